Source: an optimization exercise on an open RTL-to-GDS flow (aim: small area, a short achievable clock period and few clock cycles per item). Production flows keep margins and buffers that such runs may drop.
RTL that was checked went through simulation tests only; none was proved equivalent to the original.
The runs stand in the order in which they began. Some may have run side by side, so a run need not build on the results above it, and the first need not be the original design.
Some runs may be left out. An edit can pass the tests and still lose a function that they never use.
No functional check of the RTL was part of runs 2 to 7, 12 to 14 and 23 to 25.
In runs 17, 19 to 29 and 31 to 33 the design's own scripts or RTL, not TritonCTS, make the clock network.
The flow treats the clock pin as an ideal source. Dropping or thinning the clock tree relies on that and would not hold on a real chip.
Power figures rest on the tool's default switching activity, not on a simulated workload.

===== config.mk =====
export PLATFORM = sky130hd
export DESIGN_NAME = pxit_cksum
export DESIGN_NICKNAME = pxit_cksum
export VERILOG_FILES = /design/flow/design.v
export SDC_FILE = /design/flow/constraint.sdc
export NUM_CORES = 4
export LEC_CHECK = 0
export CAP_MARGIN = 20
export CORE_MARGIN = 2
export CORE_UTILIZATION = 30
export PLACE_DENSITY = 0.5
export SLEW_MARGIN = 20

===== constraint.sdc =====
create_clock -name core_clock -period 15.0 [get_ports {clk}]
set_input_delay 3.0000 -clock core_clock [delete_from_list [all_inputs] [get_ports {clk}]]
set_output_delay 3.0000 -clock core_clock [all_outputs]
set_load 0.01 [all_outputs]

===== design.v =====
module pxit_cksum (
  input             clk,
  input             rst,           
  input             cfg_valid,
  output            cfg_ready,
  input      [31:0] cfg_seeds,
  input             in_valid,
  output            in_ready,
  input       [7:0] in_data,
  output reg        out_valid,
  output reg [31:0] out_cksum,     
  output reg        out_ok,
  output     [31:0] poly
);
  localparam PKTSIZE = 337;
  localparam NDATA   = PKTSIZE - 4;    
  function automatic [7:0] gf_exp(input [7:0] i);
    case (i)
      8'd0: gf_exp = 8'h01;
      8'd1: gf_exp = 8'h02;
      8'd2: gf_exp = 8'h04;
      8'd3: gf_exp = 8'h08;
      8'd4: gf_exp = 8'h10;
      8'd5: gf_exp = 8'h20;
      8'd6: gf_exp = 8'h40;
      8'd7: gf_exp = 8'h80;
      8'd8: gf_exp = 8'h87;
      8'd9: gf_exp = 8'h89;
      8'd10: gf_exp = 8'h95;
      8'd11: gf_exp = 8'hAD;
      8'd12: gf_exp = 8'hDD;
      8'd13: gf_exp = 8'h3D;
      8'd14: gf_exp = 8'h7A;
      8'd15: gf_exp = 8'hF4;
      8'd16: gf_exp = 8'h6F;
      8'd17: gf_exp = 8'hDE;
      8'd18: gf_exp = 8'h3B;
      8'd19: gf_exp = 8'h76;
      8'd20: gf_exp = 8'hEC;
      8'd21: gf_exp = 8'h5F;
      8'd22: gf_exp = 8'hBE;
      8'd23: gf_exp = 8'hFB;
      8'd24: gf_exp = 8'h71;
      8'd25: gf_exp = 8'hE2;
      8'd26: gf_exp = 8'h43;
      8'd27: gf_exp = 8'h86;
      8'd28: gf_exp = 8'h8B;
      8'd29: gf_exp = 8'h91;
      8'd30: gf_exp = 8'hA5;
      8'd31: gf_exp = 8'hCD;
      8'd32: gf_exp = 8'h1D;
      8'd33: gf_exp = 8'h3A;
      8'd34: gf_exp = 8'h74;
      8'd35: gf_exp = 8'hE8;
      8'd36: gf_exp = 8'h57;
      8'd37: gf_exp = 8'hAE;
      8'd38: gf_exp = 8'hDB;
      8'd39: gf_exp = 8'h31;
      8'd40: gf_exp = 8'h62;
      8'd41: gf_exp = 8'hC4;
      8'd42: gf_exp = 8'h0F;
      8'd43: gf_exp = 8'h1E;
      8'd44: gf_exp = 8'h3C;
      8'd45: gf_exp = 8'h78;
      8'd46: gf_exp = 8'hF0;
      8'd47: gf_exp = 8'h67;
      8'd48: gf_exp = 8'hCE;
      8'd49: gf_exp = 8'h1B;
      8'd50: gf_exp = 8'h36;
      8'd51: gf_exp = 8'h6C;
      8'd52: gf_exp = 8'hD8;
      8'd53: gf_exp = 8'h37;
      8'd54: gf_exp = 8'h6E;
      8'd55: gf_exp = 8'hDC;
      8'd56: gf_exp = 8'h3F;
      8'd57: gf_exp = 8'h7E;
      8'd58: gf_exp = 8'hFC;
      8'd59: gf_exp = 8'h7F;
      8'd60: gf_exp = 8'hFE;
      8'd61: gf_exp = 8'h7B;
      8'd62: gf_exp = 8'hF6;
      8'd63: gf_exp = 8'h6B;
      8'd64: gf_exp = 8'hD6;
      8'd65: gf_exp = 8'h2B;
      8'd66: gf_exp = 8'h56;
      8'd67: gf_exp = 8'hAC;
      8'd68: gf_exp = 8'hDF;
      8'd69: gf_exp = 8'h39;
      8'd70: gf_exp = 8'h72;
      8'd71: gf_exp = 8'hE4;
      8'd72: gf_exp = 8'h4F;
      8'd73: gf_exp = 8'h9E;
      8'd74: gf_exp = 8'hBB;
      8'd75: gf_exp = 8'hF1;
      8'd76: gf_exp = 8'h65;
      8'd77: gf_exp = 8'hCA;
      8'd78: gf_exp = 8'h13;
      8'd79: gf_exp = 8'h26;
      8'd80: gf_exp = 8'h4C;
      8'd81: gf_exp = 8'h98;
      8'd82: gf_exp = 8'hB7;
      8'd83: gf_exp = 8'hE9;
      8'd84: gf_exp = 8'h55;
      8'd85: gf_exp = 8'hAA;
      8'd86: gf_exp = 8'hD3;
      8'd87: gf_exp = 8'h21;
      8'd88: gf_exp = 8'h42;
      8'd89: gf_exp = 8'h84;
      8'd90: gf_exp = 8'h8F;
      8'd91: gf_exp = 8'h99;
      8'd92: gf_exp = 8'hB5;
      8'd93: gf_exp = 8'hED;
      8'd94: gf_exp = 8'h5D;
      8'd95: gf_exp = 8'hBA;
      8'd96: gf_exp = 8'hF3;
      8'd97: gf_exp = 8'h61;
      8'd98: gf_exp = 8'hC2;
      8'd99: gf_exp = 8'h03;
      8'd100: gf_exp = 8'h06;
      8'd101: gf_exp = 8'h0C;
      8'd102: gf_exp = 8'h18;
      8'd103: gf_exp = 8'h30;
      8'd104: gf_exp = 8'h60;
      8'd105: gf_exp = 8'hC0;
      8'd106: gf_exp = 8'h07;
      8'd107: gf_exp = 8'h0E;
      8'd108: gf_exp = 8'h1C;
      8'd109: gf_exp = 8'h38;
      8'd110: gf_exp = 8'h70;
      8'd111: gf_exp = 8'hE0;
      8'd112: gf_exp = 8'h47;
      8'd113: gf_exp = 8'h8E;
      8'd114: gf_exp = 8'h9B;
      8'd115: gf_exp = 8'hB1;
      8'd116: gf_exp = 8'hE5;
      8'd117: gf_exp = 8'h4D;
      8'd118: gf_exp = 8'h9A;
      8'd119: gf_exp = 8'hB3;
      8'd120: gf_exp = 8'hE1;
      8'd121: gf_exp = 8'h45;
      8'd122: gf_exp = 8'h8A;
      8'd123: gf_exp = 8'h93;
      8'd124: gf_exp = 8'hA1;
      8'd125: gf_exp = 8'hC5;
      8'd126: gf_exp = 8'h0D;
      8'd127: gf_exp = 8'h1A;
      8'd128: gf_exp = 8'h34;
      8'd129: gf_exp = 8'h68;
      8'd130: gf_exp = 8'hD0;
      8'd131: gf_exp = 8'h27;
      8'd132: gf_exp = 8'h4E;
      8'd133: gf_exp = 8'h9C;
      8'd134: gf_exp = 8'hBF;
      8'd135: gf_exp = 8'hF9;
      8'd136: gf_exp = 8'h75;
      8'd137: gf_exp = 8'hEA;
      8'd138: gf_exp = 8'h53;
      8'd139: gf_exp = 8'hA6;
      8'd140: gf_exp = 8'hCB;
      8'd141: gf_exp = 8'h11;
      8'd142: gf_exp = 8'h22;
      8'd143: gf_exp = 8'h44;
      8'd144: gf_exp = 8'h88;
      8'd145: gf_exp = 8'h97;
      8'd146: gf_exp = 8'hA9;
      8'd147: gf_exp = 8'hD5;
      8'd148: gf_exp = 8'h2D;
      8'd149: gf_exp = 8'h5A;
      8'd150: gf_exp = 8'hB4;
      8'd151: gf_exp = 8'hEF;
      8'd152: gf_exp = 8'h59;
      8'd153: gf_exp = 8'hB2;
      8'd154: gf_exp = 8'hE3;
      8'd155: gf_exp = 8'h41;
      8'd156: gf_exp = 8'h82;
      8'd157: gf_exp = 8'h83;
      8'd158: gf_exp = 8'h81;
      8'd159: gf_exp = 8'h85;
      8'd160: gf_exp = 8'h8D;
      8'd161: gf_exp = 8'h9D;
      8'd162: gf_exp = 8'hBD;
      8'd163: gf_exp = 8'hFD;
      8'd164: gf_exp = 8'h7D;
      8'd165: gf_exp = 8'hFA;
      8'd166: gf_exp = 8'h73;
      8'd167: gf_exp = 8'hE6;
      8'd168: gf_exp = 8'h4B;
      8'd169: gf_exp = 8'h96;
      8'd170: gf_exp = 8'hAB;
      8'd171: gf_exp = 8'hD1;
      8'd172: gf_exp = 8'h25;
      8'd173: gf_exp = 8'h4A;
      8'd174: gf_exp = 8'h94;
      8'd175: gf_exp = 8'hAF;
      8'd176: gf_exp = 8'hD9;
      8'd177: gf_exp = 8'h35;
      8'd178: gf_exp = 8'h6A;
      8'd179: gf_exp = 8'hD4;
      8'd180: gf_exp = 8'h2F;
      8'd181: gf_exp = 8'h5E;
      8'd182: gf_exp = 8'hBC;
      8'd183: gf_exp = 8'hFF;
      8'd184: gf_exp = 8'h79;
      8'd185: gf_exp = 8'hF2;
      8'd186: gf_exp = 8'h63;
      8'd187: gf_exp = 8'hC6;
      8'd188: gf_exp = 8'h0B;
      8'd189: gf_exp = 8'h16;
      8'd190: gf_exp = 8'h2C;
      8'd191: gf_exp = 8'h58;
      8'd192: gf_exp = 8'hB0;
      8'd193: gf_exp = 8'hE7;
      8'd194: gf_exp = 8'h49;
      8'd195: gf_exp = 8'h92;
      8'd196: gf_exp = 8'hA3;
      8'd197: gf_exp = 8'hC1;
      8'd198: gf_exp = 8'h05;
      8'd199: gf_exp = 8'h0A;
      8'd200: gf_exp = 8'h14;
      8'd201: gf_exp = 8'h28;
      8'd202: gf_exp = 8'h50;
      8'd203: gf_exp = 8'hA0;
      8'd204: gf_exp = 8'hC7;
      8'd205: gf_exp = 8'h09;
      8'd206: gf_exp = 8'h12;
      8'd207: gf_exp = 8'h24;
      8'd208: gf_exp = 8'h48;
      8'd209: gf_exp = 8'h90;
      8'd210: gf_exp = 8'hA7;
      8'd211: gf_exp = 8'hC9;
      8'd212: gf_exp = 8'h15;
      8'd213: gf_exp = 8'h2A;
      8'd214: gf_exp = 8'h54;
      8'd215: gf_exp = 8'hA8;
      8'd216: gf_exp = 8'hD7;
      8'd217: gf_exp = 8'h29;
      8'd218: gf_exp = 8'h52;
      8'd219: gf_exp = 8'hA4;
      8'd220: gf_exp = 8'hCF;
      8'd221: gf_exp = 8'h19;
      8'd222: gf_exp = 8'h32;
      8'd223: gf_exp = 8'h64;
      8'd224: gf_exp = 8'hC8;
      8'd225: gf_exp = 8'h17;
      8'd226: gf_exp = 8'h2E;
      8'd227: gf_exp = 8'h5C;
      8'd228: gf_exp = 8'hB8;
      8'd229: gf_exp = 8'hF7;
      8'd230: gf_exp = 8'h69;
      8'd231: gf_exp = 8'hD2;
      8'd232: gf_exp = 8'h23;
      8'd233: gf_exp = 8'h46;
      8'd234: gf_exp = 8'h8C;
      8'd235: gf_exp = 8'h9F;
      8'd236: gf_exp = 8'hB9;
      8'd237: gf_exp = 8'hF5;
      8'd238: gf_exp = 8'h6D;
      8'd239: gf_exp = 8'hDA;
      8'd240: gf_exp = 8'h33;
      8'd241: gf_exp = 8'h66;
      8'd242: gf_exp = 8'hCC;
      8'd243: gf_exp = 8'h1F;
      8'd244: gf_exp = 8'h3E;
      8'd245: gf_exp = 8'h7C;
      8'd246: gf_exp = 8'hF8;
      8'd247: gf_exp = 8'h77;
      8'd248: gf_exp = 8'hEE;
      8'd249: gf_exp = 8'h5B;
      8'd250: gf_exp = 8'hB6;
      8'd251: gf_exp = 8'hEB;
      8'd252: gf_exp = 8'h51;
      8'd253: gf_exp = 8'hA2;
      8'd254: gf_exp = 8'hC3;
      default: gf_exp = 8'h01;
    endcase
  endfunction
  function automatic [7:0] gf_log(input [7:0] e);
    case (e)
      8'h01: gf_log = 8'd0;
      8'h02: gf_log = 8'd1;
      8'h03: gf_log = 8'd99;
      8'h04: gf_log = 8'd2;
      8'h05: gf_log = 8'd198;
      8'h06: gf_log = 8'd100;
      8'h07: gf_log = 8'd106;
      8'h08: gf_log = 8'd3;
      8'h09: gf_log = 8'd205;
      8'h0A: gf_log = 8'd199;
      8'h0B: gf_log = 8'd188;
      8'h0C: gf_log = 8'd101;
      8'h0D: gf_log = 8'd126;
      8'h0E: gf_log = 8'd107;
      8'h0F: gf_log = 8'd42;
      8'h10: gf_log = 8'd4;
      8'h11: gf_log = 8'd141;
      8'h12: gf_log = 8'd206;
      8'h13: gf_log = 8'd78;
      8'h14: gf_log = 8'd200;
      8'h15: gf_log = 8'd212;
      8'h16: gf_log = 8'd189;
      8'h17: gf_log = 8'd225;
      8'h18: gf_log = 8'd102;
      8'h19: gf_log = 8'd221;
      8'h1A: gf_log = 8'd127;
      8'h1B: gf_log = 8'd49;
      8'h1C: gf_log = 8'd108;
      8'h1D: gf_log = 8'd32;
      8'h1E: gf_log = 8'd43;
      8'h1F: gf_log = 8'd243;
      8'h20: gf_log = 8'd5;
      8'h21: gf_log = 8'd87;
      8'h22: gf_log = 8'd142;
      8'h23: gf_log = 8'd232;
      8'h24: gf_log = 8'd207;
      8'h25: gf_log = 8'd172;
      8'h26: gf_log = 8'd79;
      8'h27: gf_log = 8'd131;
      8'h28: gf_log = 8'd201;
      8'h29: gf_log = 8'd217;
      8'h2A: gf_log = 8'd213;
      8'h2B: gf_log = 8'd65;
      8'h2C: gf_log = 8'd190;
      8'h2D: gf_log = 8'd148;
      8'h2E: gf_log = 8'd226;
      8'h2F: gf_log = 8'd180;
      8'h30: gf_log = 8'd103;
      8'h31: gf_log = 8'd39;
      8'h32: gf_log = 8'd222;
      8'h33: gf_log = 8'd240;
      8'h34: gf_log = 8'd128;
      8'h35: gf_log = 8'd177;
      8'h36: gf_log = 8'd50;
      8'h37: gf_log = 8'd53;
      8'h38: gf_log = 8'd109;
      8'h39: gf_log = 8'd69;
      8'h3A: gf_log = 8'd33;
      8'h3B: gf_log = 8'd18;
      8'h3C: gf_log = 8'd44;
      8'h3D: gf_log = 8'd13;
      8'h3E: gf_log = 8'd244;
      8'h3F: gf_log = 8'd56;
      8'h40: gf_log = 8'd6;
      8'h41: gf_log = 8'd155;
      8'h42: gf_log = 8'd88;
      8'h43: gf_log = 8'd26;
      8'h44: gf_log = 8'd143;
      8'h45: gf_log = 8'd121;
      8'h46: gf_log = 8'd233;
      8'h47: gf_log = 8'd112;
      8'h48: gf_log = 8'd208;
      8'h49: gf_log = 8'd194;
      8'h4A: gf_log = 8'd173;
      8'h4B: gf_log = 8'd168;
      8'h4C: gf_log = 8'd80;
      8'h4D: gf_log = 8'd117;
      8'h4E: gf_log = 8'd132;
      8'h4F: gf_log = 8'd72;
      8'h50: gf_log = 8'd202;
      8'h51: gf_log = 8'd252;
      8'h52: gf_log = 8'd218;
      8'h53: gf_log = 8'd138;
      8'h54: gf_log = 8'd214;
      8'h55: gf_log = 8'd84;
      8'h56: gf_log = 8'd66;
      8'h57: gf_log = 8'd36;
      8'h58: gf_log = 8'd191;
      8'h59: gf_log = 8'd152;
      8'h5A: gf_log = 8'd149;
      8'h5B: gf_log = 8'd249;
      8'h5C: gf_log = 8'd227;
      8'h5D: gf_log = 8'd94;
      8'h5E: gf_log = 8'd181;
      8'h5F: gf_log = 8'd21;
      8'h60: gf_log = 8'd104;
      8'h61: gf_log = 8'd97;
      8'h62: gf_log = 8'd40;
      8'h63: gf_log = 8'd186;
      8'h64: gf_log = 8'd223;
      8'h65: gf_log = 8'd76;
      8'h66: gf_log = 8'd241;
      8'h67: gf_log = 8'd47;
      8'h68: gf_log = 8'd129;
      8'h69: gf_log = 8'd230;
      8'h6A: gf_log = 8'd178;
      8'h6B: gf_log = 8'd63;
      8'h6C: gf_log = 8'd51;
      8'h6D: gf_log = 8'd238;
      8'h6E: gf_log = 8'd54;
      8'h6F: gf_log = 8'd16;
      8'h70: gf_log = 8'd110;
      8'h71: gf_log = 8'd24;
      8'h72: gf_log = 8'd70;
      8'h73: gf_log = 8'd166;
      8'h74: gf_log = 8'd34;
      8'h75: gf_log = 8'd136;
      8'h76: gf_log = 8'd19;
      8'h77: gf_log = 8'd247;
      8'h78: gf_log = 8'd45;
      8'h79: gf_log = 8'd184;
      8'h7A: gf_log = 8'd14;
      8'h7B: gf_log = 8'd61;
      8'h7C: gf_log = 8'd245;
      8'h7D: gf_log = 8'd164;
      8'h7E: gf_log = 8'd57;
      8'h7F: gf_log = 8'd59;
      8'h80: gf_log = 8'd7;
      8'h81: gf_log = 8'd158;
      8'h82: gf_log = 8'd156;
      8'h83: gf_log = 8'd157;
      8'h84: gf_log = 8'd89;
      8'h85: gf_log = 8'd159;
      8'h86: gf_log = 8'd27;
      8'h87: gf_log = 8'd8;
      8'h88: gf_log = 8'd144;
      8'h89: gf_log = 8'd9;
      8'h8A: gf_log = 8'd122;
      8'h8B: gf_log = 8'd28;
      8'h8C: gf_log = 8'd234;
      8'h8D: gf_log = 8'd160;
      8'h8E: gf_log = 8'd113;
      8'h8F: gf_log = 8'd90;
      8'h90: gf_log = 8'd209;
      8'h91: gf_log = 8'd29;
      8'h92: gf_log = 8'd195;
      8'h93: gf_log = 8'd123;
      8'h94: gf_log = 8'd174;
      8'h95: gf_log = 8'd10;
      8'h96: gf_log = 8'd169;
      8'h97: gf_log = 8'd145;
      8'h98: gf_log = 8'd81;
      8'h99: gf_log = 8'd91;
      8'h9A: gf_log = 8'd118;
      8'h9B: gf_log = 8'd114;
      8'h9C: gf_log = 8'd133;
      8'h9D: gf_log = 8'd161;
      8'h9E: gf_log = 8'd73;
      8'h9F: gf_log = 8'd235;
      8'hA0: gf_log = 8'd203;
      8'hA1: gf_log = 8'd124;
      8'hA2: gf_log = 8'd253;
      8'hA3: gf_log = 8'd196;
      8'hA4: gf_log = 8'd219;
      8'hA5: gf_log = 8'd30;
      8'hA6: gf_log = 8'd139;
      8'hA7: gf_log = 8'd210;
      8'hA8: gf_log = 8'd215;
      8'hA9: gf_log = 8'd146;
      8'hAA: gf_log = 8'd85;
      8'hAB: gf_log = 8'd170;
      8'hAC: gf_log = 8'd67;
      8'hAD: gf_log = 8'd11;
      8'hAE: gf_log = 8'd37;
      8'hAF: gf_log = 8'd175;
      8'hB0: gf_log = 8'd192;
      8'hB1: gf_log = 8'd115;
      8'hB2: gf_log = 8'd153;
      8'hB3: gf_log = 8'd119;
      8'hB4: gf_log = 8'd150;
      8'hB5: gf_log = 8'd92;
      8'hB6: gf_log = 8'd250;
      8'hB7: gf_log = 8'd82;
      8'hB8: gf_log = 8'd228;
      8'hB9: gf_log = 8'd236;
      8'hBA: gf_log = 8'd95;
      8'hBB: gf_log = 8'd74;
      8'hBC: gf_log = 8'd182;
      8'hBD: gf_log = 8'd162;
      8'hBE: gf_log = 8'd22;
      8'hBF: gf_log = 8'd134;
      8'hC0: gf_log = 8'd105;
      8'hC1: gf_log = 8'd197;
      8'hC2: gf_log = 8'd98;
      8'hC3: gf_log = 8'd254;
      8'hC4: gf_log = 8'd41;
      8'hC5: gf_log = 8'd125;
      8'hC6: gf_log = 8'd187;
      8'hC7: gf_log = 8'd204;
      8'hC8: gf_log = 8'd224;
      8'hC9: gf_log = 8'd211;
      8'hCA: gf_log = 8'd77;
      8'hCB: gf_log = 8'd140;
      8'hCC: gf_log = 8'd242;
      8'hCD: gf_log = 8'd31;
      8'hCE: gf_log = 8'd48;
      8'hCF: gf_log = 8'd220;
      8'hD0: gf_log = 8'd130;
      8'hD1: gf_log = 8'd171;
      8'hD2: gf_log = 8'd231;
      8'hD3: gf_log = 8'd86;
      8'hD4: gf_log = 8'd179;
      8'hD5: gf_log = 8'd147;
      8'hD6: gf_log = 8'd64;
      8'hD7: gf_log = 8'd216;
      8'hD8: gf_log = 8'd52;
      8'hD9: gf_log = 8'd176;
      8'hDA: gf_log = 8'd239;
      8'hDB: gf_log = 8'd38;
      8'hDC: gf_log = 8'd55;
      8'hDD: gf_log = 8'd12;
      8'hDE: gf_log = 8'd17;
      8'hDF: gf_log = 8'd68;
      8'hE0: gf_log = 8'd111;
      8'hE1: gf_log = 8'd120;
      8'hE2: gf_log = 8'd25;
      8'hE3: gf_log = 8'd154;
      8'hE4: gf_log = 8'd71;
      8'hE5: gf_log = 8'd116;
      8'hE6: gf_log = 8'd167;
      8'hE7: gf_log = 8'd193;
      8'hE8: gf_log = 8'd35;
      8'hE9: gf_log = 8'd83;
      8'hEA: gf_log = 8'd137;
      8'hEB: gf_log = 8'd251;
      8'hEC: gf_log = 8'd20;
      8'hED: gf_log = 8'd93;
      8'hEE: gf_log = 8'd248;
      8'hEF: gf_log = 8'd151;
      8'hF0: gf_log = 8'd46;
      8'hF1: gf_log = 8'd75;
      8'hF2: gf_log = 8'd185;
      8'hF3: gf_log = 8'd96;
      8'hF4: gf_log = 8'd15;
      8'hF5: gf_log = 8'd237;
      8'hF6: gf_log = 8'd62;
      8'hF7: gf_log = 8'd229;
      8'hF8: gf_log = 8'd246;
      8'hF9: gf_log = 8'd135;
      8'hFA: gf_log = 8'd165;
      8'hFB: gf_log = 8'd23;
      8'hFC: gf_log = 8'd58;
      8'hFD: gf_log = 8'd163;
      8'hFE: gf_log = 8'd60;
      8'hFF: gf_log = 8'd183;
      default: gf_log = 8'd0;
    endcase
  endfunction
  function automatic [7:0] gf_mul(input [7:0] a, input [7:0] b);
    reg [8:0] s;
    begin
      if (a == 8'd0 || b == 8'd0) begin
        gf_mul = 8'd0;
      end else begin
        s = {1'b0, gf_log(a)} + {1'b0, gf_log(b)};
        if (s >= 9'd255)
          s = s - 9'd255;
        gf_mul = gf_exp(s[7:0]);
      end
    end
  endfunction
  reg  [7:0] p0, p1, p2, p3;
  reg        configured;
  reg        cfg_busy;
  reg  [1:0] cfg_step;
  reg [31:0] seeds;
  reg  [8:0] count;          
  wire [7:0] seed_e = seeds[8*cfg_step +: 8];
  assign cfg_ready = !cfg_busy && (count == 9'd0);
  assign in_ready  = configured && !cfg_busy;
  assign poly      = {p3, p2, p1, p0};
  always @(posedge clk) begin
    if (rst) begin
      p0         <= 8'd0;
      p1         <= 8'd0;
      p2         <= 8'd0;
      p3         <= 8'd0;
      configured <= 1'b0;
      cfg_busy   <= 1'b0;
      cfg_step   <= 2'd0;
      seeds      <= 32'd0;
    end else if (cfg_busy) begin
      p0 <= gf_mul(seed_e, p0);
      p1 <= p0 ^ gf_mul(seed_e, p1);
      p2 <= p1 ^ gf_mul(seed_e, p2);
      p3 <= p2 ^ gf_mul(seed_e, p3);
      cfg_step <= cfg_step + 2'd1;
      if (cfg_step == 2'd3) begin
        cfg_busy   <= 1'b0;
        configured <= 1'b1;
      end
    end else if (cfg_valid && cfg_ready) begin
      p0         <= 8'd1;
      p1         <= 8'd0;
      p2         <= 8'd0;
      p3         <= 8'd0;
      seeds      <= cfg_seeds;
      cfg_step   <= 2'd0;
      cfg_busy   <= 1'b1;
      configured <= 1'b0;
    end
  end
  reg  [7:0] w0, w1, w2, w3;
  reg  [7:0] first;          
  reg        uniform;        
  reg [23:0] rx_ck;          
  wire       take    = in_valid && in_ready;
  wire [7:0] shift_b = (count < NDATA) ? in_data : 8'd0;
  wire [7:0] m       = w0;
  wire [7:0] w0_n = w1 ^ gf_mul(m, p3);
  wire [7:0] w1_n = w2 ^ gf_mul(m, p2);
  wire [7:0] w2_n = w3 ^ gf_mul(m, p1);
  wire [7:0] w3_n = shift_b ^ gf_mul(m, p0);
  wire       uniform_n = (count == 9'd0) ? 1'b1 : (uniform && (in_data == first));
  wire [31:0] ck_n     = {w0_n, w1_n, w2_n, w3_n};
  wire [31:0] rx_ck_n  = {rx_ck, in_data};
  always @(posedge clk) begin
    if (rst) begin
      w0        <= 8'd0;
      w1        <= 8'd0;
      w2        <= 8'd0;
      w3        <= 8'd0;
      first     <= 8'd0;
      uniform   <= 1'b0;
      rx_ck     <= 24'd0;
      count     <= 9'd0;
      out_valid <= 1'b0;
      out_cksum <= 32'd0;
      out_ok    <= 1'b0;
    end else begin
      out_valid <= 1'b0;
      if (take) begin
        uniform <= uniform_n;
        if (count == 9'd0)
          first <= in_data;
        if (count >= NDATA)
          rx_ck <= rx_ck_n[23:0];
        if (count == PKTSIZE - 1) begin
          count     <= 9'd0;
          w0        <= 8'd0;
          w1        <= 8'd0;
          w2        <= 8'd0;
          w3        <= 8'd0;
          out_valid <= 1'b1;
          out_cksum <= ck_n;
          out_ok    <= (rx_ck_n == ck_n) && !uniform_n;
        end else begin
          count <= count + 9'd1;
          w0    <= w0_n;
          w1    <= w1_n;
          w2    <= w2_n;
          w3    <= w3_n;
        end
      end
    end
  end
endmodule

===== run.sh =====
#!/bin/bash
# synth_recipe.tcl (not shown) runs the flow's synth.tcl, then flattens the netlist and writes it again
# the make line also repeats each setting of config.mk as NAME=value (left out here)
make -C /OpenROAD-flow-scripts/flow DESIGN_CONFIG=/design/flow/config.mk WORK_HOME=/design/flow/orfs CLKGATE_MAP_FILE= SYNTH_SCRIPT=/design/flow/synth_recipe.tcl finish

==> reports/results.txt, run 1 <==
Clk latency of the worst-skew pair - 670 ps
RSZ-0062 raised after global routing - false
Final setup TNS - 0 ps
Final Core Density - 32.5%
Min Clock Period, post-route - 14270 ps
Logic pwr share - 90.9%
Fmax - 0.0701 GHz
# IOs - 112
H-tree levels - 1
MaxCap Viol Count - 0
Core area - 0.217 mm2
DIE WIDTH - 471 um
DP Wirelength - 302000 um
Synth top area cells - nand2_1, dfxtp_1, a21oi_1, ha_1, nor2_1
Clock skew - 28.7 ps
Met2 Use GR - 52.0%
Num CTS Buffers - 30
Asr flop ratio synth - 0%
Tightest Hold Check Type - reg -> reg
Synth top cells by count - nand2_1, nor2_1, a21oi_1, o21ai_0, clkbuf_1
Yosys top cell area share - 6.74%
Most frequent CP cell - inv_1
Busiest metal layer after global routing - met2
Most frequent cell after synthesis - nand2_1
Antenna-violating nets left - 0
Fraction of layout cells with a size suffix above 1 - 8.45%
Sw Share - 68.2%
Number of flops mapped to enable cells by yosys - 0
Final period utilization - 95.1%
Net Sw Power - 11900 uW
Slew Limit Fails - 0
Worst Path Max Fanout - 23
Slew margin rel. - 17.1%
Total gr overflow - 0
Static Leak - 0.0242 uW
Worst Tran Pin Value - 1240 ps
Final Setup Violations - 0
DR vias/cell - 7.39
Max IR drop VDD - 0.173 mV
Critical Path RT - 15550 ps
Crit path DAT - 14810 ps
Wirelength, routed - 424000 um
DRT Pass-1 Iters - 11
Max clock buf depth - 3
Status - finished clean
IO buf count - 111
Die height - 471 um
Clock Root Buffer - clkbuf_16
Total number of vias - 93900
Worst path max stage delay - 870 ps
Final nets - 10200
Wire per inst - 33.4 um
Starting Density - 30.1%
CTS tree - built
CP endpoint kind - flop
Clk pin slew, worst setup/hold paths - 60 ps
Critical path class - reg -> reg
Largest delay contributor family on the critical path - compound AO/OA/AOI/OAI gates
Fillers - 23900
Area Overhead vs Synth - 7.75%
Vias in the first global route - 85400
Hold Buf Count CTS - 0
Post-route setup slack - 734 ps
Largest net degree at the start of global routing - 90
Critical path launch point type - flop
Final Hold Fails - 0
Row cnt - 171
First-pass GRT wire length - 611000 um
Syn Inst Count - 10300
Seq pwr share - 4.3%
Mapped Area - 0.0653 mm2
Slowest CP cell - xnor2_1
Placer Congestion - 1.06
Net Count, Synth - 10600
CP Buf/Inv Count - 7
Initial detailed-routing violation count - 18300
Cell taking the most area after synthesis - nand2_1
Sequential-to-total area share from yosys stat - 6.62%
Yosys cell types - 135
Met1 GRT Util - 47.0%
Ys Warns - 1
Initial antenna violation count - 20
GRT Overall Usage - 35.6%
PD cells - 248 mW/mm2
FF+latch count, synth - 216
Die footprint - 0.221 mm2
DRC - 0
Clock share of power - 4.7%
Clock sink total - 216
GRT met3 Usage - 10.1%
Synth Area per Inst - 6.37 um2
Pint - 5550 uW
Place WS - 1090 ps
Post-synth top flop - dfxtp_1
==> cell usage in the layout (no fill, tap or decap), types with 92 or more instances in the layout <==
master,netlist,final
nand2_1,1172,1165
nor2_1,1017,1004
a21oi_1,831,824
o21ai_0,746,744
buf_4,49,441
nand3_1,415,415
nor3_1,398,394
a211oi_1,320,320
ha_1,320,320
o211ai_1,287,287
a31oi_1,248,242
dfxtp_1,216,215
inv_1,182,179
o22ai_1,139,138
a311oi_1,137,136
a221oi_1,134,134
nor4_1,122,122
o311ai_0,116,115
xnor2_1,118,114
clkdlybuf4s50_1,0,110
o221ai_1,106,106
mux2i_1,103,96
nand4_1,92,92
==> cells by family (layout without fill, tap and decap cells) <==
logic type	after synthesis	in the layout	synth area share, %
mux	139	139	2.29
buf+inv	1250	835	8.33
other cells	0	9	0
flops	216	216	6.62
fa+ha+maj	328	328	6.38
xor+xnor	177	177	2.50
simple gates	3734	3734	26.5
compound gates	4411	4411	47.4
==> per-layer routing <==
metal  part of all wire (%)  wire length (um)
met1                     39            164000
met2                     40            171000
met3                     14             58300
met4                    7.1             30100
met5                  0.047               201
==> final timing paths <==
| path | start | to | slack [ps] | cells past startpoint |
|---|---|---|---|---|
| setup / recovery | cfg_step[1]$_SDFFE_PP0N_ | flop | 730 | 37 |
| hold / removal | seeds[18]$_SDFFE_PP0P_ | seeds[18]$_SDFFE_PP0P_ | 450 | 2 |
| hold reg to reg | seeds[18]$_SDFFE_PP0P_ | seeds[18]$_SDFFE_PP0P_ | 450 | 2 |
| setup reg to reg | cfg_step[1]$_SDFFE_PP0N_ | flop | 730 | 37 |
==> worst register-to-register path, delay by kind of cell (launching register included) <==
kind            cells  cell delay (ps)
compound gates     13             3780
xor+xnor            1              870
fa+ha+maj           5             2970
buf+inv             7             2320
flops               1              510
mux                 1              630
simple gates       10             3070
==> power groups by stage <==
stage	logic, uW	clock network (uW)	registers (uW)
6_report	15900	829	753
5_1_grt	16300	868	752
4_1_cts	14900	855	750
3_5_place_dp	14800	0	762
3_3_place_gp	15200	0	764
2_1_floorplan	9470	0	665
==> layout make-up <==
class                           count  area [um2]  area share [%]
Multi-Input combinational cell   8789       56000            79.6
Timing Repair Buffer              559        4550            6.47
Sequential cell                   216        4330            6.15
Tap cell                         2854        3570            5.08
Inverter                          221         832            1.18
Clock buffer                       43         830            1.18
Clock inverter                     12         246           0.350
Antenna cell                        9        22.5          0.0320
==> repair_timing <==
item / 4_1_cts / 5_1_grt
setup buffers: 0 / 0
setup endpoints to repair: 0 / 1
resized for setup: 0 / 1
==> metrics by stage <==
stage	cell area [um2]	hold WS [ps]	instances	power (uW)
after floorplan	65300	428	10300	10100
after global placement	69200	435	12600	15900
after detailed placement	69200	444	12600	15600
after CTS	70300	453	12700	16500
after global routing	70300	462	12700	17900
final	70400	451	12700	17500
Testbench counts, summed over its fixed seeds: cycles 32,352, packets 96.
==> inputs of run 2 (changes only) <==
==> design.v (replaced) <==
module pxit_cksum (
  input             clk,
  input             rst,           
  input             cfg_valid,
  output            cfg_ready,
  input      [31:0] cfg_seeds,
  input             in_valid,
  output            in_ready,
  input       [7:0] in_data,
  output reg        out_valid,
  output     [31:0] out_cksum,     
  output reg        out_ok,
  output     [31:0] poly
);
  localparam PKTSIZE = 337;
  localparam NDATA   = PKTSIZE - 4;    
  function automatic [7:0] xtime(input [7:0] a);
    xtime = {a[6:0], 1'b0} ^ (a[7] ? 8'h87 : 8'h00);
  endfunction
  reg        in_ready_r, cfg_ready_r;
  reg        configured, busy;
  reg  [1:0] step;
  reg  [8:0] cnt;            
  reg  [7:0] d_r;            
  reg        v_r;            
  reg        g_w0;           
  reg        g_d;            
  reg        g_f;            
  reg        g_rot;          
  reg        c_first, c_333, c_last;
  assign in_ready  = in_ready_r;
  assign cfg_ready = cfg_ready_r;
  wire take    = in_valid && in_ready_r;
  wire cfg_acc = cfg_valid && cfg_ready_r;
  wire cnt0    = (cnt == 9'd0);
  wire cntck   = (cnt >= NDATA);
  wire cntlast = (cnt == PKTSIZE - 1);
  wire busy_n       = cfg_acc || (busy && step != 2'd2);
  wire configured_n = !cfg_acc && (configured || (busy && step == 2'd2));
  always @(posedge clk) begin
    d_r <= in_data;
    if (rst) begin
      in_ready_r  <= 1'b0;
      cfg_ready_r <= 1'b1;
      configured  <= 1'b0;
      busy        <= 1'b0;
      step        <= 2'd0;
      cnt         <= 9'd0;
      v_r         <= 1'b0;
      g_w0        <= 1'b1;
      g_d         <= 1'b0;
      g_f         <= 1'b1;
      g_rot       <= 1'b0;
      c_first     <= 1'b0;
      c_333       <= 1'b0;
      c_last      <= 1'b0;
      out_valid   <= 1'b0;
    end else begin
      configured  <= configured_n;
      busy        <= busy_n;
      step        <= cfg_acc ? 2'd0 : step + {1'b0, busy};
      in_ready_r  <= configured_n && !busy_n;
      cfg_ready_r <= !busy_n && !take && cnt0;
      if (take)
        cnt <= cntlast ? 9'd0 : cnt + 9'd1;
      v_r         <= take;
      g_w0        <= !(take && (cnt0 || cntck));
      g_d         <= take && !cntck;
      g_f         <= !(take && cnt0);
      g_rot       <= take && cntck;
      c_first     <= take && cnt0;
      c_333       <= take && (cnt == NDATA);
      c_last      <= take && cntlast;
      out_valid   <= v_r && c_last;
    end
  end
  reg  [7:0] p0, p1, p2, p3;
  reg  [7:0] w0, w1, w2, w3;
  reg  [7:0] first;          
  reg        uniform;        
  reg        match;          
  assign poly      = {p3, p2, p1, p0};
  assign out_cksum = {w0, w1, w2, w3};
  wire [7:0] m = (w0 & {8{g_w0}}) ^ (d_r & {8{g_d}});
  wire [7:0] mx0 = m;
  wire [7:0] mx1 = xtime(mx0);
  wire [7:0] mx2 = xtime(mx1);
  wire [7:0] mx3 = xtime(mx2);
  wire [7:0] mx4 = xtime(mx3);
  wire [7:0] mx5 = xtime(mx4);
  wire [7:0] mx6 = xtime(mx5);
  wire [7:0] mx7 = xtime(mx6);
  function automatic [7:0] prod(input [7:0] c,
                                input [7:0] a0, input [7:0] a1, input [7:0] a2, input [7:0] a3,
                                input [7:0] a4, input [7:0] a5, input [7:0] a6, input [7:0] a7);
    prod = (a0 & {8{c[0]}}) ^ (a1 & {8{c[1]}}) ^ (a2 & {8{c[2]}}) ^ (a3 & {8{c[3]}}) ^
           (a4 & {8{c[4]}}) ^ (a5 & {8{c[5]}}) ^ (a6 & {8{c[6]}}) ^ (a7 & {8{c[7]}});
  endfunction
  wire [7:0] mp3 = prod(p3, mx0, mx1, mx2, mx3, mx4, mx5, mx6, mx7);
  wire [7:0] mp2 = prod(p2, mx0, mx1, mx2, mx3, mx4, mx5, mx6, mx7);
  wire [7:0] mp1 = prod(p1, mx0, mx1, mx2, mx3, mx4, mx5, mx6, mx7);
  wire [7:0] mp0 = prod(p0, mx0, mx1, mx2, mx3, mx4, mx5, mx6, mx7);
  wire       eq_w = (d_r == w0);
  wire       eq_f = (d_r == first);
  always @(posedge clk) begin
    if (cfg_acc) begin
      p3 <= 8'd0;
      p2 <= 8'd0;
      p1 <= 8'd1;
      p0 <= cfg_seeds[7:0];
    end else if (busy) begin
      p3 <= p2 ^ mp3;
      p2 <= p1 ^ mp2;
      p1 <= p0 ^ mp1;
      p0 <= mp0;
    end
    if (cfg_acc) begin
      w0 <= cfg_seeds[15:8];
      w1 <= cfg_seeds[23:16];
      w2 <= cfg_seeds[31:24];
    end else if (v_r || busy) begin
      w0 <= (w1 & {8{g_f}}) ^ mp3;
      w1 <= (w2 & {8{g_f}}) ^ mp2;
      w2 <= (w3 & {8{g_f}}) ^ mp1;
      w3 <= mp0 ^ (w0 & {8{g_rot}});
    end
    if (v_r && c_first)
      first <= d_r;
    if (v_r)
      uniform <= c_first || (uniform && eq_f);
    if (v_r && g_rot)
      match <= (c_333 || match) && eq_w;
    out_ok <= match && eq_w && !(uniform && eq_f);
  end
endmodule
==> reports/results.txt, run 2 <==
Status - finished clean
Vias in the first global route - 7433 (-91%)
Antenna-violating nets left - 0 (unchanged)
Number of flops mapped to enable cells by yosys - 50 (+50)
Fmax - 0.199 GHz (+180%)
Most frequent cell after synthesis - nand2_1
Core area - 0.0296 mm2 (-86%)
Row cnt - 63 (-63%)
Die footprint - 0.0315 mm2 (-86%)
Crit path DAT - 4890 ps (-9920 ps)
Most common cell after layout, fill and taps aside - nand2_1
Ys Warns - 1 (unchanged)
Multi-input logic area - 0.00603 mm2 (-89%)
Total gr overflow - 0 (unchanged)
Final Core Density - 36.4% (+4.0 points)
Starting Density - 30.4% (+0.31 points)
Clock Root Buffer - clkbuf_16
Hold path cells - 1 (-1)
Clk latency of the worst-skew pair - 380 ps (-290 ps)
Slowest CP cell - nand2_1
First-pass GRT wire length - 46200 um (-92%)
Hold Buf Count CTS - 0 (unchanged)
GRT Overall Usage - 19.6% (-16 points)
DP Wirelength - 21900 um (-93%)
Clock skew - 15.1 ps (-13.7 ps)
DR vias/cell - 4.96 (-33%)
R2r startpoint - g_w0$_SDFF_PP1_
Worst Tran Pin Value - 1090 ps (-155 ps)
Inst Count DP - 1555 (-88%)
Synth top area cells - xnor2_1, edfxtp_1, dfxtp_1, nand2_1, xor2_1
# Post-CTS Setup Buffers - 0 (unchanged)
Worst path max stage delay - 830 ps (-40 ps)
Hold WS - 484 ps (+32.5 ps)
Tightest Hold Check Type - reg -> reg
Post-synth top flop - dfxtp_1
Register with the most flip-flops - cnt
Worst Path Max Fanout - 61 (+170%)
Clk pin slew, worst setup/hold paths - 80 ps (+20 ps)
Min Clock Period, post-route - 5020 ps (-9250 ps)
Worst Hold Launch - c_last$_SDFF_PP0_
Final period utilization - 33.4% (-62 points)
FF+latch count, synth - 107 (-50%)
MaxCap Viol Count - 0 (unchanged)
Initial antenna violation count - 0 (-100%)
Placer Congestion - 0.806 (-24%)
Worst hold endpoint - out_valid$_SDFF_PP0_
Reg2reg setup slack - 10410 ps (+9680 ps)
Slew margin rel. - 27.3% (+10 points)
Synth top cells by count - nand2_1, xnor2_1, xor2_1, nor2_1, clkbuf_1
CTS resizes - 0 (unchanged)
Critical path launch point type - input pin
CP endpoint kind - flop
Most frequent cells in the layout - nand2_1, xnor2_1, clkdlybuf4s50_1, xor2_1, nor2_1
Max reg flops - 9
ANT cells - 0 (-9)
Fraction of layout cells with a size suffix above 1 - 4.74% (-3.7 points)
Critical Path RT - 14870 ps (-680 ps)
Fillers - 3105 (-87%)
Max clock buf depth - 2 (-1)
Critical path class - in -> reg
Die height - 177 um (-62%)
CTS tree - built
Asr flop ratio synth - 0% (unchanged)
DRT Pass-1 Iters - 7 (-4)
Register area - 0.00264 mm2 (-39%)
IO buf count - 111 (unchanged)
Reg2Reg Capture Point - w0[2]$_DFFE_PP_
Total number of vias - 7799 (-92%)
Worst R2R Path Depth - 10 (-73%)
Synth Area per Inst - 8.05 um2 (+26%)
Non-filler cells, final - 1571 (-88%)
Yosys cell types - 70 (-48%)
H-tree levels - 3 (+2)
DRC - 0 (unchanged)
Final Hold Fails - 0 (unchanged)
Area Overhead vs Synth - 19.7%
Clock sink total - 107 (-50%)
Wire per inst - 19.4 um (-42%)
Net Count, Synth - 1169 (-89%)
Final setup TNS - 0 ps (unchanged)
Num CTS Buffers - 9 (-70%)
# IOs - 112 (unchanged)
Yosys top cell area share - 18.4% (+12 points)
Largest net degree at the start of global routing - 62 (-31%)
Syn Inst Count - 1121 (-89%)
Wirelength, routed - 30500 um (-93%)
DIE WIDTH - 177 um (-62%)
CP Cell Sequence - clkdlybuf4s50_1, nand2_2, buf_4, nand2_1
Cell taking the most area after synthesis - xnor2_1
Sequential-to-total area share from yosys stat - 29.3% (+23 points)
Slew Limit Fails - 0 (unchanged)
Final nets - 1224 (-88%)
Mapped Area - 0.00902 mm2 (-86%)
RSZ-0062 raised after global routing - false
Initial detailed-routing violation count - 524 (-97%)
Final Setup Violations - 0 (unchanged)
Crit path from - cfg_valid
[run 2: cell count changes in the layout (fill, tap and decap cells not counted), moves of 134 or more]
cell	change
ha_1	-316
nand2_1	-877
a211oi_1	-315
inv_1	-166
a31oi_1	-241
a21oi_1	-782
nor3_1	-378
buf_4	-422
o21ai_0	-704
nand3_1	-401
a311oi_1	-134
dfxtp_1	-158
nor2_1	-927
o211ai_1	-268
[run 2: final cells by class]
cell class / count / share of cell area [%]
inverter: 14 / 0.487
sequential: 107 / 24.5
tap: 390 / 4.52
multi-input combinational: 914 / 55.8
clock inverter: 7 / 0.973
clock buffer: 9 / 2.09
timing repair buffer: 130 / 11.6
[run 2: how the worst max path moves through the flow]
stage / end / slack, ps / cells after the start
global placement: w1[4]$_DFFE_PP_ / 9620 / 4
CTS: w1[4]$_DFFE_PP_ / 9970 / 4
floorplan: w0[0]$_DFFE_PP_ / 10670 / 3
detailed placement: w1[5]$_DFFE_PP_ / 9590 / 4
finish: w1[3]$_DFFE_PP_ / 9980 / 4
global route: w0[7]$_DFFE_PP_ / 9870 / 4
[run 2: per-layer routing]
| layer | up-vias | routed length, um | track usage, % |
|---|---|---|---|
| li1 | 3802 | - | - |
| met1 | 3739 | 13800 | 27.2 |
| met2 | 218 | 14300 | 31.4 |
| met3 | 40 | 1560 | 2.46 |
| met4 | 0 | 821 | 6.28 |
| met5 | - | 0 | 0 |
[run 2: cells by family (layout without fill, tap and decap cells)]
logic type | after synthesis | after routing | share of synthesized area, %
adders and majority gates | 4 | 4 | 0.555
DFF | 107 | 107 | 29.3
buffers and inverters | 100 | 160 | 4.36
AOI/OAI and AO/OA | 155 | 155 | 11.0
and+or+nand+nor | 436 | 436 | 20.0
xor gates and xnor gates | 299 | 299 | 32.5
muxes | 20 | 20 | 2.26
[run 2: critical path, delay by kind of cell]
family | cells | cell delay, ps
AND/OR/NAND/NOR | 2 | 900
buffers and inverters | 2 | 920
[run 2: stage by stage]
stage / cell area [um2] / worst slack (ps)
2_1_floorplan: 9020 / 10670
3_3_place_gp: 10500 / 9620
3_5_place_dp: 10500 / 9590
4_1_cts: 10800 / 9970
5_1_grt: 10800 / 9870
6_report: 10800 / 9980
Power of run 2 is not shown: default switching activity piles up to over one toggle a cycle in this logic, so the estimate is an artifact.
==> inputs of run 3 (changes only) <==
--- a/config.mk
+++ b/config.mk
@@ -7,3 +7,3 @@
 export LEC_CHECK = 0
-export CAP_MARGIN = 20
+export CAP_MARGIN = 80
 export CORE_MARGIN = 2
@@ -11,2 +11,2 @@
 export PLACE_DENSITY = 0.5
-export SLEW_MARGIN = 20
+export SLEW_MARGIN = 80
==> reports/results.txt, run 3 <==
Status - finished clean
Place WS - 10420 ps (+827 ps)
R2r startpoint - w0[4]$_DFFE_PP_
Worst hold endpoint - out_valid$_SDFF_PP0_
H-tree levels - 3 (unchanged)
Most common cell after layout, fill and taps aside - nand2_1
Sequential-to-total area share from yosys stat - 29.3% (unchanged)
# Post-CTS Setup Buffers - 0 (unchanged)
Worst R2R Path Depth - 13 (+3)
Worst Hold Launch - c_last$_SDFF_PP0_
Final Hold Fails - 0 (unchanged)
Synth top cells by count - nand2_1, xnor2_1, xor2_1, nor2_1, clkbuf_1
DRT Pass-1 Iters - 5 (-2)
Hold path cells - 1 (unchanged)
Tightest Hold Check Type - reg -> reg
Placer Congestion - 0.806 (unchanged)
Final period utilization - 32.2% (-1.2 points)
GRT Overall Usage - 19.9% (+0.31 points)
ANT cells - 0 (unchanged)
Yosys top cell area share - 18.4% (unchanged)
Synth Area per Inst - 8.05 um2 (unchanged)
Num CTS Buffers - 9 (unchanged)
Most frequent cells in the layout - nand2_1, xnor2_1, clkdlybuf4s50_1, nor2_1, xor2_1
Antenna-violating nets left - 0 (unchanged)
Final Setup Violations - 0 (unchanged)
# IOs - 112 (unchanged)
Fillers - 2970 (-4.3%)
Clock Root Buffer - clkbuf_16
Synth top area cells - xnor2_1, edfxtp_1, dfxtp_1, nand2_1, xor2_1
DR vias/cell - 4.94 (-0.52%)
Crit path DAT - 1830 ps (-3060 ps)
Net Count, Synth - 1169 (unchanged)
Number of flops mapped to enable cells by yosys - 50 (unchanged)
Post-synth top flop - dfxtp_1
Clk latency of the worst-skew pair - 370 ps (about the same)
Asr flop ratio synth - 0% (unchanged)
CP endpoint kind - output port
Area post-placement - 0.0118 mm2 (+13%)
Final setup TNS - 0 ps (unchanged)
Wirelength, routed - 31200 um (+2.4%)
RSZ-0062 raised after global routing - false
Vias in the first global route - 7793 (+4.8%)
Core area - 0.0296 mm2 (unchanged)
Die height - 177 um (unchanged)
MaxCap Viol Count - 0 (unchanged)
Most frequent cell after synthesis - nand2_1
Row cnt - 63 (unchanged)
Area Overhead vs Synth - 36.9%
Critical Path RT - 12000 ps (-2870 ps)
DP Wirelength - 23600 um (+8.1%)
DRC - 0 (unchanged)
Worst Tran Pin Value - 302 ps (-786 ps)
Ys Warns - 1 (unchanged)
FF+latch count, synth - 107 (unchanged)
CTS resizes - 0 (unchanged)
Total gr overflow - 0 (unchanged)
Register with the most flip-flops - cnt
Reg2Reg Capture Point - w0[2]$_DFFE_PP_
Inst Count DP - 1634 (+5.1%)
Fmax - 0.207 GHz (+3.9%)
Initial detailed-routing violation count - 625 (+19%)
CTS tree - built
Clock sink total - 107 (unchanged)
Slew margin rel. - 79.7% (+52 points)
Max clock buf depth - 2 (unchanged)
Post-route setup slack - 10170 ps (+186 ps)
First-pass GRT wire length - 47000 um (+1.7%)
Worst Path Max Fanout - 5 (-92%)
IO buf count - 111 (unchanged)
Total number of vias - 8168 (+4.7%)
Min Clock Period, post-route - 4830 ps (-186 ps)
Post-Layout Inst Area - 0.0124 mm2 (+14%)
Max reg flops - 9 (unchanged)
Hold Buf Count CTS - 0 (unchanged)
Reg2reg setup slack - 10680 ps (+270 ps)
DIE WIDTH - 177 um (unchanged)
Yosys cell types - 70 (unchanged)
Die footprint - 0.0315 mm2 (unchanged)
Fraction of layout cells with a size suffix above 1 - 20.4% (+16 points)
Syn Inst Count - 1121 (unchanged)
Clk pin slew, worst setup/hold paths - 80 ps (about the same)
Mapped Area - 0.00902 mm2 (unchanged)
Non-filler cells, final - 1654 (+5.3%)
Critical path class - reg -> out
Critical path launch point type - flop
Cell taking the most area after synthesis - xnor2_1
Clock skew - 9.48 ps (-5.58 ps)
Wire per inst - 18.9 um (-2.8%)
Slew Limit Fails - 0 (unchanged)
Final nets - 1307 (+6.8%)
Largest net degree at the start of global routing - 35 (-44%)
Initial antenna violation count - 1 (+1)
Starting Density - 30.4% (unchanged)
-- run 3: layer usage --
metal / track usage [%] / vias up / routed length [um]
met5: 0 / - / 13
met4: 5.57 / 2 / 593
met3: 2.63 / 32 / 1680
met2: 32.9 / 222 / 15000
met1: 27.0 / 3952 / 13900
li1: - / 3960 / -
-- run 3: per-stage QoR --
step / utilization, % / hold slack, ps
floorplan: - / 403
global placement: 35.3 / 479
detailed placement: 39.9 / 472
CTS: 41.0 / 502
global route: 41.7 / 513
finish: 41.7 / 509
-- run 3: critical path, cell delays in order (launching register included) --
cell and delay (ps):
edfxtp_1 440, buf_2 190, clkdlybuf4s18_2 270, clkdlybuf4s50_1 550
-- run 3: worst max-delay path by stage --
| stage | from | to |
|---|---|---|
| finish | p0[7]$_DFFE_PP_ | poly[7] |
| global placement | cfg_valid | w1[4]$_DFFE_PP_ |
| floorplan | cfg_valid | w0[0]$_DFFE_PP_ |
| detailed placement | cfg_valid | w1[0]$_DFFE_PP_ |
| CTS | p0[7]$_DFFE_PP_ | poly[7] |
| global route | p0[7]$_DFFE_PP_ | poly[7] |
-- run 3: kinds of logic after synthesis --
logic type | count (synthesis) | synth area share, %
buf+inv | 100 | 4.36
simple gates | 436 | 20.0
compound gates | 155 | 11.0
fa+ha+maj | 4 | 0.555
mux | 20 | 2.26
xor+xnor | 299 | 32.5
flops | 107 | 29.3
-- run 3: layout make-up --
cell class / count / area (um2) / share of cell area [%]
Clock buffer: 9 / 225 / 1.82
Clock inverter: 7 / 80.1 / 0.648
Inverter: 14 / 56.3 / 0.456
Multi-Input combinational cell: 914 / 6880 / 55.7
Sequential cell: 107 / 2740 / 22.1
Tap cell: 390 / 488 / 3.95
Timing Repair Buffer: 213 / 1880 / 15.2
Power of run 3 is left out for the same reason.
==> inputs of run 4 (changes only) <==
==> flow/run.sh (new file) <==
#!/bin/bash
# The standard layout, with the ports buffered by plain buffers instead of the
# delay buffers buffer_ports picks by default.
set -euo pipefail
export BUFFER_PORTS_ARGS="-buffer_cell sky130_fd_sc_hd__buf_2"
bash standard.sh finish > standard.log 2>&1
==> standard.sh (new file) <==
#!/bin/bash
# synth_recipe.tcl (not shown) runs the flow's synth.tcl, then flattens the netlist and writes it again
# the make line also repeats each setting of config.mk as NAME=value (left out here)
make -C /OpenROAD-flow-scripts/flow DESIGN_CONFIG=/design/flow/config.mk WORK_HOME=/design/flow/orfs CLKGATE_MAP_FILE= SYNTH_SCRIPT=/design/flow/synth_recipe.tcl "${@:-finish}"
--- a/config.mk
+++ b/config.mk
@@ -7,3 +7,3 @@
 export LEC_CHECK = 0
-export CAP_MARGIN = 80
+export CAP_MARGIN = 20
 export CORE_MARGIN = 2
@@ -11,2 +11,2 @@
 export PLACE_DENSITY = 0.5
-export SLEW_MARGIN = 80
+export SLEW_MARGIN = 20
removed: run.sh
==> reports/results.txt, run 4 <==
Status - finished clean
Clock Root Buffer - clkbuf_16
Final nets - 1226 (-6.2%)
Placer Congestion - 0.834 (+3.6%)
Critical Path RT - 12000 ps (about the same)
Synth Area per Inst - 8.05 um2 (unchanged)
Hold Buf Count CTS - 0 (unchanged)
Hold WS - 490 ps (-18.4 ps)
DRT Pass-1 Iters - 5 (unchanged)
Yosys top cell area share - 18.4% (unchanged)
Most common cell after layout, fill and taps aside - nand2_1
Worst Tran Pin Value - 968 ps (+666 ps)
Clk latency of the worst-skew pair - 370 ps (about the same)
IO buf count - 111 (unchanged)
DP Wirelength - 21900 um (-7.2%)
Final Hold Fails - 0 (unchanged)
Sequential-to-total area share from yosys stat - 29.3% (unchanged)
Critical path class - reg -> out
DRC - 0 (unchanged)
Mapped Area - 0.00902 mm2 (unchanged)
Clock skew - 21.6 ps (+12.2 ps)
Wire per inst - 19.3 um (+2.5%)
Final period utilization - 30.6% (-1.6 points)
Num CTS Buffers - 9 (unchanged)
CP endpoint kind - output port
Synth top cells by count - nand2_1, xnor2_1, xor2_1, nor2_1, clkbuf_1
Worst path max stage delay - 940 ps (+390 ps)
DR vias/cell - 4.99 (+1.0%)
ANT cells - 0 (unchanged)
Post-synth top flop - dfxtp_1
Initial detailed-routing violation count - 626 (+0.16%)
Antenna-violating nets left - 0 (unchanged)
Total number of vias - 7848 (-3.9%)
# Post-CTS Setup Buffers - 0 (unchanged)
Crit path DAT - 1590 ps (-240 ps)
Slew Limit Fails - 0 (unchanged)
Clock sink total - 107 (unchanged)
Fillers - 3197 (+7.6%)
Asr flop ratio synth - 0% (unchanged)
Min Clock Period, post-route - 4590 ps (-244 ps)
Final Setup Violations - 0 (unchanged)
Cell taking the most area after synthesis - xnor2_1
Final Core Density - 34.4% (-7.2 points)
Yosys cell types - 70 (unchanged)
Initial antenna violation count - 0 (-1)
Number of flops mapped to enable cells by yosys - 50 (unchanged)
Post-route setup slack - 10410 ps (+244 ps)
Slew margin rel. - 35.0% (-45 points)
Wirelength, routed - 30400 um (-2.5%)
MaxCap Viol Count - 0 (unchanged)
Most frequent cell after synthesis - nand2_1
RSZ-0062 raised after global routing - false
# IOs - 112 (unchanged)
Largest delay contributor family on the critical path - flip-flops
Core area - 0.0296 mm2 (unchanged)
Final setup TNS - 0 ps (unchanged)
Row cnt - 63 (unchanged)
Die height - 177 um (unchanged)
First-pass GRT wire length - 46500 um (-1.0%)
GRT Overall Usage - 19.6% (-0.23 points)
Register with the most flip-flops - cnt
Reg2reg setup slack - 10600 ps (-80 ps)
Vias in the first global route - 7433 (-4.6%)
FF+latch count, synth - 107 (unchanged)
CP Buf/Inv Count - 1 (-2)
Fmax - 0.218 GHz (+5.3%)
Tightest Hold Check Type - reg -> reg
Starting Density - 30.4% (unchanged)
CP Cell Sequence - buf_2
Worst Path Max Fanout - 20 (+15)
Most frequent cells in the layout - nand2_1, xnor2_1, buf_2, xor2_1, nor2_1
Die footprint - 0.0315 mm2 (unchanged)
Critical path launch point type - flop
Ys Warns - 1 (unchanged)
Clk pin slew, worst setup/hold paths - 90 ps (about the same)
Synth top area cells - xnor2_1, edfxtp_1, dfxtp_1, nand2_1, xor2_1
Place WS - 9950 ps (-469 ps)
H-tree levels - 3 (unchanged)
Largest net degree at the start of global routing - 62 (+77%)
Fraction of layout cells with a size suffix above 1 - 14.2% (-6.2 points)
Area Overhead vs Synth - 13.2%
DIE WIDTH - 177 um (unchanged)
Max clock buf depth - 2 (unchanged)
Total gr overflow - 0 (unchanged)
CTS tree - built
CTS resizes - 0 (unchanged)
Net Count, Synth - 1169 (unchanged)
Syn Inst Count - 1121 (unchanged)
Slowest CP cell - dfxtp_1
Max reg flops - 9 (unchanged)
run 4: logic make-up (layout without fill, tap and decap cells):
logic type / count (synthesis) / in the layout / share of synthesized area [%]
and+or+nand+nor: 436 / 436 / 20.0
xor gates and xnor gates: 299 / 299 / 32.5
AOI/OAI and AO/OA: 155 / 155 / 11.0
DFF: 107 / 107 / 29.3
buffers and inverters: 100 / 162 / 4.36
muxes: 20 / 20 / 2.26
adders and majority gates: 4 / 4 / 0.555
run 4: path summary, 6_finish.rpt:
| path | startpoint | to | depth (start not counted) |
|---|---|---|---|
| max | p1[4]$_SDFFE_PP0P_ | poly[12] | 1 |
| min | c_last$_SDFF_PP0_ | out_valid$_SDFF_PP0_ | 1 |
| max reg2reg | g_w0$_SDFF_PP1_ | p0[7]$_DFFE_PP_ | 10 |
| min reg2reg | c_last$_SDFF_PP0_ | out_valid$_SDFF_PP0_ | 1 |
run 4: cell type report:
cell class / count / area (um2) / area share [%]
clock buffers: 9 / 225 / 2.21
clock inverters: 7 / 62.6 / 0.613
inverters: 14 / 52.6 / 0.515
multi-input cells: 914 / 6020 / 58.9
flip-flops and latches: 107 / 2640 / 25.9
well taps: 390 / 488 / 4.78
repair buffers: 132 / 721 / 7.06
run 4: through the flow:
stage,instance area [um2],instances
floorplan,9020,1121
global placement,9910,1556
detailed placement,9910,1556
CTS,10200,1572
global route,10200,1573
finish,10200,1573
run 4: metal layers:
layer,GRT usage [%],vias to the layer above,share of wire (%)
met3,2.93,39,5.1
li1,-,3790,-
met4,7.07,0,3.2
met1,27.9,3795,47
met2,30.1,224,45
met5,0,-,0
run 4: worst reg2reg max path, stage by stage, from the launching register on:
cell,delay (ps)
dfxtp_1,600
nand2_1,250
xor2_4,700
xnor3_1,870
xnor2_1,280
xnor2_1,520
nand2_1,150
xnor2_1,240
xnor2_1,120
xnor2_1,300
a21oi_1,110
Power of run 4 is left out for the same reason.
==> inputs of run 5 (changes only) <==
==> flow/run.sh (replaced) <==
#!/bin/bash
# The standard layout, with the ports buffered by plain buffers instead of the
# delay buffers buffer_ports picks by default, and timing repair asked for
# extra setup margin.
set -euo pipefail
export BUFFER_PORTS_ARGS="-buffer_cell sky130_fd_sc_hd__buf_2"
export SETUP_SLACK_MARGIN=11.3
bash standard.sh finish > standard.log 2>&1
==> reports/results.txt, run 5 <==
Non-filler cells, final - 1651 (+5.0%)
Slew margin rel. - 34.2% (-0.82 points)
Worst path max stage delay - 480 ps (-460 ps)
Total number of vias - 8246 (+5.1%)
Critical Path RT - 12000 ps (about the same)
Simple-Gate Fraction of Synth Area - 20.0% (unchanged)
Fillers - 3085 (-3.5%)
CP Cell Sequence - buf_2
Die height - 177 um (unchanged)
Min Clock Period, post-route - 4040 ps (-544 ps)
Slew Limit Fails - 0 (unchanged)
Synth top area cells - xnor2_1, edfxtp_1, dfxtp_1, nand2_1, xor2_1
Tightest Hold Check Type - reg -> reg
FF+latch count, synth - 107 (unchanged)
Post-synth top flop - dfxtp_1
CP Buf/Inv Count - 1 (unchanged)
Worst Tran Pin Value - 986 ps (+17.9 ps)
Largest delay contributor family on the critical path - flip-flops
Hold Buf Count CTS - 0 (unchanged)
Final nets - 1304 (+6.4%)
IO buf count - 111 (unchanged)
Wire per inst - 19.8 um (+2.3%)
Total gr overflow - 0 (unchanged)
Num CTS Buffers - 9 (unchanged)
Area Overhead vs Synth - 26.4%
Antenna-violating nets left - 0 (unchanged)
Post-synthesis xor/xnor area fraction - 32.5% (unchanged)
Wirelength, routed - 32700 um (+7.4%)
Most frequent cells in the layout - nand2_1, xnor2_1, buf_4, xor2_1, buf_2
First-pass GRT wire length - 48600 um (+4.5%)
Final setup TNS - 0 ps (unchanged)
DRC - 0 (unchanged)
Register with the most flip-flops - cnt
Max clock buf depth - 2 (unchanged)
Syn Inst Count - 1121 (unchanged)
Fmax - 0.247 GHz (+13%)
Clk latency of the worst-skew pair - 380 ps (about the same)
Vias in the first global route - 7612 (+2.4%)
GRT Overall Usage - 20.9% (+1.3 points)
Adder-cell share of the synthesized area - 0.555% (unchanged)
Final Hold Fails - 0 (unchanged)
Synth top cells by count - nand2_1, xnor2_1, xor2_1, nor2_1, clkbuf_1
Placer Congestion - 0.845 (+1.3%)
Most common cell after layout, fill and taps aside - nand2_1
Main combinational cell family by area after synthesis - XOR/XNOR gates
Final Setup Violations - 0 (unchanged)
Mapped Area - 0.00902 mm2 (unchanged)
Yosys top cell area share - 18.4% (unchanged)
Synth Area per Inst - 8.05 um2 (unchanged)
Clk pin slew, worst setup/hold paths - 80 ps (about the same)
ANT cells - 0 (unchanged)
Core area - 0.0296 mm2 (unchanged)
RSZ-0062 raised after global routing - true
Asr flop ratio synth - 0% (unchanged)
Ys Warns - 1 (unchanged)
Starting Density - 30.4% (unchanged)
DP Wirelength - 22000 um (+0.36%)
Die footprint - 0.0315 mm2 (unchanged)
Inst Count DP - 1555 (-0.064%)
Row cnt - 63 (unchanged)
Critical path class - reg -> out
CTS tree - built
Largest net degree at the start of global routing - 35 (-44%)
Fraction of layout cells with a size suffix above 1 - 23.4% (+9.2 points)
Post-synthesis compound-gate area fraction - 11.0% (unchanged)
MaxCap Viol Count - 0 (unchanged)
Post-route setup slack - 10960 ps (+544 ps)
H-tree levels - 3 (unchanged)
Initial detailed-routing violation count - 715 (+14%)
Sequential-to-total area share from yosys stat - 29.3% (unchanged)
Clock Root Buffer - clkbuf_16
Most frequent cell after synthesis - nand2_1
DIE WIDTH - 177 um (unchanged)
CP endpoint kind - output port
Slowest CP cell - edfxtp_1
Clock sink total - 107 (unchanged)
Initial antenna violation count - 0 (unchanged)
Max reg flops - 9 (unchanged)
Cell taking the most area after synthesis - xnor2_1
Net Count, Synth - 1169 (unchanged)
Worst Path Max Fanout - 2 (-90%)
Crit path DAT - 1040 ps (-550 ps)
Final period utilization - 26.9% (-3.6 points)
Status - finished clean
DRT Pass-1 Iters - 5 (unchanged)
Clock skew - 9.42 ps (-12.2 ps)
Multiplexer area fraction after synthesis - 2.26% (unchanged)
Place WS - 10540 ps (+597 ps)
Number of flops mapped to enable cells by yosys - 50 (unchanged)
# IOs - 112 (unchanged)
DR vias/cell - 4.99 (+0.11%)
Critical path launch point type - flop
Yosys cell types - 70 (unchanged)
-- run 5: cell families (layout without fill, tap and decap cells) --
family          after synthesis  in the layout
compound gates              155            155
buf+inv                     100            240
simple gates                436            436
flops                       107            107
mux                          20             20
xor+xnor                    299            299
fa+ha+maj                     4              4
-- run 5: repair_timing --
action,4_1_cts,5_1_grt
setup buffers,61,16
setup endpoints to repair,154,88
resized for setup,106,14
gates cloned,3,0
pin swaps,2,3
-- run 5: worst paths after layout --
path                startpoint              endpoint  slack, ps  depth (start not counted)
max            w3[7]$_DFFE_PP_          out_cksum[7]      10960                          1
min reg2reg  c_last$_SDFF_PP0_  out_valid$_SDFF_PP0_        500                          1
min          c_last$_SDFF_PP0_  out_valid$_SDFF_PP0_        500                          1
max reg2reg    w0[4]$_DFFE_PP_       w0[2]$_DFFE_PP_      11460                         11
-- run 5: layer usage --
layer,GRT usage [%],share of wire [%]
met2,33.4,47
met3,3.13,5.8
met5,0,0
met1,29.4,46
met4,5.33,1.8
-- run 5: area by class of cell --
class / instances / area, um2 / area share [%]
well taps: 390 / 488 / 4.28
clock buffers: 9 / 225 / 1.98
multi-input cells: 914 / 6190 / 54.3
flip-flops and latches: 107 / 2740 / 24.0
clock inverters: 7 / 80.1 / 0.702
inverters: 14 / 55.1 / 0.483
repair buffers: 210 / 1620 / 14.2
-- run 5: metrics by stage --
step	hold slack, ps	instance area (um2)	util [%]
6_report	495	11400	38.5
5_1_grt	528	11400	38.5
4_1_cts	500	11200	37.7
3_5_place_dp	469	9970	33.6
3_3_place_gp	475	9970	33.6
2_1_floorplan	403	9150	-
Power of run 5 is left out for the same reason.
==> inputs of run 6 (changes only) <==
==> design.v (replaced) <==
module pxit_cksum (
  input             clk,
  input             rst,           
  input             cfg_valid,
  output            cfg_ready,
  input      [31:0] cfg_seeds,
  input             in_valid,
  output            in_ready,
  input       [7:0] in_data,
  output reg        out_valid,
  output     [31:0] out_cksum,     
  output reg        out_ok,
  output     [31:0] poly
);
  localparam PKTSIZE = 337;
  localparam NDATA   = PKTSIZE - 4;    
  function automatic [7:0] xtime(input [7:0] a);
    xtime = {a[6:0], 1'b0} ^ (a[7] ? 8'h87 : 8'h00);
  endfunction
  reg        in_ready_r, cfg_ready_r;
  reg        configured, busy;
  reg  [1:0] step;
  reg  [8:0] cnt;            
  reg  [7:0] d_r;            
  reg        v_r;            
  reg        c_first;        
  reg        c_ck;           
  reg        g_d;            
  reg        uniform;        
  assign in_ready  = in_ready_r;
  assign cfg_ready = cfg_ready_r;
  wire take    = in_valid && in_ready_r;
  wire cfg_acc = cfg_valid && cfg_ready_r;
  wire cnt0    = (cnt == 9'd0);
  wire cntck   = (cnt >= NDATA);
  wire cntlast = (cnt == PKTSIZE - 1);
  wire busy_n       = cfg_acc || (busy && step != 2'd2);
  wire configured_n = !cfg_acc && (configured || (busy && step == 2'd2));
  always @(posedge clk) begin
    if (take)
      d_r <= in_data;
    if (take)
      uniform <= cnt0 || (uniform && (in_data == d_r));
    if (rst) begin
      in_ready_r  <= 1'b0;
      cfg_ready_r <= 1'b1;
      configured  <= 1'b0;
      busy        <= 1'b0;
      step        <= 2'd0;
      cnt         <= 9'd0;
      v_r         <= 1'b0;
      c_first     <= 1'b0;
      c_ck        <= 1'b0;
      g_d         <= 1'b0;
      out_valid   <= 1'b0;
    end else begin
      configured  <= configured_n;
      busy        <= busy_n;
      step        <= cfg_acc ? 2'd0 : step + {1'b0, busy};
      in_ready_r  <= configured_n && !busy_n;
      cfg_ready_r <= !busy_n && !take && cnt0;
      if (take)
        cnt <= cntlast ? 9'd0 : cnt + 9'd1;
      v_r         <= take;
      c_first     <= take && cnt0;
      c_ck        <= take && cntck;
      g_d         <= take && !cntck;
      out_valid   <= c_ck && cnt0;    
    end
  end
  reg  [7:0] p0, p1, p2, p3;
  reg  [7:0] w0, w1, w2, w3;
  reg        match;          
  assign poly      = {p3, p2, p1, p0};
  assign out_cksum = {w0, w1, w2, w3};
  wire       g_w0 = !(c_first || c_ck);
  wire [7:0] m = (w0 & {8{g_w0}}) ^ (d_r & {8{g_d}});
  wire [7:0] mx [0:7];
  wire [63:0] mxc;
  assign mx[0] = m;
  genvar j;
  generate
    for (j = 1; j < 8; j = j + 1) begin : g_x
      assign mx[j] = xtime(mx[j-1]);
    end
  endgenerate
  genvar k, b;
  generate
    for (j = 0; j < 8; j = j + 1) begin : g_j
      for (b = 0; b < 8; b = b + 1) begin : g_b
        assign mxc[8*b + j] = mx[j][b];
      end
    end
  endgenerate
  wire [31:0] feed = {w1 & {8{!c_first}}, w2 & {8{!c_first}}, w3 & {8{!c_first}},
                      w0 & {8{c_ck}}};
  wire [31:0] pk   = {p3, p2, p1, p0};
  wire [31:0] mp;            
  wire [31:0] wn = feed ^ mp;    
  generate
    for (k = 0; k < 4; k = k + 1) begin : g_k
      for (b = 0; b < 8; b = b + 1) begin : g_b
        pxit_cksum_dot u_dot (.c(pk[8*k +: 8]), .v(mxc[8*b +: 8]), .y(mp[8*k + b]));
      end
    end
  endgenerate
  wire       eq_w = (d_r == w0);
  always @(posedge clk) begin
    if (cfg_acc) begin
      p3 <= 8'd0;
      p2 <= 8'd0;
      p1 <= 8'd1;
      p0 <= cfg_seeds[7:0];
    end else if (busy) begin
      p3 <= p2 ^ mp[31:24];
      p2 <= p1 ^ mp[23:16];
      p1 <= p0 ^ mp[15:8];
      p0 <= mp[7:0];
    end
    if (cfg_acc) begin
      w0 <= cfg_seeds[15:8];
      w1 <= cfg_seeds[23:16];
      w2 <= cfg_seeds[31:24];
    end else if (v_r || busy) begin
      w0 <= wn[31:24];
      w1 <= wn[23:16];
      w2 <= wn[15:8];
      w3 <= wn[7:0];
    end
    if (c_ck)
      match <= (cnt == NDATA + 1 || match) && eq_w;    
    out_ok <= match && eq_w && !uniform;
  end
endmodule
module pxit_cksum_dot (
  input  [7:0] c,
  input  [7:0] v,
  output       y
);
  assign y = ^(c & v);
endmodule
==> flow/run.sh (replaced) <==
#!/bin/bash
# The standard layout, with the ports buffered by plain buffers instead of the
# delay buffers buffer_ports picks by default.
set -euo pipefail
export BUFFER_PORTS_ARGS="-buffer_cell sky130_fd_sc_hd__buf_1"
bash standard.sh finish > standard.log 2>&1
--- a/config.mk
+++ b/config.mk
@@ -12 +12,3 @@
 export SLEW_MARGIN = 20
+export SYNTH_HIERARCHICAL = 1
+export SYNTH_MINIMUM_KEEP_SIZE = 0
==> reports/results.txt, run 6 <==
Most frequent CP cell - xnor2_1
Fillers - 2689 (-13%)
Worst R2R Path Depth - 12 (+1)
Total gr overflow - 0 (unchanged)
Status - finished clean
Clock sink total - 95 (-11%)
Clk latency of the worst-skew pair - 360 ps (-20 ps)
GRT met3 Usage - 3.19% (+0.062 points)
Asr flop ratio synth - 0% (unchanged)
IO buf count - 111 (unchanged)
Max reg flops - 9 (unchanged)
Final Setup Violations - 0 (unchanged)
Min Clock Period, post-route - 4780 ps (+736 ps)
Area Overhead vs Synth - 13.7%
Most frequent cells in the layout - nand2_1, xnor2_1, buf_1, xor2_1, edfxtp_1
Register with the most flip-flops - cnt
Clock Root Buffer - clkbuf_16
Most common cell after layout, fill and taps aside - nand2_1
Crit path from - c_ck$_SDFF_PP0_
RSZ-0062 raised after global routing - false
R2r startpoint - c_ck$_SDFF_PP0_
Placer Congestion - 0.810 (-4.1%)
Post-Layout Inst Area - 0.00879 mm2 (-23%)
H-tree levels - 3 (unchanged)
Crit path DAT - 5020 ps (+3980 ps)
CP endpoint kind - flop
DP Wirelength - 18100 um (-18%)
Largest delay contributor family on the critical path - XOR/XNOR gates
Slew margin rel. - 31.8% (-2.4 points)
GRT Overall Usage - 18.7% (-2.2 points)
DR vias/cell - 4.71 (-5.6%)
Slowest CP cell - dfxtp_1
Antenna-violating nets left - 0 (unchanged)
DIE WIDTH - 164 um (-7.3%)
Max clock buf depth - 2 (unchanged)
ANT cells - 0 (unchanged)
Met1 GRT Util - 26.4% (-2.9 points)
Post-route setup slack - 10220 ps (-736 ps)
Critical path class - reg -> reg
Reg2reg setup slack - 10220 ps (-1240 ps)
Hold Buf Count CTS - 0 (unchanged)
First-pass GRT wire length - 37800 um (-22%)
Met2 Use GR - 29.8% (-3.6 points)
Clk pin slew, worst setup/hold paths - 70 ps (about the same)
Worst hold endpoint - out_ok$_DFF_P_
Net Count, Synth - 993 (-15%)
Worst Hold Launch - uniform$_DFFE_PP_
CP Buf/Inv Count - 0 (-1)
Mapped Area - 0.00773 mm2 (-14%)
Synth top area cells - xnor2_1, edfxtp_1, nand2_1, dfxtp_1, xor2_1
DRC - 0 (unchanged)
Syn Inst Count - 944 (-16%)
Synth Area per Inst - 8.18 um2 (+1.7%)
Yosys top cell area share - 30.3% (+12 points)
Die footprint - 0.0271 mm2 (-14%)
Slew Limit Fails - 0 (unchanged)
Critical Path RT - 15250 ps (+3250 ps)
Largest net degree at the start of global routing - 88 (+150%)
Synth top cells by count - nand2_1, xnor2_1, xor2_1, edfxtp_1, dfxtp_1
Worst Path Max Fanout - 18 (+16)
Initial antenna violation count - 0 (unchanged)
Reg2Reg Capture Point - p1[0]$_SDFFE_PP1P_
Final setup TNS - 0 ps (unchanged)
Non-filler cells, final - 1383 (-16%)
Cell taking the most area after synthesis - xnor2_1
Initial detailed-routing violation count - 408 (-43%)
Wire per inst - 17.8 um (-9.9%)
Tightest Hold Check Type - reg -> reg
Most frequent cell after synthesis - nand2_1
Die height - 164 um (-7.3%)
Fraction of layout cells with a size suffix above 1 - 4.37% (-19 points)
# Post-CTS Setup Buffers - 0 (-100%)
DRT Pass-1 Iters - 5 (unchanged)
Ys Warns - 7 (+6)
Core area - 0.0253 mm2 (-15%)
Place WS - 10030 ps (-512 ps)
Fmax - 0.209 GHz (-15%)
CTS resizes - 0 (-100%)
Vias in the first global route - 6183 (-19%)
FF+latch count, synth - 95 (-11%)
Final Hold Fails - 0 (unchanged)
CP Cell Sequence - nor3b_2, xnor2_2, xnor3_2, xnor3_2, xnor2_1, nand2_1, xnor2_1, xnor2_1, xnor2_1, xnor2_1, a21oi_1, or2_2
Worst Tran Pin Value - 1020 ps (+37.9 ps)
Inst Count DP - 1367 (-12%)
Final nets - 1097 (-16%)
MaxCap Viol Count - 0 (unchanged)
Total number of vias - 6520 (-21%)
CTS tree - built
Worst path max stage delay - 750 ps (+270 ps)
Multi-input logic area - 0.00519 mm2 (-16%)
Sequential-to-total area share from yosys stat - 31.1% (+1.8 points)
Num CTS Buffers - 9 (unchanged)
Clock skew - 11.3 ps (+1.85 ps)
Starting Density - 30.6% (+0.16 points)
Register area - 0.00240 mm2 (-12%)
Row cnt - 58 (-7.9%)
Wirelength, routed - 24700 um (-25%)
Number of flops mapped to enable cells by yosys - 50 (unchanged)
Critical path launch point type - flop
Hold path cells - 1 (unchanged)
Post-synth top flop - edfxtp_1
Yosys cell types - 37 (-47%)
# IOs - 112 (unchanged)
Area post-placement - 0.00852 mm2 (-15%)
Final period utilization - 31.8% (+4.9 points)
Busiest metal layer after global routing - met2
## run 6: kinds of logic (layout without fill, tap and decap cells)
group                      Yosys count  after routing  synth area share (%)
xor gates and xnor gates           327            327                  37.9
muxes                                8              8                  1.17
adders and majority gates            5              5                 0.810
AOI/OAI and AO/OA                   65             65                  5.13
and+or+nand+nor                    407            407                  22.0
buffers and inverters               37            146                  1.91
DFF                                 95             95                  31.1
## run 6: worst max-delay path by stage
stage / to / slack [ps] / cells past startpoint
finish: p1[0]$_SDFFE_PP1P_ / 10220 / 12
global route: w1[3]$_DFFE_PP_ / 9900 / 12
CTS: p1[0]$_SDFFE_PP1P_ / 10260 / 12
detailed placement: w0[3]$_DFFE_PP_ / 10030 / 4
global placement: w1[4]$_DFFE_PP_ / 9670 / 4
floorplan: w0[0]$_DFFE_PP_ / 10410 / 4
## run 6: layout make-up
| type | count | area share [%] |
|---|---|---|
| Multi-Input combinational cell | 812 | 59.1 |
| Sequential cell | 95 | 27.3 |
| Timing Repair Buffer | 117 | 5.25 |
| Tap cell | 330 | 4.70 |
| Clock buffer | 10 | 2.61 |
| Inverter | 13 | 0.555 |
| Clock inverter | 6 | 0.427 |
## run 6: stage by stage
step	utilization (%)	hold WS [ps]
final	34.8	468
after global placement	33.7	458
after floorplan	-	415
after global routing	34.8	491
after CTS	34.8	465
after detailed placement	33.7	454
## run 6: layer usage
layer  up-vias  part of all wire, %
met5         -                    0
met1      3135                   49
met4         0                  1.4
met2       149                   46
met3        17                  4.5
li1       3219                    -
## run 6: Yosys stat by module (local to each module, per instance)
| module | area, um2 | copies in the design | cells inside | flops+latches |
|---|---|---|---|---|
| pxit_cksum_dot | 91.3 | 32 | 15 | 0 |
| pxit_cksum | 4800 | 1 | 464 | 95 |
Power of run 6 is left out for the same reason.
==> inputs of run 7 (changes only) <==
--- a/flow/run.sh
+++ b/flow/run.sh
@@ -4,3 +4,3 @@
 set -euo pipefail
-export BUFFER_PORTS_ARGS="-buffer_cell sky130_fd_sc_hd__buf_1"
+export BUFFER_PORTS_ARGS="-buffer_cell sky130_fd_sc_hd__buf_2"
 bash standard.sh finish > standard.log 2>&1
==> reports/results.txt, run 7 <==
Post-synth top flop - edfxtp_1
Worst Tran Pin Value - 1060 ps (+32.7 ps)
Tightest Hold Check Type - reg -> reg
# Post-CTS Setup Buffers - 0 (unchanged)
RSZ-0062 raised after global routing - false
GRT Overall Usage - 18.8% (+0.11 points)
Synth top cells by count - nand2_1, xnor2_1, xor2_1, edfxtp_1, dfxtp_1
Final Setup Violations - 0 (unchanged)
Vias in the first global route - 6139 (-0.71%)
Slew Limit Fails - 0 (unchanged)
Max reg flops - 9 (unchanged)
Synth Area per Inst - 8.18 um2 (unchanged)
H-tree levels - 3 (unchanged)
Min Clock Period, post-route - 4800 ps (+20.9 ps)
Placer Congestion - 0.801 (-1.1%)
Net Count, Synth - 993 (unchanged)
Most frequent cells in the layout - nand2_1, xnor2_1, buf_2, xor2_1, edfxtp_1
Total gr overflow - 0 (unchanged)
Clock skew - 8.39 ps (-2.88 ps)
Initial detailed-routing violation count - 413 (+1.2%)
Sequential-to-total area share from yosys stat - 31.1% (unchanged)
Area Overhead vs Synth - 15.9%
Post-route setup slack - 10200 ps (-20.9 ps)
Wire per inst - 17.9 um (+0.57%)
Clk latency of the worst-skew pair - 360 ps (about the same)
Largest net degree at the start of global routing - 88 (unchanged)
CP endpoint kind - flop
IO buf count - 111 (unchanged)
Max clock buf depth - 2 (unchanged)
Wirelength, routed - 24800 um (+0.57%)
Row cnt - 58 (unchanged)
Detail Route met3 WL - 983 um (-11%)
CP Cell Sequence - nor3b_2, xnor2_2, xnor3_2, xnor3_2, xnor2_1, nand2_1, xnor2_1, xnor2_1, xnor2_1, xnor2_1, a21oi_1, or2_2
Yosys top cell area share - 30.3% (unchanged)
# IOs - 112 (unchanged)
Final setup TNS - 0 ps (unchanged)
FF+latch count, synth - 95 (unchanged)
Die footprint - 0.0271 mm2 (unchanged)
Clk pin slew, worst setup/hold paths - 70 ps (about the same)
Number of flops mapped to enable cells by yosys - 50 (unchanged)
DRT met1 WL - 12200 um (+1.7%)
Die height - 164 um (unchanged)
Asr flop ratio synth - 0% (unchanged)
Initial antenna violation count - 0 (unchanged)
Register with the most flip-flops - cnt
Mapped Area - 0.00773 mm2 (unchanged)
First-pass GRT wire length - 38000 um (+0.66%)
DP Wirelength - 18100 um (+0.38%)
Crit path DAT - 5040 ps (+20 ps)
Yosys cell types - 37 (unchanged)
Starting Density - 30.6% (unchanged)
DIE WIDTH - 164 um (unchanged)
DRT Pass-1 Iters - 5 (unchanged)
MaxCap Viol Count - 0 (unchanged)
Hold Buf Count CTS - 0 (unchanged)
Most common cell after layout, fill and taps aside - nand2_1
ANT cells - 0 (unchanged)
Fraction of layout cells with a size suffix above 1 - 14.9% (+11 points)
DR vias/cell - 4.72 (about the same)
Met2 WL - 11300 um (+0.41%)
Status - finished clean
Slew margin rel. - 29.5% (-2.3 points)
CTS tree - built
Final Hold Fails - 0 (unchanged)
Fmax - 0.208 GHz (-0.44%)
Place WS - 10020 ps (-14.1 ps)
Core area - 0.0253 mm2 (unchanged)
Worst path max stage delay - 750 ps (about the same)
Num CTS Buffers - 9 (unchanged)
DRC - 0 (unchanged)
Critical path launch point type - flop
Ys Warns - 7 (unchanged)
Clock sink total - 95 (unchanged)
Final period utilization - 32.0% (+0.14 points)
Antenna-violating nets left - 0 (unchanged)
Critical Path RT - 15250 ps (about the same)
Slowest CP cell - dfxtp_1
CTS resizes - 0 (unchanged)
Most frequent cell after synthesis - nand2_1
Critical path class - reg -> reg
Most frequent CP cell - xnor2_1
Top layer in use - met4
Synth top area cells - xnor2_1, edfxtp_1, nand2_1, dfxtp_1, xor2_1
Cell taking the most area after synthesis - xnor2_1
Total number of vias - 6525 (+0.077%)
Worst Path Max Fanout - 18 (unchanged)
Clock Root Buffer - clkbuf_16
Syn Inst Count - 944 (unchanged)
Final nets - 1097 (unchanged)
[run 7: cell counts after synthesis]
No cell type changed its count.
[run 7: final cells by class]
class / instances / area (um2)
clock buffer: 11 / 254
clock inverter: 5 / 37.5
fill: 2682 / 16300
inverter: 13 / 48.8
multi-input combinational: 812 / 5190
sequential: 95 / 2400
tap: 330 / 413
timing repair buffer: 117 / 601
[run 7: modules after synthesis (local to each module, per instance)]
module	times used	cell area (um2)
pxit_cksum_dot	32	91.3
pxit_cksum	1	4800
[run 7: worst paths after layout]
path | from | to | slack, ps | depth (start not counted)
worst max register to register | c_ck$_SDFF_PP0_ | p1[0]$_SDFFE_PP1P_ | 10200 | 12
worst max-delay path | c_ck$_SDFF_PP0_ | p1[0]$_SDFFE_PP1P_ | 10200 | 12
worst min-delay path | uniform$_DFFE_PP_ | out_ok$_DFF_P_ | 480 | 1
worst min register to register | uniform$_DFFE_PP_ | out_ok$_DFF_P_ | 480 | 1
[run 7: critical path: cells and delay by family, from the launching register on]
| kind | cells | cell delay (ps) |
|---|---|---|
| AO/OA/AOI/OAI | 1 | 80 |
| XOR/XNOR | 8 | 3280 |
| flip-flops | 1 | 750 |
| AND/OR/NAND/NOR | 3 | 570 |
[run 7: per-layer routing]
metal / GRT usage [%] / vias up
met5: 0 / -
met4: 3.99 / 0
met3: 2.79 / 22
met1: 27.3 / 3133
li1: - / 3215
met2: 29.5 / 155
[run 7: cell families after synthesis]
logic type / after synthesis / share of synthesized area (%)
buffers and inverters: 37 / 1.91
adder cells (fa/ha/maj): 5 / 0.810
multiplexers: 8 / 1.17
XOR/XNOR: 327 / 37.9
AND/OR/NAND/NOR: 407 / 22.0
AO/OA/AOI/OAI: 65 / 5.13
flip-flops: 95 / 31.1
[run 7: through the flow]
stage	hold WS (ps)	util (%)	instance area [um2]	cells
6_report	477	35.4	8950	1383
5_1_grt	493	35.4	8950	1383
4_1_cts	471	35.4	8950	1383
3_5_place_dp	461	34.3	8660	1367
3_3_place_gp	459	34.3	8660	1367
2_1_floorplan	415	-	7730	944
Power of run 7 is left out for the same reason.
==> inputs of run 8 (changes only) <==
--- a/design.v
+++ b/design.v
@@ -20,4 +20,4 @@
   reg        in_ready_r, cfg_ready_r;
-  reg        configured, busy;
-  reg  [1:0] step;
+  reg        busy;           
+  reg  [2:0] step;           
   reg  [8:0] cnt;            
@@ -25,2 +25,3 @@
   reg        v_r;            
+  reg        eq_r;           
   reg        c_first;        
@@ -28,3 +29,3 @@
   reg        g_d;            
-  reg        uniform;        
+  reg        g_w0;           
   assign in_ready  = in_ready_r;
@@ -36,4 +37,4 @@
   wire cntlast = (cnt == PKTSIZE - 1);
-  wire busy_n       = cfg_acc || (busy && step != 2'd2);
-  wire configured_n = !cfg_acc && (configured || (busy && step == 2'd2));
+  wire cfg_step = busy && step != 3'd0;    
+  wire cfg_end  = busy && step == 3'd4;
   always @(posedge clk) begin
@@ -41,4 +42,3 @@
       d_r <= in_data;
-    if (take)
-      uniform <= cnt0 || (uniform && (in_data == d_r));
+    eq_r <= (in_data == d_r);
     if (rst) begin
@@ -46,5 +46,4 @@
       cfg_ready_r <= 1'b1;
-      configured  <= 1'b0;
       busy        <= 1'b0;
-      step        <= 2'd0;
+      step        <= 3'd0;
       cnt         <= 9'd0;
@@ -54,9 +53,9 @@
       g_d         <= 1'b0;
+      g_w0        <= 1'b1;
       out_valid   <= 1'b0;
     end else begin
-      configured  <= configured_n;
-      busy        <= busy_n;
-      step        <= cfg_acc ? 2'd0 : step + {1'b0, busy};
-      in_ready_r  <= configured_n && !busy_n;
-      cfg_ready_r <= !busy_n && !take && cnt0;
+      busy        <= cfg_acc || (busy && !cfg_end);
+      step        <= busy ? step + 3'd1 : 3'd0;
+      in_ready_r  <= !cfg_acc && (in_ready_r || cfg_end);
+      cfg_ready_r <= !cfg_acc && !(busy && !cfg_end) && !take && cnt0;
       if (take)
@@ -67,2 +66,3 @@
       g_d         <= take && !cntck;
+      g_w0        <= !(take && (cnt0 || cntck));
       out_valid   <= c_ck && cnt0;    
@@ -72,2 +72,3 @@
   reg  [7:0] w0, w1, w2, w3;
+  reg        uniform;        
   reg        match;          
@@ -75,8 +76,7 @@
   assign out_cksum = {w0, w1, w2, w3};
-  wire       g_w0 = !(c_first || c_ck);
   wire [7:0] m = (w0 & {8{g_w0}}) ^ (d_r & {8{g_d}});
-  wire [7:0] mx [0:7];
+  wire [7:0]  mx [0:7];
   wire [63:0] mxc;
   assign mx[0] = m;
-  genvar j;
+  genvar j, k, b;
   generate
@@ -85,5 +85,2 @@
     end
-  endgenerate
-  genvar k, b;
-  generate
     for (j = 0; j < 8; j = j + 1) begin : g_j
@@ -94,7 +91,4 @@
   endgenerate
-  wire [31:0] feed = {w1 & {8{!c_first}}, w2 & {8{!c_first}}, w3 & {8{!c_first}},
-                      w0 & {8{c_ck}}};
-  wire [31:0] pk   = {p3, p2, p1, p0};
-  wire [31:0] mp;            
-  wire [31:0] wn = feed ^ mp;    
+  wire [31:0] pk = {p3, p2, p1, p0};
+  wire [31:0] mp;
   generate
@@ -106,10 +100,13 @@
   endgenerate
-  wire       eq_w = (d_r == w0);
+  wire [31:0] feed = {w1 & {8{!c_first}}, w2 & {8{!c_first}}, w3 & {8{!c_first}},
+                      w0 & {8{c_ck}}};
+  wire [31:0] wn   = feed ^ mp;
+  wire        eq_w = (d_r == w0);
   always @(posedge clk) begin
-    if (cfg_acc) begin
+    if (busy && step == 3'd0) begin
       p3 <= 8'd0;
       p2 <= 8'd0;
-      p1 <= 8'd1;
-      p0 <= cfg_seeds[7:0];
-    end else if (busy) begin
+      p1 <= 8'd0;
+      p0 <= 8'd1;
+    end else if (cfg_step) begin
       p3 <= p2 ^ mp[31:24];
@@ -119,15 +116,11 @@
     end
-    if (cfg_acc) begin
-      w0 <= cfg_seeds[15:8];
-      w1 <= cfg_seeds[23:16];
-      w2 <= cfg_seeds[31:24];
-    end else if (v_r || busy) begin
-      w0 <= wn[31:24];
-      w1 <= wn[23:16];
-      w2 <= wn[15:8];
-      w3 <= wn[7:0];
-    end
+    if (cfg_ready_r)
+      {w3, w2, w1, w0} <= cfg_seeds;
+    else if (v_r || cfg_step)
+      {w0, w1, w2, w3} <= wn;
+    if (v_r)
+      uniform <= c_first || (uniform && eq_r);
     if (c_ck)
       match <= (cnt == NDATA + 1 || match) && eq_w;    
-    out_ok <= match && eq_w && !uniform;
+    out_ok <= match && eq_w && !(uniform && eq_r);
   end
--- a/flow/run.sh
+++ b/flow/run.sh
@@ -4,3 +4,3 @@
 set -euo pipefail
-export BUFFER_PORTS_ARGS="-buffer_cell sky130_fd_sc_hd__buf_2"
+export BUFFER_PORTS_ARGS="-buffer_cell sky130_fd_sc_hd__buf_1"
 bash standard.sh finish > standard.log 2>&1
==> reports/results.txt, run 8 <==
Worst Path Max Fanout - 10 (-8)
ANT cells - 0 (unchanged)
Slowest CP cell - xor2_1
CTS resizes - 0 (unchanged)
Total number of vias - 6636 (+1.7%)
Hold Buf Count CTS - 0 (unchanged)
Worst Tran Pin Value - 980 ps (-75.7 ps)
Critical path launch point type - flop
Fmax - 0.227 GHz (+9.1%)
Core area - 0.0253 mm2 (unchanged)
Syn Inst Count - 976 (+3.4%)
Non-filler cells, final - 1425 (+3.0%)
DP Wirelength - 18300 um (+0.80%)
Net Sw Power - 559 uW
Initial antenna violation count - 0 (unchanged)
Most frequent cells in the layout - nand2_1, xnor2_1, buf_1, xor2_1, dfxtp_1
CTS tree - built
Row cnt - 58 (unchanged)
Sequential-to-total area share from yosys stat - 30.5% (-0.62 points)
Static Leak - 0.00267 uW
Max reg flops - 9 (unchanged)
Synth top area cells - xnor2_1, edfxtp_1, nand2_1, dfxtp_1, xor2_1
Inst Count DP - 1409 (+3.1%)
CP endpoint kind - flop
Die footprint - 0.0271 mm2 (+0.33%)
Slew margin rel. - 34.5% (+5.0 points)
H-tree levels - 3 (unchanged)
Synth Area per Inst - 7.94 um2 (-2.9%)
Max IR drop VDD - 0.0630 mV
Clock sink total - 97 (+2.1%)
Min Clock Period, post-route - 4400 ps (-398 ps)
Most frequent CP cell - xnor2_1
CP Buf/Inv Count - 0 (unchanged)
Clock skew - 11.0 ps (+2.60 ps)
Worst R2R Path Depth - 11 (-1)
Slew Limit Fails - 0 (unchanged)
Most common cell after layout, fill and taps aside - nand2_1
Worst hold endpoint - step[0]$_SDFF_PP0_
Worst path max stage delay - 700 ps (-50 ps)
Critical Path RT - 15090 ps (-160 ps)
DR vias/cell - 4.66 (-1.3%)
Max clock buf depth - 2 (unchanged)
IO buf count - 111 (unchanged)
Reg2reg setup slack - 10600 ps (+400 ps)
Asr flop ratio synth - 0% (unchanged)
Initial detailed-routing violation count - 471 (+14%)
Clk latency of the worst-skew pair - 360 ps (about the same)
Vias in the first global route - 6327 (+3.1%)
DIE WIDTH - 165 um (+0.16%)
Final Setup Violations - 0 (unchanged)
R2r startpoint - g_w0$_SDFF_PP1_
Synth top cells by count - nand2_1, xnor2_1, xor2_1, dfxtp_1, edfxtp_1
Logic pwr share - 50.0%
MaxCap Viol Count - 0 (unchanged)
Net Count, Synth - 1026 (+3.3%)
Area Overhead vs Synth - 15.3%
Largest net degree at the start of global routing - 68 (-23%)
FF+latch count, synth - 97 (+2.1%)
Starting Density - 30.7% (+0.10 points)
Wirelength, routed - 25600 um (+3.4%)
DRT Pass-1 Iters - 5 (unchanged)
Seq pwr share - 30.3%
Wire per inst - 18.0 um (+0.31%)
GRT Overall Usage - 19.1% (+0.32 points)
Mapped Area - 0.00775 mm2 (+0.34%)
Ys Warns - 7 (unchanged)
# Post-CTS Setup Buffers - 0 (unchanged)
Fraction of layout cells with a size suffix above 1 - 3.74% (-11 points)
Crit path DAT - 4490 ps (-550 ps)
Critical path class - reg -> reg
Final setup TNS - 0 ps (unchanged)
Yosys top cell area share - 29.8% (-0.44 points)
Pint - 690 uW
Final period utilization - 29.3% (-2.7 points)
Largest delay contributor family on the critical path - XOR/XNOR gates
Cell taking the most area after synthesis - xnor2_1
Placer Congestion - 0.839 (+4.7%)
Post-synth top flop - dfxtp_1
Yosys cell types - 39 (+5.4%)
Critical Path Stages - 11 (-1)
Worst Hold Launch - step[0]$_SDFF_PP0_
Register with the most flip-flops - cnt
Most frequent cell after synthesis - nand2_1
Final Hold Fails - 0 (unchanged)
Status - finished clean
Clk pin slew, worst setup/hold paths - 80 ps (about the same)
Clock share of power - 19.7%
RSZ-0062 raised after global routing - false
Final nets - 1140 (+3.9%)
Sw Share - 44.7%
Number of flops mapped to enable cells by yosys - 42 (-16%)
Reg2Reg Capture Point - w0[2]$_DFFE_PP_
Total gr overflow - 0 (unchanged)
Hold path cells - 1 (unchanged)
First-pass GRT wire length - 38600 um (+1.6%)
# IOs - 112 (unchanged)
Antenna-violating nets left - 0 (unchanged)
Tightest Hold Check Type - reg -> reg
CP Cell Sequence - nand2_1, xnor2_1, xnor3_1, xor2_1, xor2_1, nand2_1, xnor2_1, xnor2_1, xnor2_1, xnor2_1, o21ai_0
PD cells - 140 mW/mm2
DRC - 0 (unchanged)
Clock Root Buffer - clkbuf_16
Die height - 165 um (+0.16%)
Num CTS Buffers - 9 (unchanged)
==> run 8: cell count changes in the layout (fill, tap and decap cells not counted), sizes merged, moves of 5 or more <==
cell    delta
a211oi    -22
a21oi      -5
buf        +8
dfxtp     +10
edfxtp     -8
inv       +28
mux2       -8
nand2     +22
nor2      -20
nor3b      -9
o21ai     +13
o22ai     +24
xor2      +11
==> run 8: worst max path at each step <==
stage	startpoint	to	slack, ps
2_1_floorplan	in_valid	cnt[1]$_SDFFE_PP0P_	10880
6_report	g_w0$_SDFF_PP1_	w0[2]$_DFFE_PP_	10600
3_3_place_gp	in_valid	cnt[1]$_SDFFE_PP0P_	10580
3_5_place_dp	in_valid	cnt[1]$_SDFFE_PP0P_	10560
4_1_cts	g_w0$_SDFF_PP1_	w2[3]$_DFFE_PP_	10640
5_1_grt	g_w0$_SDFF_PP1_	w3[3]$_DFFE_PP_	10330
==> run 8: area by class of cell <==
cell class              instances  area, um2
inverters                      41        154
well taps                     330        413
clock inverters                 6       57.6
flip-flops and latches         97       2360
fillers                      2740      16300
multi-input cells             816       5180
clock buffers                  10        250
repair buffers                125        522
==> run 8: modules after synthesis (local to each module, per instance) <==
module / cells / times used
pxit_cksum: 496 / 1
pxit_cksum_dot: 15 / 32
==> run 8: kinds of logic after synthesis <==
| kind of cell | count (synthesis) | synth area share (%) |
|---|---|---|
| AO/OA/AOI/OAI | 77 | 5.70 |
| XOR/XNOR | 334 | 38.8 |
| adder cells (fa/ha/maj) | 6 | 0.968 |
| buffers and inverters | 63 | 3.20 |
| flip-flops | 97 | 30.5 |
| AND/OR/NAND/NOR | 399 | 20.9 |
==> run 8: worst register-to-register path, cell delays in order, from the launching register on <==
cell and delay (ps):
dfxtp_1 530, nand2_1 120, xnor2_1 380, xnor3_1 690
xor2_1 700, xor2_1 680, nand2_1 140, xnor2_1 230
xnor2_1 110, xnor2_1 310, xnor2_1 160, o21ai_0 80
==> run 8: per-layer routing <==
metal  vias up  wire length [um]  GRT usage [%]
li1       3306                 -              -
met1      3144             11800           25.7
met2       155             11900           31.4
met3        31              1170           2.96
met4         0               705           6.21
met5         -                 0              0
==> run 8: power groups by stage <==
stage / Clock [uW] / Combinational, uW / Sequential [uW]
2_1_floorplan: 0 / 425 / 372
3_3_place_gp: 0 / 621 / 384
3_5_place_dp: 0 / 625 / 384
4_1_cts: 250 / 627 / 378
5_1_grt: 259 / 674 / 384
6_report: 246 / 624 / 379
==> run 8: per-stage QoR <==
stage	utilization, %	area (um2)	hold slack, ps	power, uW	setup WS [ps]
4_1_cts	35.4	8940	454	1260	10640
3_3_place_gp	34.2	8630	433	1010	10580
3_5_place_dp	34.2	8630	444	1010	10560
5_1_grt	35.4	8940	490	1320	10330
2_1_floorplan	-	7750	417	797	10880
6_report	35.4	8940	449	1250	10600
Testbench counts for the RTL of run 8, summed over its fixed seeds: cycles 32,360, packets 96.
==> inputs of run 9 (changes only) <==
==> flow/run.sh (replaced) <==
#!/bin/bash
# The standard layout, with the ports buffered by plain buffers instead of the
# delay buffers buffer_ports picks by default, and timing repair asked for
# extra setup margin.
set -euo pipefail
export BUFFER_PORTS_ARGS="-buffer_cell sky130_fd_sc_hd__buf_1"
export SETUP_SLACK_MARGIN=11.8
bash standard.sh finish > standard.log 2>&1
==> reports/results.txt, run 9 <==
CP Cell Sequence - clkbuf_2
PD cells - 139 mW/mm2 (-0.40%)
Max clock buf depth - 2 (unchanged)
Max reg flops - 9 (unchanged)
Most frequent cells in the layout - nand2_1, xnor2_1, buf_4, xnor2_2, buf_6
Ys Warns - 7 (unchanged)
Slew Limit Fails - 0 (unchanged)
Num CTS Buffers - 9 (unchanged)
Worst Path Max Fanout - 2 (-8)
Sw Share - 42.5% (-2.2 points)
Final Setup Violations - 0 (unchanged)
First-pass GRT wire length - 42600 um (+10%)
Cell taking the most area after synthesis - xnor2_1
Fraction of layout cells with a size suffix above 1 - 37.5% (+34 points)
Syn Inst Count - 976 (unchanged)
Tightest Hold Check Type - reg -> reg
Sequential-to-total area share from yosys stat - 30.5% (unchanged)
Clock Root Buffer - clkbuf_16
Critical path launch point type - flop
GRT Overall Usage - 21.3% (+2.2 points)
Slowest CP cell - edfxtp_1
Core area - 0.0253 mm2 (unchanged)
Die footprint - 0.0271 mm2 (unchanged)
Logic pwr share - 64.6% (+15 points)
Largest delay contributor family on the critical path - flip-flops
H-tree levels - 3 (unchanged)
Fmax - 0.252 GHz (+11%)
DR vias/cell - 4.77 (+2.5%)
Initial antenna violation count - 0 (unchanged)
Total gr overflow - 0 (unchanged)
Pint - 954 uW (+38%)
Final Core Density - 47.2% (+12 points)
Total number of vias - 7361 (+11%)
Worst path max stage delay - 450 ps (-250 ps)
Final period utilization - 26.5% (-2.9 points)
RSZ-0062 raised after global routing - true
Seq pwr share - 20.9% (-9.4 points)
Area Overhead vs Synth - 53.7%
Wirelength, routed - 29200 um (+14%)
Critical Path RT - 12000 ps (-3090 ps)
Vias in the first global route - 6947 (+9.8%)
Net Count, Synth - 1026 (unchanged)
DRC - 0 (unchanged)
DIE WIDTH - 165 um (unchanged)
CP Buf/Inv Count - 1 (+1)
Die height - 165 um (unchanged)
Placer Congestion - 0.863 (+3.0%)
Synth top cells by count - nand2_1, xnor2_1, xor2_1, dfxtp_1, edfxtp_1
Clock sink total - 97 (unchanged)
Yosys cell types - 39 (unchanged)
Most frequent cell after synthesis - nand2_1
Clock share of power - 14.5% (-5.2 points)
Number of flops mapped to enable cells by yosys - 42 (unchanged)
Clk pin slew, worst setup/hold paths - 80 ps (about the same)
Final nets - 1257 (+10%)
DP Wirelength - 18600 um (+2.0%)
# IOs - 112 (unchanged)
Clock skew - 9.67 ps (-1.32 ps)
FF+latch count, synth - 97 (unchanged)
Static Leak - 0.00444 uW (+67%)
IO buf count - 111 (unchanged)
Starting Density - 30.7% (unchanged)
Status - finished clean
Max IR drop VDD - 0.0593 mV (-5.7%)
Net Sw Power - 705 uW (+26%)
Antenna-violating nets left - 0 (unchanged)
Mapped Area - 0.00775 mm2 (unchanged)
CTS tree - built
Critical path class - reg -> out
Clk latency of the worst-skew pair - 360 ps (about the same)
ANT cells - 0 (unchanged)
Most common cell after layout, fill and taps aside - nand2_1
Wire per inst - 19.0 um (+5.4%)
Hold Buf Count CTS - 0 (unchanged)
Min Clock Period, post-route - 3970 ps (-430 ps)
Slew margin rel. - 28.7% (-5.9 points)
Post-synth top flop - dfxtp_1
Final Hold Fails - 0 (unchanged)
Asr flop ratio synth - 0% (unchanged)
Crit path DAT - 970 ps (-3520 ps)
Register with the most flip-flops - cnt
Synth Area per Inst - 7.94 um2 (unchanged)
Row cnt - 58 (unchanged)
Final setup TNS - 0 ps (unchanged)
Worst Tran Pin Value - 1070 ps (+89.5 ps)
Largest net degree at the start of global routing - 55 (-19%)
MaxCap Viol Count - 0 (unchanged)
DRT Pass-1 Iters - 5 (unchanged)
Initial detailed-routing violation count - 534 (+13%)
Synth top area cells - xnor2_1, edfxtp_1, nand2_1, dfxtp_1, xor2_1
CP endpoint kind - output port
Yosys top cell area share - 29.8% (unchanged)
==> run 9: through the flow <==
step / hold WS [ps] / cell area (um2) / setup slack, ps / std cells / power, uW
2_1_floorplan: 417 / 8290 / 11320 / 976 / 819
3_3_place_gp: 437 / 9100 / 10560 / 1408 / 1030
3_5_place_dp: 436 / 9100 / 10620 / 1408 / 1030
4_1_cts: 452 / 11000 / 11010 / 1510 / 1490
5_1_grt: 469 / 11900 / 11000 / 1542 / 1730
6_report: 452 / 11900 / 11030 / 1542 / 1660
==> run 9: logic make-up (layout without fill, tap and decap cells) <==
logic type,Yosys count,in the layout,synth area share (%)
compound gates,77,78,5.70
simple gates,399,399,20.9
xor+xnor,334,334,38.8
flops,97,97,30.5
buf+inv,63,298,3.20
fa+ha+maj,6,6,0.968
==> run 9: power by group through the flow <==
stage | clock network, uW | logic [uW] | registers (uW)
6_report | 240 | 1070 | 346
5_1_grt | 254 | 1130 | 350
4_1_cts | 246 | 902 | 346
3_5_place_dp | 0 | 640 | 391
3_3_place_gp | 0 | 640 | 390
2_1_floorplan | 0 | 444 | 375
==> run 9: path summary, 6_finish.rpt <==
kind,start,to,slack (ps),cells past startpoint
worst max register to register,w0[7]$_DFFE_PP_,w1[7]$_DFFE_PP_,11540,16
worst max-delay path,w3[5]$_DFFE_PP_,out_cksum[5],11030,1
worst min-delay path,step[0]$_SDFF_PP0_,step[0]$_SDFF_PP0_,450,1
worst min register to register,step[0]$_SDFF_PP0_,step[0]$_SDFF_PP0_,450,1
==> run 9: per-layer routing <==
layer	global-route usage (%)	part of all wire (%)
met5	0	0
met1	27.3	42
met2	36.8	49
met4	6.80	2.9
met3	3.24	5.8
==> run 9: per-module statistics from Yosys, one instance, submodules excluded <==
module | cell area, um2 | flops+latches
pxit_cksum | 4830 | 97
pxit_cksum_dot | 91.3 | 0
==> run 9: repair_timing <==
item                       CTS  global route
pin swaps                   60            95
gates resized for setup    205           149
setup endpoints to repair  146           142
cloned                       2             2
setup buffers               84            30
==> run 9: cell type report <==
class	count	area, um2
inverters	41	170
clock buffers	10	239
clock inverters	6	62.6
flip-flops and latches	97	2490
multi-input cells	817	6610
fillers	2403	13300
well taps	330	413
repair buffers	240	1920
repair inverters	1	11.3
==> inputs of run 10 (changes only) <==
--- a/flow/run.sh
+++ b/flow/run.sh
@@ -6,3 +6,3 @@
 export BUFFER_PORTS_ARGS="-buffer_cell sky130_fd_sc_hd__buf_1"
-export SETUP_SLACK_MARGIN=11.8
+export SETUP_SLACK_MARGIN=11.4
 bash standard.sh finish > standard.log 2>&1
==> reports/results.txt, run 10 <==
Clock Root Buffer - clkbuf_16
DRT Pass-1 Iters - 5 (unchanged)
Clock skew - 12.4 ps (+2.74 ps)
Worst path max stage delay - 490 ps (+40 ps)
Hold Buf Count CTS - 0 (unchanged)
Yosys cell types - 39 (unchanged)
Yosys top cell area share - 29.8% (unchanged)
Net Count, Synth - 1026 (unchanged)
RSZ-0062 raised after global routing - true
Inst Count DP - 1407 (-0.071%)
Min Clock Period, post-route - 4020 ps (+51.8 ps)
IO buf count - 111 (unchanged)
CTS tree - built
H-tree levels - 3 (unchanged)
Max IR drop VDD - 0.0661 mV (+11%)
Worst Tran Pin Value - 872 ps (-197 ps)
Largest net degree at the start of global routing - 38 (-31%)
Post-synth top flop - dfxtp_1
Clk pin slew, worst setup/hold paths - 70 ps (about the same)
Multi-input logic area - 0.00547 mm2 (-17%)
Ys Warns - 7 (unchanged)
Max clock buf depth - 2 (unchanged)
Core area - 0.0253 mm2 (unchanged)
Final Hold Fails - 0 (unchanged)
Placer Congestion - 0.896 (+3.8%)
PD cells - 138 mW/mm2 (-0.67%)
Total number of vias - 7089 (-3.7%)
Wirelength, routed - 28700 um (-1.7%)
Final period utilization - 26.8% (+0.35 points)
Initial antenna violation count - 0 (unchanged)
DRC - 0 (unchanged)
Final setup TNS - 0 ps (unchanged)
Static Leak - 0.00364 uW (-18%)
Wire per inst - 19.0 um (+0.38%)
Register area - 0.00249 mm2 (unchanged)
Critical path launch point type - flop
MaxCap Viol Count - 0 (unchanged)
Num CTS Buffers - 9 (unchanged)
Slowest CP cell - edfxtp_1
Synth Area per Inst - 7.94 um2 (unchanged)
Register with the most flip-flops - cnt
DR vias/cell - 4.69 (-1.7%)
CP endpoint kind - output port
Fillers - 2581 (+7.4%)
# IOs - 112 (unchanged)
Number of flops mapped to enable cells by yosys - 42 (unchanged)
DP Wirelength - 18300 um (-1.8%)
Die height - 165 um (unchanged)
Synth top cells by count - nand2_1, xnor2_1, xor2_1, dfxtp_1, edfxtp_1
Largest delay contributor family on the critical path - flip-flops
Max reg flops - 9 (unchanged)
Area post-placement - 0.00865 mm2 (-4.9%)
Vias in the first global route - 6697 (-3.6%)
Asr flop ratio synth - 0% (unchanged)
Slew Limit Fails - 0 (unchanged)
Syn Inst Count - 976 (unchanged)
DIE WIDTH - 165 um (unchanged)
Mapped Area - 0.00775 mm2 (unchanged)
Synth top area cells - xnor2_1, edfxtp_1, nand2_1, dfxtp_1, xor2_1
Initial detailed-routing violation count - 504 (-5.6%)
Critical Path RT - 12000 ps (about the same)
Clk latency of the worst-skew pair - 360 ps (about the same)
Total gr overflow - 0 (unchanged)
Non-filler cells, final - 1510 (-2.1%)
Die footprint - 0.0271 mm2 (unchanged)
Most frequent cell after synthesis - nand2_1
CP Buf/Inv Count - 1 (unchanged)
Tightest Hold Check Type - reg -> reg
Worst Path Max Fanout - 2 (unchanged)
CP Cell Sequence - clkbuf_2
Post-Layout Inst Area - 0.0105 mm2 (-12%)
Cell taking the most area after synthesis - xnor2_1
ANT cells - 0 (unchanged)
GRT Overall Usage - 21.1% (-0.23 points)
Status - finished clean
Final Setup Violations - 0 (unchanged)
Area Overhead vs Synth - 35.0%
Most frequent cells in the layout - nand2_1, xnor2_1, buf_4, xor2_1
Clock sink total - 97 (unchanged)
Total power - 1450 uW (-13%)
Row cnt - 58 (unchanged)
Starting Density - 30.7% (unchanged)
Hold WS - 451 ps (-0.396 ps)
First-pass GRT wire length - 41800 um (-1.9%)
Most common cell after layout, fill and taps aside - nand2_1
Slew margin rel. - 41.8% (+13 points)
Critical path class - reg -> out
Fmax - 0.249 GHz (-1.3%)
Sequential-to-total area share from yosys stat - 30.5% (unchanged)
FF+latch count, synth - 97 (unchanged)
Antenna-violating nets left - 0 (unchanged)
Crit path DAT - 1020 ps (+50 ps)
Fraction of layout cells with a size suffix above 1 - 22.6% (-15 points)
Final nets - 1225 (-2.5%)
## run 10: metal layers
metal	track usage (%)	vias up	share of wire [%]
li1	-	3466	-
met1	26.2	3337	42
met2	35.1	231	47
met3	4.82	55	6.5
met4	8.66	0	4.3
met5	0	-	0
## run 10: power by group
group / total [uW] / internal (uW) / switching [uW]
Clock: 253 / 140 / 113
Sequential: 349 / 317 / 31.5
Combinational: 844 / 383 / 462
Total: 1450 / 840 / 606
## run 10: what timing repair did
item	in CTS	in global routing
cloned	2	1
resized for setup	162	68
pin swaps	2	26
endpoints found under the setup margin	117	106
setup buffers	58	26
## run 10: worst paths after layout
path,start,end,slack (ps),depth (start not counted)
worst min register to register,step[0]$_SDFF_PP0_,step[0]$_SDFF_PP0_,450,1
worst max-delay path,w0[3]$_DFFE_PP_,out_cksum[27],10980,1
worst min-delay path,step[0]$_SDFF_PP0_,step[0]$_SDFF_PP0_,450,1
worst max register to register,w0[3]$_DFFE_PP_,w0[2]$_DFFE_PP_,11470,14
## run 10: per-stage QoR
step / setup slack, ps / util [%]
finish: 10980 / 41.4
global route: 10970 / 41.4
CTS: 10980 / 39.5
detailed placement: 10760 / 34.3
global placement: 10860 / 34.3
floorplan: 11310 / -
## run 10: kinds of logic after synthesis
family,synth area share (%)
buffers and inverters,3.20
and+or+nand+nor,20.9
xor gates and xnor gates,38.8
AOI/OAI and AO/OA,5.70
adders and majority gates,0.968
DFF,30.5
## run 10: area by class of cell
type / count / area share [%]
multi-input cells: 816 / 52.3
flip-flops and latches: 97 / 23.8
repair buffers: 210 / 15.2
well taps: 330 / 3.95
clock buffers: 12 / 2.76
inverters: 41 / 1.59
clock inverters: 4 / 0.335
## run 10: worst reg2reg max path, stage by stage, from the launching register on
cell	delay, ps
edfxtp_1	460
buf_4	180
nand2_2	80
xor2_4	200
buf_12	160
xnor2_2	250
xnor3_2	460
buf_4	170
xnor2_2	340
nand2_1	140
xnor2_1	250
xnor2_1	200
xnor2_2	170
xnor2_1	130
o21ai_0	80
## run 10: per-module statistics from Yosys (local to each module, per instance)
module / cell area [um2] / copies in the design
pxit_cksum: 4830 / 1
pxit_cksum_dot: 91.3 / 32
==> inputs of run 11 (changes only) <==
--- a/flow/run.sh
+++ b/flow/run.sh
@@ -6,3 +6,3 @@
 export BUFFER_PORTS_ARGS="-buffer_cell sky130_fd_sc_hd__buf_1"
-export SETUP_SLACK_MARGIN=11.4
+export SETUP_SLACK_MARGIN=10.8
 bash standard.sh finish > standard.log 2>&1
==> reports/results.txt, run 11 <==
Status - finished clean
Synth top cells by count - nand2_1, xnor2_1, xor2_1, dfxtp_1, edfxtp_1
Multi-input logic area - 0.00521 mm2 (-4.8%)
Total gr overflow - 0 (unchanged)
Synth top area cells - xnor2_1, edfxtp_1, nand2_1, dfxtp_1, xor2_1
Largest net degree at the start of global routing - 68 (+79%)
Number of flops mapped to enable cells by yosys - 42 (unchanged)
Net Count, Synth - 1026 (unchanged)
CTS tree - built
Non-filler cells, final - 1427 (-5.5%)
DP Wirelength - 18300 um (-0.10%)
Worst Path Max Fanout - 11 (+9)
Mapped Area - 0.00775 mm2 (unchanged)
Busiest metal layer after global routing - met2
ANT cells - 0 (unchanged)
Worst Tran Pin Value - 988 ps (+116 ps)
Starting Density - 30.7% (unchanged)
Clk pin slew, worst setup/hold paths - 80 ps (about the same)
RSZ-0062 raised after global routing - true
Clock Root Buffer - clkbuf_16
Final Setup Violations - 0 (unchanged)
Wirelength, routed - 25600 um (-11%)
GRT Overall Usage - 19.2% (-1.9 points)
Post-synth top flop - dfxtp_1
# IOs - 112 (unchanged)
Area post-placement - 0.00863 mm2 (-0.26%)
Seq pwr share - 30.3% (+6.2 points)
CP Buf/Inv Count - 1 (unchanged)
DIE WIDTH - 165 um (unchanged)
Slew Limit Fails - 0 (unchanged)
Final setup TNS - 0 ps (unchanged)
Max IR drop VDD - 0.0628 mV (-4.9%)
Final period utilization - 27.4% (+0.60 points)
Syn Inst Count - 976 (unchanged)
Initial antenna violation count - 0 (unchanged)
Fraction of layout cells with a size suffix above 1 - 6.93% (-16 points)
Total number of vias - 6651 (-6.2%)
Ys Warns - 7 (unchanged)
Die footprint - 0.0271 mm2 (unchanged)
Core area - 0.0253 mm2 (unchanged)
Logic pwr share - 50.2% (-8.2 points)
Pint - 696 uW (-17%)
GRT met3 Usage - 3.01% (-1.8 points)
Static Leak - 0.00270 uW (-26%)
Sw Share - 44.7% (+2.8 points)
FF+latch count, synth - 97 (unchanged)
Placer Congestion - 0.839 (-6.4%)
Most frequent cells in the layout - nand2_1, xnor2_1, buf_1, xor2_1, edfxtp_1
Most common cell after layout, fill and taps aside - nand2_1
Yosys cell types - 39 (unchanged)
MaxCap Viol Count - 0 (unchanged)
Most frequent cell after synthesis - nand2_1
Initial detailed-routing violation count - 445 (-12%)
Tightest Hold Check Type - reg -> reg
Clock sink total - 97 (unchanged)
Vias in the first global route - 6335 (-5.4%)
CP endpoint kind - output port
Crit path DAT - 1110 ps (+90 ps)
CP Cell Sequence - buf_1
Register area - 0.00240 mm2 (-3.7%)
Wire per inst - 18.0 um (-5.6%)
Max reg flops - 9 (unchanged)
Row cnt - 58 (unchanged)
Fmax - 0.243 GHz (-2.2%)
Area Overhead vs Synth - 16.3%
Die height - 165 um (unchanged)
Post-Layout Inst Area - 0.00902 mm2 (-14%)
Inst Count DP - 1409 (+0.14%)
Fillers - 2740 (+6.2%)
IO buf count - 111 (unchanged)
DRT Pass-1 Iters - 7 (+2)
Largest delay contributor family on the critical path - flip-flops
Met2 Use GR - 31.4% (-3.8 points)
Register with the most flip-flops - cnt
First-pass GRT wire length - 38700 um (-7.3%)
Slowest CP cell - dfxtp_2
Cell taking the most area after synthesis - xnor2_1
Asr flop ratio synth - 0% (unchanged)
Min Clock Period, post-route - 4110 ps (+89.5 ps)
Critical Path RT - 12000 ps (about the same)
Worst path max stage delay - 540 ps (+50 ps)
Clock skew - 10.7 ps (-1.67 ps)
Final nets - 1142 (-6.8%)
Max clock buf depth - 2 (unchanged)
Final Hold Fails - 0 (unchanged)
Num CTS Buffers - 9 (unchanged)
Sequential-to-total area share from yosys stat - 30.5% (unchanged)
Critical path launch point type - flop
Synth Area per Inst - 7.94 um2 (unchanged)
Critical path class - reg -> out
Slew margin rel. - 34.0% (-7.8 points)
DRC - 0 (unchanged)
Clk latency of the worst-skew pair - 360 ps (about the same)
Net Sw Power - 562 uW (-7.3%)
Clock share of power - 19.5% (+2.0 points)
Antenna-violating nets left - 0 (unchanged)
Yosys top cell area share - 29.8% (unchanged)
Met1 GRT Util - 25.8% (-0.41 points)
H-tree levels - 3 (unchanged)
PD cells - 139 mW/mm2 (+0.91%)
DR vias/cell - 4.66 (-0.72%)
## run 11: cell counts after synthesis
Identical to the previous run, type by type.
## run 11: cells by family (layout without fill, tap and decap cells)
| group | after synthesis | count (layout) | share of synthesized area [%] |
|---|---|---|---|
| adders and majority gates | 6 | 6 | 0.968 |
| DFF | 97 | 97 | 30.5 |
| xor gates and xnor gates | 334 | 334 | 38.8 |
| and+or+nand+nor | 399 | 399 | 20.9 |
| AOI/OAI and AO/OA | 77 | 77 | 5.70 |
| buffers and inverters | 63 | 184 | 3.20 |
## run 11: power groups by stage
stage                     logic (uW)  registers, uW  clock network (uW)
after floorplan                  425            372                   0
after global placement           621            384                   0
after detailed placement         625            384                   0
after CTS                        628            380                 250
after global routing             681            386                 259
final                            631            381                 245
## run 11: timing repair
action                     CTS  global route
setup endpoints to repair   33            32
pin swaps                    0             1
hold buffers                 0             0
resized for setup           23            11
setup buffers                0             2
gates cloned                 0             0
## run 11: worst reg2reg max path: stages (launching register included)
cell     delay, ps
dfxtp_1        520
nand2_1        110
xnor2_1        380
xnor3_1        740
xor2_1         590
buf_4          290
nand2_1         80
xnor2_1        210
xnor2_1        110
xnor2_1        440
xnor2_1        170
o21ai_0         90
## run 11: modules after synthesis (local to each module, per instance)
module	times used	cells	cell area [um2]	flops+latches
pxit_cksum	1	496	4830	97
pxit_cksum_dot	32	15	91.3	0
## run 11: layer usage
metal | routed length, um | part of all wire (%)
met5 | 0 | 0
met3 | 1410 | 5.5
met4 | 753 | 2.9
met1 | 11600 | 45
met2 | 11800 | 46
## run 11: final cells by class
| class | instances | share of cell area, % |
|---|---|---|
| Clock inverter | 6 | 0.638 |
| Multi-Input combinational cell | 816 | 57.7 |
| Clock buffer | 10 | 2.77 |
| Timing Repair Buffer | 127 | 5.95 |
| Inverter | 41 | 1.71 |
| Sequential cell | 97 | 26.6 |
| Tap cell | 330 | 4.58 |
## run 11: worst paths after layout
kind | startpoint | depth (start not counted) | to | slack, ps
setup / recovery | p2[3]$_SDFFE_PP0P_ | 1 | poly[19] | 10890
hold / removal | step[0]$_SDFF_PP0_ | 1 | step[0]$_SDFF_PP0_ | 450
setup reg to reg | g_w0$_SDFF_PP1_ | 11 | w1[4]$_DFFE_PP_ | 10980
hold reg to reg | step[0]$_SDFF_PP0_ | 1 | step[0]$_SDFF_PP0_ | 450
## run 11: stage by stage
step	power [uW]	utilization [%]	setup WS, ps	hold slack (ps)
3_5_place_dp	1010	34.2	10560	444
2_1_floorplan	797	-	10880	417
5_1_grt	1330	35.7	10790	490
6_report	1260	35.7	10890	449
4_1_cts	1260	35.5	10810	454
3_3_place_gp	1010	34.2	10580	433
==> inputs of run 12 (changes only) <==
--- a/design.v
+++ b/design.v
@@ -34,7 +34,10 @@
   wire cfg_acc = cfg_valid && cfg_ready_r;
-  wire cnt0    = (cnt == 9'd0);
-  wire cntck   = (cnt >= NDATA);
+  wire cnt333  = (cnt == NDATA);
   wire cntlast = (cnt == PKTSIZE - 1);
+  wire cnt0_n  = v_r ? cntlast : (cnt == 9'd0);    
+  wire nx_first = cntlast;
+  wire nx_ck    = (cnt >= NDATA - 1) && !cntlast;
   wire cfg_step = busy && step != 3'd0;    
   wire cfg_end  = busy && step == 3'd4;
+  wire busy_n   = cfg_acc || (busy && !cfg_end);
   always @(posedge clk) begin
@@ -50,20 +53,30 @@
       v_r         <= 1'b0;
-      c_first     <= 1'b0;
-      c_ck        <= 1'b0;
-      g_d         <= 1'b0;
-      g_w0        <= 1'b1;
       out_valid   <= 1'b0;
     end else begin
-      busy        <= cfg_acc || (busy && !cfg_end);
+      busy        <= busy_n;
       step        <= busy ? step + 3'd1 : 3'd0;
       in_ready_r  <= !cfg_acc && (in_ready_r || cfg_end);
-      cfg_ready_r <= !cfg_acc && !(busy && !cfg_end) && !take && cnt0;
-      if (take)
+      cfg_ready_r <= !busy_n && !take && cnt0_n;
+      if (v_r)
         cnt <= cntlast ? 9'd0 : cnt + 9'd1;
       v_r         <= take;
-      c_first     <= take && cnt0;
-      c_ck        <= take && cntck;
-      g_d         <= take && !cntck;
-      g_w0        <= !(take && (cnt0 || cntck));
-      out_valid   <= c_ck && cnt0;    
+      out_valid   <= v_r && cntlast;
+    end
+  end
+  always @(posedge clk) begin
+    if (rst || (busy && !busy_n)) begin
+      c_first <= 1'b1;
+      c_ck    <= 1'b0;
+      g_d     <= 1'b1;
+      g_w0    <= 1'b0;
+    end else if (busy_n) begin
+      c_first <= 1'b0;
+      c_ck    <= 1'b0;
+      g_d     <= 1'b0;
+      g_w0    <= 1'b1;
+    end else if (v_r) begin
+      c_first <= nx_first;
+      c_ck    <= nx_ck;
+      g_d     <= !nx_ck;
+      g_w0    <= !(nx_first || nx_ck);
     end
@@ -122,4 +135,4 @@
       uniform <= c_first || (uniform && eq_r);
-    if (c_ck)
-      match <= (cnt == NDATA + 1 || match) && eq_w;    
+    if (v_r && c_ck)
+      match <= (cnt333 || match) && eq_w;
     out_ok <= match && eq_w && !(uniform && eq_r);
==> reports/results.txt, run 12 <==
Status - finished clean
Worst path max stage delay - 590 ps (+50 ps)
Cell taking the most area after synthesis - xnor2_1
Starting Density - 30.7% (about the same)
Clock Root Buffer - clkbuf_16
Most common cell after layout, fill and taps aside - nand2_1
Clock sink total - 97 (unchanged)
Final Setup Violations - 0 (unchanged)
Total number of vias - 6604 (-0.71%)
Seq pwr share - 34.5% (+4.2 points)
Wire per inst - 17.8 um (-0.86%)
Hold Buf Count CTS - 0 (unchanged)
Final setup TNS - 0 ps (unchanged)
Slew Limit Fails - 0 (unchanged)
Static Leak - 0.00268 uW (-0.47%)
CP endpoint kind - output port
H-tree levels - 3 (unchanged)
Wirelength, routed - 25600 um (-0.30%)
CP Buf/Inv Count - 1 (unchanged)
Sequential-to-total area share from yosys stat - 30.4% (-0.11 points)
Total power - 1040 uW (-17%)
Number of flops mapped to enable cells by yosys - 42 (unchanged)
Clk latency of the worst-skew pair - 360 ps (about the same)
Ys Warns - 7 (unchanged)
Clock share of power - 23.0% (+3.5 points)
# IOs - 112 (unchanged)
Post-synth top flop - dfxtp_1
Critical path class - reg -> out
Sw Share - 42.2% (-2.4 points)
Slew margin rel. - 29.8% (-4.2 points)
Area Overhead vs Synth - 16.2%
Yosys cell types - 43 (+10%)
Logic pwr share - 42.4% (-7.8 points)
RSZ-0062 raised after global routing - false
Largest net degree at the start of global routing - 67 (-1.5%)
Yosys top cell area share - 29.9% (+0.12 points)
Worst Tran Pin Value - 1050 ps (+61.0 ps)
Most frequent cell after synthesis - nand2_1
Slowest CP cell - dfxtp_1
Core area - 0.0253 mm2 (+0.29%)
GRT Overall Usage - 19.0% (-0.20 points)
Fmax - 0.242 GHz (-0.66%)
First-pass GRT wire length - 38700 um (about the same)
PD cells - 115 mW/mm2 (-17%)
Worst Path Max Fanout - 10 (-1)
Post-Layout Inst Area - 0.00904 mm2 (+0.22%)
Initial detailed-routing violation count - 569 (+28%)
CTS tree - built
Net Sw Power - 440 uW (-22%)
Synth top cells by count - nand2_1, xnor2_1, xor2_1, dfxtp_1, edfxtp_1
Initial antenna violation count - 0 (unchanged)
Mapped Area - 0.00778 mm2 (+0.36%)
Tightest Hold Check Type - reg -> reg
MaxCap Viol Count - 0 (unchanged)
Worst Hold Launch - step[0]$_SDFF_PP0_
CP Cell Sequence - buf_1
Synth Area per Inst - 7.91 um2 (-0.46%)
Synth top area cells - xnor2_1, edfxtp_1, nand2_1, dfxtp_1, xor2_1
IO buf count - 111 (unchanged)
Clk pin slew, worst setup/hold paths - 80 ps (about the same)
Crit path from - p3[4]$_SDFFE_PP0P_
DR vias/cell - 4.60 (-1.3%)
Final nets - 1149 (+0.61%)
DRC - 0 (unchanged)
Max IR drop VDD - 0.0594 mV (-5.5%)
Pint - 603 uW (-13%)
Fraction of layout cells with a size suffix above 1 - 7.15% (+0.22 points)
FF+latch count, synth - 97 (unchanged)
Max reg flops - 9 (unchanged)
DP Wirelength - 18300 um (about the same)
Crit path DAT - 1140 ps (+30 ps)
Largest delay contributor family on the critical path - flip-flops
DIE WIDTH - 165 um (+0.17%)
Num CTS Buffers - 9 (unchanged)
Die footprint - 0.0272 mm2 (+0.35%)
Post-route setup slack - 10860 ps (-27.3 ps)
Most frequent cells in the layout - nand2_1, xnor2_1, buf_1, xor2_1, edfxtp_1
Final period utilization - 27.6% (+0.18 points)
Row cnt - 58 (unchanged)
Total gr overflow - 0 (unchanged)
Min Clock Period, post-route - 4140 ps (+27.3 ps)
Critical path launch point type - flop
Vias in the first global route - 6124 (-3.3%)
Clock skew - 12.5 ps (+1.81 ps)
Fillers - 2682 (-2.1%)
R2r startpoint - w0[4]$_DFFE_PP_
Die height - 165 um (+0.17%)
Final Hold Fails - 0 (unchanged)
Syn Inst Count - 984 (+0.82%)
DRT Pass-1 Iters - 5 (-2)
Max clock buf depth - 2 (unchanged)
Reg2reg setup slack - 11170 ps (+190 ps)
Register with the most flip-flops - cnt
Net Count, Synth - 1033 (+0.68%)
Asr flop ratio synth - 0% (unchanged)
Place WS - 10720 ps (+164 ps)
Final Core Density - 35.7% (about the same)
Area post-placement - 0.00865 mm2 (+0.16%)
Critical Path RT - 12000 ps (about the same)
Placer Congestion - 0.810 (-3.4%)
ANT cells - 0 (unchanged)
Antenna-violating nets left - 0 (unchanged)
==> run 12: cell type report <==
| class | instances | area [um2] | area share, % |
|---|---|---|---|
| clock inverters | 6 | 57.6 | 0.637 |
| repair buffers | 128 | 544 | 6.02 |
| multi-input cells | 823 | 5230 | 57.9 |
| inverters | 41 | 154 | 1.70 |
| clock buffers | 10 | 239 | 2.64 |
| flip-flops and latches | 97 | 2400 | 26.6 |
| well taps | 330 | 413 | 4.57 |
==> run 12: worst paths after layout <==
path,to,cells past startpoint
worst max register to register,w2[0]$_DFFE_PP_,11
worst min register to register,step[0]$_SDFF_PP0_,1
worst max-delay path,poly[28],1
worst min-delay path,step[0]$_SDFF_PP0_,1
==> run 12: timing repair <==
action,CTS,global route
endpoints found under the setup margin,33,26
setup buffers,0,3
gates resized for setup,27,8
pin swaps,0,1
gates cloned,0,0
==> run 12: logic make-up after synthesis <==
kind of cell,after synthesis,synth area share [%]
flip-flops,97,30.4
XOR/XNOR,332,38.2
AO/OA/AOI/OAI,81,6.02
buffers and inverters,64,3.22
adder cells (fa/ha/maj),5,0.804
AND/OR/NAND/NOR,404,21.3
multiplexers,1,0.129
==> run 12: power groups by stage <==
stage / clock, uW / sequential (uW) / combinational, uW
global route: 254 / 364 / 479
floorplan: 0 / 351 / 290
CTS: 245 / 359 / 440
global placement: 0 / 363 / 431
finish: 240 / 360 / 443
detailed placement: 0 / 363 / 433
==> run 12: stage by stage <==
stage | std cells | hold WS, ps
2_1_floorplan | 984 | 417
3_3_place_gp | 1416 | 432
3_5_place_dp | 1416 | 446
4_1_cts | 1432 | 459
5_1_grt | 1435 | 488
6_report | 1435 | 453
==> run 12: per-layer routing <==
layer	vias to the layer above	wire [um]	GRT usage (%)
met5	-	0	0
met3	13	1470	2.64
li1	3337	-	-
met4	0	258	3.75
met2	189	10900	27.9
met1	3065	13000	29.2
==> run 12: per-module statistics from Yosys, one instance, submodules excluded <==
module          flops+latches  times used  cell area [um2]  cells
pxit_cksum                 97           1             4860    504
pxit_cksum_dot              0          32             91.3     15
==> inputs of run 13 (changes only) <==
--- a/config.mk
+++ b/config.mk
@@ -9,4 +9,5 @@
 export CORE_MARGIN = 2
-export CORE_UTILIZATION = 30
-export PLACE_DENSITY = 0.5
+export CORE_UTILIZATION = 45
+export CTS_BUF_LIST = sky130_fd_sc_hd__clkbuf_8
+export PLACE_DENSITY = 0.65
 export SLEW_MARGIN = 20
==> reports/results.txt, run 13 <==
Status - finished clean
Yosys top cell area share - 29.9% (unchanged)
Clk latency of the worst-skew pair - 400 ps (+40 ps)
Final nets - 1148 (-0.087%)
Post-synth top flop - dfxtp_1
IO buf count - 111 (unchanged)
Antenna-violating nets left - 0 (unchanged)
Worst Path Max Fanout - 10 (unchanged)
Worst path max stage delay - 570 ps (-20 ps)
Syn Inst Count - 984 (unchanged)
Pint - 548 uW (-9.1%)
Critical path launch point type - flop
Ys Warns - 7 (unchanged)
Row cnt - 48 (-17%)
Net Sw Power - 425 uW (-3.5%)
DP Wirelength - 16400 um (-10%)
Max reg flops - 9 (unchanged)
Clock share of power - 18.5% (-4.5 points)
ANT cells - 0 (unchanged)
Critical path class - reg -> out
CP Buf/Inv Count - 1 (unchanged)
# IOs - 112 (unchanged)
Crit path DAT - 1170 ps (+30 ps)
Synth top area cells - xnor2_1, edfxtp_1, nand2_1, dfxtp_1, xor2_1
DR vias/cell - 5.21 (+13%)
Total gr overflow - 0 (unchanged)
Max IR drop VDD - 0.0465 mV (-22%)
Wire per inst - 17.8 um (about the same)
Asr flop ratio synth - 0% (unchanged)
Max clock buf depth - 2 (unchanged)
Worst Tran Pin Value - 980 ps (-69.1 ps)
Area Overhead vs Synth - 13.4%
Final setup TNS - 0 ps (unchanged)
Register with the most flip-flops - cnt
Die height - 135 um (-18%)
Largest net degree at the start of global routing - 40 (-40%)
Post-route setup slack - 10830 ps (-27.2 ps)
DRT Pass-1 Iters - 5 (unchanged)
Seq pwr share - 36.9% (+2.4 points)
DRC - 0 (unchanged)
Total number of vias - 6924 (+4.8%)
Fraction of layout cells with a size suffix above 1 - 7.16% (about the same)
Area post-placement - 0.00851 mm2 (-1.6%)
Wirelength, routed - 23700 um (-7.3%)
Static Leak - 0.00265 uW (-1.1%)
Initial antenna violation count - 0 (unchanged)
Mapped Area - 0.00778 mm2 (unchanged)
Vias in the first global route - 6218 (+1.5%)
CTS tree - built
Largest delay contributor family on the critical path - flip-flops
Clock sink total - 97 (unchanged)
Place WS - 10740 ps (+13.5 ps)
Final Setup Violations - 0 (unchanged)
Clk pin slew, worst setup/hold paths - 120 ps (+40 ps)
Min Clock Period, post-route - 4170 ps (+27.2 ps)
Yosys cell types - 43 (unchanged)
RSZ-0062 raised after global routing - true
Fillers - 1711 (-36%)
Post-Layout Inst Area - 0.00882 mm2 (-2.4%)
Sequential-to-total area share from yosys stat - 30.4% (unchanged)
FF+latch count, synth - 97 (unchanged)
Fmax - 0.240 GHz (-0.65%)
Number of flops mapped to enable cells by yosys - 42 (unchanged)
Sw Share - 43.7% (+1.5 points)
Final period utilization - 27.8% (+0.18 points)
Final Hold Fails - 0 (unchanged)
Most common cell after layout, fill and taps aside - nand2_1
PD cells - 110 mW/mm2 (-4.4%)
Core area - 0.0171 mm2 (-32%)
Most frequent cells in the layout - nand2_1, xnor2_1, buf_1, xor2_1, edfxtp_1
Initial detailed-routing violation count - 779 (+37%)
Clock Root Buffer - clkbuf_8
Die footprint - 0.0184 mm2 (-33%)
Synth top cells by count - nand2_1, xnor2_1, xor2_1, dfxtp_1, edfxtp_1
Net Count, Synth - 1033 (unchanged)
Clock skew - 12.0 ps (-0.538 ps)
Tightest Hold Check Type - reg -> reg
Cell taking the most area after synthesis - xnor2_1
Placer Congestion - 0.879 (+8.5%)
H-tree levels - 3 (unchanged)
Critical Path RT - 12000 ps (about the same)
First-pass GRT wire length - 35900 um (-7.3%)
CP Cell Sequence - buf_1
GRT Overall Usage - 25.6% (+6.7 points)
Synth Area per Inst - 7.91 um2 (unchanged)
Slowest CP cell - dfxtp_1
CP endpoint kind - output port
Slew margin rel. - 34.4% (+4.6 points)
Starting Density - 45.5% (+15 points)
Logic pwr share - 44.6% (+2.2 points)
MaxCap Viol Count - 0 (unchanged)
Most frequent cell after synthesis - nand2_1
Num CTS Buffers - 9 (unchanged)
Slew Limit Fails - 0 (unchanged)
DIE WIDTH - 135 um (-18%)
==> run 13: Yosys stat by module, one instance, submodules excluded <==
module	cells inside	copies in the design
pxit_cksum	504	1
pxit_cksum_dot	15	32
==> run 13: kinds of logic (layout without fill, tap and decap cells) <==
kind of cell	Yosys count	count (layout)	synth area share (%)
simple gates	404	404	21.3
compound gates	81	81	6.02
flops	97	97	30.4
fa+ha+maj	5	5	0.804
xor+xnor	332	332	38.2
mux	1	1	0.129
buf+inv	64	184	3.22
==> run 13: per-layer routing <==
layer	vias to the layer above	track usage (%)	part of all wire [%]
met5	-	0	0
met4	0	7.18	1.9
met3	29	2.62	8.5
met2	307	38.2	43
met1	3255	39.2	46
li1	3333	-	-
==> run 13: per-stage QoR <==
step / utilization [%] / cells / hold slack [ps] / power [uW]
finish: 51.5 / 1329 / 449 / 973
floorplan: - / 984 / 417 / 641
global placement: 49.7 / 1311 / 433 / 772
CTS: 51.2 / 1328 / 453 / 961
detailed placement: 49.7 / 1311 / 433 / 778
global route: 51.5 / 1329 / 500 / 1020
==> run 13: layout make-up <==
type | instances | area, um2 | share of cell area [%]
Clock inverter | 7 | 71.3 | 0.809
Timing Repair Buffer | 127 | 553 | 6.27
Tap cell | 225 | 282 | 3.19
Inverter | 41 | 154 | 1.74
Sequential cell | 97 | 2400 | 27.3
Clock buffer | 9 | 124 | 1.40
Multi-Input combinational cell | 823 | 5230 | 59.3
==> run 13: path summary, 6_finish.rpt <==
check | end | slack [ps] | cells after the start | from
worst max-delay path | poly[28] | 10830 | 1 | p3[4]$_SDFFE_PP0P_
worst min-delay path | step[0]$_SDFF_PP0_ | 450 | 1 | step[0]$_SDFF_PP0_
worst max register to register | w0[7]$_DFFE_PP_ | 10900 | 11 | g_d$_SDFFE_PP1P_
worst min register to register | step[0]$_SDFF_PP0_ | 450 | 1 | step[0]$_SDFF_PP0_
==> run 13: power by group through the flow <==
stage,Clock [uW],Sequential (uW),Combinational (uW)
floorplan,0,351,290
global placement,0,363,408
detailed placement,0,364,415
CTS,182,358,421
global route,191,362,468
finish,180,358,434
==> run 13: timing repair <==
| item | in CTS | in global routing |
|---|---|---|
| hold endpoints to repair | 0 | 0 |
| setup endpoints to repair | 34 | 28 |
| gates resized for setup | 30 | 8 |
| gates cloned | 0 | 0 |
| hold buffers | 0 | 0 |
| setup buffers | 1 | 1 |
==> inputs of run 14 (changes only) <==
--- a/config.mk
+++ b/config.mk
@@ -9,5 +9,6 @@
 export CORE_MARGIN = 2
-export CORE_UTILIZATION = 45
-export CTS_BUF_LIST = sky130_fd_sc_hd__clkbuf_8
-export PLACE_DENSITY = 0.65
+export CORE_UTILIZATION = 30
+export CTS_CLUSTER_DIAMETER = 200
+export CTS_CLUSTER_SIZE = 60
+export PLACE_DENSITY = 0.5
 export SLEW_MARGIN = 20
==> reports/results.txt, run 14 <==
Wire per inst - 17.8 um (about the same)
Hold Buf Count CTS - 0 (unchanged)
Post-synth top flop - dfxtp_1
Starting Density - 30.7% (-15 points)
Critical path class - reg -> out
Most frequent cells in the layout - nand2_1, xnor2_1, buf_1, xor2_1, edfxtp_1
Mapped Area - 0.00778 mm2 (unchanged)
Clk pin slew, worst setup/hold paths - 80 ps (-40 ps)
Wirelength, routed - 25600 um (+7.9%)
Final period utilization - 27.6% (-0.18 points)
Largest delay contributor family on the critical path - flip-flops
IO buf count - 111 (unchanged)
# IOs - 112 (unchanged)
Synth top cells by count - nand2_1, xnor2_1, xor2_1, dfxtp_1, edfxtp_1
Yosys cell types - 43 (unchanged)
Register area - 0.00240 mm2 (-0.16%)
Fraction of layout cells with a size suffix above 1 - 7.15% (about the same)
Most common cell after layout, fill and taps aside - nand2_1
Die footprint - 0.0272 mm2 (+48%)
GRT Overall Usage - 19.0% (-6.7 points)
Clock Root Buffer - clkbuf_16
Reg2reg setup slack - 11170 ps (+270 ps)
Final Setup Violations - 0 (unchanged)
DRC - 0 (unchanged)
Sequential-to-total area share from yosys stat - 30.4% (unchanged)
MaxCap Viol Count - 0 (unchanged)
DIE WIDTH - 165 um (+22%)
DR vias/cell - 4.60 (-12%)
H-tree levels - 3 (unchanged)
CP Cell Sequence - buf_1
Total gr overflow - 0 (unchanged)
Ys Warns - 7 (unchanged)
Clock skew - 12.5 ps (+0.538 ps)
Antenna-violating nets left - 0 (unchanged)
Slew Limit Fails - 0 (unchanged)
First-pass GRT wire length - 38700 um (+7.9%)
CTS tree - built
RSZ-0062 raised after global routing - false
Tightest Hold Check Type - reg -> reg
ANT cells - 0 (unchanged)
Area Overhead vs Synth - 16.2%
CP endpoint kind - output port
Slowest CP cell - dfxtp_1
Final setup TNS - 0 ps (unchanged)
Multi-input logic area - 0.00523 mm2 (unchanged)
DRT Pass-1 Iters - 5 (unchanged)
Worst Tran Pin Value - 1050 ps (+69.1 ps)
Max IR drop VDD - 0.0594 mV (+28%)
CP Buf/Inv Count - 1 (unchanged)
Syn Inst Count - 984 (unchanged)
Slew margin rel. - 29.8% (-4.6 points)
Initial detailed-routing violation count - 569 (-27%)
Static Leak - 0.00268 uW (+1.1%)
Placer Congestion - 0.810 (-7.9%)
Min Clock Period, post-route - 4140 ps (-27.2 ps)
Net Count, Synth - 1033 (unchanged)
Status - finished clean
Largest net degree at the start of global routing - 67 (+68%)
Final nets - 1149 (+0.087%)
Max clock buf depth - 2 (unchanged)
Hold WS - 453 ps (+4.17 ps)
Worst Path Max Fanout - 10 (unchanged)
Synth top area cells - xnor2_1, edfxtp_1, nand2_1, dfxtp_1, xor2_1
Fmax - 0.242 GHz (+0.66%)
Final Hold Fails - 0 (unchanged)
Most frequent cell after synthesis - nand2_1
PD cells - 115 mW/mm2 (+4.6%)
Yosys top cell area share - 29.9% (unchanged)
Register with the most flip-flops - cnt
Row cnt - 58 (+21%)
Num CTS Buffers - 9 (unchanged)
Vias in the first global route - 6124 (-1.5%)
Cell taking the most area after synthesis - xnor2_1
DP Wirelength - 18300 um (+12%)
FF+latch count, synth - 97 (unchanged)
Synth Area per Inst - 7.91 um2 (unchanged)
Worst path max stage delay - 590 ps (+20 ps)
Critical path launch point type - flop
Asr flop ratio synth - 0% (unchanged)
Initial antenna violation count - 0 (unchanged)
Fillers - 2682 (+57%)
Clock sink total - 97 (unchanged)
Core area - 0.0253 mm2 (+48%)
Max reg flops - 9 (unchanged)
Die height - 165 um (+22%)
Total number of vias - 6604 (-4.6%)
Clk latency of the worst-skew pair - 360 ps (-40 ps)
Number of flops mapped to enable cells by yosys - 42 (unchanged)
Crit path DAT - 1140 ps (-30 ps)
Critical Path RT - 12000 ps (about the same)
## run 14: kinds of logic (layout without fill, tap and decap cells)
family | count (synthesis) | after routing | synth area share (%)
simple gates | 404 | 404 | 21.3
mux | 1 | 1 | 0.129
flops | 97 | 97 | 30.4
fa+ha+maj | 5 | 5 | 0.804
xor+xnor | 332 | 332 | 38.2
compound gates | 81 | 81 | 6.02
buf+inv | 64 | 185 | 3.22
## run 14: final timing paths
check | endpoint | cells past startpoint | from
worst min-delay path | step[0]$_SDFF_PP0_ | 1 | step[0]$_SDFF_PP0_
worst min register to register | step[0]$_SDFF_PP0_ | 1 | step[0]$_SDFF_PP0_
worst max register to register | w2[0]$_DFFE_PP_ | 11 | w0[4]$_DFFE_PP_
worst max-delay path | poly[28] | 1 | p3[4]$_SDFFE_PP0P_
## run 14: layout make-up
class | instances | area share, %
sequential | 97 | 26.6
multi-input combinational | 823 | 57.9
clock inverter | 6 | 0.637
clock buffer | 10 | 2.64
inverter | 41 | 1.70
timing repair buffer | 128 | 6.02
tap | 330 | 4.57
## run 14: where the power goes
group	internal, uW	leakage [uW]	switching, uW
Sequential	308	0.000882	51.4
Clock	121	0.000147	119
Combinational	173	0.00165	270
## run 14: Yosys stat by module, one instance, submodules excluded
module	flip-flops and latches	cells inside	times used	area, um2
pxit_cksum_dot	0	15	32	91.3
pxit_cksum	97	504	1	4860
## run 14: through the flow
step           total power, uW  std cells  setup slack (ps)  util [%]  instance area (um2)
6_report                  1040       1435             10860      35.7                 9040
5_1_grt                   1100       1435             10810      35.7                 9040
4_1_cts                   1040       1432             10800      35.5                 8990
3_5_place_dp               796       1416             10720      34.1                 8650
3_3_place_gp               794       1416             10780      34.1                 8650
2_1_floorplan              641        984             11170         -                 7780
## run 14: timing repair
action | in CTS | in global routing
pin swaps | 0 | 1
gates resized for setup | 27 | 8
endpoints found under the setup margin | 33 | 26
setup buffers | 0 | 3
## run 14: routing by layer
metal  vias to the layer above  track usage, %  part of all wire, %
met5                         -               0                    0
met4                         0            3.75                  1.0
met3                        13            2.64                  5.8
met2                       189            27.9                   42
met1                      3065            29.2                   51
li1                       3337               -                    -
==> inputs of run 15 (changes only) <==
--- a/design.v
+++ b/design.v
@@ -89,3 +89,3 @@
   assign out_cksum = {w0, w1, w2, w3};
-  wire [7:0] m = (w0 & {8{g_w0}}) ^ (d_r & {8{g_d}});
+  wire [7:0] m = (w0 & {8{g_w0}}) ^ (d_r & {8{g_d && v_r}});
   wire [7:0]  mx [0:7];
@@ -113,4 +113,5 @@
   endgenerate
-  wire [31:0] feed = {w1 & {8{!c_first}}, w2 & {8{!c_first}}, w3 & {8{!c_first}},
-                      w0 & {8{c_ck}}};
+  wire [31:0] seeds = {cfg_seeds[7:0], cfg_seeds[15:8], cfg_seeds[23:16], cfg_seeds[31:24]};
+  wire [31:0] feed  = {w1 & {8{!c_first}}, w2 & {8{!c_first}}, w3 & {8{!c_first}},
+                       w0 & {8{c_ck}}} | (seeds & {32{cfg_ready_r}});
   wire [31:0] wn   = feed ^ mp;
@@ -129,5 +130,3 @@
     end
-    if (cfg_ready_r)
-      {w3, w2, w1, w0} <= cfg_seeds;
-    else if (v_r || cfg_step)
+    if (cfg_ready_r || v_r || cfg_step)
       {w0, w1, w2, w3} <= wn;
--- a/config.mk
+++ b/config.mk
@@ -10,4 +10,2 @@
 export CORE_UTILIZATION = 30
-export CTS_CLUSTER_DIAMETER = 200
-export CTS_CLUSTER_SIZE = 60
 export PLACE_DENSITY = 0.5
==> reports/results.txt, run 15 <==
Synth top area cells - xnor2_1, edfxtp_1, dfxtp_1, nand2_1, xor2_1
DP Wirelength - 17500 um (-4.2%)
DRC - 0 (unchanged)
# Post-CTS Setup Buffers - 0 (unchanged)
Register with the most flip-flops - cnt
Synth top cells by count - nand2_1, xnor2_1, dfxtp_1, xor2_1, edfxtp_1
RSZ-0062 raised after global routing - false
Min Clock Period, post-route - 4120 ps (-17.8 ps)
Met2 Use GR - 27.5% (-0.41 points)
Cell taking the most area after synthesis - xnor2_1
Critical path class - reg -> out
DIE WIDTH - 162 um (-1.7%)
Final Hold Fails - 0 (unchanged)
Clk latency of the worst-skew pair - 370 ps (about the same)
GRT met3 Usage - 3.83% (+1.2 points)
Starting Density - 30.7% (about the same)
CP endpoint kind - output port
Yosys top cell area share - 31.7% (+1.7 points)
Final setup TNS - 0 ps (unchanged)
Worst Tran Pin Value - 704 ps (-345 ps)
Initial detailed-routing violation count - 505 (-11%)
Sequential-to-total area share from yosys stat - 31.4% (+1.1 points)
Static Leak - 0.00252 uW (-6.0%)
Mapped Area - 0.00752 mm2 (-3.4%)
First-pass GRT wire length - 38000 um (-1.9%)
Clk pin slew, worst setup/hold paths - 80 ps (about the same)
Ys Warns - 7 (unchanged)
Number of flops mapped to enable cells by yosys - 42 (unchanged)
Largest delay contributor family on the critical path - flip-flops
Post-synth top flop - dfxtp_1
Slew Limit Fails - 0 (unchanged)
Antenna-violating nets left - 0 (unchanged)
Clock skew - 12.3 ps (-0.264 ps)
Area Overhead vs Synth - 16.7%
Total number of vias - 6375 (-3.5%)
ANT cells - 0 (unchanged)
Status - finished clean
CP Buf/Inv Count - 1 (unchanged)
# IOs - 112 (unchanged)
Fmax - 0.243 GHz (+0.43%)
Final Core Density - 35.9% (+0.17 points)
Post-Layout Inst Area - 0.00877 mm2 (-3.0%)
Max reg flops - 9 (unchanged)
Post-route setup slack - 10880 ps (+17.8 ps)
Worst path max stage delay - 560 ps (-30 ps)
Net Count, Synth - 958 (-7.3%)
Place WS - 10310 ps (-411 ps)
Initial antenna violation count - 0 (unchanged)
Busiest metal layer after global routing - met1
Max clock buf depth - 2 (unchanged)
Met1 GRT Util - 28.5% (-0.69 points)
Most frequent cells in the layout - nand2_1, xnor2_1, buf_1, xor2_1, edfxtp_1
Yosys cell types - 43 (unchanged)
Largest net degree at the start of global routing - 39 (-42%)
H-tree levels - 3 (unchanged)
Tightest Hold Check Type - reg -> reg
FF+latch count, synth - 97 (unchanged)
Final Setup Violations - 0 (unchanged)
Most frequent cell after synthesis - nand2_1
DRT Pass-1 Iters - 5 (unchanged)
CP Cell Sequence - buf_1
Most common cell after layout, fill and taps aside - nand2_1
Slowest CP cell - dfxtp_2
Max IR drop VDD - 0.0665 mV (+12%)
GRT Overall Usage - 19.0% (+0.073 points)
Core area - 0.0245 mm2 (-3.4%)
DR vias/cell - 4.71 (+2.3%)
Row cnt - 57 (-1.7%)
Placer Congestion - 0.801 (-1.0%)
IO buf count - 111 (unchanged)
Total gr overflow - 0 (unchanged)
Die footprint - 0.0263 mm2 (-3.3%)
Synth Area per Inst - 8.27 um2 (+4.6%)
Asr flop ratio synth - 0% (unchanged)
Wire per inst - 18.2 um (+2.2%)
Area post-placement - 0.00838 mm2 (-3.1%)
PD cells - 98.0 mW/mm2 (-15%)
Critical Path RT - 12000 ps (about the same)
Wirelength, routed - 24700 um (-3.6%)
Final nets - 1074 (-6.5%)
Final period utilization - 27.5% (-0.12 points)
Slew margin rel. - 52.9% (+23 points)
Num CTS Buffers - 9 (unchanged)
Clock sink total - 97 (unchanged)
MaxCap Viol Count - 0 (unchanged)
Crit path DAT - 1120 ps (-20 ps)
Die height - 162 um (-1.7%)
Clock Root Buffer - clkbuf_16
Fraction of layout cells with a size suffix above 1 - 7.67% (+0.52 points)
Syn Inst Count - 909 (-7.6%)
Worst Path Max Fanout - 11 (+1)
Critical path launch point type - flop
CTS tree - built
Hold Buf Count CTS - 0 (unchanged)
Vias in the first global route - 5991 (-2.2%)
-- run 15: Yosys stat by module (local to each module, per instance) --
module          flops+latches  copies in the design  cells inside
pxit_cksum                 97                     1           429
pxit_cksum_dot              0                    32            15
-- run 15: metal layers --
layer,part of all wire [%],wire [um]
met5,0,0
met4,1.8,436
met3,6.9,1710
met2,41,10200
met1,50,12300
-- run 15: area by class of cell --
class                      instances  area [um2]
fill                            2563       15700
clock inverter                     7        70.1
multi-input combinational        751        4990
sequential                        97        2400
inverter                          42         158
timing repair buffer             124         514
tap                              324         405
clock buffer                       9         225
-- run 15: path summary, 6_finish.rpt --
kind / startpoint / to / slack [ps] / cells past startpoint
min reg2reg: step[0]$_SDFF_PP0_ / step[0]$_SDFF_PP0_ / 460 / 1
min: step[0]$_SDFF_PP0_ / step[0]$_SDFF_PP0_ / 460 / 1
max reg2reg: g_d$_SDFFE_PP1P_ / w0[7]$_DFFE_PP_ / 11150 / 10
max: p1[2]$_SDFFE_PP0P_ / poly[10] / 10880 / 1
-- run 15: logic make-up after synthesis --
group                      count (synthesis)  share of synthesized area (%)
and+or+nand+nor                          337                           18.0
DFF                                       97                           31.4
muxes                                      1                          0.150
buffers and inverters                     61                           3.20
AOI/OAI and AO/OA                         79                           7.21
xor gates and xnor gates                 329                           39.2
adders and majority gates                  5                          0.832
-- run 15: report_power, final --
part / leakage [uW] / switching (uW) / internal (uW)
combinational: 0.00150 / 171 / 94.7
sequential: 0.000879 / 39.2 / 312
clock: 0.000147 / 124 / 118
total: 0.00252 / 334 / 525
-- run 15: stage by stage --
stage | power [uW] | instances | hold slack [ps]
2_1_floorplan | 512 | 909 | 417
3_3_place_gp | 620 | 1338 | 434
3_5_place_dp | 621 | 1338 | 446
4_1_cts | 867 | 1354 | 459
6_report | 860 | 1354 | 457
5_1_grt | 904 | 1354 | 496
-- run 15: timing repair --
item                                    CTS  global route
gates resized for setup                  26            13
endpoints found under the setup margin   53            35
cloned                                    0             0
hold endpoints to repair                  0             0
Testbench counts for the RTL of run 15, summed over its fixed seeds: cycles 32,360, packets 96.
==> inputs of run 16 (changes only) <==
--- a/flow/run.sh
+++ b/flow/run.sh
@@ -6,3 +6,3 @@
 export BUFFER_PORTS_ARGS="-buffer_cell sky130_fd_sc_hd__buf_1"
-export SETUP_SLACK_MARGIN=10.8
+export SETUP_SLACK_MARGIN=11.0
 bash standard.sh finish > standard.log 2>&1
==> reports/results.txt, run 16 <==
Yosys cell types - 43 (unchanged)
Critical path class - reg -> out
ANT cells - 0 (unchanged)
DIE WIDTH - 162 um (unchanged)
Adder-cell share of the synthesized area - 0.832% (unchanged)
Place WS - 10310 ps (unchanged)
Slowest CP cell - edfxtp_1
Clk latency of the worst-skew pair - 370 ps (about the same)
Most common cell after layout, fill and taps aside - nand2_1
Post-route setup slack - 10990 ps (+113 ps)
Clk pin slew, worst setup/hold paths - 80 ps (about the same)
Worst Hold Launch - step[0]$_SDFF_PP0_
CTS tree - built
Fmax - 0.249 GHz (+2.8%)
Clock skew - 9.64 ps (-2.64 ps)
Number of flops mapped to enable cells by yosys - 42 (unchanged)
Slew margin rel. - 53.4% (+0.50 points)
Critical path launch point type - flop
Net Count, Synth - 958 (unchanged)
Worst Tran Pin Value - 697 ps (-7.52 ps)
Yosys top cell area share - 31.7% (unchanged)
Final Setup Violations - 0 (unchanged)
Synth Area per Inst - 8.27 um2 (unchanged)
DRT Pass-1 Iters - 5 (unchanged)
Placer Congestion - 0.801 (unchanged)
Status - finished clean
Most frequent cells in the layout - nand2_1, xnor2_1, buf_1, buf_4, xor2_1
Worst R2R Path Depth - 10 (unchanged)
DR vias/cell - 4.71 (about the same)
Max reg flops - 9 (unchanged)
Final period utilization - 26.7% (-0.75 points)
Mapped Area - 0.00752 mm2 (unchanged)
Synth top area cells - xnor2_1, edfxtp_1, dfxtp_1, nand2_1, xor2_1
Reg2reg setup slack - 11270 ps (+120 ps)
CP Buf/Inv Count - 1 (unchanged)
Met2 WL - 10800 um (+5.7%)
Slew Limit Fails - 0 (unchanged)
RSZ-0062 raised after global routing - true
FF+latch count, synth - 97 (unchanged)
Simple-Gate Fraction of Synth Area - 18.0% (unchanged)
Asr flop ratio synth - 0% (unchanged)
H-tree levels - 3 (unchanged)
Most frequent cell after synthesis - nand2_1
Final setup TNS - 0 ps (unchanged)
DRC - 0 (unchanged)
Ys Warns - 7 (unchanged)
Max IR drop VDD - 0.0678 mV (+1.9%)
Syn Inst Count - 909 (unchanged)
MaxCap Viol Count - 0 (unchanged)
Reg2Reg Capture Point - w0[7]$_DFFE_PP_
# IOs - 112 (unchanged)
Detail Route met3 WL - 1950 um (+14%)
Final Core Density - 38.2% (+2.3 points)
Vias in the first global route - 6063 (+1.2%)
Initial detailed-routing violation count - 535 (+5.9%)
Worst hold endpoint - step[0]$_SDFF_PP0_
Post-synthesis xor/xnor area fraction - 39.2% (unchanged)
DRT met1 WL - 12600 um (+2.8%)
Wirelength, routed - 25700 um (+4.4%)
R2r startpoint - g_d$_SDFFE_PP1P_
Crit path DAT - 1010 ps (-110 ps)
Min Clock Period, post-route - 4010 ps (-113 ps)
Initial antenna violation count - 0 (unchanged)
Wire per inst - 18.2 um (-0.15%)
Max clock buf depth - 2 (unchanged)
Largest delay contributor family on the critical path - flip-flops
Static Leak - 0.00294 uW (+17%)
First-pass GRT wire length - 38700 um (+1.9%)
Fraction of layout cells with a size suffix above 1 - 14.7% (+7.1 points)
Die height - 162 um (unchanged)
Row cnt - 57 (unchanged)
Total number of vias - 6663 (+4.5%)
Main combinational cell family by area after synthesis - XOR/XNOR gates
Largest net degree at the start of global routing - 39 (unchanged)
Num CTS Buffers - 9 (unchanged)
Final Hold Fails - 0 (unchanged)
Post-synthesis compound-gate area fraction - 7.21% (unchanged)
Register with the most flip-flops - cnt
CP endpoint kind - output port
Tightest Hold Check Type - reg -> reg
DP Wirelength - 17500 um (unchanged)
Clock Root Buffer - clkbuf_16
Post-Layout Inst Area - 0.00934 mm2 (+6.5%)
Critical Path RT - 12000 ps (about the same)
Area post-placement - 0.00838 mm2 (unchanged)
CP Cell Sequence - clkbuf_2
Worst Path Max Fanout - 2 (-9)
Total gr overflow - 0 (unchanged)
Clock sink total - 97 (unchanged)
IO buf count - 111 (unchanged)
Starting Density - 30.7% (unchanged)
Core area - 0.0245 mm2 (unchanged)
Worst path max stage delay - 470 ps (-90 ps)
Final nets - 1136 (+5.8%)
GRT Overall Usage - 19.5% (+0.43 points)
Hold Buf Count CTS - 0 (unchanged)
Top layer in use - met4
Hold path cells - 1 (unchanged)
PD cells - 94.3 mW/mm2 (-3.8%)
Die footprint - 0.0263 mm2 (unchanged)
Synth top cells by count - nand2_1, xnor2_1, dfxtp_1, xor2_1, edfxtp_1
Cell taking the most area after synthesis - xnor2_1
Antenna-violating nets left - 0 (unchanged)
Sequential-to-total area share from yosys stat - 31.4% (unchanged)
Area Overhead vs Synth - 24.2%
Multiplexer area fraction after synthesis - 0.150% (unchanged)
Fillers - 2533 (-1.2%)
Post-synth top flop - dfxtp_1
run 16: cell counts after synthesis:
No cell type changed its count.
run 16: per-stage QoR:
step                      total power [uW]  instances  hold WS (ps)
after floorplan                        512        909           417
after global routing                   921       1416           496
after CTS                              873       1369           459
after global placement                 620       1338           434
after detailed placement               621       1338           446
final                                  881       1416           457
run 16: worst reg2reg max path: stages (launching register included):
cell and delay (ps):
dfxtp_1 520, nand3_1 190, xnor2_2 350, xnor3_2 560, xnor3_2 540, xnor2_1 360
nand2_1 110, xnor2_1 250, xnor2_1 170, xnor2_2 320, xnor2_1 120
run 16: kinds of logic (layout without fill, tap and decap cells):
family,count (synthesis),in the layout
compound gates,79,79
xor+xnor,329,329
fa+ha+maj,5,5
buf+inv,61,244
flops,97,97
mux,1,1
simple gates,337,337
run 16: layer usage:
metal  global-route usage [%]  vias to the layer above
li1                         -                     3273
met1                     29.0                     3135
met2                     28.4                      237
met3                     4.24                       18
met4                     4.83                        0
met5                        0                        -
run 16: cell type report:
cell class,instances,area [um2],area share (%)
clock buffer,9,225,2.41
inverter,42,158,1.69
timing repair buffer,186,1000,10.8
multi-input combinational,751,4990,53.5
clock inverter,7,70.1,0.750
sequential,97,2480,26.6
tap,324,405,4.34
run 16: report_power, final:
group / switching, uW / internal (uW) / leakage [uW] / total [uW]
clock: 126 / 118 / 0.000147 / 244
sequential: 25.9 / 308 / 0.000888 / 334
combinational: 192 / 110 / 0.00190 / 302
run 16: timing repair:
item / CTS / global route
endpoints found under the setup margin: 87 / 58
pin swaps: 0 / 2
setup buffers: 15 / 47
resized for setup: 85 / 5
run 16: worst max-delay path by stage:
stage | cells past startpoint | startpoint | end
6_report | 1 | w2[2]$_DFFE_PP_ | out_cksum[10]
5_1_grt | 1 | w2[2]$_DFFE_PP_ | out_cksum[10]
4_1_cts | 1 | w0[1]$_DFFE_PP_ | out_cksum[25]
3_5_place_dp | 10 | v_r$_SDFF_PP0_ | w1[2]$_DFFE_PP_
3_3_place_gp | 10 | v_r$_SDFF_PP0_ | w2[2]$_DFFE_PP_
2_1_floorplan | 11 | v_r$_SDFF_PP0_ | w0[0]$_DFFE_PP_
run 16: per-module statistics from Yosys (local to each module, per instance):
module / cell area (um2) / times used / flip-flops and latches
pxit_cksum_dot: 91.3 / 32 / 0
pxit_cksum: 4600 / 1 / 97
==> inputs of run 17 (changes only) <==
==> flow/run.sh (replaced) <==
#!/bin/bash
# The standard layout with three changes:
# - the ports are buffered by plain buffers instead of the delay buffers
#   buffer_ports picks by default;
# - timing repair is asked for extra setup margin;
# - the clock tree is a single level of buffers (flow/cts_tree.tcl).
set -euo pipefail
export BUFFER_PORTS_ARGS="-buffer_cell sky130_fd_sc_hd__buf_1"
export SETUP_SLACK_MARGIN=11.1
export PRE_CTS_TCL="$(pwd)/flow/cts_tree.tcl"
bash standard.sh finish > standard.log 2>&1
==> flow/cts_tree.tcl (new file) <==
# A shallow clock tree: the clock port drives four clkbuf_16 buffers, each
# placed at the centre of a quarter of the flip-flops and driving only that
# group. Every flip-flop is one buffer away from the clock port, so the tree
# is balanced. Sourced as PRE_CTS_TCL; it stands in for clock_tree_synthesis
# and the rest of the CTS step (placement legalisation, timing repair) runs
# as usual.

proc my_build_clock_tree {} {
  set block [ord::get_db_block]
  set db [ord::get_db]
  set master [$db findMaster sky130_fd_sc_hd__clkbuf_16]
  set clk_net [$block findNet clk]

  # clock pins of the flip-flops on the clock net
  set sinks {}
  foreach it [$clk_net getITerms] {
    if {[$it isInputSignal]} { lappend sinks $it }
  }
  set n [llength $sinks]
  puts "my_build_clock_tree: $n sinks"

  # positions
  set xs {}
  set ys {}
  foreach it $sinks {
    set b [[$it getInst] getBBox]
    lappend xs [expr {([$b xMin] + [$b xMax]) / 2.0}]
    lappend ys [expr {([$b yMin] + [$b yMax]) / 2.0}]
  }

  # four groups of equal size: halves by x, then each half by y
  set ngroups 4
  set assign [lrepeat $n 0]
  set order [lsort -real -indices $xs]
  set half [expr {$n / 2}]
  set left [lrange $order 0 [expr {$half - 1}]]
  set right [lrange $order $half end]
  set g 0
  foreach part [list $left $right] {
    set pys {}
    foreach i $part { lappend pys [lindex $ys $i] }
    set porder [lsort -real -indices $pys]
    set m [expr {[llength $part] / 2}]
    set k 0
    foreach j $porder {
      lset assign [lindex $part $j] [expr {$g + ($k < $m ? 0 : 1)}]
      incr k
    }
    incr g 2
  }
  set cx {}
  set cy {}
  for {set g 0} {$g < $ngroups} {incr g} {
    set sx 0.0; set sy 0.0; set c 0
    for {set i 0} {$i < $n} {incr i} {
      if {[lindex $assign $i] == $g} {
        set sx [expr {$sx + [lindex $xs $i]}]
        set sy [expr {$sy + [lindex $ys $i]}]
        incr c
      }
    }
    lappend cx [expr {$sx / $c}]
    lappend cy [expr {$sy / $c}]
  }

  # one buffer per group
  for {set g 0} {$g < $ngroups} {incr g} {
    set inst [odb::dbInst_create $block $master "clkbuf_bench_$g"]
    set net [odb::dbNet_create $block "clknet_bench_$g"]
    $net setSigType CLOCK
    [$inst findITerm A] connect $clk_net
    [$inst findITerm X] connect $net
    set w [$master getWidth]
    set h [$master getHeight]
    $inst setLocation [expr {int([lindex $cx $g] - $w / 2)}] [expr {int([lindex $cy $g] - $h / 2)}]
    $inst setPlacementStatus PLACED
    set c 0
    for {set i 0} {$i < $n} {incr i} {
      if {[lindex $assign $i] == $g} {
        set it [lindex $sinks $i]
        $it disconnect
        $it connect $net
        incr c
      }
    }
    puts "my_build_clock_tree: group $g: $c sinks at ([lindex $cx $g], [lindex $cy $g])"
  }
  $clk_net setSigType CLOCK
  set_propagated_clock [all_clocks]
}

rename clock_tree_synthesis my_tritoncts
proc clock_tree_synthesis {args} {
  my_build_clock_tree
}
==> reports/results.txt, run 17 <==
Crit path DAT - 880 ps (-130 ps)
Synth top area cells - xnor2_1, edfxtp_1, dfxtp_1, nand2_1, xor2_1
Worst path max stage delay - 510 ps (+40 ps)
Worst Path Max Fanout - 10 (+8)
Fmax - 0.258 GHz (+3.4%)
Slew margin rel. - 53.2% (-0.20 points)
Final Setup Violations - 0 (unchanged)
Seq pwr share - 45.9% (+7.9 points)
RSZ-0062 raised after global routing - false
# IOs - 112 (unchanged)
Vias in the first global route - 5913 (-2.5%)
DR vias/cell - 4.72 (+0.23%)
Core area - 0.0245 mm2 (unchanged)
Asr flop ratio synth - 0% (unchanged)
MaxCap Viol Count - 0 (unchanged)
ANT cells - 0 (unchanged)
Sw Share - 38.5% (-0.54 points)
Wirelength, routed - 24600 um (-4.5%)
DRT Pass-1 Iters - 4 (-1)
Initial detailed-routing violation count - 542 (+1.3%)
Largest delay contributor family on the critical path - flip-flops
Critical path launch point type - flop
Worst R2R Path Depth - 10 (unchanged)
Total power - 751 uW (-15%)
Post-synth top flop - dfxtp_1
Post-Layout Inst Area - 0.00875 mm2 (-6.3%)
PD cells - 85.8 mW/mm2 (-9.0%)
FF+latch count, synth - 97 (unchanged)
Reg2Reg Capture Point - w0[7]$_DFFE_PP_
Synth Area per Inst - 8.27 um2 (unchanged)
CP Buf/Inv Count - 1 (unchanged)
Clk pin slew, worst setup/hold paths - 120 ps (+40 ps)
Slowest CP cell - dfxtp_2
Area post-placement - 0.00838 mm2 (unchanged)
Tightest Hold Check Type - reg -> reg
Mapped Area - 0.00752 mm2 (unchanged)
DP Wirelength - 17500 um (unchanged)
Worst Tran Pin Value - 700 ps (+2.92 ps)
Largest net degree at the start of global routing - 39 (unchanged)
Initial antenna violation count - 0 (unchanged)
Antenna-violating nets left - 0 (unchanged)
Placer Congestion - 0.801 (unchanged)
Static Leak - 0.00250 uW (-15%)
Max IR drop VDD - 0.0533 mV (-21%)
Yosys top cell area share - 31.7% (unchanged)
Yosys cell types - 43 (unchanged)
Multi-input logic area - 0.00502 mm2 (+0.60%)
Worst hold endpoint - step[0]$_SDFF_PP0_
Clk latency of the worst-skew pair - 180 ps (-190 ps)
CP endpoint kind - output port
Ys Warns - 7 (unchanged)
Syn Inst Count - 909 (unchanged)
Critical path class - reg -> out
Synth top cells by count - nand2_1, xnor2_1, dfxtp_1, xor2_1, edfxtp_1
Hold Buf Count CTS - 0 (unchanged)
Net Sw Power - 289 uW (-16%)
Max reg flops - 9 (unchanged)
Crit path from - p3[3]$_SDFFE_PP0P_
Cell taking the most area after synthesis - xnor2_1
Final nets - 1080 (-4.9%)
Fillers - 2559 (+1.0%)
Slew Limit Fails - 0 (unchanged)
Final setup TNS - 0 ps (unchanged)
Register with the most flip-flops - cnt
Register area - 0.00246 mm2 (-0.71%)
Area Overhead vs Synth - 16.4%
Final Hold Fails - 0 (unchanged)
Row cnt - 57 (unchanged)
Most common cell after layout, fill and taps aside - nand2_1
Fraction of layout cells with a size suffix above 1 - 7.97% (-6.8 points)
Number of flops mapped to enable cells by yosys - 42 (unchanged)
Status - finished clean
Most frequent cell after synthesis - nand2_1
Most frequent cells in the layout - nand2_1, xnor2_1, buf_1, xor2_1, edfxtp_1
Final period utilization - 25.8% (-0.88 points)
Sequential-to-total area share from yosys stat - 31.4% (unchanged)
Critical Path Stages - 1 (unchanged)
Total number of vias - 6381 (-4.2%)
Net Count, Synth - 958 (unchanged)
Critical Path RT - 12000 ps (about the same)
First-pass GRT wire length - 37700 um (-2.6%)
Starting Density - 30.7% (unchanged)
GRT Overall Usage - 18.3% (-1.1 points)
DIE WIDTH - 162 um (unchanged)
Die footprint - 0.0263 mm2 (unchanged)
Worst Hold Launch - step[0]$_SDFF_PP0_
Clock share of power - 16.4% (-11 points)
Clock skew - 26.0 ps (+16.4 ps)
Logic pwr share - 37.6% (+3.3 points)
CP Cell Sequence - buf_1
Min Clock Period, post-route - 3880 ps (-132 ps)
IO buf count - 111 (unchanged)
Wire per inst - 18.2 um (about the same)
Die height - 162 um (unchanged)
Total gr overflow - 0 (unchanged)
Hold path cells - 1 (unchanged)
DRC - 0 (unchanged)
R2r startpoint - g_d$_SDFFE_PP1P_
Reg2reg setup slack - 11290 ps (+20 ps)
Pint - 462 uW (-14%)
==> run 17: power groups by stage <==
| stage | combinational, uW | clock [uW] | sequential [uW] |
|---|---|---|---|
| 3_3_place_gp | 262 | 0 | 358 |
| 2_1_floorplan | 160 | 0 | 352 |
| 4_1_cts | 273 | 129 | 348 |
| 5_1_grt | 307 | 135 | 348 |
| 3_5_place_dp | 264 | 0 | 357 |
| 6_report | 283 | 123 | 345 |
==> run 17: logic make-up after synthesis <==
| logic type | Yosys count | synth area share [%] |
|---|---|---|
| buffers and inverters | 61 | 3.20 |
| adders and majority gates | 5 | 0.832 |
| and+or+nand+nor | 337 | 18.0 |
| xor gates and xnor gates | 329 | 39.2 |
| muxes | 1 | 0.150 |
| DFF | 97 | 31.4 |
| AOI/OAI and AO/OA | 79 | 7.21 |
==> run 17: how the worst max path moves through the flow <==
stage,slack [ps],endpoint
after detailed placement,10310,w1[2]$_DFFE_PP_
final,11120,poly[27]
after global routing,11100,p3[3]$_SDFFE_PP0P_
after floorplan,11260,w0[0]$_DFFE_PP_
after CTS,11100,poly[4]
after global placement,10440,w2[2]$_DFFE_PP_
==> run 17: through the flow <==
stage	worst slack, ps	hold WS (ps)	util, %	cells
detailed placement	10310	446	34.3	1338
global route	11100	500	35.8	1353
floorplan	11260	417	-	909
global placement	10440	434	34.3	1338
finish	11120	460	35.8	1353
CTS	11100	464	35.3	1344
==> run 17: layer usage <==
layer | part of all wire (%) | GRT usage, %
met4 | 2.4 | 3.34
met1 | 49 | 28.2
met5 | 0 | 0
met3 | 7.0 | 2.43
met2 | 41 | 27.4
==> run 17: modules after synthesis, one instance, submodules excluded <==
| module | area [um2] | times used |
|---|---|---|
| pxit_cksum_dot | 91.3 | 32 |
| pxit_cksum | 4600 | 1 |
==> run 17: timing repair <==
item	4_1_cts	5_1_grt
endpoints found under the setup margin	81	46
gates cloned	0	0
pin swaps	0	2
setup buffers	2	9
gates resized for setup	55	13
==> run 17: layout make-up <==
cell class | count | area share, %
Multi-Input combinational cell | 751 | 57.4
Tap cell | 324 | 4.63
Sequential cell | 97 | 28.2
Inverter | 42 | 1.80
Timing Repair Buffer | 135 | 6.83
Buffer | 4 | 1.14
==> inputs of run 18 (changes only) <==
==> flow/run.sh (replaced) <==
#!/bin/bash
# The standard layout, with the ports buffered by plain buffers instead of the
# delay buffers buffer_ports picks by default, and timing repair asked for
# extra setup margin.
set -euo pipefail
export BUFFER_PORTS_ARGS="-buffer_cell sky130_fd_sc_hd__buf_1"
export SETUP_SLACK_MARGIN=10.6
bash standard.sh finish > standard.log 2>&1
removed: flow/cts_tree.tcl
==> reports/results.txt, run 18 <==
Hold path cells - 1 (unchanged)
Post-route setup slack - 10660 ps (-461 ps)
Wirelength, routed - 24600 um (+0.13%)
PD cells - 98.6 mW/mm2 (+15%)
Pint - 525 uW (+14%)
DP Wirelength - 17500 um (unchanged)
Mapped Area - 0.00752 mm2 (unchanged)
Critical path launch point type - flop
Slew Limit Fails - 0 (unchanged)
Max reg flops - 9 (unchanged)
Total number of vias - 6405 (+0.38%)
Initial antenna violation count - 0 (unchanged)
CTS tree - built
Worst Path Max Fanout - 11 (+1)
Max clock buf depth - 2
GRT Overall Usage - 19.0% (+0.70 points)
ANT cells - 0 (unchanged)
Row cnt - 57 (unchanged)
Worst R2R Path Depth - 10 (unchanged)
Antenna-violating nets left - 0 (unchanged)
Most frequent cell after synthesis - nand2_1
Cell taking the most area after synthesis - xnor2_1
Clk latency of the worst-skew pair - 370 ps (+190 ps)
Final setup TNS - 0 ps (unchanged)
Clk pin slew, worst setup/hold paths - 80 ps (-40 ps)
IO buf count - 111 (unchanged)
Total power - 860 uW (+15%)
Net Sw Power - 335 uW (+16%)
Core area - 0.0245 mm2 (unchanged)
Worst Tran Pin Value - 707 ps (+6.71 ps)
DR vias/cell - 4.73 (+0.30%)
R2r startpoint - v_r$_SDFF_PP0_
Fraction of layout cells with a size suffix above 1 - 4.56% (-3.4 points)
MaxCap Viol Count - 0 (unchanged)
Initial detailed-routing violation count - 538 (-0.74%)
Final period utilization - 28.9% (+3.1 points)
FF+latch count, synth - 97 (unchanged)
Worst path max stage delay - 760 ps (+250 ps)
Worst Hold Launch - step[0]$_SDFF_PP0_
Vias in the first global route - 5995 (+1.4%)
Most common cell after layout, fill and taps aside - nand2_1
Logic pwr share - 31.0% (-6.6 points)
Starting Density - 30.7% (unchanged)
Largest delay contributor family on the critical path - flip-flops
Clock skew - 11.0 ps (-15.1 ps)
Critical Path RT - 12000 ps (about the same)
Final nets - 1074 (-0.56%)
Yosys cell types - 43 (unchanged)
Slowest CP cell - dfxtp_1
Worst hold endpoint - step[0]$_SDFF_PP0_
Synth top cells by count - nand2_1, xnor2_1, dfxtp_1, xor2_1, edfxtp_1
CP Buf/Inv Count - 1 (unchanged)
Min Clock Period, post-route - 4340 ps (+461 ps)
Reg2Reg Capture Point - w0[7]$_DFFE_PP_
Most frequent cells in the layout - nand2_1, xnor2_1, buf_1, dfxtp_1, xor2_1
Asr flop ratio synth - 0% (unchanged)
Final Setup Violations - 0 (unchanged)
Total gr overflow - 0 (unchanged)
Sw Share - 39.0% (+0.49 points)
Max IR drop VDD - 0.0666 mV (+25%)
Number of flops mapped to enable cells by yosys - 42 (unchanged)
Area Overhead vs Synth - 16.0%
Critical path class - reg -> out
DRC - 0 (unchanged)
Static Leak - 0.00250 uW (about the same)
Crit path DAT - 1340 ps (+460 ps)
# IOs - 112 (unchanged)
Tightest Hold Check Type - reg -> reg
Place WS - 10310 ps (unchanged)
# Post-CTS Setup Buffers - 0 (-2)
First-pass GRT wire length - 38000 um (+0.81%)
Seq pwr share - 40.8% (-5.1 points)
Yosys top cell area share - 31.7% (unchanged)
RSZ-0062 raised after global routing - false
Die footprint - 0.0263 mm2 (unchanged)
Die height - 162 um (unchanged)
Synth Area per Inst - 8.27 um2 (unchanged)
Register with the most flip-flops - cnt
Wire per inst - 18.2 um (about the same)
Hold Buf Count CTS - 0 (unchanged)
DIE WIDTH - 162 um (unchanged)
Clock sink total - 97
DRT Pass-1 Iters - 5 (+1)
Sequential-to-total area share from yosys stat - 31.4% (unchanged)
Fillers - 2574 (+0.59%)
CP endpoint kind - output port
Reg2reg setup slack - 10900 ps (-390 ps)
Num CTS Buffers - 9
Synth top area cells - xnor2_1, edfxtp_1, dfxtp_1, nand2_1, xor2_1
Placer Congestion - 0.801 (unchanged)
Hold WS - 457 ps (-2.94 ps)
CP Cell Sequence - buf_1
CTS resizes - 2 (-96%)
Fmax - 0.231 GHz (-11%)
Slew margin rel. - 52.7% (-0.45 points)
H-tree levels - 3
Syn Inst Count - 909 (unchanged)
Post-synth top flop - dfxtp_1
Ys Warns - 7 (unchanged)
Final Hold Fails - 0 (unchanged)
Clock share of power - 28.2% (+12 points)
Clock Root Buffer - clkbuf_16
Net Count, Synth - 958 (unchanged)
Status - finished clean
Largest net degree at the start of global routing - 39 (unchanged)
[run 18: cell counts after synthesis]
No cell type changed its count.
[run 18: area by class of cell]
type | instances | area (um2) | share of cell area, %
Multi-Input combinational cell | 751 | 4990 | 57.2
Sequential cell | 97 | 2360 | 27.1
Timing Repair Buffer | 124 | 514 | 5.90
Tap cell | 324 | 405 | 4.65
Clock buffer | 9 | 225 | 2.58
Inverter | 42 | 158 | 1.81
Clock inverter | 7 | 70.1 | 0.803
[run 18: logic make-up after synthesis]
family          Yosys count  synth area share [%]
compound gates           79                  7.21
xor+xnor                329                  39.2
fa+ha+maj                 5                 0.832
buf+inv                  61                  3.20
flops                    97                  31.4
mux                       1                 0.150
simple gates            337                  18.0
[run 18: per-layer routing]
metal  track usage [%]  routed length (um)  up-vias
met4              5.35                 436        0
met1              28.5               12200     3012
met2              27.5               10100      226
met3              3.83                1830       21
li1                  -                   -     3146
met5                 0                   0        -
[run 18: worst max-delay path by stage]
stage	start	endpoint	slack, ps	cells past startpoint
2_1_floorplan	v_r$_SDFF_PP0_	w0[0]$_DFFE_PP_	11260	11
3_3_place_gp	v_r$_SDFF_PP0_	w2[2]$_DFFE_PP_	10440	10
3_5_place_dp	v_r$_SDFF_PP0_	w1[2]$_DFFE_PP_	10310	10
4_1_cts	v_r$_SDFF_PP0_	w0[7]$_DFFE_PP_	10630	10
5_1_grt	p1[2]$_SDFFE_PP0P_	poly[10]	10620	1
6_report	p1[2]$_SDFFE_PP0P_	poly[10]	10660	1
[run 18: modules after synthesis (local to each module, per instance)]
module,flops+latches,cells inside
pxit_cksum_dot,0,15
pxit_cksum,97,429
[run 18: power by group through the flow]
stage	combinational (uW)	clock (uW)	sequential [uW]
after floorplan	160	0	352
after global placement	262	0	358
after detailed placement	264	0	357
after CTS	265	248	351
after global routing	290	258	354
final	267	242	351
[run 18: per-stage QoR]
step / instances / util, % / cell area (um2)
finish: 1354 / 35.7 / 8720
global placement: 1338 / 34.3 / 8380
CTS: 1354 / 35.5 / 8690
floorplan: 909 / - / 7520
global route: 1354 / 35.7 / 8720
detailed placement: 1338 / 34.3 / 8380
==> inputs of run 19 (changes only) <==
==> flow/run.sh (replaced) <==
#!/bin/bash
# The standard layout with three changes:
# - the ports are buffered by plain buffers instead of the delay buffers
#   buffer_ports picks by default;
# - timing repair is asked for extra setup margin;
# - the clock tree is a single level of buffers (flow/cts_tree.tcl).
set -euo pipefail
export BUFFER_PORTS_ARGS="-buffer_cell sky130_fd_sc_hd__buf_1"
export SETUP_SLACK_MARGIN=11.4
export PRE_CTS_TCL="$(pwd)/flow/cts_tree.tcl"
bash standard.sh finish > standard.log 2>&1
==> flow/cts_tree.tcl (new file) <==
# A shallow clock tree: the clock port drives four clkbuf_16 buffers, each
# placed at the centre of a group of about a quarter of the flip-flops, the
# nearest ones, and driving only that group. Every flip-flop is one buffer away from the clock port, so the tree
# is balanced. Sourced as PRE_CTS_TCL; it stands in for clock_tree_synthesis
# and the rest of the CTS step (placement legalisation, timing repair) runs
# as usual.

proc my_build_clock_tree {} {
  set block [ord::get_db_block]
  set db [ord::get_db]
  set master [$db findMaster sky130_fd_sc_hd__clkbuf_16]
  set clk_net [$block findNet clk]

  # clock pins of the flip-flops on the clock net
  set sinks {}
  foreach it [$clk_net getITerms] {
    if {[$it isInputSignal]} { lappend sinks $it }
  }
  set n [llength $sinks]
  puts "my_build_clock_tree: $n sinks"

  # positions
  set xs {}
  set ys {}
  foreach it $sinks {
    set b [[$it getInst] getBBox]
    lappend xs [expr {([$b xMin] + [$b xMax]) / 2.0}]
    lappend ys [expr {([$b yMin] + [$b yMax]) / 2.0}]
  }

  # four groups of equal size: halves by x, then each half by y
  set ngroups 4
  set assign [lrepeat $n 0]
  set order [lsort -real -indices $xs]
  set half [expr {$n / 2}]
  set left [lrange $order 0 [expr {$half - 1}]]
  set right [lrange $order $half end]
  set g 0
  foreach part [list $left $right] {
    set pys {}
    foreach i $part { lappend pys [lindex $ys $i] }
    set porder [lsort -real -indices $pys]
    set m [expr {[llength $part] / 2}]
    set k 0
    foreach j $porder {
      lset assign [lindex $part $j] [expr {$g + ($k < $m ? 0 : 1)}]
      incr k
    }
    incr g 2
  }
  # then balanced k-means: each group holds at most cap sinks; the sinks
  # that lose most by not getting their nearest group choose first
  set cap [expr {($n + $ngroups - 1) / $ngroups + 2}]
  for {set iter 0} {$iter < 20} {incr iter} {
    set cx {}
    set cy {}
    for {set g 0} {$g < $ngroups} {incr g} {
      set sx 0.0; set sy 0.0; set c 0
      for {set i 0} {$i < $n} {incr i} {
        if {[lindex $assign $i] == $g} {
          set sx [expr {$sx + [lindex $xs $i]}]
          set sy [expr {$sy + [lindex $ys $i]}]
          incr c
        }
      }
      lappend cx [expr {$sx / $c}]
      lappend cy [expr {$sy / $c}]
    }
    if {$iter == 19} break
    set keys {}
    for {set i 0} {$i < $n} {incr i} {
      set ds {}
      for {set g 0} {$g < $ngroups} {incr g} {
        lappend ds [expr {abs([lindex $xs $i] - [lindex $cx $g]) + abs([lindex $ys $i] - [lindex $cy $g])}]
      }
      set sd [lsort -real $ds]
      lappend keys [list $i [expr {[lindex $sd 1] - [lindex $sd 0]}] $ds]
    }
    set count [lrepeat $ngroups 0]
    foreach key [lsort -real -decreasing -index 1 $keys] {
      lassign $key i gain ds
      set best -1
      set bd 1e30
      for {set g 0} {$g < $ngroups} {incr g} {
        if {[lindex $count $g] < $cap && [lindex $ds $g] < $bd} {
          set bd [lindex $ds $g]
          set best $g
        }
      }
      lset assign $i $best
      lset count $best [expr {[lindex $count $best] + 1}]
    }
  }

  # one buffer per group
  for {set g 0} {$g < $ngroups} {incr g} {
    set inst [odb::dbInst_create $block $master "clkbuf_bench_$g"]
    set net [odb::dbNet_create $block "clknet_bench_$g"]
    $net setSigType CLOCK
    [$inst findITerm A] connect $clk_net
    [$inst findITerm X] connect $net
    set w [$master getWidth]
    set h [$master getHeight]
    $inst setLocation [expr {int([lindex $cx $g] - $w / 2)}] [expr {int([lindex $cy $g] - $h / 2)}]
    $inst setPlacementStatus PLACED
    set c 0
    for {set i 0} {$i < $n} {incr i} {
      if {[lindex $assign $i] == $g} {
        set it [lindex $sinks $i]
        $it disconnect
        $it connect $net
        incr c
      }
    }
    puts "my_build_clock_tree: group $g: $c sinks at ([lindex $cx $g], [lindex $cy $g])"
  }
  $clk_net setSigType CLOCK
  set_propagated_clock [all_clocks]
}

rename clock_tree_synthesis my_tritoncts
proc clock_tree_synthesis {args} {
  my_build_clock_tree
}
==> reports/results.txt, run 19 <==
Worst hold endpoint - step[0]$_SDFF_PP0_
Syn Inst Count - 909 (unchanged)
Most frequent cell after synthesis - nand2_1
Area Overhead vs Synth - 27.2%
Wirelength, routed - 26600 um (+8.1%)
Worst Hold Launch - step[0]$_SDFF_PP0_
Die footprint - 0.0263 mm2 (unchanged)
Hold path cells - 1 (unchanged)
Row cnt - 57 (unchanged)
Placer Congestion - 0.809 (+0.99%)
Reg2reg setup slack - 11520 ps (+620 ps)
Register area - 0.00249 mm2 (+5.3%)
Final nets - 1129 (+5.1%)
Wire per inst - 19.0 um (+4.4%)
Ys Warns - 7 (unchanged)
Critical path class - reg -> out
Most frequent cells in the layout - nand2_1, xnor2_1, buf_4, buf_1, edfxtp_1
Starting Density - 30.7% (unchanged)
# IOs - 112 (unchanged)
Net Sw Power - 305 uW (-8.9%)
Asr flop ratio synth - 0% (unchanged)
Post-synth top flop - dfxtp_1
Yosys top cell area share - 31.7% (unchanged)
Critical Path RT - 12000 ps (about the same)
Min Clock Period, post-route - 3870 ps (-470 ps)
Core area - 0.0245 mm2 (unchanged)
Max reg flops - 9 (unchanged)
Final period utilization - 25.8% (-3.1 points)
Sw Share - 38.1% (-0.91 points)
Synth top cells by count - nand2_1, xnor2_1, dfxtp_1, xor2_1, edfxtp_1
Final setup TNS - 0 ps (unchanged)
DIE WIDTH - 162 um (unchanged)
Number of flops mapped to enable cells by yosys - 42 (unchanged)
Worst Path Max Fanout - 2 (-9)
GRT Overall Usage - 19.7% (+0.66 points)
R2r startpoint - w0[7]$_DFFE_PP_
DRC - 0 (unchanged)
Status - finished clean
MaxCap Viol Count - 0 (unchanged)
Largest delay contributor family on the critical path - flip-flops
Cell taking the most area after synthesis - xnor2_1
Die height - 162 um (unchanged)
Clk pin slew, worst setup/hold paths - 110 ps (+30 ps)
Worst path max stage delay - 520 ps (-240 ps)
Worst Tran Pin Value - 641 ps (-65.4 ps)
Crit path DAT - 870 ps (-470 ps)
DR vias/cell - 4.72 (-0.12%)
Yosys cell types - 43 (unchanged)
CP Cell Sequence - buf_1
ANT cells - 0 (unchanged)
Reg2Reg Capture Point - p3[7]$_SDFFE_PP0P_
Total gr overflow - 0 (unchanged)
Slew Limit Fails - 0 (unchanged)
Met1 GRT Util - 29.4% (+0.87 points)
Clk latency of the worst-skew pair - 170 ps (-200 ps)
Mapped Area - 0.00752 mm2 (unchanged)
Area post-placement - 0.00840 mm2 (+0.19%)
Final Setup Violations - 0 (unchanged)
Sequential-to-total area share from yosys stat - 31.4% (unchanged)
Final Hold Fails - 0 (unchanged)
Pint - 497 uW (-5.3%)
Fmax - 0.259 GHz (+12%)
DP Wirelength - 17600 um (+0.53%)
IO buf count - 111 (unchanged)
Seq pwr share - 41.7% (+0.9 points)
Net Count, Synth - 958 (unchanged)
Post-Layout Inst Area - 0.00956 mm2 (+9.6%)
Max IR drop VDD - 0.0521 mV (-22%)
Slowest CP cell - edfxtp_1
GRT met3 Usage - 2.43% (-1.4 points)
Fillers - 2463 (-4.3%)
Vias in the first global route - 6205 (+3.5%)
Busiest metal layer after global routing - met2
Met2 Use GR - 31.1% (+3.6 points)
Initial antenna violation count - 0 (unchanged)
Initial detailed-routing violation count - 618 (+15%)
Total number of vias - 6624 (+3.4%)
First-pass GRT wire length - 39800 um (+4.8%)
Synth Area per Inst - 8.27 um2 (unchanged)
Register with the most flip-flops - cnt
Logic pwr share - 43.0% (+12 points)
Tightest Hold Check Type - reg -> reg
CP Buf/Inv Count - 1 (unchanged)
Slew margin rel. - 57.0% (+4.2 points)
Fraction of layout cells with a size suffix above 1 - 19.5% (+15 points)
Antenna-violating nets left - 0 (unchanged)
RSZ-0062 raised after global routing - true
FF+latch count, synth - 97 (unchanged)
Largest net degree at the start of global routing - 39 (unchanged)
DRT Pass-1 Iters - 5 (unchanged)
CP endpoint kind - output port
Clock skew - 14.3 ps (+3.33 ps)
Static Leak - 0.00306 uW (+23%)
Critical path launch point type - flop
Most common cell after layout, fill and taps aside - nand2_1
Worst R2R Path Depth - 13 (+3)
PD cells - 83.9 mW/mm2 (-15%)
Multi-input logic area - 0.00514 mm2 (+3.0%)
Synth top area cells - xnor2_1, edfxtp_1, dfxtp_1, nand2_1, xor2_1
Clock share of power - 15.3% (-13 points)
## run 19: layer usage
metal,share of wire [%],routed length (um)
met3,7.5,1990
met1,47,12400
met2,44,11800
met5,0,0
met4,1.7,448
## run 19: what timing repair did
action                     4_1_cts  5_1_grt
resized for setup              160       39
hold buffers                     0        0
setup buffers                   50       10
setup endpoints to repair      134      111
pin swaps                        2        5
## run 19: area by class of cell
| class | count | area share, % |
|---|---|---|
| inverter | 42 | 1.65 |
| sequential | 97 | 26.0 |
| buffer | 4 | 1.05 |
| timing repair buffer | 184 | 13.3 |
| multi-input combinational | 751 | 53.7 |
| tap | 324 | 4.24 |
## run 19: through the flow
step / hold slack (ps) / instances / setup slack, ps / util (%) / power, uW
3_3_place_gp: 433 / 1338 / 10500 / 34.3 / 622
2_1_floorplan: 417 / 909 / 11420 / - / 513
6_report: 462 / 1402 / 11130 / 39.1 / 802
4_1_cts: 472 / 1392 / 11140 / 38.2 / 783
3_5_place_dp: 454 / 1338 / 10370 / 34.3 / 625
5_1_grt: 484 / 1402 / 11130 / 39.1 / 837
## run 19: cell families (layout without fill, tap and decap cells)
kind of cell             count (synthesis)  in the layout  synth area share [%]
adder cells (fa/ha/maj)                  5              5                 0.832
AO/OA/AOI/OAI                           79             79                  7.21
AND/OR/NAND/NOR                        337            337                  18.0
buffers and inverters                   61            230                  3.20
multiplexers                             1              1                 0.150
flip-flops                              97             97                  31.4
XOR/XNOR                               329            329                  39.2
## run 19: how the worst max path moves through the flow
| stage | from | endpoint | slack (ps) | cells after the start |
|---|---|---|---|---|
| 3_3_place_gp | v_r$_SDFF_PP0_ | p3[7]$_SDFFE_PP0P_ | 10500 | 11 |
| 2_1_floorplan | cfg_valid | g_w0$_SDFFE_PP0P_ | 11420 | 3 |
| 4_1_cts | w0[2]$_DFFE_PP_ | out_cksum[26] | 11140 | 1 |
| 6_report | w0[3]$_DFFE_PP_ | out_cksum[27] | 11130 | 1 |
| 5_1_grt | w0[2]$_DFFE_PP_ | out_cksum[26] | 11130 | 1 |
| 3_5_place_dp | v_r$_SDFF_PP0_ | w0[3]$_DFFE_PP_ | 10370 | 10 |
## run 19: power by group through the flow
stage	clock, uW	combinational (uW)	sequential [uW]
detailed placement	0	266	358
finish	123	345	335
global placement	0	264	359
floorplan	0	161	352
global route	133	367	337
CTS	127	322	334
## run 19: modules after synthesis, one instance, submodules excluded
| module | cell area (um2) | flops+latches | copies in the design | cells |
|---|---|---|---|---|
| pxit_cksum | 4600 | 97 | 1 | 429 |
| pxit_cksum_dot | 91.3 | 0 | 32 | 15 |
==> inputs of run 20 (changes only) <==
--- a/flow/run.sh
+++ b/flow/run.sh
@@ -8,3 +8,3 @@
 export BUFFER_PORTS_ARGS="-buffer_cell sky130_fd_sc_hd__buf_1"
-export SETUP_SLACK_MARGIN=11.4
+export SETUP_SLACK_MARGIN=11.25
 export PRE_CTS_TCL="$(pwd)/flow/cts_tree.tcl"
==> reports/results.txt, run 20 <==
Worst path max stage delay - 490 ps (-30 ps)
CP Buf/Inv Count - 1 (unchanged)
Post-route setup slack - 11180 ps (+44.4 ps)
Largest delay contributor family on the critical path - flip-flops
Antenna-violating nets left - 0 (unchanged)
First-pass GRT wire length - 39600 um (-0.62%)
CP endpoint kind - output port
Sw Share - 38.4% (+0.34 points)
Area Overhead vs Synth - 21.6%
CP Cell Sequence - buf_1
Max IR drop VDD - 0.0572 mV (+10%)
Starting Density - 30.7% (unchanged)
PD cells - 84.7 mW/mm2 (+0.94%)
Post-synthesis xor/xnor area fraction - 39.2% (unchanged)
Cell taking the most area after synthesis - xnor2_1
Crit path DAT - 820 ps (-50 ps)
Final nets - 1119 (-0.89%)
Syn Inst Count - 909 (unchanged)
Final Setup Violations - 0 (unchanged)
Total gr overflow - 0 (unchanged)
Pint - 477 uW (-4.0%)
Max reg flops - 9 (unchanged)
Worst Tran Pin Value - 720 ps (+78.6 ps)
Slew Limit Fails - 0 (unchanged)
Largest net degree at the start of global routing - 39 (unchanged)
Fmax - 0.262 GHz (+1.2%)
Synth top cells by count - nand2_1, xnor2_1, dfxtp_1, xor2_1, edfxtp_1
Post-synth top flop - dfxtp_1
Synth Area per Inst - 8.27 um2 (unchanged)
Asr flop ratio synth - 0% (unchanged)
DRT Pass-1 Iters - 5 (unchanged)
Initial detailed-routing violation count - 607 (-1.8%)
Seq pwr share - 42.9% (+1.2 points)
Most frequent cell after synthesis - nand2_1
Most common cell after layout, fill and taps aside - nand2_1
Critical path class - reg -> out
Tightest Hold Check Type - reg -> reg
Mapped Area - 0.00752 mm2 (unchanged)
Clk latency of the worst-skew pair - 170 ps (about the same)
DRC - 0 (unchanged)
Final Hold Fails - 0 (unchanged)
Post-synthesis compound-gate area fraction - 7.21% (unchanged)
Vias in the first global route - 6145 (-0.97%)
Critical path launch point type - flop
Initial antenna violation count - 0 (unchanged)
Total number of vias - 6649 (+0.38%)
Busiest metal layer after global routing - met1
Final period utilization - 25.5% (-0.30 points)
Core area - 0.0245 mm2 (unchanged)
Met1 GRT Util - 29.9% (+0.53 points)
Final setup TNS - 0 ps (unchanged)
ANT cells - 0 (unchanged)
Synth top area cells - xnor2_1, edfxtp_1, dfxtp_1, nand2_1, xor2_1
Critical Path RT - 12000 ps (about the same)
Place WS - 10310 ps (-63.1 ps)
Worst Path Max Fanout - 2 (unchanged)
Main combinational cell family by area after synthesis - XOR/XNOR gates
Multiplexer area fraction after synthesis - 0.150% (unchanged)
GRT Overall Usage - 19.5% (-0.18 points)
RSZ-0062 raised after global routing - true
Clk pin slew, worst setup/hold paths - 110 ps (about the same)
GRT met3 Usage - 2.27% (-0.15 points)
Clock skew - 11.4 ps (-2.87 ps)
Yosys top cell area share - 31.7% (unchanged)
Die footprint - 0.0263 mm2 (unchanged)
Number of flops mapped to enable cells by yosys - 42 (unchanged)
Static Leak - 0.00285 uW (-6.9%)
Clock share of power - 16.0% (+0.7 points)
Ys Warns - 7 (unchanged)
Placer Congestion - 0.801 (-0.98%)
MaxCap Viol Count - 0 (unchanged)
Most frequent cells in the layout - nand2_1, xnor2_1, buf_1, buf_4, xor2_1
Slowest CP cell - edfxtp_1
Row cnt - 57 (unchanged)
Fraction of layout cells with a size suffix above 1 - 15.4% (-4.1 points)
Net Count, Synth - 958 (unchanged)
Wire per inst - 18.9 um (-0.36%)
Logic pwr share - 41.1% (-1.9 points)
Die height - 162 um (unchanged)
Wirelength, routed - 26300 um (-1.1%)
Min Clock Period, post-route - 3820 ps (-44.4 ps)
Sequential-to-total area share from yosys stat - 31.4% (unchanged)
IO buf count - 111 (unchanged)
DP Wirelength - 17500 um (-0.53%)
Met2 Use GR - 29.7% (-1.4 points)
DIE WIDTH - 162 um (unchanged)
DR vias/cell - 4.78 (+1.1%)
Register with the most flip-flops - cnt
FF+latch count, synth - 97 (unchanged)
Adder-cell share of the synthesized area - 0.832% (unchanged)
# IOs - 112 (unchanged)
Slew margin rel. - 51.7% (-5.3 points)
Status - finished clean
Yosys cell types - 43 (unchanged)
Net Sw Power - 297 uW (-2.7%)
Simple-Gate Fraction of Synth Area - 18.0% (unchanged)
==> run 20: path summary, 6_finish.rpt <==
path	startpoint	to	slack (ps)	cells past startpoint
setup / recovery	w0[1]$_DFFE_PP_	out_cksum[25]	11180	1
hold / removal	step[0]$_SDFF_PP0_	step[0]$_SDFF_PP0_	460	1
setup reg to reg	g_w0$_SDFFE_PP0P_	w1[2]$_DFFE_PP_	11450	10
hold reg to reg	step[0]$_SDFF_PP0_	step[0]$_SDFF_PP0_	460	1
==> run 20: cell type report <==
class	instances	area [um2]
flip-flops and latches	97	2480
plain buffers	4	100
repair buffers	174	937
inverters	42	158
multi-input cells	751	5050
well taps	324	405
fillers	2544	15300
==> run 20: kinds of logic (layout without fill, tap and decap cells) <==
logic type	Yosys count	after routing
AO/OA/AOI/OAI	79	79
multiplexers	1	1
XOR/XNOR	329	329
buffers and inverters	61	220
flip-flops	97	97
adder cells (fa/ha/maj)	5	5
AND/OR/NAND/NOR	337	337
==> run 20: metal layers <==
layer / up-vias / part of all wire, %
met5: - / 0
met4: 0 / 2.1
met3: 21 / 6.3
met2: 237 / 42
met1: 3162 / 49
li1: 3229 / -
==> run 20: per-module statistics from Yosys, one instance, submodules excluded <==
module	cells inside	flip-flops and latches	copies in the design	area (um2)
pxit_cksum	429	97	1	4600
pxit_cksum_dot	15	0	32	91.3
==> run 20: timing repair <==
item,4_1_cts,5_1_grt
pin swaps,2,2
cloned,0,0
gates resized for setup,90,29
setup buffers,45,5
hold buffers,0,0
setup endpoints to repair,108,65
==> run 20: through the flow <==
stage               hold WS, ps  power, uW  util, %  instance area (um2)  std cells
floorplan                   417        512        -                 7520        909
global placement            434        620     34.3                 8380       1338
detailed placement          446        621     34.3                 8380       1338
CTS                         465        762     36.9                 9020       1387
global route                501        811     37.4                 9140       1392
finish                      461        774     37.4                 9140       1392
==> run 20: worst reg2reg max path, delay by kind of cell (launching register included) <==
kind                      cells  cell delay [ps]
xor gates and xnor gates      8             2460
DFF                           1              520
and+or+nand+nor               2              340
==> run 20: power by group through the flow <==
| stage | clock network (uW) | logic [uW] | registers [uW] |
|---|---|---|---|
| after global placement | 0 | 262 | 358 |
| after detailed placement | 0 | 264 | 357 |
| after global routing | 135 | 342 | 334 |
| final | 124 | 318 | 332 |
| after floorplan | 0 | 160 | 352 |
| after CTS | 129 | 301 | 332 |
==> inputs of run 21 (changes only) <==
--- a/flow/run.sh
+++ b/flow/run.sh
@@ -8,3 +8,3 @@
 export BUFFER_PORTS_ARGS="-buffer_cell sky130_fd_sc_hd__buf_1"
-export SETUP_SLACK_MARGIN=11.25
+export SETUP_SLACK_MARGIN=11.1
 export PRE_CTS_TCL="$(pwd)/flow/cts_tree.tcl"
==> reports/results.txt, run 21 <==
Status - finished clean
Place WS - 10310 ps (unchanged)
Synth Area per Inst - 8.27 um2 (unchanged)
Asr flop ratio synth - 0% (unchanged)
DIE WIDTH - 162 um (unchanged)
Clk latency of the worst-skew pair - 170 ps (about the same)
IO buf count - 111 (unchanged)
Row cnt - 57 (unchanged)
Slowest CP cell - dfxtp_2
Most common cell after layout, fill and taps aside - nand2_1
Tightest Hold Check Type - reg -> reg
Syn Inst Count - 909 (unchanged)
PD cells - 86.1 mW/mm2 (+1.7%)
CP Cell Sequence - buf_1
Hold WS - 461 ps (-0.265 ps)
Largest net degree at the start of global routing - 39 (unchanged)
Worst Tran Pin Value - 694 ps (-25.8 ps)
Register with the most flip-flops - cnt
Fmax - 0.258 GHz (-1.2%)
Synth top cells by count - nand2_1, xnor2_1, dfxtp_1, xor2_1, edfxtp_1
Most frequent cell after synthesis - nand2_1
Hold Buf Count CTS - 0 (unchanged)
Placer Congestion - 0.801 (unchanged)
Number of flops mapped to enable cells by yosys - 42 (unchanged)
Area Overhead vs Synth - 16.4%
CP endpoint kind - output port
Reg2reg setup slack - 11310 ps (-140 ps)
Yosys cell types - 43 (unchanged)
Critical Path RT - 12000 ps (about the same)
Antenna-violating nets left - 0 (unchanged)
Area post-placement - 0.00838 mm2 (unchanged)
Max IR drop VDD - 0.0559 mV (-2.3%)
Post-route setup slack - 11130 ps (-46.5 ps)
Fillers - 2561 (+0.67%)
Final Hold Fails - 0 (unchanged)
RSZ-0062 raised after global routing - true
Crit path DAT - 870 ps (+50 ps)
DRT Pass-1 Iters - 5 (unchanged)
Worst Path Max Fanout - 11 (+9)
Total gr overflow - 0 (unchanged)
Final nets - 1081 (-3.4%)
ANT cells - 0 (unchanged)
Initial antenna violation count - 0 (unchanged)
# IOs - 112 (unchanged)
Starting Density - 30.7% (unchanged)
Post-Layout Inst Area - 0.00875 mm2 (-4.3%)
Mapped Area - 0.00752 mm2 (unchanged)
Cell taking the most area after synthesis - xnor2_1
Critical path launch point type - flop
Min Clock Period, post-route - 3870 ps (+46.5 ps)
Slew margin rel. - 53.6% (+1.9 points)
Vias in the first global route - 5921 (-3.6%)
DR vias/cell - 4.72 (-1.2%)
MaxCap Viol Count - 0 (unchanged)
Most frequent cells in the layout - nand2_1, xnor2_1, buf_1, xor2_1, edfxtp_1
Worst path max stage delay - 510 ps (+20 ps)
Sequential-to-total area share from yosys stat - 31.4% (unchanged)
Final setup TNS - 0 ps (unchanged)
GRT Overall Usage - 18.4% (-1.2 points)
Initial detailed-routing violation count - 500 (-18%)
Die height - 162 um (unchanged)
Largest delay contributor family on the critical path - flip-flops
Synth top area cells - xnor2_1, edfxtp_1, dfxtp_1, nand2_1, xor2_1
Post-synth top flop - dfxtp_1
FF+latch count, synth - 97 (unchanged)
Critical path class - reg -> out
Core area - 0.0245 mm2 (unchanged)
DRC - 0 (unchanged)
Yosys top cell area share - 31.7% (unchanged)
Clk pin slew, worst setup/hold paths - 110 ps (about the same)
Final Setup Violations - 0 (unchanged)
Ys Warns - 7 (unchanged)
Net Count, Synth - 958 (unchanged)
Slew Limit Fails - 0 (unchanged)
Die footprint - 0.0263 mm2 (unchanged)
Fraction of layout cells with a size suffix above 1 - 8.06% (-7.3 points)
DP Wirelength - 17500 um (unchanged)
First-pass GRT wire length - 37700 um (-4.9%)
Wirelength, routed - 24600 um (-6.6%)
Total number of vias - 6392 (-3.9%)
Wire per inst - 18.2 um (-4.0%)
CP Buf/Inv Count - 1 (unchanged)
Clock skew - 11.5 ps (+0.0606 ps)
Final period utilization - 25.8% (+0.31 points)
Static Leak - 0.00251 uW (-12%)
Max reg flops - 9 (unchanged)
[run 21: cell counts after synthesis]
Identical to the previous run, type by type.
[run 21: final timing paths]
kind | startpoint | end | depth (start not counted)
max reg2reg | g_d$_SDFFE_PP1P_ | w0[7]$_DFFE_PP_ | 10
min reg2reg | step[0]$_SDFF_PP0_ | step[0]$_SDFF_PP0_ | 1
max | p2[1]$_SDFFE_PP0P_ | poly[17] | 1
min | step[0]$_SDFF_PP0_ | step[0]$_SDFF_PP0_ | 1
[run 21: through the flow]
stage | total power, uW | std cells | util, %
finish | 753 | 1354 | 35.8
global route | 792 | 1354 | 35.8
CTS | 751 | 1344 | 35.3
detailed placement | 621 | 1338 | 34.3
global placement | 620 | 1338 | 34.3
floorplan | 512 | 909 | -
[run 21: logic make-up (layout without fill, tap and decap cells)]
| family | Yosys count | after routing | share of synthesized area (%) |
|---|---|---|---|
| flops | 97 | 97 | 31.4 |
| fa+ha+maj | 5 | 5 | 0.832 |
| mux | 1 | 1 | 0.150 |
| buf+inv | 61 | 182 | 3.20 |
| compound gates | 79 | 79 | 7.21 |
| simple gates | 337 | 337 | 18.0 |
| xor+xnor | 329 | 329 | 39.2 |
[run 21: timing repair]
| action | CTS | global route |
|---|---|---|
| pin swaps | 0 | 2 |
| endpoints found under the setup margin | 81 | 48 |
| resized for setup | 50 | 12 |
| setup buffers | 2 | 10 |
[run 21: metal layers]
metal	part of all wire (%)	global-route usage (%)
met2	42	27.6
met4	2.1	3.38
met1	50	28.4
met3	6.3	1.94
met5	0	0
[run 21: final cells by class]
| cell class | instances | area (um2) | area share (%) |
|---|---|---|---|
| multi-input cells | 751 | 5030 | 57.5 |
| flip-flops and latches | 97 | 2450 | 28.0 |
| repair buffers | 136 | 604 | 6.91 |
| well taps | 324 | 405 | 4.63 |
| inverters | 42 | 158 | 1.80 |
| plain buffers | 4 | 100 | 1.14 |
[run 21: power by group]
part	leakage (uW)	switching (uW)	internal (uW)
Sequential	0.000885	35.2	311
Clock	0.0000493	74.1	49.4
Combinational	0.00157	181	103
[run 21: per-module statistics from Yosys, one instance, submodules excluded]
module	cells	area (um2)	copies in the design	flip-flops and latches
pxit_cksum	429	4600	1	97
pxit_cksum_dot	15	91.3	32	0
[run 21: worst reg2reg max path: stages, from the launching register on]
cell and delay [ps]:
dfxtp_1 530, nand3_1 180, xnor2_2 340, xnor3_2 550, xnor3_2 550, xnor2_1 360
nand2_1 110, xnor2_1 230, xnor2_1 160, xnor2_2 320, xnor2_1 120
==> inputs of run 22 (changes only) <==
--- a/flow/run.sh
+++ b/flow/run.sh
@@ -8,3 +8,3 @@
 export BUFFER_PORTS_ARGS="-buffer_cell sky130_fd_sc_hd__buf_1"
-export SETUP_SLACK_MARGIN=11.1
+export SETUP_SLACK_MARGIN=11.0
 export PRE_CTS_TCL="$(pwd)/flow/cts_tree.tcl"
==> reports/results.txt, run 22 <==
Status - finished clean
Final nets - 1075 (-0.56%)
Starting Density - 30.7% (unchanged)
Syn Inst Count - 909 (unchanged)
Worst Hold Launch - step[0]$_SDFF_PP0_
Seq pwr share - 47.1% (+1.2 points)
R2r startpoint - g_d$_SDFFE_PP1P_
Largest net degree at the start of global routing - 39 (unchanged)
Final Setup Violations - 0 (unchanged)
Synth top area cells - xnor2_1, edfxtp_1, dfxtp_1, nand2_1, xor2_1
Yosys cell types - 43 (unchanged)
Net Count, Synth - 958 (unchanged)
Clk pin slew, worst setup/hold paths - 110 ps (about the same)
Register with the most flip-flops - cnt
Final setup TNS - 0 ps (unchanged)
Yosys top cell area share - 31.7% (unchanged)
Wirelength, routed - 24600 um (about the same)
Placer Congestion - 0.801 (unchanged)
Most frequent cell after synthesis - nand2_1
Most common cell after layout, fill and taps aside - nand2_1
Fmax - 0.253 GHz (-2.0%)
Most frequent cells in the layout - nand2_1, xnor2_1, buf_1, xor2_1, edfxtp_1
DP Wirelength - 17500 um (unchanged)
Fraction of layout cells with a size suffix above 1 - 7.13% (-0.93 points)
Slowest CP cell - dfxtp_2
DRT Pass-1 Iters - 5 (unchanged)
Hold path cells - 1 (unchanged)
Critical Path RT - 12000 ps (about the same)
Static Leak - 0.00246 uW (-2.0%)
Ys Warns - 7 (unchanged)
Core area - 0.0245 mm2 (unchanged)
Final period utilization - 26.3% (+0.53 points)
Largest delay contributor family on the critical path - flip-flops
Sw Share - 38.5% (about the same)
Wire per inst - 18.2 um (+0.40%)
Logic pwr share - 36.2% (-1.5 points)
Tightest Hold Check Type - reg -> reg
CP Buf/Inv Count - 1 (unchanged)
Synth Area per Inst - 8.27 um2 (unchanged)
Clk latency of the worst-skew pair - 170 ps (about the same)
Die footprint - 0.0263 mm2 (unchanged)
MaxCap Viol Count - 0 (unchanged)
FF+latch count, synth - 97 (unchanged)
Net Sw Power - 287 uW (-0.86%)
Min Clock Period, post-route - 3950 ps (+79.2 ps)
Row cnt - 57 (unchanged)
Critical path class - reg -> out
Pint - 459 uW (-0.85%)
Initial detailed-routing violation count - 580 (+16%)
IO buf count - 111 (unchanged)
First-pass GRT wire length - 37600 um (about the same)
Initial antenna violation count - 0 (unchanged)
Worst R2R Path Depth - 11 (+1)
Multi-input logic area - 0.00501 mm2 (-0.52%)
Clock skew - 12.1 ps (+0.617 ps)
Fillers - 2570 (+0.35%)
Worst Tran Pin Value - 682 ps (-12.2 ps)
Post-synth top flop - dfxtp_1
DRC - 0 (unchanged)
ANT cells - 0 (unchanged)
Total number of vias - 6364 (-0.44%)
Final Hold Fails - 0 (unchanged)
Synth top cells by count - nand2_1, xnor2_1, dfxtp_1, xor2_1, edfxtp_1
Worst Path Max Fanout - 11 (unchanged)
CP endpoint kind - output port
Crit path from - p0[1]$_SDFFE_PP0P_
Asr flop ratio synth - 0% (unchanged)
Critical path launch point type - flop
Mapped Area - 0.00752 mm2 (unchanged)
Total gr overflow - 0 (unchanged)
Die height - 162 um (unchanged)
Area Overhead vs Synth - 14.8%
# IOs - 112 (unchanged)
Number of flops mapped to enable cells by yosys - 42 (unchanged)
Clock share of power - 16.7% (+0.3 points)
CP Cell Sequence - buf_1
GRT Overall Usage - 18.3% (about the same)
Register area - 0.00240 mm2 (-1.8%)
Worst path max stage delay - 540 ps (+30 ps)
Area post-placement - 0.00838 mm2 (unchanged)
Crit path DAT - 950 ps (+80 ps)
Sequential-to-total area share from yosys stat - 31.4% (unchanged)
Max reg flops - 9 (unchanged)
DR vias/cell - 4.72 (about the same)
Max IR drop VDD - 0.0539 mV (-3.5%)
Critical Path Stages - 1 (unchanged)
Slew Limit Fails - 0 (unchanged)
Slew margin rel. - 54.2% (+0.64 points)
PD cells - 86.5 mW/mm2 (+0.48%)
DIE WIDTH - 162 um (unchanged)
Antenna-violating nets left - 0 (unchanged)
Cell taking the most area after synthesis - xnor2_1
Post-Layout Inst Area - 0.00863 mm2 (-1.3%)
Vias in the first global route - 5910 (-0.19%)
RSZ-0062 raised after global routing - false
## run 22: cell types whose count changed in the layout (fill, tap and decap cells not counted), sizes merged
cell	before	now
buf	136	130
## run 22: final timing paths
kind | to | slack [ps]
worst max-delay path | poly[1] | 11050
worst min-delay path | step[0]$_SDFF_PP0_ | 460
worst max register to register | p2[7]$_SDFFE_PP0P_ | 11280
worst min register to register | step[0]$_SDFF_PP0_ | 460
## run 22: stage by stage
stage          setup WS (ps)  power, uW  hold WS [ps]  cells  util [%]
2_1_floorplan          11260        512           417    909         -
3_3_place_gp           10440        620           434   1338      34.3
3_5_place_dp           10310        621           446   1338      34.3
4_1_cts                11010        749           465   1342      35.0
5_1_grt                11020        785           501   1348      35.3
6_report               11050        747           461   1348      35.3
## run 22: area by class of cell
class                           count  share of cell area [%]
Multi-Input combinational cell    751                    58.0
Inverter                           42                    1.83
Sequential cell                    97                    27.9
Timing Repair Buffer              130                    6.48
Buffer                              4                    1.16
Tap cell                          324                    4.70
## run 22: kinds of logic (layout without fill, tap and decap cells)
family | count (synthesis) | after routing | synth area share [%]
AND/OR/NAND/NOR | 337 | 337 | 18.0
XOR/XNOR | 329 | 329 | 39.2
adder cells (fa/ha/maj) | 5 | 5 | 0.832
buffers and inverters | 61 | 176 | 3.20
multiplexers | 1 | 1 | 0.150
AO/OA/AOI/OAI | 79 | 79 | 7.21
flip-flops | 97 | 97 | 31.4
## run 22: power groups by stage
stage                     registers, uW  clock network (uW)  logic, uW
after CTS                           351                 129        268
after floorplan                     352                   0        160
final                               352                 125        271
after global routing                355                 135        294
after detailed placement            357                   0        264
after global placement              358                   0        262
## run 22: Yosys stat by module (local to each module, per instance)
module / flip-flops and latches / cells inside
pxit_cksum: 97 / 429
pxit_cksum_dot: 0 / 15
## run 22: what timing repair did
action                                  in CTS  in global routing
setup buffers                                0                  6
resized for setup                           29                 11
hold buffers                                 0                  0
gates cloned                                 0                  0
endpoints found under the setup margin      69                 46
pin swaps                                    0                  2
## run 22: routing by layer
layer	vias up	share of wire [%]	track usage [%]
met4	0	2.1	3.22
li1	3135	-	-
met1	3006	50	28.4
met5	-	0	0
met2	204	42	27.6
met3	19	6.7	1.94
==> inputs of run 23 (changes only) <==
--- a/design.v
+++ b/design.v
@@ -28,4 +28,7 @@
   reg        c_ck;           
+  reg        g_w0;           
   reg        g_d;            
-  reg        g_w0;           
+  reg        g_sh;           
+  reg        g_rot;          
+  reg        g_hold;         
   assign in_ready  = in_ready_r;
@@ -42,2 +45,6 @@
   wire busy_n   = cfg_acc || (busy && !cfg_end);
+  wire step_n   = busy && !cfg_end;          
+  wire cfg_ready_n = !busy_n && !take && cnt0_n;
+  wire first_n = (busy && !busy_n) ? 1'b1 : busy_n ? 1'b0 : v_r ? nx_first : c_first;
+  wire ck_n    = (busy && !busy_n) ? 1'b0 : busy_n ? 1'b0 : v_r ? nx_ck    : c_ck;
   always @(posedge clk) begin
@@ -58,3 +65,3 @@
       in_ready_r  <= !cfg_acc && (in_ready_r || cfg_end);
-      cfg_ready_r <= !busy_n && !take && cnt0_n;
+      cfg_ready_r <= cfg_ready_n;
       if (v_r)
@@ -66,17 +73,18 @@
   always @(posedge clk) begin
-    if (rst || (busy && !busy_n)) begin
+    if (rst) begin
       c_first <= 1'b1;
       c_ck    <= 1'b0;
-      g_d     <= 1'b1;
       g_w0    <= 1'b0;
-    end else if (busy_n) begin
-      c_first <= 1'b0;
-      c_ck    <= 1'b0;
       g_d     <= 1'b0;
-      g_w0    <= 1'b1;
-    end else if (v_r) begin
-      c_first <= nx_first;
-      c_ck    <= nx_ck;
-      g_d     <= !nx_ck;
-      g_w0    <= !(nx_first || nx_ck);
+      g_sh    <= 1'b0;
+      g_rot   <= 1'b0;
+      g_hold  <= 1'b0;
+    end else begin
+      c_first <= first_n;
+      c_ck    <= ck_n;
+      g_w0    <= (take && !first_n && !ck_n) || step_n;
+      g_d     <= take && !ck_n;
+      g_sh    <= (take && !first_n) || step_n;
+      g_rot   <= take && ck_n;
+      g_hold  <= !take && !step_n && !cfg_ready_n;
     end
@@ -89,3 +97,3 @@
   assign out_cksum = {w0, w1, w2, w3};
-  wire [7:0] m = (w0 & {8{g_w0}}) ^ (d_r & {8{g_d && v_r}});
+  wire [7:0] m = (w0 & {8{g_w0}}) ^ (d_r & {8{g_d}});
   wire [7:0]  mx [0:7];
@@ -114,4 +122,4 @@
   wire [31:0] seeds = {cfg_seeds[7:0], cfg_seeds[15:8], cfg_seeds[23:16], cfg_seeds[31:24]};
-  wire [31:0] feed  = {w1 & {8{!c_first}}, w2 & {8{!c_first}}, w3 & {8{!c_first}},
-                       w0 & {8{c_ck}}} | (seeds & {32{cfg_ready_r}});
+  wire [31:0] feed  = ({w1, w2, w3} & {24{g_sh}}) << 8 | ({24'd0, w0} & {32{g_rot}})
+                    | ({w0, w1, w2, w3} & {32{g_hold}}) | (seeds & {32{cfg_ready_r}});
   wire [31:0] wn   = feed ^ mp;
@@ -130,4 +138,3 @@
     end
-    if (cfg_ready_r || v_r || cfg_step)
-      {w0, w1, w2, w3} <= wn;
+    {w0, w1, w2, w3} <= wn;
     if (v_r)
--- a/flow/run.sh
+++ b/flow/run.sh
@@ -8,3 +8,3 @@
 export BUFFER_PORTS_ARGS="-buffer_cell sky130_fd_sc_hd__buf_1"
-export SETUP_SLACK_MARGIN=11.0
+export SETUP_SLACK_MARGIN=11.1
 export PRE_CTS_TCL="$(pwd)/flow/cts_tree.tcl"
==> reports/results.txt, run 23 <==
Status - finished clean
Critical Path RT - 12000 ps (about the same)
Worst Path Max Fanout - 10 (-1)
Sequential-to-total area share from yosys stat - 28.2% (-3.3 points)
Post-synthesis compound-gate area fraction - 8.48% (+1.3 points)
CP endpoint kind - output port
Clk latency of the worst-skew pair - 170 ps (about the same)
Net Sw Power - 200 uW (-30%)
Net Count, Synth - 981 (+2.4%)
Worst path max stage delay - 510 ps (-30 ps)
Post-synth top flop - dfxtp_1
Most frequent cell after synthesis - nand2_1
GRT Overall Usage - 20.1% (+1.7 points)
Total power - 587 uW (-21%)
Final Hold Fails - 0 (unchanged)
Cell taking the most area after synthesis - xnor2_1
Static Leak - 0.00250 uW (+1.8%)
Logic pwr share - 23.5% (-13 points)
RSZ-0062 raised after global routing - true
DRC - 0 (unchanged)
Yosys cell types - 43 (unchanged)
Clock share of power - 21.6% (+4.9 points)
DIE WIDTH - 162 um (-0.36%)
Largest net degree at the start of global routing - 40 (+2.6%)
Syn Inst Count - 932 (+2.5%)
# IOs - 112 (unchanged)
Hold WS - 454 ps (-7.02 ps)
Seq pwr share - 54.9% (+7.8 points)
CP Cell Sequence - buf_1
Multiplexer area fraction after synthesis - 0% (-0.15 points)
Die footprint - 0.0262 mm2 (-0.72%)
Critical path class - reg -> out
Core area - 0.0244 mm2 (-0.29%)
Crit path DAT - 900 ps (-50 ps)
Clock skew - 17.2 ps (+5.09 ps)
Starting Density - 30.6% (-0.14 points)
CP Buf/Inv Count - 1 (unchanged)
Most common cell after layout, fill and taps aside - nand2_1
Largest delay contributor family on the critical path - flip-flops
Ys Warns - 7 (unchanged)
Yosys top cell area share - 31.8% (+0.12 points)
FF+latch count, synth - 100 (+3.1%)
Mapped Area - 0.00746 mm2 (-0.73%)
Fraction of layout cells with a size suffix above 1 - 7.95% (+0.82 points)
Hold path cells - 1 (unchanged)
Clk pin slew, worst setup/hold paths - 110 ps (about the same)
Simple-Gate Fraction of Synth Area - 18.8% (+0.79 points)
Final nets - 1095 (+1.9%)
Total number of vias - 6722 (+5.6%)
Die height - 162 um (-0.36%)
MaxCap Viol Count - 0 (unchanged)
Adder-cell share of the synthesized area - 0.838% (+0.0061 points)
First-pass GRT wire length - 40500 um (+7.7%)
IO buf count - 111 (unchanged)
Sw Share - 34.0% (-4.4 points)
Synth top area cells - xnor2_1, dfxtp_1, nand2_1, xor2_1, a222oi_1
Main combinational cell family by area after synthesis - XOR/XNOR gates
Final Setup Violations - 0 (unchanged)
PD cells - 68.1 mW/mm2 (-21%)
Fillers - 2615 (+1.8%)
DP Wirelength - 19300 um (+10%)
Initial antenna violation count - 0 (unchanged)
Tightest Hold Check Type - reg -> reg
Vias in the first global route - 6300 (+6.6%)
DR vias/cell - 4.91 (+4.1%)
Final period utilization - 26.0% (-0.30 points)
Worst Tran Pin Value - 902 ps (+220 ps)
Max IR drop VDD - 0.0534 mV (-0.91%)
Wirelength, routed - 27000 um (+9.9%)
ANT cells - 0 (unchanged)
Hold Buf Count CTS - 0 (unchanged)
Slowest CP cell - dfxtp_2
DRT Pass-1 Iters - 7 (+2)
Asr flop ratio synth - 0% (unchanged)
Slew Limit Fails - 0 (unchanged)
Critical path launch point type - flop
Number of flops mapped to enable cells by yosys - 10 (-76%)
Most frequent cells in the layout - nand2_1, xnor2_1, buf_1, xor2_1, dfxtp_1
Max reg flops - 9 (unchanged)
Final Core Density - 35.3% (+0.042 points)
Initial detailed-routing violation count - 713 (+23%)
Row cnt - 57 (unchanged)
Slew margin rel. - 39.7% (-15 points)
Wire per inst - 19.7 um (+8.3%)
Register with the most flip-flops - cnt
Antenna-violating nets left - 0 (unchanged)
Area Overhead vs Synth - 15.5%
Worst R2R Path Depth - 11 (unchanged)
Total gr overflow - 0 (unchanged)
Critical Path Stages - 1 (unchanged)
Final setup TNS - 0 ps (unchanged)
Pint - 387 uW (-16%)
Fmax - 0.256 GHz (+1.1%)
Synth Area per Inst - 8.01 um2 (-3.2%)
Synth top cells by count - nand2_1, xnor2_1, dfxtp_1, xor2_1, inv_1
Placer Congestion - 0.848 (+5.8%)
Min Clock Period, post-route - 3900 ps (-44.7 ps)
Post-synthesis xor/xnor area fraction - 40.3% (+1.1 points)
[run 23: changes by cell type after synthesis, sizes merged, moves of 4 or more]
cell / delta
a22oi: -31
nand2: +10
xor2: +9
nor3: -4
a222oi: +32
nand3: -8
dfxtp: +35
edfxtp: -32
[run 23: layer usage]
metal	vias up	GRT usage, %	routed length (um)
met5	-	0	0
met4	0	5.39	882
met3	38	1.33	1670
met2	242	32.0	12100
met1	3202	29.4	12400
li1	3240	-	-
[run 23: power groups by stage]
stage                     Combinational (uW)  Sequential [uW]  Clock (uW)
final                                    138              322         127
after floorplan                         76.1              319           0
after global placement                   134              330           0
after CTS                                136              324         133
after detailed placement                 134              329           0
after global routing                     148              324         141
[run 23: worst paths after layout]
| check | startpoint | endpoint | slack [ps] |
|---|---|---|---|
| worst max-delay path | p3[1]$_SDFFE_PP0P_ | poly[25] | 11100 |
| worst min-delay path | step[0]$_SDFF_PP0_ | step[0]$_SDFF_PP0_ | 450 |
| worst max register to register | g_w0$_SDFF_PP0_ | p2[7]$_SDFFE_PP0P_ | 11390 |
| worst min register to register | step[0]$_SDFF_PP0_ | step[0]$_SDFF_PP0_ | 450 |
[run 23: through the flow]
| step | instance area, um2 | cells | setup WS [ps] |
|---|---|---|---|
| after floorplan | 7460 | 932 | 11160 |
| after global placement | 8320 | 1360 | 10870 |
| after detailed placement | 8320 | 1360 | 10820 |
| after CTS | 8510 | 1364 | 11100 |
| after global routing | 8620 | 1368 | 11020 |
| final | 8620 | 1368 | 11100 |
[run 23: timing repair]
| action | CTS | global route |
|---|---|---|
| setup buffers | 0 | 4 |
| gates resized for setup | 47 | 28 |
| endpoints found under the setup margin | 59 | 49 |
| endpoints found under the hold margin | 0 | 0 |
| pin swaps | 0 | 1 |
[run 23: logic make-up after synthesis]
family                     count (synthesis)
and+or+nand+nor                          345
adders and majority gates                  5
xor gates and xnor gates                 336
buffers and inverters                     64
DFF                                      100
AOI/OAI and AO/OA                         82
[run 23: final cells by class]
cell class	count	area (um2)	share of cell area [%]
plain buffers	4	100	1.16
inverters	42	161	1.87
multi-input cells	768	5180	60.1
flip-flops and latches	100	2210	25.7
well taps	324	405	4.70
repair buffers	130	562	6.52
[run 23: per-module statistics from Yosys (local to each module, per instance)]
module | cells inside | copies in the design | flip-flops and latches
pxit_cksum_dot | 15 | 32 | 0
pxit_cksum | 452 | 1 | 100
==> inputs of run 24 (changes only) <==
--- a/flow/run.sh
+++ b/flow/run.sh
@@ -7,3 +7,3 @@
 set -euo pipefail
-export BUFFER_PORTS_ARGS="-buffer_cell sky130_fd_sc_hd__buf_1"
+export BUFFER_PORTS_ARGS="-buffer_cell sky130_fd_sc_hd__buf_2"
 export SETUP_SLACK_MARGIN=11.1
==> reports/results.txt, run 24 <==
Status - finished clean
GRT Overall Usage - 19.9% (-0.12 points)
Total power - 590 uW (+0.49%)
DP Wirelength - 19100 um (-0.74%)
Static Leak - 0.00284 uW (+13%)
Fmax - 0.258 GHz (+0.65%)
Cell taking the most area after synthesis - xnor2_1
CP Cell Sequence - buf_2
Largest delay contributor family on the critical path - flip-flops
IO buf count - 111 (unchanged)
Worst Path Max Fanout - 11 (+1)
MaxCap Viol Count - 0 (unchanged)
Die height - 162 um (unchanged)
Synth top area cells - xnor2_1, dfxtp_1, nand2_1, xor2_1, a222oi_1
Slew margin rel. - 24.1% (-16 points)
Clk latency of the worst-skew pair - 170 ps (about the same)
Final setup TNS - 0 ps (unchanged)
Net Count, Synth - 981 (unchanged)
RSZ-0062 raised after global routing - false
Initial antenna violation count - 0 (unchanged)
FF+latch count, synth - 100 (unchanged)
Row cnt - 57 (unchanged)
DRT Pass-1 Iters - 9 (+2)
Critical path class - reg -> out
Placer Congestion - 0.854 (+0.71%)
Total gr overflow - 0 (unchanged)
Total number of vias - 6675 (-0.70%)
Slew Limit Fails - 0 (unchanged)
Most frequent cell after synthesis - nand2_1
Fraction of layout cells with a size suffix above 1 - 18.0% (+10 points)
Final Hold Fails - 0 (unchanged)
DIE WIDTH - 162 um (unchanged)
CP Buf/Inv Count - 1 (unchanged)
Crit path DAT - 880 ps (-20 ps)
Wirelength, routed - 26700 um (-0.97%)
Fillers - 2622 (+0.27%)
Vias in the first global route - 6319 (+0.30%)
Final period utilization - 25.9% (-0.17 points)
Antenna-violating nets left - 0 (unchanged)
CP endpoint kind - output port
Ys Warns - 7 (unchanged)
Post-synthesis compound-gate area fraction - 8.48% (unchanged)
Asr flop ratio synth - 0% (unchanged)
PD cells - 67.6 mW/mm2 (-0.74%)
Sequential-to-total area share from yosys stat - 28.2% (unchanged)
Die footprint - 0.0262 mm2 (unchanged)
Register with the most flip-flops - cnt
Slowest CP cell - dfxtp_2
Clock skew - 15.0 ps (-2.23 ps)
Simple-Gate Fraction of Synth Area - 18.8% (unchanged)
Area Overhead vs Synth - 16.9%
DR vias/cell - 4.88 (-0.63%)
Final Setup Violations - 0 (unchanged)
Clk pin slew, worst setup/hold paths - 100 ps (about the same)
Register area - 0.00220 mm2 (-0.73%)
DRC - 0 (unchanged)
Critical Path Stages - 1 (unchanged)
Yosys cell types - 43 (unchanged)
Tightest Hold Check Type - reg -> reg
Final Core Density - 35.8% (+0.44 points)
Multi-input logic area - 0.00517 mm2 (-0.12%)
Max IR drop VDD - 0.0495 mV (-7.4%)
Yosys top cell area share - 31.8% (unchanged)
Critical path launch point type - flop
Max reg flops - 9 (unchanged)
Main combinational cell family by area after synthesis - XOR/XNOR gates
Worst R2R Path Depth - 11 (unchanged)
Largest net degree at the start of global routing - 37 (-7.5%)
Synth Area per Inst - 8.01 um2 (unchanged)
Syn Inst Count - 932 (unchanged)
Synth top cells by count - nand2_1, xnor2_1, dfxtp_1, xor2_1, inv_1
Most frequent cells in the layout - nand2_1, xnor2_1, buf_2, xor2_1, dfxtp_1
Post-synth top flop - dfxtp_1
Adder-cell share of the synthesized area - 0.838% (unchanged)
Number of flops mapped to enable cells by yosys - 10 (unchanged)
Hold path cells - 1 (unchanged)
Initial detailed-routing violation count - 555 (-22%)
Final nets - 1094 (-0.091%)
ANT cells - 0 (unchanged)
Worst Tran Pin Value - 1140 ps (+234 ps)
Multiplexer area fraction after synthesis - 0% (unchanged)
Wire per inst - 19.6 um (-0.90%)
# IOs - 112 (unchanged)
Core area - 0.0244 mm2 (unchanged)
Post-synthesis xor/xnor area fraction - 40.3% (unchanged)
Starting Density - 30.6% (unchanged)
First-pass GRT wire length - 40300 um (-0.48%)
Critical Path RT - 12000 ps (about the same)
Worst path max stage delay - 520 ps (about the same)
Mapped Area - 0.00746 mm2 (unchanged)
Min Clock Period, post-route - 3880 ps (-25.3 ps)
Most common cell after layout, fill and taps aside - nand2_1
Hold WS - 467 ps (+12.4 ps)
[run 24: per-stage QoR]
| step | instance area [um2] | setup WS, ps | std cells |
|---|---|---|---|
| 5_1_grt | 8720 | 11100 | 1367 |
| 3_3_place_gp | 8460 | 10850 | 1360 |
| 3_5_place_dp | 8460 | 10830 | 1360 |
| 4_1_cts | 8650 | 11100 | 1364 |
| 2_1_floorplan | 7460 | 11160 | 932 |
| 6_report | 8720 | 11120 | 1367 |
[run 24: kinds of logic after synthesis]
kind of cell    count (synthesis)
fa+ha+maj                       5
simple gates                  345
buf+inv                        64
compound gates                 82
flops                         100
xor+xnor                      336
[run 24: modules after synthesis, one instance, submodules excluded]
| module | flip-flops and latches | cells inside | area, um2 |
|---|---|---|---|
| pxit_cksum_dot | 0 | 15 | 91.3 |
| pxit_cksum | 100 | 452 | 4540 |
[run 24: routing by layer]
layer	share of wire (%)	vias up	track usage [%]
met5	0	-	0
met4	2.8	0	5.07
met3	6.6	29	2.83
met2	45	228	31.3
met1	46	3189	28.8
li1	-	3229	-
[run 24: final timing paths]
kind                      start                  to  slack [ps]
max          p2[7]$_SDFFE_PP0P_            poly[23]       11120
min          step[0]$_SDFF_PP0_  step[0]$_SDFF_PP0_         470
max reg2reg      g_d$_SDFF_PP0_  p3[7]$_SDFFE_PP0P_       11450
min reg2reg  step[0]$_SDFF_PP0_  step[0]$_SDFF_PP0_         470
[run 24: what timing repair did]
action,4_1_cts,5_1_grt
resized for setup,47,20
setup endpoints to repair,56,33
pin swaps,0,1
hold buffers,0,0
setup buffers,0,3
[run 24: report_power, final]
part | switching [uW] | leakage (uW) | internal [uW] | total (uW)
registers | 35.9 | 0.000848 | 287 | 323
logic | 83.5 | 0.00194 | 57.6 | 141
clock network | 76.2 | 0.0000493 | 49.5 | 126
total | 196 | 0.00284 | 394 | 590
[run 24: cell type report]
type | count | area share (%)
inverters | 42 | 1.85
flip-flops and latches | 100 | 25.2
multi-input cells | 768 | 59.3
repair buffers | 129 | 7.92
well taps | 324 | 4.65
plain buffers | 4 | 1.15
==> inputs of run 25 (changes only) <==
--- a/flow/run.sh
+++ b/flow/run.sh
@@ -7,3 +7,3 @@
 set -euo pipefail
-export BUFFER_PORTS_ARGS="-buffer_cell sky130_fd_sc_hd__buf_2"
+export BUFFER_PORTS_ARGS="-buffer_cell sky130_fd_sc_hd__buf_1"
 export SETUP_SLACK_MARGIN=11.1
--- a/config.mk
+++ b/config.mk
@@ -9,4 +9,4 @@
 export CORE_MARGIN = 2
-export CORE_UTILIZATION = 30
-export PLACE_DENSITY = 0.5
+export CORE_UTILIZATION = 45
+export PLACE_DENSITY = 0.65
 export SLEW_MARGIN = 20
==> reports/results.txt, run 25 <==
Non-filler cells, final - 1262 (-7.7%)
Total gr overflow - 0 (unchanged)
Clk pin slew, worst setup/hold paths - 100 ps (about the same)
Largest delay contributor family on the critical path - flip-flops
Asr flop ratio synth - 0% (unchanged)
Die footprint - 0.0176 mm2 (-33%)
Vias in the first global route - 6395 (+1.2%)
Max reg flops - 9 (unchanged)
Fillers - 1616 (-38%)
FF+latch count, synth - 100 (unchanged)
GRT Overall Usage - 25.9% (+6.0 points)
MaxCap Viol Count - 0 (unchanged)
Reg2reg setup slack - 11590 ps (+140 ps)
DRT Pass-1 Iters - 8 (-1)
Worst path max stage delay - 520 ps (about the same)
Slowest CP cell - dfxtp_2
IO buf count - 111 (unchanged)
Min Clock Period, post-route - 3880 ps (-1.60 ps)
DIE WIDTH - 133 um (-18%)
Largest net degree at the start of global routing - 33 (-11%)
Area Overhead vs Synth - 13.1%
Clock share of power - 20.7% (-0.6 points)
Yosys cell types - 43 (unchanged)
DP Wirelength - 16700 um (-13%)
Critical Path RT - 12000 ps (about the same)
Net Count, Synth - 981 (unchanged)
DRC - 0 (unchanged)
CP endpoint kind - output port
# IOs - 112 (unchanged)
Antenna-violating nets left - 0 (unchanged)
Placer Congestion - 0.877 (+2.6%)
Clk latency of the worst-skew pair - 160 ps (about the same)
Core area - 0.0164 mm2 (-33%)
Mapped Area - 0.00746 mm2 (unchanged)
Final Setup Violations - 0 (unchanged)
Max IR drop VDD - 0.0641 mV (+30%)
Fraction of layout cells with a size suffix above 1 - 7.58% (-10 points)
Main combinational cell family by area after synthesis - XOR/XNOR gates
Fmax - 0.258 GHz (about the same)
DR vias/cell - 5.34 (+9.4%)
ANT cells - 0 (unchanged)
Final nets - 1093 (-0.091%)
Simple-Gate Fraction of Synth Area - 18.8% (unchanged)
Number of flops mapped to enable cells by yosys - 10 (unchanged)
Post-synthesis xor/xnor area fraction - 40.3% (unchanged)
Most common cell after layout, fill and taps aside - nand2_1
Slew margin rel. - 34.8% (+11 points)
RSZ-0062 raised after global routing - true
Register with the most flip-flops - cnt
Critical path class - reg -> out
Most frequent cells in the layout - nand2_1, xnor2_1, buf_1, xor2_1, dfxtp_1
Yosys top cell area share - 31.8% (unchanged)
Worst Tran Pin Value - 976 ps (-160 ps)
PD cells - 68.4 mW/mm2 (+1.1%)
Sw Share - 32.2% (-0.95 points)
Slew Limit Fails - 0 (unchanged)
Net Sw Power - 186 uW (-5.0%)
Status - finished clean
Starting Density - 45.5% (+15 points)
Ys Warns - 7 (unchanged)
Post-synth top flop - dfxtp_1
Place WS - 10810 ps (-23.8 ps)
Row cnt - 47 (-18%)
Most frequent cell after synthesis - nand2_1
Crit path DAT - 880 ps (about the same)
Seq pwr share - 56.4% (+1.6 points)
Synth top area cells - xnor2_1, dfxtp_1, nand2_1, xor2_1, a222oi_1
Initial detailed-routing violation count - 569 (+2.5%)
Wirelength, routed - 23200 um (-13%)
Wire per inst - 18.4 um (-6.1%)
Syn Inst Count - 932 (unchanged)
Final setup TNS - 0 ps (unchanged)
Post-synthesis compound-gate area fraction - 8.48% (unchanged)
Static Leak - 0.00249 uW (-12%)
Final Core Density - 51.4% (+16 points)
Adder-cell share of the synthesized area - 0.838% (unchanged)
Synth top cells by count - nand2_1, xnor2_1, dfxtp_1, xor2_1, inv_1
Post-route setup slack - 11120 ps (+1.60 ps)
Logic pwr share - 22.9% (-1.0 points)
Final Hold Fails - 0 (unchanged)
Die height - 133 um (-18%)
Multiplexer area fraction after synthesis - 0% (unchanged)
Initial antenna violation count - 0 (unchanged)
CP Buf/Inv Count - 1 (unchanged)
Sequential-to-total area share from yosys stat - 28.2% (unchanged)
Clock skew - 12.2 ps (-2.76 ps)
CP Cell Sequence - buf_1
Critical path launch point type - flop
Synth Area per Inst - 8.01 um2 (unchanged)
Worst Path Max Fanout - 11 (unchanged)
Pint - 391 uW (-0.78%)
Cell taking the most area after synthesis - xnor2_1
Final period utilization - 25.8% (about the same)
Inst Count DP - 1254 (-7.8%)
Total number of vias - 6740 (+0.97%)
Tightest Hold Check Type - reg -> reg
First-pass GRT wire length - 36300 um (-10%)
## run 25: metal layers
layer  vias to the layer above  part of all wire [%]  global-route usage [%]
li1                       3236                     -                       -
met1                      3186                    42                    35.5
met2                       275                    47                    42.9
met3                        43                   6.7                    1.46
met4                         0                   3.9                    10.4
met5                         -                     0                       0
## run 25: Yosys stat by module (local to each module, per instance)
module / area [um2] / cells / flip-flops and latches
pxit_cksum_dot: 91.3 / 15 / 0
pxit_cksum: 4540 / 452 / 100
## run 25: what timing repair did
item                       CTS  global route
hold buffers                 0             0
setup endpoints to repair   37            44
pin swaps                    0             1
resized for setup           41            17
setup buffers                0             3
gates cloned                 1             0
## run 25: cells by family after synthesis
family	Yosys count
flops	100
xor+xnor	336
buf+inv	64
compound gates	82
simple gates	345
fa+ha+maj	5
## run 25: path summary, 6_finish.rpt
| kind | to | from | depth (start not counted) |
|---|---|---|---|
| setup / recovery | poly[9] | p1[1]$_SDFFE_PP0P_ | 1 |
| hold reg to reg | step[0]$_SDFF_PP0_ | step[0]$_SDFF_PP0_ | 1 |
| hold / removal | step[0]$_SDFF_PP0_ | step[0]$_SDFF_PP0_ | 1 |
| setup reg to reg | p2[0]$_SDFFE_PP0P_ | g_d$_SDFF_PP0_ | 11 |
## run 25: layout make-up
type / instances / area (um2) / area share (%)
plain buffers: 4 / 100 / 1.19
inverters: 42 / 161 / 1.91
multi-input cells: 768 / 5150 / 61.0
flip-flops and latches: 100 / 2170 / 25.7
well taps: 220 / 275 / 3.26
repair buffers: 128 / 584 / 6.92
## run 25: power by group through the flow
stage	combinational (uW)	sequential, uW	clock, uW
3_5_place_dp	125	329	0
3_3_place_gp	124	329	0
2_1_floorplan	76.1	319	0
5_1_grt	141	327	129
4_1_cts	128	324	120
6_report	132	326	119
## run 25: worst reg2reg max path: stages (launching register included)
cell     delay (ps)
dfxtp_1         540
nand2_1         180
xor2_1          180
buf_4           280
xor3_2          590
xor2_2          430
nand2_1         130
xnor2_1         220
xnor2_1         130
xnor2_1         370
xnor2_1         160
o22ai_1          80
## run 25: through the flow
stage	total power, uW	hold WS, ps	instance area [um2]
2_1_floorplan	395	417	7460
3_3_place_gp	453	445	8170
3_5_place_dp	454	447	8170
4_1_cts	572	466	8370
5_1_grt	598	502	8440
6_report	577	465	8440
==> inputs of run 26 (changes only) <==
--- a/design.v
+++ b/design.v
@@ -21,3 +21,2 @@
   reg        busy;           
-  reg  [2:0] step;           
   reg  [8:0] cnt;            
@@ -37,14 +36,13 @@
   wire cfg_acc = cfg_valid && cfg_ready_r;
+  wire cnt0    = (cnt == 9'd0);
   wire cnt333  = (cnt == NDATA);
   wire cntlast = (cnt == PKTSIZE - 1);
-  wire cnt0_n  = v_r ? cntlast : (cnt == 9'd0);    
-  wire nx_first = cntlast;
-  wire nx_ck    = (cnt >= NDATA - 1) && !cntlast;
-  wire cfg_step = busy && step != 3'd0;    
-  wire cfg_end  = busy && step == 3'd4;
-  wire busy_n   = cfg_acc || (busy && !cfg_end);
+  wire cfg_step = busy && !cnt0;             
+  wire cfg_end  = busy && cnt[2];            
   wire step_n   = busy && !cfg_end;          
-  wire cfg_ready_n = !busy_n && !take && cnt0_n;
-  wire first_n = (busy && !busy_n) ? 1'b1 : busy_n ? 1'b0 : v_r ? nx_first : c_first;
-  wire ck_n    = (busy && !busy_n) ? 1'b0 : busy_n ? 1'b0 : v_r ? nx_ck    : c_ck;
+  wire busy_n   = cfg_acc || step_n;
+  wire first_n = v_r ? cntlast : c_first;
+  wire ck_n    = v_r ? (cnt >= NDATA - 1 && !cntlast) : c_ck;
+  wire idle_n  = v_r ? cntlast : (cnt0 || cfg_end);
+  wire cfg_ready_n = !busy_n && !take && idle_n;
   always @(posedge clk) begin
@@ -57,3 +55,2 @@
       busy        <= 1'b0;
-      step        <= 3'd0;
       cnt         <= 9'd0;
@@ -61,30 +58,24 @@
       out_valid   <= 1'b0;
+      c_first     <= 1'b1;
+      c_ck        <= 1'b0;
+      g_w0        <= 1'b0;
+      g_d         <= 1'b0;
+      g_sh        <= 1'b0;
+      g_rot       <= 1'b0;
+      g_hold      <= 1'b0;
     end else begin
       busy        <= busy_n;
-      step        <= busy ? step + 3'd1 : 3'd0;
       in_ready_r  <= !cfg_acc && (in_ready_r || cfg_end);
       cfg_ready_r <= cfg_ready_n;
-      if (v_r)
-        cnt <= cntlast ? 9'd0 : cnt + 9'd1;
+      if (v_r || busy)
+        cnt <= (cntlast || cfg_end) ? 9'd0 : cnt + 9'd1;
       v_r         <= take;
       out_valid   <= v_r && cntlast;
-    end
-  end
-  always @(posedge clk) begin
-    if (rst) begin
-      c_first <= 1'b1;
-      c_ck    <= 1'b0;
-      g_w0    <= 1'b0;
-      g_d     <= 1'b0;
-      g_sh    <= 1'b0;
-      g_rot   <= 1'b0;
-      g_hold  <= 1'b0;
-    end else begin
-      c_first <= first_n;
-      c_ck    <= ck_n;
-      g_w0    <= (take && !first_n && !ck_n) || step_n;
-      g_d     <= take && !ck_n;
-      g_sh    <= (take && !first_n) || step_n;
-      g_rot   <= take && ck_n;
-      g_hold  <= !take && !step_n && !cfg_ready_n;
+      c_first     <= first_n;
+      c_ck        <= ck_n;
+      g_w0        <= step_n || (take && !first_n && !ck_n);
+      g_d         <= take && !ck_n;
+      g_sh        <= step_n || (take && !first_n);
+      g_rot       <= take && ck_n;
+      g_hold      <= !take && !step_n && (cfg_acc || !idle_n);
     end
@@ -127,3 +118,3 @@
   always @(posedge clk) begin
-    if (busy && step == 3'd0) begin
+    if (busy && cnt0) begin
       p3 <= 8'd0;
--- a/config.mk
+++ b/config.mk
@@ -9,4 +9,4 @@
 export CORE_MARGIN = 2
-export CORE_UTILIZATION = 45
-export PLACE_DENSITY = 0.65
+export CORE_UTILIZATION = 30
+export PLACE_DENSITY = 0.5
 export SLEW_MARGIN = 20
==> reports/results.txt, run 26 <==
Yosys cell types - 39 (-9.3%)
Hold Buf Count CTS - 0 (unchanged)
Total power - 649 uW (+12%)
Slew margin rel. - 35.0% (+0.15 points)
Die height - 160 um (+21%)
Static Leak - 0.00239 uW (-3.8%)
Clock share of power - 19.1% (-1.6 points)
Final setup TNS - 0 ps (unchanged)
Sw Share - 36.9% (+4.7 points)
FF+latch count, synth - 97 (-3.0%)
IO buf count - 111 (unchanged)
Worst Hold Launch - cnt[1]$_SDFFE_PP0P_
Worst Path Max Fanout - 1 (-10)
# IOs - 112 (unchanged)
Top layer in use - met4
Seq pwr share - 53.3% (-3.1 points)
Min Clock Period, post-route - 4040 ps (+166 ps)
Worst hold endpoint - cnt[1]$_SDFFE_PP0P_
Starting Density - 30.4% (-15 points)
Placer Congestion - 0.894 (+2.0%)
Synth top cells by count - nand2_1, xnor2_1, dfxtp_1, xor2_1, inv_1
First-pass GRT wire length - 39800 um (+9.4%)
RSZ-0062 raised after global routing - true
Reg2Reg Capture Point - p3[2]$_SDFFE_PP0P_
Critical path launch point type - input pin
Pint - 410 uW (+4.7%)
Clk latency of the worst-skew pair - 170 ps (about the same)
Status - finished clean
Net Count, Synth - 968 (-1.3%)
GRT Overall Usage - 19.9% (-6.0 points)
Fraction of layout cells with a size suffix above 1 - 7.12% (-0.47 points)
Final Setup Violations - 0 (unchanged)
Mapped Area - 0.00734 mm2 (-1.7%)
Largest delay contributor family on the critical path - compound AO/OA/AOI/OAI gates
Area Overhead vs Synth - 14.2%
Die footprint - 0.0257 mm2 (+46%)
Logic pwr share - 27.6% (+4.7 points)
Synth top area cells - xnor2_1, dfxtp_1, nand2_1, xor2_1, a222oi_1
Crit path DAT - 4030 ps (+3150 ps)
Max reg flops - 9 (unchanged)
Vias in the first global route - 6096 (-4.7%)
Synth Area per Inst - 7.97 um2 (-0.50%)
MaxCap Viol Count - 0 (unchanged)
Initial antenna violation count - 0 (unchanged)
Final Hold Fails - 0 (unchanged)
ANT cells - 0 (unchanged)
DRT Pass-1 Iters - 6 (-2)
CP Buf/Inv Count - 1 (unchanged)
Fillers - 2635 (+63%)
Reg2reg setup slack - 11270 ps (-320 ps)
Worst R2R Path Depth - 11 (unchanged)
Initial detailed-routing violation count - 632 (+11%)
Wirelength, routed - 26700 um (+15%)
Most frequent cell after synthesis - nand2_1
Most common cell after layout, fill and taps aside - nand2_1
CP Cell Sequence - buf_1, a222oi_1, xnor2_1
Slew Limit Fails - 0 (unchanged)
Asr flop ratio synth - 0% (unchanged)
Register area - 0.00211 mm2 (-2.5%)
Ys Warns - 7 (unchanged)
Slowest CP cell - a222oi_1
Critical path class - in -> reg
PD cells - 77.4 mW/mm2 (+13%)
DR vias/cell - 4.88 (-8.6%)
Syn Inst Count - 921 (-1.2%)
Sequential-to-total area share from yosys stat - 27.8% (-0.34 points)
Register with the most flip-flops - cnt
Total number of vias - 6592 (-2.2%)
Final nets - 1075 (-1.6%)
Multi-input logic area - 0.00510 mm2 (-0.97%)
Row cnt - 57 (+21%)
Max IR drop VDD - 0.0504 mV (-21%)
Detail Route met3 WL - 1670 um (+7.6%)
Largest net degree at the start of global routing - 35 (+6.1%)
Wire per inst - 19.8 um (+7.8%)
Worst Tran Pin Value - 974 ps (-2.28 ps)
Final period utilization - 27.0% (+1.1 points)
R2r startpoint - g_w0$_SDFF_PP0_
Yosys top cell area share - 32.9% (+1.1 points)
DRT met1 WL - 12800 um (+30%)
Cell taking the most area after synthesis - xnor2_1
Tightest Hold Check Type - reg -> reg
Core area - 0.0242 mm2 (+47%)
Most frequent cells in the layout - nand2_1, xnor2_1, buf_1, xor2_1, dfxtp_1
DIE WIDTH - 160 um (+21%)
CP endpoint kind - flop
Fmax - 0.247 GHz (-4.1%)
Antenna-violating nets left - 0 (unchanged)
DP Wirelength - 19600 um (+17%)
Post-synth top flop - dfxtp_1
Net Sw Power - 239 uW (+29%)
Number of flops mapped to enable cells by yosys - 10 (unchanged)
Clock skew - 20.3 ps (+8.08 ps)
Worst path max stage delay - 660 ps (+140 ps)
Total gr overflow - 0 (unchanged)
Clk pin slew, worst setup/hold paths - 100 ps (about the same)
Met2 WL - 11800 um (+7.8%)
DRC - 0 (unchanged)
Hold path cells - 2 (+1)
Critical Path RT - 14990 ps (+2990 ps)
## run 26: cell count changes in the layout (fill, tap and decap cells not counted), moves of 3 or more
| cell | previous run | this run |
|---|---|---|
| nand2b_1 | 7 | 3 |
| nor2_1 | 22 | 15 |
| xnor2_1 | 270 | 273 |
| inv_1 | 41 | 37 |
| nand2_1 | 288 | 295 |
| a21oi_1 | 3 | 8 |
| nand4_1 | 7 | 4 |
| xor2_1 | 57 | 53 |
| dfxtp_4 | 5 | 8 |
| dfxtp_2 | 37 | 33 |
| nor3_1 | 0 | 7 |
## run 26: modules after synthesis, one instance, submodules excluded
| module | area, um2 | copies in the design | flops+latches | cells |
|---|---|---|---|---|
| pxit_cksum_dot | 91.3 | 32 | 0 | 15 |
| pxit_cksum | 4420 | 1 | 97 | 441 |
## run 26: cell families after synthesis
| logic type | synth area share, % |
|---|---|
| and+or+nand+nor | 18.5 |
| xor gates and xnor gates | 41.0 |
| DFF | 27.8 |
| AOI/OAI and AO/OA | 8.51 |
| buffers and inverters | 3.34 |
| adders and majority gates | 0.512 |
| muxes | 0.273 |
## run 26: worst max path at each step
stage	slack [ps]	cells past startpoint	end	start
2_1_floorplan	11350	2	d_r[0]$_DFFE_PP_	in_valid
3_3_place_gp	10750	3	w1[3]$_DFF_P_	cfg_seeds[11]
3_5_place_dp	10840	3	w1[3]$_DFF_P_	cfg_seeds[11]
4_1_cts	11030	3	w1[3]$_DFF_P_	cfg_seeds[11]
5_1_grt	10980	3	w1[2]$_DFF_P_	cfg_seeds[10]
6_report	10960	3	w1[3]$_DFF_P_	cfg_seeds[11]
## run 26: metrics by stage
step / area, um2 / utilization [%] / worst slack, ps / hold slack (ps) / cells
after global routing: 8380 / 34.7 / 10980 / 498 / 1350
after detailed placement: 8160 / 33.7 / 10840 / 467 / 1343
after CTS: 8310 / 34.4 / 11030 / 483 / 1347
after global placement: 8160 / 33.7 / 10750 / 466 / 1343
after floorplan: 7340 / - / 11350 / 449 / 921
final: 8380 / 34.7 / 10960 / 479 / 1350
## run 26: layout make-up
class | instances | share of cell area, %
well taps | 324 | 4.84
multi-input cells | 763 | 60.9
repair buffers | 125 | 6.22
plain buffers | 4 | 1.19
inverters | 37 | 1.66
flip-flops and latches | 97 | 25.2
## run 26: worst reg2reg max path, stage by stage (launching register included)
cell and delay [ps]:
dfxtp_1 590, nand2_4 120, xor2_4 440, xnor3_2 650, xnor2_1 430, xnor2_1 240
nand2_1 130, xnor2_1 220, xnor2_1 140, xnor2_1 400, xnor2_1 170, o22ai_1 90
## run 26: power groups by stage
stage               Clock [uW]  Sequential, uW  Combinational, uW
floorplan                    0             331                105
global placement             0             351                173
detailed placement           0             351                174
CTS                        127             347                174
global route               135             350                192
finish                     124             346                179
## run 26: metal layers
layer  global-route usage (%)  up-vias
met1                     30.1     3158
met2                     31.2      240
met5                        0        -
met4                     3.56        0
li1                         -     3173
met3                     1.45       21
## run 26: what timing repair did
action | in CTS | in global routing
endpoints found under the setup margin | 42 | 36
resized for setup | 40 | 12
setup buffers | 0 | 3
pin swaps | 0 | 2
Testbench counts for the RTL of run 26, summed over its fixed seeds: cycles 32,360, packets 96.
==> inputs of run 27 (changes only) <==
--- a/config.mk
+++ b/config.mk
@@ -9,4 +9,4 @@
 export CORE_MARGIN = 2
-export CORE_UTILIZATION = 30
-export PLACE_DENSITY = 0.5
+export CORE_UTILIZATION = 45
+export PLACE_DENSITY = 0.65
 export SLEW_MARGIN = 20
==> reports/results.txt, run 27 <==
Die footprint - 0.0173 mm2 (-33%)
Final Setup Violations - 0 (unchanged)
FF+latch count, synth - 97 (unchanged)
Row cnt - 46 (-19%)
Critical Path Stages - 1 (-2)
Register with the most flip-flops - cnt
Die height - 132 um (-18%)
Total number of vias - 6687 (+1.4%)
Crit path capture - poly[11]
# IOs - 112 (unchanged)
Antenna-violating nets left - 0 (unchanged)
Synth top cells by count - nand2_1, xnor2_1, dfxtp_1, xor2_1, inv_1
Seq pwr share - 53.8% (+0.5 points)
Synth Area per Inst - 7.97 um2 (unchanged)
RSZ-0062 raised after global routing - false
Wire per inst - 19.3 um (-2.6%)
Critical Path RT - 12000 ps (-2990 ps)
Tightest Hold Check Type - reg -> reg
DRT Pass-1 Iters - 5 (-1)
IO buf count - 111 (unchanged)
Initial antenna violation count - 0 (unchanged)
Initial detailed-routing violation count - 781 (+24%)
Reg2Reg Capture Point - p1[2]$_SDFFE_PP0P_
PD cells - 77.4 mW/mm2 (about the same)
Ys Warns - 7 (unchanged)
Placer Congestion - 0.866 (-3.1%)
Slowest CP cell - dfxtp_2
Most frequent cell after synthesis - nand2_1
Synth top area cells - xnor2_1, dfxtp_1, nand2_1, xor2_1, a222oi_1
Worst Tran Pin Value - 1120 ps (+151 ps)
CP endpoint kind - output port
R2r startpoint - g_w0$_SDFF_PP0_
Net Count, Synth - 968 (unchanged)
Largest delay contributor family on the critical path - flip-flops
Crit path DAT - 860 ps (-3170 ps)
Static Leak - 0.00238 uW (-0.61%)
Slew margin rel. - 24.8% (-10 points)
Non-filler cells, final - 1241 (-8.1%)
Clock skew - 18.6 ps (-1.69 ps)
CP Cell Sequence - buf_1
Reg2reg setup slack - 11400 ps (+130 ps)
Final Hold Fails - 0 (unchanged)
Sequential-to-total area share from yosys stat - 27.8% (unchanged)
Min Clock Period, post-route - 3860 ps (-179 ps)
Net Sw Power - 229 uW (-4.1%)
Worst Path Max Fanout - 11 (+10)
Starting Density - 46.2% (+16 points)
Largest net degree at the start of global routing - 35 (unchanged)
DRC - 0 (unchanged)
Sw Share - 36.0% (-0.85 points)
Slew Limit Fails - 0 (unchanged)
Final period utilization - 25.8% (-1.2 points)
Fmax - 0.259 GHz (+4.6%)
Status - finished clean
DP Wirelength - 17100 um (-13%)
Inst Count DP - 1235 (-8.0%)
Most common cell after layout, fill and taps aside - nand2_1
Final setup TNS - 0 ps (unchanged)
Syn Inst Count - 921 (unchanged)
Hold Buf Count CTS - 0 (unchanged)
Vias in the first global route - 6122 (+0.43%)
Asr flop ratio synth - 0% (unchanged)
Critical path launch point type - flop
First-pass GRT wire length - 36700 um (-7.7%)
Cell taking the most area after synthesis - xnor2_1
Worst R2R Path Depth - 11 (unchanged)
Area Overhead vs Synth - 12.1%
Final nets - 1074 (-0.093%)
Fillers - 1588 (-40%)
Worst path max stage delay - 520 ps (-140 ps)
Total gr overflow - 0 (unchanged)
Mapped Area - 0.00734 mm2 (unchanged)
CP Buf/Inv Count - 1 (unchanged)
Core area - 0.0159 mm2 (-34%)
DR vias/cell - 5.39 (+10%)
Post-route setup slack - 11140 ps (+179 ps)
Clk latency of the worst-skew pair - 170 ps (about the same)
Most frequent cells in the layout - nand2_1, xnor2_1, buf_1, xor2_1, dfxtp_1
Clk pin slew, worst setup/hold paths - 100 ps (about the same)
Fraction of layout cells with a size suffix above 1 - 6.83% (-0.29 points)
Logic pwr share - 27.1% (-0.5 points)
Number of flops mapped to enable cells by yosys - 10 (unchanged)
Wirelength, routed - 23900 um (-10%)
Place WS - 10950 ps (+105 ps)
DIE WIDTH - 132 um (-18%)
Crit path from - p1[3]$_SDFFE_PP0P_
Max reg flops - 9 (unchanged)
Yosys top cell area share - 32.9% (unchanged)
Critical path class - reg -> out
ANT cells - 0 (unchanged)
Yosys cell types - 39 (unchanged)
GRT Overall Usage - 26.5% (+6.6 points)
Max IR drop VDD - 0.0581 mV (+15%)
MaxCap Viol Count - 0 (unchanged)
Pint - 408 uW (-0.48%)
Post-synth top flop - dfxtp_1
Clock share of power - 19.1% (about the same)
==> run 27: cell counts after synthesis <==
Identical to the previous run, type by type.
==> run 27: logic make-up after synthesis <==
kind of cell    Yosys count  share of synthesized area, %
flops                    97                          27.8
buf+inv                  61                          3.34
mux                       2                         0.273
compound gates           82                          8.51
fa+ha+maj                 3                         0.512
simple gates            340                          18.5
xor+xnor                336                          41.0
==> run 27: power by group through the flow <==
stage	logic, uW	registers (uW)	clock network [uW]
after floorplan	105	331	0
after detailed placement	168	346	0
final	173	343	121
after global placement	167	346	0
after CTS	169	341	123
after global routing	186	346	132
==> run 27: modules after synthesis (local to each module, per instance) <==
module / cells / cell area [um2] / times used
pxit_cksum: 441 / 4420 / 1
pxit_cksum_dot: 15 / 91.3 / 32
==> run 27: worst min path at each step <==
stage                                endpoint                 from  slack [ps]  cells past startpoint
after CTS                 cnt[1]$_SDFFE_PP0P_  cnt[1]$_SDFFE_PP0P_         490                      2
final                     cnt[1]$_SDFFE_PP0P_  cnt[1]$_SDFFE_PP0P_         480                      2
after global placement    cnt[1]$_SDFFE_PP0P_  cnt[1]$_SDFFE_PP0P_         460                      2
after global routing      cnt[1]$_SDFFE_PP0P_  cnt[1]$_SDFFE_PP0P_         510                      2
after detailed placement  cnt[1]$_SDFFE_PP0P_  cnt[1]$_SDFFE_PP0P_         470                      2
after floorplan           cnt[1]$_SDFFE_PP0P_  cnt[1]$_SDFFE_PP0P_         450                      2
==> run 27: layout make-up <==
class	instances	area [um2]	share of cell area [%]
multi-input cells	763	5090	61.9
flip-flops and latches	97	2110	25.7
repair buffers	124	514	6.25
well taps	216	270	3.28
inverters	37	139	1.69
plain buffers	4	100	1.22
==> run 27: per-stage QoR <==
stage               total power, uW  area, um2  hold slack [ps]  utilization (%)
floorplan                       437       7340              449                -
global placement                514       8010              463             50.4
finish                          637       8230              481             51.8
global route                    664       8230              506             51.8
CTS                             633       8160              485             51.3
detailed placement              514       8010              470             50.4
==> run 27: repair_timing <==
item,4_1_cts,5_1_grt
setup buffers,0,2
cloned,0,0
pin swaps,0,1
endpoints found under the setup margin,37,41
gates resized for setup,37,16
hold endpoints to repair,0,0
==> run 27: worst register-to-register path, delay by kind of cell, from the launching register on <==
family,cells,cell delay (ps)
compound gates,1,80
xor+xnor,8,2550
flops,1,550
simple gates,2,220
==> run 27: routing by layer <==
layer  wire length (um)  share of wire (%)  track usage (%)  vias to the layer above
li1                   -                  -                -                     3173
met1              10600                 44             39.1                     3196
met2              10900                 46             42.5                      301
met3               2070                8.6             3.13                       17
met4                278                1.2             3.56                        0
met5                  0                  0                0                        -
==> inputs of run 28 (changes only) <==
--- a/config.mk
+++ b/config.mk
@@ -9,4 +9,4 @@
 export CORE_MARGIN = 2
-export CORE_UTILIZATION = 45
-export PLACE_DENSITY = 0.65
+export CORE_UTILIZATION = 55
+export PLACE_DENSITY = 0.75
 export SLEW_MARGIN = 20
==> reports/results.txt, run 28 <==
Status - finished clean
RSZ-0062 raised after global routing - true
Met1 GRT Util - 42.8% (+3.7 points)
Largest net degree at the start of global routing - 35 (unchanged)
Most frequent cells in the layout - nand2_1, xnor2_1, buf_1, xor2_1, dfxtp_1
Critical path class - reg -> out
Slew margin rel. - 31.0% (+6.2 points)
GRT Overall Usage - 30.2% (+3.7 points)
Cell taking the most area after synthesis - xnor2_1
# IOs - 112 (unchanged)
Initial antenna violation count - 0 (unchanged)
Clk latency of the worst-skew pair - 160 ps (about the same)
Max IR drop VDD - 0.0584 mV (+0.61%)
Number of flops mapped to enable cells by yosys - 10 (unchanged)
Register area - 0.00209 mm2 (-1.0%)
Tightest Hold Check Type - reg -> reg
Final nets - 1072 (-0.19%)
Most common cell after layout, fill and taps aside - nand2_1
Initial detailed-routing violation count - 767 (-1.8%)
Final Core Density - 61.9% (+10 points)
Register with the most flip-flops - cnt
Placer Congestion - 0.968 (+12%)
Core area - 0.0131 mm2 (-17%)
Max reg flops - 9 (unchanged)
Post-synth top flop - dfxtp_1
Mapped Area - 0.00734 mm2 (unchanged)
Final period utilization - 25.7% (-0.027 points)
Vias in the first global route - 6129 (+0.11%)
Fmax - 0.259 GHz (+0.11%)
IO buf count - 111 (unchanged)
Wirelength, routed - 22000 um (-8.1%)
Wire per inst - 18.3 um (-4.9%)
Worst Path Max Fanout - 11 (unchanged)
Multi-input logic area - 0.00508 mm2 (-0.15%)
Clk pin slew, worst setup/hold paths - 100 ps (about the same)
Largest delay contributor family on the critical path - flip-flops
Slew Limit Fails - 0 (unchanged)
Clock skew - 10.5 ps (-8.10 ps)
Antenna-violating nets left - 0 (unchanged)
Yosys cell types - 39 (unchanged)
DRC - 0 (unchanged)
Static Leak - 0.00237 uW (-0.31%)
Slowest CP cell - dfxtp_2
Min Clock Period, post-route - 3860 ps (-4.10 ps)
Area post-placement - 0.00796 mm2 (-0.62%)
Place WS - 10990 ps (+39.3 ps)
Sequential-to-total area share from yosys stat - 27.8% (unchanged)
Die footprint - 0.0143 mm2 (-18%)
CP Buf/Inv Count - 1 (unchanged)
First-pass GRT wire length - 34300 um (-6.5%)
Crit path DAT - 860 ps (about the same)
Final Setup Violations - 0 (unchanged)
CP Cell Sequence - buf_1
DR vias/cell - 5.55 (+3.1%)
Hold Buf Count CTS - 0 (unchanged)
MaxCap Viol Count - 0 (unchanged)
DIE WIDTH - 120 um (-9.3%)
ANT cells - 0 (unchanged)
Yosys top cell area share - 32.9% (unchanged)
Worst path max stage delay - 510 ps (about the same)
Syn Inst Count - 921 (unchanged)
Area Overhead vs Synth - 10.9%
Busiest metal layer after global routing - met2
Asr flop ratio synth - 0% (unchanged)
Synth top cells by count - nand2_1, xnor2_1, dfxtp_1, xor2_1, inv_1
Starting Density - 55.9% (+9.7 points)
Met2 Use GR - 49.7% (+7.2 points)
Post-route setup slack - 11140 ps (+4.10 ps)
Most frequent cell after synthesis - nand2_1
Total gr overflow - 0 (unchanged)
Critical Path RT - 12000 ps (about the same)
GRT met3 Usage - 4.18% (+1.1 points)
Row cnt - 42 (-8.7%)
Critical path launch point type - flop
FF+latch count, synth - 97 (unchanged)
Post-Layout Inst Area - 0.00814 mm2 (-1.1%)
DP Wirelength - 15900 um (-6.8%)
Fillers - 1242 (-22%)
Synth top area cells - xnor2_1, dfxtp_1, nand2_1, xor2_1, a222oi_1
Worst Tran Pin Value - 1030 ps (-92.7 ps)
Total number of vias - 6659 (-0.42%)
Final Hold Fails - 0 (unchanged)
PD cells - 77.5 mW/mm2 (about the same)
Fraction of layout cells with a size suffix above 1 - 6.26% (-0.57 points)
DRT Pass-1 Iters - 7 (+2)
CP endpoint kind - output port
Ys Warns - 7 (unchanged)
Net Count, Synth - 968 (unchanged)
Final setup TNS - 0 ps (unchanged)
Synth Area per Inst - 7.97 um2 (unchanged)
Die height - 120 um (-9.3%)
# Post-CTS Setup Buffers - 0 (unchanged)
## run 28: cell counts after synthesis
No cell type changed its count.
## run 28: cell type report
class	instances	area share, %
inverter	37	1.71
sequential	97	25.7
tap	176	2.71
buffer	4	1.23
multi-input combinational	763	62.5
timing repair buffer	122	6.14
## run 28: logic make-up (layout without fill, tap and decap cells)
group                      count (synthesis)  in the layout  share of synthesized area, %
and+or+nand+nor                          340            340                          18.5
xor gates and xnor gates                 336            336                          41.0
DFF                                       97             97                          27.8
AOI/OAI and AO/OA                         82             82                          8.51
buffers and inverters                     61            163                          3.34
adders and majority gates                  3              3                         0.512
muxes                                      2              2                         0.273
## run 28: modules after synthesis (local to each module, per instance)
module,area [um2],cells
pxit_cksum_dot,91.3,15
pxit_cksum,4420,441
## run 28: stage by stage
step | instances | hold slack (ps) | power [uW]
global placement | 1195 | 468 | 509
finish | 1199 | 479 | 631
floorplan | 921 | 449 | 437
global route | 1199 | 517 | 655
detailed placement | 1195 | 465 | 511
CTS | 1199 | 479 | 626
## run 28: worst paths after layout
check                                         start             endpoint  slack [ps]  depth (start not counted)
worst max register to register       g_d$_SDFF_PP0_   p1[7]$_SDFFE_PP0P_       11290                         11
worst min register to register  cnt[1]$_SDFFE_PP0P_  cnt[1]$_SDFFE_PP0P_         480                          2
worst min-delay path            cnt[1]$_SDFFE_PP0P_  cnt[1]$_SDFFE_PP0P_         480                          2
worst max-delay path             p2[0]$_SDFFE_PP0P_             poly[16]       11140                          1
## run 28: repair_timing
action / CTS / global route
endpoints found under the setup margin: 32 / 19
resized for setup: 32 / 10
hold endpoints to repair: 0 / 0
## run 28: per-layer routing
metal	share of wire [%]	wire length, um
met4	1.7	378
met1	43	9490
met5	0	0
met2	45	10000
met3	9.6	2110
## run 28: report_power, final
part           switching [uW]  total, uW  internal, uW
Clock                    69.3        119          49.2
Combinational             102        170          68.3
Sequential               52.0        342           290
Total                     223        631           408
==> inputs of run 29 (changes only) <==
--- a/config.mk
+++ b/config.mk
@@ -9,4 +9,4 @@
 export CORE_MARGIN = 2
-export CORE_UTILIZATION = 55
-export PLACE_DENSITY = 0.75
+export CORE_UTILIZATION = 65
+export PLACE_DENSITY = 0.85
 export SLEW_MARGIN = 20
==> reports/results.txt, run 29 <==
Status - finished clean
CP Cell Sequence - buf_1
Net Count, Synth - 968 (unchanged)
Die footprint - 0.0122 mm2 (-15%)
Most frequent cell after synthesis - nand2_1
Asr flop ratio synth - 0% (unchanged)
Number of flops mapped to enable cells by yosys - 10 (unchanged)
Fraction of layout cells with a size suffix above 1 - 7.01% (+0.75 points)
Min Clock Period, post-route - 3850 ps (-6.30 ps)
GRT Overall Usage - 33.6% (+3.4 points)
DRT Pass-1 Iters - 8 (+1)
DP Wirelength - 14900 um (-6.4%)
CP Buf/Inv Count - 1 (unchanged)
Clk pin slew, worst setup/hold paths - 100 ps (about the same)
Antenna-violating nets left - 0 (unchanged)
Most common cell after layout, fill and taps aside - nand2_1
Critical path class - reg -> out
Place WS - 10710 ps (-273 ps)
Post-synth top flop - dfxtp_1
Post-route setup slack - 11150 ps (+6.30 ps)
Register with the most flip-flops - cnt
DRC - 0 (unchanged)
Yosys top cell area share - 32.9% (unchanged)
Syn Inst Count - 921 (unchanged)
FF+latch count, synth - 97 (unchanged)
Adder-cell share of the synthesized area - 0.512% (unchanged)
MaxCap Viol Count - 0 (unchanged)
Wire per inst - 18.0 um (-1.8%)
Largest net degree at the start of global routing - 36 (+2.9%)
Final setup TNS - 0 ps (unchanged)
DIE WIDTH - 110 um (-7.7%)
Total gr overflow - 0 (unchanged)
Sequential-to-total area share from yosys stat - 27.8% (unchanged)
Non-filler cells, final - 1167 (-2.7%)
Post-synthesis xor/xnor area fraction - 41.0% (unchanged)
Tightest Hold Check Type - reg -> reg
Final period utilization - 25.7% (-0.042 points)
Starting Density - 67.1% (+11 points)
Final Core Density - 74.5% (+13 points)
Synth top area cells - xnor2_1, dfxtp_1, nand2_1, xor2_1, a222oi_1
Wirelength, routed - 21000 um (-4.4%)
Clock skew - 13.0 ps (+2.53 ps)
Post-synthesis compound-gate area fraction - 8.51% (unchanged)
Core area - 0.0109 mm2 (-17%)
Most frequent cells in the layout - nand2_1, xnor2_1, buf_1, xor2_1, dfxtp_1
Final Hold Fails - 0 (unchanged)
Ys Warns - 7 (unchanged)
PD cells - 77.6 mW/mm2 (+0.12%)
Clk latency of the worst-skew pair - 170 ps (about the same)
Slew Limit Fails - 0 (unchanged)
First-pass GRT wire length - 31800 um (-7.2%)
Simple-Gate Fraction of Synth Area - 18.5% (unchanged)
Vias in the first global route - 6152 (+0.38%)
Placer Congestion - 0.899 (-7.1%)
Total number of vias - 6951 (+4.4%)
Critical path launch point type - flop
Largest delay contributor family on the critical path - flip-flops
DR vias/cell - 5.96 (+7.2%)
Main combinational cell family by area after synthesis - XOR/XNOR gates
Worst path max stage delay - 500 ps (about the same)
Hold Buf Count CTS - 0 (unchanged)
Critical Path RT - 12000 ps (about the same)
Static Leak - 0.00241 uW (+1.6%)
Hold WS - 495 ps (+16.6 ps)
Cell taking the most area after synthesis - xnor2_1
Synth top cells by count - nand2_1, xnor2_1, dfxtp_1, xor2_1, inv_1
Crit path DAT - 850 ps (about the same)
# IOs - 112 (unchanged)
Inst Count DP - 1157 (-3.2%)
ANT cells - 0 (unchanged)
CP endpoint kind - output port
Yosys cell types - 39 (unchanged)
Mapped Area - 0.00734 mm2 (unchanged)
Slew margin rel. - 23.5% (-7.5 points)
Initial antenna violation count - 0 (unchanged)
Synth Area per Inst - 7.97 um2 (unchanged)
RSZ-0062 raised after global routing - false
Initial detailed-routing violation count - 907 (+18%)
Max reg flops - 9 (unchanged)
Fmax - 0.259 GHz (+0.16%)
Slowest CP cell - dfxtp_2
Worst Path Max Fanout - 11 (unchanged)
Area Overhead vs Synth - 10.9% (about the same)
Die height - 110 um (-7.7%)
Multiplexer area fraction after synthesis - 0.273% (unchanged)
Worst Tran Pin Value - 1150 ps (+114 ps)
Final nets - 1076 (+0.37%)
Row cnt - 38 (-9.5%)
Max IR drop VDD - 0.0954 mV (+63%)
Final Setup Violations - 0 (unchanged)
IO buf count - 111 (unchanged)
-- run 29: cell type report --
cell class	count	area, um2
buffer	4	100
fill	858	2790
inverter	37	139
multi-input combinational	763	5100
sequential	97	2090
tap	140	175
timing repair buffer	126	533
-- run 29: final timing paths --
kind	slack, ps	end	depth (start not counted)	from
setup / recovery	11150	poly[14]	1	p1[6]$_SDFFE_PP0P_
hold / removal	500	cnt[1]$_SDFFE_PP0P_	2	cnt[1]$_SDFFE_PP0P_
setup reg to reg	11300	p2[6]$_SDFFE_PP0P_	10	g_w0$_SDFF_PP0_
hold reg to reg	500	cnt[1]$_SDFFE_PP0P_	2	cnt[1]$_SDFFE_PP0P_
-- run 29: timing repair --
| action | 4_1_cts | 5_1_grt |
|---|---|---|
| pin swaps | 0 | 2 |
| resized for setup | 29 | 18 |
| endpoints found under the setup margin | 28 | 39 |
| setup buffers | 0 | 6 |
-- run 29: metrics by stage --
step                area [um2]  power (uW)
floorplan                 7340         437
global placement          7900         500
detailed placement        7900         504
CTS                       8040         620
global route              8140         655
finish                    8140         632
-- run 29: kinds of logic after synthesis --
family / after synthesis
flip-flops: 97
AO/OA/AOI/OAI: 82
buffers and inverters: 61
adder cells (fa/ha/maj): 3
multiplexers: 2
XOR/XNOR: 336
AND/OR/NAND/NOR: 340
-- run 29: per-layer routing --
layer  GRT usage, %  up-vias  share of wire, %
met5              0        -                 0
met1           44.3     3298                40
met4           8.30        0               3.3
met2           57.9      404                47
li1               -     3191                 -
met3           4.76       58               9.9
-- run 29: report_power, final --
| part | internal, uW | switching [uW] | total (uW) |
|---|---|---|---|
| logic | 71.0 | 101 | 172 |
| registers | 290 | 51.3 | 341 |
| clock network | 49.2 | 69.6 | 119 |
-- run 29: modules after synthesis (local to each module, per instance) --
module / cells / flip-flops and latches
pxit_cksum_dot: 15 / 0
pxit_cksum: 441 / 97
==> inputs of run 30 (changes only) <==
==> run.sh (new file) <==
#!/bin/bash
# synth_recipe.tcl (not shown) runs the flow's synth.tcl, then flattens the netlist and writes it again
# the make line also repeats each setting of config.mk as NAME=value (left out here)
make -C /OpenROAD-flow-scripts/flow DESIGN_CONFIG=/design/flow/config.mk WORK_HOME=/design/flow/orfs CLKGATE_MAP_FILE= SYNTH_SCRIPT=/design/flow/synth_recipe.tcl finish
--- a/config.mk
+++ b/config.mk
@@ -9,4 +9,5 @@
 export CORE_MARGIN = 2
-export CORE_UTILIZATION = 65
-export PLACE_DENSITY = 0.85
+export CORE_UTILIZATION = 55
+export PLACE_DENSITY = 0.75
+export SETUP_SLACK_MARGIN = 5
 export SLEW_MARGIN = 20
removed: flow/run.sh
removed: flow/cts_tree.tcl
removed: standard.sh
==> reports/results.txt, run 30 <==
Fillers - 1107 (+29%)
CTS resizes - 0 (-100%)
Most frequent cells in the layout - nand2_1, xnor2_1, clkdlybuf4s50_1, dfxtp_1, xor2_1
Mapped Area - 0.00734 mm2 (unchanged)
Placer Congestion - 0.895 (-0.48%)
Synth top cells by count - nand2_1, xnor2_1, dfxtp_1, xor2_1, inv_1
Pint - 532 uW (+30%)
Area Overhead vs Synth - 22.1%
RSZ-0062 raised after global routing - false
Max IR drop VDD - 0.0510 mV (-46%)
Yosys cell types - 39 (unchanged)
IO buf count - 111 (unchanged)
Crit path DAT - 1620 ps (+770 ps)
ANT cells - 0 (unchanged)
GRT Overall Usage - 31.4% (-2.2 points)
Max reg flops - 9 (unchanged)
Asr flop ratio synth - 0% (unchanged)
Most common cell after layout, fill and taps aside - nand2_1
DRT Pass-1 Iters - 8 (unchanged)
Critical Path RT - 12000 ps (about the same)
Min Clock Period, post-route - 4620 ps (+767 ps)
Fraction of layout cells with a size suffix above 1 - 3.19% (-3.8 points)
Wirelength, routed - 22100 um (+5.4%)
Register with the most flip-flops - cnt
DR vias/cell - 5.57 (-6.5%)
Wire per inst - 18.3 um (+1.5%)
Yosys top cell area share - 32.9% (unchanged)
Fmax - 0.216 GHz (-17%)
Final Core Density - 68.2% (-6.2 points)
Hold Buf Count CTS - 0 (unchanged)
Max clock buf depth - 2
Multi-input logic area - 0.00506 mm2 (-0.81%)
Area post-placement - 0.00865 mm2 (+9.6%)
Largest net degree at the start of global routing - 42 (+17%)
Critical path class - reg -> out
Post-synth top flop - dfxtp_1
Initial antenna violation count - 0 (unchanged)
Slew margin rel. - 32.9% (+9.4 points)
Static Leak - 0.00271 uW (+13%)
Worst Path Max Fanout - 35 (+24)
Synth Area per Inst - 7.97 um2 (unchanged)
Final setup TNS - 0 ps (unchanged)
Final nets - 1077 (+0.093%)
Final Hold Fails - 0 (unchanged)
Register area - 0.00204 mm2 (-2.4%)
H-tree levels - 3
Clk pin slew, worst setup/hold paths - 60 ps (-40 ps)
Clk latency of the worst-skew pair - 340 ps (+170 ps)
Starting Density - 55.9% (-11 points)
DIE WIDTH - 120 um (+8.4%)
Net Sw Power - 257 uW (+16%)
Number of flops mapped to enable cells by yosys - 10 (unchanged)
Clock share of power - 30.7% (+12 points)
Die height - 120 um (+8.4%)
Logic pwr share - 26.5% (-0.7 points)
Cell taking the most area after synthesis - xnor2_1
Clock Root Buffer - clkbuf_16
Row cnt - 42 (+11%)
Net Count, Synth - 968 (unchanged)
Core area - 0.0131 mm2 (+20%)
MaxCap Viol Count - 0 (unchanged)
CTS tree - built
Status - finished clean
Most frequent cell after synthesis - nand2_1
Vias in the first global route - 6281 (+2.1%)
PD cells - 88.1 mW/mm2 (+14%)
First-pass GRT wire length - 34800 um (+9.3%)
DRC - 0 (unchanged)
Slew Limit Fails - 0 (unchanged)
Critical path launch point type - flop
# IOs - 112 (unchanged)
Worst Tran Pin Value - 999 ps (-147 ps)
Final period utilization - 30.8% (+5.1 points)
Clock sink total - 97
Antenna-violating nets left - 0 (unchanged)
Total number of vias - 6746 (-2.9%)
Clock skew - 7.02 ps (-6.03 ps)
FF+latch count, synth - 97 (unchanged)
Num CTS Buffers - 9
Tightest Hold Check Type - reg -> reg
Synth top area cells - xnor2_1, dfxtp_1, nand2_1, xor2_1, a222oi_1
Total gr overflow - 0 (unchanged)
DP Wirelength - 15800 um (+6.1%)
CP endpoint kind - output port
Seq pwr share - 42.7% (-11 points)
# Post-CTS Setup Buffers - 0 (unchanged)
Final Setup Violations - 0 (unchanged)
Ys Warns - 7 (unchanged)
Initial detailed-routing violation count - 793 (-13%)
Sw Share - 32.6% (-2.5 points)
Syn Inst Count - 921 (unchanged)
Die footprint - 0.0143 mm2 (+18%)
Sequential-to-total area share from yosys stat - 27.8% (unchanged)
Post-Layout Inst Area - 0.00896 mm2 (+10%)
[run 30: layer usage]
layer / GRT usage (%) / wire length, um
met5: 0 / 0
met4: 11.8 / 801
met3: 4.47 / 1960
met2: 49.0 / 9890
met1: 44.0 / 9480
[run 30: layout make-up]
type	instances	area share (%)
inverters	37	1.55
clock buffers	13	2.90
repair buffers	122	13.3
clock inverters	3	0.531
multi-input cells	763	56.4
flip-flops and latches	97	22.8
well taps	176	2.46
[run 30: critical path, cell delays in order (launching register included)]
cell and delay, ps:
dfxtp_1 310, buf_4 350, clkdlybuf4s50_1 610
[run 30: kinds of logic (layout without fill, tap and decap cells)]
kind of cell             after synthesis  in the layout  synth area share, %
AO/OA/AOI/OAI                         82             82                 8.51
XOR/XNOR                             336            336                 41.0
adder cells (fa/ha/maj)                3              3                0.512
buffers and inverters                 61            175                 3.34
flip-flops                            97             97                 27.8
multiplexers                           2              2                0.273
AND/OR/NAND/NOR                      340            340                 18.5
[run 30: path summary, 6_finish.rpt]
path	start	end	slack, ps	depth (start not counted)
min	cnt[1]$_SDFFE_PP0P_	cnt[1]$_SDFFE_PP0P_	470	2
max reg2reg	g_w0$_SDFF_PP0_	p2[2]$_SDFFE_PP0P_	10920	10
max	cfg_ready_r$_SDFF_PP1_	cfg_ready	10380	2
min reg2reg	cnt[1]$_SDFFE_PP0P_	cnt[1]$_SDFFE_PP0P_	470	2
[run 30: per-stage QoR]
stage | power [uW] | setup slack (ps) | instances | hold slack, ps
floorplan | 437 | 11350 | 921 | 449
global placement | 545 | 10690 | 1195 | 461
detailed placement | 548 | 10640 | 1195 | 467
CTS | 790 | 10370 | 1211 | 476
global route | 817 | 10320 | 1211 | 508
finish | 790 | 10380 | 1211 | 474
[run 30: power groups by stage]
stage | sequential (uW) | clock [uW] | combinational [uW]
2_1_floorplan | 331 | 0 | 105
3_3_place_gp | 341 | 0 | 204
3_5_place_dp | 342 | 0 | 207
4_1_cts | 336 | 246 | 208
5_1_grt | 339 | 256 | 222
6_report | 337 | 243 | 210
[run 30: modules after synthesis (local to each module, per instance)]
module          times used  flip-flops and latches  cells  cell area, um2
pxit_cksum               1                      97    441            4420
pxit_cksum_dot          32                       0     15            91.3
==> inputs of run 31 (changes only) <==
==> flow/run.sh (new file) <==
#!/bin/bash
# The standard layout with three changes:
# - the ports are buffered by plain buffers instead of the delay buffers
#   buffer_ports picks by default;
# - timing repair is asked for extra setup margin;
# - the clock tree is a single level of buffers (flow/cts_tree.tcl).
set -euo pipefail
export BUFFER_PORTS_ARGS="-buffer_cell sky130_fd_sc_hd__buf_1"
export SETUP_SLACK_MARGIN=11.2
export PRE_CTS_TCL="$(pwd)/flow/cts_tree.tcl"
bash standard.sh finish > standard.log 2>&1
==> flow/cts_tree.tcl: back to that of run 19 <==
==> standard.sh (new file) <==
#!/bin/bash
# synth_recipe.tcl (not shown) runs the flow's synth.tcl, then flattens the netlist and writes it again
# the make line also repeats each setting of config.mk as NAME=value (left out here)
make -C /OpenROAD-flow-scripts/flow DESIGN_CONFIG=/design/flow/config.mk WORK_HOME=/design/flow/orfs CLKGATE_MAP_FILE= SYNTH_SCRIPT=/design/flow/synth_recipe.tcl "${@:-finish}"
--- a/config.mk
+++ b/config.mk
@@ -11,3 +11,2 @@
 export PLACE_DENSITY = 0.75
-export SETUP_SLACK_MARGIN = 5
 export SLEW_MARGIN = 20
removed: run.sh
==> reports/results.txt, run 31 <==
Synth Area per Inst - 7.97 um2 (unchanged)
Syn Inst Count - 921 (unchanged)
Net Count, Synth - 968 (unchanged)
Max reg flops - 9 (unchanged)
Synth top area cells - xnor2_1, dfxtp_1, nand2_1, xor2_1, a222oi_1
Fillers - 1172 (+5.9%)
Logic pwr share - 29.5% (+3.0 points)
Fraction of layout cells with a size suffix above 1 - 10.8% (+7.6 points)
Min Clock Period, post-route - 3840 ps (-779 ps)
CP endpoint kind - flop
Area Overhead vs Synth - 16.6%
Final nets - 1112 (+3.2%)
Yosys cell types - 39 (unchanged)
ANT cells - 0 (unchanged)
Area post-placement - 0.00796 mm2 (-8.0%)
Largest net degree at the start of global routing - 35 (-17%)
Antenna-violating nets left - 0 (unchanged)
Seq pwr share - 52.1% (+9.4 points)
GRT Overall Usage - 30.5% (-0.89 points)
CP Buf/Inv Count - 1 (-1)
DRT Pass-1 Iters - 8 (unchanged)
# IOs - 112 (unchanged)
Slowest CP cell - a222oi_1
Post-Layout Inst Area - 0.00855 mm2 (-4.6%)
Register area - 0.00219 mm2 (+7.2%)
Initial antenna violation count - 0 (unchanged)
Asr flop ratio synth - 0% (unchanged)
First-pass GRT wire length - 34700 um (-0.44%)
Slew Limit Fails - 0 (unchanged)
Row cnt - 42 (unchanged)
Wire per inst - 18.4 um (+0.85%)
IO buf count - 111 (unchanged)
Hold WS - 478 ps (+3.86 ps)
Number of flops mapped to enable cells by yosys - 10 (unchanged)
Largest delay contributor family on the critical path - compound AO/OA/AOI/OAI gates
CP Cell Sequence - buf_1, a222oi_1, xnor2_1
Status - finished clean
Yosys top cell area share - 32.9% (unchanged)
Sw Share - 35.4% (+2.8 points)
Worst Path Max Fanout - 1 (-97%)
Critical path class - in -> reg
PD cells - 75.3 mW/mm2 (-15%)
Critical Path RT - 15080 ps (+3080 ps)
Core area - 0.0131 mm2 (unchanged)
Multi-input logic area - 0.00510 mm2 (+0.82%)
Total gr overflow - 0 (unchanged)
Final setup TNS - 0 ps (unchanged)
Clk pin slew, worst setup/hold paths - 100 ps (+40 ps)
Register with the most flip-flops - cnt
Sequential-to-total area share from yosys stat - 27.8% (unchanged)
Critical path launch point type - input pin
Worst Tran Pin Value - 1060 ps (+64.1 ps)
Initial detailed-routing violation count - 928 (+17%)
Starting Density - 55.9% (unchanged)
FF+latch count, synth - 97 (unchanged)
Static Leak - 0.00260 uW (-4.2%)
Tightest Hold Check Type - reg -> reg
Cell taking the most area after synthesis - xnor2_1
DR vias/cell - 5.62 (+0.93%)
Clock skew - 10.2 ps (+3.17 ps)
Most frequent cell after synthesis - nand2_1
Fmax - 0.260 GHz (+20%)
Placer Congestion - 0.968 (+8.2%)
Wirelength, routed - 22800 um (+3.2%)
Clk latency of the worst-skew pair - 160 ps (-180 ps)
Ys Warns - 7 (unchanged)
Final Setup Violations - 0 (unchanged)
Most common cell after layout, fill and taps aside - nand2_1
Max IR drop VDD - 0.0580 mV (+14%)
Vias in the first global route - 6160 (-1.9%)
Die footprint - 0.0143 mm2 (unchanged)
Crit path DAT - 3920 ps (+2300 ps)
Synth top cells by count - nand2_1, xnor2_1, dfxtp_1, xor2_1, inv_1
Die height - 120 um (unchanged)
Clock share of power - 18.4% (-12 points)
Most frequent cells in the layout - nand2_1, xnor2_1, buf_1, xor2_1, buf_4
DRC - 0 (unchanged)
RSZ-0062 raised after global routing - false
Mapped Area - 0.00734 mm2 (unchanged)
Slew margin rel. - 29.0% (-4.0 points)
Final Hold Fails - 0 (unchanged)
Final period utilization - 25.6% (-5.2 points)
MaxCap Viol Count - 0 (unchanged)
DP Wirelength - 15900 um (+0.72%)
Net Sw Power - 228 uW (-11%)
Pint - 417 uW (-22%)
Post-synth top flop - dfxtp_1
DIE WIDTH - 120 um (unchanged)
Total number of vias - 6966 (+3.3%)
Worst path max stage delay - 660 ps (+50 ps)
Hold Buf Count CTS - 0 (unchanged)
## run 31: worst paths after layout
kind | from | end | slack (ps) | cells after the start
max | cfg_seeds[11] | w1[3]$_DFF_P_ | 11160 | 3
min | cnt[1]$_SDFFE_PP0P_ | cnt[1]$_SDFFE_PP0P_ | 480 | 2
max reg2reg | g_w0$_SDFF_PP0_ | p2[2]$_SDFFE_PP0P_ | 11520 | 11
min reg2reg | cnt[1]$_SDFFE_PP0P_ | cnt[1]$_SDFFE_PP0P_ | 480 | 2
## run 31: modules after synthesis, one instance, submodules excluded
module          cells inside  flip-flops and latches  cell area [um2]  copies in the design
pxit_cksum               441                      97             4420                     1
pxit_cksum_dot            15                       0             91.3                    32
## run 31: area by class of cell
cell class              instances  area share, %
plain buffers                   4           1.17
inverters                      37           1.67
multi-input cells             763           59.6
flip-flops and latches         97           25.6
well taps                     176           2.57
repair buffers                162           9.36
## run 31: through the flow
step	instances	utilization, %	setup slack [ps]	power [uW]
2_1_floorplan	921	-	11350	437
3_3_place_gp	1195	60.6	10990	509
3_5_place_dp	1195	60.6	10990	511
4_1_cts	1199	62.2	11130	624
5_1_grt	1239	65.1	11200	669
6_report	1239	65.1	11160	644
## run 31: worst min-delay path: stages (launching register included)
cell and delay (ps):
dfxtp_1 340, nand2_1 60, a21oi_1 50
## run 31: cell families after synthesis
| kind of cell | synth area share [%] |
|---|---|
| fa+ha+maj | 0.512 |
| xor+xnor | 41.0 |
| mux | 0.273 |
| flops | 27.8 |
| simple gates | 18.5 |
| compound gates | 8.51 |
| buf+inv | 3.34 |
## run 31: what timing repair did
action                                  CTS  global route
gates resized for setup                  66            23
endpoints found under the setup margin   49            51
pin swaps                                 0             2
setup buffers                             0            40
## run 31: per-layer routing
metal  global-route usage, %  routed length [um]  vias to the layer above
met5                       0                   0                        -
met4                    5.51                 327                        0
met3                    3.85                2210                       28
met2                    49.6               10600                      373
met1                    43.8                9730                     3310
li1                        -                   -                     3255
## run 31: power groups by stage
stage	registers [uW]	clock network, uW	logic (uW)
6_report	336	118	190
5_1_grt	337	130	202
4_1_cts	338	119	167
3_5_place_dp	345	0	166
3_3_place_gp	345	0	164
2_1_floorplan	331	0	105
==> inputs of run 32 (changes only) <==
--- a/design.v
+++ b/design.v
@@ -90,3 +90,2 @@
   wire [7:0]  mx [0:7];
-  wire [63:0] mxc;
   assign mx[0] = m;
@@ -97,7 +96,2 @@
     end
-    for (j = 0; j < 8; j = j + 1) begin : g_j
-      for (b = 0; b < 8; b = b + 1) begin : g_b
-        assign mxc[8*b + j] = mx[j][b];
-      end
-    end
   endgenerate
@@ -105,6 +99,22 @@
   wire [31:0] mp;
+  wire [31:0] mxs;           
   generate
+    for (b = 0; b < 8; b = b + 1) begin : g_s
+      for (j = 0; j < 4; j = j + 1) begin : g_i
+        assign mxs[4*b + j] = mx[2*j][b] ^ mx[2*j+1][b];
+      end
+    end
     for (k = 0; k < 4; k = k + 1) begin : g_k
+      wire [7:0] c = pk[8*k +: 8];
+      wire [3:0] s_lo, s_hi, s_both;
+      for (j = 0; j < 4; j = j + 1) begin : g_i
+        assign s_lo[j]   =  c[2*j] && !c[2*j+1];
+        assign s_hi[j]   = !c[2*j] &&  c[2*j+1];
+        assign s_both[j] =  c[2*j] &&  c[2*j+1];
+      end
       for (b = 0; b < 8; b = b + 1) begin : g_b
-        pxit_cksum_dot u_dot (.c(pk[8*k +: 8]), .v(mxc[8*b +: 8]), .y(mp[8*k + b]));
+        pxit_cksum_dot u_dot (.s_lo(s_lo), .s_hi(s_hi), .s_both(s_both),
+                              .v_lo({mx[6][b], mx[4][b], mx[2][b], mx[0][b]}),
+                              .v_hi({mx[7][b], mx[5][b], mx[3][b], mx[1][b]}),
+                              .v_both(mxs[4*b +: 4]), .y(mp[8*k + b]));
       end
@@ -138,7 +148,11 @@
 module pxit_cksum_dot (
-  input  [7:0] c,
-  input  [7:0] v,
+  input  [3:0] s_lo,
+  input  [3:0] s_hi,
+  input  [3:0] s_both,
+  input  [3:0] v_lo,
+  input  [3:0] v_hi,
+  input  [3:0] v_both,
   output       y
 );
-  assign y = ^(c & v);
+  assign y = ^((v_lo & s_lo) | (v_hi & s_hi) | (v_both & s_both));
 endmodule
--- a/flow/run.sh
+++ b/flow/run.sh
@@ -8,3 +8,3 @@
 export BUFFER_PORTS_ARGS="-buffer_cell sky130_fd_sc_hd__buf_1"
-export SETUP_SLACK_MARGIN=11.2
+export SETUP_SLACK_MARGIN=11.1
 export PRE_CTS_TCL="$(pwd)/flow/cts_tree.tcl"
--- a/config.mk
+++ b/config.mk
@@ -9,4 +9,4 @@
 export CORE_MARGIN = 2
-export CORE_UTILIZATION = 55
-export PLACE_DENSITY = 0.75
+export CORE_UTILIZATION = 45
+export PLACE_DENSITY = 0.65
 export SLEW_MARGIN = 20
==> reports/results.txt, run 32 <==
Starting Density - 45.9% (-10 points)
Post-Layout Inst Area - 0.00786 mm2 (-8.2%)
Synth top area cells - dfxtp_1, a222oi_1, xnor2_1, xor2_1, edfxtp_1
Area post-placement - 0.00759 mm2 (-4.7%)
Ys Warns - 7 (unchanged)
Core area - 0.0151 mm2 (+15%)
Crit path DAT - 870 ps (-3050 ps)
GRT met3 Usage - 2.92% (-0.93 points)
Busiest metal layer after global routing - met2
Vias in the first global route - 6517 (+5.8%)
DIE WIDTH - 128 um (+7.3%)
Register with the most flip-flops - cnt
Fraction of layout cells with a size suffix above 1 - 6.83% (-4.0 points)
Hold path cells - 3 (+1)
First-pass GRT wire length - 38000 um (+9.8%)
Row cnt - 45 (+7.1%)
Critical path class - reg -> out
Final Core Density - 51.9% (-13 points)
IO buf count - 111 (unchanged)
Synth top cells by count - a222oi_1, xnor2_1, dfxtp_1, xor2_1, nor2_1
Status - finished clean
Worst Tran Pin Value - 1130 ps (+64.1 ps)
FF+latch count, synth - 97 (unchanged)
Clock skew - 35.0 ps (+24.8 ps)
Slew Limit Fails - 0 (unchanged)
Die footprint - 0.0165 mm2 (+15%)
DR vias/cell - 6.89 (+23%)
GRT Overall Usage - 29.5% (-0.94 points)
Critical path launch point type - flop
Yosys top cell area share - 25.1% (-7.9 points)
Synth Area per Inst - 9.38 um2 (+18%)
Critical Path RT - 12000 ps (-3080 ps)
CP Buf/Inv Count - 1 (unchanged)
Die height - 128 um (+7.3%)
Worst R2R Path Depth - 11 (unchanged)
Most common cell after layout, fill and taps aside - a222oi_1
CP endpoint kind - output port
DRT Pass-1 Iters - 14 (+6)
Logic pwr share - 31.3% (+1.8 points)
Slowest CP cell - dfxtp_2
Wire per inst - 24.8 um (+35%)
Syn Inst Count - 741 (-20%)
DP Wirelength - 18600 um (+17%)
Worst path max stage delay - 510 ps (-150 ps)
Reg2reg setup slack - 11210 ps (-310 ps)
Final nets - 898 (-19%)
Post-synth top flop - dfxtp_1
Min Clock Period, post-route - 3870 ps (+31.4 ps)
Total number of vias - 7144 (+2.6%)
Tightest Hold Check Type - reg -> reg
Wirelength, routed - 25700 um (+13%)
CP Cell Sequence - buf_1
Worst Hold Launch - eq_r$_DFF_P_
Clk latency of the worst-skew pair - 170 ps (about the same)
Met2 Use GR - 44.4% (-5.3 points)
Pint - 408 uW (-2.0%)
Net Sw Power - 250 uW (+9.8%)
Largest delay contributor family on the critical path - flip-flops
Met1 GRT Util - 41.6% (-2.2 points)
Final period utilization - 25.8% (+0.21 points)
Area Overhead vs Synth - 13.0%
Max reg flops - 9 (unchanged)
DRC - 0 (unchanged)
Hold WS - 520 ps (+42.6 ps)
ANT cells - 0 (unchanged)
Number of flops mapped to enable cells by yosys - 10 (unchanged)
Reg2Reg Capture Point - p1[5]$_SDFFE_PP0P_
Most frequent cells in the layout - a222oi_1, xnor2_1, buf_1, dfxtp_1, xor2_1
Worst hold endpoint - out_ok$_DFF_P_
Asr flop ratio synth - 0% (unchanged)
Mapped Area - 0.00695 mm2 (-5.3%)
Seq pwr share - 50.5% (-1.6 points)
Final Setup Violations - 0 (unchanged)
Yosys cell types - 44 (+13%)
PD cells - 83.8 mW/mm2 (+11%)
Sequential-to-total area share from yosys stat - 29.4% (+1.6 points)
Total gr overflow - 0 (unchanged)
Clk pin slew, worst setup/hold paths - 110 ps (about the same)
Worst Path Max Fanout - 6 (+5)
Fmax - 0.258 GHz (-0.81%)
Sw Share - 38.0% (+2.6 points)
Clock share of power - 18.1% (-0.3 points)
Final setup TNS - 0 ps (unchanged)
Largest net degree at the start of global routing - 35 (unchanged)
Antenna-violating nets left - 0 (unchanged)
RSZ-0062 raised after global routing - false
Cell taking the most area after synthesis - dfxtp_1
# IOs - 112 (unchanged)
Placer Congestion - 0.933 (-3.7%)
Initial detailed-routing violation count - 1509 (+63%)
R2r startpoint - d_r[6]$_DFFE_PP_
Final Hold Fails - 0 (unchanged)
Slew margin rel. - 24.6% (-4.4 points)
Max IR drop VDD - 0.0777 mV (+34%)
MaxCap Viol Count - 0 (unchanged)
Static Leak - 0.00242 uW (-7.1%)
Hold Buf Count CTS - 0 (unchanged)
Net Count, Synth - 788 (-19%)
Most frequent cell after synthesis - a222oi_1
Initial antenna violation count - 0 (unchanged)
[run 32: worst max path at each step]
stage	startpoint	end	slack, ps	cells past startpoint
finish	w0[3]$_DFF_P_	out_cksum[27]	11130	1
global route	in_valid	g_w0$_SDFF_PP0_	11110	5
CTS	rst	cnt[5]$_SDFFE_PP0P_	11100	3
detailed placement	rst	cnt[5]$_SDFFE_PP0P_	10900	3
global placement	w0[7]$_DFF_P_	p2[6]$_SDFFE_PP0P_	10900	10
floorplan	in_valid	g_w0$_SDFF_PP0_	11360	4
[run 32: metal layers]
metal	part of all wire, %	routed length (um)	vias to the layer above
met5	0	0	-
met4	6.8	1750	0
met3	11	2790	87
met2	43	11000	502
met1	39	10200	3390
li1	-	-	3165
[run 32: cell type report]
cell class / count / area, um2
repair buffers: 134 / 602
multi-input cells: 576 / 4720
fillers: 1452 / 7290
plain buffers: 4 / 100
well taps: 188 / 235
inverters: 38 / 146
flip-flops and latches: 97 / 2050
[run 32: worst reg2reg max path: cells and delay by family (launching register included)]
family | cells | cell delay (ps)
simple gates | 1 | 180
flops | 1 | 530
xor+xnor | 6 | 2100
compound gates | 2 | 280
buf+inv | 2 | 510
[run 32: Yosys stat by module (local to each module, per instance)]
module / cells inside / times used / area, um2
pxit_cksum_dot: 7 / 32 / 66.3
pxit_cksum: 517 / 1 / 4830
[run 32: power groups by stage]
stage               clock network [uW]  registers (uW)  logic (uW)
finish                             119             333         206
global route                       132             336         215
CTS                                120             331         198
detailed placement                   0             336         196
global placement                     0             336         196
floorplan                            0             325         123
[run 32: timing repair]
action                                  in CTS  in global routing
pin swaps                                    0                  1
gates resized for setup                     15                  5
setup buffers                                0                  9
endpoints found under the setup margin      20                 28
[run 32: kinds of logic after synthesis]
kind of cell / synth area share (%)
AOI/OAI and AO/OA: 27.6
xor gates and xnor gates: 29.6
buffers and inverters: 3.96
adders and majority gates: 0.540
and+or+nand+nor: 8.61
muxes: 0.288
DFF: 29.4
[run 32: stage by stage]
step | total power (uW) | instances | setup slack (ps)
after global placement | 532 | 1024 | 10900
after global routing | 683 | 1037 | 11110
final | 658 | 1037 | 11130
after detailed placement | 532 | 1024 | 10900
after floorplan | 448 | 741 | 11360
after CTS | 649 | 1028 | 11100
Testbench counts for the RTL of run 32, summed over its fixed seeds: cycles 32,360, packets 96.
==> inputs of run 33 (changes only) <==
--- a/config.mk
+++ b/config.mk
@@ -9,4 +9,4 @@
 export CORE_MARGIN = 2
-export CORE_UTILIZATION = 45
-export PLACE_DENSITY = 0.65
+export CORE_UTILIZATION = 55
+export PLACE_DENSITY = 0.75
 export SLEW_MARGIN = 20
==> reports/results.txt, run 33 <==
Final nets - 887 (-1.2%)
Met2 WL - 11100 um (+0.50%)
Critical path class - in -> reg
DRT Pass-1 Iters - 20 (+6)
Slew Limit Fails - 0 (unchanged)
Placer Congestion - 1.02 (+9.7%)
Sequential-to-total area share from yosys stat - 29.4% (unchanged)
Antenna-violating nets left - 0 (unchanged)
DRT met1 WL - 9190 um (-9.5%)
Status - finished clean
Starting Density - 55.7% (+9.9 points)
GRT Overall Usage - 36.3% (+6.8 points)
Worst Path Max Fanout - 1 (-5)
Register with the most flip-flops - cnt
Static Leak - 0.00235 uW (-2.7%)
PD cells - 84.9 mW/mm2 (+1.3%)
Net Count, Synth - 788 (unchanged)
Hold Buf Count CTS - 0 (unchanged)
Yosys top cell area share - 25.1% (unchanged)
Mapped Area - 0.00695 mm2 (unchanged)
Final period utilization - 26.5% (+0.64 points)
Clk pin slew, worst setup/hold paths - 120 ps (about the same)
Min Clock Period, post-route - 3970 ps (+95.8 ps)
Most frequent cell after synthesis - a222oi_1
ANT cells - 0 (unchanged)
DP Wirelength - 18400 um (-0.89%)
Yosys cell types - 44 (unchanged)
Core area - 0.0125 mm2 (-18%)
Largest net degree at the start of global routing - 35 (unchanged)
Critical Path RT - 15020 ps (+3020 ps)
Clk latency of the worst-skew pair - 180 ps (about the same)
Most common cell after layout, fill and taps aside - a222oi_1
Critical path launch point type - input pin
CP endpoint kind - flop
Final Core Density - 62.2% (+10 points)
Initial antenna violation count - 0 (unchanged)
Final Hold Fails - 0 (unchanged)
Tightest Hold Check Type - reg -> reg
Fraction of layout cells with a size suffix above 1 - 5.85% (-0.98 points)
Max IR drop VDD - 0.0783 mV (+0.78%)
Syn Inst Count - 741 (unchanged)
Total gr overflow - 0 (unchanged)
Max reg flops - 9 (unchanged)
Fmax - 0.252 GHz (-2.4%)
Wirelength, routed - 25300 um (-1.6%)
Logic pwr share - 31.3% (about the same)
Ys Warns - 7 (unchanged)
Synth top cells by count - a222oi_1, xnor2_1, dfxtp_1, xor2_1, nor2_1
Crit path DAT - 3990 ps (+3120 ps)
Total number of vias - 7353 (+2.9%)
Post-synth top flop - dfxtp_1
Sw Share - 38.2% (+0.15 points)
Initial detailed-routing violation count - 2045 (+36%)
FF+latch count, synth - 97 (unchanged)
Pint - 407 uW (-0.24%)
Synth top area cells - dfxtp_1, a222oi_1, xnor2_1, xor2_1, edfxtp_1
Cell taking the most area after synthesis - dfxtp_1
Top layer in use - met4
First-pass GRT wire length - 38400 um (+1.0%)
RSZ-0062 raised after global routing - true
Number of flops mapped to enable cells by yosys - 10 (unchanged)
Wire per inst - 25.1 um (+1.0%)
Final setup TNS - 0 ps (unchanged)
Most frequent cells in the layout - a222oi_1, xnor2_1, buf_1, dfxtp_1, xor2_1
Total power - 658 uW (about the same)
Row cnt - 41 (-8.9%)
# IOs - 112 (unchanged)
Asr flop ratio synth - 0% (unchanged)
Final Setup Violations - 0 (unchanged)
Area Overhead vs Synth - 11.6%
DIE WIDTH - 116 um (-9.3%)
Vias in the first global route - 6773 (+3.9%)
Clock share of power - 18.3% (+0.2 points)
Clock skew - 31.5 ps (-3.48 ps)
DR vias/cell - 7.28 (+5.7%)
Die height - 116 um (-9.3%)
Slew margin rel. - 25.0% (+0.36 points)
DRC - 0 (unchanged)
Post-Layout Inst Area - 0.00775 mm2 (-1.3%)
Area post-placement - 0.00755 mm2 (-0.46%)
Net Sw Power - 251 uW (+0.40%)
Detail Route met3 WL - 3250 um (+16%)
Hold WS - 534 ps (+13.1 ps)
Worst Tran Pin Value - 1120 ps (-2.47 ps)
Synth Area per Inst - 9.38 um2 (unchanged)
Seq pwr share - 50.4% (about the same)
IO buf count - 111 (unchanged)
Die footprint - 0.0136 mm2 (-18%)
MaxCap Viol Count - 0 (unchanged)
[run 33: cell count changes in the layout (fill, tap and decap cells not counted)]
cell / previous run / this run
xor2_1: 72 / 70
o21bai_1: 0 / 1
o21bai_2: 1 / 0
buf_2: 0 / 1
buf_12: 1 / 0
buf_1: 111 / 110
buf_4: 22 / 12
xor2_2: 6 / 8
[run 33: cells by family after synthesis]
logic type | Yosys count | share of synthesized area [%]
xor+xnor | 226 | 29.6
buf+inv | 68 | 3.96
simple gates | 135 | 8.61
fa+ha+maj | 3 | 0.540
compound gates | 210 | 27.6
flops | 97 | 29.4
mux | 2 | 0.288
[run 33: layout make-up]
class	instances	area, um2
flip-flops and latches	97	2050
plain buffers	4	100
multi-input cells	576	4730
inverters	38	146
repair buffers	123	508
well taps	172	215
fillers	1104	4710
[run 33: critical path, stage by stage]
cell      delay, ps
buf_1            90
a222oi_1        640
xnor2_1         260
[run 33: timing repair]
action | in CTS | in global routing
setup endpoints to repair | 26 | 27
setup buffers | 0 | 1
resized for setup | 16 | 5
pin swaps | 0 | 1
[run 33: power by group through the flow]
stage	clock (uW)	sequential (uW)	combinational, uW
2_1_floorplan	0	325	123
3_5_place_dp	0	334	194
5_1_grt	131	334	215
3_3_place_gp	0	333	191
4_1_cts	123	329	197
6_report	121	332	206
[run 33: worst paths after layout]
path,from,to,slack (ps),cells past startpoint
min reg2reg,p3[7]$_SDFFE_PP0P_,p3[7]$_SDFFE_PP0P_,530,2
max,cfg_seeds[20],w2[4]$_DFF_P_,11030,3
max reg2reg,d_r[5]$_DFFE_PP_,p3[3]$_SDFFE_PP0P_,11200,10
min,p3[7]$_SDFFE_PP0P_,p3[7]$_SDFFE_PP0P_,530,2
[run 33: Yosys stat by module (local to each module, per instance)]
module / flops+latches / cell area, um2 / cells inside
pxit_cksum: 97 / 4830 / 517
pxit_cksum_dot: 0 / 66.3 / 7
[run 33: per-layer routing]
layer  vias up  track usage (%)
met5         -                0
met4         0             20.1
met3       131             4.62
met2       630             56.6
met1      3455             49.0
li1       3137                -
[run 33: through the flow]
| step | instances | setup slack (ps) |
|---|---|---|
| 4_1_cts | 1009 | 11130 |
| 6_report | 1010 | 11030 |
| 3_3_place_gp | 1005 | 10910 |
| 2_1_floorplan | 741 | 11360 |
| 3_5_place_dp | 1005 | 10910 |
| 5_1_grt | 1010 | 11070 |

[separate check: timing with driven ports]
The results above use ideal ports. As a check the final layouts listed here were re-extracted and re-timed, cells and wires unchanged.
Step 1, drivers: a clkbuf_16 drives clk and a buf_2 each remaining input, both assumed.
Step 2 times the ports against the registers' clock, not the clock port: input delays grow and output delays shrink by t, the midpoint of the rising clock arrivals with the driver on.
Slacks: ideal ports / drivers / drivers and shift; pairs: ideal ports / drivers.
run	t, ns	slack for setup (ns)	worst data-port slew with drivers (ns)
run 1	0.738	0.734 / 0.734 / 0.734	0.22
run 2	0.424	9.985 / 10.003 / 9.591	0.06
run 3	0.419	10.171 / 10.120 / 10.402	0.05
run 4	0.414	10.415 / 10.364 / 10.313	0.07
run 5	0.428	10.959 / 10.905 / 10.944	0.06
run 6	0.400	10.223 / 10.223 / 10.031	0.04
run 7	0.401	10.202 / 10.202 / 10.030	0.04
run 8	0.405	10.600 / 10.600 / 10.562	0.05
run 9	0.406	11.030 / 10.982 / 11.181	0.05
run 10	0.400	10.978 / 10.931 / 11.123	0.04
run 11	0.405	10.889 / 10.842 / 10.553	0.05
run 12	0.398	10.861 / 10.814 / 10.894	0.05
run 13	0.427	10.834 / 10.800 / 10.904	0.05
run 14	0.398	10.861 / 10.814 / 10.894	0.05
run 15	0.405	10.879 / 10.835 / 10.993	0.04
run 16	0.409	10.992 / 10.947 / 11.004	0.04
run 17	0.264	11.124 / 11.028 / 11.001	0.04
run 18	0.405	10.663 / 10.619 / 10.901	0.04
run 19	0.267	11.133 / 11.029 / 11.216	0.04
run 20	0.267	11.177 / 11.076 / 11.157	0.04
run 21	0.266	11.131 / 11.030 / 11.008	0.04
run 22	0.267	11.052 / 10.950 / 10.988	0.04
run 23	0.263	11.096 / 11.000 / 10.951	0.05
run 24	0.264	11.121 / 11.024 / 11.006	0.05
run 25	0.246	11.123 / 11.035 / 10.951	0.05
run 26	0.264	10.957 / 10.980 / 10.774	0.04
run 27	0.257	11.136 / 11.041 / 11.050	0.04
run 28	0.249	11.140 / 11.049 / 10.994	0.04
run 29	0.253	11.146 / 11.052 / 11.113	0.04
run 30	0.382	10.380 / 10.338 / 10.628	0.06
run 31	0.247	11.158 / 11.129 / 10.972	0.04
run 32	0.246	11.127 / 11.038 / 11.001	0.05
run 33	0.253	11.031 / 11.054 / 10.840	0.05
After both steps every run listed still meets setup and hold. The setup slack of run 2, which loses most, moves by +0.018 ns with the drivers and by -0.394 ns with both steps.
